Background: an optimization exercise with open tools, aiming at small area. Do not read the settings as production practice. At most, simulation tests tie the RTL to the original design; equivalence was not proved. Order is by start time. A run may have started before the one above it ended, and the first run may already hold edits. Not every run is shown, and edits may drop behaviour that the tests do not exercise. Only the layout flow was run in run 24; the RTL was not checked for function there.

`run.sh`:
```
#!/bin/bash
# synth_recipe.tcl (not shown) runs the flow's synth.tcl, then flattens the netlist and writes it again
# the make line also repeats each setting of config.mk as NAME=value (left out here)
make -C /OpenROAD-flow-scripts/flow DESIGN_CONFIG=/design/flow/config.mk WORK_HOME=/design/flow/orfs CLKGATE_MAP_FILE= SYNTH_SCRIPT=/design/flow/synth_recipe.tcl finish
```
`config.mk`:
```
export PLATFORM = sky130hd
export DESIGN_NAME = ft300_core
export DESIGN_NICKNAME = ft300_core
export VERILOG_FILES = /design/flow/design.v
export SDC_FILE = /design/flow/constraint.sdc
export NUM_CORES = 4
export LEC_CHECK = 0
export CAP_MARGIN = 20
export CORE_MARGIN = 2
export CORE_UTILIZATION = 40
export PLACE_DENSITY = 0.6
export SLEW_MARGIN = 20
```
`constraint.sdc`:
```
create_clock -name core_clock -period 20.0 [get_ports {clk}]
set_input_delay 4.0000 -clock core_clock [delete_from_list [all_inputs] [get_ports {clk}]]
set_output_delay 4.0000 -clock core_clock [all_outputs]
set_load 0.01 [all_outputs]
```
`design.v`:
```
module ft300_core (
    input  wire         clk,
    input  wire         rst,
    input  wire [63:0]  time_now,
    input  wire         cmd_valid,
    output wire         cmd_ready,
    input  wire [7:0]   cmd_word,
    input  wire         rx_valid,
    input  wire         rx_timeout,
    output wire         rx_ready,
    input  wire [7:0]   rx_data,
    output reg          rsp_valid,
    output reg  [2:0]   rsp_op,
    output reg  [3:0]   rsp_status,
    output reg  [107:0] rsp_sample,
    output reg  [63:0]  rsp_freq
);
    localparam [3:0] S_IDLE     = 4'd0;
    localparam [3:0] S_CAL_DISC = 4'd1;
    localparam [3:0] S_CAL_CAPT = 4'd2;
    localparam [3:0] S_READY    = 4'd3;
    localparam [3:0] S_READING  = 4'd4;
    localparam [3:0] S_STOPPED  = 4'd5;
    localparam [3:0] S_EVAL     = 4'd6;    
    localparam [3:0] S_DIV      = 4'd7;    
    localparam [3:0] S_ROUND    = 4'd8;    
    localparam [2:0] OP_START = 3'd1;
    localparam [2:0] OP_READ  = 3'd2;
    localparam [2:0] OP_STOP  = 3'd3;
    localparam [2:0] OP_RATE  = 3'd4;
    localparam [3:0] ST_OK          = 4'h0;
    localparam [3:0] ST_CRC         = 4'h4;
    localparam [3:0] ST_TIMEOUT     = 4'h5;
    localparam [3:0] ST_SHORT       = 4'h6;
    localparam [3:0] ST_NOT_ACTIVE  = 4'h8;
    localparam [3:0] ST_BAD_STATE   = 4'hA;
    localparam [3:0] ST_BAD_CMD     = 4'hB;
    localparam [1:0] OUT_FRAME   = 2'd0;
    localparam [1:0] OUT_SHORT   = 2'd1;
    localparam [1:0] OUT_TIMEOUT = 2'd2;
    localparam [63:0] TICK_HZ = 64'd1000000;
    reg [3:0]         state;
    reg [4:0]         cnt;
    reg [7:0]         sr [0:15];
    reg signed [15:0] zref [0:5];
    reg [63:0]        start_t;
    reg [15:0]        count;
    reg [63:0]        freq;
    reg [1:0]         outcome;
    reg               from_cal;      
    reg [63:0]        now_q;         
    reg [63:0]        div_q;         
    reg [63:0]        div_d;         
    reg [63:0]        div_r;         
    reg [6:0]         div_i;
    integer i;
    assign cmd_ready = (state == S_IDLE) || (state == S_READY) || (state == S_STOPPED);
    assign rx_ready  = (state == S_CAL_DISC) || (state == S_CAL_CAPT) || (state == S_READING);
    wire cmd_fire  = cmd_valid && cmd_ready;
    wire to_fire   = rx_ready && rx_timeout;
    wire byte_fire = rx_ready && rx_valid && !rx_timeout;
    wire [2:0] c_op  = cmd_word[2:0];
    wire       c_cal = cmd_word[3];
    wire       c_bad = (cmd_word[7:4] != 4'd0) || (c_op > 3'd4) || (c_cal && (c_op != OP_START));
    wire [4:0] cnt_next = (cnt == 5'd16) ? 5'd16 : cnt + 5'd1;
    wire       match    = (cnt_next >= 5'd2) && (sr[15] == 8'h20) && (rx_data == 8'h4E);
    function [15:0] crc16_byte(input [15:0] c_in, input [7:0] b);
        integer k;
        reg [15:0] c;
        begin
            c = c_in ^ {8'd0, b};
            for (k = 0; k < 8; k = k + 1)
                c = c[0] ? ((c >> 1) ^ 16'hA001) : (c >> 1);
            crc16_byte = c;
        end
    endfunction
    reg [15:0] crc_calc;
    always @(*) begin
        crc_calc = 16'hFFFF;
        crc_calc = crc16_byte(crc_calc, 8'h20);
        crc_calc = crc16_byte(crc_calc, 8'h4E);
        for (i = 0; i < 12; i = i + 1)
            crc_calc = crc16_byte(crc_calc, sr[i]);
    end
    wire [15:0] crc_field = {sr[13], sr[12]};
    wire        crc_ok    = (crc_calc == crc_field);
    function signed [17:0] rdiv10(input signed [20:0] m);
        reg signed [20:0] q;
        reg signed [20:0] r;
        begin
            q = m / 21'sd10;
            r = m % 21'sd10;
            if (r < 0) begin
                q = q - 21'sd1;
                r = r + 21'sd10;
            end
            if (r > 21'sd5 || (r == 21'sd5 && q[0]))
                q = q + 21'sd1;
            rdiv10 = q[17:0];
        end
    endfunction
    reg signed [15:0] raw [0:5];
    reg signed [15:0] zsel [0:5];
    reg signed [17:0] dec [0:5];
    always @(*) begin
        for (i = 0; i < 6; i = i + 1) begin
            raw[i]  = {sr[2*i+1], sr[2*i]};
            zsel[i] = from_cal ? 16'sd0 : zref[i];
        end
        for (i = 0; i < 3; i = i + 1)
            dec[i] = {{2{raw[i][15]}}, raw[i]} - {{2{zsel[i][15]}}, zsel[i]};
        for (i = 3; i < 6; i = i + 1)
            dec[i] = rdiv10({{5{raw[i][15]}}, raw[i]} - 21'sd10 * {{5{zsel[i][15]}}, zsel[i]});
    end
    wire [107:0] dec_flat = {dec[5], dec[4], dec[3], dec[2], dec[1], dec[0]};
    wire [15:0] count_next = count + 16'd1;
    wire [63:0] elapsed    = now_q - start_t;
    wire [63:0] dividend   = {48'd0, count_next} * TICK_HZ;
    wire [64:0] div_shift = {div_r[63:0], div_q[63]};
    wire [64:0] div_sub   = div_shift - {1'b0, div_d};
    wire        div_ge    = !div_sub[64];
    wire [64:0] twice_r   = {div_r[63:0], 1'b0};
    wire        round_up  = (twice_r > {1'b0, div_d}) || ((twice_r == {1'b0, div_d}) && div_q[0]);
    always @(posedge clk) begin
        rsp_valid <= 1'b0;
        if (rst) begin
            state      <= S_IDLE;
            cnt        <= 5'd0;
            for (i = 0; i < 16; i = i + 1) sr[i] <= 8'd0;
            for (i = 0; i < 6; i = i + 1) zref[i] <= 16'sd0;
            start_t    <= 64'd0;
            count      <= 16'd0;
            freq       <= 64'd0;
            outcome    <= OUT_FRAME;
            from_cal   <= 1'b0;
            now_q      <= 64'd0;
            div_q      <= 64'd0;
            div_d      <= 64'd0;
            div_r      <= 64'd0;
            div_i      <= 7'd0;
            rsp_op     <= 3'd0;
            rsp_status <= 4'd0;
            rsp_sample <= 108'd0;
            rsp_freq   <= 64'd0;
        end else begin
            case (state)
                S_IDLE, S_READY, S_STOPPED: begin
                    if (cmd_fire) begin
                        if (c_bad) begin
                            rsp_valid  <= 1'b1;
                            rsp_op     <= c_op;
                            rsp_status <= ST_BAD_CMD;
                            rsp_sample <= 108'd0;
                            rsp_freq   <= 64'd0;
                        end else begin
                            case (c_op)
                                OP_START: begin
                                    rsp_op     <= OP_START;
                                    rsp_sample <= 108'd0;
                                    rsp_freq   <= 64'd0;
                                    if (state != S_IDLE) begin
                                        rsp_valid  <= 1'b1;
                                        rsp_status <= ST_BAD_STATE;
                                    end else if (c_cal) begin
                                        cnt   <= 5'd0;
                                        state <= S_CAL_DISC;
                                    end else begin
                                        for (i = 0; i < 6; i = i + 1) zref[i] <= 16'sd0;
                                        start_t    <= time_now;
                                        count      <= 16'd0;
                                        freq       <= 64'd0;
                                        cnt        <= 5'd0;
                                        state      <= S_READY;
                                        rsp_valid  <= 1'b1;
                                        rsp_status <= ST_OK;
                                    end
                                end
                                OP_READ: begin
                                    rsp_op     <= OP_READ;
                                    rsp_sample <= 108'd0;
                                    rsp_freq   <= 64'd0;
                                    if (state == S_READY) begin
                                        cnt   <= 5'd0;
                                        state <= S_READING;
                                    end else begin
                                        rsp_valid  <= 1'b1;
                                        rsp_status <= ST_NOT_ACTIVE;
                                    end
                                end
                                OP_STOP: begin
                                    if (state == S_READY)
                                        state <= S_STOPPED;
                                    rsp_valid  <= 1'b1;
                                    rsp_op     <= OP_STOP;
                                    rsp_status <= ST_OK;
                                    rsp_sample <= 108'd0;
                                    rsp_freq   <= 64'd0;
                                end
                                OP_RATE: begin
                                    rsp_valid  <= 1'b1;
                                    rsp_op     <= OP_RATE;
                                    rsp_sample <= 108'd0;
                                    rsp_freq   <= 64'd0;
                                    if (state == S_READY) begin
                                        start_t    <= time_now;
                                        count      <= 16'd0;
                                        freq       <= 64'd0;
                                        rsp_status <= ST_OK;
                                    end else begin
                                        rsp_status <= ST_NOT_ACTIVE;
                                    end
                                end
                                default: ;  
                            endcase
                        end
                    end
                end
                S_CAL_DISC, S_CAL_CAPT, S_READING: begin
                    if (to_fire) begin
                        cnt <= 5'd0;
                        if (state == S_CAL_DISC) begin
                            state <= S_CAL_CAPT;
                        end else begin
                            outcome  <= OUT_TIMEOUT;
                            from_cal <= (state == S_CAL_CAPT);
                            now_q    <= time_now;
                            state    <= S_EVAL;
                        end
                    end else if (byte_fire) begin
                        for (i = 0; i < 15; i = i + 1) sr[i] <= sr[i+1];
                        sr[15] <= rx_data;
                        if (match) begin
                            cnt <= 5'd0;
                            if (state == S_CAL_DISC) begin
                                state <= S_CAL_CAPT;
                            end else begin
                                outcome  <= (cnt_next == 5'd16) ? OUT_FRAME : OUT_SHORT;
                                from_cal <= (state == S_CAL_CAPT);
                                now_q    <= time_now;
                                state    <= S_EVAL;
                            end
                        end else begin
                            cnt <= cnt_next;
                        end
                    end
                end
                S_EVAL: begin
                    rsp_op     <= from_cal ? OP_START : OP_READ;
                    rsp_sample <= 108'd0;
                    rsp_freq   <= 64'd0;
                    if (outcome != OUT_FRAME || !crc_ok) begin
                        rsp_valid  <= 1'b1;
                        rsp_status <= (outcome == OUT_TIMEOUT) ? ST_TIMEOUT :
                                      (outcome == OUT_SHORT)   ? ST_SHORT : ST_CRC;
                        state      <= from_cal ? S_IDLE : S_READY;
                    end else if (from_cal) begin
                        for (i = 0; i < 6; i = i + 1) zref[i] <= dec[i][15:0];
                        start_t    <= now_q;
                        count      <= 16'd0;
                        freq       <= 64'd0;
                        rsp_valid  <= 1'b1;
                        rsp_status <= ST_OK;
                        rsp_sample <= dec_flat;
                        state      <= S_READY;
                    end else begin
                        count      <= count_next;
                        rsp_status <= ST_OK;
                        rsp_sample <= dec_flat;
                        if (elapsed == 64'd0) begin
                            rsp_valid <= 1'b1;
                            rsp_freq  <= freq;
                            state     <= S_READY;
                        end else begin
                            div_q <= dividend;
                            div_d <= elapsed;
                            div_r <= 64'd0;
                            div_i <= 7'd0;
                            state <= S_DIV;
                        end
                    end
                end
                S_DIV: begin
                    div_q <= {div_q[62:0], div_ge};
                    div_r <= div_ge ? div_sub[63:0] : div_shift[63:0];
                    div_i <= div_i + 7'd1;
                    if (div_i == 7'd63)
                        state <= S_ROUND;
                end
                S_ROUND: begin
                    freq      <= div_q + {63'd0, round_up};
                    rsp_freq  <= div_q + {63'd0, round_up};
                    rsp_valid <= 1'b1;
                    state     <= S_READY;
                end
                default: state <= S_IDLE;
            endcase
        end
    end
endmodule
```
==> out/qor.txt, run 1 <==
Gr usage total: 0.240
Longest Clk Path Bufs: 3
Die width: 417 µm
Routed WL per cell: 19.1 µm
Vias in the first global route: 61800
Synth warn: 6
Post-synth top area share: 0.241
Pre-CTS WS: 1.87 ns
CTS H-tree depth: 3
Max FFs per register: 128
Final WS setup: 1.71 ns
Clk pin slew, worst setup/hold paths: 0.06 ns
Final period util: 0.915
Clk latency of the worst-skew pair: 0.72 ns
Post-DRT Antenna Nets: 0
Largest Register: sr
Worst Hold Class: reg2reg
Clk root buf: clkbuf_16
Fin Clk Skew: 0.0275 ns
Cell row count: 151
CP max stage delay: 0.68 ns
Design area: 0.0758 mm²
Hold Violations, Final: 0
Hpwl dp: 159000 µm
Total congestion overflow: 0
Biggest regs: sr: 128 flops, rsp_sample: 105 flops, zref: 96 flops
Status: complete, no violations
Die Y: 417 µm
Global-route wire length before repair: 345000 µm
Area growth syn-to-layout: 11.4%
Final setup vio count: 0
Placed Area: 0.0725 mm²
Share of cells above drive strength 1: 0.0510
Worst-margin pin slew: 1.15 ns
Drt first pass iters: 6
Cts bufs inserted: 96
Seq cells post-synth: 820
Leading area contributor after synthesis: dfxtp_1
Core area: 0.169 mm²
Seq/Total Area, Yosys: 0.241
Count leader, synth: nand2_1
Syn avg cell area: 7.49 µm²
Pin count of the biggest net entering global routing: 242
Synth Instances: 9088
Vias: 65900
Max-slew violations: 0
Synth area leaders: dfxtp_1, ha_1, nand2_1
Vias/cell: 5.80
Startpoint Class: register
# IOs: 267
CTS sink cnt: 820
TritonCTS clock tree: done
RSZ-0062 raised after global routing: no
Total Wirelength: 217000 µm
Top post-synthesis cells by count: nand2_1, nor2_1, a21oi_1
EDFF count, synth: 0
Crit Path Class: reg2reg
Fmax: 0.0547 GHz
Initial drt markers: 5261
RePlAce Congestion: 0.909
Min Clock Period, post-route: 18.29 ns
I/O Buffers: 266
Post-CTS setup buffers: 0
Slew Limit Headroom: 0.229
Initial Utilization: 0.402
Crit-path slowest cell: a221oi_2
CP required: 20.65 ns
Most used DFF post-synth: dfxtp_1
Crit path top cell by count: ha_1
Post-synthesis cell type count: 143
Syn Std Cell Area: 0.0681 mm²
Sequential cell area: 0.0164 mm²
Ys async rst share: 0
CP max FO: 35
Setup_tns: 0 ns
DRC Markers: 0
Die area: 0.173 mm²
Final net count: 9667
CP Capture Type: register
Initial antenna violation count: 15
Max Cap Viol: 0
WP data arrival: 18.95 ns
Multi-input gate area: 0.0484 mm²
# fillers: 16900
==> kinds of logic (layout without fill, tap and decap cells) <==
logic type                 Yosys count  after routing  share of synthesized area
xor gates and xnor gates           823            823                      0.108
buffers and inverters              896            948                     0.0515
DFF                                820            820                      0.241
and+or+nand+nor                   3406           3406                      0.232
adders and majority gates          526            526                      0.104
muxes                              114            114                     0.0170
AOI/OAI and AO/OA                 2503           2503                      0.247
other                                0             11                          0
==> placed cells by master (no fill, tap or decap), drive strengths merged, types with 62 or more instances in the layout <==
master         instances
inv                  421
a21o                 110
nand2               1266
and3                  87
clkbuf               136
a211oi               108
xor2                 282
a21oi                870
fa                    65
nor3                 205
nor2                 892
nand2b               121
nor4                  62
a22o                  72
nor2b                100
buf                   98
nand3                271
nand4                 73
clkdlybuf4s50        265
dfxtp                820
a221oi                70
a311oi                92
xnor2                536
ha                   452
o211ai                63
o21bai                74
o21ai                352
and2                  67
mux2i                 99
a31oi                134
==> layer usage <==
metal | GRT usage | wire length, µm
met3 | 0.0272 | 10400
met4 | 0.0827 | 7340
met1 | 0.326 | 100000
met2 | 0.395 | 98700
met5 | 0 | 68
==> stage by stage <==
step,utilization,hold WS (ns),instances
CTS,0.447,0.455,11400
global placement,0.428,0.437,11200
finish,0.448,0.451,11400
global route,0.448,0.466,11400
detailed placement,0.428,0.443,11200
floorplan,-,0.417,9088
==> worst paths after layout <==
kind                               start                        to  slack (ns)  cells after the start
hold reg to reg   sr[14][0]$_SDFFE_PP0P_    sr[13][0]$_SDFFE_PP0P_        0.45                      2
hold / removal    sr[14][0]$_SDFFE_PP0P_    sr[13][0]$_SDFFE_PP0P_        0.45                      2
setup / recovery   from_cal$_SDFFE_PP0P_  zref[3][15]$_SDFFE_PP0P_        1.71                     64
setup reg to reg   from_cal$_SDFFE_PP0P_  zref[3][15]$_SDFFE_PP0P_        1.71                     64
==> timing repair <==
| item | CTS | global route |
|---|---|---|
| resized for setup | 0 | 2 |
| setup endpoints to repair | 0 | 19 |
| hold buffers | 0 | 0 |
==> area by class of cell <==
cell class,instances,share of cell area
Multi-Input combinational cell,7372,0.638
Antenna cell,11,0.000363
Inverter,412,0.0204
Clock buffer,136,0.0368
Sequential cell,820,0.217
Tap cell,2218,0.0366
Clock inverter,37,0.00606
Timing Repair Buffer,363,0.0453
==> critical path: cells and delay by family (launching register included) <==
family                     cells  cell delay, ns
adders and majority gates      7            1.97
xor gates and xnor gates       5            1.66
AOI/OAI and AO/OA             29            9.64
and+or+nand+nor               14            2.82
buffers and inverters          8            1.35
muxes                          1            0.18
DFF                            1            0.56
Power of run 1 is not shown: the default activity estimate is doubtful for this run.
==> inputs of run 2 (changes only) <==
==> design.v (replaced) <==
module ft300_core (
    input  wire         clk,
    input  wire         rst,
    input  wire [63:0]  time_now,
    input  wire         cmd_valid,
    output wire         cmd_ready,
    input  wire [7:0]   cmd_word,
    input  wire         rx_valid,
    input  wire         rx_timeout,
    output wire         rx_ready,
    input  wire [7:0]   rx_data,
    output reg          rsp_valid,
    output reg  [2:0]   rsp_op,
    output reg  [3:0]   rsp_status,
    output wire [107:0] rsp_sample,
    output wire [63:0]  rsp_freq
);
    localparam [2:0] S_IDLE = 3'd0, S_DISC = 3'd1, S_CAPT = 3'd2,
                     S_READY = 3'd3, S_READING = 3'd4, S_STOP = 3'd5;
    localparam [2:0] D_IDLE = 3'd0, D_WAITE = 3'd1, D_EPASS = 3'd2, D_WAITL = 3'd3,
                     D_LOAD = 3'd4, D_STEP = 3'd5, D_DONE = 3'd6;
    integer k;
    reg [6:0] z;
    reg [2:0] p5;
    wire [2:0] ph8 = z[2:0];
    wire ph8_7 = (ph8 == 3'd7);
    wire p5_0  = (p5 == 3'd0);
    wire p5_4  = (p5 == 3'd4);
    always @(posedge clk) begin
        if (rst) begin
            z  <= 7'd0;
            p5 <= 3'd0;
        end else begin
            z  <= (z == 7'd95) ? 7'd0 : z + 7'd1;
            p5 <= p5_4 ? 3'd0 : p5 + 3'd1;
        end
    end
    reg [2:0] sess;
    reg       busy;           
    reg [4:0] cnt;
    reg       prev20;
    reg       calm;           
    reg       zref_zero;      
    reg       wclr;           
    reg       freq_en;        
    reg       jdec, jwclr, jcopy, jclr, jcommit;
    reg       copy_run, clr_run, commit_run;
    reg [2:0] dstate;
    reg [5:0] step;
    wire inflight = (sess == S_DISC) || (sess == S_CAPT) || (sess == S_READING);
    wire ev_cycle = !busy && ph8_7;
    assign cmd_ready = ev_cycle && !inflight;
    assign rx_ready  = ev_cycle && inflight;
    wire cmd_fire  = cmd_valid && cmd_ready;
    wire to_fire   = rx_ready && rx_timeout;
    wire byte_fire = rx_ready && rx_valid && !rx_timeout;
    wire [2:0] c_op  = cmd_word[2:0];
    wire       c_cal = cmd_word[3];
    wire       c_bad = (cmd_word[7:4] != 4'd0) || (c_op > 3'd4) || (c_cal && (c_op != 3'd1));
    wire [4:0] cnt1  = (cnt == 5'd16) ? 5'd16 : cnt + 5'd1;
    wire       match = (cnt != 5'd0) && prev20 && (rx_data == 8'h4E);
    wire       frame = (cnt[4] || cnt == 5'd15);
    wire       ins   = byte_fire && !match;
    reg [7:0] w [0:14];
    reg       win_shift, win_pass, ptype_dec;
    reg [3:0] pb;
    wire      chain = win_shift | win_pass;
    wire [6:0] t   = {pb, ph8};
    wire [2:0] fld = pb[3:1];
    wire [3:0] j   = {pb[0], ph8};
    wire       end_pass = win_pass && (pb == 4'd14) && ph8_7;
    wire       wdata;
    always @(posedge clk) begin
        for (k = 0; k < 15; k = k + 1)
            w[k][6:0] <= w[k][7:1];
        for (k = 0; k < 13; k = k + 1)
            w[k][7] <= chain ? w[k+1][0] : w[k][0];
        w[13][7] <= win_pass ? wdata : (chain ? w[14][0] : w[13][0]);
        w[14][7] <= chain ? w[0][0] : w[14][0];
        if (ins)
            w[14] <= rx_data;
    end
    reg [95:0] zr;
    wire       zwe, zwd;
    always @(posedge clk) begin
        zr <= {zr[0], zwe ? zwd : zr[95], zr[94:1]};
    end
    wire s   = w[14][0];         
    wire u   = w[1][0];          
    wire zen = !(calm || zref_zero);
    wire zA  = zr[0]  & zen;     
    wire zB  = zr[95] & zen;     
    wire j0  = (j == 4'd0);
    wire j1  = (j == 4'd1);
    wire j15 = (j == 4'd15);
    wire kj  = (j == 4'd2);      
    reg  bF;
    wire fbin = j0 ? 1'b0 : bF;
    wire fo   = s ^ zA ^ fbin;
    wire fbo  = (~s & (zA | fbin)) | (zA & fbin);
    wire fsg  = s ^ zA ^ fbo;
    reg  [2:0] sg;
    reg        ca1, rl, tie;
    reg  [2:0] acc, r5;
    wire a1    = j0 ? ~u : (u ^ kj ^ ca1);
    wire c1o   = j0 ? u : ((u & kj) | (u & ca1) | (kj & ca1));
    wire a16   = u & ~ca1;
    reg  [2:0] wgt;
    always @(*) begin
        case (j[1:0])
            2'd1: wgt = 3'd1;
            2'd2: wgt = 3'd2;
            2'd3: wgt = 3'd4;
            default: wgt = 3'd3;
        endcase
    end
    wire [3:0] asum = {1'b0, acc} + (a1 ? {1'b0, wgt} : 4'd0) + ((j15 && a16) ? 4'd2 : 4'd0);
    reg  [2:0] accn;
    always @(*) begin
        case (asum)
            4'd0, 4'd5, 4'd10: accn = 3'd0;
            4'd1, 4'd6, 4'd11: accn = 3'd1;
            4'd2, 4'd7, 4'd12: accn = 3'd2;
            4'd3, 4'd8, 4'd13: accn = 3'd3;
            default:           accn = 3'd4;
        endcase
    end
    reg  ca2, bg, by, bq, ym1, ym2;
    wire a2   = j0 ? ~s : (s ^ kj ^ ca2);
    wire c2o  = j0 ? s : ((s & kj) | (s & ca2) | (kj & ca2));
    wire r5b  = (j == 4'd1) ? r5[0] : (j == 4'd2) ? r5[1] : (j == 4'd3) ? r5[2] : 1'b0;
    wire bgi  = j1 ? 1'b0 : bg;
    wire g    = a2 ^ r5b ^ bgi;
    wire bgo  = (~a2 & (r5b | bgi)) | (r5b & bgi);
    wire ym2v = (j1 || kj) ? 1'b0 : ym2;
    wire byi  = j1 ? 1'b0 : by;
    wire y    = g ^ ym2v ^ byi;
    wire byo  = (~g & (ym2v | byi)) | (ym2v & byi);
    wire bqi  = j1 ? 1'b0 : bq;
    wire q    = y ^ zB ^ bqi;
    wire bqo  = (~y & (zB | bqi)) | (zB & bqi);
    wire qo   = j1 ? (q & ~tie) : q;
    reg  dly;
    wire force_f = (fld < 3'd3);
    wire sgsel   = (fld == 3'd3) ? sg[0] : (fld == 3'd4) ? sg[1] : sg[2];
    assign wdata = !ptype_dec ? 1'b0 :
                   force_f    ? fo :
                   (fld < 3'd6) ? (j0 ? sgsel : qo) : 1'b0;
    assign zwe = win_pass && ptype_dec && calm && (t != 7'd0) && (t <= 7'd96);
    assign zwd = (force_f || j0) ? dly : qo;
    always @(posedge clk) begin
        bF  <= fbo;
        ca1 <= c1o;
        ca2 <= c2o;
        bg  <= bgo;
        by  <= byo;
        bq  <= bqo;
        ym1 <= y;
        ym2 <= ym1;
        dly <= force_f ? s : qo;
        acc <= j0 ? 3'd0 : accn;
        if (j0)
            rl <= u;
        if (j15 && (fld == 3'd2 || fld == 3'd3 || fld == 3'd4)) begin
            r5  <= accn;
            tie <= rl && (accn == 3'd0);
        end
        if (j15 && fld == 3'd0) sg[0] <= fsg;
        if (j15 && fld == 3'd1) sg[1] <= fsg;
        if (j15 && fld == 3'd2) sg[2] <= fsg;
    end
    reg  [15:0] crc;
    reg         crc_ok;
    wire [15:0] ccur = (t == 7'd0) ? 16'h4498 : crc;
    wire        cfb  = ccur[0] ^ s;
    always @(posedge clk) begin
        if (t < 7'd96)
            crc <= {1'b0, ccur[15:1]} ^ (cfb ? 16'hA001 : 16'h0000);
        else
            crc <= {1'b0, crc[15:1]};
        if (t == 7'd96)
            crc_ok <= (crc[0] == s);
        else if (t < 7'd112)
            crc_ok <= crc_ok & (crc[0] == s);
    end
    reg  [7:0] tt [0:7];
    reg  [7:0] ss [0:7];
    wire       tload   = ev_cycle;
    wire       dq_mode = (dstate == D_LOAD) || (dstate == D_STEP) || (dstate == D_DONE);
    wire [7:0] dq_in;
    always @(posedge clk) begin
        for (k = 0; k < 7; k = k + 1) begin
            tt[k] <= tt[k+1];
            ss[k] <= ss[k+1];
        end
        tt[7] <= tt[0];
        ss[7] <= copy_run ? tt[0] : ss[0];
        if (dq_mode)
            tt[4] <= dq_in;
        if (tload)
            for (k = 0; k < 8; k = k + 1)
                tt[k] <= time_now[8*k +: 8];
    end
    reg [7:0] ee [0:4];
    reg [7:0] rr [0:4];
    reg [7:0] xx [0:4];
    reg [7:0] qq [0:4];
    reg        eb, ezero, big;
    wire [8:0] ed    = {1'b0, tt[0]} - {1'b0, ss[0]} - {8'd0, (ph8 == 3'd0) ? 1'b0 : eb};
    wire       eload = (dstate == D_EPASS) && (ph8 < 3'd5);
    reg        cx, xmax, xeq;
    reg  [7:0] kd, xmd;
    always @(*) begin
        case (p5)
            3'd1: begin kd = 8'h24; xmd = 8'hDC; end
            3'd2: begin kd = 8'hF4; xmd = 8'h0B; end
            3'd3: begin kd = 8'h00; xmd = 8'h23; end
            3'd4: begin kd = 8'h00; xmd = 8'hF4; end
            default: begin kd = 8'h00; xmd = 8'h00; end
        endcase
    end
    wire [8:0] xs   = {1'b0, xx[0]} + {1'b0, kd} + {8'd0, p5_0 ? 1'b0 : cx};
    wire [7:0] xnew = xmax ? 8'h00 : xs[7:0];
    wire       xeqn = (p5_0 ? 1'b1 : xeq) & (xnew == xmd);
    reg        sR, cR, rsh, qsh, dnext, rnz;
    wire       rsi  = p5_0 ? dnext : rsh;
    wire [7:0] ra   = {rr[0][6:0], rsi};
    wire [7:0] rb   = ee[0] ^ {8{~sR}};
    wire       rci  = p5_0 ? ~sR : cR;
    wire [8:0] rsum = {1'b0, ra} + {1'b0, rb} + {8'd0, rci};
    wire       qsi  = p5_0 ? ((step == 6'd0) ? 1'b0 : ~sR) : qsh;
    assign dq_in = (dstate == D_LOAD) ? xnew :
                   (dstate == D_STEP) ? {tt[0][6:0], qsi} : tt[0];
    reg        cq;
    wire       ru   = ~sR & (rnz | tt[0][0]);
    wire [8:0] qi   = {1'b0, tt[0]} + {8'd0, p5_0 ? ru : cq};
    wire [7:0] qnew = big ? 8'h00 : qi[7:0];
    always @(posedge clk) begin
        for (k = 0; k < 4; k = k + 1) begin
            ee[k] <= ee[k+1];
            rr[k] <= rr[k+1];
            xx[k] <= xx[k+1];
            qq[k] <= qq[k+1];
        end
        ee[4] <= eload ? ed[7:0] : ee[0];
        rr[4] <= (dstate == D_LOAD) ? 8'd0 : rsum[7:0];
        xx[4] <= (commit_run) ? xnew : clr_run ? 8'd0 : xx[0];
        qq[4] <= (commit_run && !ezero) ? qnew : clr_run ? 8'd0 : qq[0];
        eb  <= ed[8];
        cx  <= xs[8];
        xeq <= xeqn;
        cR  <= rsum[8];
        rsh <= rr[0][7];
        qsh <= tt[0][7];
        cq  <= qi[8];
        if (dstate == D_EPASS) begin
            ezero <= ((ph8 == 3'd0) ? 1'b1 : ezero) & (ed[7:0] == 8'd0);
            big   <= ((ph8 == 3'd0) ? 1'b0 : big) |
                     ((ph8 == 3'd4) ? (|ed[7:5]) : (ph8 > 3'd4) ? (|ed[7:0]) : 1'b0);
        end
        if (dstate == D_LOAD) begin
            sR <= 1'b0;
            if (p5_4) dnext <= xnew[7];
        end
        if (dstate == D_STEP && p5_4) begin
            sR    <= rsum[7];
            dnext <= tt[0][6];
        end
        if (dstate == D_STEP && step == 6'd36)
            rnz <= (p5_0 ? 1'b0 : rnz) | (|rsum[7:0]);
        if (commit_run && p5_4)
            xmax <= xeqn;
        if (clr_run)
            xmax <= 1'b0;
    end
    wire [119:0] wv;
    wire [39:0]  qv;
    genvar gi, gb;
    generate
        for (gi = 0; gi < 15; gi = gi + 1) begin : g_wv
            assign wv[8*gi +: 8] = w[gi];
        end
        for (gi = 0; gi < 5; gi = gi + 1) begin : g_qv
            assign qv[8*gi +: 8] = qq[gi];
        end
        for (gi = 0; gi < 3; gi = gi + 1) begin : g_force
            for (gb = 0; gb < 16; gb = gb + 1) begin : g_b
                assign rsp_sample[18*gi + gb] = wv[(112 + 16*gi + gb) % 120];
            end
            assign rsp_sample[18*gi + 16] = wv[(112 + 48 + 16*gi) % 120];
            assign rsp_sample[18*gi + 17] = wv[(112 + 48 + 16*gi) % 120];
        end
        for (gi = 3; gi < 6; gi = gi + 1) begin : g_torque
            for (gb = 0; gb < 14; gb = gb + 1) begin : g_b
                assign rsp_sample[18*gi + gb] = wv[(112 + 16*gi + gb + 1) % 120];
            end
            for (gb = 14; gb < 18; gb = gb + 1) begin : g_s
                assign rsp_sample[18*gi + gb] = wv[(112 + 16*gi + 14) % 120];
            end
        end
    endgenerate
    assign rsp_freq = {28'd0, qv[35:0] & {36{freq_en}}};
    wire start_dec = busy && jdec && !win_pass && (z == 7'd95);
    wire start_clr = busy && jwclr && !jdec && !win_pass && ph8_7;
    wire resp_now  = busy && !jdec && !jwclr && !win_pass && !jcopy && !copy_run &&
                     !jclr && !clr_run && !jcommit && !commit_run && ph8_7 && p5_4;
    always @(posedge clk) begin
        rsp_valid <= 1'b0;
        if (rst) begin
            sess       <= S_IDLE;
            busy       <= 1'b0;
            cnt        <= 5'd0;
            wclr       <= 1'b0;
            freq_en    <= 1'b0;
            jdec       <= 1'b0;
            jwclr      <= 1'b0;
            jcopy      <= 1'b0;
            jclr       <= 1'b0;
            jcommit    <= 1'b0;
            copy_run   <= 1'b0;
            clr_run    <= 1'b0;
            commit_run <= 1'b0;
            dstate     <= D_IDLE;
            step       <= 6'd0;
            win_shift  <= 1'b0;
            win_pass   <= 1'b0;
            ptype_dec  <= 1'b0;
            pb         <= 4'd0;
        end else begin
            if (cmd_fire) begin
                freq_en <= 1'b0;
                rsp_op  <= c_op;
                if (c_bad) begin
                    rsp_status <= 4'hB;
                    busy       <= 1'b1;
                    jwclr      <= !wclr;
                end else begin
                    case (c_op)
                        3'd1: begin
                            if (sess != S_IDLE) begin
                                rsp_status <= 4'hA;
                                busy       <= 1'b1;
                                jwclr      <= !wclr;
                            end else if (c_cal) begin
                                sess <= S_DISC;
                                cnt  <= 5'd0;
                            end else begin
                                zref_zero  <= 1'b1;
                                jcopy      <= 1'b1;
                                jclr       <= 1'b1;
                                sess       <= S_READY;
                                rsp_status <= 4'h0;
                                busy       <= 1'b1;
                                jwclr      <= !wclr;
                            end
                        end
                        3'd2: begin
                            if (sess == S_READY) begin
                                sess <= S_READING;
                                cnt  <= 5'd0;
                            end else begin
                                rsp_status <= 4'h8;
                                busy       <= 1'b1;
                                jwclr      <= !wclr;
                            end
                        end
                        3'd3: begin
                            if (sess == S_READY)
                                sess <= S_STOP;
                            rsp_status <= 4'h0;
                            busy       <= 1'b1;
                            jwclr      <= !wclr;
                        end
                        3'd4: begin
                            if (sess == S_READY) begin
                                jcopy      <= 1'b1;
                                jclr       <= 1'b1;
                                rsp_status <= 4'h0;
                            end else begin
                                rsp_status <= 4'h8;
                            end
                            busy  <= 1'b1;
                            jwclr <= !wclr;
                        end
                        default: ;
                    endcase
                end
            end
            if (byte_fire) begin
                if (match) begin
                    cnt <= 5'd0;
                    if (sess == S_DISC) begin
                        sess <= S_CAPT;
                    end else begin
                        busy    <= 1'b1;
                        freq_en <= 1'b0;
                        rsp_op  <= (sess == S_CAPT) ? 3'd1 : 3'd2;
                        calm    <= (sess == S_CAPT);
                        if (frame) begin
                            jdec <= 1'b1;
                            if (sess == S_CAPT) begin
                                jcopy <= 1'b1;
                                jclr  <= 1'b1;
                            end else begin
                                dstate <= D_WAITE;
                                sess   <= S_READY;
                            end
                        end else begin
                            rsp_status <= 4'h6;
                            jwclr      <= 1'b1;
                            sess       <= (sess == S_CAPT) ? S_IDLE : S_READY;
                        end
                    end
                end else begin
                    cnt    <= cnt1;
                    prev20 <= (rx_data == 8'h20);
                    wclr   <= 1'b0;
                end
            end
            if (to_fire) begin
                cnt <= 5'd0;
                if (sess == S_DISC) begin
                    sess <= S_CAPT;
                end else begin
                    busy       <= 1'b1;
                    freq_en    <= 1'b0;
                    rsp_op     <= (sess == S_CAPT) ? 3'd1 : 3'd2;
                    rsp_status <= 4'h5;
                    jwclr      <= !wclr;
                    sess       <= (sess == S_CAPT) ? S_IDLE : S_READY;
                end
            end
            if (ins)
                win_shift <= 1'b1;
            else if (ph8_7)
                win_shift <= 1'b0;
            if (start_dec || start_clr) begin
                win_pass  <= 1'b1;
                pb        <= 4'd0;
                ptype_dec <= start_dec;
                wclr      <= 1'b0;
            end else if (win_pass && ph8_7) begin
                if (pb == 4'd14) begin
                    if (ptype_dec && !crc_ok) begin
                        pb        <= 4'd0;
                        ptype_dec <= 1'b0;
                    end else begin
                        win_pass <= 1'b0;
                    end
                end else begin
                    pb <= pb + 4'd1;
                end
            end
            if (end_pass && ptype_dec) begin
                jdec <= 1'b0;
                if (crc_ok) begin
                    rsp_status <= 4'h0;
                    if (calm) begin
                        sess      <= S_READY;
                        zref_zero <= 1'b0;
                    end else begin
                        jcommit <= 1'b1;
                        freq_en <= 1'b1;
                    end
                end else begin
                    rsp_status <= 4'h4;
                    if (calm)
                        sess <= S_IDLE;
                end
            end
            if (end_pass && !ptype_dec) begin
                jwclr <= 1'b0;
                wclr  <= 1'b1;
            end
            if (jcopy && ph8_7) begin
                jcopy    <= 1'b0;
                copy_run <= 1'b1;
            end else if (ph8_7) begin
                copy_run <= 1'b0;
            end
            if (jclr && p5_4) begin
                jclr    <= 1'b0;
                clr_run <= 1'b1;
            end else if (p5_4) begin
                clr_run <= 1'b0;
            end
            if (jcommit && dstate == D_DONE && p5_4) begin
                jcommit    <= 1'b0;
                commit_run <= 1'b1;
            end else if (p5_4) begin
                commit_run <= 1'b0;
            end
            case (dstate)
                D_WAITE: if (ph8_7 && p5_4) dstate <= D_EPASS;
                D_EPASS: if (ph8_7) dstate <= D_WAITL;
                D_WAITL: begin
                    if (ezero || big)
                        dstate <= D_DONE;
                    else if (p5_4)
                        dstate <= D_LOAD;
                end
                D_LOAD: if (p5_4) begin
                    dstate <= D_STEP;
                    step   <= 6'd0;
                end
                D_STEP: if (p5_4) begin
                    step <= step + 6'd1;
                    if (step == 6'd36)
                        dstate <= D_DONE;
                end
                default: ;
            endcase
            if (resp_now) begin
                rsp_valid <= 1'b1;
                busy      <= 1'b0;
                dstate    <= D_IDLE;
            end
        end
    end
endmodule
==> run 2 against run 1 <==
  * Clock skew increased by 0.027 ns
  * First-iteration DRC count decreased by 86%
  * Global-route usage decreased by 8.4 points
  * Setup slack improved by 11 ns
  * Die area decreased by 71%
  * Synthesized cell count decreased by 80%
  * Still clean on timing, DRC and antenna
  * Cell count decreased by 77%
  * Critical path depth decreased by 57
  * Routed wire length decreased by 81%
==> out/qor.txt, run 2 <==
Drt first pass iters: 5 (-1)
GR Util met2: 0.245 (-0.150)
Post-synth top area share: 0.599 (+0.358)
Cts bufs inserted: 59 (-39%)
CTS H-tree depth: 2 (-1)
Fin Clk Skew: 0.0549 ns (+0.0274 ns)
Count leader, synth: dfxtp_1
Ys async rst share: 0 (unchanged)
Clk root buf: clkbuf_16
Hpwl dp: 28100 µm (-82%)
Seq/Total Area, Yosys: 0.636 (+0.395)
Seq cells post-synth: 610 (-26%)
Global-route wire length before repair: 63800 µm (-81%)
Status: complete, no violations
Initial antenna violation count: 0 (-15)
RePlAce Congestion: 0.826 (-9.1%)
CP Capture Type: output port
RSZ-0062 raised after global routing: no
Max FFs per register: 120 (-6.3%)
Longest Clk Path Bufs: 3 (unchanged)
Die Y: 225 µm (-46%)
Reg-to-reg setup timing slack: 15.32 ns (+13.61 ns)
Slew Limit Headroom: 0.314 (+0.0850)
Simple-Gate Fraction of Synth Area: 0.144 (-0.0883)
Initial Utilization: 0.403 (+0.000435)
Startpoint Class: register
Total Wirelength: 40100 µm (-81%)
Total congestion overflow: 0 (unchanged)
Worst-margin pin slew: 1.03 ns (-0.128 ns)
Post-synthesis compound-gate area fraction: 0.0785 (-0.168)
Biggest regs: w: 120 flops, zr: 96 flops
Post-synthesis cell type count: 80 (-44%)
Syn Std Cell Area: 0.0196 mm² (-71%)
Hold Buf Count CTS: 0 (unchanged)
Cell row count: 81 (-46%)
# IOs: 267 (unchanged)
Leading area contributor after synthesis: dfxtp_1
Vias: 12600 (-81%)
Final net count: 2145 (-78%)
CP required: 16.00 ns (-4.65 ns)
Worst Hold Class: reg2reg
CTS sink cnt: 610 (-26%)
XOR/XNOR Fraction of Synth Area: 0.0179 (-0.0897)
Max-slew violations: 0 (unchanged)
DRC Markers: 0 (unchanged)
Crit Path Class: reg2out
Syn avg cell area: 10.9 µm² (+46%)
Post-DRT Antenna Nets: 0 (unchanged)
Synth area leaders: dfxtp_1, nand2_1, edfxtp_1
Gr usage total: 0.157 (-0.0837)
Share of cells above drive strength 1: 0.0759 (+0.0249)
Mux contribution to synthesized area: 0.0239 (+0.00686)
Top post-synthesis cells by count: dfxtp_1, nand2_1, nor2_1
Routed WL per cell: 15.0 µm (-21%)
Most common cell after layout, fill and taps aside: dfxtp_1
TritonCTS clock tree: done
Setup_tns: 0 ns (unchanged)
Synth Instances: 1793 (-80%)
Max Cap Viol: 0 (unchanged)
Hold Violations, Final: 0 (unchanged)
Most frequent cells in the layout: dfxtp_1, nand2_1, clkdlybuf4s50_1
CP max FO: 73 (+110%)
Pin count of the biggest net entering global routing: 74 (-69%)
EDFF count, synth: 24 (+24)
Met3 global-route usage: 0.0342 (+0.00693)
Main combinational cell family by area after synthesis: simple AND/OR/NAND/NOR gates
Initial drt markers: 747 (-86%)
Fmax: 0.134 GHz (+150%)
Clk pin slew, worst setup/hold paths: 0.06 ns (about the same)
Final period util: 0.372 (-0.542)
Clk latency of the worst-skew pair: 0.63 ns (-0.09 ns)
WP data arrival: 3.44 ns (-15.51 ns)
I/O Buffers: 238 (-11%)
Adder-cell share of the synthesized area: 0.0478 (-0.0557)
CTS resizes: 0 (unchanged)
Synth warn: 8 (+2)
GRT met1 Usage: 0.215 (-0.111)
Largest Register: w
Core area: 0.0486 mm² (-71%)
Vias/cell: 4.72 (-19%)
Die area: 0.0507 mm² (-71%)
Die width: 225 µm (-46%)
Final setup vio count: 0 (unchanged)
Most used DFF post-synth: dfxtp_1
Post-CTS setup buffers: 0 (unchanged)
Area growth syn-to-layout: 23.8%
Most crowded layer after global routing: met2
Vias in the first global route: 12300 (-80%)
Min Clock Period, post-route: 7.44 ns (-10.85 ns)
N_diodes: 0 (-11)
==> run 2: changes by cell type in the layout (fill, tap and decap cells not counted), sizes merged, moves of 113 or more <==
cell,before,now
a21oi,870,76
a31oi,134,21
dfxtp,820,586
ha,452,54
inv,421,68
nand2,1266,276
nand3,271,23
nor2,892,100
nor3,205,25
o21ai,352,60
xnor2,536,27
xor2,282,13
==> run 2: final timing paths <==
check / cells after the start / to / startpoint
max: 7 / cmd_ready / z[0]$_SDFF_PP0_
min: 0 / rr[2][7]$_DFF_P_ / rr[3][7]$_DFF_P_
max reg2reg: 14 / tie$_DFFE_PP_ / z[0]$_SDFF_PP0_
min reg2reg: 0 / rr[2][7]$_DFF_P_ / rr[3][7]$_DFF_P_
==> run 2: area by class of cell <==
type	count	area, µm²
repair buffers	242	2410
multi-input cells	1014	6230
fillers	4429	24400
clock inverters	22	320
well taps	622	778
inverters	66	248
flip-flops and latches	610	12500
clock buffers	89	1790
==> run 2: cell families (layout without fill, tap and decap cells) <==
kind of cell,after synthesis,count (layout)
AOI/OAI and AO/OA,242,242
muxes,42,42
other,1,28
buffers and inverters,196,419
DFF,610,610
and+or+nand+nor,595,595
adders and majority gates,67,67
xor gates and xnor gates,40,40
==> run 2: through the flow <==
stage	std cells	worst slack (ns)	cell area, µm²	util	hold WS [ns]
2_1_floorplan	1820	14.23	19700	-	0.310
3_3_place_gp	2554	13.23	22100	0.455	0.310
3_5_place_dp	2554	13.19	22100	0.455	0.312
4_1_cts	2665	12.48	24200	0.498	0.289
5_1_grt	2665	12.26	24200	0.498	0.295
6_report	2665	12.56	24200	0.498	0.289
==> run 2: layer usage <==
layer | part of all wire | vias up | wire length (µm)
li1 | - | 6276 | -
met1 | 0.47 | 5923 | 18900
met2 | 0.45 | 319 | 18100
met3 | 0.056 | 65 | 2250
met4 | 0.021 | 0 | 862
met5 | 0 | - | 0
==> run 2: worst max-delay path, stage by stage (launching register included) <==
cell	delay, ns
dfxtp_1	0.44
ha_1	0.29
ha_1	0.43
nor2b_4	0.21
buf_4	0.56
nand2_1	0.10
nor2_1	0.20
clkdlybuf4s50_1	0.58
Power of run 2 is not shown: the default activity estimate is doubtful for this run.
==> inputs of run 3 (changes only) <==
--- a/config.mk
+++ b/config.mk
@@ -7,6 +7,7 @@
 export LEC_CHECK = 0
 export CAP_MARGIN = 20
 export CORE_MARGIN = 2
-export CORE_UTILIZATION = 40
-export PLACE_DENSITY = 0.6
+export CORE_UTILIZATION = 65
+export CTS_BUF_LIST = sky130_fd_sc_hd__clkbuf_4 sky130_fd_sc_hd__clkbuf_8
+export PLACE_DENSITY = 0.75
 export SLEW_MARGIN = 20
==> run 3 against run 2 <==
  * Clock skew decreased by 0.0094 ns
  * Hold slack better by 0.020 ns
  * Routed wire length up 4.4%
  * Highest routed layer unchanged
==> out/qor.txt, run 3 <==
Largest Register: w
Initial antenna violation count: 0 (unchanged)
Post-synth top area share: 0.599 (unchanged)
Cts bufs inserted: 90 (+53%)
Core area: 0.0296 mm² (-39%)
Fmax: 0.136 GHz (+1.3%)
Leading area contributor after synthesis: dfxtp_1
Share of cells above drive strength 1: 0.103 (+0.0269)
Total congestion overflow: 0 (unchanged)
Hold Violations, Final: 0 (unchanged)
Crit Path Class: reg2out
Max FFs per register: 120 (unchanged)
Final WS setup: 12.65 ns (+0.0968 ns)
Seq cells post-synth: 610 (unchanged)
Biggest regs: w: 120 flops, zr: 96 flops
Hold Buf Count CTS: 0 (unchanged)
Synth warn: 8 (unchanged)
CTS sink cnt: 610 (unchanged)
GRT met1 Usage: 0.334 (+0.119)
CP Capture Type: output port
Worst Hold Class: reg2reg
I/O Buffers: 238 (unchanged)
CP max stage delay: 0.55 ns (-0.03 ns)
Most used DFF post-synth: dfxtp_1
WP data arrival: 3.35 ns (-0.09 ns)
Crit path top cell by count: ha_1
Total Wirelength: 41900 µm (+4.4%)
Global-route wire length before repair: 66500 µm (+4.3%)
Worst-margin pin slew: 1.09 ns (+0.0600 ns)
Ys async rst share: 0 (unchanged)
RePlAce Congestion: 0.866 (+4.8%)
Most frequent cells in the layout: dfxtp_1, nand2_1, clkdlybuf4s50_1
Vias: 13000 (+3.6%)
Vias in the first global route: 13200 (+7.2%)
R2R Path Start: z[0]$_SDFF_PP0_
Syn Std Cell Area: 0.0196 mm² (unchanged)
Syn avg cell area: 10.9 µm² (unchanged)
Crit-path slowest cell: buf_4
Hpwl dp: 28300 µm (+0.70%)
Delay-heaviest family, CP: buffers and inverters
# fillers: 1839 (-58%)
Status: complete, no violations
Clk latency of the worst-skew pair: 0.63 ns (about the same)
Longest Clk Path Bufs: 3 (unchanged)
Die area: 0.0315 mm² (-38%)
Final Core Density: 0.806 (+0.308)
Area growth syn-to-layout: 22.0%
Post-DRT Antenna Nets: 0 (unchanged)
CP max FO: 73 (unchanged)
Max-slew violations: 0 (unchanged)
Finished Layout Cells: 2482 (-6.9%)
Routed WL per cell: 16.9 µm (+12%)
Top post-synthesis cells by count: dfxtp_1, nand2_1, nor2_1
Setup_tns: 0 ns (unchanged)
Pre-CTS WS: 13.28 ns (+0.0855 ns)
Final setup vio count: 0 (unchanged)
Startpoint Class: register
Met3 global-route usage: 0.0598 (+0.0256)
Placed cells: 2323 (-9.0%)
EDFF count, synth: 24 (unchanged)
Initial Utilization: 0.661 (+0.258)
Synth area leaders: dfxtp_1, nand2_1, edfxtp_1
Seq/Total Area, Yosys: 0.636 (unchanged)
Worst path cell trace: ha_1, ha_1, nor2b_4, buf_4, nand2_1, nor2_1, clkdlybuf4s50_1
CTS resizes: 0 (unchanged)
Post-synthesis cell type count: 80 (unchanged)
Final period util: 0.367 (-0.00484)
Max Cap Viol: 0 (unchanged)
DRC Markers: 0 (unchanged)
Most common cell after layout, fill and taps aside: dfxtp_1
Die Y: 178 µm (-21%)
RSZ-0062 raised after global routing: no
GR Util met2: 0.448 (+0.202)
N_diodes: 0 (unchanged)
Initial drt markers: 854 (+14%)
Fin Clk Skew: 0.0455 ns (-0.00940 ns)
Post-CTS setup buffers: 0 (unchanged)
Final net count: 2177 (+1.5%)
Count leader, synth: dfxtp_1
Worst Path Buf+Inv: 2 (unchanged)
Pin count of the biggest net entering global routing: 74 (unchanged)
# IOs: 267 (unchanged)
Vias/cell: 5.25 (+11%)
Gr usage total: 0.267 (+0.110)
Min Clock Period, post-route: 7.35 ns (-0.0968 ns)
Cell row count: 63 (-22%)
TritonCTS clock tree: done
CTS H-tree depth: 3 (+1)
Clk root buf: clkbuf_8
Die width: 178 µm (-21%)
CP required: 16.00 ns (about the same)
Drt first pass iters: 5 (unchanged)
CP startpoint: z[0]$_SDFF_PP0_
Slew Limit Headroom: 0.274 (-0.0401)
Clk pin slew, worst setup/hold paths: 0.07 ns (about the same)
Synth Instances: 1793 (unchanged)
Min-delay src: ss[5][4]$_DFF_P_
Most crowded layer after global routing: met2
## run 3: changes by cell type in the layout (fill, tap and decap cells not counted), sizes merged
cell / change
clkinvlp: -3
buf: +1
clkbuf: +48
clkinv: +1
inv: +2
## run 3: layer usage
metal  vias to the layer above  part of all wire
met5                         -                 0
met4                         0             0.030
met3                        97             0.063
met2                       459              0.48
met1                      6140              0.42
li1                       6346                 -
## run 3: cell families after synthesis
kind of cell	count (synthesis)	synth area share
multiplexers	42	0.0239
other	1	0.000191
XOR/XNOR	40	0.0179
flip-flops	610	0.636
buffers and inverters	196	0.0518
AO/OA/AOI/OAI	242	0.0785
AND/OR/NAND/NOR	595	0.144
adder cells (fa/ha/maj)	67	0.0478
## run 3: final timing paths
| check | to | slack (ns) | depth (start not counted) |
|---|---|---|---|
| worst max-delay path | cmd_ready | 12.65 | 7 |
| worst min-delay path | ss[4][4]$_DFF_P_ | 0.31 | 0 |
| worst max register to register | tie$_DFFE_PP_ | 15.26 | 14 |
| worst min register to register | ss[4][4]$_DFF_P_ | 0.31 | 0 |
## run 3: layout make-up
type	instances	area [µm²]	area share
tap	390	488	0.0204
sequential	610	12500	0.521
timing repair buffer	243	2420	0.101
multi-input combinational	1014	6230	0.261
clock buffer	137	1770	0.0742
inverter	66	248	0.0104
clock inverter	22	288	0.0120
## run 3: through the flow
step                area [µm²]  hold slack, ns
global placement         21800           0.310
finish                   23900           0.309
CTS                      23900           0.308
detailed placement       21800           0.312
global route             23900           0.308
floorplan                19700           0.310
Power of run 3 is not shown: the default activity estimate is doubtful for this run.
==> inputs of run 4 (changes only) <==
==> flow/run.sh (new file) <==
#!/bin/bash
# Standard ORFS flow with two layout choices changed: the port buffers use the
# smallest buffer cell, and clock tree synthesis adds no dummy loads.
set -euo pipefail
export BUFFER_PORTS_ARGS="-buffer_cell sky130_fd_sc_hd__buf_1"
export CTS_ARGS="-sink_clustering_enable -repair_clock_nets -dont_use_dummy_load"
bash standard.sh > flow.log 2>&1
==> standard.sh (new file) <==
#!/bin/bash
# synth_recipe.tcl (not shown) runs the flow's synth.tcl, then flattens the netlist and writes it again
# the make line also repeats each setting of config.mk as NAME=value (left out here)
make -C /OpenROAD-flow-scripts/flow DESIGN_CONFIG=/design/flow/config.mk WORK_HOME=/design/flow/orfs CLKGATE_MAP_FILE= SYNTH_SCRIPT=/design/flow/synth_recipe.tcl "${@:-finish}"
--- a/config.mk
+++ b/config.mk
@@ -8,6 +8,5 @@
 export CAP_MARGIN = 20
 export CORE_MARGIN = 2
 export CORE_UTILIZATION = 65
-export CTS_BUF_LIST = sky130_fd_sc_hd__clkbuf_4 sky130_fd_sc_hd__clkbuf_8
 export PLACE_DENSITY = 0.75
 export SLEW_MARGIN = 20
removed: run.sh
==> run 4 against run 3 <==
  * Count of clock-buffer cells in the layout down 82
  * Clock skew up 0.014 ns
  * Via count down 3.2%
  * Cell count down 4.1%
  * Largest cell class unchanged
  * Flip-flop and latch count unchanged
  * Final area down 9.1%
  * Routed wire length down 7.8%
  * Non-clock buffer count up 1
  * Die area unchanged
  * Still clean on timing, DRC and antenna
  * Sequential share of layout area up 5.2 points
==> out/qor.txt, run 4 <==
Syn avg cell area: 10.9 µm² (unchanged)
Gr usage total: 0.240 (-0.0266)
Synth warn: 8 (unchanged)
Finished Layout Cells: 2379 (-4.1%)
Worst Hold Class: reg2reg
Pin count of the biggest net entering global routing: 74 (unchanged)
Hold Violations, Final: 0 (unchanged)
Initial Utilization: 0.661 (unchanged)
Setup_tns: 0 ns (unchanged)
Top post-synthesis cells by count: dfxtp_1, nand2_1, nor2_1
Seq cells post-synth: 610 (unchanged)
Drt first pass iters: 6 (+1)
Slew Limit Headroom: 0.366 (+0.0924)
Die area: 0.0315 mm² (unchanged)
Routed WL per cell: 16.2 µm (-3.8%)
Longest Clk Path Bufs: 3 (unchanged)
CTS H-tree depth: 2 (-1)
Most common cell after layout, fill and taps aside: dfxtp_1
Initial drt markers: 925 (+8.3%)
# IOs: 267 (unchanged)
Fin Clk Skew: 0.0597 ns (+0.0141 ns)
CP required: 16.00 ns (about the same)
Multi-input gate area: 0.00623 mm² (unchanged)
Min-delay src: w[12][5]$_DFF_P_
Min Clock Period, post-route: 6.88 ns (-0.469 ns)
Count leader, synth: dfxtp_1
Status: complete, no violations
Post-DRT Antenna Nets: 0 (unchanged)
Final period util: 0.344 (-0.0234)
Worst R2R Path Depth: 14 (unchanged)
Share of cells above drive strength 1: 0.0563 (-0.0465)
Clk root buf: clkbuf_16
CTS sink cnt: 610 (unchanged)
Max-slew violations: 0 (unchanged)
RePlAce Congestion: 0.848 (-2.1%)
Hpwl dp: 26400 µm (-6.5%)
CP Capture Type: output port
Area growth syn-to-layout: 11.0%
Cell row count: 63 (unchanged)
Hold Buf Count CTS: 0 (unchanged)
CP max FO: 73 (unchanged)
Ys async rst share: 0 (unchanged)
Initial antenna violation count: 0 (unchanged)
Leading area contributor after synthesis: dfxtp_1
N_diodes: 0 (unchanged)
Vias in the first global route: 12100 (-8.1%)
Most frequent cells in the layout: dfxtp_1, nand2_1, buf_1
Max Cap Viol: 0 (unchanged)
Synth area leaders: dfxtp_1, nand2_1, edfxtp_1
Global-route wire length before repair: 60700 µm (-8.8%)
Fmax: 0.145 GHz (+6.8%)
Die width: 178 µm (unchanged)
Cts bufs inserted: 55 (-39%)
Largest Register: w
Hold depth: 0 (unchanged)
Startpoint Class: register
RSZ-0062 raised after global routing: no
Clk latency of the worst-skew pair: 0.57 ns (-0.06 ns)
Clk pin slew, worst setup/hold paths: 0.06 ns (about the same)
DRC Markers: 0 (unchanged)
CTS resizes: 0 (unchanged)
TritonCTS clock tree: done
Syn Std Cell Area: 0.0196 mm² (unchanged)
Post-synth top area share: 0.599 (unchanged)
Seq/Total Area, Yosys: 0.636 (unchanged)
Post-CTS setup buffers: 0 (unchanged)
Hold EP: w[12][4]$_DFF_P_
Reg-to-reg setup timing slack: 15.42 ns (+0.16 ns)
Vias: 12600 (-3.2%)
Die Y: 178 µm (unchanged)
Max FFs per register: 120 (unchanged)
Final net count: 2143 (-1.6%)
I/O Buffers: 238 (unchanged)
Capture point of the worst reg-to-reg path: tie$_DFFE_PP_
Vias/cell: 5.31 (+1.0%)
Sequential cell area: 0.0125 mm² (unchanged)
Total Wirelength: 38600 µm (-7.8%)
Placed cells: 2324 (+0.043%)
Synth Instances: 1793 (unchanged)
Post-synthesis cell type count: 80 (unchanged)
Worst-margin pin slew: 0.949 ns (-0.138 ns)
EDFF count, synth: 24 (unchanged)
# fillers: 2172 (+18%)
Crit Path Class: reg2out
Most used DFF post-synth: dfxtp_1
R2R Path Start: z[1]$_SDFF_PP0_
Biggest regs: w: 120 flops, zr: 96 flops
Core area: 0.0296 mm² (unchanged)
Final setup vio count: 0 (unchanged)
Total congestion overflow: 0 (unchanged)
WP data arrival: 2.88 ns (-0.47 ns)
==> run 4: cell count changes in the layout (fill, tap and decap cells not counted), sizes merged <==
cell / previous run / this run
bufinv: 5 / 0
clkbuf: 137 / 55
buf: 5 / 244
clkinv: 13 / 1
clkdlybuf4s50: 238 / 0
inv: 70 / 65
==> run 4: metrics by stage <==
step	worst slack [ns]	utilization	instance area, µm²	hold slack, ns
4_1_cts	13.07	0.733	21700	0.297
6_report	13.12	0.733	21700	0.304
3_3_place_gp	13.64	0.687	20400	0.310
5_1_grt	12.87	0.733	21700	0.305
3_5_place_dp	13.64	0.687	20400	0.312
2_1_floorplan	14.23	-	19700	0.310
==> run 4: worst max path at each step <==
stage / start / end / slack (ns)
after floorplan: rx_data[0] / rsp_status[3]$_SDFFCE_PP0N_ / 14.23
after global placement: rx_data[0] / rsp_status[3]$_SDFFCE_PP0N_ / 13.64
after detailed placement: rx_data[0] / rsp_status[3]$_SDFFCE_PP0N_ / 13.64
after CTS: z[1]$_SDFF_PP0_ / cmd_ready / 13.07
after global routing: z[1]$_SDFF_PP0_ / cmd_ready / 12.87
final: z[1]$_SDFF_PP0_ / cmd_ready / 13.12
==> run 4: cells by family (layout without fill, tap and decap cells) <==
family          Yosys count  after routing  share of synthesized area
flops                   610            610                      0.636
simple gates            595            595                      0.144
compound gates          242            242                     0.0785
buf+inv                 196            365                     0.0518
fa+ha+maj                67             67                     0.0478
mux                      42             42                     0.0239
xor+xnor                 40             40                     0.0179
other cells               1             28                   0.000191
==> run 4: cell type report <==
| type | instances | area share |
|---|---|---|
| Tap cell | 390 | 0.0225 |
| Sequential cell | 610 | 0.573 |
| Clock buffer | 55 | 0.0633 |
| Inverter | 66 | 0.0114 |
| Timing Repair Buffer | 244 | 0.0432 |
| Multi-Input combinational cell | 1014 | 0.287 |
==> run 4: worst max-delay path, stage by stage, from the launching register on <==
cell	delay, ns
dfxtp_1	0.42
ha_1	0.31
ha_1	0.43
nor2b_4	0.21
buf_4	0.53
nand2_1	0.10
nor2_1	0.11
buf_1	0.16
==> run 4: routing by layer <==
| metal | global-route usage | part of all wire |
|---|---|---|
| met1 | 0.316 | 0.45 |
| met2 | 0.406 | 0.48 |
| met3 | 0.0373 | 0.048 |
| met4 | 0.0789 | 0.025 |
| met5 | 0 | 0 |
Power of run 4 is not shown: the default activity estimate is doubtful for this run.
==> inputs of run 5 (changes only) <==
==> flow/run.sh (replaced) <==
#!/bin/bash
# Standard ORFS flow with two layout choices changed: the port buffers use the
# smallest buffer cell, and clock tree synthesis adds no dummy loads.
set -euo pipefail
export BUFFER_PORTS_ARGS="-buffer_cell sky130_fd_sc_hd__buf_1"
export CTS_ARGS="-sink_clustering_enable -repair_clock_nets -dont_use_dummy_load -buf_list sky130_fd_sc_hd__clkbuf_8 -sink_clustering_size 18 -sink_clustering_max_diameter 45"
bash standard.sh > flow.log 2>&1
==> run 5 against run 4 <==
  * Sequential share of layout area rose by 1.9 points
  * Die area did not move
  * Via count fell by 1.6%
  * Utilization fell by 2.4 points
  * Fmax fell by 0.27%
  * Critical path type unchanged
  * Synthesized area did not move
  * Hold slack got worse by 0.013 ns
  * Register-to-register slack barely moved
  * Setup slack got worse by 0.019 ns
  * Critical path depth did not move
  * First-iteration DRC count fell by 22%
  * Routed wire length fell by 3.6%
==> out/qor.txt, run 5 <==
Hold Violations, Final: 0 (unchanged)
Die area: 0.0315 mm² (unchanged)
Largest Register: w
Cell row count: 63 (unchanged)
Worst-margin pin slew: 0.918 ns (-0.0315 ns)
Fmax: 0.145 GHz (-0.27%)
I/O Buffers: 238 (unchanged)
Status: complete, no violations
Top post-synthesis cells by count: dfxtp_1, nand2_1, nor2_1
Syn Std Cell Area: 0.0196 mm² (unchanged)
XOR/XNOR Fraction of Synth Area: 0.0179 (unchanged)
CTS H-tree depth: 2 (unchanged)
Post-CTS setup buffers: 0 (unchanged)
Hpwl dp: 26400 µm (unchanged)
Seq/Total Area, Yosys: 0.636 (unchanged)
Initial antenna violation count: 0 (unchanged)
Slew Limit Headroom: 0.387 (+0.0210)
Setup_tns: 0 ns (unchanged)
Leading area contributor after synthesis: dfxtp_1
Vias/cell: 5.24 (-1.3%)
Final net count: 2137 (-0.28%)
Total Wirelength: 37200 µm (-3.6%)
Max FFs per register: 120 (unchanged)
DRC Markers: 0 (unchanged)
Min Clock Period, post-route: 6.90 ns (+0.0187 ns)
Hold depth: 0 (unchanged)
Routed WL per cell: 15.7 µm (-3.4%)
Initial drt markers: 717 (-22%)
Simple-Gate Fraction of Synth Area: 0.144 (unchanged)
Crit-path slowest cell: buf_4
Delay-heaviest family, CP: adder cells
Seq cells post-synth: 610 (unchanged)
Post-synthesis compound-gate area fraction: 0.0785 (unchanged)
Die width: 178 µm (unchanged)
CP Capture Type: output port
Main combinational cell family by area after synthesis: simple AND/OR/NAND/NOR gates
Clk root buf: clkbuf_8
Max-slew violations: 0 (unchanged)
Vias in the first global route: 11800 (-2.7%)
Most used DFF post-synth: dfxtp_1
Max Cap Viol: 0 (unchanged)
Clk latency of the worst-skew pair: 0.58 ns (about the same)
Critical path depth in cells: 7 (unchanged)
Cts bufs inserted: 49 (-11%)
Post-DRT Antenna Nets: 0 (unchanged)
CTS sink cnt: 610 (unchanged)
Synth area leaders: dfxtp_1, nand2_1, edfxtp_1
Ys async rst share: 0 (unchanged)
Worst path cell trace: ha_1, ha_1, nor2b_4, buf_4, nand2_1, nor2_1, buf_1
Area growth syn-to-layout: 7.39%
Gr usage total: 0.231 (-0.00909)
# IOs: 267 (unchanged)
Biggest regs: w: 120 flops, zr: 96 flops
Total congestion overflow: 0 (unchanged)
Most common cell after layout, fill and taps aside: dfxtp_1
Worst R2R Path Depth: 14 (unchanged)
WP data arrival: 2.90 ns (+0.02 ns)
Longest Clk Path Bufs: 3 (unchanged)
Synth Instances: 1793 (unchanged)
Post-synth top area share: 0.599 (unchanged)
Hold Buf Count CTS: 0 (unchanged)
Global-route wire length before repair: 58400 µm (-3.7%)
Worst Path Buf+Inv: 2 (unchanged)
Die Y: 178 µm (unchanged)
Worst Hold Class: reg2reg
EDFF count, synth: 24 (unchanged)
CP max FO: 73 (unchanged)
Final period util: 0.345 (+0.000935)
CP required: 16.00 ns (about the same)
Crit Path Class: reg2out
Initial Utilization: 0.661 (unchanged)
N_diodes: 0 (unchanged)
TritonCTS clock tree: done
Startpoint Class: register
Crit path top cell by count: ha_1
Pin count of the biggest net entering global routing: 74 (unchanged)
Post-synthesis cell type count: 80 (unchanged)
RSZ-0062 raised after global routing: no
CTS resizes: 0 (unchanged)
CP max stage delay: 0.54 ns (about the same)
Clk pin slew, worst setup/hold paths: 0.10 ns (+0.04 ns)
Drt first pass iters: 5 (-1)
Count leader, synth: dfxtp_1
Mux contribution to synthesized area: 0.0239 (unchanged)
Share of cells above drive strength 1: 0.0535 (-0.00286)
Core area: 0.0296 mm² (unchanged)
Fin Clk Skew: 0.0497 ns (-0.00992 ns)
Most frequent cells in the layout: dfxtp_1, nand2_1, buf_1
Synth warn: 8 (unchanged)
RePlAce Congestion: 0.848 (unchanged)
Adder-cell share of the synthesized area: 0.0478 (unchanged)
Final setup vio count: 0 (unchanged)
Syn avg cell area: 10.9 µm² (unchanged)
Vias: 12400 (-1.6%)
==> run 5: through the flow <==
stage	utilization	hold WS (ns)	setup WS, ns	std cells	area, µm²
detailed placement	0.687	0.312	13.64	2324	20400
floorplan	-	0.310	14.23	1820	19700
global placement	0.687	0.310	13.64	2324	20400
global route	0.710	0.293	12.83	2373	21000
finish	0.710	0.292	13.10	2373	21000
CTS	0.710	0.293	13.03	2373	21000
==> run 5: logic make-up after synthesis <==
| kind of cell | Yosys count |
|---|---|
| compound gates | 242 |
| xor+xnor | 40 |
| fa+ha+maj | 67 |
| buf+inv | 196 |
| flops | 610 |
| mux | 42 |
| other cells | 1 |
| simple gates | 595 |
==> run 5: final cells by class <==
cell class | count | area, µm²
timing repair buffer | 244 | 938
tap | 390 | 488
clock buffer | 49 | 674
sequential | 610 | 12500
multi-input combinational | 1014 | 6230
fill | 2290 | 8610
inverter | 66 | 248
==> run 5: worst reg2reg max path: cells and delay by family (launching register included) <==
| kind | cells | cell delay, ns |
|---|---|---|
| fa+ha+maj | 4 | 1.33 |
| simple gates | 3 | 0.83 |
| compound gates | 2 | 0.56 |
| xor+xnor | 1 | 0.46 |
| flops | 1 | 0.45 |
| mux | 1 | 0.42 |
| buf+inv | 3 | 0.33 |
==> run 5: path summary, 6_finish.rpt <==
path | slack (ns) | start | endpoint
hold / removal | 0.29 | ee[1][0]$_DFF_P_ | ee[0][0]$_DFF_P_
hold reg to reg | 0.29 | ee[1][0]$_DFF_P_ | ee[0][0]$_DFF_P_
setup reg to reg | 15.42 | z[0]$_SDFF_PP0_ | tie$_DFFE_PP_
setup / recovery | 13.10 | z[0]$_SDFF_PP0_ | cmd_ready
==> run 5: per-layer routing <==
layer / vias up / track usage / share of wire / routed length, µm
met4: 0 / 0.0717 / 0.022 / 825
met1: 5836 / 0.314 / 0.46 / 17200
li1: 6205 / - / - / -
met3: 60 / 0.0358 / 0.047 / 1740
met5: - / 0 / 0 / 0
met2: 333 / 0.381 / 0.47 / 17400
Power of run 5 is not shown: the default activity estimate is doubtful for this run.
==> inputs of run 6 (changes only) <==
==> flow/run.sh (replaced) <==
#!/bin/bash
# Standard ORFS flow with two layout choices changed: the port buffers use the
# smallest buffer cell, and clock tree synthesis adds no dummy loads.
set -euo pipefail
export BUFFER_PORTS_ARGS="-buffer_cell sky130_fd_sc_hd__buf_1"
export CTS_ARGS="-sink_clustering_enable -repair_clock_nets -dont_use_dummy_load -buf_list {sky130_fd_sc_hd__clkbuf_8 sky130_fd_sc_hd__clkbuf_16} -sink_clustering_size 30 -sink_clustering_max_diameter 60"
bash standard.sh > flow.log 2>&1
==> run 6 against run 5 <==
  * Critical path type unchanged
  * Register-to-register slack got worse by 0.04 ns
  * Synthesized area did not move
  * Via count fell by 0.10%
  * Sequential share of layout area fell by 0.56 points
  * Flip-flop and latch count did not move
  * Fmax rose by 1.1%
  * Critical endpoint unchanged
  * Non-clock buffer count did not move
  * Clock skew fell by 0.0048 ns
  * Global-route usage rose by 0.18 points
  * Still clean
  * First-iteration DRC count rose by 14%
==> out/qor.txt, run 6 <==
Core area: 0.0296 mm² (unchanged)
Max FFs per register: 120 (unchanged)
Total congestion overflow: 0 (unchanged)
Pin count of the biggest net entering global routing: 74 (unchanged)
Max Cap Viol: 0 (unchanged)
Ys async rst share: 0 (unchanged)
Most frequent cells in the layout: dfxtp_1, nand2_1, buf_1
Syn avg cell area: 10.9 µm² (unchanged)
RSZ-0062 raised after global routing: no
Max-slew violations: 0 (unchanged)
# fillers: 2265 (-1.1%)
Routed WL per cell: 15.9 µm (+1.3%)
CTS H-tree depth: 2 (unchanged)
I/O Buffers: 238 (unchanged)
Fmax: 0.147 GHz (+1.1%)
Vias in the first global route: 11700 (-0.15%)
CTS resizes: 0 (unchanged)
Cell row count: 63 (unchanged)
Setup_tns: 0 ns (unchanged)
Initial drt markers: 817 (+14%)
Final setup vio count: 0 (unchanged)
Status: complete, no violations
Die Y: 178 µm (unchanged)
Hold Buf Count CTS: 0 (unchanged)
Synth warn: 8 (unchanged)
Seq cells post-synth: 610 (unchanged)
Post-CTS setup buffers: 0 (unchanged)
Worst Hold Class: reg2reg
Die width: 178 µm (unchanged)
Post-synthesis cell type count: 80 (unchanged)
Vias/cell: 5.27 (+0.49%)
Vias: 12400 (-0.10%)
N_diodes: 0 (unchanged)
Biggest regs: w: 120 flops, zr: 96 flops
Leading area contributor after synthesis: dfxtp_1
Hold Violations, Final: 0 (unchanged)
Min Clock Period, post-route: 6.82 ns (-0.0751 ns)
Longest Clk Path Bufs: 3 (unchanged)
Fin Clk Skew: 0.0449 ns (-0.00483 ns)
Global-route wire length before repair: 58800 µm (+0.70%)
CP required: 16.00 ns (about the same)
CP max FO: 73 (unchanged)
Hpwl dp: 26400 µm (unchanged)
Cts bufs inserted: 35 (-29%)
Seq/Total Area, Yosys: 0.636 (unchanged)
Top post-synthesis cells by count: dfxtp_1, nand2_1, nor2_1
Count leader, synth: dfxtp_1
Largest Register: w
CP Capture Type: output port
Initial antenna violation count: 0 (unchanged)
Syn Std Cell Area: 0.0196 mm² (unchanged)
Share of cells above drive strength 1: 0.0467 (-0.00673)
Die area: 0.0315 mm² (unchanged)
TritonCTS clock tree: done
Gr usage total: 0.233 (+0.00182)
# IOs: 267 (unchanged)
Hold_ws: 0.306 ns (+0.0141 ns)
DRC Markers: 0 (unchanged)
RePlAce Congestion: 0.848 (unchanged)
Post-synth top area share: 0.599 (unchanged)
Worst-margin pin slew: 0.938 ns (+0.0205 ns)
Synth area leaders: dfxtp_1, nand2_1, edfxtp_1
Clk latency of the worst-skew pair: 0.54 ns (-0.04 ns)
Total Wirelength: 37500 µm (+0.68%)
Crit Path Class: reg2out
Final WS setup: 13.18 ns (+0.0751 ns)
CTS sink cnt: 610 (unchanged)
Startpoint Class: register
Most common cell after layout, fill and taps aside: dfxtp_1
Post-DRT Antenna Nets: 0 (unchanged)
Initial Utilization: 0.661 (unchanged)
EDFF count, synth: 24 (unchanged)
Slew Limit Headroom: 0.369 (-0.0186)
Clk pin slew, worst setup/hold paths: 0.11 ns (about the same)
Final period util: 0.341 (-0.00375)
Area growth syn-to-layout: 8.41%
Final net count: 2123 (-0.66%)
Drt first pass iters: 5 (unchanged)
Most used DFF post-synth: dfxtp_1
Pre-CTS WS: 13.64 ns (unchanged)
WP data arrival: 2.82 ns (-0.08 ns)
Synth Instances: 1793 (unchanged)
Clk root buf: clkbuf_16
[run 6: cell count changes in the layout (fill, tap and decap cells not counted)]
cell	change
clkbuf_16	+35
clkbuf_8	-49
[run 6: per-stage QoR]
step	utilization	instances	area, µm²
floorplan	-	1820	19700
global placement	0.687	2324	20400
detailed placement	0.687	2324	20400
CTS	0.716	2359	21200
global route	0.716	2359	21200
finish	0.716	2359	21200
[run 6: layout make-up]
cell class              count  area [µm²]  share of cell area
clock buffers              35         876              0.0413
inverters                  66         248              0.0117
multi-input cells        1014        6230               0.293
flip-flops and latches    610       12500               0.587
well taps                 390         488              0.0230
repair buffers            244         938              0.0442
[run 6: cells by family after synthesis]
kind of cell               synth area share
AOI/OAI and AO/OA                    0.0785
xor gates and xnor gates             0.0179
adders and majority gates            0.0478
buffers and inverters                0.0518
DFF                                   0.636
muxes                                0.0239
other                              0.000191
and+or+nand+nor                       0.144
[run 6: metal layers]
| metal | up-vias | part of all wire | wire length [µm] | GRT usage |
|---|---|---|---|---|
| met1 | 5849 | 0.46 | 17100 | 0.313 |
| met4 | 0 | 0.017 | 632 | 0.0587 |
| met3 | 48 | 0.046 | 1740 | 0.0343 |
| met5 | - | 0 | 0 | 0 |
| li1 | 6183 | - | - | - |
| met2 | 341 | 0.48 | 18000 | 0.396 |
[run 6: worst max-delay path, cell delays in order, from the launching register on]
cell	delay [ns]
dfxtp_1	0.44
ha_1	0.32
ha_1	0.42
nor2b_4	0.21
buf_4	0.53
nand2_1	0.10
nor2_1	0.11
buf_1	0.16
[run 6: final timing paths]
kind	start	to	slack, ns	cells past startpoint
setup reg to reg	z[0]$_SDFF_PP0_	tie$_DFFE_PP_	15.38	14
hold / removal	xx[2][6]$_DFF_P_	xx[1][6]$_DFF_P_	0.31	0
setup / recovery	z[0]$_SDFF_PP0_	cmd_ready	13.18	7
hold reg to reg	xx[2][6]$_DFF_P_	xx[1][6]$_DFF_P_	0.31	0
Power of run 6 is not shown: the default activity estimate is doubtful for this run.
==> inputs of run 7 (changes only) <==
--- a/design.v
+++ b/design.v
@@ -17,22 +17,22 @@
 );
     localparam [2:0] S_IDLE = 3'd0, S_DISC = 3'd1, S_CAPT = 3'd2,
                      S_READY = 3'd3, S_READING = 3'd4, S_STOP = 3'd5;
-    localparam [2:0] D_IDLE = 3'd0, D_WAITE = 3'd1, D_EPASS = 3'd2, D_WAITL = 3'd3,
-                     D_LOAD = 3'd4, D_STEP = 3'd5, D_DONE = 3'd6;
+    localparam [2:0] D_IDLE = 3'd0, D_EPASS = 3'd1, D_WAITS = 3'd2, D_E = 3'd3,
+                     D_LOAD = 3'd4, D_STEP = 3'd5, D_ROUND = 3'd6, D_DONE = 3'd7;
     integer k;
-    reg [6:0] z;
-    reg [2:0] p5;
-    wire [2:0] ph8 = z[2:0];
+    reg  [2:0] ph8;
+    reg  [2:0] p5;
+    wire ph8_0 = (ph8 == 3'd0);
     wire ph8_7 = (ph8 == 3'd7);
     wire p5_0  = (p5 == 3'd0);
     wire p5_4  = (p5 == 3'd4);
     always @(posedge clk) begin
         if (rst) begin
-            z  <= 7'd0;
-            p5 <= 3'd0;
+            ph8 <= 3'd0;
+            p5  <= 3'd0;
         end else begin
-            z  <= (z == 7'd95) ? 7'd0 : z + 7'd1;
-            p5 <= p5_4 ? 3'd0 : p5 + 3'd1;
+            ph8 <= ph8 + 3'd1;
+            p5  <= p5_4 ? 3'd0 : p5 + 3'd1;
         end
     end
     reg [2:0] sess;
@@ -43,8 +43,8 @@
     reg       zref_zero;      
     reg       wclr;           
     reg       freq_en;        
-    reg       jdec, jwclr, jcopy, jclr, jcommit;
-    reg       copy_run, clr_run, commit_run;
+    reg       jdec, jwclr, jcopy, jclr, jload;
+    reg       copy_run, clr_run;
     reg [2:0] dstate;
     reg [5:0] step;
     wire inflight = (sess == S_DISC) || (sess == S_CAPT) || (sess == S_READING);
@@ -80,16 +80,24 @@
         if (ins)
             w[14] <= rx_data;
     end
-    reg [95:0] zr;
-    wire       zwe, zwd;
+    reg [7:0] zz [0:11];
+    wire      zchain = win_pass && ptype_dec && (t < 7'd96);
+    wire      zwe, zwd;
     always @(posedge clk) begin
-        zr <= {zr[0], zwe ? zwd : zr[95], zr[94:1]};
+        for (k = 0; k < 12; k = k + 1)
+            zz[k][5:0] <= zz[k][6:1];
+        for (k = 0; k < 11; k = k + 1)
+            zz[k][6] <= zz[k][7];
+        zz[11][6] <= zwe ? zwd : zz[11][7];
+        for (k = 0; k < 11; k = k + 1)
+            zz[k][7] <= zchain ? zz[k+1][0] : zz[k][0];
+        zz[11][7] <= zchain ? zz[0][0] : zz[11][0];
     end
     wire s   = w[14][0];         
     wire u   = w[1][0];          
     wire zen = !(calm || zref_zero);
-    wire zA  = zr[0]  & zen;     
-    wire zB  = zr[95] & zen;     
+    wire zA  = zz[0][0]  & zen;  
+    wire zB  = zz[11][7] & zen;  
     wire j0  = (j == 4'd0);
     wire j1  = (j == 4'd1);
     wire j15 = (j == 4'd15);
@@ -185,29 +193,27 @@
     end
     reg  [7:0] tt [0:7];
     reg  [7:0] ss [0:7];
-    wire       tload   = ev_cycle;
-    wire       dq_mode = (dstate == D_LOAD) || (dstate == D_STEP) || (dstate == D_DONE);
-    wire [7:0] dq_in;
+    wire       tload  = ev_cycle;
+    wire       tshort = (dstate == D_E) || (dstate == D_LOAD) || (dstate == D_STEP) || (dstate == D_ROUND);
+    wire       epass  = (dstate == D_EPASS);
+    reg        eb, ezero, big;
+    wire [8:0] ed = {1'b0, tt[0]} - {1'b0, ss[0]} - {8'd0, ph8_0 ? 1'b0 : eb};
     always @(posedge clk) begin
         for (k = 0; k < 7; k = k + 1) begin
             tt[k] <= tt[k+1];
             ss[k] <= ss[k+1];
         end
-        tt[7] <= tt[0];
+        tt[7] <= epass ? ed[7:0] : tt[0];
         ss[7] <= copy_run ? tt[0] : ss[0];
-        if (dq_mode)
-            tt[4] <= dq_in;
+        if (tshort)
+            tt[4] <= tt[0];
         if (tload)
             for (k = 0; k < 8; k = k + 1)
                 tt[k] <= time_now[8*k +: 8];
     end
-    reg [7:0] ee [0:4];
     reg [7:0] rr [0:4];
     reg [7:0] xx [0:4];
     reg [7:0] qq [0:4];
-    reg        eb, ezero, big;
-    wire [8:0] ed    = {1'b0, tt[0]} - {1'b0, ss[0]} - {8'd0, (ph8 == 3'd0) ? 1'b0 : eb};
-    wire       eload = (dstate == D_EPASS) && (ph8 < 3'd5);
     reg        cx, xmax, xeq;
     reg  [7:0] kd, xmd;
     always @(*) begin
@@ -225,51 +231,58 @@
     reg        sR, cR, rsh, qsh, dnext, rnz;
     wire       rsi  = p5_0 ? dnext : rsh;
     wire [7:0] ra   = {rr[0][6:0], rsi};
-    wire [7:0] rb   = ee[0] ^ {8{~sR}};
+    wire [7:0] rb   = tt[0] ^ {8{~sR}};
     wire       rci  = p5_0 ? ~sR : cR;
     wire [8:0] rsum = {1'b0, ra} + {1'b0, rb} + {8'd0, rci};
     wire       qsi  = p5_0 ? ((step == 6'd0) ? 1'b0 : ~sR) : qsh;
-    assign dq_in = (dstate == D_LOAD) ? xnew :
-                   (dstate == D_STEP) ? {tt[0][6:0], qsi} : tt[0];
     reg        cq;
-    wire       ru   = ~sR & (rnz | tt[0][0]);
-    wire [8:0] qi   = {1'b0, tt[0]} + {8'd0, p5_0 ? ru : cq};
-    wire [7:0] qnew = big ? 8'h00 : qi[7:0];
+    wire       ru = ~sR & (rnz | qq[0][0]);
+    wire [8:0] qi = {1'b0, qq[0]} + {8'd0, p5_0 ? ru : cq};
+    reg  [7:0] qin;
+    always @(*) begin
+        if (clr_run)
+            qin = 8'd0;
+        else case (dstate)
+            D_LOAD:  qin = ezero ? qq[0] : big ? 8'd0 : xnew;
+            D_STEP:  qin = {qq[0][6:0], qsi};
+            D_ROUND: qin = qi[7:0];
+            default: qin = qq[0];
+        endcase
+    end
     always @(posedge clk) begin
         for (k = 0; k < 4; k = k + 1) begin
-            ee[k] <= ee[k+1];
             rr[k] <= rr[k+1];
             xx[k] <= xx[k+1];
             qq[k] <= qq[k+1];
         end
-        ee[4] <= eload ? ed[7:0] : ee[0];
         rr[4] <= (dstate == D_LOAD) ? 8'd0 : rsum[7:0];
-        xx[4] <= (commit_run) ? xnew : clr_run ? 8'd0 : xx[0];
-        qq[4] <= (commit_run && !ezero) ? qnew : clr_run ? 8'd0 : qq[0];
+        xx[4] <= (dstate == D_LOAD) ? xnew : clr_run ? 8'd0 : xx[0];
+        qq[4] <= qin;
         eb  <= ed[8];
         cx  <= xs[8];
         xeq <= xeqn;
         cR  <= rsum[8];
         rsh <= rr[0][7];
-        qsh <= tt[0][7];
+        qsh <= qq[0][7];
         cq  <= qi[8];
-        if (dstate == D_EPASS) begin
-            ezero <= ((ph8 == 3'd0) ? 1'b1 : ezero) & (ed[7:0] == 8'd0);
-            big   <= ((ph8 == 3'd0) ? 1'b0 : big) |
+        if (epass) begin
+            ezero <= (ph8_0 ? 1'b1 : ezero) & (ed[7:0] == 8'd0);
+            big   <= (ph8_0 ? 1'b0 : big) |
                      ((ph8 == 3'd4) ? (|ed[7:5]) : (ph8 > 3'd4) ? (|ed[7:0]) : 1'b0);
         end
         if (dstate == D_LOAD) begin
             sR <= 1'b0;
-            if (p5_4) dnext <= xnew[7];
+            if (p5_4) begin
+                dnext <= xnew[7];
+                xmax  <= xeqn;
+            end
         end
         if (dstate == D_STEP && p5_4) begin
             sR    <= rsum[7];
-            dnext <= tt[0][6];
+            dnext <= qq[0][6];
         end
         if (dstate == D_STEP && step == 6'd36)
             rnz <= (p5_0 ? 1'b0 : rnz) | (|rsum[7:0]);
-        if (commit_run && p5_4)
-            xmax <= xeqn;
         if (clr_run)
             xmax <= 1'b0;
     end
@@ -300,10 +313,11 @@
         end
     endgenerate
     assign rsp_freq = {28'd0, qv[35:0] & {36{freq_en}}};
-    wire start_dec = busy && jdec && !win_pass && (z == 7'd95);
+    wire div_busy  = (dstate == D_LOAD) || (dstate == D_STEP) || (dstate == D_ROUND);
+    wire start_dec = busy && jdec && !win_pass && ph8_7;
     wire start_clr = busy && jwclr && !jdec && !win_pass && ph8_7;
     wire resp_now  = busy && !jdec && !jwclr && !win_pass && !jcopy && !copy_run &&
-                     !jclr && !clr_run && !jcommit && !commit_run && ph8_7 && p5_4;
+                     !jclr && !clr_run && !jload && !div_busy && ph8_7 && p5_4;
     always @(posedge clk) begin
         rsp_valid <= 1'b0;
         if (rst) begin
@@ -316,10 +330,9 @@
             jwclr      <= 1'b0;
             jcopy      <= 1'b0;
             jclr       <= 1'b0;
-            jcommit    <= 1'b0;
+            jload      <= 1'b0;
             copy_run   <= 1'b0;
             clr_run    <= 1'b0;
-            commit_run <= 1'b0;
             dstate     <= D_IDLE;
             step       <= 6'd0;
             win_shift  <= 1'b0;
@@ -402,7 +415,7 @@
                                 jcopy <= 1'b1;
                                 jclr  <= 1'b1;
                             end else begin
-                                dstate <= D_WAITE;
+                                dstate <= D_EPASS;
                                 sess   <= S_READY;
                             end
                         end else begin
@@ -459,7 +472,7 @@
                         sess      <= S_READY;
                         zref_zero <= 1'b0;
                     end else begin
-                        jcommit <= 1'b1;
+                        jload   <= 1'b1;
                         freq_en <= 1'b1;
                     end
                 end else begin
@@ -484,30 +497,23 @@
             end else if (p5_4) begin
                 clr_run <= 1'b0;
             end
-            if (jcommit && dstate == D_DONE && p5_4) begin
-                jcommit    <= 1'b0;
-                commit_run <= 1'b1;
-            end else if (p5_4) begin
-                commit_run <= 1'b0;
-            end
             case (dstate)
-                D_WAITE: if (ph8_7 && p5_4) dstate <= D_EPASS;
-                D_EPASS: if (ph8_7) dstate <= D_WAITL;
-                D_WAITL: begin
-                    if (ezero || big)
-                        dstate <= D_DONE;
-                    else if (p5_4)
-                        dstate <= D_LOAD;
+                D_EPASS: if (ph8_7) dstate <= D_WAITS;
+                D_WAITS: if (ph8_7 && p5_4) dstate <= D_E;
+                D_E: if (jload && p5_4) begin
+                    jload  <= 1'b0;
+                    dstate <= D_LOAD;
                 end
                 D_LOAD: if (p5_4) begin
-                    dstate <= D_STEP;
+                    dstate <= (ezero || big) ? D_DONE : D_STEP;
                     step   <= 6'd0;
                 end
                 D_STEP: if (p5_4) begin
                     step <= step + 6'd1;
                     if (step == 6'd36)
-                        dstate <= D_DONE;
+                        dstate <= D_ROUND;
                 end
+                D_ROUND: if (p5_4) dstate <= D_DONE;
                 default: ;
             endcase
             if (resp_now) begin
==> flow/run.sh (replaced) <==
#!/bin/bash
# Standard ORFS flow with two layout choices changed: the port buffers use the
# smallest buffer cell, and clock tree synthesis adds no dummy loads.
set -euo pipefail
export BUFFER_PORTS_ARGS="-buffer_cell sky130_fd_sc_hd__buf_1"
export CTS_ARGS="-sink_clustering_enable -repair_clock_nets -dont_use_dummy_load -buf_list sky130_fd_sc_hd__clkbuf_8 -sink_clustering_size 18 -sink_clustering_max_diameter 45"
bash standard.sh > flow.log 2>&1
==> run 7 against run 6 <==
  * Die area fell by 4.0%
  * Fmax decreased by 3.7%
  * Sequential share of layout area is 1.3 points lower
  * Global-route usage down 0.14 points
  * Still clean on timing, DRC and antenna
  * Largest cell class unchanged
  * Critical endpoint is now rx_ready
  * Flip-flop and latch count is 45 lower
  * Clock skew increased by 0.014 ns
==> out/qor.txt, run 7 <==
Die Y: 174 µm (-2.0%)
EDFF count, synth: 24 (unchanged)
Clk root buf: clkbuf_8
Count leader, synth: dfxtp_1
RSZ-0062 raised after global routing: no
Seq cells post-synth: 565 (-7.4%)
Status: complete, no violations
Placed Area: 0.0195 mm² (-4.1%)
Setup_tns: 0 ns (unchanged)
Gr usage total: 0.231 (-0.00138)
Synth Instances: 1739 (-3.0%)
Vias/cell: 5.30 (+0.60%)
Most used DFF post-synth: dfxtp_1
Biggest regs: w: 120 flops, zz: 96 flops
Mux contribution to synthesized area: 0.0343 (+0.0104)
Simple-Gate Fraction of Synth Area: 0.151 (+0.00674)
Worst path cell trace: ha_1, ha_1, nor2b_4, buf_4, o211ai_1, inv_1, buf_1
RePlAce Congestion: 0.884 (+4.2%)
Global-route wire length before repair: 57400 µm (-2.3%)
CTS H-tree depth: 2 (unchanged)
CTS resizes: 0 (unchanged)
Ys async rst share: 0 (unchanged)
Die area: 0.0303 mm² (-4.0%)
Adder-cell share of the synthesized area: 0.0485 (+0.000725)
Pre-CTS WS: 13.47 ns (-0.160 ns)
Pin count of the biggest net entering global routing: 86 (+16%)
Initial Utilization: 0.658 (-0.00306)
CP Capture Type: output port
Share of cells above drive strength 1: 0.0562 (+0.00950)
CTS sink cnt: 565 (-7.4%)
Main combinational cell family by area after synthesis: simple AND/OR/NAND/NOR gates
Longest Clk Path Bufs: 3 (unchanged)
Total Wirelength: 35600 µm (-5.0%)
Final setup vio count: 0 (unchanged)
Fmax: 0.141 GHz (-3.7%)
N_diodes: 0 (unchanged)
XOR/XNOR Fraction of Synth Area: 0.0163 (-0.00156)
Clk pin slew, worst setup/hold paths: 0.09 ns (-0.02 ns)
Vias in the first global route: 11600 (-1.1%)
Initial antenna violation count: 0 (unchanged)
Hold Buf Count CTS: 0 (unchanged)
Slew Limit Headroom: 0.300 (-0.0688)
Hpwl dp: 25500 µm (-3.4%)
Leading area contributor after synthesis: dfxtp_1
Largest Register: w
Clk latency of the worst-skew pair: 0.56 ns (+0.02 ns)
Max-slew violations: 0 (unchanged)
Post-synthesis cell type count: 86 (+7.5%)
Worst Path Buf+Inv: 3 (+1)
Most frequent cells in the layout: dfxtp_1, nand2_1, buf_1
Drt first pass iters: 6 (+1)
CP required: 16.00 ns (about the same)
Most common cell after layout, fill and taps aside: dfxtp_1
Post-DRT Antenna Nets: 0 (unchanged)
Core area: 0.0285 mm² (-3.7%)
Max FFs per register: 120 (unchanged)
Cts bufs inserted: 45 (+29%)
Syn avg cell area: 10.8 µm² (-1.2%)
Routed WL per cell: 15.4 µm (-2.8%)
WP data arrival: 3.09 ns (+0.27 ns)
Syn Std Cell Area: 0.0188 mm² (-4.1%)
Post-CTS setup buffers: 0 (unchanged)
Die width: 174 µm (-2.0%)
Synth warn: 8 (unchanged)
Top post-synthesis cells by count: dfxtp_1, nand2_1, nor2_1
Final net count: 2073 (-2.4%)
I/O Buffers: 238 (unchanged)
Synth area leaders: dfxtp_1, nand2_1, edfxtp_1
Max Cap Viol: 0 (unchanged)
CP max FO: 85 (+16%)
Hold Violations, Final: 0 (unchanged)
Design area: 0.0202 mm² (-5.1%)
Total congestion overflow: 0 (unchanged)
Cell row count: 62 (-1.6%)
Post-synthesis compound-gate area fraction: 0.0818 (+0.00331)
Fin Clk Skew: 0.0589 ns (+0.0140 ns)
Min Clock Period, post-route: 7.09 ns (+0.264 ns)
TritonCTS clock tree: done
Initial drt markers: 736 (-9.9%)
Area growth syn-to-layout: 7.36%
Crit path top cell by count: ha_1
Worst-margin pin slew: 1.05 ns (+0.111 ns)
CP max stage delay: 0.58 ns (+0.05 ns)
Worst Hold Class: reg2reg
Seq/Total Area, Yosys: 0.615 (-0.0206)
Final period util: 0.354 (+0.0132)
DRC Markers: 0 (unchanged)
Post-synth top area share: 0.577 (-0.0222)
Vias: 12200 (-1.7%)
Startpoint Class: register
Crit Path Class: reg2out
Final WS setup: 12.91 ns (-0.264 ns)
Crit-path slowest cell: buf_4
# IOs: 267 (unchanged)
Delay-heaviest family, CP: buffers and inverters
## run 7: cell count changes after synthesis, sizes merged, moves of 7 or more
cell / previous run / this run
mux2i: 13 / 26
nand2: 276 / 260
a31oi: 21 / 12
buf: 87 / 78
clkbuf: 43 / 54
a311oi: 1 / 8
o31ai: 4 / 11
a21oi: 76 / 62
o21ai: 60 / 71
dfxtp: 586 / 541
nand3: 23 / 14
## run 7: through the flow
stage / util / hold WS [ns] / cells
2_1_floorplan: - / 0.310 / 1766
3_3_place_gp: 0.684 / 0.310 / 2259
3_5_place_dp: 0.684 / 0.312 / 2259
4_1_cts: 0.706 / 0.274 / 2304
5_1_grt: 0.706 / 0.275 / 2305
6_report: 0.706 / 0.278 / 2305
## run 7: area by class of cell
type,count,area [µm²]
Fill cell,2176,8390
Tap cell,384,480
Clock buffer,45,619
Inverter,62,233
Sequential cell,565,11600
Timing Repair Buffer,242,923
Multi-Input combinational cell,1007,6350
## run 7: cell families (layout without fill, tap and decap cells)
logic type	after synthesis	after routing
mux	59	59
flops	565	565
simple gates	578	578
other cells	1	28
compound gates	242	242
buf+inv	194	349
xor+xnor	35	35
fa+ha+maj	65	65
## run 7: metal layers
layer  up-vias  wire [µm]  GRT usage
li1       6037          -          -
met2       363      16800      0.385
met3        76       1850     0.0365
met4         0        947     0.0753
met5         -          0          0
met1      5733      15900      0.311
## run 7: final timing paths
check                    start                to  slack (ns)  depth (start not counted)
max          ph8[0]$_SDFF_PP0_          rx_ready       12.91                          7
min           xx[4][1]$_DFF_P_  xx[3][1]$_DFF_P_        0.28                          0
max reg2reg  ph8[0]$_SDFF_PP0_     tie$_DFFE_PP_       15.66                         15
min reg2reg   xx[4][1]$_DFF_P_  xx[3][1]$_DFF_P_        0.28                          0
## run 7: worst register-to-register path: cells and delay by family, from the launching register on
family,cells,cell delay [ns]
adder cells (fa/ha/maj),5,1.81
AND/OR/NAND/NOR,3,0.55
XOR/XNOR,1,0.49
multiplexers,2,0.41
flip-flops,1,0.40
AO/OA/AOI/OAI,2,0.37
buffers and inverters,2,0.16
Power of run 7 is not shown: the default activity estimate is doubtful for this run.
==> inputs of run 8 (changes only) <==
--- a/config.mk
+++ b/config.mk
@@ -5,6 +5,7 @@
 export SDC_FILE = /design/flow/constraint.sdc
 export NUM_CORES = 4
 export LEC_CHECK = 0
+export ABC_AREA = 1
 export CAP_MARGIN = 20
 export CORE_MARGIN = 2
 export CORE_UTILIZATION = 65
==> run 8 against run 7 <==
  * Still clean
  * Synthesized cell count up 14%
  * Non-clock buffer count down 1
  * Routed wire length down 2.5%
  * Critical path depth unchanged
  * Critical endpoint is now cmd_ready
==> out/qor.txt, run 8 <==
Status: complete, no violations
Post-synth top area share: 0.576 (-0.000768)
RSZ-0062 raised after global routing: no
CP startpoint: ph8[0]$_SDFF_PP0_
DRC Markers: 0 (unchanged)
Vias: 12800 (+5.0%)
Post-synthesis cell type count: 54 (-37%)
CTS H-tree depth: 2 (unchanged)
Final period util: 0.339 (-0.0155)
Core area: 0.0286 mm² (+0.27%)
Synth warn: 8 (unchanged)
Worst R2R Path Depth: 18 (+3)
Top post-synthesis cells by count: dfxtp_1, nand2_1, inv_1
CP max FO: 64 (-25%)
Gr usage total: 0.225 (-0.00626)
Initial antenna violation count: 0 (unchanged)
Syn avg cell area: 9.44 µm² (-13%)
Seq/Total Area, Yosys: 0.614 (-0.000819)
Hold EP: qq[3][5]$_DFF_P_
Ys async rst share: 0 (unchanged)
WP data arrival: 2.78 ns (-0.31 ns)
Drt first pass iters: 6 (unchanged)
Initial drt markers: 646 (-12%)
Fin Clk Skew: 0.0742 ns (+0.0153 ns)
Final net count: 2353 (+14%)
CP required: 16.00 ns (about the same)
Die width: 174 µm (about the same)
Worst-margin pin slew: 0.939 ns (-0.110 ns)
Hold Buf Count CTS: 0 (unchanged)
Startpoint Class: register
Syn Std Cell Area: 0.0188 mm² (+0.13%)
Max-slew violations: 0 (unchanged)
Share of cells above drive strength 1: 0.0509 (-0.00533)
Die area: 0.0303 mm² (+0.13%)
Crit Path Class: reg2out
Largest Register: w
# IOs: 267 (unchanged)
CTS resizes: 0 (unchanged)
Most common cell after layout, fill and taps aside: dfxtp_1
Clk root buf: clkbuf_8
Reg-to-reg setup timing slack: 15.90 ns (+0.24 ns)
Final setup vio count: 0 (unchanged)
Slew Limit Headroom: 0.373 (+0.0735)
Crit path top cell by count: ha_1
Longest Clk Path Bufs: 3 (unchanged)
Cell row count: 62 (unchanged)
Clk latency of the worst-skew pair: 0.58 ns (+0.02 ns)
Most frequent cells in the layout: dfxtp_1, nand2_1, inv_1
Routed WL per cell: 13.4 µm (-13%)
Total congestion overflow: 0 (unchanged)
Max Cap Viol: 0 (unchanged)
Leading area contributor after synthesis: dfxtp_1
Clk pin slew, worst setup/hold paths: 0.10 ns (about the same)
Area growth syn-to-layout: 7.75%
TritonCTS clock tree: done
Setup_tns: 0 ns (unchanged)
Hpwl dp: 25100 µm (-1.7%)
Synth Instances: 1991 (+14%)
Cts bufs inserted: 44 (-2.2%)
Min-delay src: qq[4][5]$_SDFF_PP0_
Delay-heaviest family, CP: simple AND/OR/NAND/NOR gates
Capture point of the worst reg-to-reg path: tie$_DFFE_PP_
Seq cells post-synth: 565 (unchanged)
Max FFs per register: 120 (unchanged)
Biggest regs: w: 120 flops, zz: 96 flops
R2R Path Start: ph8[0]$_SDFF_PP0_
Total Wirelength: 34700 µm (-2.5%)
Vias/cell: 4.96 (-6.3%)
N_diodes: 0 (unchanged)
CP max stage delay: 0.64 ns (+0.06 ns)
Pin count of the biggest net entering global routing: 68 (-21%)
Die Y: 174 µm (about the same)
Hold Violations, Final: 0 (unchanged)
Synth area leaders: dfxtp_1, nand2_1, inv_1
Initial Utilization: 0.657 (-0.000908)
Post-CTS setup buffers: 0 (unchanged)
Most used DFF post-synth: dfxtp_1
Hold depth: 0 (unchanged)
I/O Buffers: 238 (unchanged)
Worst Hold Class: reg2reg
Count leader, synth: dfxtp_1
RePlAce Congestion: 0.871 (-1.4%)
CTS sink cnt: 565 (unchanged)
Crit-path slowest cell: nor2_8
Worst Path Buf+Inv: 3 (unchanged)
Post-DRT Antenna Nets: 0 (unchanged)
Worst path cell trace: ha_1, ha_1, inv_2, nor2_8, nand4_2, inv_1, buf_1
EDFF count, synth: 24 (unchanged)
Global-route wire length before repair: 56700 µm (-1.2%)
CP Capture Type: output port
Fmax: 0.148 GHz (+4.6%)
Min Clock Period, post-route: 6.78 ns (-0.310 ns)
Vias in the first global route: 12300 (+5.7%)
[run 8: changes by cell type after synthesis, moves of 26 or more]
cell      change
and2_1       -57
clkbuf_1     -33
inv_1       +183
mux2i_1      -26
nand2_1     +203
nand3_1      +44
nor2_1       +55
[run 8: routing by layer]
layer	vias to the layer above	track usage	routed length (µm)
met1	5878	0.288	15700
met4	0	0.0795	974
met3	72	0.0372	1630
met2	332	0.387	16400
li1	6543	-	-
met5	-	0	0
[run 8: cell type report]
class | count | area (µm²)
fillers | 2217 | 8370
multi-input cells | 1093 | 5730
repair buffers | 241 | 916
flip-flops and latches | 565 | 11600
inverters | 258 | 968
clock buffers | 44 | 606
well taps | 384 | 480
[run 8: how the worst max path moves through the flow]
stage | to | slack, ns | cells after the start
final | cmd_ready | 13.22 | 7
after global routing | rx_ready | 12.94 | 7
after CTS | cmd_ready | 13.16 | 7
after detailed placement | cmd_ready | 13.84 | 7
after global placement | cmd_ready | 13.91 | 7
after floorplan | cmd_ready | 14.71 | 6
[run 8: worst reg2reg max path: cells and delay by family (launching register included)]
kind,cells,cell delay (ns)
adders and majority gates,5,1.92
and+or+nand+nor,5,0.61
DFF,1,0.36
AOI/OAI and AO/OA,3,0.46
buffers and inverters,5,0.47
[run 8: kinds of logic (layout without fill, tap and decap cells)]
group / Yosys count / after routing / synth area share
AND/OR/NAND/NOR: 758 / 758 / 0.169
buffers and inverters: 360 / 543 / 0.0861
AO/OA/AOI/OAI: 206 / 206 / 0.0631
flip-flops: 565 / 565 / 0.614
multiplexers: 11 / 11 / 0.00659
adder cells (fa/ha/maj): 65 / 65 / 0.0485
other: 1 / 28 / 0.000199
XOR/XNOR: 25 / 25 / 0.0116
[run 8: per-stage QoR]
step | hold slack (ns) | util | setup WS (ns) | instances | instance area, µm²
3_5_place_dp | 0.312 | 0.686 | 13.84 | 2541 | 19600
3_3_place_gp | 0.310 | 0.686 | 13.91 | 2541 | 19600
6_report | 0.285 | 0.708 | 13.22 | 2585 | 20300
2_1_floorplan | 0.310 | - | 14.71 | 2018 | 18900
5_1_grt | 0.282 | 0.708 | 12.94 | 2585 | 20300
4_1_cts | 0.282 | 0.708 | 13.16 | 2585 | 20300
Power of run 8 is not shown: the default activity estimate is doubtful for this run.
==> inputs of run 9 (changes only) <==
--- a/design.v
+++ b/design.v
@@ -43,7 +43,7 @@
     reg       zref_zero;      
     reg       wclr;           
     reg       freq_en;        
-    reg       jdec, jwclr, jcopy, jclr, jload;
+    reg       jclr, jload;
     reg       copy_run, clr_run;
     reg [2:0] dstate;
     reg [5:0] step;
@@ -212,7 +212,7 @@
                 tt[k] <= time_now[8*k +: 8];
     end
     reg [7:0] rr [0:4];
-    reg [7:0] xx [0:4];
+    reg [7:0] xx [0:3];      
     reg [7:0] qq [0:4];
     reg        cx, xmax, xeq;
     reg  [7:0] kd, xmd;
@@ -225,7 +225,8 @@
             default: begin kd = 8'h00; xmd = 8'h00; end
         endcase
     end
-    wire [8:0] xs   = {1'b0, xx[0]} + {1'b0, kd} + {8'd0, p5_0 ? 1'b0 : cx};
+    wire [7:0] xa   = p5_0 ? 8'd0 : xx[0];
+    wire [8:0] xs   = {1'b0, xa} + {1'b0, kd} + {8'd0, p5_0 ? 1'b0 : cx};
     wire [7:0] xnew = xmax ? 8'h00 : xs[7:0];
     wire       xeqn = (p5_0 ? 1'b1 : xeq) & (xnew == xmd);
     reg        sR, cR, rsh, qsh, dnext, rnz;
@@ -252,11 +253,12 @@
     always @(posedge clk) begin
         for (k = 0; k < 4; k = k + 1) begin
             rr[k] <= rr[k+1];
-            xx[k] <= xx[k+1];
             qq[k] <= qq[k+1];
         end
+        for (k = 0; k < 3; k = k + 1)
+            xx[k] <= xx[k+1];
         rr[4] <= (dstate == D_LOAD) ? 8'd0 : rsum[7:0];
-        xx[4] <= (dstate == D_LOAD) ? xnew : clr_run ? 8'd0 : xx[0];
+        xx[3] <= (dstate == D_LOAD && !p5_0) ? xnew : clr_run ? 8'd0 : xx[0];
         qq[4] <= qin;
         eb  <= ed[8];
         cx  <= xs[8];
@@ -314,9 +316,12 @@
     endgenerate
     assign rsp_freq = {28'd0, qv[35:0] & {36{freq_en}}};
     wire div_busy  = (dstate == D_LOAD) || (dstate == D_STEP) || (dstate == D_ROUND);
-    wire start_dec = busy && jdec && !win_pass && ph8_7;
-    wire start_clr = busy && jwclr && !jdec && !win_pass && ph8_7;
-    wire resp_now  = busy && !jdec && !jwclr && !win_pass && !jcopy && !copy_run &&
+    wire start_dec = byte_fire && match && frame && (sess != S_DISC);
+    wire start_clr = (cmd_fire && !wclr && !(c_op == 3'd0 && !c_bad) && !(c_op == 3'd1 && !c_bad && c_cal && sess == S_IDLE) &&
+                      !(c_op == 3'd2 && !c_bad && sess == S_READY)) ||
+                     (byte_fire && match && !frame && (sess != S_DISC)) ||
+                     (to_fire && !wclr && (sess != S_DISC));
+    wire resp_now  = busy && !win_pass && !copy_run &&
                      !jclr && !clr_run && !jload && !div_busy && ph8_7 && p5_4;
     always @(posedge clk) begin
         rsp_valid <= 1'b0;
@@ -326,9 +331,6 @@
             cnt        <= 5'd0;
             wclr       <= 1'b0;
             freq_en    <= 1'b0;
-            jdec       <= 1'b0;
-            jwclr      <= 1'b0;
-            jcopy      <= 1'b0;
             jclr       <= 1'b0;
             jload      <= 1'b0;
             copy_run   <= 1'b0;
@@ -346,26 +348,23 @@
                 if (c_bad) begin
                     rsp_status <= 4'hB;
                     busy       <= 1'b1;
-                    jwclr      <= !wclr;
                 end else begin
                     case (c_op)
                         3'd1: begin
                             if (sess != S_IDLE) begin
                                 rsp_status <= 4'hA;
                                 busy       <= 1'b1;
-                                jwclr      <= !wclr;
-                            end else if (c_cal) begin
+                                        end else if (c_cal) begin
                                 sess <= S_DISC;
                                 cnt  <= 5'd0;
                             end else begin
                                 zref_zero  <= 1'b1;
-                                jcopy      <= 1'b1;
+                                copy_run   <= 1'b1;
                                 jclr       <= 1'b1;
                                 sess       <= S_READY;
                                 rsp_status <= 4'h0;
                                 busy       <= 1'b1;
-                                jwclr      <= !wclr;
-                            end
+                                        end
                         end
                         3'd2: begin
                             if (sess == S_READY) begin
@@ -374,26 +373,23 @@
                             end else begin
                                 rsp_status <= 4'h8;
                                 busy       <= 1'b1;
-                                jwclr      <= !wclr;
-                            end
+                                        end
                         end
                         3'd3: begin
                             if (sess == S_READY)
                                 sess <= S_STOP;
                             rsp_status <= 4'h0;
                             busy       <= 1'b1;
-                            jwclr      <= !wclr;
-                        end
+                                end
                         3'd4: begin
                             if (sess == S_READY) begin
-                                jcopy      <= 1'b1;
+                                copy_run   <= 1'b1;
                                 jclr       <= 1'b1;
                                 rsp_status <= 4'h0;
                             end else begin
                                 rsp_status <= 4'h8;
                             end
                             busy  <= 1'b1;
-                            jwclr <= !wclr;
                         end
                         default: ;
                     endcase
@@ -410,9 +406,8 @@
                         rsp_op  <= (sess == S_CAPT) ? 3'd1 : 3'd2;
                         calm    <= (sess == S_CAPT);
                         if (frame) begin
-                            jdec <= 1'b1;
                             if (sess == S_CAPT) begin
-                                jcopy <= 1'b1;
+                                copy_run <= 1'b1;
                                 jclr  <= 1'b1;
                             end else begin
                                 dstate <= D_EPASS;
@@ -420,7 +415,6 @@
                             end
                         end else begin
                             rsp_status <= 4'h6;
-                            jwclr      <= 1'b1;
                             sess       <= (sess == S_CAPT) ? S_IDLE : S_READY;
                         end
                     end
@@ -439,7 +433,6 @@
                     freq_en    <= 1'b0;
                     rsp_op     <= (sess == S_CAPT) ? 3'd1 : 3'd2;
                     rsp_status <= 4'h5;
-                    jwclr      <= !wclr;
                     sess       <= (sess == S_CAPT) ? S_IDLE : S_READY;
                 end
             end
@@ -465,7 +458,6 @@
                 end
             end
             if (end_pass && ptype_dec) begin
-                jdec <= 1'b0;
                 if (crc_ok) begin
                     rsp_status <= 4'h0;
                     if (calm) begin
@@ -481,16 +473,10 @@
                         sess <= S_IDLE;
                 end
             end
-            if (end_pass && !ptype_dec) begin
-                jwclr <= 1'b0;
-                wclr  <= 1'b1;
-            end
-            if (jcopy && ph8_7) begin
-                jcopy    <= 1'b0;
-                copy_run <= 1'b1;
-            end else if (ph8_7) begin
+            if (end_pass && !ptype_dec)
+                wclr <= 1'b1;
+            if (copy_run && ph8_7)
                 copy_run <= 1'b0;
-            end
             if (jclr && p5_4) begin
                 jclr    <= 1'b0;
                 clr_run <= 1'b1;
@@ -500,7 +486,7 @@
             case (dstate)
                 D_EPASS: if (ph8_7) dstate <= D_WAITS;
                 D_WAITS: if (ph8_7 && p5_4) dstate <= D_E;
-                D_E: if (jload && p5_4) begin
+                D_E: if (jload && p5_4 && ph8[1:0] == 2'd2) begin
                     jload  <= 1'b0;
                     dstate <= D_LOAD;
                 end
--- a/config.mk
+++ b/config.mk
@@ -5,7 +5,6 @@
 export SDC_FILE = /design/flow/constraint.sdc
 export NUM_CORES = 4
 export LEC_CHECK = 0
-export ABC_AREA = 1
 export CAP_MARGIN = 20
 export CORE_MARGIN = 2
 export CORE_UTILIZATION = 65
==> run 9 against run 8 <==
  * Via count shrank 4.5%
  * Final area fell by 1.2%
  * Fmax fell by 1.3%
  * Critical path type unchanged
  * First-iteration DRC count grew 23%
  * Routed wire length up 2.3%
  * Synthesized area is 0.85% lower
  * Die area decreased by 0.83%
==> out/qor.txt, run 9 <==
Die area: 0.0300 mm² (-0.83%)
Fmax: 0.146 GHz (-1.3%)
Gr usage total: 0.232 (+0.00733)
CTS resizes: 0 (unchanged)
Fin Clk Skew: 0.0462 ns (-0.0280 ns)
Synth Instances: 1757 (-12%)
Final net count: 2095 (-11%)
Cell row count: 61 (-1.6%)
Largest Register: w
Status: complete, no violations
Final setup vio count: 0 (unchanged)
Hold Violations, Final: 0 (unchanged)
Biggest regs: w: 120 flops, zz: 96 flops
DRC Markers: 0 (unchanged)
Vias in the first global route: 11700 (-4.5%)
Startpoint Class: register
Total Wirelength: 35500 µm (+2.3%)
Max-slew violations: 0 (unchanged)
Crit Path Class: reg2out
Count leader, synth: dfxtp_1
Seq/Total Area, Yosys: 0.608 (-0.00658)
Hpwl dp: 25400 µm (+1.2%)
WP data arrival: 2.87 ns (+0.09 ns)
Worst path cell trace: ha_1, ha_1, nand2b_2, nor3_1, buf_1
CP max FO: 51 (-20%)
Min Clock Period, post-route: 6.87 ns (+0.0899 ns)
CP Capture Type: output port
CP max stage delay: 0.68 ns (+0.04 ns)
Clk latency of the worst-skew pair: 0.58 ns (about the same)
TritonCTS clock tree: done
Setup_tns: 0 ns (unchanged)
Crit-path slowest cell: nand2b_2
Syn Std Cell Area: 0.0186 mm² (-0.85%)
Die Y: 173 µm (-0.41%)
Vias: 12200 (-4.5%)
Post-synth top area share: 0.569 (-0.00690)
Initial antenna violation count: 0 (unchanged)
Clk root buf: clkbuf_8
Max Cap Viol: 0 (unchanged)
Cts bufs inserted: 45 (+2.3%)
Worst Hold Class: reg2reg
CP required: 16.00 ns (about the same)
Hold_ws: 0.276 ns (-0.00983 ns)
Syn avg cell area: 10.6 µm² (+12%)
Area growth syn-to-layout: 7.41%
Share of cells above drive strength 1: 0.0556 (+0.00473)
RSZ-0062 raised after global routing: no
N_diodes: 0 (unchanged)
Final period util: 0.343 (+0.00449)
Slew Limit Headroom: 0.289 (-0.0840)
Total congestion overflow: 0 (unchanged)
Crit path top cell by count: ha_1
Post-CTS setup buffers: 0 (unchanged)
Leading area contributor after synthesis: dfxtp_1
Worst Path Buf+Inv: 1 (-2)
EDFF count, synth: 24 (unchanged)
Most used DFF post-synth: dfxtp_1
Most common cell after layout, fill and taps aside: dfxtp_1
Placed Area: 0.0194 mm² (-1.3%)
Design area: 0.0200 mm² (-1.2%)
Max FFs per register: 120 (unchanged)
Synth warn: 8 (unchanged)
Hold Buf Count CTS: 0 (unchanged)
Synth area leaders: dfxtp_1, nand2_1, edfxtp_1
CTS H-tree depth: 2 (unchanged)
Clk pin slew, worst setup/hold paths: 0.10 ns (about the same)
Global-route wire length before repair: 57700 µm (+1.7%)
# IOs: 267 (unchanged)
Drt first pass iters: 5 (-1)
Initial Utilization: 0.665 (+0.00873)
Initial drt markers: 792 (+23%)
Vias/cell: 5.28 (+6.4%)
Longest Clk Path Bufs: 3 (unchanged)
Core area: 0.0280 mm² (-2.1%)
Pin count of the biggest net entering global routing: 81 (+19%)
Worst-margin pin slew: 1.07 ns (+0.127 ns)
Ys async rst share: 0 (unchanged)
Post-synthesis cell type count: 77 (+43%)
Post-DRT Antenna Nets: 0 (unchanged)
Routed WL per cell: 15.3 µm (+14%)
Top post-synthesis cells by count: dfxtp_1, nand2_1, nor2_1
Die width: 173 µm (-0.41%)
Most frequent cells in the layout: dfxtp_1, nand2_1, buf_1
Seq cells post-synth: 554 (-1.9%)
RePlAce Congestion: 0.878 (+0.80%)
I/O Buffers: 238 (unchanged)
Delay-heaviest family, CP: simple AND/OR/NAND/NOR gates
CTS sink cnt: 554 (-1.9%)
## run 9: cell families after synthesis
kind of cell,count (synthesis),share of synthesized area
xor gates and xnor gates,39,0.0183
buffers and inverters,202,0.0552
and+or+nand+nor,596,0.154
DFF,554,0.608
adders and majority gates,66,0.0495
other,1,0.000201
muxes,57,0.0336
AOI/OAI and AO/OA,242,0.0818
## run 9: metrics by stage
| stage | instances | worst slack, ns | util |
|---|---|---|---|
| global placement | 2275 | 13.80 | 0.693 |
| floorplan | 1784 | 14.32 | - |
| CTS | 2320 | 13.08 | 0.715 |
| detailed placement | 2275 | 13.69 | 0.693 |
| global route | 2320 | 12.92 | 0.715 |
| finish | 2320 | 13.13 | 0.715 |
## run 9: routing by layer
layer,wire (µm),up-vias,GRT usage,share of wire
met1,16100,5706,0.315,0.45
li1,-,6090,-,-
met3,1920,75,0.0371,0.054
met4,952,0,0.0727,0.027
met2,16500,372,0.384,0.47
met5,0,-,0,0
## run 9: final cells by class
class / count / area [µm²]
Sequential cell: 554 / 11300
Inverter: 72 / 270
Timing Repair Buffer: 243 / 931
Multi-Input combinational cell: 1028 / 6400
Fill cell: 2135 / 7990
Tap cell: 378 / 473
Clock buffer: 45 / 619
## run 9: final timing paths
path                                   startpoint                to  depth (start not counted)  slack (ns)
worst max-delay path            ph8[0]$_SDFF_PP0_         cmd_ready                          5       13.13
worst min register to register   xx[3][0]$_DFF_P_  xx[2][0]$_DFF_P_                          0        0.28
worst max register to register  ph8[0]$_SDFF_PP0_     tie$_DFFE_PP_                         14       15.55
worst min-delay path             xx[3][0]$_DFF_P_  xx[2][0]$_DFF_P_                          0        0.28
## run 9: worst register-to-register path: cells and delay by family, from the launching register on
| kind | cells | cell delay (ns) |
|---|---|---|
| adder cells (fa/ha/maj) | 4 | 1.34 |
| AND/OR/NAND/NOR | 3 | 0.80 |
| buffers and inverters | 3 | 0.34 |
| XOR/XNOR | 1 | 0.45 |
| multiplexers | 1 | 0.42 |
| flip-flops | 1 | 0.41 |
| AO/OA/AOI/OAI | 2 | 0.52 |
Power of run 9 is not shown: the default activity estimate is doubtful for this run.
==> inputs of run 10 (changes only) <==
--- a/config.mk
+++ b/config.mk
@@ -7,6 +7,6 @@
 export LEC_CHECK = 0
 export CAP_MARGIN = 20
 export CORE_MARGIN = 2
-export CORE_UTILIZATION = 65
-export PLACE_DENSITY = 0.75
+export CORE_UTILIZATION = 75
+export PLACE_DENSITY = 0.85
 export SLEW_MARGIN = 20
==> run 10 against run 9 <==
  * First-iteration DRC count increased by 38%
  * Still clean
  * Clock skew up 0.033 ns
  * Setup slack improved by 0.018 ns
  * Hold slack is essentially flat
  * Routed wire length grew 10%
  * Synthesized area stayed put
  * Die area shrank 13%
  * Largest cell class unchanged
  * Critical path depth unchanged
  * Fmax increased by 0.27%
  * Flip-flop and latch count did not move
==> out/qor.txt, run 10 <==
Status: complete, no violations
Initial Utilization: 0.764 (+0.0988)
Crit Path Class: reg2out
RePlAce Congestion: 0.902 (+2.7%)
Post-synth top area share: 0.569 (unchanged)
Area growth syn-to-layout: 6.93%
Worst Path Buf+Inv: 1 (unchanged)
Share of cells above drive strength 1: 0.0546 (-0.000974)
Ys async rst share: 0 (unchanged)
Hold Buf Count CTS: 0 (unchanged)
Synth Instances: 1757 (unchanged)
Top post-synthesis cells by count: dfxtp_1, nand2_1, nor2_1
Setup_tns: 0 ns (unchanged)
Die area: 0.0261 mm² (-13%)
Slew Limit Headroom: 0.310 (+0.0208)
Final setup vio count: 0 (unchanged)
CP max FO: 51 (unchanged)
Hold Violations, Final: 0 (unchanged)
Max Cap Viol: 0 (unchanged)
Post-CTS setup buffers: 0 (unchanged)
Count leader, synth: dfxtp_1
Initial antenna violation count: 1 (+1)
Crit-path slowest cell: nand2b_2
Fmax: 0.146 GHz (+0.27%)
Most frequent cells in the layout: dfxtp_1, nand2_1, buf_1
Fin Clk Skew: 0.0789 ns (+0.0327 ns)
Die width: 162 µm (-6.7%)
Pin count of the biggest net entering global routing: 81 (unchanged)
CTS resizes: 0 (unchanged)
Clk latency of the worst-skew pair: 0.60 ns (+0.02 ns)
CP required: 16.00 ns (about the same)
Die Y: 162 µm (-6.7%)
Post-DRT Antenna Nets: 0 (unchanged)
Delay-heaviest family, CP: simple AND/OR/NAND/NOR gates
Max FFs per register: 120 (unchanged)
WP data arrival: 2.85 ns (-0.02 ns)
Max-slew violations: 0 (unchanged)
Seq/Total Area, Yosys: 0.608 (unchanged)
Vias: 12800 (+4.4%)
Total Wirelength: 39200 µm (+10%)
Biggest regs: w: 120 flops, zz: 96 flops
Drt first pass iters: 6 (+1)
Seq cells post-synth: 554 (unchanged)
Syn avg cell area: 10.6 µm² (unchanged)
Final period util: 0.342 (-0.000910)
Post-synthesis cell type count: 77 (unchanged)
Leading area contributor after synthesis: dfxtp_1
Most used DFF post-synth: dfxtp_1
RSZ-0062 raised after global routing: no
Core area: 0.0244 mm² (-13%)
Worst Hold Class: reg2reg
Syn Std Cell Area: 0.0186 mm² (unchanged)
Min Clock Period, post-route: 6.85 ns (-0.0182 ns)
N_diodes: 0 (unchanged)
CP max stage delay: 0.66 ns (-0.02 ns)
Worst-margin pin slew: 1.03 ns (-0.0312 ns)
Vias in the first global route: 12400 (+5.9%)
Global-route wire length before repair: 62000 µm (+7.5%)
Crit path top cell by count: ha_1
Longest Clk Path Bufs: 3 (unchanged)
EDFF count, synth: 24 (unchanged)
Gr usage total: 0.296 (+0.0635)
Cell row count: 57 (-6.6%)
I/O Buffers: 238 (unchanged)
Final net count: 2093 (-0.095%)
Synth warn: 8 (unchanged)
Clk root buf: clkbuf_8
Initial drt markers: 1089 (+38%)
CP Capture Type: output port
Hpwl dp: 27900 µm (+10%)
Most common cell after layout, fill and taps aside: dfxtp_1
Worst path cell trace: ha_1, ha_1, nand2b_2, nor3_1, buf_1
Synth area leaders: dfxtp_1, nand2_1, edfxtp_1
DRC Markers: 0 (unchanged)
Startpoint Class: register
Cts bufs inserted: 44 (-2.2%)
CTS sink cnt: 554 (unchanged)
Total congestion overflow: 0 (unchanged)
Clk pin slew, worst setup/hold paths: 0.10 ns (about the same)
Largest Register: w
Routed WL per cell: 17.3 µm (+13%)
CTS H-tree depth: 2 (unchanged)
TritonCTS clock tree: done
# IOs: 267 (unchanged)
Vias/cell: 5.65 (+7.0%)
==> run 10: area by class of cell <==
type	count	area, µm²
fill	1422	4460
tap	324	405
inverter	72	270
sequential	554	11300
timing repair buffer	242	923
multi-input combinational	1028	6400
clock buffer	44	606
==> run 10: final timing paths <==
| kind | startpoint | to | slack, ns | cells after the start |
|---|---|---|---|---|
| worst max-delay path | ph8[0]$_SDFF_PP0_ | cmd_ready | 13.15 | 5 |
| worst min-delay path | qq[4][6]$_SDFF_PP0_ | qq[3][6]$_DFF_P_ | 0.28 | 0 |
| worst max register to register | ph8[0]$_SDFF_PP0_ | tie$_DFFE_PP_ | 15.52 | 14 |
| worst min register to register | qq[4][6]$_SDFF_PP0_ | qq[3][6]$_DFF_P_ | 0.28 | 0 |
==> run 10: logic make-up after synthesis <==
family / share of synthesized area
and+or+nand+nor: 0.154
DFF: 0.608
AOI/OAI and AO/OA: 0.0818
buffers and inverters: 0.0552
adders and majority gates: 0.0495
muxes: 0.0336
xor gates and xnor gates: 0.0183
other: 0.000201
==> run 10: metal layers <==
metal / GRT usage / wire length, µm
met5: 0 / 0
met2: 0.518 / 19600
met1: 0.371 / 15800
met3: 0.0506 / 2530
met4: 0.110 / 1260
==> run 10: metrics by stage <==
stage | hold slack [ns] | worst slack [ns] | util | area [µm²] | instances
4_1_cts | 0.279 | 13.09 | 0.817 | 19900 | 2264
3_3_place_gp | 0.309 | 13.80 | 0.792 | 19300 | 2220
5_1_grt | 0.280 | 12.90 | 0.817 | 19900 | 2264
6_report | 0.276 | 13.15 | 0.817 | 19900 | 2264
3_5_place_dp | 0.312 | 13.74 | 0.792 | 19300 | 2220
2_1_floorplan | 0.310 | 14.32 | - | 18700 | 1784
Power of run 10 is not shown: the default activity estimate is doubtful for this run.
==> inputs of run 11 (changes only) <==
--- a/design.v
+++ b/design.v
@@ -47,6 +47,8 @@
     reg       copy_run, clr_run;
     reg [2:0] dstate;
     reg [5:0] step;
+    wire       rmode = (dstate == D_LOAD) || (dstate == D_STEP);   
+    wire [7:0] rin;
     wire inflight = (sess == S_DISC) || (sess == S_CAPT) || (sess == S_READING);
     wire ev_cycle = !busy && ph8_7;
     assign cmd_ready = ev_cycle && !inflight;
@@ -79,6 +81,10 @@
         w[14][7] <= chain ? w[0][0] : w[14][0];
         if (ins)
             w[14] <= rx_data;
+        if (rmode) begin
+            w[11] <= w[12];
+            w[12] <= tt[5];
+        end
     end
     reg [7:0] zz [0:11];
     wire      zchain = win_pass && ptype_dec && (t < 7'd96);
@@ -203,7 +209,7 @@
             tt[k] <= tt[k+1];
             ss[k] <= ss[k+1];
         end
-        tt[7] <= epass ? ed[7:0] : tt[0];
+        tt[7] <= rmode ? rin : epass ? ed[7:0] : tt[0];
         ss[7] <= copy_run ? tt[0] : ss[0];
         if (tshort)
             tt[4] <= tt[0];
@@ -211,7 +217,6 @@
             for (k = 0; k < 8; k = k + 1)
                 tt[k] <= time_now[8*k +: 8];
     end
-    reg [7:0] rr [0:4];
     reg [7:0] xx [0:3];      
     reg [7:0] qq [0:4];
     reg        cx, xmax, xeq;
@@ -231,10 +236,11 @@
     wire       xeqn = (p5_0 ? 1'b1 : xeq) & (xnew == xmd);
     reg        sR, cR, rsh, qsh, dnext, rnz;
     wire       rsi  = p5_0 ? dnext : rsh;
-    wire [7:0] ra   = {rr[0][6:0], rsi};
+    wire [7:0] ra   = {w[11][6:0], rsi};
     wire [7:0] rb   = tt[0] ^ {8{~sR}};
     wire       rci  = p5_0 ? ~sR : cR;
     wire [8:0] rsum = {1'b0, ra} + {1'b0, rb} + {8'd0, rci};
+    assign     rin  = (dstate == D_LOAD) ? 8'd0 : rsum[7:0];
     wire       qsi  = p5_0 ? ((step == 6'd0) ? 1'b0 : ~sR) : qsh;
     reg        cq;
     wire       ru = ~sR & (rnz | qq[0][0]);
@@ -251,20 +257,17 @@
         endcase
     end
     always @(posedge clk) begin
-        for (k = 0; k < 4; k = k + 1) begin
-            rr[k] <= rr[k+1];
+        for (k = 0; k < 4; k = k + 1)
             qq[k] <= qq[k+1];
-        end
         for (k = 0; k < 3; k = k + 1)
             xx[k] <= xx[k+1];
-        rr[4] <= (dstate == D_LOAD) ? 8'd0 : rsum[7:0];
         xx[3] <= (dstate == D_LOAD && !p5_0) ? xnew : clr_run ? 8'd0 : xx[0];
         qq[4] <= qin;
         eb  <= ed[8];
         cx  <= xs[8];
         xeq <= xeqn;
         cR  <= rsum[8];
-        rsh <= rr[0][7];
+        rsh <= w[11][7];
         qsh <= qq[0][7];
         cq  <= qi[8];
         if (epass) begin
--- a/config.mk
+++ b/config.mk
@@ -5,8 +5,9 @@
 export SDC_FILE = /design/flow/constraint.sdc
 export NUM_CORES = 4
 export LEC_CHECK = 0
+export ABC_CLOCK_PERIOD_IN_PS = 20000
 export CAP_MARGIN = 20
 export CORE_MARGIN = 2
-export CORE_UTILIZATION = 75
-export PLACE_DENSITY = 0.85
+export CORE_UTILIZATION = 65
+export PLACE_DENSITY = 0.75
 export SLEW_MARGIN = 20
==> run 11 against run 10 <==
  * Via count is 3.0% lower
  * Register-to-register slack improved by 0.04 ns
  * Die area grew 11%
  * Critical path type unchanged
  * Critical endpoint unchanged
==> out/qor.txt, run 11 <==
Initial drt markers: 1073 (-1.5%)
Hold Buf Count CTS: 0 (unchanged)
Hold Violations, Final: 0 (unchanged)
Initial antenna violation count: 1 (unchanged)
TritonCTS clock tree: done
Worst-margin pin slew: 0.996 ns (-0.0383 ns)
EDFF count, synth: 24 (unchanged)
Biggest regs: w: 120 flops, zz: 96 flops
RePlAce Congestion: 0.922 (+2.2%)
Die Y: 171 µm (+5.6%)
Die area: 0.0291 mm² (+11%)
Routed WL per cell: 16.2 µm (-6.2%)
Delay-heaviest family, CP: flip-flops
Final setup vio count: 0 (unchanged)
Syn Std Cell Area: 0.0181 mm² (-3.1%)
Most used DFF post-synth: dfxtp_1
Status: complete, no violations
WP data arrival: 2.31 ns (-0.54 ns)
Post-synthesis cell type count: 84 (+9.1%)
Multi-input gate area: 0.00663 mm² (+3.6%)
Drt first pass iters: 5 (-1)
Max-slew violations: 0 (unchanged)
CP required: 16.00 ns (about the same)
Final net count: 2082 (-0.53%)
Total congestion overflow: 0 (unchanged)
CP max stage delay: 0.78 ns (+0.12 ns)
Global-route wire length before repair: 58800 µm (-5.2%)
Ys async rst share: 0 (unchanged)
Fin Clk Skew: 0.0607 ns (-0.0182 ns)
Die width: 171 µm (+5.6%)
Post-synth top area share: 0.543 (-0.0259)
Initial Utilization: 0.655 (-0.109)
CTS H-tree depth: 2 (unchanged)
Total Wirelength: 37400 µm (-4.4%)
Startpoint Class: register
Worst Path Buf+Inv: 1 (unchanged)
Clk pin slew, worst setup/hold paths: 0.09 ns (about the same)
Hpwl dp: 27100 µm (-2.9%)
Worst Hold Class: reg2reg
DRC Markers: 0 (unchanged)
Vias/cell: 5.38 (-4.8%)
RSZ-0062 raised after global routing: no
Vias: 12400 (-3.0%)
Cell row count: 61 (+7.0%)
Worst path cell trace: xor2_1, o21ai_0, and2_1, buf_1
Most frequent cells in the layout: dfxtp_1, nand2_1, buf_1
Clk latency of the worst-skew pair: 0.58 ns (-0.02 ns)
Synth Instances: 1762 (+0.28%)
CTS resizes: 0 (unchanged)
Syn avg cell area: 10.2 µm² (-3.4%)
N_diodes: 0 (unchanged)
Count leader, synth: dfxtp_1
Synth warn: 7 (-1)
Gr usage total: 0.254 (-0.0423)
# IOs: 267 (unchanged)
CP Capture Type: output port
Min Clock Period, post-route: 6.31 ns (-0.540 ns)
Pin count of the biggest net entering global routing: 76 (-6.2%)
Largest Register: w
Cts bufs inserted: 42 (-4.5%)
I/O Buffers: 238 (unchanged)
CTS sink cnt: 514 (-7.2%)
Crit-path slowest cell: dfxtp_1
Vias in the first global route: 11400 (-7.9%)
Setup_tns: 0 ns (unchanged)
Most common cell after layout, fill and taps aside: dfxtp_1
Leading area contributor after synthesis: dfxtp_1
Longest Clk Path Bufs: 3 (unchanged)
CP max FO: 21 (-59%)
Max FFs per register: 120 (unchanged)
Area growth syn-to-layout: 7.19%
Fmax: 0.159 GHz (+8.6%)
Slew Limit Headroom: 0.330 (+0.0194)
Post-CTS setup buffers: 0 (unchanged)
Final period util: 0.315 (-0.0270)
Post-DRT Antenna Nets: 0 (unchanged)
Seq cells post-synth: 514 (-7.2%)
Top post-synthesis cells by count: dfxtp_1, nand2_1, nor2_1
Sequential cell area: 0.0105 mm² (-7.1%)
Seq/Total Area, Yosys: 0.583 (-0.0247)
Clk root buf: clkbuf_8
# fillers: 2092 (+47%)
Max Cap Viol: 0 (unchanged)
Share of cells above drive strength 1: 0.0575 (+0.00287)
Crit Path Class: reg2out
Core area: 0.0276 mm² (+13%)
Synth area leaders: dfxtp_1, nand2_1, edfxtp_1
-- run 11: cell count changes after synthesis, moves of 6 or more --
| cell | change |
|---|---|
| a22o_1 | +7 |
| nor2b_1 | -6 |
| mux2_2 | +6 |
| nor2_1 | +17 |
| inv_1 | -17 |
| clkbuf_1 | +21 |
| dfxtp_1 | -40 |
| nand3b_1 | -7 |
| nand2_1 | +18 |
| o21ai_0 | -16 |
| a21oi_1 | +14 |
-- run 11: path summary, 6_finish.rpt --
check / from / endpoint / slack, ns / depth (start not counted)
min reg2reg: ss[4][2]$_DFF_P_ / ss[3][2]$_DFF_P_ / 0.32 / 0
max reg2reg: pb[0]$_SDFFE_PP0P_ / tie$_DFFE_PP_ / 15.56 / 13
min: ss[4][2]$_DFF_P_ / ss[3][2]$_DFF_P_ / 0.32 / 0
max: sess[0]$_SDFF_PP0_ / cmd_ready / 13.69 / 4
-- run 11: kinds of logic (layout without fill, tap and decap cells) --
logic type               Yosys count  in the layout  share of synthesized area
XOR/XNOR                          34             34                     0.0165
buffers and inverters            200            341                     0.0561
adder cells (fa/ha/maj)           65             65                     0.0504
flip-flops                       514            514                      0.583
AO/OA/AOI/OAI                    264            264                     0.0942
AND/OR/NAND/NOR                  626            626                      0.164
other                              1             28                   0.000208
multiplexers                      58             58                     0.0356
-- run 11: per-stage QoR --
step                hold slack, ns  area [µm²]  instances  setup slack [ns]   util
finish                       0.319       19400       2308             13.69  0.702
global route                 0.323       19400       2308             13.55  0.702
CTS                          0.312       19400       2308             13.70  0.702
detailed placement           0.312       18800       2266             13.81  0.681
global placement             0.310       18800       2266             13.83  0.681
floorplan                    0.310       18200       1789             14.12      -
-- run 11: cell type report --
| type | count | share of cell area |
|---|---|---|
| Tap cell | 378 | 0.0244 |
| Clock buffer | 42 | 0.0299 |
| Sequential cell | 514 | 0.544 |
| Timing Repair Buffer | 244 | 0.0485 |
| Multi-Input combinational cell | 1075 | 0.342 |
| Inverter | 55 | 0.0107 |
-- run 11: routing by layer --
layer	vias up	global-route usage	wire length [µm]
met4	2	0.0792	841
met1	5796	0.349	16900
met3	62	0.0396	2230
li1	6111	-	-
met2	435	0.414	17500
met5	-	0	10
Power of run 11 is not shown: the default activity estimate is doubtful for this run.
==> inputs of run 12 (changes only) <==
--- a/config.mk
+++ b/config.mk
@@ -5,7 +5,6 @@
 export SDC_FILE = /design/flow/constraint.sdc
 export NUM_CORES = 4
 export LEC_CHECK = 0
-export ABC_CLOCK_PERIOD_IN_PS = 20000
 export CAP_MARGIN = 20
 export CORE_MARGIN = 2
 export CORE_UTILIZATION = 65
==> run 12 against run 11 <==
  * Hold slack did not move
  * Final area is the same
  * Synthesized cell count did not move
  * Largest cell class unchanged
  * Highest routed layer unchanged
  * Still clean
==> out/qor.txt, run 12 <==
Final period util: 0.315 (unchanged)
Biggest regs: w: 120 flops, zz: 96 flops
Main combinational cell family by area after synthesis: simple AND/OR/NAND/NOR gates
Cell row count: 61 (unchanged)
CP max stage delay: 0.78 ns (about the same)
Die Y: 171 µm (unchanged)
Longest Clk Path Bufs: 3 (unchanged)
Synth Instances: 1762 (unchanged)
CTS sink cnt: 514 (unchanged)
I/O Buffers: 238 (unchanged)
Min-delay src: ss[4][2]$_DFF_P_
Final Core Density: 0.702 (unchanged)
Reg-to-reg setup timing slack: 15.56 ns (about the same)
Post-synth top area share: 0.543 (unchanged)
Simple-Gate Fraction of Synth Area: 0.164 (unchanged)
# fillers: 2092 (unchanged)
Count leader, synth: dfxtp_1
Synth warn: 7 (unchanged)
Hold Violations, Final: 0 (unchanged)
N_diodes: 0 (unchanged)
Hold depth: 0 (unchanged)
Max Cap Viol: 0 (unchanged)
Top post-synthesis cells by count: dfxtp_1, nand2_1, nor2_1
Crit Path Class: reg2out
Hold EP: ss[3][2]$_DFF_P_
CP required: 16.00 ns (about the same)
Seq/Total Area, Yosys: 0.583 (unchanged)
Post-DRT Antenna Nets: 0 (unchanged)
Max-slew violations: 0 (unchanged)
Syn avg cell area: 10.2 µm² (unchanged)
Post-synthesis cell type count: 84 (unchanged)
Worst Hold Class: reg2reg
Routed WL per cell: 16.2 µm (unchanged)
Delay-heaviest family, CP: flip-flops
Gr usage total: 0.254 (unchanged)
Vias/cell: 5.38 (unchanged)
Syn Std Cell Area: 0.0181 mm² (unchanged)
Initial Utilization: 0.655 (unchanged)
Initial drt markers: 1073 (unchanged)
Global-route wire length before repair: 58800 µm (unchanged)
Min Clock Period, post-route: 6.31 ns (unchanged)
Clk pin slew, worst setup/hold paths: 0.09 ns (about the same)
CTS resizes: 0 (unchanged)
Pre-CTS WS: 13.81 ns (unchanged)
WP data arrival: 2.31 ns (about the same)
Post-synthesis compound-gate area fraction: 0.0942 (unchanged)
Fmax: 0.159 GHz (unchanged)
Cts bufs inserted: 42 (unchanged)
Hpwl dp: 27100 µm (unchanged)
CP max FO: 21 (unchanged)
Slew Limit Headroom: 0.330 (unchanged)
# IOs: 267 (unchanged)
Drt first pass iters: 5 (unchanged)
Max FFs per register: 120 (unchanged)
Largest Register: w
Die area: 0.0291 mm² (unchanged)
XOR/XNOR Fraction of Synth Area: 0.0165 (unchanged)
Status: complete, no violations
Startpoint Class: register
Post-CTS setup buffers: 0 (unchanged)
Adder-cell share of the synthesized area: 0.0504 (unchanged)
CP Capture Type: output port
Seq cells post-synth: 514 (unchanged)
Worst-margin pin slew: 0.996 ns (unchanged)
Initial antenna violation count: 1 (unchanged)
Clk root buf: clkbuf_8
Die width: 171 µm (unchanged)
Vias: 12400 (unchanged)
Fin Clk Skew: 0.0607 ns (unchanged)
Setup_tns: 0 ns (unchanged)
Total Wirelength: 37400 µm (unchanged)
Final setup vio count: 0 (unchanged)
Capture point of the worst reg-to-reg path: tie$_DFFE_PP_
Crit-path slowest cell: dfxtp_1
TritonCTS clock tree: done
Area growth syn-to-layout: 7.19% (unchanged)
DRC Markers: 0 (unchanged)
Mux contribution to synthesized area: 0.0356 (unchanged)
Worst path cell trace: xor2_1, o21ai_0, and2_1, buf_1
CTS H-tree depth: 2 (unchanged)
Worst Path Buf+Inv: 1 (unchanged)
RePlAce Congestion: 0.922 (unchanged)
Clk latency of the worst-skew pair: 0.58 ns (about the same)
Hold Buf Count CTS: 0 (unchanged)
Leading area contributor after synthesis: dfxtp_1
Ys async rst share: 0 (unchanged)
Final WS setup: 13.69 ns (unchanged)
Synth area leaders: dfxtp_1, nand2_1, edfxtp_1
Most common cell after layout, fill and taps aside: dfxtp_1
Most frequent cells in the layout: dfxtp_1, nand2_1, buf_1
EDFF count, synth: 24 (unchanged)
Pin count of the biggest net entering global routing: 76 (unchanged)
R2R Path Start: pb[0]$_SDFFE_PP0P_
Most used DFF post-synth: dfxtp_1
Vias in the first global route: 11400 (unchanged)
Worst R2R Path Depth: 13 (unchanged)
RSZ-0062 raised after global routing: no
Share of cells above drive strength 1: 0.0575 (unchanged)
Core area: 0.0276 mm² (unchanged)
Final net count: 2082 (unchanged)
Total congestion overflow: 0 (unchanged)
==> run 12: cell counts after synthesis <==
No cell type changed its count.
==> run 12: cell families after synthesis <==
family | after synthesis
DFF | 514
muxes | 58
AOI/OAI and AO/OA | 264
adders and majority gates | 65
other | 1
xor gates and xnor gates | 34
and+or+nand+nor | 626
buffers and inverters | 200
==> run 12: worst register-to-register path: stages, from the launching register on <==
cell and delay (ns):
dfxtp_1 0.55, nor2_1 0.15, nand2_1 0.36, inv_1 0.19, nand2_1 0.12, a21boi_0 0.35, o21ai_0 0.21, fa_1 0.54
inv_1 0.05, ha_1 0.20, fa_1 0.37, xor2_1 0.47, mux4_2 0.43, nor4b_1 0.29
==> run 12: cell type report <==
type / instances / area, µm² / share of cell area
timing repair buffer: 244 / 938 / 0.0485
clock buffer: 42 / 578 / 0.0299
sequential: 514 / 10500 / 0.544
multi-input combinational: 1075 / 6630 / 0.342
inverter: 55 / 206 / 0.0107
tap: 378 / 473 / 0.0244
==> run 12: routing by layer <==
layer / vias to the layer above / GRT usage / routed length, µm
met3: 62 / 0.0396 / 2230
met4: 2 / 0.0792 / 841
met1: 5796 / 0.349 / 16900
met2: 435 / 0.414 / 17500
met5: - / 0 / 10
li1: 6111 / - / -
==> run 12: stage by stage <==
stage | hold WS [ns] | std cells | instance area, µm²
after floorplan | 0.310 | 1789 | 18200
after global placement | 0.310 | 2266 | 18800
after detailed placement | 0.312 | 2266 | 18800
after CTS | 0.312 | 2308 | 19400
after global routing | 0.323 | 2308 | 19400
final | 0.319 | 2308 | 19400
==> run 12: worst max path at each step <==
stage / start / cells past startpoint / to
after floorplan: ph8[0]$_SDFF_PP0_ / 7 / cmd_ready
after global placement: rx_data[0] / 8 / rsp_status[0]$_SDFFCE_PP0N_
after detailed placement: rx_data[0] / 8 / rsp_status[0]$_SDFFCE_PP0N_
after CTS: sess[0]$_SDFF_PP0_ / 4 / cmd_ready
after global routing: sess[1]$_SDFF_PP0_ / 4 / cmd_ready
final: sess[0]$_SDFF_PP0_ / 4 / cmd_ready
Power of run 12 is not shown: the default activity estimate is doubtful for this run.
==> inputs of run 13 (changes only) <==
--- a/config.mk
+++ b/config.mk
@@ -5,6 +5,8 @@
 export SDC_FILE = /design/flow/constraint.sdc
 export NUM_CORES = 4
 export LEC_CHECK = 0
+export ABC_AREA = 1
+export ABC_CLOCK_PERIOD_IN_PS = 20000
 export CAP_MARGIN = 20
 export CORE_MARGIN = 2
 export CORE_UTILIZATION = 65
==> run 13 against run 12 <==
  * Still clean
  * Fmax down 6.5%
  * Final area grew 0.52%
  * Synthesized cell count grew 12%
  * Die area shrank 0.17%
  * Count of clock-buffer cells in the layout rose by 1
  * Utilization up 1.5 points
  * Critical endpoint unchanged
  * Highest routed layer is now met4
==> out/qor.txt, run 13 <==
Vias/cell: 5.03 (-6.4%)
Max-slew violations: 0 (unchanged)
Most frequent cells in the layout: dfxtp_1, nand2_1, inv_1
Leading area contributor after synthesis: dfxtp_1
Most used DFF post-synth: dfxtp_1
Max FFs per register: 120 (unchanged)
Area growth syn-to-layout: 7.94%
CTS H-tree depth: 2 (unchanged)
Worst-margin pin slew: 0.882 ns (-0.114 ns)
Synth Instances: 1968 (+12%)
Post-CTS setup buffers: 0 (unchanged)
CP max FO: 63 (+200%)
Most common cell after layout, fill and taps aside: dfxtp_1
Clk root buf: clkbuf_8
Cell row count: 60 (-1.6%)
Total Wirelength: 35500 µm (-5.3%)
Min Clock Period, post-route: 6.75 ns (+0.439 ns)
Cts bufs inserted: 43 (+2.4%)
Die area: 0.0291 mm² (-0.17%)
Startpoint Class: register
Final period util: 0.337 (+0.0220)
Worst Hold Class: reg2reg
Synth warn: 7 (unchanged)
Pin count of the biggest net entering global routing: 70 (-7.9%)
Setup_tns: 0 ns (unchanged)
Seq cells post-synth: 514 (unchanged)
Biggest regs: w: 120 flops, zz: 96 flops
Fmax: 0.148 GHz (-6.5%)
RSZ-0062 raised after global routing: no
Vias in the first global route: 12000 (+5.0%)
Initial Utilization: 0.665 (+0.00977)
DRC Markers: 0 (unchanged)
Core area: 0.0271 mm² (-1.6%)
Synth area leaders: dfxtp_1, nand2_1, inv_1
Count leader, synth: dfxtp_1
CP Capture Type: output port
Drt first pass iters: 6 (+1)
Die Y: 171 µm (about the same)
TritonCTS clock tree: done
Vias: 12800 (+3.2%)
Max Cap Viol: 0 (unchanged)
Crit Path Class: reg2out
Final net count: 2326 (+12%)
Routed WL per cell: 13.9 µm (-14%)
Hpwl dp: 26000 µm (-4.0%)
Clk pin slew, worst setup/hold paths: 0.08 ns (about the same)
CP required: 16.00 ns (about the same)
Global-route wire length before repair: 56600 µm (-3.8%)
Initial antenna violation count: 0 (-1)
Fin Clk Skew: 0.0492 ns (-0.0115 ns)
Total congestion overflow: 0 (unchanged)
CTS resizes: 0 (unchanged)
Post-synthesis cell type count: 55 (-35%)
Share of cells above drive strength 1: 0.0552 (-0.00232)
Post-DRT Antenna Nets: 0 (unchanged)
WP data arrival: 2.75 ns (+0.44 ns)
Ys async rst share: 0 (unchanged)
Hold Buf Count CTS: 0 (unchanged)
Syn Std Cell Area: 0.0180 mm² (-0.17%)
Gr usage total: 0.241 (-0.0120)
Top post-synthesis cells by count: dfxtp_1, nand2_1, inv_1
CTS sink cnt: 514 (unchanged)
EDFF count, synth: 24 (unchanged)
N_diodes: 0 (unchanged)
Final setup vio count: 0 (unchanged)
Slew Limit Headroom: 0.410 (+0.0801)
Status: complete, no violations
Syn avg cell area: 9.16 µm² (-11%)
Initial drt markers: 733 (-32%)
Seq/Total Area, Yosys: 0.584 (+0.00101)
Die width: 171 µm (about the same)
# IOs: 267 (unchanged)
Post-synth top area share: 0.544 (+0.000943)
RePlAce Congestion: 0.890 (-3.5%)
Clk latency of the worst-skew pair: 0.58 ns (about the same)
Hold Violations, Final: 0 (unchanged)
Longest Clk Path Bufs: 3 (unchanged)
I/O Buffers: 238 (unchanged)
Largest Register: w
run 13: final cells by class:
cell class	instances	area, µm²
clock buffer	43	592
inverter	266	998
multi-input combinational	1110	5950
fill	2144	7640
sequential	514	10500
timing repair buffer	241	916
tap	372	465
run 13: layer usage:
layer,GRT usage,vias to the layer above,part of all wire
li1,-,6512,-
met1,0.316,5858,0.45
met2,0.407,366,0.47
met3,0.0433,73,0.057
met4,0.0788,0,0.026
met5,0,-,0
run 13: critical path, stage by stage, from the launching register on:
cell	delay, ns
dfxtp_1	0.42
ha_1	0.23
ha_1	0.27
inv_2	0.12
nor2_8	0.65
inv_2	0.16
nor2_8	0.18
buf_1	0.16
run 13: worst paths after layout:
check                    start               end  depth (start not counted)  slack, ns
min           ss[7][6]$_DFF_P_  ss[6][6]$_DFF_P_                          0       0.30
min reg2reg   ss[7][6]$_DFF_P_  ss[6][6]$_DFF_P_                          0       0.30
max reg2reg  ph8[0]$_SDFF_PP0_     tie$_DFFE_PP_                         14      15.51
max          ph8[0]$_SDFF_PP0_         cmd_ready                          7      13.25
run 13: logic make-up after synthesis:
family                     synth area share
AOI/OAI and AO/OA                    0.0801
xor gates and xnor gates             0.0107
adders and majority gates            0.0505
buffers and inverters                0.0916
DFF                                   0.584
muxes                               0.00555
other                              0.000208
and+or+nand+nor                       0.177
run 13: per-stage QoR:
stage / area, µm² / hold WS [ns] / std cells / util / setup WS, ns
floorplan: 18100 / 0.310 / 1995 / - / 14.71
global placement: 18900 / 0.310 / 2503 / 0.696 / 13.90
detailed placement: 18900 / 0.312 / 2503 / 0.696 / 13.81
CTS: 19400 / 0.305 / 2546 / 0.718 / 13.18
global route: 19500 / 0.303 / 2546 / 0.718 / 13.02
finish: 19500 / 0.302 / 2546 / 0.718 / 13.25
Power of run 13 is not shown: the default activity estimate is doubtful for this run.
==> inputs of run 14 (changes only) <==
--- a/design.v
+++ b/design.v
@@ -37,7 +37,8 @@
     end
     reg [2:0] sess;
     reg       busy;           
-    reg [4:0] cnt;
+    reg [5:0] ctr;            
+    wire [4:0] cnt = ctr[4:0];
     reg       prev20;
     reg       calm;           
     reg       zref_zero;      
@@ -46,7 +47,7 @@
     reg       jclr, jload;
     reg       copy_run, clr_run;
     reg [2:0] dstate;
-    reg [5:0] step;
+    wire [5:0] step = ctr;
     wire       rmode = (dstate == D_LOAD) || (dstate == D_STEP);   
     wire [7:0] rin;
     wire inflight = (sess == S_DISC) || (sess == S_CAPT) || (sess == S_READING);
@@ -59,13 +60,14 @@
     wire [2:0] c_op  = cmd_word[2:0];
     wire       c_cal = cmd_word[3];
     wire       c_bad = (cmd_word[7:4] != 4'd0) || (c_op > 3'd4) || (c_cal && (c_op != 3'd1));
-    wire [4:0] cnt1  = (cnt == 5'd16) ? 5'd16 : cnt + 5'd1;
+    wire [5:0] ctr1  = ctr + 6'd1;
+    wire [4:0] cnt1  = cnt[4] ? cnt : ctr1[4:0];
     wire       match = (cnt != 5'd0) && prev20 && (rx_data == 8'h4E);
     wire       frame = (cnt[4] || cnt == 5'd15);
     wire       ins   = byte_fire && !match;
     reg [7:0] w [0:14];
     reg       win_shift, win_pass, ptype_dec;
-    reg [3:0] pb;
+    wire [3:0] pb = ctr[3:0];
     wire      chain = win_shift | win_pass;
     wire [6:0] t   = {pb, ph8};
     wire [2:0] fld = pb[3:1];
@@ -331,7 +333,7 @@
         if (rst) begin
             sess       <= S_IDLE;
             busy       <= 1'b0;
-            cnt        <= 5'd0;
+            ctr        <= {1'b0, 5'd0};
             wclr       <= 1'b0;
             freq_en    <= 1'b0;
             jclr       <= 1'b0;
@@ -339,11 +341,11 @@
             copy_run   <= 1'b0;
             clr_run    <= 1'b0;
             dstate     <= D_IDLE;
-            step       <= 6'd0;
+            ctr       <= 6'd0;
             win_shift  <= 1'b0;
             win_pass   <= 1'b0;
             ptype_dec  <= 1'b0;
-            pb         <= 4'd0;
+            ctr         <= {2'b0, 4'd0};
         end else begin
             if (cmd_fire) begin
                 freq_en <= 1'b0;
@@ -359,7 +361,7 @@
                                 busy       <= 1'b1;
                                         end else if (c_cal) begin
                                 sess <= S_DISC;
-                                cnt  <= 5'd0;
+                                ctr  <= {1'b0, 5'd0};
                             end else begin
                                 zref_zero  <= 1'b1;
                                 copy_run   <= 1'b1;
@@ -372,7 +374,7 @@
                         3'd2: begin
                             if (sess == S_READY) begin
                                 sess <= S_READING;
-                                cnt  <= 5'd0;
+                                ctr  <= {1'b0, 5'd0};
                             end else begin
                                 rsp_status <= 4'h8;
                                 busy       <= 1'b1;
@@ -400,7 +402,7 @@
             end
             if (byte_fire) begin
                 if (match) begin
-                    cnt <= 5'd0;
+                    ctr <= {1'b0, 5'd0};
                     if (sess == S_DISC) begin
                         sess <= S_CAPT;
                     end else begin
@@ -422,13 +424,13 @@
                         end
                     end
                 end else begin
-                    cnt    <= cnt1;
+                    ctr    <= {1'b0, cnt1};
                     prev20 <= (rx_data == 8'h20);
                     wclr   <= 1'b0;
                 end
             end
             if (to_fire) begin
-                cnt <= 5'd0;
+                ctr <= {1'b0, 5'd0};
                 if (sess == S_DISC) begin
                     sess <= S_CAPT;
                 end else begin
@@ -445,19 +447,19 @@
                 win_shift <= 1'b0;
             if (start_dec || start_clr) begin
                 win_pass  <= 1'b1;
-                pb        <= 4'd0;
+                ctr        <= {2'b0, 4'd0};
                 ptype_dec <= start_dec;
                 wclr      <= 1'b0;
             end else if (win_pass && ph8_7) begin
                 if (pb == 4'd14) begin
                     if (ptype_dec && !crc_ok) begin
-                        pb        <= 4'd0;
+                        ctr        <= {2'b0, 4'd0};
                         ptype_dec <= 1'b0;
                     end else begin
                         win_pass <= 1'b0;
                     end
                 end else begin
-                    pb <= pb + 4'd1;
+                    ctr <= ctr1;
                 end
             end
             if (end_pass && ptype_dec) begin
@@ -495,10 +497,10 @@
                 end
                 D_LOAD: if (p5_4) begin
                     dstate <= (ezero || big) ? D_DONE : D_STEP;
-                    step   <= 6'd0;
+                    ctr   <= 6'd0;
                 end
                 D_STEP: if (p5_4) begin
-                    step <= step + 6'd1;
+                    ctr <= ctr1;
                     if (step == 6'd36)
                         dstate <= D_ROUND;
                 end
--- a/flow/run.sh
+++ b/flow/run.sh
@@ -4,4 +4,5 @@
 set -euo pipefail
 export BUFFER_PORTS_ARGS="-buffer_cell sky130_fd_sc_hd__buf_1"
 export CTS_ARGS="-sink_clustering_enable -repair_clock_nets -dont_use_dummy_load -buf_list sky130_fd_sc_hd__clkbuf_8 -sink_clustering_size 18 -sink_clustering_max_diameter 45"
+export RECOVER_POWER=100
 bash standard.sh > flow.log 2>&1
--- a/config.mk
+++ b/config.mk
@@ -5,8 +5,6 @@
 export SDC_FILE = /design/flow/constraint.sdc
 export NUM_CORES = 4
 export LEC_CHECK = 0
-export ABC_AREA = 1
-export ABC_CLOCK_PERIOD_IN_PS = 20000
 export CAP_MARGIN = 20
 export CORE_MARGIN = 2
 export CORE_UTILIZATION = 65
==> run 14 against run 13 <==
  * Now fails the layout checks on capacitance limit, slew limit
  * Fmax up 1.1%
  * Routed wire length rose by 5.5%
  * Synthesized area down 1.3%
  * Critical path depth up 1
  * Hold slack got worse by 0.044 ns
  * Utilization is 1.2 points lower
  * Via count fell by 5.1%
  * Final area fell by 2.3%
  * Synthesized cell count down 12%
  * Highest routed layer unchanged
==> out/qor.txt, run 14 <==
Crit Path Class: in2reg
Worst Hold Class: reg2reg
Initial Utilization: 0.660 (-0.00484)
Die Y: 169 µm (-0.63%)
Longest Clk Path Bufs: 3 (unchanged)
CTS sink cnt: 505 (-1.8%)
Max FFs per register: 120 (unchanged)
CTS resizes: 0 (unchanged)
RePlAce Congestion: 0.882 (-1.0%)
Total congestion overflow: 0 (unchanged)
Synth Instances: 1738 (-12%)
Metal3 WL: 2170 µm (+6.9%)
Post-synth top area share: 0.541 (-0.00308)
RSZ-0062 raised after global routing: no
Crit-path slowest cell: nor4_1
Drt first pass iters: 7 (+1)
EDFF count, synth: 24 (unchanged)
Met2 WL: 17300 µm (+4.4%)
Initial antenna violation count: 0 (unchanged)
Most common cell after layout, fill and taps aside: dfxtp_1
TritonCTS clock tree: done
Top post-synthesis cells by count: dfxtp_1, nand2_1, nor2_1
CP max stage delay: 0.74 ns (+0.09 ns)
Core area: 0.0270 mm² (-0.55%)
Die width: 169 µm (-0.63%)
Syn avg cell area: 10.2 µm² (+12%)
Hold Buf Count CTS: 0 (unchanged)
Seq cells post-synth: 505 (-1.8%)
DRC Markers: 0 (unchanged)
Synth area leaders: dfxtp_1, nand2_1, edfxtp_1
Worst path cell trace: buf_1, or3_1, nor4_1, a21oi_1, nor3_1, o21ai_0, nand2_1, a211oi_1
Count leader, synth: dfxtp_1
Min Clock Period, post-route: 6.67 ns (-0.0759 ns)
SO Faults: capacitance limit, slew limit
Die area: 0.0287 mm² (-1.3%)
Routed WL per cell: 16.6 µm (+19%)
Startpoint Class: input port
Final setup vio count: 0 (unchanged)
Max-slew violations: 16 (+16)
Seq/Total Area, Yosys: 0.582 (-0.00257)
# IOs: 267 (unchanged)
CP Capture Type: register
Setup_tns: 0 ns (unchanged)
Max Cap Viol: 1 (+1)
Final period util: 0.334 (-0.00379)
Status: finished with violations
Post-DRT Antenna Nets: 0 (unchanged)
Leading area contributor after synthesis: dfxtp_1
Largest Register: w
Most used DFF post-synth: dfxtp_1
Biggest regs: w: 120 flops, zz: 96 flops
Cts bufs inserted: 45 (+4.7%)
Uppermost layer routed: met4
WP data arrival: 7.02 ns (+4.27 ns)
Post-CTS setup buffers: 0 (unchanged)
N_diodes: 0 (unchanged)
Slew Limit Headroom: -0.0422 (-0.452)
Clk pin slew, worst setup/hold paths: 0.09 ns (about the same)
Global-route wire length before repair: 59100 µm (+4.5%)
Vias in the first global route: 11600 (-3.7%)
Gr usage total: 0.256 (+0.0143)
Worst-margin pin slew: 1.56 ns (+0.675 ns)
Post-synthesis cell type count: 84 (+53%)
Syn Std Cell Area: 0.0178 mm² (-1.3%)
Area growth syn-to-layout: 6.87%
Total Wirelength: 37400 µm (+5.5%)
Most frequent cells in the layout: dfxtp_1, nand2_1, buf_1
Fin Clk Skew: 0.0580 ns (+0.00880 ns)
Cell row count: 60 (unchanged)
Hold Violations, Final: 0 (unchanged)
Ys async rst share: 0 (unchanged)
Vias/cell: 5.39 (+7.2%)
CP required: 20.35 ns (+4.35 ns)
Fmax: 0.150 GHz (+1.1%)
I/O Buffers: 238 (unchanged)
Hpwl dp: 26300 µm (+1.1%)
Clk root buf: clkbuf_8
Vias: 12200 (-5.1%)
Final net count: 2065 (-11%)
M1 wire length: 17200 µm (+7.6%)
Pin count of the biggest net entering global routing: 76 (+8.6%)
CP max FO: 7 (-89%)
Clk latency of the worst-skew pair: 0.57 ns (about the same)
Initial drt markers: 709 (-3.3%)
Final Core Density: 0.706 (-0.0123)
CTS H-tree depth: 2 (unchanged)
Share of cells above drive strength 1: 0.0491 (-0.00606)
Synth warn: 7 (unchanged)
run 14: cell count changes after synthesis, sizes merged, moves of 26 or more:
| cell | change |
|---|---|
| nand2 | -184 |
| nor2 | -26 |
| inv | -209 |
| and2 | +66 |
| nand3 | -41 |
| o21ai | -27 |
| clkbuf | +28 |
run 14: through the flow:
stage          hold slack (ns)  setup slack [ns]  instances  area (µm²)
2_1_floorplan            0.310             14.19       1765       17900
3_3_place_gp             0.310             13.84       2209       18500
3_5_place_dp             0.312             13.78       2209       18500
4_1_cts                  0.259             13.45       2254       19100
5_1_grt                  0.256             13.15       2254       19000
6_report                 0.258             13.33       2254       19000
run 14: layout make-up:
| class | count | area [µm²] |
|---|---|---|
| tap | 341 | 427 |
| timing repair buffer | 242 | 916 |
| sequential | 505 | 10300 |
| inverter | 55 | 206 |
| multi-input combinational | 1066 | 6500 |
| fill | 2099 | 7930 |
| clock buffer | 45 | 619 |
run 14: final timing paths:
| kind | endpoint | slack [ns] | startpoint | depth (start not counted) |
|---|---|---|---|---|
| setup / recovery | ctr[4]$_SDFF_PP0_ | 13.33 | rx_data[0] | 8 |
| setup reg to reg | tie$_DFFE_PP_ | 15.31 | ph8[0]$_SDFF_PP0_ | 14 |
| hold reg to reg | xx[1][3]$_DFF_P_ | 0.26 | xx[2][3]$_DFF_P_ | 0 |
| hold / removal | xx[1][3]$_DFF_P_ | 0.26 | xx[2][3]$_DFF_P_ | 0 |
run 14: per-layer routing:
layer	up-vias	track usage
li1	6025	-
met1	5691	0.348
met2	388	0.425
met3	54	0.0441
met4	0	0.0680
met5	-	0
run 14: kinds of logic after synthesis:
| kind of cell | count (synthesis) | share of synthesized area |
|---|---|---|
| and+or+nand+nor | 621 | 0.165 |
| DFF | 505 | 0.582 |
| AOI/OAI and AO/OA | 261 | 0.0949 |
| buffers and inverters | 194 | 0.0559 |
| adders and majority gates | 65 | 0.0512 |
| muxes | 52 | 0.0319 |
| xor gates and xnor gates | 39 | 0.0192 |
| other | 1 | 0.000211 |
run 14: critical path, delay by kind of cell:
family | cells | cell delay, ns
AND/OR/NAND/NOR | 4 | 2.05
buffers and inverters | 1 | 0.08
AO/OA/AOI/OAI | 3 | 0.87
Power of run 14 is not shown: the default activity estimate is doubtful for this run.
==> inputs of run 15 (changes only) <==
--- a/flow/run.sh
+++ b/flow/run.sh
@@ -4,5 +4,4 @@
 set -euo pipefail
 export BUFFER_PORTS_ARGS="-buffer_cell sky130_fd_sc_hd__buf_1"
 export CTS_ARGS="-sink_clustering_enable -repair_clock_nets -dont_use_dummy_load -buf_list sky130_fd_sc_hd__clkbuf_8 -sink_clustering_size 18 -sink_clustering_max_diameter 45"
-export RECOVER_POWER=100
 bash standard.sh > flow.log 2>&1
==> run 15 against run 14 <==
  * The run now finishes clean
  * Sequential share of layout area fell by 0.21 points
  * First-iteration DRC count shrank 8.9%
  * Flip-flop and latch count is the same
  * Critical path type is now reg2out
  * Largest cell class unchanged
==> out/qor.txt, run 15 <==
Final net count: 2065 (unchanged)
Die area: 0.0287 mm² (unchanged)
WP data arrival: 2.51 ns (-4.51 ns)
# IOs: 267 (unchanged)
Min-delay src: xx[2][3]$_DFF_P_
Longest Clk Path Bufs: 3 (unchanged)
Clk pin slew, worst setup/hold paths: 0.09 ns (about the same)
Min Clock Period, post-route: 6.51 ns (-0.163 ns)
Max-slew violations: 0 (-16)
Most common cell after layout, fill and taps aside: dfxtp_1
Status: complete, no violations
Share of cells above drive strength 1: 0.0554 (+0.00627)
Crit path top cell by count: ha_1
Post-synthesis cell type count: 84 (unchanged)
Post-DRT Antenna Nets: 0 (unchanged)
Global-route wire length before repair: 59100 µm (unchanged)
Max FFs per register: 120 (unchanged)
Crit-path slowest cell: ha_1
CTS sink cnt: 505 (unchanged)
TritonCTS clock tree: done
Synth warn: 7 (unchanged)
Drt first pass iters: 5 (-2)
Hpwl dp: 26300 µm (unchanged)
CTS H-tree depth: 2 (unchanged)
Vias in the first global route: 11600 (unchanged)
Final period util: 0.325 (-0.00816)
Synth area leaders: dfxtp_1, nand2_1, edfxtp_1
RePlAce Congestion: 0.882 (unchanged)
DRC Markers: 0 (unchanged)
Fin Clk Skew: 0.0582 ns (+0.000119 ns)
Slew Limit Headroom: 0.344 (+0.386)
CP max FO: 13 (+6)
RSZ-0062 raised after global routing: no
Syn avg cell area: 10.2 µm² (unchanged)
Pin count of the biggest net entering global routing: 76 (unchanged)
Worst Hold Class: reg2reg
Crit Path Class: reg2out
CTS resizes: 0 (unchanged)
Fmax: 0.154 GHz (+2.5%)
Die width: 169 µm (unchanged)
Total congestion overflow: 0 (unchanged)
Cell row count: 60 (unchanged)
Most frequent cells in the layout: dfxtp_1, nand2_1, buf_1
Seq cells post-synth: 505 (unchanged)
Clk root buf: clkbuf_8
Die Y: 169 µm (unchanged)
CP Capture Type: output port
Post-synth top area share: 0.541 (unchanged)
Cts bufs inserted: 45 (unchanged)
Gr usage total: 0.256 (unchanged)
R2R Path Start: ph8[0]$_SDFF_PP0_
Vias/cell: 5.41 (+0.35%)
Area growth syn-to-layout: 7.28%
CP max stage delay: 0.54 ns (-0.20 ns)
Total Wirelength: 37400 µm (about the same)
Hold Buf Count CTS: 0 (unchanged)
Routed WL per cell: 16.6 µm (about the same)
N_diodes: 0 (unchanged)
CP startpoint: ph8[0]$_SDFF_PP0_
Clk latency of the worst-skew pair: 0.57 ns (about the same)
Biggest regs: w: 120 flops, zz: 96 flops
EDFF count, synth: 24 (unchanged)
Post-CTS setup buffers: 0 (unchanged)
Setup_tns: 0 ns (unchanged)
I/O Buffers: 238 (unchanged)
Worst path cell trace: ha_1, ha_1, nor2b_4, o211ai_1, inv_1, buf_1
Final setup vio count: 0 (unchanged)
Leading area contributor after synthesis: dfxtp_1
Most used DFF post-synth: dfxtp_1
Max Cap Viol: 0 (-1)
Ys async rst share: 0 (unchanged)
Initial Utilization: 0.660 (unchanged)
Top post-synthesis cells by count: dfxtp_1, nand2_1, nor2_1
Core area: 0.0270 mm² (unchanged)
Largest Register: w
Seq/Total Area, Yosys: 0.582 (unchanged)
Initial drt markers: 646 (-8.9%)
Synth Instances: 1738 (unchanged)
Startpoint Class: register
CP required: 16.00 ns (-4.35 ns)
Count leader, synth: dfxtp_1
Worst-margin pin slew: 0.971 ns (-0.587 ns)
Initial antenna violation count: 0 (unchanged)
Vias: 12200 (+0.35%)
Syn Std Cell Area: 0.0178 mm² (unchanged)
Hold Violations, Final: 0 (unchanged)
run 15: changes by cell type in the layout (fill, tap and decap cells not counted), moves of 2 or more:
cell | before | now
o21ai_1 | 1 | 3
clkbuf_1 | 3 | 0
and2_0 | 29 | 0
o21ai_0 | 68 | 65
and2_1 | 37 | 65
buf_4 | 2 | 4
run 15: path summary, 6_finish.rpt:
path / endpoint / slack (ns) / cells past startpoint
hold reg to reg: xx[1][3]$_DFF_P_ / 0.26 / 0
setup reg to reg: tie$_DFFE_PP_ / 15.30 / 14
hold / removal: xx[1][3]$_DFF_P_ / 0.26 / 0
setup / recovery: rx_ready / 13.49 / 6
run 15: cells by family (layout without fill, tap and decap cells):
group,Yosys count,in the layout,share of synthesized area
flops,505,505,0.582
simple gates,621,621,0.165
fa+ha+maj,65,65,0.0512
buf+inv,194,342,0.0559
compound gates,261,261,0.0949
other cells,1,28,0.000211
mux,52,52,0.0319
xor+xnor,39,39,0.0192
run 15: cell type report:
class	instances	area (µm²)
flip-flops and latches	505	10300
fillers	2084	7860
multi-input cells	1066	6560
repair buffers	242	923
clock buffers	45	619
well taps	341	427
inverters	55	206
run 15: metrics by stage:
| stage | setup slack (ns) | area (µm²) | utilization | hold slack [ns] | instances |
|---|---|---|---|---|---|
| 2_1_floorplan | 14.19 | 17900 | - | 0.310 | 1765 |
| 6_report | 13.49 | 19100 | 0.708 | 0.258 | 2254 |
| 3_5_place_dp | 13.78 | 18500 | 0.685 | 0.312 | 2209 |
| 4_1_cts | 13.45 | 19100 | 0.708 | 0.259 | 2254 |
| 3_3_place_gp | 13.84 | 18500 | 0.685 | 0.310 | 2209 |
| 5_1_grt | 13.23 | 19100 | 0.708 | 0.256 | 2254 |
run 15: metal layers:
| layer | track usage | part of all wire |
|---|---|---|
| met5 | 0 | 0 |
| met3 | 0.0441 | 0.058 |
| met2 | 0.425 | 0.46 |
| met4 | 0.0680 | 0.021 |
| met1 | 0.348 | 0.46 |
run 15: worst max-delay path: cells and delay by family, from the launching register on:
kind | cells | cell delay [ns]
AOI/OAI and AO/OA | 1 | 0.20
adders and majority gates | 2 | 0.78
buffers and inverters | 2 | 0.32
DFF | 1 | 0.39
and+or+nand+nor | 1 | 0.26
Power of run 15 is not shown: the default activity estimate is doubtful for this run.
==> inputs of run 16 (changes only) <==
==> flow/run.sh (replaced) <==
#!/bin/bash
# Standard ORFS flow with two layout choices changed: the port buffers use the
# smallest buffer cell, and clock tree synthesis adds no dummy loads.
set -euo pipefail
export BUFFER_PORTS_ARGS="-buffer_cell sky130_fd_sc_hd__buf_1"
export CTS_ARGS="-sink_clustering_enable -repair_clock_nets -dont_use_dummy_load -buf_list sky130_fd_sc_hd__clkbuf_8 -sink_clustering_size 21 -sink_clustering_max_diameter 40"
export RECOVER_POWER=100
bash standard.sh > flow.log 2>&1
--- a/config.mk
+++ b/config.mk
@@ -5,8 +5,8 @@
 export SDC_FILE = /design/flow/constraint.sdc
 export NUM_CORES = 4
 export LEC_CHECK = 0
-export CAP_MARGIN = 20
+export CAP_MARGIN = 40
 export CORE_MARGIN = 2
 export CORE_UTILIZATION = 65
 export PLACE_DENSITY = 0.75
-export SLEW_MARGIN = 20
+export SLEW_MARGIN = 40
==> run 16 against run 15 <==
  * The layout now fails its checks (capacitance limit, slew limit)
  * Register-to-register slack hardly changed
  * Hold slack worse by 0.0051 ns
  * Fmax is 2.2% lower
  * Utilization hardly changed
  * First-iteration DRC count is 26% higher
  * Via count is 0.18% higher
  * Sequential share of layout area hardly changed
==> out/qor.txt, run 16 <==
# IOs: 267 (unchanged)
Max Cap Viol: 1 (+1)
RSZ-0062 raised after global routing: no
Pre-CTS WS: 13.74 ns (-0.0412 ns)
Syn avg cell area: 10.2 µm² (unchanged)
Worst-margin pin slew: 1.57 ns (+0.596 ns)
Final period util: 0.333 (+0.00735)
Core area: 0.0270 mm² (unchanged)
R2R Path Start: ph8[0]$_SDFF_PP0_
CTS resizes: 0 (unchanged)
Total Wirelength: 37100 µm (-1.0%)
Synth warn: 7 (unchanged)
Clk pin slew, worst setup/hold paths: 0.11 ns (+0.02 ns)
Post-synth top area share: 0.541 (unchanged)
GRT met1 Usage: 0.345 (-0.00300)
TritonCTS clock tree: done
Largest Register: w
EDFF count, synth: 24 (unchanged)
CP required: 20.40 ns (+4.40 ns)
Gr usage total: 0.256 (about the same)
Termination of the worst setup path: ctr[1]$_SDFF_PP0_
Hold Violations, Final: 0 (unchanged)
Vias in the first global route: 11700 (+1.1%)
Die width: 169 µm (unchanged)
DRC Markers: 0 (unchanged)
Worst Hold Class: reg2reg
Biggest regs: w: 120 flops, zz: 96 flops
Critical path depth in cells: 8 (+2)
Synth area leaders: dfxtp_1, nand2_1, edfxtp_1
CTS H-tree depth: 2 (unchanged)
Delay-heaviest family, CP: simple AND/OR/NAND/NOR gates
CP Capture Type: register
Most crowded layer after global routing: met2
WP data arrival: 7.06 ns (+4.55 ns)
Die area: 0.0287 mm² (unchanged)
Final Core Density: 0.708 (about the same)
Die Y: 169 µm (unchanged)
Vias: 12200 (+0.18%)
Met3 global-route usage: 0.0534 (+0.00933)
Area growth syn-to-layout: 7.23% (about the same)
Max-slew violations: 16 (+16)
Most common cell after layout, fill and taps aside: dfxtp_1
Hold_ws: 0.252 ns (-0.00511 ns)
Startpoint Class: input port
Routed WL per cell: 16.4 µm (-1.1%)
Post-DRT Antenna Nets: 0 (unchanged)
Setup_tns: 0 ns (unchanged)
Hpwl dp: 26300 µm (-0.13%)
Post-CTS setup buffers: 0 (unchanged)
Most frequent cells in the layout: dfxtp_1, nand2_1, buf_1
Vias/cell: 5.42 (about the same)
Share of cells above drive strength 1: 0.0527 (-0.00270)
Count leader, synth: dfxtp_1
Seq cells post-synth: 505 (unchanged)
Capture point of the worst reg-to-reg path: tie$_DFFE_PP_
Cts bufs inserted: 48 (+6.7%)
Crit-path slowest cell: nor4_1
Final setup vio count: 0 (unchanged)
Slew Limit Headroom: -0.0483 (-0.392)
Synth Instances: 1738 (unchanged)
CTS sink cnt: 505 (unchanged)
Most used DFF post-synth: dfxtp_1
Clk latency of the worst-skew pair: 0.58 ns (about the same)
Top post-synthesis cells by count: dfxtp_1, nand2_1, nor2_1
Seq/Total Area, Yosys: 0.582 (unchanged)
I/O Buffers: 238 (unchanged)
Longest Clk Path Bufs: 3 (unchanged)
CP startpoint: rx_data[0]
Ys async rst share: 0 (unchanged)
Initial antenna violation count: 0 (unchanged)
Fin Clk Skew: 0.0683 ns (+0.0101 ns)
Final net count: 2068 (+0.15%)
Syn Std Cell Area: 0.0178 mm² (unchanged)
Worst path cell trace: buf_1, or3_1, nor4_1, a21oi_1, nor3_1, o21ai_0, a31oi_1, o32ai_2
Min Clock Period, post-route: 6.66 ns (+0.147 ns)
Hold Buf Count CTS: 0 (unchanged)
Hold depth: 0 (unchanged)
Pin count of the biggest net entering global routing: 76 (unchanged)
N_diodes: 0 (unchanged)
RePlAce Congestion: 0.882 (unchanged)
Total congestion overflow: 0 (unchanged)
Worst Path Buf+Inv: 1 (-1)
Worst R2R Path Depth: 14 (unchanged)
CP max stage delay: 0.78 ns (+0.24 ns)
Fmax: 0.150 GHz (-2.2%)
SO Faults: capacitance limit, slew limit
Status: finished with violations
Final WS setup: 13.34 ns (-0.147 ns)
Max FFs per register: 120 (unchanged)
Initial Utilization: 0.660 (unchanged)
Reg-to-reg setup timing slack: 15.29 ns (about the same)
Leading area contributor after synthesis: dfxtp_1
Initial drt markers: 813 (+26%)
Global-route wire length before repair: 58900 µm (-0.37%)
Clk root buf: clkbuf_8
Post-synthesis cell type count: 84 (unchanged)
Drt first pass iters: 5 (unchanged)
CP max FO: 7 (-6)
GR Util met2: 0.415 (-0.0103)
Cell row count: 60 (unchanged)
Crit Path Class: in2reg
[run 16: cell type report]
type,instances,area (µm²)
Timing Repair Buffer,242,916
Tap cell,341,427
Fill cell,2043,7870
Sequential cell,505,10400
Multi-Input combinational cell,1066,6520
Clock buffer,48,661
Inverter,55,206
[run 16: worst min-delay path by stage]
stage,start,endpoint,slack (ns)
6_report,ss[7][1]$_DFF_P_,ss[6][1]$_DFF_P_,0.25
5_1_grt,ss[7][1]$_DFF_P_,ss[6][1]$_DFF_P_,0.24
4_1_cts,ss[7][1]$_DFF_P_,ss[6][1]$_DFF_P_,0.25
3_5_place_dp,zz[3][1]$_DFF_P_,zz[3][0]$_DFF_P_,0.31
3_3_place_gp,ss[6][1]$_DFF_P_,ss[5][1]$_DFF_P_,0.31
2_1_floorplan,qq[4][4]$_SDFF_PP0_,qq[3][4]$_DFF_P_,0.31
[run 16: cells by family (layout without fill, tap and decap cells)]
family,Yosys count,after routing,synth area share
adders and majority gates,65,65,0.0512
muxes,52,52,0.0319
xor gates and xnor gates,39,39,0.0192
and+or+nand+nor,621,621,0.165
DFF,505,505,0.582
buffers and inverters,194,345,0.0559
AOI/OAI and AO/OA,261,261,0.0949
other,1,28,0.000211
[run 16: layer usage]
metal,share of wire,routed length [µm]
met1,0.45,16600
met4,0.025,917
met5,0,0
met2,0.46,17000
met3,0.069,2550
[run 16: through the flow]
step                instance area [µm²]  cells
floorplan                         17900   1765
global placement                  18500   2209
detailed placement                18500   2209
CTS                               19100   2257
global route                      19100   2257
finish                            19100   2257
Power of run 16 is not shown: the default activity estimate is doubtful for this run.
==> inputs of run 17 (changes only) <==
==> flow/run.sh (replaced) <==
#!/bin/bash
# The standard ORFS flow with a few layout choices changed:
#  - after the standard synthesis, the logic between the flip-flops is
#    re-mapped by ABC for area (flow/resyn.ys); the flip-flops themselves are
#    kept as the standard synthesis made them;
#  - the port buffers use the smallest buffer cell;
#  - clock tree synthesis uses clkbuf_8 with small clusters and no dummy loads.
# Each tool's output goes to a log file of its own in this folder.
set -euo pipefail
export BUFFER_PORTS_ARGS="-buffer_cell sky130_fd_sc_hd__buf_1"
export CTS_ARGS="-sink_clustering_enable -repair_clock_nets -dont_use_dummy_load -buf_list sky130_fd_sc_hd__clkbuf_8 -sink_clustering_size 18 -sink_clustering_max_diameter 45"
R=orfs/results/$FLOW_PLATFORM/ft300_core/base
LIB=$FLOW_HOME/platforms/$FLOW_PLATFORM/lib/sky130_fd_sc_hd__tt_025C_1v80.lib
YOSYS=$FLOW_HOME/../tools/install/yosys/bin/yosys
bash standard.sh synth > synth.log 2>&1
cp $R/1_2_yosys.v $R/1_2_yosys_standard.v
sed -e "s#@LIB@#$LIB#g" -e "s#@IN@#$R/1_2_yosys_standard.v#" -e "s#@OUT@#$R/1_2_yosys.v#" \
    -e "s#@TOP@#$FLOW_TOP#" flow/resyn.ys > resyn_run.ys
$YOSYS -s resyn_run.ys > resyn.log 2>&1
rm -f $R/1_synth.odb $R/1_synth.sdc
bash standard.sh > flow.log 2>&1
==> flow/resyn.ys (new file) <==
# Re-map the combinational logic of the standard synthesis for area.
# The flip-flops are kept as they are (same instances, names and cells):
# they are black boxes here, and only the gates between them are re-mapped.
read_liberty -ignore_miss_func @LIB@
blackbox sky130_fd_sc_hd__dfxtp_1 sky130_fd_sc_hd__edfxtp_1
read_verilog @IN@
hierarchy -top @TOP@
flatten
opt_clean -purge
techmap
opt -fast
abc -liberty @LIB@ -dont_use sky130_fd_sc_hd__probe_p_8 -dont_use sky130_fd_sc_hd__probec_p_8 -dont_use sky130_fd_sc_hd__lpflow_bleeder_1 -dont_use sky130_fd_sc_hd__lpflow_clkbufkapwr_1 -dont_use sky130_fd_sc_hd__lpflow_clkbufkapwr_16 -dont_use sky130_fd_sc_hd__lpflow_clkbufkapwr_2 -dont_use sky130_fd_sc_hd__lpflow_clkbufkapwr_4 -dont_use sky130_fd_sc_hd__lpflow_clkbufkapwr_8 -dont_use sky130_fd_sc_hd__lpflow_clkinvkapwr_1 -dont_use sky130_fd_sc_hd__lpflow_clkinvkapwr_16 -dont_use sky130_fd_sc_hd__lpflow_clkinvkapwr_2 -dont_use sky130_fd_sc_hd__lpflow_clkinvkapwr_4 -dont_use sky130_fd_sc_hd__lpflow_clkinvkapwr_8 -dont_use sky130_fd_sc_hd__lpflow_decapkapwr_12 -dont_use sky130_fd_sc_hd__lpflow_decapkapwr_3 -dont_use sky130_fd_sc_hd__lpflow_decapkapwr_4 -dont_use sky130_fd_sc_hd__lpflow_decapkapwr_6 -dont_use sky130_fd_sc_hd__lpflow_decapkapwr_8 -dont_use sky130_fd_sc_hd__lpflow_inputiso0n_1 -dont_use sky130_fd_sc_hd__lpflow_inputiso0p_1 -dont_use sky130_fd_sc_hd__lpflow_inputiso1n_1 -dont_use sky130_fd_sc_hd__lpflow_inputiso1p_1 -dont_use sky130_fd_sc_hd__lpflow_inputisolatch_1 -dont_use sky130_fd_sc_hd__lpflow_isobufsrc_1 -dont_use sky130_fd_sc_hd__lpflow_isobufsrc_16 -dont_use sky130_fd_sc_hd__lpflow_isobufsrc_2 -dont_use sky130_fd_sc_hd__lpflow_isobufsrc_4 -dont_use sky130_fd_sc_hd__lpflow_isobufsrc_8 -dont_use sky130_fd_sc_hd__lpflow_isobufsrckapwr_16 -dont_use sky130_fd_sc_hd__lpflow_lsbuf_lh_hl_isowell_tap_1 -dont_use sky130_fd_sc_hd__lpflow_lsbuf_lh_hl_isowell_tap_2 -dont_use sky130_fd_sc_hd__lpflow_lsbuf_lh_hl_isowell_tap_4 -dont_use sky130_fd_sc_hd__lpflow_lsbuf_lh_isowell_4 -dont_use sky130_fd_sc_hd__lpflow_lsbuf_lh_isowell_tap_1 -dont_use sky130_fd_sc_hd__lpflow_lsbuf_lh_isowell_tap_2 -dont_use sky130_fd_sc_hd__lpflow_lsbuf_lh_isowell_tap_4 
opt_clean -purge
setundef -zero
splitnets
opt_clean -purge
hilomap -singleton -hicell sky130_fd_sc_hd__conb_1 HI -locell sky130_fd_sc_hd__conb_1 LO
insbuf -buf sky130_fd_sc_hd__buf_1 A X
opt_clean -purge
stat -liberty @LIB@
write_verilog -noattr -nohex -nodec @OUT@
--- a/config.mk
+++ b/config.mk
@@ -5,8 +5,8 @@
 export SDC_FILE = /design/flow/constraint.sdc
 export NUM_CORES = 4
 export LEC_CHECK = 0
-export CAP_MARGIN = 40
+export CAP_MARGIN = 20
 export CORE_MARGIN = 2
 export CORE_UTILIZATION = 65
 export PLACE_DENSITY = 0.75
-export SLEW_MARGIN = 40
+export SLEW_MARGIN = 20
==> run 17 against run 16 <==
  * The run now finishes clean
  * Cell count fell by 1.8%
  * Register-to-register slack improved by 0.89 ns
  * Flip-flop and latch count stayed put
  * Count of clock-buffer cells in the layout decreased by 6
  * Synthesized cell count is 4.5% lower
  * Clock skew increased by 0.0084 ns
  * Setup slack better by 0.28 ns
  * Global-route usage is 1.0 points higher
  * Critical path depth is 4 lower
  * Non-clock buffer count up 3
  * Fmax increased by 4.5%
  * Routed wire length down 1.3%
  * Largest cell class unchanged
==> out/qor.txt, run 17 <==
# IOs: 267 (unchanged)
RePlAce Congestion: 0.897 (+1.7%)
Initial drt markers: 793 (-2.5%)
Synth Instances: 1659 (-4.5%)
Die Y: 164 µm (-3.2%)
CTS sink cnt: 505 (unchanged)
Die width: 164 µm (-3.2%)
Setup_tns: 0 ns (unchanged)
CTS resizes: 0 (unchanged)
TritonCTS clock tree: done
Hold Violations, Final: 0 (unchanged)
Worst R2R Path Depth: 9 (-5)
Total congestion overflow: 0 (unchanged)
Initial antenna violation count: 1 (+1)
DRC Markers: 0 (unchanged)
Area growth syn-to-layout: 10.3%
Final net count: 1973 (-4.6%)
Worst Hold Class: reg2reg
Initial Utilization: 0.662 (+0.00142)
Delay-heaviest family, CP: simple AND/OR/NAND/NOR gates
Cts bufs inserted: 42 (-13%)
Syn Std Cell Area: 0.0167 mm² (-6.4%)
Drt first pass iters: 6 (+1)
Multi-input gate area: 0.00599 mm² (-8.2%)
Most frequent cells in the layout: dfxtp_1, nand2_1, buf_1
Gr usage total: 0.266 (+0.0103)
Hpwl dp: 26100 µm (-0.53%)
Routed WL per cell: 16.5 µm (+0.52%)
CP max stage delay: 0.74 ns (-0.04 ns)
Post-CTS setup buffers: 0 (unchanged)
CP Capture Type: output port
Crit Path Class: reg2out
Clk root buf: clkbuf_8
Max Cap Viol: 0 (-1)
Vias: 12100 (-0.77%)
Final period util: 0.319 (-0.0142)
Longest Clk Path Bufs: 3 (unchanged)
Slew Limit Headroom: 0.398 (+0.447)
Synth warn: 7 (unchanged)
Fmax: 0.157 GHz (+4.5%)
Clk pin slew, worst setup/hold paths: 0.10 ns (about the same)
Core area: 0.0252 mm² (-6.6%)
Total Wirelength: 36600 µm (-1.3%)
Worst-margin pin slew: 0.901 ns (-0.665 ns)
CTS H-tree depth: 2 (unchanged)
Post-DRT Antenna Nets: 0 (unchanged)
I/O Buffers: 238 (unchanged)
CP max FO: 9 (+2)
Status: complete, no violations
Startpoint Class: register
Sequential cell area: 0.0103 mm² (about the same)
Global-route wire length before repair: 57400 µm (-2.5%)
R2R Path Start: ph8[1]$_SDFF_PP0_
WP data arrival: 2.37 ns (-4.69 ns)
Cell row count: 58 (-3.3%)
Pin count of the biggest net entering global routing: 76 (unchanged)
CP required: 16.00 ns (-4.40 ns)
Biggest regs: w: 120 flops, zz: 96 flops
Vias in the first global route: 11500 (-1.9%)
Worst path cell trace: nor3b_1, nor3_1, nor2_1, buf_1
Share of cells above drive strength 1: 0.0281 (-0.0246)
Final setup vio count: 0 (unchanged)
Reg-to-reg setup timing slack: 16.18 ns (+0.89 ns)
Worst Path Buf+Inv: 1 (unchanged)
Max FFs per register: 120 (unchanged)
Largest Register: w
Hold depth: 0 (unchanged)
Most common cell after layout, fill and taps aside: dfxtp_1
Capture point of the worst reg-to-reg path: ctr[5]$_SDFF_PP0_
Hold EP: zz[9][1]$_DFF_P_
Min-delay src: zz[9][2]$_DFF_P_
Clk latency of the worst-skew pair: 0.58 ns (about the same)
Syn avg cell area: 10.0 µm² (-1.9%)
Crit-path slowest cell: nor3b_1
Min Clock Period, post-route: 6.37 ns (-0.284 ns)
Max-slew violations: 0 (-16)
Vias/cell: 5.47 (+1.0%)
Fin Clk Skew: 0.0767 ns (+0.00841 ns)
Hold Buf Count CTS: 0 (unchanged)
Die area: 0.0269 mm² (-6.2%)
RSZ-0062 raised after global routing: no
# fillers: 1903 (-6.9%)
-- run 17: cell count changes in the layout (fill, tap and decap cells not counted), moves of 10 or more --
cell / delta
inv_1: -54
nand2_1: +31
fa_1: -13
mux2_1: +26
mux2_2: -26
and2_0: +33
and2_1: -34
clkinv_1: +29
ha_1: -52
a31oi_1: +10
-- run 17: final cells by class --
type	instances	share of cell area
clock buffer	42	0.0314
antenna	1	0.000136
inverter	29	0.00592
multi-input combinational	1065	0.326
tap	330	0.0225
timing repair buffer	245	0.0514
sequential	505	0.563
-- run 17: worst max path at each step --
stage / from / slack, ns / cells after the start / to
2_1_floorplan: ph8[1]$_SDFF_PP0_ / 13.80 / 2 / cmd_ready
3_3_place_gp: rx_data[7] / 13.62 / 9 / ctr[5]$_SDFF_PP0_
3_5_place_dp: rx_data[7] / 13.58 / 9 / ctr[5]$_SDFF_PP0_
4_1_cts: sess[0]$_SDFF_PP0_ / 13.65 / 4 / rx_ready
5_1_grt: sess[0]$_SDFF_PP0_ / 13.51 / 4 / rx_ready
6_report: sess[0]$_SDFF_PP0_ / 13.63 / 4 / rx_ready
-- run 17: worst register-to-register path, cell delays in order, from the launching register on --
cell       delay [ns]
dfxtp_1          0.61
and4b_2          0.35
buf_4            0.59
o311ai_0         0.36
or4b_1           0.71
nand2b_1         0.28
o2bb2ai_1        0.22
and2_0           0.21
a31oi_1          0.22
nor4_1           0.09
-- run 17: metrics by stage --
step	cells	cell area [µm²]	setup slack, ns	utilization	hold slack (ns)
3_3_place_gp	2174	17800	13.62	0.707	0.310
2_1_floorplan	1686	16800	13.80	-	0.310
5_1_grt	2217	18400	13.51	0.730	0.266
6_report	2217	18400	13.63	0.730	0.261
4_1_cts	2216	18400	13.65	0.730	0.255
3_5_place_dp	2174	17800	13.58	0.707	0.312
-- run 17: per-layer routing --
layer | GRT usage | wire [µm] | vias up
met5 | 0 | 0 | -
met4 | 0.0973 | 1130 | 0
met3 | 0.0455 | 2620 | 84
met2 | 0.419 | 16300 | 469
met1 | 0.371 | 16600 | 5598
li1 | - | - | 5977
Power of run 17 is not shown: the default activity estimate is doubtful for this run.
==> inputs of run 18 (changes only) <==
--- a/flow/run.sh
+++ b/flow/run.sh
@@ -8,7 +8,7 @@
 # Each tool's output goes to a log file of its own in this folder.
 set -euo pipefail
 export BUFFER_PORTS_ARGS="-buffer_cell sky130_fd_sc_hd__buf_1"
-export CTS_ARGS="-sink_clustering_enable -repair_clock_nets -dont_use_dummy_load -buf_list sky130_fd_sc_hd__clkbuf_8 -sink_clustering_size 18 -sink_clustering_max_diameter 45"
+export CTS_ARGS="-sink_clustering_enable -repair_clock_nets -dont_use_dummy_load -buf_list sky130_fd_sc_hd__clkbuf_4 -sink_clustering_size 12 -sink_clustering_max_diameter 35"
 R=orfs/results/$FLOW_PLATFORM/ft300_core/base
 LIB=$FLOW_HOME/platforms/$FLOW_PLATFORM/lib/sky130_fd_sc_hd__tt_025C_1v80.lib
 YOSYS=$FLOW_HOME/../tools/install/yosys/bin/yosys
==> run 18 against run 17 <==
  * Final area shrank 0.72%
  * Sequential share of layout area up 0.41 points
  * Highest routed layer unchanged
  * Non-clock buffer count is the same
  * Largest cell class unchanged
  * Utilization fell by 0.53 points
  * Hold slack worse by 0.014 ns
  * First-iteration DRC count up 13%
==> out/qor.txt, run 18 <==
Status: complete, no violations
CP required: 16.00 ns (about the same)
Fin Clk Skew: 0.150 ns (+0.0729 ns)
RSZ-0062 raised after global routing: no
Clk pin slew, worst setup/hold paths: 0.11 ns (about the same)
Crit-path slowest cell: nor3b_1
Max Cap Viol: 0 (unchanged)
Initial drt markers: 893 (+13%)
Longest Clk Path Bufs: 3 (unchanged)
GRT met1 Usage: 0.370 (-0.00131)
Cts bufs inserted: 59 (+40%)
Vias in the first global route: 11600 (+1.3%)
Syn Std Cell Area: 0.0167 mm² (unchanged)
Die area: 0.0269 mm² (unchanged)
Slew Limit Headroom: 0.385 (-0.0138)
Capture point of the worst reg-to-reg path: ctr[5]$_SDFF_PP0_
Min-delay src: ss[2][6]$_DFF_P_
Final net count: 1990 (+0.86%)
Largest Register: w
GR Util met2: 0.425 (+0.00552)
Total congestion overflow: 0 (unchanged)
Post-DRT Antenna Nets: 0 (unchanged)
I/O Buffers: 238 (unchanged)
R2R Path Start: ph8[1]$_SDFF_PP0_
# IOs: 267 (unchanged)
CTS resizes: 0 (unchanged)
Min Clock Period, post-route: 6.52 ns (+0.153 ns)
Worst-margin pin slew: 0.922 ns (+0.0206 ns)
Core area: 0.0252 mm² (unchanged)
Setup_tns: 0 ns (unchanged)
Most frequent cells in the layout: dfxtp_1, nand2_1, buf_1
Clk root buf: clkbuf_4
CP max FO: 9 (unchanged)
Reg-to-reg setup timing slack: 16.11 ns (-0.07 ns)
Final setup vio count: 0 (unchanged)
Hpwl dp: 26100 µm (unchanged)
Global-route wire length before repair: 58000 µm (+0.96%)
Share of cells above drive strength 1: 0.0368 (+0.00868)
Cell row count: 58 (unchanged)
Vias/cell: 5.47 (about the same)
Startpoint Class: register
Clk latency of the worst-skew pair: 0.76 ns (+0.18 ns)
CTS sink cnt: 505 (unchanged)
WP data arrival: 2.52 ns (+0.15 ns)
Hold depth: 0 (unchanged)
Worst Hold Class: reg2reg
Pin count of the biggest net entering global routing: 76 (unchanged)
Max-slew violations: 0 (unchanged)
Hold Violations, Final: 0 (unchanged)
Crit Path Class: reg2out
Hold EP: ss[1][6]$_DFF_P_
RePlAce Congestion: 0.897 (unchanged)
Syn avg cell area: 10.0 µm² (unchanged)
Die Y: 164 µm (unchanged)
CP max stage delay: 0.76 ns (+0.02 ns)
Drt first pass iters: 5 (-1)
CP Capture Type: output port
Worst path cell trace: nor3b_1, nor3_1, nor2_1, buf_1
Synth warn: 7 (unchanged)
Total Wirelength: 36800 µm (+0.68%)
Initial Utilization: 0.662 (unchanged)
Biggest regs: w: 120 flops, zz: 96 flops
Met3 global-route usage: 0.0465 (+0.00101)
Worst R2R Path Depth: 9 (unchanged)
Fmax: 0.153 GHz (-2.3%)
Max FFs per register: 120 (unchanged)
Gr usage total: 0.269 (+0.00278)
Final period util: 0.326 (+0.00763)
DRC Markers: 0 (unchanged)
Most common cell after layout, fill and taps aside: dfxtp_1
Hold Buf Count CTS: 0 (unchanged)
TritonCTS clock tree: done
# fillers: 1927 (+1.3%)
Routed WL per cell: 16.5 µm (-0.13%)
Vias: 12200 (+0.85%)
Post-CTS setup buffers: 0 (unchanged)
Initial antenna violation count: 2 (+1)
Most crowded layer after global routing: met2
Synth Instances: 1659 (unchanged)
Die width: 164 µm (unchanged)
Area growth syn-to-layout: 9.54%
CTS H-tree depth: 2 (unchanged)
-- run 18: metrics by stage --
step | setup slack [ns] | hold WS (ns) | cell area [µm²] | instances | util
finish | 13.48 | 0.248 | 18300 | 2235 | 0.725
global route | 13.36 | 0.220 | 18300 | 2235 | 0.725
CTS | 13.49 | 0.236 | 18200 | 2233 | 0.725
detailed placement | 13.58 | 0.312 | 17800 | 2174 | 0.707
global placement | 13.62 | 0.310 | 17800 | 2174 | 0.707
floorplan | 13.80 | 0.310 | 16800 | 1686 | -
-- run 18: worst max-delay path, delay by kind of cell (launching register included) --
family / cells / cell delay (ns)
AND/OR/NAND/NOR: 3 / 1.23
buffers and inverters: 1 / 0.17
flip-flops: 1 / 0.48
-- run 18: worst max-delay path by stage --
stage	startpoint	to	cells past startpoint
3_3_place_gp	rx_data[7]	ctr[5]$_SDFF_PP0_	9
6_report	sess[0]$_SDFF_PP0_	rx_ready	4
3_5_place_dp	rx_data[7]	ctr[5]$_SDFF_PP0_	9
5_1_grt	sess[0]$_SDFF_PP0_	rx_ready	4
4_1_cts	sess[0]$_SDFF_PP0_	rx_ready	4
2_1_floorplan	ph8[1]$_SDFF_PP0_	cmd_ready	2
-- run 18: area by class of cell --
cell class / count / area, µm² / area share
Timing Repair Buffer: 245 / 946 / 0.0518
Inverter: 29 / 109 / 0.00596
Tap cell: 330 / 413 / 0.0226
Antenna cell: 2 / 5.00 / 0.000274
Sequential cell: 505 / 10300 / 0.567
Clock buffer: 59 / 443 / 0.0243
Multi-Input combinational cell: 1065 / 5990 / 0.328
-- run 18: routing by layer --
metal / routed length [µm] / vias up
li1: - / 6035
met1: 16600 / 5609
met2: 16400 / 498
met3: 2650 / 89
met4: 1200 / 0
met5: 0 / -
Power of run 18 is not shown: the default activity estimate is doubtful for this run.
==> inputs of run 19 (changes only) <==
--- a/design.v
+++ b/design.v
@@ -61,7 +61,6 @@
     wire       c_cal = cmd_word[3];
     wire       c_bad = (cmd_word[7:4] != 4'd0) || (c_op > 3'd4) || (c_cal && (c_op != 3'd1));
     wire [5:0] ctr1  = ctr + 6'd1;
-    wire [4:0] cnt1  = cnt[4] ? cnt : ctr1[4:0];
     wire       match = (cnt != 5'd0) && prev20 && (rx_data == 8'h4E);
     wire       frame = (cnt[4] || cnt == 5'd15);
     wire       ins   = byte_fire && !match;
@@ -328,12 +327,22 @@
                      (to_fire && !wclr && (sess != S_DISC));
     wire resp_now  = busy && !win_pass && !copy_run &&
                      !jclr && !clr_run && !jload && !div_busy && ph8_7 && p5_4;
+    wire ctr_clr = rst || start_clr || (byte_fire && match) || to_fire ||
+                   (cmd_fire && !c_bad && ((c_op == 3'd1 && c_cal && sess == S_IDLE) ||
+                                           (c_op == 3'd2 && sess == S_READY))) ||
+                   (win_pass && ph8_7 && pb == 4'd14) || (dstate == D_LOAD && p5_4);
+    wire ctr_inc = (ins && !cnt[4]) || (win_pass && ph8_7) || (dstate == D_STEP && p5_4);
+    always @(posedge clk) begin
+        if (ctr_clr)
+            ctr <= 6'd0;
+        else if (ctr_inc)
+            ctr <= ctr1;
+    end
     always @(posedge clk) begin
         rsp_valid <= 1'b0;
         if (rst) begin
             sess       <= S_IDLE;
             busy       <= 1'b0;
-            ctr        <= {1'b0, 5'd0};
             wclr       <= 1'b0;
             freq_en    <= 1'b0;
             jclr       <= 1'b0;
@@ -341,11 +350,9 @@
             copy_run   <= 1'b0;
             clr_run    <= 1'b0;
             dstate     <= D_IDLE;
-            ctr       <= 6'd0;
             win_shift  <= 1'b0;
             win_pass   <= 1'b0;
             ptype_dec  <= 1'b0;
-            ctr         <= {2'b0, 4'd0};
         end else begin
             if (cmd_fire) begin
                 freq_en <= 1'b0;
@@ -361,7 +368,6 @@
                                 busy       <= 1'b1;
                                         end else if (c_cal) begin
                                 sess <= S_DISC;
-                                ctr  <= {1'b0, 5'd0};
                             end else begin
                                 zref_zero  <= 1'b1;
                                 copy_run   <= 1'b1;
@@ -374,7 +380,6 @@
                         3'd2: begin
                             if (sess == S_READY) begin
                                 sess <= S_READING;
-                                ctr  <= {1'b0, 5'd0};
                             end else begin
                                 rsp_status <= 4'h8;
                                 busy       <= 1'b1;
@@ -402,7 +407,6 @@
             end
             if (byte_fire) begin
                 if (match) begin
-                    ctr <= {1'b0, 5'd0};
                     if (sess == S_DISC) begin
                         sess <= S_CAPT;
                     end else begin
@@ -424,13 +428,11 @@
                         end
                     end
                 end else begin
-                    ctr    <= {1'b0, cnt1};
                     prev20 <= (rx_data == 8'h20);
                     wclr   <= 1'b0;
                 end
             end
             if (to_fire) begin
-                ctr <= {1'b0, 5'd0};
                 if (sess == S_DISC) begin
                     sess <= S_CAPT;
                 end else begin
@@ -447,19 +449,16 @@
                 win_shift <= 1'b0;
             if (start_dec || start_clr) begin
                 win_pass  <= 1'b1;
-                ctr        <= {2'b0, 4'd0};
                 ptype_dec <= start_dec;
                 wclr      <= 1'b0;
             end else if (win_pass && ph8_7) begin
                 if (pb == 4'd14) begin
                     if (ptype_dec && !crc_ok) begin
-                        ctr        <= {2'b0, 4'd0};
                         ptype_dec <= 1'b0;
                     end else begin
                         win_pass <= 1'b0;
                     end
                 end else begin
-                    ctr <= ctr1;
                 end
             end
             if (end_pass && ptype_dec) begin
@@ -497,10 +496,8 @@
                 end
                 D_LOAD: if (p5_4) begin
                     dstate <= (ezero || big) ? D_DONE : D_STEP;
-                    ctr   <= 6'd0;
                 end
                 D_STEP: if (p5_4) begin
-                    ctr <= ctr1;
                     if (step == 6'd36)
                         dstate <= D_ROUND;
                 end
--- a/flow/run.sh
+++ b/flow/run.sh
@@ -8,7 +8,7 @@
 # Each tool's output goes to a log file of its own in this folder.
 set -euo pipefail
 export BUFFER_PORTS_ARGS="-buffer_cell sky130_fd_sc_hd__buf_1"
-export CTS_ARGS="-sink_clustering_enable -repair_clock_nets -dont_use_dummy_load -buf_list sky130_fd_sc_hd__clkbuf_4 -sink_clustering_size 12 -sink_clustering_max_diameter 35"
+export CTS_ARGS="-sink_clustering_enable -repair_clock_nets -dont_use_dummy_load -buf_list sky130_fd_sc_hd__clkbuf_4 -sink_clustering_size 10 -sink_clustering_max_diameter 30"
 R=orfs/results/$FLOW_PLATFORM/ft300_core/base
 LIB=$FLOW_HOME/platforms/$FLOW_PLATFORM/lib/sky130_fd_sc_hd__tt_025C_1v80.lib
 YOSYS=$FLOW_HOME/../tools/install/yosys/bin/yosys
==> run 19 against run 18 <==
  * Via count fell by 3.6%
  * Synthesized area fell by 2.1%
  * Utilization rose by 1.3 points
  * Register-to-register slack got worse by 0.03 ns
  * Critical path type unchanged
  * Largest cell class unchanged
==> out/qor.txt, run 19 <==
Fmax: 0.155 GHz (+1.0%)
CTS resizes: 0 (unchanged)
Reg-to-reg setup timing slack: 16.08 ns (-0.03 ns)
Core area: 0.0245 mm² (-2.9%)
Slew Limit Headroom: 0.303 (-0.0820)
Cell row count: 57 (-1.7%)
WP data arrival: 2.46 ns (-0.06 ns)
Synth Instances: 1589 (-4.2%)
Vias/cell: 5.41 (-1.2%)
CTS H-tree depth: 3 (+1)
Cts bufs inserted: 80 (+36%)
Vias: 11800 (-3.6%)
Die area: 0.0264 mm² (-2.0%)
Hold Violations, Final: 0 (unchanged)
Max Cap Viol: 0 (unchanged)
Share of cells above drive strength 1: 0.0486 (+0.0118)
Die Y: 162 µm (-1.0%)
Gr usage total: 0.258 (-0.0108)
Longest Clk Path Bufs: 3 (unchanged)
# IOs: 267 (unchanged)
Setup_tns: 0 ns (unchanged)
CP startpoint: ph8[0]$_SDFF_PP0_
Initial antenna violation count: 2 (unchanged)
CP max FO: 56 (+47)
Final setup vio count: 0 (unchanged)
Biggest regs: w: 120 flops, zz: 96 flops
Hold Buf Count CTS: 0 (unchanged)
Min-delay src: w[8][7]$_DFF_P_
Status: complete, no violations
Syn Std Cell Area: 0.0163 mm² (-2.1%)
Initial Utilization: 0.667 (+0.00514)
Clk latency of the worst-skew pair: 0.71 ns (-0.05 ns)
DRC Markers: 0 (unchanged)
Most frequent cells in the layout: dfxtp_1, nand2_1, buf_1
Crit Path Class: reg2out
Final net count: 1940 (-2.5%)
Max-slew violations: 0 (unchanged)
Drt first pass iters: 6 (+1)
Total Wirelength: 34600 µm (-6.0%)
Max FFs per register: 120 (unchanged)
Initial drt markers: 1103 (+24%)
CP Capture Type: output port
CTS sink cnt: 505 (unchanged)
Clk root buf: clkbuf_4
Global-route wire length before repair: 54500 µm (-6.1%)
TritonCTS clock tree: done
Fin Clk Skew: 0.111 ns (-0.0384 ns)
Post-CTS setup buffers: 0 (unchanged)
I/O Buffers: 238 (unchanged)
R2R Path Start: ph8[1]$_SDFF_PP0_
Startpoint Class: register
Area growth syn-to-layout: 10.7%
Synth warn: 7 (unchanged)
Min Clock Period, post-route: 6.46 ns (-0.0665 ns)
Final period util: 0.323 (-0.00333)
Die width: 162 µm (-1.0%)
Worst-margin pin slew: 1.04 ns (+0.123 ns)
Routed WL per cell: 15.9 µm (-3.6%)
Largest Register: w
Total congestion overflow: 0 (unchanged)
Hpwl dp: 24700 µm (-5.6%)
Pin count of the biggest net entering global routing: 76 (unchanged)
Post-DRT Antenna Nets: 0 (unchanged)
Worst Hold Class: reg2reg
RSZ-0062 raised after global routing: no
Vias in the first global route: 11300 (-2.4%)
CP required: 16.00 ns (about the same)
Syn avg cell area: 10.3 µm² (+2.2%)
RePlAce Congestion: 0.917 (+2.2%)
Most common cell after layout, fill and taps aside: dfxtp_1
Clk pin slew, worst setup/hold paths: 0.10 ns (about the same)
run 19: cell types whose count changed in the layout (fill, tap and decap cells not counted), moves of 7 or more:
cell	change
nor2b_1	+8
a221oi_1	+7
nand2_1	-24
clkinv_1	-7
a31oi_1	-8
a21oi_1	-9
mux2_1	+11
clkbuf_4	+21
nand2b_1	-7
and2_0	-12
run 19: layer usage:
layer	global-route usage	up-vias	wire (µm)
met5	0	-	14
met4	0.0949	2	776
met3	0.0593	76	2440
met2	0.425	480	16200
met1	0.336	5399	15200
li1	-	5831	-
run 19: final timing paths:
path	end	depth (start not counted)
hold / removal	w[8][6]$_DFF_P_	0
hold reg to reg	w[8][6]$_DFF_P_	0
setup / recovery	rx_ready	5
setup reg to reg	tie$_DFFE_PP_	10
run 19: critical path, stage by stage, from the launching register on:
cell and delay, ns:
dfxtp_1 0.64, and3_1 0.38, nand2b_2 0.07, buf_4 0.30
nor2_1 0.25, buf_1 0.17
run 19: stage by stage:
step           worst slack (ns)  hold WS, ns  cells  utilization  cell area [µm²]
3_3_place_gp              13.79        0.309   2097        0.713            17400
3_5_place_dp              13.72        0.312   2097        0.713            17400
4_1_cts                   13.48        0.280   2177        0.738            18000
5_1_grt                   13.34        0.286   2180        0.738            18100
2_1_floorplan             12.62        0.310   1616            -            16400
6_report                  13.54        0.301   2180        0.738            18100
run 19: layout make-up:
cell class | instances | area [µm²]
Multi-Input combinational cell | 1002 | 5670
Inverter | 22 | 82.6
Clock buffer | 80 | 601
Sequential cell | 505 | 10300
Fill cell | 1823 | 6410
Timing Repair Buffer | 244 | 938
Tap cell | 324 | 405
Antenna cell | 3 | 7.51
Power of run 19 is not shown: the default activity estimate is doubtful for this run.
==> inputs of run 20 (changes only) <==
--- a/flow/run.sh
+++ b/flow/run.sh
@@ -4,7 +4,7 @@
 #    re-mapped by ABC for area (flow/resyn.ys); the flip-flops themselves are
 #    kept as the standard synthesis made them;
 #  - the port buffers use the smallest buffer cell;
-#  - clock tree synthesis uses clkbuf_8 with small clusters and no dummy loads.
+#  - clock tree synthesis uses clkbuf_4 with small clusters and no dummy loads.
 # Each tool's output goes to a log file of its own in this folder.
 set -euo pipefail
 export BUFFER_PORTS_ARGS="-buffer_cell sky130_fd_sc_hd__buf_1"
==> run 20 against run 19 <==
  * Synthesized cell count did not move
  * Largest cell class unchanged
  * Flip-flop and latch count did not move
  * Non-clock buffer count did not move
  * Clock skew did not move
  * Via count did not move
  * First-iteration DRC count did not move
  * Hold slack did not move
  * Cell count did not move
  * Final area did not move
  * Count of clock-buffer cells in the layout did not move
  * Routed wire length did not move
==> out/qor.txt, run 20 <==
Vias/cell: 5.41 (unchanged)
Die area: 0.0264 mm² (unchanged)
Hold depth: 0 (unchanged)
DRC Markers: 0 (unchanged)
Capture point of the worst reg-to-reg path: tie$_DFFE_PP_
Clk latency of the worst-skew pair: 0.71 ns (about the same)
Reg-to-reg setup timing slack: 16.08 ns (about the same)
RePlAce Congestion: 0.917 (unchanged)
Initial antenna violation count: 2 (unchanged)
R2R Path Start: ph8[1]$_SDFF_PP0_
Largest Register: w
Final period util: 0.323 (unchanged)
Cell row count: 57 (unchanged)
Final Core Density: 0.738 (unchanged)
Longest Clk Path Bufs: 3 (unchanged)
Worst R2R Path Depth: 10 (unchanged)
Worst-margin pin slew: 1.04 ns (unchanged)
Die width: 162 µm (unchanged)
Drt first pass iters: 6 (unchanged)
Status: complete, no violations
CTS sink cnt: 505 (unchanged)
Vias in the first global route: 11300 (unchanged)
Pre-CTS WS: 13.72 ns (unchanged)
RSZ-0062 raised after global routing: no
Worst path cell trace: and3_1, nand2b_2, buf_4, nor2_1, buf_1
CTS resizes: 0 (unchanged)
CP Capture Type: output port
Max Cap Viol: 0 (unchanged)
Clk pin slew, worst setup/hold paths: 0.10 ns (about the same)
Hold Buf Count CTS: 0 (unchanged)
Total congestion overflow: 0 (unchanged)
CP max stage delay: 0.64 ns (about the same)
# IOs: 267 (unchanged)
Die Y: 162 µm (unchanged)
Syn avg cell area: 10.3 µm² (unchanged)
Setup_tns: 0 ns (unchanged)
Final net count: 1940 (unchanged)
CTS H-tree depth: 3 (unchanged)
Hold EP: w[8][6]$_DFF_P_
Hold Violations, Final: 0 (unchanged)
Post-CTS setup buffers: 0 (unchanged)
CP required: 16.00 ns (about the same)
Hold_ws: 0.301 ns (unchanged)
Total Wirelength: 34600 µm (unchanged)
Startpoint Class: register
Syn Std Cell Area: 0.0163 mm² (unchanged)
Worst Hold Class: reg2reg
Pin count of the biggest net entering global routing: 76 (unchanged)
Synth Instances: 1589 (unchanged)
Min Clock Period, post-route: 6.46 ns (unchanged)
Gr usage total: 0.258 (unchanged)
Fmax: 0.155 GHz (unchanged)
Post-DRT Antenna Nets: 0 (unchanged)
Slew Limit Headroom: 0.303 (unchanged)
Biggest regs: w: 120 flops, zz: 96 flops
Max-slew violations: 0 (unchanged)
Vias: 11800 (unchanged)
Final setup vio count: 0 (unchanged)
Most common cell after layout, fill and taps aside: dfxtp_1
WP data arrival: 2.46 ns (about the same)
I/O Buffers: 238 (unchanged)
Area growth syn-to-layout: 10.7% (unchanged)
TritonCTS clock tree: done
Clk root buf: clkbuf_4
Crit Path Class: reg2out
Hpwl dp: 24700 µm (unchanged)
Cts bufs inserted: 80 (unchanged)
Synth warn: 7 (unchanged)
Min-delay src: w[8][7]$_DFF_P_
Crit-path slowest cell: dfxtp_1
Core area: 0.0245 mm² (unchanged)
CP max FO: 56 (unchanged)
Max FFs per register: 120 (unchanged)
Share of cells above drive strength 1: 0.0486 (unchanged)
Initial Utilization: 0.667 (unchanged)
Fin Clk Skew: 0.111 ns (unchanged)
Initial drt markers: 1103 (unchanged)
Most frequent cells in the layout: dfxtp_1, nand2_1, buf_1
Routed WL per cell: 15.9 µm (unchanged)
Global-route wire length before repair: 54500 µm (unchanged)
Final WS setup: 13.54 ns (unchanged)
## run 20: cell counts in the layout (fill, tap and decap cells not counted)
Identical to the previous run, type by type.
## run 20: worst max path at each step
stage / startpoint / to / slack [ns] / depth (start not counted)
floorplan: ph8[0]$_SDFF_PP0_ / cmd_ready / 12.62 / 3
global placement: rx_data[5] / dstate[1]$_SDFF_PP0_ / 13.79 / 9
detailed placement: cmd_word[2] / ctr[4]$_SDFFE_PP0P_ / 13.72 / 10
CTS: ph8[1]$_SDFF_PP0_ / rx_ready / 13.48 / 5
global route: ph8[1]$_SDFF_PP0_ / rx_ready / 13.34 / 5
finish: ph8[0]$_SDFF_PP0_ / rx_ready / 13.54 / 5
## run 20: layout make-up
class	instances	area, µm²
Sequential cell	505	10300
Fill cell	1823	6410
Multi-Input combinational cell	1002	5670
Timing Repair Buffer	244	938
Clock buffer	80	601
Tap cell	324	405
Inverter	22	82.6
Antenna cell	3	7.51
## run 20: through the flow
stage	instances	area, µm²
final	2180	18100
after global routing	2180	18100
after CTS	2177	18000
after detailed placement	2097	17400
after global placement	2097	17400
after floorplan	1616	16400
## run 20: per-layer routing
metal  share of wire  track usage  vias to the layer above
met5         0.00040            0                        -
met4           0.022       0.0949                        2
met3           0.070       0.0593                       76
met2            0.47        0.425                      480
met1            0.44        0.336                     5399
li1                -            -                     5831
## run 20: critical path, delay by kind of cell, from the launching register on
| kind | cells | cell delay, ns |
|---|---|---|
| flops | 1 | 0.64 |
| buf+inv | 2 | 0.47 |
| simple gates | 3 | 0.70 |
Power of run 20 is not shown: the default activity estimate is doubtful for this run.
==> inputs of run 21 (changes only) <==
--- a/flow/run.sh
+++ b/flow/run.sh
@@ -8,7 +8,7 @@
 # Each tool's output goes to a log file of its own in this folder.
 set -euo pipefail
 export BUFFER_PORTS_ARGS="-buffer_cell sky130_fd_sc_hd__buf_1"
-export CTS_ARGS="-sink_clustering_enable -repair_clock_nets -dont_use_dummy_load -buf_list sky130_fd_sc_hd__clkbuf_4 -sink_clustering_size 10 -sink_clustering_max_diameter 30"
+export CTS_ARGS="-sink_clustering_enable -repair_clock_nets -dont_use_dummy_load -buf_list sky130_fd_sc_hd__clkbuf_4 -sink_clustering_size 14 -sink_clustering_max_diameter 30"
 R=orfs/results/$FLOW_PLATFORM/ft300_core/base
 LIB=$FLOW_HOME/platforms/$FLOW_PLATFORM/lib/sky130_fd_sc_hd__tt_025C_1v80.lib
 YOSYS=$FLOW_HOME/../tools/install/yosys/bin/yosys
==> run 21 against run 20 <==
  * Count of clock-buffer cells in the layout fell by 5
  * Sequential share of layout area rose by 0.12 points
  * Die area did not move
  * Fmax fell by 0.81%
  * First-iteration DRC count rose by 1.3%
  * Register-to-register slack improved by 0.09 ns
  * Critical path type unchanged
  * Critical endpoint unchanged
==> out/qor.txt, run 21 <==
Total Wirelength: 34600 µm (about the same)
Share of cells above drive strength 1: 0.0460 (-0.00257)
Gr usage total: 0.260 (+0.00127)
CTS H-tree depth: 3 (unchanged)
Total congestion overflow: 0 (unchanged)
Initial Utilization: 0.667 (unchanged)
Core area: 0.0245 mm² (unchanged)
CTS sink cnt: 505 (unchanged)
DRC Markers: 0 (unchanged)
Fin Clk Skew: 0.118 ns (+0.00686 ns)
Setup_tns: 0 ns (unchanged)
Clk root buf: clkbuf_4
Cts bufs inserted: 75 (-6.3%)
Max-slew violations: 0 (unchanged)
Initial antenna violation count: 2 (unchanged)
Initial drt markers: 1117 (+1.3%)
Max Cap Viol: 0 (unchanged)
Vias: 11700 (-0.39%)
Hold_ws: 0.259 ns (-0.0422 ns)
Vias/cell: 5.40 (-0.16%)
CP max stage delay: 0.64 ns (about the same)
I/O Buffers: 238 (unchanged)
Die width: 162 µm (unchanged)
Pre-CTS WS: 13.72 ns (unchanged)
Finished Layout Cells: 2175 (-0.23%)
Hold Buf Count CTS: 0 (unchanged)
Clk pin slew, worst setup/hold paths: 0.12 ns (+0.02 ns)
Longest Clk Path Bufs: 3 (unchanged)
Max FFs per register: 120 (unchanged)
Routed WL per cell: 15.9 µm (+0.24%)
CP Capture Type: output port
Syn Std Cell Area: 0.0163 mm² (unchanged)
Fmax: 0.154 GHz (-0.81%)
Worst path cell trace: and3_1, nand2b_2, buf_4, nor2_1, buf_1
Startpoint Class: register
Post-DRT Antenna Nets: 0 (unchanged)
Min Clock Period, post-route: 6.51 ns (+0.0530 ns)
CP required: 16.00 ns (about the same)
Biggest regs: w: 120 flops, zz: 96 flops
Clk latency of the worst-skew pair: 0.73 ns (+0.02 ns)
RePlAce Congestion: 0.917 (unchanged)
CP max FO: 56 (unchanged)
Crit Path Class: reg2out
RSZ-0062 raised after global routing: no
Synth warn: 7 (unchanged)
Worst Path Buf+Inv: 2 (unchanged)
Most common cell after layout, fill and taps aside: dfxtp_1
Cell row count: 57 (unchanged)
Delay-heaviest family, CP: simple AND/OR/NAND/NOR gates
Most frequent cells in the layout: dfxtp_1, nand2_1, buf_1
# IOs: 267 (unchanged)
Slew Limit Headroom: 0.310 (+0.00755)
Final WS setup: 13.49 ns (-0.0530 ns)
Syn avg cell area: 10.3 µm² (unchanged)
Pin count of the biggest net entering global routing: 76 (unchanged)
Worst-margin pin slew: 1.03 ns (-0.0113 ns)
Hpwl dp: 24700 µm (unchanged)
Placed cells: 2097 (unchanged)
Post-CTS setup buffers: 0 (unchanged)
Largest Register: w
Final period util: 0.326 (+0.00265)
Global-route wire length before repair: 54500 µm (about the same)
Final net count: 1935 (-0.26%)
CTS resizes: 0 (unchanged)
WP data arrival: 2.51 ns (+0.05 ns)
TritonCTS clock tree: done
Synth Instances: 1589 (unchanged)
Drt first pass iters: 5 (-1)
Vias in the first global route: 11300 (-0.80%)
Status: complete, no violations
Die Y: 162 µm (unchanged)
Worst Hold Class: reg2reg
Crit-path slowest cell: dfxtp_1
Die area: 0.0264 mm² (unchanged)
Final setup vio count: 0 (unchanged)
Area growth syn-to-layout: 10.5%
Hold Violations, Final: 0 (unchanged)
## run 21: worst paths after layout
| kind | cells after the start | startpoint | endpoint | slack [ns] |
|---|---|---|---|---|
| max | 5 | ph8[0]$_SDFF_PP0_ | rx_ready | 13.49 |
| min | 0 | ss[7][4]$_DFF_P_ | ss[6][4]$_DFF_P_ | 0.26 |
| min reg2reg | 0 | ss[7][4]$_DFF_P_ | ss[6][4]$_DFF_P_ | 0.26 |
| max reg2reg | 10 | ph8[1]$_SDFF_PP0_ | tie$_DFFE_PP_ | 16.17 |
## run 21: metal layers
| metal | track usage | wire [µm] | vias to the layer above |
|---|---|---|---|
| met1 | 0.338 | 15300 | 5379 |
| met3 | 0.0621 | 2350 | 84 |
| li1 | - | - | 5820 |
| met2 | 0.424 | 16100 | 457 |
| met5 | 0 | 14 | - |
| met4 | 0.0957 | 889 | 2 |
## run 21: area by class of cell
type / count / area, µm²
Antenna cell: 3 / 7.51
Clock buffer: 75 / 563
Fill cell: 1826 / 6440
Inverter: 22 / 82.6
Multi-Input combinational cell: 1002 / 5670
Sequential cell: 505 / 10300
Tap cell: 324 / 405
Timing Repair Buffer: 244 / 938
## run 21: metrics by stage
step                 util  area (µm²)
global route        0.737       18000
detailed placement  0.713       17400
global placement    0.713       17400
CTS                 0.736       18000
floorplan               -       16400
finish              0.737       18000
Power of run 21 is not shown: the default activity estimate is doubtful for this run.
==> inputs of run 22 (changes only) <==
==> flow/run.sh (replaced) <==
#!/bin/bash
# The standard ORFS flow with a few layout choices changed:
#  - after the standard synthesis, the logic between the flip-flops is
#    re-mapped by ABC for area (flow/resyn.ys, flow/abc.script); the
#    flip-flops themselves are kept as the standard synthesis made them;
#  - the port buffers use the smallest buffer cell;
#  - clock tree synthesis uses clkbuf_4 with small clusters and no dummy loads.
# Each tool's output goes to a log file of its own in this folder.
set -euo pipefail
export BUFFER_PORTS_ARGS="-buffer_cell sky130_fd_sc_hd__buf_1"
export CTS_ARGS="-sink_clustering_enable -repair_clock_nets -dont_use_dummy_load -buf_list sky130_fd_sc_hd__clkbuf_4 -sink_clustering_size 10 -sink_clustering_max_diameter 30"
R=orfs/results/$FLOW_PLATFORM/ft300_core/base
LIB=$FLOW_HOME/platforms/$FLOW_PLATFORM/lib/sky130_fd_sc_hd__tt_025C_1v80.lib
YOSYS=$FLOW_HOME/../tools/install/yosys/bin/yosys
bash standard.sh synth > synth.log 2>&1
cp $R/1_2_yosys.v $R/1_2_yosys_standard.v
sed -e "s#@LIB@#$LIB#g" -e "s#@IN@#$R/1_2_yosys_standard.v#" -e "s#@OUT@#$R/1_2_yosys.v#" \
    -e "s#@TOP@#$FLOW_TOP#" -e "s#@ABC@#$PWD/flow/abc.script#" flow/resyn.ys > resyn_run.ys
$YOSYS -s resyn_run.ys > resyn.log 2>&1
rm -f $R/1_synth.odb $R/1_synth.sdc
bash standard.sh > flow.log 2>&1
==> flow/abc.script (new file) <==
strash
&get -n
&fraig -x
&put
dc2
dc2
strash
&get -n
&dch -f
&nf -R 1000
&put
==> flow/resyn.ys (replaced) <==
# Re-map the combinational logic of the standard synthesis for area.
# The flip-flops are kept as they are (same instances, names and cells):
# they are black boxes here, and only the gates between them are re-mapped.
read_liberty -ignore_miss_func @LIB@
blackbox sky130_fd_sc_hd__dfxtp_1 sky130_fd_sc_hd__edfxtp_1
read_verilog @IN@
hierarchy -top @TOP@
flatten
opt_clean -purge
techmap
opt -fast
abc -script @ABC@ -liberty @LIB@ -dont_use sky130_fd_sc_hd__probe_p_8 -dont_use sky130_fd_sc_hd__probec_p_8 -dont_use sky130_fd_sc_hd__lpflow_bleeder_1 -dont_use sky130_fd_sc_hd__lpflow_clkbufkapwr_1 -dont_use sky130_fd_sc_hd__lpflow_clkbufkapwr_16 -dont_use sky130_fd_sc_hd__lpflow_clkbufkapwr_2 -dont_use sky130_fd_sc_hd__lpflow_clkbufkapwr_4 -dont_use sky130_fd_sc_hd__lpflow_clkbufkapwr_8 -dont_use sky130_fd_sc_hd__lpflow_clkinvkapwr_1 -dont_use sky130_fd_sc_hd__lpflow_clkinvkapwr_16 -dont_use sky130_fd_sc_hd__lpflow_clkinvkapwr_2 -dont_use sky130_fd_sc_hd__lpflow_clkinvkapwr_4 -dont_use sky130_fd_sc_hd__lpflow_clkinvkapwr_8 -dont_use sky130_fd_sc_hd__lpflow_decapkapwr_12 -dont_use sky130_fd_sc_hd__lpflow_decapkapwr_3 -dont_use sky130_fd_sc_hd__lpflow_decapkapwr_4 -dont_use sky130_fd_sc_hd__lpflow_decapkapwr_6 -dont_use sky130_fd_sc_hd__lpflow_decapkapwr_8 -dont_use sky130_fd_sc_hd__lpflow_inputiso0n_1 -dont_use sky130_fd_sc_hd__lpflow_inputiso0p_1 -dont_use sky130_fd_sc_hd__lpflow_inputiso1n_1 -dont_use sky130_fd_sc_hd__lpflow_inputiso1p_1 -dont_use sky130_fd_sc_hd__lpflow_inputisolatch_1 -dont_use sky130_fd_sc_hd__lpflow_isobufsrc_1 -dont_use sky130_fd_sc_hd__lpflow_isobufsrc_16 -dont_use sky130_fd_sc_hd__lpflow_isobufsrc_2 -dont_use sky130_fd_sc_hd__lpflow_isobufsrc_4 -dont_use sky130_fd_sc_hd__lpflow_isobufsrc_8 -dont_use sky130_fd_sc_hd__lpflow_isobufsrckapwr_16 -dont_use sky130_fd_sc_hd__lpflow_lsbuf_lh_hl_isowell_tap_1 -dont_use sky130_fd_sc_hd__lpflow_lsbuf_lh_hl_isowell_tap_2 -dont_use sky130_fd_sc_hd__lpflow_lsbuf_lh_hl_isowell_tap_4 -dont_use sky130_fd_sc_hd__lpflow_lsbuf_lh_isowell_4 -dont_use sky130_fd_sc_hd__lpflow_lsbuf_lh_isowell_tap_1 -dont_use sky130_fd_sc_hd__lpflow_lsbuf_lh_isowell_tap_2 -dont_use sky130_fd_sc_hd__lpflow_lsbuf_lh_isowell_tap_4 
opt_clean -purge
setundef -zero
splitnets
opt_clean -purge
hilomap -singleton -hicell sky130_fd_sc_hd__conb_1 HI -locell sky130_fd_sc_hd__conb_1 LO
insbuf -buf sky130_fd_sc_hd__buf_1 A X
opt_clean -purge
stat -liberty @LIB@
write_verilog -noattr -nohex -nodec @OUT@
==> run 22 against run 21 <==
  * Non-clock buffer count is 1 higher
  * Critical path depth decreased by 1
  * Global-route usage is 0.25 points higher
  * Still clean on timing, DRC and antenna
  * Die area decreased by 1.3%
  * Utilization shrank 0.39 points
  * Cell count hardly changed
  * Flip-flop and latch count unchanged
  * Largest cell class unchanged
  * Final area down 1.1%
  * First-iteration DRC count down 28%
==> out/qor.txt, run 22 <==
Setup_tns: 0 ns (unchanged)
Clk root buf: clkbuf_4
Final net count: 1937 (+0.10%)
CP max FO: 13 (-77%)
Hold_ws: 0.269 ns (+0.0101 ns)
Global-route wire length before repair: 54500 µm (about the same)
Worst Hold Class: reg2reg
RePlAce Congestion: 0.900 (-1.8%)
Hold Violations, Final: 0 (unchanged)
Vias in the first global route: 11000 (-2.0%)
Min Clock Period, post-route: 6.28 ns (-0.228 ns)
Die area: 0.0260 mm² (-1.3%)
Worst R2R Path Depth: 13 (+3)
Slew Limit Headroom: 0.308 (-0.00247)
CP required: 16.00 ns (about the same)
Most frequent cells in the layout: dfxtp_1, nor2_1, buf_1
CTS H-tree depth: 3 (unchanged)
Drt first pass iters: 5 (unchanged)
Hold Buf Count CTS: 0 (unchanged)
I/O Buffers: 238 (unchanged)
CTS sink cnt: 505 (unchanged)
Total congestion overflow: 0 (unchanged)
Largest Register: w
Multi-input gate area: 0.00549 mm² (-3.3%)
Post-CTS setup buffers: 0 (unchanged)
Area growth syn-to-layout: 10.7%
RSZ-0062 raised after global routing: no
Syn avg cell area: 10.1 µm² (-1.3%)
Fin Clk Skew: 0.111 ns (-0.00705 ns)
Post-DRT Antenna Nets: 0 (unchanged)
Longest Clk Path Bufs: 3 (unchanged)
Vias: 11700 (-0.64%)
Most common cell after layout, fill and taps aside: dfxtp_1
Max FFs per register: 120 (unchanged)
Hold depth: 0 (unchanged)
Die width: 161 µm (-0.66%)
Cell row count: 57 (unchanged)
TritonCTS clock tree: done
Crit Path Class: reg2out
Hpwl dp: 24600 µm (-0.22%)
Worst-margin pin slew: 1.04 ns (+0.00370 ns)
Sequential cell area: 0.0103 mm² (unchanged)
Biggest regs: w: 120 flops, zz: 96 flops
WP data arrival: 2.28 ns (-0.23 ns)
Final setup vio count: 0 (unchanged)
Pin count of the biggest net entering global routing: 73 (-3.9%)
Synth Instances: 1588 (-0.063%)
Total Wirelength: 34200 µm (-1.3%)
Syn Std Cell Area: 0.0161 mm² (-1.4%)
Die Y: 161 µm (-0.66%)
Routed WL per cell: 15.7 µm (-1.3%)
Max Cap Viol: 0 (unchanged)
Final Core Density: 0.733 (-0.00391)
Clk latency of the worst-skew pair: 0.72 ns (about the same)
Vias/cell: 5.36 (-0.68%)
Max-slew violations: 0 (unchanged)
CP Capture Type: output port
Initial antenna violation count: 2 (unchanged)
Fmax: 0.159 GHz (+3.6%)
Initial drt markers: 808 (-28%)
Initial Utilization: 0.662 (-0.00514)
Synth warn: 7 (unchanged)
Startpoint Class: register
Share of cells above drive strength 1: 0.0476 (+0.00157)
DRC Markers: 0 (unchanged)
Core area: 0.0243 mm² (-0.58%)
Gr usage total: 0.262 (+0.00254)
# IOs: 267 (unchanged)
Clk pin slew, worst setup/hold paths: 0.10 ns (-0.02 ns)
Final period util: 0.314 (-0.0114)
CTS resizes: 0 (unchanged)
# fillers: 1814 (-0.66%)
Status: complete, no violations
Cts bufs inserted: 77 (+2.7%)
## run 22: changes by cell type in the layout (fill, tap and decap cells not counted), moves of 8 or more
| cell | before | now |
|---|---|---|
| mux2_1 | 39 | 28 |
| a21oi_1 | 66 | 78 |
| nor3_1 | 29 | 37 |
| clkinv_1 | 22 | 13 |
| nand2_1 | 299 | 104 |
| nor2_1 | 114 | 333 |
## run 22: through the flow
stage / std cells / area [µm²] / setup slack (ns)
after global routing: 2176 / 17800 / 13.59
after detailed placement: 2097 / 17200 / 13.75
after floorplan: 1615 / 16200 / 13.13
after global placement: 2097 / 17200 / 13.80
final: 2176 / 17800 / 13.72
after CTS: 2174 / 17800 / 13.72
## run 22: layout make-up
cell class,instances,share of cell area
antenna,2,0.000281
inverter,13,0.00274
tap,324,0.0228
multi-input combinational,1010,0.308
sequential,505,0.581
timing repair buffer,245,0.0531
clock buffer,77,0.0324
## run 22: worst paths after layout
path                                          start          endpoint  slack (ns)
worst max-delay path              ph8[0]$_SDFF_PP0_          rx_ready       13.72
worst min-delay path               ss[7][7]$_DFF_P_  ss[6][7]$_DFF_P_        0.27
worst min register to register     ss[7][7]$_DFF_P_  ss[6][7]$_DFF_P_        0.27
worst max register to register  ctr[0]$_SDFFE_PP0P_     tie$_DFFE_PP_       16.29
## run 22: metal layers
metal,track usage,up-vias,wire [µm]
met5,0,-,0
met4,0.108,0,1150
met3,0.0578,90,2490
met2,0.409,497,15000
met1,0.357,5282,15500
li1,-,5798,-
## run 22: worst max-delay path, cell delays in order, from the launching register on
cell      delay [ns]
dfxtp_1         0.56
and3_1          0.49
nand2b_2        0.15
nor2_1          0.24
buf_1           0.18
Power of run 22 is not shown: the default activity estimate is doubtful for this run.
==> inputs of run 23 (changes only) <==
--- a/flow/run.sh
+++ b/flow/run.sh
@@ -8,7 +8,7 @@
 # Each tool's output goes to a log file of its own in this folder.
 set -euo pipefail
 export BUFFER_PORTS_ARGS="-buffer_cell sky130_fd_sc_hd__buf_1"
-export CTS_ARGS="-sink_clustering_enable -repair_clock_nets -dont_use_dummy_load -buf_list sky130_fd_sc_hd__clkbuf_4 -sink_clustering_size 10 -sink_clustering_max_diameter 30"
+export CTS_ARGS="-sink_clustering_enable -repair_clock_nets -dont_use_dummy_load -buf_list {sky130_fd_sc_hd__clkbuf_2 sky130_fd_sc_hd__clkbuf_4} -sink_clustering_size 7 -sink_clustering_max_diameter 25"
 R=orfs/results/$FLOW_PLATFORM/ft300_core/base
 LIB=$FLOW_HOME/platforms/$FLOW_PLATFORM/lib/sky130_fd_sc_hd__tt_025C_1v80.lib
 YOSYS=$FLOW_HOME/../tools/install/yosys/bin/yosys
==> run 23 against run 22 <==
  * Cell count increased by 0.92%
  * Critical path depth is the same
  * Synthesized cell count unchanged
  * Setup slack lost 0.011 ns
  * Die area did not move
  * Non-clock buffer count stayed put
  * Global-route usage up 0.23 points
  * Utilization grew 0.60 points
  * Count of clock-buffer cells in the layout rose by 19
  * Largest cell class unchanged
==> out/qor.txt, run 23 <==
CP max FO: 13 (unchanged)
Final setup vio count: 0 (unchanged)
Max Cap Viol: 0 (unchanged)
CTS resizes: 0 (unchanged)
Fmax: 0.159 GHz (-0.18%)
Startpoint Class: register
Hpwl dp: 24600 µm (unchanged)
Global-route wire length before repair: 55200 µm (+1.3%)
Most common cell after layout, fill and taps aside: dfxtp_1
Worst-margin pin slew: 1.06 ns (+0.0193 ns)
Routed WL per cell: 15.7 µm (-0.21%)
Vias in the first global route: 11200 (+1.9%)
Drt first pass iters: 6 (+1)
Die width: 161 µm (unchanged)
Clk latency of the worst-skew pair: 0.74 ns (+0.02 ns)
Final net count: 1956 (+0.98%)
Slew Limit Headroom: 0.296 (-0.0121)
Die Y: 161 µm (unchanged)
Status: complete, no violations
CP required: 16.00 ns (about the same)
Initial Utilization: 0.662 (unchanged)
RSZ-0062 raised after global routing: no
Core area: 0.0243 mm² (unchanged)
# fillers: 1796 (-0.99%)
Clk root buf: clkbuf_4
Cell row count: 57 (unchanged)
Final period util: 0.315 (+0.000555)
Synth Instances: 1588 (unchanged)
Vias/cell: 5.33 (-0.59%)
Synth warn: 7 (unchanged)
Share of cells above drive strength 1: 0.0572 (+0.00968)
I/O Buffers: 238 (unchanged)
DRC Markers: 0 (unchanged)
Die area: 0.0260 mm² (unchanged)
# IOs: 267 (unchanged)
Max-slew violations: 0 (unchanged)
CP Capture Type: output port
Cts bufs inserted: 96 (+25%)
Sequential cell area: 0.0103 mm² (unchanged)
WP data arrival: 2.29 ns (about the same)
Gr usage total: 0.264 (+0.00234)
Setup_tns: 0 ns (unchanged)
Worst Hold Class: reg2reg
Fin Clk Skew: 0.150 ns (+0.0391 ns)
Total congestion overflow: 0 (unchanged)
Min Clock Period, post-route: 6.29 ns (+0.0111 ns)
Total Wirelength: 34400 µm (+0.70%)
CTS sink cnt: 505 (unchanged)
Initial antenna violation count: 1 (-1)
Hold Buf Count CTS: 0 (unchanged)
Multi-input gate area: 0.00549 mm² (unchanged)
Pin count of the biggest net entering global routing: 73 (unchanged)
Vias: 11700 (+0.33%)
RePlAce Congestion: 0.900 (unchanged)
TritonCTS clock tree: done
Post-CTS setup buffers: 0 (unchanged)
Most frequent cells in the layout: dfxtp_1, nor2_1, buf_1
Area growth syn-to-layout: 11.6%
Biggest regs: w: 120 flops, zz: 96 flops
Hold Violations, Final: 0 (unchanged)
Max FFs per register: 120 (unchanged)
Largest Register: w
Initial drt markers: 769 (-4.8%)
Longest Clk Path Bufs: 3 (unchanged)
CTS H-tree depth: 3 (unchanged)
Syn avg cell area: 10.1 µm² (unchanged)
Syn Std Cell Area: 0.0161 mm² (unchanged)
Post-DRT Antenna Nets: 0 (unchanged)
Clk pin slew, worst setup/hold paths: 0.08 ns (-0.02 ns)
Crit Path Class: reg2out
run 23: worst max-delay path, stage by stage, from the launching register on:
cell and delay [ns]:
dfxtp_1 0.57, and3_1 0.48, nand2b_2 0.15, nor2_1 0.23, buf_1 0.18
run 23: per-stage QoR:
stage | cell area, µm² | cells | hold WS [ns] | setup slack, ns | util
after floorplan | 16200 | 1615 | 0.310 | 13.13 | -
after global placement | 17200 | 2097 | 0.310 | 13.80 | 0.708
after detailed placement | 17200 | 2097 | 0.312 | 13.75 | 0.708
after CTS | 18000 | 2193 | 0.243 | 13.68 | 0.738
after global routing | 18000 | 2195 | 0.226 | 13.55 | 0.739
final | 18000 | 2196 | 0.260 | 13.71 | 0.739
run 23: layout make-up:
class / count / area share
Sequential cell: 505 / 0.576
Multi-Input combinational cell: 1010 / 0.305
Timing Repair Buffer: 245 / 0.0527
Clock buffer: 96 / 0.0401
Tap cell: 324 / 0.0226
Inverter: 13 / 0.00272
Antenna cell: 3 / 0.000418
run 23: worst paths after layout:
path,startpoint,end,slack [ns],depth (start not counted)
max,ph8[0]$_SDFF_PP0_,rx_ready,13.71,4
min,ss[2][5]$_DFF_P_,ss[1][5]$_DFF_P_,0.26,0
max reg2reg,ph8[0]$_SDFF_PP0_,tie$_DFFE_PP_,16.26,13
min reg2reg,ss[2][5]$_DFF_P_,ss[1][5]$_DFF_P_,0.26,0
run 23: metal layers:
metal  vias up  GRT usage  share of wire
li1       5819          -              -
met1      5324      0.355           0.45
met2       486      0.423           0.45
met3        76     0.0568          0.076
met4         0      0.102          0.027
met5         -          0              0
Power of run 23 is not shown: the default activity estimate is doubtful for this run.
==> inputs of run 24 (changes only) <==
--- a/design.v
+++ b/design.v
@@ -18,7 +18,7 @@
     localparam [2:0] S_IDLE = 3'd0, S_DISC = 3'd1, S_CAPT = 3'd2,
                      S_READY = 3'd3, S_READING = 3'd4, S_STOP = 3'd5;
     localparam [2:0] D_IDLE = 3'd0, D_EPASS = 3'd1, D_WAITS = 3'd2, D_E = 3'd3,
-                     D_LOAD = 3'd4, D_STEP = 3'd5, D_ROUND = 3'd6, D_DONE = 3'd7;
+                     D_LOAD = 3'd4, D_STEP = 3'd5, D_ROUND = 3'd6, D_EL = 3'd7;
     integer k;
     reg  [2:0] ph8;
     reg  [2:0] p5;
@@ -40,16 +40,15 @@
     reg [5:0] ctr;            
     wire [4:0] cnt = ctr[4:0];
     reg       prev20;
-    reg       calm;           
     reg       zref_zero;      
     reg       wclr;           
-    reg       freq_en;        
-    reg       jclr, jload;
-    reg       copy_run, clr_run;
+    reg       copy_run;       
     reg [2:0] dstate;
     wire [5:0] step = ctr;
     wire       rmode = (dstate == D_LOAD) || (dstate == D_STEP);   
     wire [7:0] rin;
+    wire calm    = rsp_op[0];                           
+    wire freq_en = (rsp_op == 3'd2) && (rsp_status == 4'd0);    
     wire inflight = (sess == S_DISC) || (sess == S_CAPT) || (sess == S_READING);
     wire ev_cycle = !busy && ph8_7;
     assign cmd_ready = ev_cycle && !inflight;
@@ -115,7 +114,7 @@
     wire fbo  = (~s & (zA | fbin)) | (zA & fbin);
     wire fsg  = s ^ zA ^ fbo;
     reg  [2:0] sg;
-    reg        ca1, rl, tie;
+    reg        ca1, tie;
     reg  [2:0] acc, r5;
     wire a1    = j0 ? ~u : (u ^ kj ^ ca1);
     wire c1o   = j0 ? u : ((u & kj) | (u & ca1) | (kj & ca1));
@@ -174,11 +173,9 @@
         ym2 <= ym1;
         dly <= force_f ? s : qo;
         acc <= j0 ? 3'd0 : accn;
-        if (j0)
-            rl <= u;
         if (j15 && (fld == 3'd2 || fld == 3'd3 || fld == 3'd4)) begin
             r5  <= accn;
-            tie <= rl && (accn == 3'd0);
+            tie <= w[14][1] && (accn == 3'd0);    
         end
         if (j15 && fld == 3'd0) sg[0] <= fsg;
         if (j15 && fld == 3'd1) sg[1] <= fsg;
@@ -201,7 +198,7 @@
     reg  [7:0] tt [0:7];
     reg  [7:0] ss [0:7];
     wire       tload  = ev_cycle;
-    wire       tshort = (dstate == D_E) || (dstate == D_LOAD) || (dstate == D_STEP) || (dstate == D_ROUND);
+    wire       tshort = (dstate == D_E) || (dstate == D_EL) || (dstate == D_LOAD) || (dstate == D_STEP) || (dstate == D_ROUND);
     wire       epass  = (dstate == D_EPASS);
     reg        eb, ezero, big;
     wire [8:0] ed = {1'b0, tt[0]} - {1'b0, ss[0]} - {8'd0, ph8_0 ? 1'b0 : eb};
@@ -248,7 +245,7 @@
     wire [8:0] qi = {1'b0, qq[0]} + {8'd0, p5_0 ? ru : cq};
     reg  [7:0] qin;
     always @(*) begin
-        if (clr_run)
+        if (copy_run)
             qin = 8'd0;
         else case (dstate)
             D_LOAD:  qin = ezero ? qq[0] : big ? 8'd0 : xnew;
@@ -262,7 +259,7 @@
             qq[k] <= qq[k+1];
         for (k = 0; k < 3; k = k + 1)
             xx[k] <= xx[k+1];
-        xx[3] <= (dstate == D_LOAD && !p5_0) ? xnew : clr_run ? 8'd0 : xx[0];
+        xx[3] <= (dstate == D_LOAD && !p5_0) ? xnew : copy_run ? 8'd0 : xx[0];
         qq[4] <= qin;
         eb  <= ed[8];
         cx  <= xs[8];
@@ -289,7 +286,7 @@
         end
         if (dstate == D_STEP && step == 6'd36)
             rnz <= (p5_0 ? 1'b0 : rnz) | (|rsum[7:0]);
-        if (clr_run)
+        if (copy_run)
             xmax <= 1'b0;
     end
     wire [119:0] wv;
@@ -326,7 +323,7 @@
                      (byte_fire && match && !frame && (sess != S_DISC)) ||
                      (to_fire && !wclr && (sess != S_DISC));
     wire resp_now  = busy && !win_pass && !copy_run &&
-                     !jclr && !clr_run && !jload && !div_busy && ph8_7 && p5_4;
+                     (dstate != D_EL) && !div_busy && ph8_7 && p5_4;
     wire ctr_clr = rst || start_clr || (byte_fire && match) || to_fire ||
                    (cmd_fire && !c_bad && ((c_op == 3'd1 && c_cal && sess == S_IDLE) ||
                                            (c_op == 3'd2 && sess == S_READY))) ||
@@ -344,18 +341,13 @@
             sess       <= S_IDLE;
             busy       <= 1'b0;
             wclr       <= 1'b0;
-            freq_en    <= 1'b0;
-            jclr       <= 1'b0;
-            jload      <= 1'b0;
             copy_run   <= 1'b0;
-            clr_run    <= 1'b0;
             dstate     <= D_IDLE;
             win_shift  <= 1'b0;
             win_pass   <= 1'b0;
             ptype_dec  <= 1'b0;
         end else begin
             if (cmd_fire) begin
-                freq_en <= 1'b0;
                 rsp_op  <= c_op;
                 if (c_bad) begin
                     rsp_status <= 4'hB;
@@ -371,7 +363,6 @@
                             end else begin
                                 zref_zero  <= 1'b1;
                                 copy_run   <= 1'b1;
-                                jclr       <= 1'b1;
                                 sess       <= S_READY;
                                 rsp_status <= 4'h0;
                                 busy       <= 1'b1;
@@ -394,7 +385,6 @@
                         3'd4: begin
                             if (sess == S_READY) begin
                                 copy_run   <= 1'b1;
-                                jclr       <= 1'b1;
                                 rsp_status <= 4'h0;
                             end else begin
                                 rsp_status <= 4'h8;
@@ -411,13 +401,10 @@
                         sess <= S_CAPT;
                     end else begin
                         busy    <= 1'b1;
-                        freq_en <= 1'b0;
-                        rsp_op  <= (sess == S_CAPT) ? 3'd1 : 3'd2;
-                        calm    <= (sess == S_CAPT);
+                                rsp_op  <= (sess == S_CAPT) ? 3'd1 : 3'd2;
                         if (frame) begin
                             if (sess == S_CAPT) begin
                                 copy_run <= 1'b1;
-                                jclr  <= 1'b1;
                             end else begin
                                 dstate <= D_EPASS;
                                 sess   <= S_READY;
@@ -437,7 +424,6 @@
                     sess <= S_CAPT;
                 end else begin
                     busy       <= 1'b1;
-                    freq_en    <= 1'b0;
                     rsp_op     <= (sess == S_CAPT) ? 3'd1 : 3'd2;
                     rsp_status <= 4'h5;
                     sess       <= (sess == S_CAPT) ? S_IDLE : S_READY;
@@ -468,8 +454,7 @@
                         sess      <= S_READY;
                         zref_zero <= 1'b0;
                     end else begin
-                        jload   <= 1'b1;
-                        freq_en <= 1'b1;
+                        dstate  <= D_EL;
                     end
                 end else begin
                     rsp_status <= 4'h4;
@@ -481,27 +466,18 @@
                 wclr <= 1'b1;
             if (copy_run && ph8_7)
                 copy_run <= 1'b0;
-            if (jclr && p5_4) begin
-                jclr    <= 1'b0;
-                clr_run <= 1'b1;
-            end else if (p5_4) begin
-                clr_run <= 1'b0;
-            end
             case (dstate)
                 D_EPASS: if (ph8_7) dstate <= D_WAITS;
                 D_WAITS: if (ph8_7 && p5_4) dstate <= D_E;
-                D_E: if (jload && p5_4 && ph8[1:0] == 2'd2) begin
-                    jload  <= 1'b0;
-                    dstate <= D_LOAD;
-                end
+                D_EL: if (p5_4 && ph8[1:0] == 2'd2) dstate <= D_LOAD;
                 D_LOAD: if (p5_4) begin
-                    dstate <= (ezero || big) ? D_DONE : D_STEP;
+                    dstate <= (ezero || big) ? D_IDLE : D_STEP;
                 end
                 D_STEP: if (p5_4) begin
                     if (step == 6'd36)
                         dstate <= D_ROUND;
                 end
-                D_ROUND: if (p5_4) dstate <= D_DONE;
+                D_ROUND: if (p5_4) dstate <= D_IDLE;
                 default: ;
             endcase
             if (resp_now) begin
--- a/flow/run.sh
+++ b/flow/run.sh
@@ -8,7 +8,7 @@
 # Each tool's output goes to a log file of its own in this folder.
 set -euo pipefail
 export BUFFER_PORTS_ARGS="-buffer_cell sky130_fd_sc_hd__buf_1"
-export CTS_ARGS="-sink_clustering_enable -repair_clock_nets -dont_use_dummy_load -buf_list {sky130_fd_sc_hd__clkbuf_2 sky130_fd_sc_hd__clkbuf_4} -sink_clustering_size 7 -sink_clustering_max_diameter 25"
+export CTS_ARGS="-sink_clustering_enable -repair_clock_nets -dont_use_dummy_load -buf_list sky130_fd_sc_hd__clkbuf_4 -sink_clustering_size 10 -sink_clustering_max_diameter 30"
 R=orfs/results/$FLOW_PLATFORM/ft300_core/base
 LIB=$FLOW_HOME/platforms/$FLOW_PLATFORM/lib/sky130_fd_sc_hd__tt_025C_1v80.lib
 YOSYS=$FLOW_HOME/../tools/install/yosys/bin/yosys
==> run 24 against run 23 <==
  * Hold slack improved by 0.034 ns
  * Critical path depth rose by 1
  * Largest cell class unchanged
  * First-iteration DRC count rose by 13%
  * Highest routed layer is now met5
  * Setup slack got worse by 0.29 ns
  * Critical path type unchanged
  * Still clean
==> out/qor.txt, run 24 <==
Status: complete, no violations
Min Clock Period, post-route: 6.58 ns (+0.286 ns)
Post-CTS setup buffers: 0 (unchanged)
Total congestion overflow: 0 (unchanged)
Setup_tns: 0 ns (unchanged)
Worst-margin pin slew: 1.05 ns (-0.00777 ns)
Final WS setup: 13.42 ns (-0.286 ns)
Hold_ws: 0.294 ns (+0.0340 ns)
Max-slew violations: 0 (unchanged)
Crit-path slowest cell: dfxtp_1
CP max stage delay: 0.57 ns (about the same)
Routed WL per cell: 15.6 µm (-0.33%)
Share of cells above drive strength 1: 0.0499 (-0.00733)
Hpwl dp: 24200 µm (-1.6%)
CTS resizes: 0 (unchanged)
Fin Clk Skew: 0.0896 ns (-0.0606 ns)
Initial Utilization: 0.658 (-0.00332)
Initial antenna violation count: 2 (+1)
Global-route wire length before repair: 54000 µm (-2.2%)
CTS sink cnt: 499 (-1.2%)
Worst Path Buf+Inv: 2 (+1)
Die area: 0.0258 mm² (-0.77%)
Pre-CTS WS: 13.64 ns (-0.113 ns)
Fmax: 0.152 GHz (-4.3%)
Design area: 0.0177 mm² (-1.3%)
CP max FO: 76 (+63)
# IOs: 267 (unchanged)
# fillers: 1878 (+4.6%)
Hold Violations, Final: 0 (unchanged)
M1 wire length: 15200 µm (-1.9%)
Die Y: 161 µm (-0.39%)
Most common cell after layout, fill and taps aside: dfxtp_1
Synth warn: 7 (unchanged)
Final period util: 0.329 (+0.0143)
Max FFs per register: 120 (unchanged)
Startpoint Class: register
CP required: 16.00 ns (about the same)
WP data arrival: 2.58 ns (+0.29 ns)
Final setup vio count: 0 (unchanged)
RSZ-0062 raised after global routing: no
Vias/cell: 5.34 (+0.28%)
Cts bufs inserted: 77 (-20%)
Die width: 161 µm (-0.39%)
Crit Path Class: reg2out
Initial drt markers: 869 (+13%)
Clk latency of the worst-skew pair: 0.70 ns (-0.04 ns)
Core area: 0.0242 mm² (-0.29%)
Hold Buf Count CTS: 0 (unchanged)
Vias: 11600 (-0.82%)
Longest Clk Path Bufs: 3 (unchanged)
CP Capture Type: output port
Delay-heaviest family, CP: simple AND/OR/NAND/NOR gates
Clk pin slew, worst setup/hold paths: 0.09 ns (about the same)
Pin count of the biggest net entering global routing: 77 (+5.5%)
Vias in the first global route: 10900 (-3.2%)
Most frequent cells in the layout: dfxtp_1, nor2_1, buf_1
Post-DRT Antenna Nets: 0 (unchanged)
Largest Register: w
Max Cap Viol: 0 (unchanged)
Met2 WL: 15600 µm (+1.3%)
Placed Area: 0.0171 mm² (-0.58%)
Uppermost layer routed: met5
Synth Instances: 1579 (-0.57%)
Cell row count: 57 (unchanged)
Syn avg cell area: 10.1 µm² (-0.23%)
DRC Markers: 0 (unchanged)
Final net count: 1930 (-1.3%)
Syn Std Cell Area: 0.0160 mm² (-0.79%)
Biggest regs: w: 120 flops, zz: 96 flops
Drt first pass iters: 5 (-1)
Gr usage total: 0.259 (-0.00555)
Total Wirelength: 33900 µm (-1.4%)
Area growth syn-to-layout: 11.0%
Clk root buf: clkbuf_4
CTS H-tree depth: 3 (unchanged)
Worst Hold Class: reg2reg
Metal3 WL: 2300 µm (-12%)
I/O Buffers: 238 (unchanged)
Worst path cell trace: and3_1, nand2b_2, buf_4, nor2_1, buf_1
Slew Limit Headroom: 0.300 (+0.00443)
RePlAce Congestion: 0.893 (-0.84%)
TritonCTS clock tree: done
run 24: metrics by stage:
| stage | std cells | utilization |
|---|---|---|
| after floorplan | 1606 | - |
| after global placement | 2090 | 0.706 |
| after detailed placement | 2090 | 0.706 |
| after CTS | 2167 | 0.730 |
| after global routing | 2172 | 0.731 |
| final | 2172 | 0.731 |
run 24: layout make-up:
| type | instances | area (µm²) | share of cell area |
|---|---|---|---|
| Sequential cell | 499 | 10200 | 0.576 |
| Multi-Input combinational cell | 1001 | 5490 | 0.309 |
| Timing Repair Buffer | 247 | 961 | 0.0542 |
| Clock buffer | 77 | 578 | 0.0326 |
| Tap cell | 324 | 405 | 0.0229 |
| Inverter | 19 | 71.3 | 0.00402 |
| Antenna cell | 5 | 12.5 | 0.000706 |
run 24: worst paths after layout:
kind / start / to / slack, ns / cells past startpoint
worst max-delay path: ph8[1]$_SDFF_PP0_ / rx_ready / 13.42 / 5
worst max register to register: p5[2]$_SDFF_PP0_ / rnz$_DFFE_PP_ / 15.69 / 13
worst min-delay path: zz[4][1]$_DFF_P_ / zz[4][0]$_DFF_P_ / 0.29 / 0
worst min register to register: zz[4][1]$_DFF_P_ / zz[4][0]$_DFF_P_ / 0.29 / 0
run 24: metal layers:
metal / vias up / global-route usage
met5: - / 0
met4: 2 / 0.0901
met3: 73 / 0.0504
met2: 433 / 0.413
met1: 5360 / 0.357
li1: 5741 / -
run 24: worst register-to-register path, stage by stage (launching register included):
cell and delay, ns:
dfxtp_1 0.45, or3_1 0.53, nor2_1 0.21, a21oi_1 0.26, maj3_1 0.27, a21oi_1 0.11
maj3_1 0.40, maj3_1 0.40, maj3_1 0.40, a21o_1 0.17, o21ai_0 0.12, o21ai_0 0.20
xnor2_1 0.34, nand4_1 0.18
Power of run 24 is not shown: the default activity estimate is doubtful for this run.
==> inputs of run 25 (changes only) <==
--- a/design.v
+++ b/design.v
@@ -200,8 +200,9 @@
     wire       tload  = ev_cycle;
     wire       tshort = (dstate == D_E) || (dstate == D_EL) || (dstate == D_LOAD) || (dstate == D_STEP) || (dstate == D_ROUND);
     wire       epass  = (dstate == D_EPASS);
-    reg        eb, ezero, big;
-    wire [8:0] ed = {1'b0, tt[0]} - {1'b0, ss[0]} - {8'd0, ph8_0 ? 1'b0 : eb};
+    reg        cy;       
+    reg        ezero, big;
+    wire [8:0] ed = {1'b0, tt[0]} - {1'b0, ss[0]} - {8'd0, ph8_0 ? 1'b0 : cy};
     always @(posedge clk) begin
         for (k = 0; k < 7; k = k + 1) begin
             tt[k] <= tt[k+1];
@@ -217,7 +218,7 @@
     end
     reg [7:0] xx [0:3];      
     reg [7:0] qq [0:4];
-    reg        cx, xmax, xeq;
+    reg        xmax, xeq;
     reg  [7:0] kd, xmd;
     always @(*) begin
         case (p5)
@@ -229,20 +230,19 @@
         endcase
     end
     wire [7:0] xa   = p5_0 ? 8'd0 : xx[0];
-    wire [8:0] xs   = {1'b0, xa} + {1'b0, kd} + {8'd0, p5_0 ? 1'b0 : cx};
+    wire [8:0] xs   = {1'b0, xa} + {1'b0, kd} + {8'd0, p5_0 ? 1'b0 : cy};
     wire [7:0] xnew = xmax ? 8'h00 : xs[7:0];
     wire       xeqn = (p5_0 ? 1'b1 : xeq) & (xnew == xmd);
-    reg        sR, cR, rsh, qsh, dnext, rnz;
+    reg        sR, rsh, qsh, dnext, rnz;
     wire       rsi  = p5_0 ? dnext : rsh;
     wire [7:0] ra   = {w[11][6:0], rsi};
     wire [7:0] rb   = tt[0] ^ {8{~sR}};
-    wire       rci  = p5_0 ? ~sR : cR;
+    wire       rci  = p5_0 ? ~sR : cy;
     wire [8:0] rsum = {1'b0, ra} + {1'b0, rb} + {8'd0, rci};
     assign     rin  = (dstate == D_LOAD) ? 8'd0 : rsum[7:0];
     wire       qsi  = p5_0 ? ((step == 6'd0) ? 1'b0 : ~sR) : qsh;
-    reg        cq;
     wire       ru = ~sR & (rnz | qq[0][0]);
-    wire [8:0] qi = {1'b0, qq[0]} + {8'd0, p5_0 ? ru : cq};
+    wire [8:0] qi = {1'b0, qq[0]} + {8'd0, p5_0 ? ru : cy};
     reg  [7:0] qin;
     always @(*) begin
         if (copy_run)
@@ -261,13 +261,10 @@
             xx[k] <= xx[k+1];
         xx[3] <= (dstate == D_LOAD && !p5_0) ? xnew : copy_run ? 8'd0 : xx[0];
         qq[4] <= qin;
-        eb  <= ed[8];
-        cx  <= xs[8];
+        cy  <= epass ? ed[8] : (dstate == D_LOAD) ? xs[8] : (dstate == D_STEP) ? rsum[8] : qi[8];
         xeq <= xeqn;
-        cR  <= rsum[8];
         rsh <= w[11][7];
         qsh <= qq[0][7];
-        cq  <= qi[8];
         if (epass) begin
             ezero <= (ph8_0 ? 1'b1 : ezero) & (ed[7:0] == 8'd0);
             big   <= (ph8_0 ? 1'b0 : big) |
==> run 25 against run 24 <==
  * Final area down 0.23%
  * Flip-flop and latch count down 3
  * Utilization about the same
  * Global-route usage down 0.89 points
  * Clock skew up 0.0078 ns
  * Non-clock buffer count down 1
  * Synthesized cell count down 0.19%
  * Routed wire length down 4.3%
  * Critical path type unchanged
  * Largest cell class unchanged
==> out/qor.txt, run 25 <==
Hold Violations, Final: 0 (unchanged)
Clk latency of the worst-skew pair: 0.72 ns (+0.02 ns)
# IOs: 267 (unchanged)
Met2 WL: 15100 µm (-3.1%)
Clk root buf: clkbuf_4
CTS sink cnt: 496 (-0.60%)
Clk pin slew, worst setup/hold paths: 0.09 ns (about the same)
RePlAce Congestion: 0.869 (-2.7%)
Fin Clk Skew: 0.0974 ns (+0.00784 ns)
Share of cells above drive strength 1: 0.0505 (+0.000543)
CP max FO: 72 (-5.3%)
Worst-margin pin slew: 1.03 ns (-0.0164 ns)
Syn avg cell area: 10.1 µm² (-0.12%)
TritonCTS clock tree: done
Post-CTS setup buffers: 0 (unchanged)
Die area: 0.0258 mm² (-0.30%)
Synth warn: 7 (unchanged)
Startpoint Class: register
Core area: 0.0242 mm² (-0.29%)
Gr usage total: 0.250 (-0.00892)
Fmax: 0.153 GHz (+0.65%)
Max FFs per register: 120 (unchanged)
Uppermost layer routed: met4
Max Cap Viol: 0 (unchanged)
CTS resizes: 0 (unchanged)
Hpwl dp: 23000 µm (-5.0%)
Global-route wire length before repair: 52600 µm (-2.7%)
Vias: 11600 (-0.017%)
Placed Area: 0.0171 mm² (-0.37%)
Crit Path Class: reg2out
Total Wirelength: 32500 µm (-4.3%)
Most frequent cells in the layout: dfxtp_1, nor2_1, buf_1
Final period util: 0.327 (-0.00213)
CTS H-tree depth: 3 (unchanged)
DRC Markers: 0 (unchanged)
Metal3 WL: 2250 µm (-2.0%)
Biggest regs: w: 120 flops, zz: 96 flops
Initial Utilization: 0.658 (about the same)
Pre-CTS WS: 13.54 ns (-0.102 ns)
M1 wire length: 14100 µm (-7.1%)
I/O Buffers: 238 (unchanged)
Longest Clk Path Bufs: 3 (unchanged)
Post-DRT Antenna Nets: 0 (unchanged)
Worst Hold Class: reg2reg
Cell row count: 57 (unchanged)
Die Y: 160 µm (-0.15%)
Initial antenna violation count: 1 (-1)
CP required: 16.00 ns (about the same)
# fillers: 1884 (+0.32%)
Drt first pass iters: 7 (+2)
Most common cell after layout, fill and taps aside: dfxtp_1
Cts bufs inserted: 81 (+5.2%)
Final WS setup: 13.46 ns (+0.0427 ns)
RSZ-0062 raised after global routing: no
Area growth syn-to-layout: 11.1% (about the same)
Hold Buf Count CTS: 0 (unchanged)
Min Clock Period, post-route: 6.54 ns (-0.0427 ns)
Design area: 0.0177 mm² (-0.23%)
Total congestion overflow: 0 (unchanged)
Final setup vio count: 0 (unchanged)
Pin count of the biggest net entering global routing: 73 (-5.2%)
Vias in the first global route: 11000 (+0.90%)
Die width: 160 µm (-0.15%)
Initial drt markers: 643 (-26%)
Setup_tns: 0 ns (unchanged)
Synth Instances: 1576 (-0.19%)
Syn Std Cell Area: 0.0159 mm² (-0.31%)
Largest Register: w
Hold depth: 0 (unchanged)
Status: complete, no violations
WP data arrival: 2.54 ns (-0.04 ns)
Worst R2R Path Depth: 15 (+2)
CP Capture Type: output port
Routed WL per cell: 15.0 µm (-4.3%)
Final Core Density: 0.731 (about the same)
Final net count: 1930 (unchanged)
Max-slew violations: 0 (unchanged)
Vias/cell: 5.35 (about the same)
Slew Limit Headroom: 0.311 (+0.0110)
## run 25: cell type report
| class | count | area (µm²) | area share |
|---|---|---|---|
| inverter | 18 | 67.6 | 0.00382 |
| sequential | 496 | 10100 | 0.574 |
| antenna | 3 | 7.51 | 0.000425 |
| multi-input combinational | 1002 | 5490 | 0.311 |
| tap | 324 | 405 | 0.0229 |
| clock buffer | 81 | 608 | 0.0344 |
| timing repair buffer | 246 | 953 | 0.0539 |
## run 25: worst paths after layout
kind / from / to / slack, ns
worst max register to register: p5[2]$_SDFF_PP0_ / rnz$_DFFE_PP_ / 15.33
worst max-delay path: ph8[0]$_SDFF_PP0_ / rx_ready / 13.46
worst min-delay path: zz[11][1]$_DFF_P_ / zz[11][0]$_DFF_P_ / 0.26
worst min register to register: zz[11][1]$_DFF_P_ / zz[11][0]$_DFF_P_ / 0.26
## run 25: worst max-delay path: stages, from the launching register on
cell and delay [ns]:
dfxtp_1 0.49, and3_1 0.39, nand2b_2 0.08, buf_4 0.31, a21oi_1 0.40, buf_1 0.22
## run 25: through the flow
step	hold WS [ns]	cells
detailed placement	0.312	2086
floorplan	0.310	1603
global route	0.280	2170
CTS	0.258	2167
global placement	0.310	2086
finish	0.259	2170
## run 25: routing by layer
layer,up-vias,track usage
met5,-,0
met4,0,0.0946
met3,81,0.0558
met2,458,0.408
met1,5324,0.328
li1,5744,-
Power of run 25 is not shown: the default activity estimate is doubtful for this run.
==> inputs of run 26 (changes only) <==
--- a/flow/run.sh
+++ b/flow/run.sh
@@ -8,7 +8,7 @@
 # Each tool's output goes to a log file of its own in this folder.
 set -euo pipefail
 export BUFFER_PORTS_ARGS="-buffer_cell sky130_fd_sc_hd__buf_1"
-export CTS_ARGS="-sink_clustering_enable -repair_clock_nets -dont_use_dummy_load -buf_list sky130_fd_sc_hd__clkbuf_4 -sink_clustering_size 10 -sink_clustering_max_diameter 30"
+export CTS_ARGS="-sink_clustering_enable -repair_clock_nets -dont_use_dummy_load -buf_list sky130_fd_sc_hd__clkbuf_4 -sink_clustering_size 12 -sink_clustering_max_diameter 24"
 R=orfs/results/$FLOW_PLATFORM/ft300_core/base
 LIB=$FLOW_HOME/platforms/$FLOW_PLATFORM/lib/sky130_fd_sc_hd__tt_025C_1v80.lib
 YOSYS=$FLOW_HOME/../tools/install/yosys/bin/yosys
==> run 26 against run 25 <==
  * Still clean
  * Clock skew up 0.0011 ns
  * First-iteration DRC count up 1.2%
  * Via count up 0.71%
  * Critical path depth unchanged
  * Count of clock-buffer cells in the layout up 20
  * Hold slack better by 0.025 ns
  * Routed wire length up 1.1%
  * Flip-flop and latch count unchanged
  * Die area unchanged
  * Synthesized cell count unchanged
  * Register-to-register slack worse by 0.04 ns
  * Global-route usage up 0.34 points
  * Highest routed layer unchanged
==> out/qor.txt, run 26 <==
Die Y: 160 µm (unchanged)
Die area: 0.0258 mm² (unchanged)
Startpoint Class: register
CTS resizes: 0 (unchanged)
Hold Violations, Final: 0 (unchanged)
Setup_tns: 0 ns (unchanged)
WP data arrival: 2.56 ns (+0.02 ns)
Placed Area: 0.0171 mm² (unchanged)
Clk latency of the worst-skew pair: 0.74 ns (+0.02 ns)
Area growth syn-to-layout: 12.0%
Syn Std Cell Area: 0.0159 mm² (unchanged)
Max Cap Viol: 0 (unchanged)
Max FFs per register: 120 (unchanged)
Reg-to-reg setup timing slack: 15.29 ns (-0.04 ns)
CTS sink cnt: 496 (unchanged)
Total congestion overflow: 0 (unchanged)
CP max FO: 72 (unchanged)
Vias in the first global route: 11200 (+2.1%)
Hold_ws: 0.284 ns (+0.0251 ns)
Total Wirelength: 32800 µm (+1.1%)
Cts bufs inserted: 101 (+25%)
CP Capture Type: output port
Core area: 0.0242 mm² (unchanged)
Crit Path Class: reg2out
Most frequent cells in the layout: dfxtp_1, nor2_1, buf_1
DRC Markers: 0 (unchanged)
I/O Buffers: 238 (unchanged)
Hpwl dp: 23000 µm (unchanged)
CP required: 16.00 ns (about the same)
Worst Hold Class: reg2reg
Finished Layout Cells: 2188 (+0.83%)
Max-slew violations: 0 (unchanged)
Fin Clk Skew: 0.0985 ns (+0.00109 ns)
Worst-margin pin slew: 1.03 ns (-0.00715 ns)
Synth Instances: 1576 (unchanged)
Vias: 11700 (+0.71%)
Largest Register: w
Share of cells above drive strength 1: 0.0607 (+0.0102)
Post-DRT Antenna Nets: 0 (unchanged)
Pin count of the biggest net entering global routing: 73 (unchanged)
Final period util: 0.328 (+0.00120)
Initial drt markers: 651 (+1.2%)
Longest Clk Path Bufs: 3 (unchanged)
Slew Limit Headroom: 0.316 (+0.00477)
Drt first pass iters: 5 (-2)
# IOs: 267 (unchanged)
RePlAce Congestion: 0.869 (unchanged)
Die width: 160 µm (unchanged)
Hold Buf Count CTS: 0 (unchanged)
Fmax: 0.152 GHz (-0.36%)
Cell row count: 57 (unchanged)
Initial Utilization: 0.658 (unchanged)
Final net count: 1950 (+1.0%)
Global-route wire length before repair: 53300 µm (+1.3%)
Clk pin slew, worst setup/hold paths: 0.10 ns (about the same)
Routed WL per cell: 15.0 µm (+0.30%)
Vias/cell: 5.34 (-0.12%)
Synth warn: 7 (unchanged)
CTS H-tree depth: 3 (unchanged)
RSZ-0062 raised after global routing: no
Gr usage total: 0.253 (+0.00340)
Final setup vio count: 0 (unchanged)
Most common cell after layout, fill and taps aside: dfxtp_1
Syn avg cell area: 10.1 µm² (unchanged)
Initial antenna violation count: 1 (unchanged)
Post-CTS setup buffers: 0 (unchanged)
TritonCTS clock tree: done
Clk root buf: clkbuf_4
Status: complete, no violations
Biggest regs: w: 120 flops, zz: 96 flops
Min Clock Period, post-route: 6.56 ns (+0.0240 ns)
Placed cells: 2086 (unchanged)
Design area: 0.0178 mm² (+0.82%)
-- run 26: path summary, 6_finish.rpt --
check / start / endpoint / cells past startpoint
worst max-delay path: ph8[0]$_SDFF_PP0_ / rx_ready / 5
worst min-delay path: ss[2][3]$_DFF_P_ / ss[1][3]$_DFF_P_ / 0
worst max register to register: p5[0]$_SDFF_PP0_ / rnz$_DFFE_PP_ / 15
worst min register to register: ss[2][3]$_DFF_P_ / ss[1][3]$_DFF_P_ / 0
-- run 26: per-stage QoR --
stage	setup WS, ns	utilization
2_1_floorplan	12.93	-
6_report	13.44	0.737
5_1_grt	13.26	0.737
3_3_place_gp	13.68	0.706
3_5_place_dp	13.54	0.706
4_1_cts	13.42	0.737
-- run 26: routing by layer --
| layer | up-vias | wire (µm) | track usage | part of all wire |
|---|---|---|---|---|
| li1 | 5799 | - | - | - |
| met1 | 5386 | 14500 | 0.329 | 0.44 |
| met2 | 425 | 15500 | 0.415 | 0.47 |
| met3 | 79 | 1960 | 0.0558 | 0.060 |
| met4 | 0 | 946 | 0.103 | 0.029 |
| met5 | - | 0 | 0 | 0 |
-- run 26: cell type report --
class                   count  area (µm²)
clock buffers             101         758
fillers                  1866        6350
well taps                 324         405
repair buffers            246         953
flip-flops and latches    496       10100
multi-input cells        1002        5490
inverters                  18        67.6
diodes                      1        2.50
-- run 26: worst max-delay path, cell delays in order (launching register included) --
cell and delay, ns:
dfxtp_1 0.47, and3_1 0.39, nand2b_2 0.08, buf_4 0.32, a21oi_1 0.40, buf_1 0.22
Power of run 26 is not shown: the default activity estimate is doubtful for this run.
==> inputs of run 27 (changes only) <==
--- a/flow/run.sh
+++ b/flow/run.sh
@@ -8,7 +8,7 @@
 # Each tool's output goes to a log file of its own in this folder.
 set -euo pipefail
 export BUFFER_PORTS_ARGS="-buffer_cell sky130_fd_sc_hd__buf_1"
-export CTS_ARGS="-sink_clustering_enable -repair_clock_nets -dont_use_dummy_load -buf_list sky130_fd_sc_hd__clkbuf_4 -sink_clustering_size 12 -sink_clustering_max_diameter 24"
+export CTS_ARGS="-sink_clustering_enable -repair_clock_nets -dont_use_dummy_load -buf_list {sky130_fd_sc_hd__clkbuf_4 sky130_fd_sc_hd__clkbuf_16} -sink_clustering_buffer sky130_fd_sc_hd__clkbuf_4 -sink_clustering_size 10 -sink_clustering_max_diameter 30"
 R=orfs/results/$FLOW_PLATFORM/ft300_core/base
 LIB=$FLOW_HOME/platforms/$FLOW_PLATFORM/lib/sky130_fd_sc_hd__tt_025C_1v80.lib
 YOSYS=$FLOW_HOME/../tools/install/yosys/bin/yosys
==> run 27 against run 26 <==
  * Still clean on timing, DRC and antenna
  * Critical path depth stayed put
  * Count of clock-buffer cells in the layout shrank 20
  * First-iteration DRC count decreased by 3.1%
  * Sequential share of layout area hardly changed
  * Routed wire length is 0.99% lower
  * Cell count is 0.96% lower
  * Global-route usage down 0.38 points
  * Flip-flop and latch count unchanged
  * Critical path type unchanged
  * Highest routed layer unchanged
==> out/qor.txt, run 27 <==
Global-route wire length before repair: 52500 µm (-1.4%)
Slew Limit Headroom: 0.313 (-0.00254)
RePlAce Congestion: 0.869 (unchanged)
Vias in the first global route: 11000 (-2.1%)
Placed Area: 0.0171 mm² (unchanged)
Routed WL per cell: 15.0 µm (about the same)
Hold Violations, Final: 0 (unchanged)
Largest Register: w
Setup_tns: 0 ns (unchanged)
Min Clock Period, post-route: 6.37 ns (-0.195 ns)
I/O Buffers: 238 (unchanged)
Longest Clk Path Bufs: 3 (unchanged)
Synth Instances: 1576 (unchanged)
Clk latency of the worst-skew pair: 0.54 ns (-0.20 ns)
Design area: 0.0178 mm² (about the same)
# IOs: 267 (unchanged)
Gr usage total: 0.250 (-0.00379)
CP Capture Type: output port
Final net count: 1930 (-1.0%)
Initial Utilization: 0.658 (unchanged)
WP data arrival: 2.37 ns (-0.19 ns)
CTS resizes: 0 (unchanged)
Crit Path Class: reg2out
Vias/cell: 5.35 (about the same)
# fillers: 1861 (-0.27%)
Cts bufs inserted: 81 (-20%)
Die Y: 160 µm (unchanged)
N_diodes: 0 (-1)
Fin Clk Skew: 0.0713 ns (-0.0272 ns)
Clk pin slew, worst setup/hold paths: 0.09 ns (about the same)
Pin count of the biggest net entering global routing: 73 (unchanged)
Max FFs per register: 120 (unchanged)
TritonCTS clock tree: done
Final period util: 0.318 (-0.00973)
Finished Layout Cells: 2167 (-0.96%)
Worst path cell trace: and3_1, nand2b_2, buf_4, a21oi_1, buf_1
Most common cell after layout, fill and taps aside: dfxtp_1
Clk root buf: clkbuf_16
Delay-heaviest family, CP: buffers and inverters
Status: complete, no violations
Max-slew violations: 0 (unchanged)
Vias: 11600 (-0.87%)
Worst Hold Class: reg2reg
Syn Std Cell Area: 0.0159 mm² (unchanged)
Most frequent cells in the layout: dfxtp_1, nor2_1, buf_1
Placed cells: 2086 (unchanged)
Startpoint Class: register
Total Wirelength: 32500 µm (-0.99%)
Core area: 0.0242 mm² (unchanged)
Syn avg cell area: 10.1 µm² (unchanged)
Hpwl dp: 23000 µm (unchanged)
Die area: 0.0258 mm² (unchanged)
Area growth syn-to-layout: 12.1% (about the same)
Share of cells above drive strength 1: 0.0505 (-0.0102)
Post-CTS setup buffers: 0 (unchanged)
Total congestion overflow: 0 (unchanged)
Synth warn: 7 (unchanged)
CP max FO: 72 (unchanged)
Initial antenna violation count: 0 (-1)
CP required: 16.00 ns (about the same)
Hold Buf Count CTS: 0 (unchanged)
DRC Markers: 0 (unchanged)
Max Cap Viol: 0 (unchanged)
CTS sink cnt: 496 (unchanged)
Drt first pass iters: 7 (+2)
Post-DRT Antenna Nets: 0 (unchanged)
CP max stage delay: 0.47 ns (about the same)
RSZ-0062 raised after global routing: no
Die width: 160 µm (unchanged)
Final setup vio count: 0 (unchanged)
Cell row count: 57 (unchanged)
Worst-margin pin slew: 1.03 ns (+0.00380 ns)
Crit-path slowest cell: dfxtp_1
Biggest regs: w: 120 flops, zz: 96 flops
CTS H-tree depth: 3 (unchanged)
Initial drt markers: 631 (-3.1%)
Worst Path Buf+Inv: 2 (unchanged)
Fmax: 0.157 GHz (+3.1%)
[run 27: worst paths after layout]
| check | startpoint | end | slack, ns | cells past startpoint |
|---|---|---|---|---|
| min | w[6][7]$_DFF_P_ | w[6][6]$_DFF_P_ | 0.29 | 0 |
| max reg2reg | p5[2]$_SDFF_PP0_ | rnz$_DFFE_PP_ | 15.34 | 15 |
| max | ph8[0]$_SDFF_PP0_ | rx_ready | 13.63 | 5 |
| min reg2reg | w[6][7]$_DFF_P_ | w[6][6]$_DFF_P_ | 0.29 | 0 |
[run 27: final cells by class]
cell class | instances | area [µm²] | share of cell area
clock buffer | 81 | 766 | 0.0429
tap | 324 | 405 | 0.0227
timing repair buffer | 246 | 953 | 0.0535
inverter | 18 | 67.6 | 0.00379
sequential | 496 | 10100 | 0.569
multi-input combinational | 1002 | 5490 | 0.308
[run 27: per-layer routing]
layer | global-route usage | share of wire | vias up
li1 | - | - | 5741
met1 | 0.328 | 0.43 | 5296
met2 | 0.409 | 0.47 | 461
met3 | 0.0475 | 0.068 | 89
met4 | 0.101 | 0.031 | 0
met5 | 0 | 0 | -
[run 27: worst reg2reg max path: stages, from the launching register on]
cell	delay (ns)
dfxtp_1	0.47
or3_1	0.56
nor2_1	0.15
a21o_1	0.25
nor2_1	0.15
o21ai_0	0.16
o21a_1	0.14
a21oi_1	0.19
o21ai_0	0.18
maj3_1	0.40
maj3_1	0.40
maj3_1	0.41
maj3_1	0.41
xor2_1	0.19
nor4_1	0.23
nand2_1	0.11
[run 27: per-stage QoR]
stage,worst slack (ns),hold WS (ns),utilization
after global placement,13.68,0.310,0.706
after global routing,13.46,0.291,0.738
final,13.63,0.292,0.738
after floorplan,12.93,0.310,-
after CTS,13.61,0.296,0.738
after detailed placement,13.54,0.312,0.706
Power of run 27 is not shown: the default activity estimate is doubtful for this run.
==> inputs of run 28 (changes only) <==
--- a/flow/run.sh
+++ b/flow/run.sh
@@ -8,7 +8,7 @@
 # Each tool's output goes to a log file of its own in this folder.
 set -euo pipefail
 export BUFFER_PORTS_ARGS="-buffer_cell sky130_fd_sc_hd__buf_1"
-export CTS_ARGS="-sink_clustering_enable -repair_clock_nets -dont_use_dummy_load -buf_list {sky130_fd_sc_hd__clkbuf_4 sky130_fd_sc_hd__clkbuf_16} -sink_clustering_buffer sky130_fd_sc_hd__clkbuf_4 -sink_clustering_size 10 -sink_clustering_max_diameter 30"
+export CTS_ARGS="-sink_clustering_enable -repair_clock_nets -dont_use_dummy_load -buf_list sky130_fd_sc_hd__clkbuf_4 -sink_clustering_size 10 -sink_clustering_max_diameter 30"
 R=orfs/results/$FLOW_PLATFORM/ft300_core/base
 LIB=$FLOW_HOME/platforms/$FLOW_PLATFORM/lib/sky130_fd_sc_hd__tt_025C_1v80.lib
 YOSYS=$FLOW_HOME/../tools/install/yosys/bin/yosys
--- a/config.mk
+++ b/config.mk
@@ -7,6 +7,6 @@
 export LEC_CHECK = 0
 export CAP_MARGIN = 20
 export CORE_MARGIN = 2
-export CORE_UTILIZATION = 65
-export PLACE_DENSITY = 0.75
+export CORE_UTILIZATION = 50
+export PLACE_DENSITY = 0.65
 export SLEW_MARGIN = 20
==> run 28 against run 27 <==
  * Still clean
  * Largest cell class unchanged
  * First-iteration DRC count fell by 3.8%
  * Register-to-register slack got worse by 0.02 ns
  * Sequential share of layout area fell by 0.096 points
==> out/qor.txt, run 28 <==
Drt first pass iters: 5 (-2)
Worst path cell trace: and2_0, nand2_1, nor2_4, buf_4, and3_1, buf_1
Placed Area: 0.0172 mm² (+0.62%)
Worst-margin pin slew: 0.961 ns (-0.0679 ns)
Fin Clk Skew: 0.0689 ns (-0.00242 ns)
Min Clock Period, post-route: 6.79 ns (+0.427 ns)
DRC Markers: 0 (unchanged)
Syn Std Cell Area: 0.0159 mm² (unchanged)
I/O Buffers: 238 (unchanged)
CP max stage delay: 0.52 ns (+0.05 ns)
Cts bufs inserted: 91 (+12%)
CTS resizes: 0 (unchanged)
Vias in the first global route: 11000 (-0.055%)
Core area: 0.0315 mm² (+30%)
Hold Violations, Final: 0 (unchanged)
Pin count of the biggest net entering global routing: 73 (unchanged)
Worst Hold Class: reg2reg
Metal3 WL: 1910 µm (-14%)
Max Cap Viol: 0 (unchanged)
Biggest regs: w: 120 flops, zz: 96 flops
# IOs: 267 (unchanged)
M1 wire length: 15500 µm (+10%)
Synth warn: 7 (unchanged)
Total congestion overflow: 0 (unchanged)
Placed cells: 2165 (+3.8%)
Longest Clk Path Bufs: 3 (unchanged)
Clk latency of the worst-skew pair: 0.73 ns (+0.19 ns)
Die area: 0.0333 mm² (+29%)
Area growth syn-to-layout: 12.2%
Clk root buf: clkbuf_4
Share of cells above drive strength 1: 0.0561 (+0.00563)
Hpwl dp: 24000 µm (+4.4%)
Startpoint Class: register
Initial drt markers: 607 (-3.8%)
Routed WL per cell: 15.0 µm (+0.19%)
Initial antenna violation count: 1 (+1)
Status: complete, no violations
Delay-heaviest family, CP: simple AND/OR/NAND/NOR gates
# fillers: 2896 (+56%)
Syn avg cell area: 10.1 µm² (unchanged)
Post-DRT Antenna Nets: 0 (unchanged)
Final period util: 0.340 (+0.0214)
Synth Instances: 1576 (unchanged)
Fmax: 0.147 GHz (-6.3%)
Crit-path slowest cell: buf_4
Hold Buf Count CTS: 0 (unchanged)
Setup_tns: 0 ns (unchanged)
RePlAce Congestion: 0.889 (+2.3%)
CTS H-tree depth: 3 (unchanged)
Cell row count: 65 (+14%)
WP data arrival: 2.79 ns (+0.42 ns)
Largest Register: w
CP max FO: 59 (-18%)
Global-route wire length before repair: 54400 µm (+3.6%)
Post-CTS setup buffers: 0 (unchanged)
Finished Layout Cells: 2257 (+4.2%)
Final net count: 1941 (+0.57%)
Initial Utilization: 0.506 (-0.153)
Total Wirelength: 33900 µm (+4.4%)
Die width: 182 µm (+14%)
Most common cell after layout, fill and taps aside: dfxtp_1
Gr usage total: 0.204 (-0.0455)
Multi-input gate area: 0.00550 mm² (about the same)
TritonCTS clock tree: done
Vias/cell: 5.07 (-5.2%)
Die Y: 182 µm (+14%)
RSZ-0062 raised after global routing: no
Clk pin slew, worst setup/hold paths: 0.10 ns (about the same)
Slew Limit Headroom: 0.357 (+0.0436)
Uppermost layer routed: met4
Reg-to-reg setup timing slack: 15.32 ns (-0.02 ns)
Crit Path Class: reg2out
Most frequent cells in the layout: dfxtp_1, nor2_1, buf_1
CP Capture Type: output port
Max-slew violations: 0 (unchanged)
CP required: 16.00 ns (about the same)
Met2 WL: 15600 µm (+2.4%)
Vias: 11400 (-1.3%)
Max FFs per register: 120 (unchanged)
Worst Path Buf+Inv: 2 (unchanged)
Design area: 0.0179 mm² (+0.17%)
Final setup vio count: 0 (unchanged)
Sequential cell area: 0.0101 mm² (unchanged)
CTS sink cnt: 496 (unchanged)
## run 28: worst paths after layout
kind                                    endpoint           startpoint  depth (start not counted)
worst max-delay path                   cmd_ready    ph8[0]$_SDFF_PP0_                          6
worst min-delay path            qq[3][6]$_DFF_P_  qq[4][6]$_SDFF_PP0_                          0
worst max register to register     rnz$_DFFE_PP_     p5[2]$_SDFF_PP0_                         15
worst min register to register  qq[3][6]$_DFF_P_  qq[4][6]$_SDFF_PP0_                          0
## run 28: routing by layer
metal | track usage | vias up
met3 | 0.0481 | 97
li1 | - | 5759
met2 | 0.325 | 323
met1 | 0.265 | 5257
met4 | 0.0923 | 0
met5 | 0 | -
## run 28: layout make-up
type	count	share of cell area
flip-flops and latches	496	0.568
multi-input cells	1002	0.308
repair buffers	247	0.0538
clock buffers	91	0.0382
well taps	402	0.0282
inverters	18	0.00378
diodes	1	0.000140
## run 28: worst register-to-register path, stage by stage, from the launching register on
cell and delay [ns]:
dfxtp_1 0.45, or3_1 0.59, nor2_1 0.19, a21o_1 0.28, nor2_1 0.16, o21ai_0 0.16
o21a_1 0.14, a21oi_1 0.19, o21ai_0 0.18, maj3_1 0.40, maj3_1 0.39, maj3_1 0.40
maj3_1 0.40, xor2_1 0.20, nor4_1 0.23, nand2_1 0.09
## run 28: through the flow
step	utilization	setup slack [ns]	hold WS, ns
2_1_floorplan	-	12.93	0.310
3_3_place_gp	0.546	13.53	0.310
3_5_place_dp	0.546	13.46	0.312
4_1_cts	0.567	13.15	0.265
5_1_grt	0.568	12.97	0.269
6_report	0.568	13.21	0.257
Power of run 28 is not shown: the default activity estimate is doubtful for this run.
==> inputs of run 29 (changes only) <==
==> config.mk (replaced) <==
export PLATFORM = sky130hd
export DESIGN_NAME = ft300_core
export DESIGN_NICKNAME = ft300_core
export VERILOG_FILES = /design/flow/design.v
export SDC_FILE = /design/flow/constraint.sdc
export NUM_CORES = 4
export LEC_CHECK = 0
export CAP_MARGIN = 0
export CORE_MARGIN = 2
export CORE_UTILIZATION = 65
export GPL_TIMING_DRIVEN = 0
export PLACE_DENSITY = 0.75
export SLEW_MARGIN = 0
==> run 29 against run 28 <==
  * Utilization up 18 points
  * Sequential share of layout area down 0.50 points
  * Via count up 3.0%
  * Register-to-register slack better by 0.10 ns
  * Flip-flop and latch count unchanged
  * Count of clock-buffer cells in the layout down 11
  * Critical path depth unchanged
==> out/qor.txt, run 29 <==
Gr usage total: 0.255 (+0.0509)
Vias: 11800 (+3.0%)
Placed Area: 0.0174 mm² (+1.4%)
Core area: 0.0242 mm² (-23%)
Max-slew violations: 0 (unchanged)
Worst path cell trace: or4b_1, nor4_2, buf_4, buf_6, and2_0, buf_1
Capture point of the worst reg-to-reg path: rnz$_DFFE_PP_
CP max FO: 14 (-76%)
Reg-to-reg setup timing slack: 15.42 ns (+0.10 ns)
Hold Buf Count CTS: 0 (unchanged)
Clk pin slew, worst setup/hold paths: 0.09 ns (about the same)
Hold EP: zz[11][5]$_DFF_P_
Vias/cell: 5.23 (+3.3%)
Clk root buf: clkbuf_4
# IOs: 267 (unchanged)
CTS H-tree depth: 3 (unchanged)
CP Capture Type: output port
Worst R2R Path Depth: 15 (unchanged)
DRC Markers: 0 (unchanged)
Setup_tns: 0 ns (unchanged)
Die Y: 160 µm (-12%)
Initial drt markers: 715 (+18%)
Fin Clk Skew: 0.0810 ns (+0.0121 ns)
Min-delay src: zz[11][6]$_DFF_P_
Cts bufs inserted: 80 (-12%)
Syn avg cell area: 10.1 µm² (unchanged)
Share of cells above drive strength 1: 0.0467 (-0.00937)
Worst-margin pin slew: 1.35 ns (+0.393 ns)
R2R Path Start: p5[2]$_SDFF_PP0_
Total congestion overflow: 0 (unchanged)
Total Wirelength: 32800 µm (-3.4%)
RePlAce Congestion: 0.866 (-2.6%)
Hold depth: 0 (unchanged)
Max FFs per register: 120 (unchanged)
CP max stage delay: 0.56 ns (+0.04 ns)
Largest Register: w
Status: complete, no violations
Final net count: 2013 (+3.7%)
Final setup vio count: 0 (unchanged)
Global-route wire length before repair: 53800 µm (-1.2%)
Cell row count: 57 (-12%)
Longest Clk Path Bufs: 3 (unchanged)
TritonCTS clock tree: done
Routed WL per cell: 14.5 µm (-3.2%)
Clk latency of the worst-skew pair: 0.73 ns (about the same)
CTS sink cnt: 496 (unchanged)
Worst Path Buf+Inv: 3 (+1)
Worst Hold Class: reg2reg
Post-CTS setup buffers: 0 (unchanged)
Hold Violations, Final: 0 (unchanged)
Biggest regs: w: 120 flops, zz: 96 flops
Delay-heaviest family, CP: simple AND/OR/NAND/NOR gates
Crit Path Class: reg2out
Synth warn: 7 (unchanged)
Finished Layout Cells: 2251 (-0.27%)
Hpwl dp: 23400 µm (-2.6%)
Drt first pass iters: 5 (unchanged)
Startpoint Class: register
Min Clock Period, post-route: 7.01 ns (+0.217 ns)
Most common cell after layout, fill and taps aside: dfxtp_1
Slew Limit Headroom: 0.0971 (-0.260)
RSZ-0062 raised after global routing: no
Die width: 160 µm (-12%)
Post-DRT Antenna Nets: 0 (unchanged)
Placed cells: 2170 (+0.23%)
Fmax: 0.143 GHz (-3.1%)
Syn Std Cell Area: 0.0159 mm² (unchanged)
Vias in the first global route: 11300 (+3.1%)
Max Cap Viol: 0 (unchanged)
Initial antenna violation count: 1 (unchanged)
# fillers: 1798 (-38%)
Area growth syn-to-layout: 13.2%
CP required: 16.00 ns (about the same)
I/O Buffers: 238 (unchanged)
Die area: 0.0258 mm² (-23%)
CTS resizes: 0 (unchanged)
Synth Instances: 1576 (unchanged)
Crit-path slowest cell: nor4_2
Most frequent cells in the layout: dfxtp_1, buf_1, nor2_1
Design area: 0.0180 mm² (+0.88%)
Pin count of the biggest net entering global routing: 56 (-23%)
Initial Utilization: 0.658 (+0.153)
WP data arrival: 3.01 ns (+0.22 ns)
Final period util: 0.351 (+0.0108)
[run 29: worst max path at each step]
stage / slack [ns] / from / cells after the start / to
after floorplan: 12.93 / ph8[0]$_SDFF_PP0_ / 4 / cmd_ready
after global placement: 11.25 / ph8[0]$_SDFF_PP0_ / 5 / cmd_ready
final: 12.99 / rsp_status[3]$_SDFFCE_PP0N_ / 6 / rsp_freq[1]
after detailed placement: 13.62 / rx_data[0] / 9 / ctr[3]$_SDFFE_PP0P_
after CTS: 12.96 / rsp_status[3]$_SDFFCE_PP0N_ / 6 / rsp_freq[1]
after global routing: 12.76 / rsp_status[3]$_SDFFCE_PP0N_ / 6 / rsp_freq[9]
[run 29: cell type report]
type | count | area (µm²) | share of cell area
Antenna cell | 1 | 2.50 | 0.000139
Buffer | 87 | 327 | 0.0181
Clock buffer | 80 | 601 | 0.0333
Inverter | 18 | 67.6 | 0.00375
Multi-Input combinational cell | 1002 | 5490 | 0.305
Sequential cell | 496 | 10100 | 0.563
Tap cell | 324 | 405 | 0.0225
Timing Repair Buffer | 243 | 975 | 0.0541
[run 29: worst reg2reg max path: stages, from the launching register on]
cell and delay, ns:
dfxtp_1 0.46, or3_1 0.57, nor2_1 0.16, a21o_1 0.25, nor2_1 0.14, o21ai_0 0.15, o21a_1 0.14, a21oi_1 0.20
o21ai_0 0.18, maj3_1 0.41, maj3_1 0.39, maj3_1 0.41, maj3_1 0.41, xor2_1 0.19, nor4_1 0.23, nand2_1 0.10
[run 29: stage by stage]
step / hold WS, ns / setup WS [ns] / utilization
2_1_floorplan: 0.310 / 12.93 / -
3_5_place_dp: 0.312 / 13.62 / 0.720
6_report: 0.280 / 12.99 / 0.745
5_1_grt: 0.267 / 12.76 / 0.745
4_1_cts: 0.279 / 12.96 / 0.745
3_3_place_gp: 0.310 / 11.25 / 0.716
[run 29: routing by layer]
layer | routed length, µm | global-route usage | up-vias
li1 | - | - | 5905
met1 | 14500 | 0.334 | 5387
met2 | 15300 | 0.420 | 400
met3 | 2020 | 0.0486 | 86
met4 | 1000 | 0.104 | 0
met5 | 0 | 0 | -
Power of run 29 is not shown: the default activity estimate is doubtful for this run.
==> inputs of run 30 (changes only) <==
==> config.mk (replaced) <==
export PLATFORM = sky130hd
export DESIGN_NAME = ft300_core
export DESIGN_NICKNAME = ft300_core
export VERILOG_FILES = /design/flow/design.v
export SDC_FILE = /design/flow/constraint.sdc
export NUM_CORES = 4
export LEC_CHECK = 0
export CAP_MARGIN = 20
export CORE_MARGIN = 2
export CORE_UTILIZATION = 75
export PLACE_DENSITY = 0.85
export SLEW_MARGIN = 20
==> run 30 against run 29 <==
  * Setup slack improved by 0.37 ns
  * Count of clock-buffer cells in the layout decreased by 6
  * Sequential share of layout area increased by 1.4 points
  * Synthesized cell count unchanged
  * Via count increased by 1.2%
  * Hold slack got worse by 0.016 ns
  * Synthesized area unchanged
  * Critical path depth decreased by 1
  * Global-route usage increased by 6.3 points
  * Highest routed layer unchanged
==> out/qor.txt, run 30 <==
Status: complete, no violations
Max FFs per register: 120 (unchanged)
Longest Clk Path Bufs: 3 (unchanged)
Max Cap Viol: 0 (unchanged)
CTS sink cnt: 496 (unchanged)
I/O Buffers: 238 (unchanged)
Final period util: 0.332 (-0.0185)
CTS resizes: 0 (unchanged)
Cts bufs inserted: 74 (-7.5%)
Die area: 0.0224 mm² (-13%)
WP data arrival: 2.64 ns (-0.37 ns)
Hold Buf Count CTS: 0 (unchanged)
Synth Instances: 1576 (unchanged)
Post-DRT Antenna Nets: 0 (unchanged)
Die Y: 150 µm (-6.7%)
Clk latency of the worst-skew pair: 0.72 ns (about the same)
Total Wirelength: 35700 µm (+9.0%)
Most frequent cells in the layout: dfxtp_1, nor2_1, buf_1
Cell row count: 53 (-7.0%)
Worst Path Buf+Inv: 2 (-1)
Vias: 11900 (+1.2%)
RSZ-0062 raised after global routing: no
CP required: 16.00 ns (about the same)
CP max FO: 36 (+22)
Syn avg cell area: 10.1 µm² (unchanged)
Worst R2R Path Depth: 15 (unchanged)
Fmax: 0.151 GHz (+5.6%)
# IOs: 267 (unchanged)
Vias in the first global route: 11300 (+0.20%)
Finished Layout Cells: 2112 (-6.2%)
Pre-CTS WS: 13.63 ns (+0.00580 ns)
RePlAce Congestion: 0.862 (-0.47%)
Drt first pass iters: 6 (+1)
Die width: 150 µm (-6.7%)
Area growth syn-to-layout: 10.4%
Worst path cell trace: or4b_1, nor4_2, buf_4, and2_0, buf_1
Post-CTS setup buffers: 0 (unchanged)
Syn Std Cell Area: 0.0159 mm² (unchanged)
Critical path depth in cells: 5 (-1)
Min Clock Period, post-route: 6.64 ns (-0.370 ns)
Setup_tns: 0 ns (unchanged)
Global-route wire length before repair: 56000 µm (+4.1%)
Vias/cell: 5.64 (+7.8%)
Share of cells above drive strength 1: 0.0468 (+0.000112)
Initial drt markers: 846 (+18%)
Startpoint Class: register
Initial Utilization: 0.759 (+0.101)
Routed WL per cell: 16.9 µm (+16%)
Clk root buf: clkbuf_4
Hold depth: 0 (unchanged)
Clk pin slew, worst setup/hold paths: 0.09 ns (about the same)
Final WS setup: 13.36 ns (+0.370 ns)
Worst Hold Class: reg2reg
Final net count: 1923 (-4.5%)
Sequential cell area: 0.0101 mm² (unchanged)
Most common cell after layout, fill and taps aside: dfxtp_1
Hpwl dp: 25500 µm (+9.1%)
Slew Limit Headroom: 0.386 (+0.289)
Synth warn: 7 (unchanged)
Final setup vio count: 0 (unchanged)
Placed cells: 2037 (-6.1%)
Crit-path slowest cell: or4b_1
CP Capture Type: output port
Biggest regs: w: 120 flops, zz: 96 flops
Delay-heaviest family, CP: simple AND/OR/NAND/NOR gates
DRC Markers: 0 (unchanged)
CTS H-tree depth: 3 (unchanged)
Gr usage total: 0.318 (+0.0627)
Hold Violations, Final: 0 (unchanged)
Total congestion overflow: 0 (unchanged)
Pin count of the biggest net entering global routing: 72 (+29%)
Worst-margin pin slew: 0.918 ns (-0.436 ns)
Fin Clk Skew: 0.0769 ns (-0.00414 ns)
Initial antenna violation count: 1 (unchanged)
Max-slew violations: 0 (unchanged)
Core area: 0.0210 mm² (-13%)
CP max stage delay: 0.58 ns (+0.02 ns)
# fillers: 1256 (-30%)
Crit Path Class: reg2out
TritonCTS clock tree: done
Largest Register: w
Multi-input gate area: 0.00550 mm² (about the same)
run 30: worst paths after layout:
| path | startpoint | slack [ns] | to |
|---|---|---|---|
| max reg2reg | p5[0]$_SDFF_PP0_ | 15.41 | rnz$_DFFE_PP_ |
| min | ss[2][7]$_DFF_P_ | 0.26 | ss[1][7]$_DFF_P_ |
| min reg2reg | ss[2][7]$_DFF_P_ | 0.26 | ss[1][7]$_DFF_P_ |
| max | rsp_status[3]$_SDFFCE_PP0N_ | 13.36 | rsp_freq[29] |
run 30: layout make-up:
class / instances / share of cell area
clock buffer: 74 / 0.0316
inverter: 18 / 0.00385
timing repair buffer: 246 / 0.0543
multi-input combinational: 1002 / 0.313
antenna: 1 / 0.000142
tap: 275 / 0.0196
sequential: 496 / 0.578
run 30: per-layer routing:
layer  global-route usage  wire, µm  vias to the layer above
met1                0.382     14100                     5538
met2                0.553     17600                      549
li1                     -         -                     5730
met4                0.139      1170                        0
met5                    0         0                        -
met3               0.0646      2780                       99
run 30: metrics by stage:
step	util	cell area (µm²)	hold slack, ns
finish	0.838	17600	0.264
global route	0.838	17600	0.256
CTS	0.838	17600	0.274
detailed placement	0.812	17000	0.312
global placement	0.812	17000	0.310
floorplan	-	16000	0.310
Power of run 30 is not shown: the default activity estimate is doubtful for this run.
==> inputs of run 31 (changes only) <==
--- a/design.v
+++ b/design.v
@@ -313,17 +313,30 @@
         end
     endgenerate
     assign rsp_freq = {28'd0, qv[35:0] & {36{freq_en}}};
+    wire c_nop   = !c_bad && (c_op == 3'd0);
+    wire c_start = !c_bad && (c_op == 3'd1);
+    wire c_read  = !c_bad && (c_op == 3'd2);
+    wire c_stop  = !c_bad && (c_op == 3'd3);
+    wire c_rate  = !c_bad && (c_op == 3'd4);
+    wire s_idle  = (sess == S_IDLE);
+    wire s_ready = (sess == S_READY);
+    wire s_disc  = (sess == S_DISC);
+    wire s_capt  = (sess == S_CAPT);
+    wire go_cal  = c_start && c_cal && s_idle;         
+    wire go_st0  = c_start && !c_cal && s_idle;        
+    wire go_read = c_read && s_ready;                  
+    wire c_resp  = cmd_fire && !c_nop && !go_cal && !go_read;
+    wire c_time  = cmd_fire && (go_st0 || (c_rate && s_ready));    
+    wire rd_end  = (byte_fire && match) || to_fire;    
+    wire comp    = rd_end && !s_disc;                  
+    wire comp_fr = comp && byte_fire && frame;         
+    wire dec_end = end_pass && ptype_dec;
     wire div_busy  = (dstate == D_LOAD) || (dstate == D_STEP) || (dstate == D_ROUND);
-    wire start_dec = byte_fire && match && frame && (sess != S_DISC);
-    wire start_clr = (cmd_fire && !wclr && !(c_op == 3'd0 && !c_bad) && !(c_op == 3'd1 && !c_bad && c_cal && sess == S_IDLE) &&
-                      !(c_op == 3'd2 && !c_bad && sess == S_READY)) ||
-                     (byte_fire && match && !frame && (sess != S_DISC)) ||
-                     (to_fire && !wclr && (sess != S_DISC));
+    wire start_dec = comp_fr;
+    wire start_clr = (c_resp || comp) && !comp_fr && !wclr;
     wire resp_now  = busy && !win_pass && !copy_run &&
                      (dstate != D_EL) && !div_busy && ph8_7 && p5_4;
-    wire ctr_clr = rst || start_clr || (byte_fire && match) || to_fire ||
-                   (cmd_fire && !c_bad && ((c_op == 3'd1 && c_cal && sess == S_IDLE) ||
-                                           (c_op == 3'd2 && sess == S_READY))) ||
+    wire ctr_clr = rst || start_clr || rd_end || (cmd_fire && (go_cal || go_read)) ||
                    (win_pass && ph8_7 && pb == 4'd14) || (dstate == D_LOAD && p5_4);
     wire ctr_inc = (ins && !cnt[4]) || (win_pass && ph8_7) || (dstate == D_STEP && p5_4);
     always @(posedge clk) begin
@@ -332,6 +345,32 @@
         else if (ctr_inc)
             ctr <= ctr1;
     end
+    reg [3:0] c_status;
+    always @(*) begin
+        if (c_bad)                    c_status = 4'hB;
+        else if (c_start)             c_status = s_idle ? 4'h0 : 4'hA;
+        else if (c_read)              c_status = 4'h8;
+        else if (c_rate && !s_ready)  c_status = 4'h8;
+        else                          c_status = 4'h0;
+    end
+    always @(posedge clk) begin
+        if (cmd_fire)
+            rsp_op <= c_op;
+        else if (comp)
+            rsp_op <= s_capt ? 3'd1 : 3'd2;
+        if (cmd_fire)
+            rsp_status <= c_status;
+        else if (comp && !comp_fr)
+            rsp_status <= to_fire ? 4'h5 : 4'h6;
+        else if (dec_end)
+            rsp_status <= crc_ok ? 4'h0 : 4'h4;
+        if (byte_fire && !match)
+            prev20 <= (rx_data == 8'h20);
+        if (go_st0 && cmd_fire)
+            zref_zero <= 1'b1;
+        else if (dec_end && crc_ok && calm)
+            zref_zero <= 1'b0;
+    end
     always @(posedge clk) begin
         rsp_valid <= 1'b0;
         if (rst) begin
@@ -344,88 +383,28 @@
             win_pass   <= 1'b0;
             ptype_dec  <= 1'b0;
         end else begin
+            if (c_resp || comp)
+                busy <= 1'b1;
+            if (c_time || (comp_fr && s_capt))
+                copy_run <= 1'b1;
+            if (comp_fr && !s_capt)
+                dstate <= D_EPASS;
+            if (ins)
+                wclr <= 1'b0;
             if (cmd_fire) begin
-                rsp_op  <= c_op;
-                if (c_bad) begin
-                    rsp_status <= 4'hB;
-                    busy       <= 1'b1;
-                end else begin
-                    case (c_op)
-                        3'd1: begin
-                            if (sess != S_IDLE) begin
-                                rsp_status <= 4'hA;
-                                busy       <= 1'b1;
-                                        end else if (c_cal) begin
-                                sess <= S_DISC;
-                            end else begin
-                                zref_zero  <= 1'b1;
-                                copy_run   <= 1'b1;
-                                sess       <= S_READY;
-                                rsp_status <= 4'h0;
-                                busy       <= 1'b1;
-                                        end
-                        end
-                        3'd2: begin
-                            if (sess == S_READY) begin
-                                sess <= S_READING;
-                            end else begin
-                                rsp_status <= 4'h8;
-                                busy       <= 1'b1;
-                                        end
-                        end
-                        3'd3: begin
-                            if (sess == S_READY)
-                                sess <= S_STOP;
-                            rsp_status <= 4'h0;
-                            busy       <= 1'b1;
-                                end
-                        3'd4: begin
-                            if (sess == S_READY) begin
-                                copy_run   <= 1'b1;
-                                rsp_status <= 4'h0;
-                            end else begin
-                                rsp_status <= 4'h8;
-                            end
-                            busy  <= 1'b1;
-                        end
-                        default: ;
-                    endcase
-                end
-            end
-            if (byte_fire) begin
-                if (match) begin
-                    if (sess == S_DISC) begin
-                        sess <= S_CAPT;
-                    end else begin
-                        busy    <= 1'b1;
-                                rsp_op  <= (sess == S_CAPT) ? 3'd1 : 3'd2;
-                        if (frame) begin
-                            if (sess == S_CAPT) begin
-                                copy_run <= 1'b1;
-                            end else begin
-                                dstate <= D_EPASS;
-                                sess   <= S_READY;
-                            end
-                        end else begin
-                            rsp_status <= 4'h6;
-                            sess       <= (sess == S_CAPT) ? S_IDLE : S_READY;
-                        end
-                    end
-                end else begin
-                    prev20 <= (rx_data == 8'h20);
-                    wclr   <= 1'b0;
-                end
-            end
-            if (to_fire) begin
-                if (sess == S_DISC) begin
-                    sess <= S_CAPT;
-                end else begin
-                    busy       <= 1'b1;
-                    rsp_op     <= (sess == S_CAPT) ? 3'd1 : 3'd2;
-                    rsp_status <= 4'h5;
-                    sess       <= (sess == S_CAPT) ? S_IDLE : S_READY;
-                end
+                if (go_cal)
+                    sess <= S_DISC;
+                else if (go_st0)
+                    sess <= S_READY;
+                else if (go_read)
+                    sess <= S_READING;
+                else if (c_stop && s_ready)
+                    sess <= S_STOP;
             end
+            if (rd_end)
+                sess <= s_disc ? S_CAPT : s_capt ? (comp_fr ? S_CAPT : S_IDLE) : S_READY;
+            if (dec_end && calm)
+                sess <= crc_ok ? S_READY : S_IDLE;
             if (ins)
                 win_shift <= 1'b1;
             else if (ph8_7)
@@ -434,31 +413,14 @@
                 win_pass  <= 1'b1;
                 ptype_dec <= start_dec;
                 wclr      <= 1'b0;
-            end else if (win_pass && ph8_7) begin
-                if (pb == 4'd14) begin
-                    if (ptype_dec && !crc_ok) begin
-                        ptype_dec <= 1'b0;
-                    end else begin
-                        win_pass <= 1'b0;
-                    end
-                end else begin
-                end
-            end
-            if (end_pass && ptype_dec) begin
-                if (crc_ok) begin
-                    rsp_status <= 4'h0;
-                    if (calm) begin
-                        sess      <= S_READY;
-                        zref_zero <= 1'b0;
-                    end else begin
-                        dstate  <= D_EL;
-                    end
-                end else begin
-                    rsp_status <= 4'h4;
-                    if (calm)
-                        sess <= S_IDLE;
-                end
+            end else if (end_pass) begin
+                if (ptype_dec && !crc_ok)
+                    ptype_dec <= 1'b0;       
+                else
+                    win_pass <= 1'b0;
             end
+            if (dec_end && crc_ok && !calm)
+                dstate <= D_EL;
             if (end_pass && !ptype_dec)
                 wclr <= 1'b1;
             if (copy_run && ph8_7)
@@ -467,13 +429,8 @@
                 D_EPASS: if (ph8_7) dstate <= D_WAITS;
                 D_WAITS: if (ph8_7 && p5_4) dstate <= D_E;
                 D_EL: if (p5_4 && ph8[1:0] == 2'd2) dstate <= D_LOAD;
-                D_LOAD: if (p5_4) begin
-                    dstate <= (ezero || big) ? D_IDLE : D_STEP;
-                end
-                D_STEP: if (p5_4) begin
-                    if (step == 6'd36)
-                        dstate <= D_ROUND;
-                end
+                D_LOAD: if (p5_4) dstate <= (ezero || big) ? D_IDLE : D_STEP;
+                D_STEP: if (p5_4 && step == 6'd36) dstate <= D_ROUND;
                 D_ROUND: if (p5_4) dstate <= D_IDLE;
                 default: ;
             endcase
==> run 31 against run 30 <==
  * Synthesized cell count fell by 1.6%
  * Final area is 1.3% lower
  * Clock skew up 0.029 ns
  * Routed wire length is 8.7% higher
  * Global-route usage increased by 3.5 points
  * Synthesized area is 1.1% lower
  * Count of clock-buffer cells in the layout decreased by 5
  * Critical endpoint is now rsp_freq[20]
  * Critical path depth unchanged
==> out/qor.txt, run 31 <==
Syn Std Cell Area: 0.0157 mm² (-1.1%)
Biggest regs: w: 120 flops, zz: 96 flops
Vias: 12000 (+0.76%)
Startpoint Class: register
Total congestion overflow: 0 (unchanged)
Setup_tns: 0 ns (unchanged)
Design area: 0.0173 mm² (-1.3%)
Cts bufs inserted: 69 (-6.8%)
Hold depth: 0 (unchanged)
Share of cells above drive strength 1: 0.0443 (-0.00254)
Delay-heaviest family, CP: simple AND/OR/NAND/NOR gates
TritonCTS clock tree: done
Pin count of the biggest net entering global routing: 71 (-1.4%)
Vias/cell: 5.78 (+2.4%)
Initial antenna violation count: 3 (+2)
Placed Area: 0.0168 mm² (-1.1%)
I/O Buffers: 238 (unchanged)
Die width: 149 µm (-0.55%)
Hold Violations, Final: 0 (unchanged)
WP data arrival: 2.42 ns (-0.22 ns)
Most common cell after layout, fill and taps aside: dfxtp_1
Max FFs per register: 120 (unchanged)
Cell row count: 52 (-1.9%)
Reg-to-reg setup timing slack: 15.77 ns (+0.36 ns)
Longest Clk Path Bufs: 3 (unchanged)
Largest Register: w
Status: complete, no violations
Final period util: 0.321 (-0.0110)
Final net count: 1893 (-1.6%)
Clk latency of the worst-skew pair: 0.73 ns (about the same)
Slew Limit Headroom: 0.249 (-0.136)
Drt first pass iters: 14 (+8)
Area growth syn-to-layout: 10.2%
Routed WL per cell: 18.7 µm (+11%)
Hold Buf Count CTS: 0 (unchanged)
Syn avg cell area: 10.1 µm² (+0.46%)
CP max stage delay: 0.54 ns (-0.04 ns)
Hold EP: ss[2][2]$_DFF_P_
CTS resizes: 0 (unchanged)
RSZ-0062 raised after global routing: no
Synth warn: 7 (unchanged)
Worst Hold Class: reg2reg
Crit Path Class: reg2out
CTS H-tree depth: 3 (unchanged)
Clk root buf: clkbuf_4
Worst R2R Path Depth: 13 (-2)
Gr usage total: 0.353 (+0.0351)
Fin Clk Skew: 0.106 ns (+0.0286 ns)
Final setup vio count: 0 (unchanged)
Max Cap Viol: 0 (unchanged)
DRC Markers: 0 (unchanged)
Synth Instances: 1551 (-1.6%)
Core area: 0.0204 mm² (-2.5%)
Post-DRT Antenna Nets: 0 (unchanged)
Worst path cell trace: or4b_1, nor4_2, buf_4, and2_0, buf_1
Capture point of the worst reg-to-reg path: rnz$_DFFE_PP_
Hpwl dp: 26600 µm (+4.0%)
Vias in the first global route: 12000 (+5.8%)
CP required: 16.00 ns (about the same)
Worst Path Buf+Inv: 2 (unchanged)
Die area: 0.0222 mm² (-1.1%)
CP Capture Type: output port
Initial drt markers: 1080 (+28%)
Min-delay src: ss[3][2]$_DFF_P_
Worst-margin pin slew: 1.12 ns (+0.198 ns)
RePlAce Congestion: 0.893 (+3.6%)
Crit-path slowest cell: or4b_1
# IOs: 267 (unchanged)
Die Y: 149 µm (-0.55%)
Min Clock Period, post-route: 6.42 ns (-0.220 ns)
R2R Path Start: p5[2]$_SDFF_PP0_
Most frequent cells in the layout: dfxtp_1, nor2_1, buf_1
Total Wirelength: 38800 µm (+8.7%)
Final Core Density: 0.849 (+0.0104)
CP max FO: 36 (unchanged)
Max-slew violations: 0 (unchanged)
Initial Utilization: 0.770 (+0.0107)
Global-route wire length before repair: 60900 µm (+8.9%)
Clk pin slew, worst setup/hold paths: 0.10 ns (about the same)
Fmax: 0.156 GHz (+3.4%)
CTS sink cnt: 496 (unchanged)
Post-CTS setup buffers: 0 (unchanged)
-- run 31: cell types whose count changed in the layout (fill, tap and decap cells not counted), moves of 6 or more --
cell and delta:
clkinv_1 +9, nand3b_1 -6, nor3_1 -13, nor2_1 -11, a221oi_1 -9
-- run 31: through the flow --
stage          hold WS (ns)  cells  worst slack (ns)
3_3_place_gp          0.310   2007             13.50
4_1_cts               0.267   2076             13.52
2_1_floorplan         0.310   1578             13.02
6_report              0.293   2078             13.58
3_5_place_dp          0.312   2007             13.34
5_1_grt               0.275   2078             13.41
-- run 31: worst max-delay path by stage --
stage / cells after the start / to / slack [ns] / from
floorplan: 3 / rsp_freq[0] / 13.02 / rsp_op[2]$_SDFFCE_PN0P_
global placement: 8 / ctr[2]$_SDFFE_PP0P_ / 13.50 / rx_data[0]
detailed placement: 8 / ctr[0]$_SDFFE_PP0P_ / 13.34 / cmd_word[7]
CTS: 5 / rsp_freq[20] / 13.52 / rsp_op[2]$_SDFFCE_PN0P_
global route: 5 / rsp_freq[20] / 13.41 / rsp_op[2]$_SDFFCE_PN0P_
finish: 5 / rsp_freq[20] / 13.58 / rsp_op[2]$_SDFFCE_PN0P_
-- run 31: final cells by class --
cell class | instances | area [µm²]
timing repair buffer | 246 | 953
antenna | 2 | 5.00
tap | 270 | 338
fill | 1138 | 3090
multi-input combinational | 968 | 5290
inverter | 27 | 101
clock buffer | 69 | 518
sequential | 496 | 10100
-- run 31: per-layer routing --
layer | track usage | up-vias | wire (µm)
met1 | 0.429 | 5582 | 15100
met4 | 0.177 | 0 | 1930
met2 | 0.596 | 654 | 18600
met3 | 0.0780 | 149 | 3140
li1 | - | 5622 | -
met5 | 0 | - | 0
-- run 31: worst register-to-register path: cells and delay by family, from the launching register on --
family / cells / cell delay [ns]
compound gates: 2 / 0.34
mux: 1 / 0.32
xor+xnor: 1 / 0.37
flops: 1 / 0.40
simple gates: 6 / 1.29
fa+ha+maj: 3 / 1.23
Power of run 31 is not shown: the default activity estimate is doubtful for this run.
==> inputs of run 32 (changes only) <==
--- a/flow/run.sh
+++ b/flow/run.sh
@@ -8,7 +8,7 @@
 # Each tool's output goes to a log file of its own in this folder.
 set -euo pipefail
 export BUFFER_PORTS_ARGS="-buffer_cell sky130_fd_sc_hd__buf_1"
-export CTS_ARGS="-sink_clustering_enable -repair_clock_nets -dont_use_dummy_load -buf_list sky130_fd_sc_hd__clkbuf_4 -sink_clustering_size 10 -sink_clustering_max_diameter 30"
+export CTS_ARGS="-sink_clustering_enable -repair_clock_nets -dont_use_dummy_load -buf_list sky130_fd_sc_hd__clkbuf_4 -sink_clustering_size 11 -sink_clustering_max_diameter 30"
 R=orfs/results/$FLOW_PLATFORM/ft300_core/base
 LIB=$FLOW_HOME/platforms/$FLOW_PLATFORM/lib/sky130_fd_sc_hd__tt_025C_1v80.lib
 YOSYS=$FLOW_HOME/../tools/install/yosys/bin/yosys
==> run 32 against run 31 <==
  * Largest cell class unchanged
  * Via count fell by 0.97%
  * Clock skew rose by 0.0091 ns
  * Routed wire length fell by 2.3%
  * Still clean on timing, DRC and antenna
  * Sequential share of layout area barely moved
  * First-iteration DRC count fell by 14%
  * Synthesized area did not move
  * Critical path depth did not move
  * Non-clock buffer count did not move
  * Fmax rose by 0.33%
  * Flip-flop and latch count did not move
  * Count of clock-buffer cells in the layout fell by 1
==> out/qor.txt, run 32 <==
Area growth syn-to-layout: 10.1% (about the same)
Most frequent cells in the layout: dfxtp_1, nor2_1, buf_1
CP max stage delay: 0.54 ns (about the same)
Max Cap Viol: 0 (unchanged)
CP Capture Type: output port
Initial antenna violation count: 1 (-2)
Initial drt markers: 934 (-14%)
Post-CTS setup buffers: 0 (unchanged)
Setup_tns: 0 ns (unchanged)
Total congestion overflow: 0 (unchanged)
Clk latency of the worst-skew pair: 0.72 ns (about the same)
Hold Buf Count CTS: 0 (unchanged)
Final setup vio count: 0 (unchanged)
Die area: 0.0222 mm² (unchanged)
Cts bufs inserted: 68 (-1.4%)
Most common cell after layout, fill and taps aside: dfxtp_1
RePlAce Congestion: 0.893 (unchanged)
Hpwl dp: 26600 µm (unchanged)
Clk pin slew, worst setup/hold paths: 0.10 ns (about the same)
Biggest regs: w: 120 flops, zz: 96 flops
Drt first pass iters: 5 (-9)
Largest Register: w
Syn Std Cell Area: 0.0157 mm² (unchanged)
CTS sink cnt: 496 (unchanged)
Worst path cell trace: or4b_1, nor4_2, buf_4, and2_0, buf_1
CTS resizes: 0 (unchanged)
Max-slew violations: 0 (unchanged)
Core area: 0.0204 mm² (unchanged)
Startpoint Class: register
Status: complete, no violations
WP data arrival: 2.40 ns (-0.02 ns)
Vias in the first global route: 11900 (-0.96%)
Vias: 11900 (-0.97%)
Cell row count: 52 (unchanged)
Synth Instances: 1551 (unchanged)
RSZ-0062 raised after global routing: no
Routed WL per cell: 18.3 µm (-2.2%)
Worst Path Buf+Inv: 2 (unchanged)
Fin Clk Skew: 0.115 ns (+0.00911 ns)
Max FFs per register: 120 (unchanged)
Post-DRT Antenna Nets: 0 (unchanged)
Synth warn: 7 (unchanged)
CP required: 16.00 ns (about the same)
Crit-path slowest cell: or4b_1
Final period util: 0.320 (-0.00107)
Syn avg cell area: 10.1 µm² (unchanged)
Min Clock Period, post-route: 6.40 ns (-0.0213 ns)
Final net count: 1892 (-0.053%)
Total Wirelength: 37900 µm (-2.3%)
Die Y: 149 µm (unchanged)
Slew Limit Headroom: 0.191 (-0.0586)
Vias/cell: 5.73 (-0.88%)
Pin count of the biggest net entering global routing: 71 (unchanged)
CP max FO: 36 (unchanged)
Gr usage total: 0.344 (-0.00866)
I/O Buffers: 238 (unchanged)
Longest Clk Path Bufs: 3 (unchanged)
DRC Markers: 0 (unchanged)
Worst R2R Path Depth: 13 (unchanged)
Fmax: 0.156 GHz (+0.33%)
Critical path depth in cells: 5 (unchanged)
CTS H-tree depth: 3 (unchanged)
Clk root buf: clkbuf_4
Hold depth: 0 (unchanged)
Share of cells above drive strength 1: 0.0438 (-0.000529)
Worst-margin pin slew: 1.20 ns (+0.0871 ns)
Die width: 149 µm (unchanged)
Delay-heaviest family, CP: simple AND/OR/NAND/NOR gates
Initial Utilization: 0.770 (unchanged)
Hold Violations, Final: 0 (unchanged)
# IOs: 267 (unchanged)
TritonCTS clock tree: done
Global-route wire length before repair: 59900 µm (-1.7%)
Crit Path Class: reg2out
Worst Hold Class: reg2reg
-- run 32: layout make-up --
| class | count | area [µm²] |
|---|---|---|
| Antenna cell | 1 | 2.50 |
| Clock buffer | 68 | 510 |
| Fill cell | 1170 | 3100 |
| Inverter | 27 | 101 |
| Multi-Input combinational cell | 968 | 5290 |
| Sequential cell | 496 | 10100 |
| Tap cell | 270 | 338 |
| Timing Repair Buffer | 246 | 953 |
-- run 32: final timing paths --
kind                                    endpoint               startpoint  slack [ns]
worst max-delay path                rsp_freq[23]  rsp_op[2]$_SDFFCE_PN0P_       13.60
worst min-delay path            xx[2][1]$_DFF_P_         xx[3][1]$_DFF_P_        0.27
worst max register to register     rnz$_DFFE_PP_         p5[2]$_SDFF_PP0_       15.81
worst min register to register  xx[2][1]$_DFF_P_         xx[3][1]$_DFF_P_        0.27
-- run 32: routing by layer --
layer	track usage	up-vias	routed length, µm
met5	0	-	0
met4	0.170	0	1730
met3	0.0740	136	2940
li1	-	5615	-
met2	0.571	610	17900
met1	0.430	5529	15300
-- run 32: per-stage QoR --
step / hold slack (ns) / instances / util / worst slack, ns / cell area, µm²
finish: 0.269 / 2076 / 0.848 / 13.60 / 17300
global route: 0.258 / 2076 / 0.848 / 13.43 / 17300
CTS: 0.253 / 2075 / 0.848 / 13.55 / 17300
detailed placement: 0.312 / 2007 / 0.823 / 13.34 / 16800
global placement: 0.310 / 2007 / 0.823 / 13.50 / 16800
floorplan: 0.310 / 1578 / - / 13.02 / 15800
Power of run 32 is not shown: the default activity estimate is doubtful for this run.
==> inputs of run 33 (changes only) <==
--- a/design.v
+++ b/design.v
@@ -15,10 +15,10 @@
     output wire [107:0] rsp_sample,
     output wire [63:0]  rsp_freq
 );
-    localparam [2:0] S_IDLE = 3'd0, S_DISC = 3'd1, S_CAPT = 3'd2,
-                     S_READY = 3'd3, S_READING = 3'd4, S_STOP = 3'd5;
+    localparam [2:0] S_IDLE = 3'b000, S_DISC = 3'b100, S_CAPT = 3'b101,
+                     S_READY = 3'b001, S_READING = 3'b110, S_STOP = 3'b010;
     localparam [2:0] D_IDLE = 3'd0, D_EPASS = 3'd1, D_WAITS = 3'd2, D_E = 3'd3,
-                     D_LOAD = 3'd4, D_STEP = 3'd5, D_ROUND = 3'd6, D_EL = 3'd7;
+                     D_EL = 3'd4, D_ROUND = 3'd5, D_LOAD = 3'd6, D_STEP = 3'd7;
     integer k;
     reg  [2:0] ph8;
     reg  [2:0] p5;
@@ -49,7 +49,7 @@
     wire [7:0] rin;
     wire calm    = rsp_op[0];                           
     wire freq_en = (rsp_op == 3'd2) && (rsp_status == 4'd0);    
-    wire inflight = (sess == S_DISC) || (sess == S_CAPT) || (sess == S_READING);
+    wire inflight = sess[2];
     wire ev_cycle = !busy && ph8_7;
     assign cmd_ready = ev_cycle && !inflight;
     assign rx_ready  = ev_cycle && inflight;
@@ -64,6 +64,8 @@
     wire       frame = (cnt[4] || cnt == 5'd15);
     wire       ins   = byte_fire && !match;
     reg [7:0] w [0:14];
+    reg [7:0] tt [0:7];       
+    reg [7:0] ss [0:7];
     reg       win_shift, win_pass, ptype_dec;
     wire [3:0] pb = ctr[3:0];
     wire      chain = win_shift | win_pass;
@@ -195,8 +197,6 @@
         else if (t < 7'd112)
             crc_ok <= crc_ok & (crc[0] == s);
     end
-    reg  [7:0] tt [0:7];
-    reg  [7:0] ss [0:7];
     wire       tload  = ev_cycle;
     wire       tshort = (dstate == D_E) || (dstate == D_EL) || (dstate == D_LOAD) || (dstate == D_STEP) || (dstate == D_ROUND);
     wire       epass  = (dstate == D_EPASS);
--- a/flow/run.sh
+++ b/flow/run.sh
@@ -8,7 +8,7 @@
 # Each tool's output goes to a log file of its own in this folder.
 set -euo pipefail
 export BUFFER_PORTS_ARGS="-buffer_cell sky130_fd_sc_hd__buf_1"
-export CTS_ARGS="-sink_clustering_enable -repair_clock_nets -dont_use_dummy_load -buf_list sky130_fd_sc_hd__clkbuf_4 -sink_clustering_size 11 -sink_clustering_max_diameter 30"
+export CTS_ARGS="-sink_clustering_enable -repair_clock_nets -dont_use_dummy_load -buf_list sky130_fd_sc_hd__clkbuf_4 -sink_clustering_size 10 -sink_clustering_max_diameter 30"
 R=orfs/results/$FLOW_PLATFORM/ft300_core/base
 LIB=$FLOW_HOME/platforms/$FLOW_PLATFORM/lib/sky130_fd_sc_hd__tt_025C_1v80.lib
 YOSYS=$FLOW_HOME/../tools/install/yosys/bin/yosys
==> run 33 against run 32 <==
  * Still clean
  * First-iteration DRC count shrank 5.5%
  * Flip-flop and latch count is the same
  * Cell count shrank 1.4%
  * Register-to-register slack lost 0.14 ns
  * Sequential share of layout area grew 0.15 points
  * Final area shrank 0.25%
  * Routed wire length is essentially flat
  * Largest cell class unchanged
==> out/qor.txt, run 33 <==
Syn avg cell area: 10.3 µm² (+1.7%)
Clk root buf: clkbuf_4
CP Capture Type: output port
# IOs: 267 (unchanged)
Cts bufs inserted: 70 (+2.9%)
Final WS setup: 13.57 ns (-0.0363 ns)
Vias in the first global route: 11600 (-2.3%)
Met2 WL: 19000 µm (+5.9%)
Die area: 0.0221 mm² (-0.37%)
WP data arrival: 2.44 ns (+0.04 ns)
Fin Clk Skew: 0.0745 ns (-0.0401 ns)
Share of cells above drive strength 1: 0.0462 (+0.00246)
Final net count: 1861 (-1.6%)
Initial drt markers: 883 (-5.5%)
Total congestion overflow: 0 (unchanged)
I/O Buffers: 238 (unchanged)
Setup_tns: 0 ns (unchanged)
Cell row count: 52 (unchanged)
Die width: 149 µm (-0.18%)
Status: complete, no violations
M1 wire length: 14500 µm (-5.0%)
Area growth syn-to-layout: 10.3%
Max Cap Viol: 0 (unchanged)
Min Clock Period, post-route: 6.44 ns (+0.0363 ns)
Hold Buf Count CTS: 0 (unchanged)
Metal3 WL: 2760 µm (-6.2%)
Vias: 11800 (-0.82%)
Worst-margin pin slew: 1.09 ns (-0.115 ns)
Syn Std Cell Area: 0.0157 mm² (-0.38%)
Final period util: 0.322 (+0.00182)
Finished Layout Cells: 2047 (-1.4%)
Initial antenna violation count: 2 (+1)
Hold Violations, Final: 0 (unchanged)
CP required: 16.00 ns (about the same)
Pin count of the biggest net entering global routing: 76 (+7.0%)
TritonCTS clock tree: done
Largest Register: w
Routed WL per cell: 18.5 µm (+1.3%)
Post-DRT Antenna Nets: 0 (unchanged)
Max-slew violations: 0 (unchanged)
Startpoint Class: register
Placed cells: 1974 (-1.6%)
Pre-CTS WS: 13.36 ns (+0.0243 ns)
Max FFs per register: 120 (unchanged)
Total Wirelength: 37900 µm (about the same)
Biggest regs: w: 120 flops, zz: 96 flops
Global-route wire length before repair: 58800 µm (-1.8%)
# fillers: 1062 (-9.2%)
Gr usage total: 0.340 (-0.00388)
Synth Instances: 1520 (-2.0%)
Core area: 0.0204 mm² (-0.32%)
Crit Path Class: reg2out
Fmax: 0.155 GHz (-0.57%)
CTS resizes: 0 (unchanged)
RePlAce Congestion: 0.887 (-0.65%)
Initial Utilization: 0.770 (about the same)
Post-CTS setup buffers: 0 (unchanged)
Clk pin slew, worst setup/hold paths: 0.10 ns (about the same)
Most common cell after layout, fill and taps aside: dfxtp_1
Longest Clk Path Bufs: 3 (unchanged)
DRC Markers: 0 (unchanged)
Worst Hold Class: reg2reg
RSZ-0062 raised after global routing: no
Uppermost layer routed: met4
Final Core Density: 0.849 (about the same)
Most frequent cells in the layout: dfxtp_1, nor2_1, buf_1
Hpwl dp: 25600 µm (-3.8%)
Drt first pass iters: 5 (unchanged)
Die Y: 149 µm (-0.18%)
Synth warn: 7 (unchanged)
Final setup vio count: 0 (unchanged)
CP max FO: 36 (unchanged)
Clk latency of the worst-skew pair: 0.72 ns (about the same)
CTS sink cnt: 496 (unchanged)
Slew Limit Headroom: 0.272 (+0.0810)
Vias/cell: 5.76 (+0.59%)
CTS H-tree depth: 3 (unchanged)
## run 33: final cells by class
class,count,area [µm²],area share
Tap cell,270,338,0.0195
Multi-Input combinational cell,941,5250,0.304
Timing Repair Buffer,244,938,0.0543
Clock buffer,70,526,0.0304
Antenna cell,3,7.51,0.000434
Inverter,23,86.3,0.00499
Sequential cell,496,10100,0.587
## run 33: final timing paths
check	start	end	slack, ns	cells after the start
min	ss[1][7]$_DFF_P_	ss[0][7]$_DFF_P_	0.30	0
max reg2reg	p5[2]$_SDFF_PP0_	rnz$_DFFE_PP_	15.67	14
min reg2reg	ss[1][7]$_DFF_P_	ss[0][7]$_DFF_P_	0.30	0
max	rsp_status[2]$_SDFFCE_PP0P_	rsp_freq[14]	13.57	5
## run 33: worst max-delay path: stages, from the launching register on
cell and delay [ns]:
edfxtp_1 0.41, or4b_1 0.54, nor4_2 0.15, buf_4 0.32
and2_0 0.19, buf_1 0.17
## run 33: routing by layer
metal  vias up  track usage
met5         -            0
met4         0        0.155
met3       140       0.0706
met2       624        0.595
met1      5502        0.405
li1       5527            -
## run 33: through the flow
stage | hold slack, ns | area (µm²)
floorplan | 0.310 | 15800
global placement | 0.310 | 16700
detailed placement | 0.312 | 16700
CTS | 0.303 | 17300
global route | 0.280 | 17300
finish | 0.300 | 17300
Power of run 33 is not shown: the default activity estimate is doubtful for this run.
==> inputs of run 34 (changes only) <==
--- a/design.v
+++ b/design.v
@@ -219,20 +219,18 @@
     reg [7:0] xx [0:3];      
     reg [7:0] qq [0:4];
     reg        xmax, xeq;
-    reg  [7:0] kd, xmd;
+    reg  [7:0] kd;
     always @(*) begin
         case (p5)
-            3'd1: begin kd = 8'h24; xmd = 8'hDC; end
-            3'd2: begin kd = 8'hF4; xmd = 8'h0B; end
-            3'd3: begin kd = 8'h00; xmd = 8'h23; end
-            3'd4: begin kd = 8'h00; xmd = 8'hF4; end
-            default: begin kd = 8'h00; xmd = 8'h00; end
+            3'd1:    kd = 8'h24;
+            3'd2:    kd = 8'hF4;
+            default: kd = 8'h00;
         endcase
     end
     wire [7:0] xa   = p5_0 ? 8'd0 : xx[0];
     wire [8:0] xs   = {1'b0, xa} + {1'b0, kd} + {8'd0, p5_0 ? 1'b0 : cy};
     wire [7:0] xnew = xmax ? 8'h00 : xs[7:0];
-    wire       xeqn = (p5_0 ? 1'b1 : xeq) & (xnew == xmd);
+    wire       xeqn = p5_4 ? (xeq & (xnew == 8'hF4)) : (xnew == 8'h23);
     reg        sR, rsh, qsh, dnext, rnz;
     wire       rsi  = p5_0 ? dnext : rsh;
     wire [7:0] ra   = {w[11][6:0], rsi};
==> run 34 against run 33 <==
  * Still clean
  * Die area about the same
  * Global-route usage up 1.2 points
  * Hold slack worse by 0.032 ns
  * Setup slack about the same
  * Critical path depth unchanged
  * Final area about the same
  * Cell count up 0.49%
  * Non-clock buffer count down 2
==> out/qor.txt, run 34 <==
Status: complete, no violations
Post-CTS setup buffers: 0 (unchanged)
Max FFs per register: 120 (unchanged)
Syn avg cell area: 10.2 µm² (-0.85%)
Initial drt markers: 1027 (+16%)
R2R Path Start: ctr[0]$_SDFFE_PP0P_
Share of cells above drive strength 1: 0.0459 (-0.000311)
Vias/cell: 5.85 (+1.5%)
Fmax: 0.155 GHz (about the same)
CP Capture Type: output port
Biggest regs: w: 120 flops, zz: 96 flops
Startpoint Class: register
Max-slew violations: 0 (unchanged)
Routed WL per cell: 19.0 µm (+2.6%)
Crit Path Class: reg2out
Die Y: 149 µm (about the same)
Capture point of the worst reg-to-reg path: zz[11][6]$_DFF_P_
Drt first pass iters: 6 (+1)
Die area: 0.0221 mm² (about the same)
# fillers: 1087 (+2.4%)
Post-DRT Antenna Nets: 0 (unchanged)
GR Util met2: 0.620 (+0.0252)
CP startpoint: rsp_op[2]$_SDFFCE_PN0P_
Largest Register: w
# IOs: 267 (unchanged)
Reg-to-reg setup timing slack: 15.19 ns (-0.48 ns)
CP required: 16.00 ns (about the same)
Synth warn: 7 (unchanged)
Pin count of the biggest net entering global routing: 73 (-3.9%)
Vias: 12000 (+2.0%)
Final net count: 1873 (+0.64%)
Slew Limit Headroom: 0.278 (+0.00611)
Most common cell after layout, fill and taps aside: dfxtp_1
Worst R2R Path Depth: 17 (+3)
I/O Buffers: 238 (unchanged)
Worst-margin pin slew: 1.08 ns (-0.00839 ns)
Setup_tns: 0 ns (unchanged)
Final setup vio count: 0 (unchanged)
Syn Std Cell Area: 0.0157 mm² (about the same)
Final period util: 0.322 (about the same)
Fin Clk Skew: 0.0938 ns (+0.0192 ns)
Clk latency of the worst-skew pair: 0.72 ns (about the same)
Initial antenna violation count: 1 (-1)
DRC Markers: 0 (unchanged)
CTS sink cnt: 496 (unchanged)
Hold Buf Count CTS: 0 (unchanged)
Max Cap Viol: 0 (unchanged)
RSZ-0062 raised after global routing: no
Die width: 149 µm (about the same)
Total congestion overflow: 0 (unchanged)
Gr usage total: 0.352 (+0.0123)
Vias in the first global route: 12100 (+4.1%)
TritonCTS clock tree: done
Clk pin slew, worst setup/hold paths: 0.10 ns (about the same)
RePlAce Congestion: 0.926 (+4.4%)
CTS H-tree depth: 3 (unchanged)
Multi-input gate area: 0.00524 mm² (-0.31%)
Hold Violations, Final: 0 (unchanged)
Area growth syn-to-layout: 10.3% (about the same)
GRT met1 Usage: 0.409 (+0.00432)
Total Wirelength: 39100 µm (+3.1%)
Most crowded layer after global routing: met2
CTS resizes: 0 (unchanged)
Initial Utilization: 0.769 (about the same)
WP data arrival: 2.44 ns (about the same)
Termination of the worst setup path: rsp_freq[15]
Met3 global-route usage: 0.0758 (+0.00521)
Worst Hold Class: reg2reg
Longest Clk Path Bufs: 3 (unchanged)
Cell row count: 52 (unchanged)
Synth Instances: 1532 (+0.79%)
Cts bufs inserted: 72 (+2.9%)
Core area: 0.0204 mm² (unchanged)
Clk root buf: clkbuf_4
Global-route wire length before repair: 61200 µm (+4.1%)
Most frequent cells in the layout: dfxtp_1, nor2_1, buf_1
CP max FO: 36 (unchanged)
Min Clock Period, post-route: 6.44 ns (+0.000200 ns)
Hpwl dp: 26600 µm (+4.2%)
Sequential cell area: 0.0101 mm² (about the same)
==> run 34: worst max-delay path, stage by stage, from the launching register on <==
cell,delay [ns]
edfxtp_1,0.39
or4b_1,0.55
nor4_2,0.16
buf_4,0.32
and2_0,0.21
buf_1,0.16
==> run 34: layer usage <==
layer	wire length [µm]	up-vias
met2	19500	677
met4	1690	0
met1	14900	5638
met5	0	-
li1	-	5551
met3	3000	163
==> run 34: cell type report <==
class                      count  share of cell area
sequential                   496               0.587
multi-input combinational    950               0.303
timing repair buffer         242              0.0534
clock buffer                  72              0.0313
tap                          270              0.0196
inverter                      26             0.00565
antenna                        1            0.000145
==> run 34: worst min path at each step <==
| stage | slack [ns] | to | startpoint | cells after the start |
|---|---|---|---|---|
| 6_report | 0.27 | xx[2][5]$_DFF_P_ | xx[3][5]$_DFF_P_ | 0 |
| 5_1_grt | 0.26 | xx[2][7]$_DFF_P_ | xx[3][7]$_DFF_P_ | 0 |
| 4_1_cts | 0.27 | xx[2][7]$_DFF_P_ | xx[3][7]$_DFF_P_ | 0 |
| 3_5_place_dp | 0.31 | ss[3][6]$_DFF_P_ | ss[4][6]$_DFF_P_ | 0 |
| 3_3_place_gp | 0.31 | ss[3][5]$_DFF_P_ | ss[4][5]$_DFF_P_ | 0 |
| 2_1_floorplan | 0.31 | qq[3][4]$_DFF_P_ | qq[4][4]$_SDFF_PP0_ | 0 |
==> run 34: per-stage QoR <==
step                      setup slack [ns]  instances  hold WS (ns)  utilization  instance area, µm²
after floorplan                      13.02       1559         0.310            -               15800
after global placement               13.69       1984         0.310        0.821               16700
after detailed placement             13.66       1984         0.312        0.821               16700
after CTS                            13.53       2056         0.271        0.848               17300
after global routing                 13.39       2057         0.260        0.848               17300
final                                13.56       2057         0.268        0.848               17300
Power of run 34 is not shown: the default activity estimate is doubtful for this run.
==> inputs of run 35 (changes only) <==
--- a/flow/run.sh
+++ b/flow/run.sh
@@ -8,7 +8,7 @@
 # Each tool's output goes to a log file of its own in this folder.
 set -euo pipefail
 export BUFFER_PORTS_ARGS="-buffer_cell sky130_fd_sc_hd__buf_1"
-export CTS_ARGS="-sink_clustering_enable -repair_clock_nets -dont_use_dummy_load -buf_list sky130_fd_sc_hd__clkbuf_4 -sink_clustering_size 10 -sink_clustering_max_diameter 30"
+export CTS_ARGS="-sink_clustering_enable -repair_clock_nets -dont_use_dummy_load -buf_list sky130_fd_sc_hd__clkbuf_4 -sink_clustering_size 9 -sink_clustering_max_diameter 26"
 R=orfs/results/$FLOW_PLATFORM/ft300_core/base
 LIB=$FLOW_HOME/platforms/$FLOW_PLATFORM/lib/sky130_fd_sc_hd__tt_025C_1v80.lib
 YOSYS=$FLOW_HOME/../tools/install/yosys/bin/yosys
==> run 35 against run 34 <==
  * Highest routed layer unchanged
  * Synthesized area unchanged
  * Setup slack lost 0.0069 ns
  * Hold slack got worse by 0.013 ns
  * Final area rose by 0.56%
  * Routed wire length increased by 1.0%
  * Largest cell class unchanged
==> out/qor.txt, run 35 <==
Synth warn: 7 (unchanged)
Pin count of the biggest net entering global routing: 73 (unchanged)
Reg-to-reg setup timing slack: 15.48 ns (+0.29 ns)
Min-delay src: zz[0][3]$_DFF_P_
# fillers: 1051 (-3.3%)
Delay-heaviest family, CP: simple AND/OR/NAND/NOR gates
Syn Std Cell Area: 0.0157 mm² (unchanged)
R2R Path Start: ph8[1]$_SDFF_PP0_
Die Y: 149 µm (unchanged)
Die width: 149 µm (unchanged)
Gr usage total: 0.358 (+0.00521)
Post-CTS setup buffers: 0 (unchanged)
Global-route wire length before repair: 62000 µm (+1.2%)
Final net count: 1886 (+0.69%)
Worst Path Buf+Inv: 2 (unchanged)
Cell row count: 52 (unchanged)
Die area: 0.0221 mm² (unchanged)
Final period util: 0.322 (+0.000345)
Initial antenna violation count: 1 (unchanged)
Setup_tns: 0 ns (unchanged)
CTS H-tree depth: 3 (unchanged)
Drt first pass iters: 6 (unchanged)
Crit-path slowest cell: or4b_1
Synth Instances: 1532 (unchanged)
CP required: 16.00 ns (about the same)
Vias/cell: 5.84 (about the same)
Hpwl dp: 26600 µm (unchanged)
RePlAce Congestion: 0.926 (unchanged)
Worst R2R Path Depth: 17 (unchanged)
Vias in the first global route: 12300 (+1.9%)
DRC Markers: 0 (unchanged)
Sequential cell area: 0.0101 mm² (unchanged)
Vias: 12100 (+0.57%)
Capture point of the worst reg-to-reg path: zz[11][6]$_DFF_P_
Status: complete, no violations
Routed WL per cell: 19.1 µm (+0.36%)
Hold Violations, Final: 0 (unchanged)
Final setup vio count: 0 (unchanged)
Worst-margin pin slew: 1.10 ns (+0.0247 ns)
Design area: 0.0174 mm² (+0.56%)
CTS sink cnt: 496 (unchanged)
Placed Area: 0.0167 mm² (unchanged)
Hold_ws: 0.255 ns (-0.0125 ns)
RSZ-0062 raised after global routing: no
I/O Buffers: 238 (unchanged)
Initial Utilization: 0.769 (unchanged)
Clk latency of the worst-skew pair: 0.76 ns (+0.04 ns)
Hold depth: 0 (unchanged)
CTS resizes: 0 (unchanged)
WP data arrival: 2.44 ns (about the same)
Min Clock Period, post-route: 6.44 ns (+0.00690 ns)
Fmax: 0.155 GHz (-0.11%)
CP Capture Type: output port
Max FFs per register: 120 (unchanged)
Most frequent cells in the layout: dfxtp_1, nor2_1, buf_1
Crit Path Class: reg2out
Longest Clk Path Bufs: 3 (unchanged)
Max Cap Viol: 0 (unchanged)
Cts bufs inserted: 85 (+18%)
Total congestion overflow: 0 (unchanged)
Core area: 0.0204 mm² (unchanged)
CP max stage delay: 0.54 ns (about the same)
CP max FO: 36 (unchanged)
Total Wirelength: 39400 µm (+1.0%)
Post-DRT Antenna Nets: 0 (unchanged)
Most common cell after layout, fill and taps aside: dfxtp_1
Worst Hold Class: reg2reg
Hold Buf Count CTS: 0 (unchanged)
Clk root buf: clkbuf_4
TritonCTS clock tree: done
Final Core Density: 0.853 (+0.00479)
Startpoint Class: register
Multi-input gate area: 0.00524 mm² (unchanged)
# IOs: 267 (unchanged)
Slew Limit Headroom: 0.261 (-0.0165)
Hold EP: zz[0][2]$_DFF_P_
Area growth syn-to-layout: 10.9%
Max-slew violations: 0 (unchanged)
Initial drt markers: 896 (-13%)
Worst path cell trace: or4b_1, nor4_2, buf_4, and2_0, buf_1
Share of cells above drive strength 1: 0.0528 (+0.00689)
Biggest regs: w: 120 flops, zz: 96 flops
Largest Register: w
Syn avg cell area: 10.2 µm² (unchanged)
Clk pin slew, worst setup/hold paths: 0.09 ns (about the same)
Fin Clk Skew: 0.117 ns (+0.0231 ns)
-- run 35: worst max-delay path by stage --
| stage | start | endpoint | slack, ns | cells after the start |
|---|---|---|---|---|
| 6_report | rsp_op[2]$_SDFFCE_PN0P_ | rsp_freq[15] | 13.56 | 5 |
| 5_1_grt | rsp_op[2]$_SDFFCE_PN0P_ | rsp_freq[30] | 13.39 | 5 |
| 4_1_cts | rsp_op[2]$_SDFFCE_PN0P_ | rsp_freq[15] | 13.51 | 5 |
| 3_5_place_dp | cmd_word[0] | ctr[4]$_SDFFE_PP0P_ | 13.66 | 13 |
| 3_3_place_gp | cmd_word[0] | ctr[3]$_SDFFE_PP0P_ | 13.69 | 13 |
| 2_1_floorplan | rsp_op[2]$_SDFFCE_PN0P_ | rsp_freq[0] | 13.02 | 3 |
-- run 35: final cells by class --
type,instances,area share
multi-input cells,950,0.301
well taps,270,0.0194
diodes,1,0.000144
clock buffers,85,0.0367
repair buffers,242,0.0531
flip-flops and latches,496,0.584
inverters,26,0.00562
-- run 35: layer usage --
layer / share of wire / vias up / track usage
li1: - / 5585 / -
met1: 0.37 / 5670 / 0.409
met2: 0.50 / 667 / 0.617
met3: 0.078 / 176 / 0.0828
met4: 0.050 / 0 / 0.206
met5: 0 / - / 0
-- run 35: stage by stage --
stage / setup slack, ns / std cells
3_5_place_dp: 13.66 / 1984
5_1_grt: 13.39 / 2070
6_report: 13.56 / 2070
4_1_cts: 13.51 / 2069
2_1_floorplan: 13.02 / 1559
3_3_place_gp: 13.69 / 1984
Power of run 35 is not shown: the default activity estimate is doubtful for this run.
==> inputs of run 36 (changes only) <==
--- a/flow/run.sh
+++ b/flow/run.sh
@@ -8,7 +8,7 @@
 # Each tool's output goes to a log file of its own in this folder.
 set -euo pipefail
 export BUFFER_PORTS_ARGS="-buffer_cell sky130_fd_sc_hd__buf_1"
-export CTS_ARGS="-sink_clustering_enable -repair_clock_nets -dont_use_dummy_load -buf_list sky130_fd_sc_hd__clkbuf_4 -sink_clustering_size 9 -sink_clustering_max_diameter 26"
+export CTS_ARGS="-sink_clustering_enable -repair_clock_nets -dont_use_dummy_load -buf_list sky130_fd_sc_hd__clkbuf_4 -sink_clustering_size 10 -sink_clustering_max_diameter 30"
 R=orfs/results/$FLOW_PLATFORM/ft300_core/base
 LIB=$FLOW_HOME/platforms/$FLOW_PLATFORM/lib/sky130_fd_sc_hd__tt_025C_1v80.lib
 YOSYS=$FLOW_HOME/../tools/install/yosys/bin/yosys
--- a/config.mk
+++ b/config.mk
@@ -7,6 +7,6 @@
 export LEC_CHECK = 0
 export CAP_MARGIN = 20
 export CORE_MARGIN = 2
-export CORE_UTILIZATION = 75
-export PLACE_DENSITY = 0.85
+export CORE_UTILIZATION = 65
+export PLACE_DENSITY = 0.75
 export SLEW_MARGIN = 20
==> run 36 against run 35 <==
  * Global-route usage decreased by 10 points
  * Critical path type unchanged
  * Critical endpoint is now rsp_freq[11]
  * Clock skew shrank 0.024 ns
  * Utilization down 12 points
  * Final area hardly changed
  * Fmax grew 1.6%
  * Synthesized area unchanged
  * Critical path depth did not move
  * Flip-flop and latch count is the same
  * Largest cell class unchanged
  * Sequential share of layout area hardly changed
  * Synthesized cell count unchanged
  * Non-clock buffer count up 2
  * First-iteration DRC count shrank 16%
==> out/qor.txt, run 36 <==
CTS resizes: 0 (unchanged)
Min Clock Period, post-route: 6.34 ns (-0.102 ns)
CTS sink cnt: 496 (unchanged)
Final setup vio count: 0 (unchanged)
Hold Buf Count CTS: 0 (unchanged)
Synth warn: 7 (unchanged)
Initial drt markers: 754 (-16%)
Crit Path Class: reg2out
Worst Hold Class: reg2reg
Finished Layout Cells: 2111 (+2.0%)
Hold_ws: 0.272 ns (+0.0166 ns)
Placed cells: 2035 (+2.6%)
WP data arrival: 2.34 ns (-0.10 ns)
Pin count of the biggest net entering global routing: 73 (unchanged)
Hpwl dp: 23100 µm (-13%)
Clk root buf: clkbuf_4
Initial antenna violation count: 1 (unchanged)
Status: complete, no violations
Design area: 0.0174 mm² (about the same)
Final period util: 0.317 (-0.00510)
Clk latency of the worst-skew pair: 0.69 ns (-0.07 ns)
RSZ-0062 raised after global routing: no
Met2 WL: 16000 µm (-19%)
RePlAce Congestion: 0.896 (-3.3%)
Final net count: 1878 (-0.42%)
Die Y: 159 µm (+7.2%)
Post-CTS setup buffers: 0 (unchanged)
Cts bufs inserted: 75 (-12%)
Hold Violations, Final: 0 (unchanged)
Core area: 0.0235 mm² (+16%)
M1 wire length: 14300 µm (-3.3%)
Most common cell after layout, fill and taps aside: dfxtp_1
Max-slew violations: 0 (unchanged)
CTS H-tree depth: 3 (unchanged)
Longest Clk Path Bufs: 3 (unchanged)
Placed Area: 0.0168 mm² (+0.46%)
Cell row count: 56 (+7.7%)
Biggest regs: w: 120 flops, zz: 96 flops
CP max FO: 36 (unchanged)
Max FFs per register: 120 (unchanged)
Vias in the first global route: 10900 (-12%)
Synth Instances: 1532 (unchanged)
Syn avg cell area: 10.2 µm² (unchanged)
Syn Std Cell Area: 0.0157 mm² (unchanged)
Routed WL per cell: 15.6 µm (-18%)
Worst path cell trace: or4b_1, nor4_2, buf_4, and2_0, buf_1
Area growth syn-to-layout: 10.9% (about the same)
Clk pin slew, worst setup/hold paths: 0.09 ns (about the same)
Die area: 0.0254 mm² (+15%)
Fin Clk Skew: 0.0925 ns (-0.0245 ns)
Initial Utilization: 0.665 (-0.104)
Gr usage total: 0.256 (-0.102)
Largest Register: w
Slew Limit Headroom: 0.327 (+0.0654)
TritonCTS clock tree: done
Vias/cell: 5.31 (-9.2%)
Total congestion overflow: 0 (unchanged)
Setup_tns: 0 ns (unchanged)
CP required: 16.00 ns (about the same)
CP max stage delay: 0.55 ns (about the same)
Startpoint Class: register
Most frequent cells in the layout: dfxtp_1, nor2_1, buf_1
Global-route wire length before repair: 53000 µm (-14%)
Max Cap Viol: 0 (unchanged)
Worst-margin pin slew: 1.01 ns (-0.0978 ns)
Post-DRT Antenna Nets: 0 (unchanged)
Fmax: 0.158 GHz (+1.6%)
DRC Markers: 0 (unchanged)
Drt first pass iters: 5 (-1)
Vias: 11200 (-7.4%)
# IOs: 267 (unchanged)
Die width: 159 µm (+7.2%)
Total Wirelength: 33000 µm (-16%)
Share of cells above drive strength 1: 0.0480 (-0.00479)
Crit-path slowest cell: or4b_1
I/O Buffers: 238 (unchanged)
Metal3 WL: 1920 µm (-38%)
Uppermost layer routed: met4
CP Capture Type: output port
## run 36: path summary, 6_finish.rpt
path | from | to | slack [ns] | cells after the start
min reg2reg | xx[3][6]$_DFF_P_ | xx[2][6]$_DFF_P_ | 0.27 | 0
min | xx[3][6]$_DFF_P_ | xx[2][6]$_DFF_P_ | 0.27 | 0
max reg2reg | p5[2]$_SDFF_PP0_ | tt[7][7]$_DFF_P_ | 15.83 | 14
max | rsp_op[2]$_SDFFCE_PN0P_ | rsp_freq[11] | 13.66 | 5
## run 36: per-stage QoR
stage	util	setup slack (ns)
after floorplan	-	13.02
after global placement	0.714	13.67
after detailed placement	0.714	13.56
after CTS	0.738	13.56
after global routing	0.738	13.44
final	0.738	13.66
## run 36: final cells by class
cell class / instances / area (µm²)
Sequential cell: 496 / 10100
Fill cell: 1749 / 6180
Multi-Input combinational cell: 950 / 5230
Timing Repair Buffer: 244 / 938
Clock buffer: 75 / 563
Tap cell: 319 / 399
Inverter: 26 / 97.6
Antenna cell: 1 / 2.50
## run 36: per-layer routing
layer  track usage  vias up
met5             0        -
met4        0.0988        0
met3        0.0516       72
met2         0.435      366
met1         0.323     5170
li1              -     5593
## run 36: critical path, delay by kind of cell, from the launching register on
family	cells	cell delay, ns
and+or+nand+nor	3	0.86
buffers and inverters	2	0.46
DFF	1	0.40
Power of run 36 is not shown: the default activity estimate is doubtful for this run.
==> inputs of run 37 (changes only) <==
--- a/config.mk
+++ b/config.mk
@@ -7,6 +7,6 @@
 export LEC_CHECK = 0
 export CAP_MARGIN = 20
 export CORE_MARGIN = 2
-export CORE_UTILIZATION = 65
-export PLACE_DENSITY = 0.75
+export CORE_UTILIZATION = 70
+export PLACE_DENSITY = 0.8
 export SLEW_MARGIN = 20
==> run 37 against run 36 <==
  * Via count is 2.2% higher
  * Utilization rose by 5.3 points
  * Critical path type unchanged
  * Fmax shrank 2.0%
  * Hold slack lost 0.011 ns
  * Still clean
  * Non-clock buffer count down 1
  * Count of clock-buffer cells in the layout decreased by 1
  * First-iteration DRC count increased by 1.5%
  * Cell count decreased by 1.9%
  * Sequential share of layout area up 0.19 points
  * Synthesized cell count stayed put
  * Routed wire length is 5.2% higher
  * Flip-flop and latch count did not move
==> out/qor.txt, run 37 <==
Worst path cell trace: and3_1, nand2_2, buf_4, nor2_1, buf_1
GRT met1 Usage: 0.355 (+0.0325)
Die Y: 154 µm (-3.5%)
Cell row count: 54 (-3.6%)
CTS resizes: 0 (unchanged)
Hpwl dp: 24100 µm (+4.4%)
Syn avg cell area: 10.2 µm² (unchanged)
CP required: 16.00 ns (about the same)
Final period util: 0.324 (+0.00655)
GR Util met2: 0.499 (+0.0641)
Final setup vio count: 0 (unchanged)
RSZ-0062 raised after global routing: no
Final net count: 1876 (-0.11%)
Routed WL per cell: 16.8 µm (+7.3%)
Gr usage total: 0.289 (+0.0330)
Synth Instances: 1532 (unchanged)
Post-DRT Antenna Nets: 0 (unchanged)
Clk latency of the worst-skew pair: 0.72 ns (+0.03 ns)
Cts bufs inserted: 74 (-1.3%)
Hold Violations, Final: 0 (unchanged)
Die width: 154 µm (-3.5%)
Startpoint Class: register
Pin count of the biggest net entering global routing: 74 (+1.4%)
Longest Clk Path Bufs: 3 (unchanged)
Area growth syn-to-layout: 10.5%
CP Capture Type: output port
CTS sink cnt: 496 (unchanged)
Vias: 11400 (+2.2%)
Met3 global-route usage: 0.0555 (+0.00395)
Fmax: 0.155 GHz (-2.0%)
I/O Buffers: 238 (unchanged)
CP max FO: 73 (+100%)
Most crowded layer after global routing: met2
Clk pin slew, worst setup/hold paths: 0.10 ns (about the same)
Crit Path Class: reg2out
Fin Clk Skew: 0.133 ns (+0.0405 ns)
Initial drt markers: 765 (+1.5%)
Hold Buf Count CTS: 0 (unchanged)
Share of cells above drive strength 1: 0.0470 (-0.00106)
CTS H-tree depth: 3 (unchanged)
RePlAce Congestion: 0.911 (+1.7%)
Largest Register: w
Crit-path slowest cell: dfxtp_1
DRC Markers: 0 (unchanged)
Max Cap Viol: 0 (unchanged)
CP max stage delay: 0.47 ns (-0.08 ns)
Synth warn: 7 (unchanged)
TritonCTS clock tree: done
WP data arrival: 2.47 ns (+0.13 ns)
Initial Utilization: 0.716 (+0.0502)
Drt first pass iters: 6 (+1)
# IOs: 267 (unchanged)
Syn Std Cell Area: 0.0157 mm² (unchanged)
Biggest regs: w: 120 flops, zz: 96 flops
# fillers: 1402 (-20%)
Die area: 0.0236 mm² (-7.0%)
Core area: 0.0219 mm² (-7.0%)
Delay-heaviest family, CP: simple AND/OR/NAND/NOR gates
Slew Limit Headroom: 0.324 (-0.00274)
Clk root buf: clkbuf_4
Worst-margin pin slew: 1.01 ns (+0.00538 ns)
Min Clock Period, post-route: 6.47 ns (+0.131 ns)
Total Wirelength: 34700 µm (+5.2%)
Max-slew violations: 0 (unchanged)
Initial antenna violation count: 1 (unchanged)
Most common cell after layout, fill and taps aside: dfxtp_1
Status: complete, no violations
Worst Path Buf+Inv: 2 (unchanged)
Vias in the first global route: 11100 (+2.4%)
Total congestion overflow: 0 (unchanged)
Post-CTS setup buffers: 0 (unchanged)
Setup_tns: 0 ns (unchanged)
Max FFs per register: 120 (unchanged)
Vias/cell: 5.53 (+4.2%)
Global-route wire length before repair: 55200 µm (+4.1%)
Worst Hold Class: reg2reg
Most frequent cells in the layout: dfxtp_1, nor2_1, buf_1
==> run 37: layer usage <==
metal  share of wire  vias to the layer above  routed length, µm
li1                -                     5554                  -
met5               0                        -                  0
met4           0.032                        0               1110
met1            0.41                     5331              14300
met3           0.062                       93               2160
met2            0.49                      465              17100
==> run 37: metrics by stage <==
step	instance area, µm²	hold slack [ns]	util	setup slack (ns)	std cells
after floorplan	15800	0.310	-	13.02	1559
after global placement	16700	0.310	0.765	13.71	1995
after detailed placement	16800	0.312	0.765	13.63	1995
after CTS	17300	0.273	0.791	13.48	2069
after global routing	17300	0.274	0.791	13.38	2070
final	17300	0.261	0.791	13.53	2070
==> run 37: worst paths after layout <==
path	from	end	cells past startpoint	slack [ns]
worst min register to register	zz[8][2]$_DFF_P_	zz[8][1]$_DFF_P_	0	0.26
worst min-delay path	zz[8][2]$_DFF_P_	zz[8][1]$_DFF_P_	0	0.26
worst max register to register	p5[2]$_SDFF_PP0_	tt[7][7]$_DFF_P_	14	15.77
worst max-delay path	ph8[0]$_SDFF_PP0_	cmd_ready	5	13.53
==> run 37: worst reg2reg max path, cell delays in order (launching register included) <==
cell and delay, ns:
dfxtp_1 0.36, or3_1 0.65, nor2_1 0.32, a21oi_1 0.13, maj3_1 0.43, a21oi_1 0.26
maj3_1 0.26, maj3_1 0.21, a21o_1 0.09, o21ai_0 0.12, o21ai_0 0.31, nand2_1 0.08
o21ai_0 0.12, xnor2_1 0.19, o311ai_0 0.61
==> run 37: final cells by class <==
class | count | area [µm²] | share of cell area
antenna | 1 | 2.50 | 0.000145
clock buffer | 74 | 556 | 0.0321
inverter | 26 | 97.6 | 0.00564
multi-input combinational | 950 | 5240 | 0.302
sequential | 496 | 10100 | 0.586
tap | 280 | 350 | 0.0202
timing repair buffer | 243 | 931 | 0.0538
Power of run 37 is not shown: the default activity estimate is doubtful for this run.

what the ideal ports hide:
No port has a modelled driver above. Below, the same layouts with a new extraction and two added sets of constraints. Step 1: set_driving_cell puts a clkbuf_16 on clk and a buf_2 on each other input, an assumption about the parent block. Step 2 also shifts input and output timing later by t, the mid clock arrival at the registers, as if the neighbouring blocks saw the same clock. a / b / c = no drivers / after step 1 / after step 2; a / b = the first two.
run	t, ns	slack for setup (ns)	worst hold slack (ns)
run 1	0.784	1.707 / 1.707 / 1.707	0.451 / 0.451 / 0.451
run 2	0.659	12.555 / 12.502 / 13.161	0.289 / 0.289 / 0.289
run 3	0.657	12.652 / 12.601 / 13.207	0.309 / 0.309 / 0.309
run 4	0.597	13.121 / 13.069 / 13.503	0.304 / 0.304 / 0.304
run 5	0.613	13.102 / 13.054 / 13.515	0.292 / 0.292 / 0.292
run 6	0.566	13.177 / 13.124 / 13.427	0.306 / 0.306 / 0.306
run 7	0.587	12.913 / 12.869 / 13.456	0.278 / 0.278 / 0.278
run 8	0.592	13.223 / 13.177 / 13.768	0.285 / 0.285 / 0.285
run 9	0.599	13.133 / 13.085 / 13.684	0.276 / 0.276 / 0.276
run 10	0.608	13.151 / 13.104 / 13.712	0.276 / 0.276 / 0.276
run 11	0.594	13.691 / 13.644 / 13.734	0.319 / 0.319 / 0.319
run 12	0.594	13.691 / 13.644 / 13.734	0.319 / 0.319 / 0.319
run 13	0.603	13.252 / 13.206 / 13.809	0.302 / 0.302 / 0.302
run 14	0.588	13.328 / 13.351 / 12.763	0.258 / 0.258 / 0.258
run 15	0.589	13.491 / 13.447 / 13.691	0.258 / 0.258 / 0.258
run 16	0.593	13.344 / 13.367 / 12.774	0.252 / 0.252 / 0.252
run 17	0.595	13.628 / 13.581 / 13.493	0.261 / 0.261 / 0.261
run 18	0.731	13.476 / 13.429 / 13.497	0.248 / 0.248 / 0.248
run 19	0.709	13.542 / 13.491 / 13.648	0.301 / 0.301 / 0.301
run 20	0.709	13.542 / 13.491 / 13.648	0.301 / 0.301 / 0.301
run 21	0.723	13.489 / 13.439 / 13.629	0.259 / 0.259 / 0.259
run 22	0.707	13.717 / 13.670 / 13.686	0.269 / 0.269 / 0.269
run 23	0.714	13.706 / 13.661 / 13.672	0.260 / 0.260 / 0.260
run 24	0.695	13.420 / 13.372 / 13.574	0.294 / 0.294 / 0.294
run 25	0.724	13.463 / 13.414 / 13.497	0.259 / 0.259 / 0.259
run 26	0.737	13.439 / 13.394 / 13.559	0.284 / 0.284 / 0.284
run 27	0.551	13.633 / 13.588 / 13.508	0.292 / 0.292 / 0.292
run 28	0.741	13.206 / 13.161 / 13.383	0.257 / 0.257 / 0.257
run 29	0.728	12.989 / 12.944 / 13.564	0.280 / 0.280 / 0.280
run 30	0.715	13.359 / 13.316 / 13.596	0.264 / 0.264 / 0.264
run 31	0.726	13.580 / 13.534 / 13.156	0.293 / 0.293 / 0.293
run 32	0.710	13.601 / 13.553 / 13.133	0.269 / 0.269 / 0.269
run 33	0.722	13.565 / 13.523 / 13.265	0.300 / 0.300 / 0.300
run 34	0.715	13.565 / 13.519 / 13.577	0.268 / 0.268 / 0.268
run 35	0.732	13.558 / 13.515 / 13.542	0.255 / 0.255 / 0.255
run 36	0.694	13.660 / 13.611 / 13.507	0.272 / 0.272 / 0.272
run 37	0.703	13.529 / 13.482 / 13.535	0.261 / 0.261 / 0.261
For run 16, which loses most, drivers alone change the setup slack by +0.023 ns; drivers and shift together by -0.570 ns.
